This design comes from an exercise in tuning for small area, a short achievable clock period and few clock cycles on the open sky130 flow, not from production work. RTL that was checked went through simulation tests only; none was proved equivalent to the original. Order is by start time. A run may have started before the one above it ended, and the first run may already hold edits. Some runs may be left out. An edit can pass the tests and still lose a function that they never use. For runs 2 to 4, 7 to 14, 16, 17 and 21, only the layout was checked, not whether the RTL still works.

--- constraint.sdc ---
create_clock -name core_clock -period 8.0 [get_ports {clk}]
set_input_delay 1.6000 -clock core_clock [delete_from_list [all_inputs] [get_ports {clk}]]
set_output_delay 1.6000 -clock core_clock [all_outputs]
set_load 0.01 [all_outputs]
--- design.v ---
module csum_codec (
    input  wire         clk,
    input  wire         rst,
    input  wire         start,
    input  wire [31:0]  cmd,
    input  wire [7:0]   blen,
    input  wire [623:0] frame,
    output wire         ready,
    output reg          done,
    output reg  [7:0]   status,
    output reg  [15:0]  value
);
    localparam MAX_PAYLOAD = 64;
    localparam HDR_BYTES   = 14;
    localparam NWORDS_MAX  = (HDR_BYTES + MAX_PAYLOAD) / 2;    
    localparam [7:0] OPC_COMPUTE = 8'h01;
    localparam [7:0] OPC_VERIFY  = 8'h02;
    localparam [7:0] ST_OK              = 8'h00;
    localparam [7:0] ST_INVALID_PACKET  = 8'h11;
    localparam [7:0] ST_ILLEGAL_COMMAND = 8'h20;
    function [7:0] fbyte(input integer i);
        fbyte = frame[8*i +: 8];
    endfunction
    wire [15:0] csum_field = {frame[8*8 +: 8], frame[9*8 +: 8]};
    wire [31:0] len_field  = {frame[10*8 +: 8], frame[11*8 +: 8],
                              frame[12*8 +: 8], frame[13*8 +: 8]};
    wire cmd_legal  = (cmd[31:8] == 24'd0) &&
                      (cmd[7:0] == OPC_COMPUTE || cmd[7:0] == OPC_VERIFY);
    wire runt       = (blen < HDR_BYTES);
    wire oversize   = (len_field > MAX_PAYLOAD);
    wire truncated  = ({1'b0, blen} < (9'd14 + {2'b00, len_field[6:0]}));
    wire frame_bad  = runt || oversize || truncated;
    wire [5:0] nwords = 6'd7 + {1'b0, len_field[6:1]} + {5'd0, len_field[0]};
    reg        busy;
    reg        is_verify;
    reg [5:0]  widx;        
    reg [5:0]  wlast;       
    reg [15:0] acc;         
    assign ready = !busy;
    reg [15:0] word;
    integer k;
    always @(*) begin
        word = 16'h0000;
        for (k = 0; k < NWORDS_MAX; k = k + 1)
            if (widx == k)
                word = {fbyte(2*k), fbyte(2*k+1)};
        if (widx == 6'd4)
            word = 16'h0000;
        if (widx == wlast && len_field[0])
            word[7:0] = 8'h00;
    end
    wire [16:0] sum     = {1'b0, acc} + {1'b0, word};
    wire [15:0] acc_nxt = sum[15:0] + {15'd0, sum[16]};
    wire [15:0] csum    = ~acc_nxt;
    always @(posedge clk) begin
        if (rst) begin
            busy <= 1'b0;
            done <= 1'b0;
        end else begin
            done <= 1'b0;
            if (!busy) begin
                if (start) begin
                    is_verify <= (cmd[7:0] == OPC_VERIFY);
                    if (!cmd_legal) begin
                        done   <= 1'b1;
                        status <= ST_ILLEGAL_COMMAND;
                        value  <= 16'h0000;
                    end else if (frame_bad) begin
                        done   <= 1'b1;
                        status <= (cmd[7:0] == OPC_VERIFY) ? ST_OK : ST_INVALID_PACKET;
                        value  <= 16'h0000;
                    end else begin
                        busy  <= 1'b1;
                        widx  <= 6'd0;
                        wlast <= nwords - 6'd1;
                        acc   <= 16'h0000;
                    end
                end
            end else begin
                acc  <= acc_nxt;
                widx <= widx + 6'd1;
                if (widx == wlast) begin
                    busy   <= 1'b0;
                    done   <= 1'b1;
                    status <= ST_OK;
                    if (is_verify)
                        value <= {15'd0, (csum == csum_field)};
                    else
                        value <= csum;
                end
            end
        end
    end
endmodule
--- config.mk ---
export PLATFORM = sky130hd
export DESIGN_NAME = csum_codec
export DESIGN_NICKNAME = csum_codec
export VERILOG_FILES = /design/flow/design.v
export SDC_FILE = /design/flow/constraint.sdc
export NUM_CORES = 4
export LEC_CHECK = 0
export CAP_MARGIN = 20
export CORE_AREA = 10 10 250 250
export DIE_AREA = 0 0 260 260
export SLEW_MARGIN = 20
--- run.sh ---
#!/bin/bash
# synth_recipe.tcl (not shown) runs the flow's synth.tcl, then flattens the netlist and writes it again
# the make line also repeats each setting of config.mk as NAME=value (left out here)
make -C /OpenROAD-flow-scripts/flow DESIGN_CONFIG=/design/flow/config.mk WORK_HOME=/design/flow/orfs CLKGATE_MAP_FILE= SYNTH_SCRIPT=/design/flow/synth_recipe.tcl finish
==> results_dict.tcl, run 1 <==
set metrics [dict create \
    fin_crit_ns 7.518 \
    syn_inst 1346 \
    overflow 0 \
    num_io_pins 693 \
    via_per_inst 5.337 \
    grt_max_degree 23 \
    start_util_pct 16.89 \
    cts_buffers 5 \
    tightest_slew_ns 0.9661 \
    clk_path_buf_depth 2 \
    holdPathEnd "widx[0]$_SDFFCE_PN0P_" \
    critPathKind "input port to flip-flop" \
    drive_above_1_share_pct 9.747 \
    port_buffers 687 \
    detail_route.wl_per_cell_um 31.36 \
    critPathArrivalTime_ns 7.65 \
    grt_pass1_wl_mm 122.1 \
    cp-start-kind "input port" \
    crit_required_ns 8.14 \
    synth_cell_types 100 \
    ys_ff_latch 49 \
    cp_max_fo 5 \
    grt_usage_pct 24.77 \
    final_util_pct 32.35 \
    seq_area_frac_synth_pct 15.15 \
    timing.rr.start "widx[0]$_SDFFCE_PN0P_" \
    max_freq_mhz 133.0 \
    fillers 6093 \
    dp_hpwl_mm 77.95 \
    worst_setup_path_end_kind "flip-flop" \
    hold_viol_final 0 \
    antenna_found_initial 17 \
    cts_root_buf "clkbuf_16" \
    ys.flop_type "edfxtp_1" \
    setup_viol_count_final 0 \
    grt_pass1_vias 15690 \
    drt_iter0_drc 1498 \
    drt-total-wl_mm 89.70 \
    multi_input_area_um2 7719 \
    synth_edf_count 47 \
    syn_area_um2 9579 \
    fin_crit_sh_pct 93.97 \
    cts_tree "done" \
    hold_path_depth 1 \
    rsz0062_at_grt "no" \
    core_um2 56710 \
    reg2reg_depth 29 \
    cts.sinks 49 \
    cap_violations 0 \
    path_clk_slew_ns 0.06 \
    gp_congestion 0.9653 \
    final_cells 2860 \
    areaGrowthSynthToFinish_pct 91.55 \
    clkLatencyLatePin_ns 0.30 \
    syn_area_per_cell_um2 7.117 \
    r2r_setup_slack_ns 0.48 \
    dieWidth_um 260 \
    worst_path_most_repeated_cell "a21oi_1" \
    cpLargestDelayFamily "compound AO/OA/AOI/OAI gates" \
    slowest_delay_ns 0.48 \
    regArea_um2 1451 \
    hold_class "flip-flop to flip-flop" \
    crit-reg2reg-capture "value[0]$_SDFFCE_PN0P_" \
    status "complete, no violations" \
    vias 15270 \
    cp_num_buf_inv 2 \
    num_rows 87 \
    ys_warn_count 1 \
    slew_headroom_pct 35.35 \
    final.setup_skew_ns 0.005849 \
    hp-start "widx[0]$_SDFFCE_PN0P_" \
    postRouteAntennaNets 0 \
    cts-htree-levels 2 \
    post-route-drc-count 0 \
    dp_cells 2841 \
    cts_setup_buffers 0 \
    die_h_um 260 \
    ys_async_sr_fraction_pct 0 \
    dieArea_um2 67600 \
    nNetsFinal 2793 \
    final-max-slew-violation-count 0 \
    cp_slowest_cell "a211oi_1" \
    dr.pass1.iters 7 \
]
-- sequential cells by signal, summed over array words and instances, names as in the netlist --
signal	cells
acc	16
busy	1
done	1
is_verify	1
status	2
value	16
widx	6
wlast	6
-- through the flow --
stage                     hold slack [ns]  instance area [µm²]  setup slack, ns   TNS, ns
after detailed placement           0.7207                18090         -0.03671  -0.03671
after global placement             0.7084                18090           0.1642         0
final                              0.7440                18350           0.4822         0
after floorplan                    0.6352                 9594            1.574         0
after global routing               0.7875                18350          0.07773         0
after CTS                          0.7298                18260           0.1926         0
-- area by class of cell --
class | instances | area share, %
Antenna cell | 11 | 0.1500
Multi-Input combinational cell | 1186 | 42.07
Tap cell | 756 | 5.155
Clock inverter | 1 | 0.1637
Clock buffer | 7 | 0.7774
Timing Repair Buffer | 832 | 43.41
Inverter | 18 | 0.3682
Sequential cell | 49 | 7.910
-- synth_stat cells, drive strengths merged, types with 10 or more instances --
cell type  count  area [µm²]
a21oi         76       380.4
a221oi        67       586.8
nor3b         10       80.07
o211ai        27       207.7
o22ai         49       306.5
a221o         27       270.3
edfxtp        47        1411
o221ai        35       306.5
o2111ai       14       128.9
a2111oi       11       121.4
nand2        125       469.2
a21o          13       98.85
nor4          28       202.7
nand4         24       156.4
and2          26       165.2
nand3         69       345.3
a22oi         26       200.2
nor2b         13       81.33
nor3          41       220.2
a211oi        29       222.7
clkbuf        76       285.3
inv           18       67.56
buf           21       138.9
ha            33       412.9
o21ai         77       389.1
nor2         171       641.9
xor2          20       175.2
xnor2         29       261.5
a31oi         14       87.58
-- kinds of logic (layout without fill, tap and decap cells) --
kind of cell / Yosys count / after routing / share of synthesized area [%]
AOI/OAI and AO/OA: 533 / 533 / 41.03
xor gates and xnor gates: 50 / 50 / 4.794
adders and majority gates: 34 / 34 / 4.519
buffers and inverters: 115 / 858 / 5.133
DFF: 49 / 49 / 15.15
muxes: 3 / 3 / 0.3135
other: 1 / 16 / 0.03915
and+or+nand+nor: 561 / 561 / 29.02
-- per-layer routing --
layer  track usage (%)  vias to the layer above  share of wire (%)
met4             5.262                       10                1.9
li1                  -                     6890                  -
met3             4.251                       90                6.6
met2             44.08                      761                 50
met5                 0                        -              0.066
met1             30.56                     7514                 41
-- placed cells by master, fill, tap and decap left out, types with 6 or more instances in the layout --
cell type,Yosys,final
a22o_1,8,8
a21o_1,12,12
or3_1,8,8
xnor2_1,28,28
a221oi_1,67,67
or2_2,7,7
xor2_1,20,20
nor2_1,171,167
and2_1,22,22
ha_1,33,33
nand2b_1,8,8
o21ai_0,73,71
a211o_1,6,6
o21a_1,7,7
nor3_1,38,37
o211ai_1,26,26
nand4_1,23,23
a22oi_1,25,25
diode_2,0,11
a21oi_1,76,74
a2111oi_0,9,7
o31ai_1,7,7
a221o_1,27,27
a31oi_1,14,14
buf_4,7,145
nand2_1,125,123
o22ai_1,49,49
clkdlybuf4s50_1,0,687
inv_1,18,18
a211oi_1,28,28
nor3b_1,9,9
nand3_1,69,69
o2111ai_1,13,12
nor2b_1,13,13
edfxtp_1,47,47
nor4_1,25,25
o221ai_1,35,35
-- worst max-delay path by stage --
stage	from	end	slack [ns]	depth (start not counted)
floorplan	frame[280]	value[0]$_SDFFCE_PN0P_	1.57	27
global placement	frame[24]	value[0]$_SDFFCE_PN0P_	0.16	29
detailed placement	frame[29]	value[0]$_SDFFCE_PN0P_	-0.04	29
CTS	widx[1]$_SDFFCE_PN0P_	value[0]$_SDFFCE_PN0P_	0.19	33
global route	widx[0]$_SDFFCE_PN0P_	value[0]$_SDFFCE_PN0P_	0.08	33
finish	frame[31]	value[0]$_SDFFCE_PN0P_	0.48	26
-- timing repair --
item	in CTS	in global routing
hold endpoints to repair	0	0
setup endpoints to repair	0	3
gates resized for setup	0	15
hold buffers	0	0
Testbench counts, summed over its fixed seeds: cycles 70,618.
Power of run 1 is not shown: the default activity estimate is doubtful for this run.
==> run 2, diff against run 1 <==
==> design.v (replaced) <==
module csum_codec (
    input  wire         clk,
    input  wire         rst,
    input  wire         start,
    input  wire [31:0]  cmd,
    input  wire [7:0]   blen,
    input  wire [623:0] frame,
    output wire         ready,
    output reg          done,
    output wire [7:0]   status,
    output wire [15:0]  value
);
    localparam MAX_PAYLOAD = 64;
    localparam HDR_BYTES   = 14;
    wire [15:0] csum_field = {frame[8*8 +: 8], frame[9*8 +: 8]};
    wire [31:0] len_field  = {frame[10*8 +: 8], frame[11*8 +: 8],
                              frame[12*8 +: 8], frame[13*8 +: 8]};
    wire cmd_legal = (cmd[31:8] == 24'd0) &&
                     (cmd[7:0] == 8'h01 || cmd[7:0] == 8'h02);
    wire runt      = (blen < HDR_BYTES);
    wire oversize  = (len_field > MAX_PAYLOAD);
    wire truncated = ({1'b0, blen} < (9'd14 + {2'b00, len_field[6:0]}));
    wire frame_bad = runt || oversize || truncated;
    wire [6:0] len7 = frame[13*8 +: 7];
    reg  [511:0] pm;
    integer j;
    always @(*)
        for (j = 0; j < 64; j = j + 1)
            pm[8*j +: 8] = (len7 > j) ? frame[8*(14+j) +: 8] : 8'h00;
    wire ff_in = (csum_field == 16'hFFFF);
    wire [15:0] fv = (cmd[1] && !ff_in) ? csum_field : 16'h0000;
    wire ts0  = frame[104] ^ frame[24] ^ frame[40];
    wire tc0 = (frame[104] & frame[24]) | (frame[104] & frame[40]) | (frame[24] & frame[40]);
    wire ts1  = frame[105] ^ frame[25] ^ frame[41];
    wire tc1 = (frame[105] & frame[25]) | (frame[105] & frame[41]) | (frame[25] & frame[41]);
    wire ts2  = frame[106] ^ frame[10] ^ frame[26];
    wire tc2 = (frame[106] & frame[10]) | (frame[106] & frame[26]) | (frame[10] & frame[26]);
    wire ts3  = frame[107] ^ frame[11] ^ frame[27];
    wire tc3 = (frame[107] & frame[11]) | (frame[107] & frame[27]) | (frame[11] & frame[27]);
    wire ts4  = frame[108] ^ frame[12] ^ frame[28];
    wire tc4 = (frame[108] & frame[12]) | (frame[108] & frame[28]) | (frame[12] & frame[28]);
    wire ts5  = frame[109] ^ frame[13] ^ frame[29];
    wire tc5 = (frame[109] & frame[13]) | (frame[109] & frame[29]) | (frame[13] & frame[29]);
    wire ts6  = frame[110] ^ frame[14] ^ frame[30];
    wire tc6 = (frame[110] & frame[14]) | (frame[110] & frame[30]) | (frame[14] & frame[30]);
    wire ts7  = frame[15] ^ frame[31] ^ frame[47];
    wire tc7 = (frame[15] & frame[31]) | (frame[15] & frame[47]) | (frame[31] & frame[47]);
    wire ts8  = frame[0] ^ frame[16] ^ frame[32];
    wire tc8 = (frame[0] & frame[16]) | (frame[0] & frame[32]) | (frame[16] & frame[32]);
    wire ts9  = frame[17] ^ frame[1] ^ frame[33];
    wire tc9 = (frame[17] & frame[1]) | (frame[17] & frame[33]) | (frame[1] & frame[33]);
    wire ts10  = frame[18] ^ frame[2] ^ frame[34];
    wire tc10 = (frame[18] & frame[2]) | (frame[18] & frame[34]) | (frame[2] & frame[34]);
    wire ts11  = frame[19] ^ frame[35] ^ frame[3];
    wire tc11 = (frame[19] & frame[35]) | (frame[19] & frame[3]) | (frame[35] & frame[3]);
    wire ts12  = frame[20] ^ frame[36] ^ frame[4];
    wire tc12 = (frame[20] & frame[36]) | (frame[20] & frame[4]) | (frame[36] & frame[4]);
    wire ts13  = frame[21] ^ frame[37] ^ frame[53];
    wire tc13 = (frame[21] & frame[37]) | (frame[21] & frame[53]) | (frame[37] & frame[53]);
    wire ts14  = frame[22] ^ frame[38] ^ frame[54];
    wire tc14 = (frame[22] & frame[38]) | (frame[22] & frame[54]) | (frame[38] & frame[54]);
    wire ts15  = frame[23] ^ frame[39] ^ frame[55];
    wire tc15 = (frame[23] & frame[39]) | (frame[23] & frame[55]) | (frame[39] & frame[55]);
    wire ts16  = frame[56] ^ frame[8] ^ fv[0];
    wire tc16 = (frame[56] & frame[8]) | (frame[56] & fv[0]) | (frame[8] & fv[0]);
    wire ts17  = pm[104] ^ pm[120] ^ pm[136];
    wire tc17 = (pm[104] & pm[120]) | (pm[104] & pm[136]) | (pm[120] & pm[136]);
    wire ts18  = pm[152] ^ pm[168] ^ pm[184];
    wire tc18 = (pm[152] & pm[168]) | (pm[152] & pm[184]) | (pm[168] & pm[184]);
    wire ts19  = pm[200] ^ pm[216] ^ pm[232];
    wire tc19 = (pm[200] & pm[216]) | (pm[200] & pm[232]) | (pm[216] & pm[232]);
    wire ts20  = pm[248] ^ pm[24] ^ pm[264];
    wire tc20 = (pm[248] & pm[24]) | (pm[248] & pm[264]) | (pm[24] & pm[264]);
    wire ts21  = pm[280] ^ pm[296] ^ pm[312];
    wire tc21 = (pm[280] & pm[296]) | (pm[280] & pm[312]) | (pm[296] & pm[312]);
    wire ts22  = pm[328] ^ pm[344] ^ pm[360];
    wire tc22 = (pm[328] & pm[344]) | (pm[328] & pm[360]) | (pm[344] & pm[360]);
    wire ts23  = pm[376] ^ pm[392] ^ pm[408];
    wire tc23 = (pm[376] & pm[392]) | (pm[376] & pm[408]) | (pm[392] & pm[408]);
    wire ts24  = pm[40] ^ pm[424] ^ pm[440];
    wire tc24 = (pm[40] & pm[424]) | (pm[40] & pm[440]) | (pm[424] & pm[440]);
    wire ts25  = pm[456] ^ pm[472] ^ pm[488];
    wire tc25 = (pm[456] & pm[472]) | (pm[456] & pm[488]) | (pm[472] & pm[488]);
    wire ts26  = pm[504] ^ pm[56] ^ pm[72];
    wire tc26 = (pm[504] & pm[56]) | (pm[504] & pm[72]) | (pm[56] & pm[72]);
    wire ts27  = pm[88] ^ pm[8] ^ tc15;
    wire tc27 = (pm[88] & pm[8]) | (pm[88] & tc15) | (pm[8] & tc15);
    wire ts28  = frame[57] ^ frame[9] ^ fv[1];
    wire tc28 = (frame[57] & frame[9]) | (frame[57] & fv[1]) | (frame[9] & fv[1]);
    wire ts29  = pm[105] ^ pm[121] ^ pm[137];
    wire tc29 = (pm[105] & pm[121]) | (pm[105] & pm[137]) | (pm[121] & pm[137]);
    wire ts30  = pm[153] ^ pm[169] ^ pm[185];
    wire tc30 = (pm[153] & pm[169]) | (pm[153] & pm[185]) | (pm[169] & pm[185]);
    wire ts31  = pm[201] ^ pm[217] ^ pm[233];
    wire tc31 = (pm[201] & pm[217]) | (pm[201] & pm[233]) | (pm[217] & pm[233]);
    wire ts32  = pm[249] ^ pm[25] ^ pm[265];
    wire tc32 = (pm[249] & pm[25]) | (pm[249] & pm[265]) | (pm[25] & pm[265]);
    wire ts33  = pm[281] ^ pm[297] ^ pm[313];
    wire tc33 = (pm[281] & pm[297]) | (pm[281] & pm[313]) | (pm[297] & pm[313]);
    wire ts34  = pm[329] ^ pm[345] ^ pm[361];
    wire tc34 = (pm[329] & pm[345]) | (pm[329] & pm[361]) | (pm[345] & pm[361]);
    wire ts35  = pm[377] ^ pm[393] ^ pm[409];
    wire tc35 = (pm[377] & pm[393]) | (pm[377] & pm[409]) | (pm[393] & pm[409]);
    wire ts36  = pm[41] ^ pm[425] ^ pm[441];
    wire tc36 = (pm[41] & pm[425]) | (pm[41] & pm[441]) | (pm[425] & pm[441]);
    wire ts37  = pm[457] ^ pm[473] ^ pm[489];
    wire tc37 = (pm[457] & pm[473]) | (pm[457] & pm[489]) | (pm[473] & pm[489]);
    wire ts38  = pm[505] ^ pm[57] ^ pm[73];
    wire tc38 = (pm[505] & pm[57]) | (pm[505] & pm[73]) | (pm[57] & pm[73]);
    wire ts39  = pm[89] ^ pm[9] ^ tc0;
    wire tc39 = (pm[89] & pm[9]) | (pm[89] & tc0) | (pm[9] & tc0);
    wire ts40  = frame[42] ^ frame[58] ^ fv[2];
    wire tc40 = (frame[42] & frame[58]) | (frame[42] & fv[2]) | (frame[58] & fv[2]);
    wire ts41  = pm[106] ^ pm[10] ^ pm[122];
    wire tc41 = (pm[106] & pm[10]) | (pm[106] & pm[122]) | (pm[10] & pm[122]);
    wire ts42  = pm[138] ^ pm[154] ^ pm[170];
    wire tc42 = (pm[138] & pm[154]) | (pm[138] & pm[170]) | (pm[154] & pm[170]);
    wire ts43  = pm[186] ^ pm[202] ^ pm[218];
    wire tc43 = (pm[186] & pm[202]) | (pm[186] & pm[218]) | (pm[202] & pm[218]);
    wire ts44  = pm[234] ^ pm[250] ^ pm[266];
    wire tc44 = (pm[234] & pm[250]) | (pm[234] & pm[266]) | (pm[250] & pm[266]);
    wire ts45  = pm[26] ^ pm[282] ^ pm[298];
    wire tc45 = (pm[26] & pm[282]) | (pm[26] & pm[298]) | (pm[282] & pm[298]);
    wire ts46  = pm[314] ^ pm[330] ^ pm[346];
    wire tc46 = (pm[314] & pm[330]) | (pm[314] & pm[346]) | (pm[330] & pm[346]);
    wire ts47  = pm[362] ^ pm[378] ^ pm[394];
    wire tc47 = (pm[362] & pm[378]) | (pm[362] & pm[394]) | (pm[378] & pm[394]);
    wire ts48  = pm[410] ^ pm[426] ^ pm[42];
    wire tc48 = (pm[410] & pm[426]) | (pm[410] & pm[42]) | (pm[426] & pm[42]);
    wire ts49  = pm[442] ^ pm[458] ^ pm[474];
    wire tc49 = (pm[442] & pm[458]) | (pm[442] & pm[474]) | (pm[458] & pm[474]);
    wire ts50  = pm[490] ^ pm[506] ^ pm[58];
    wire tc50 = (pm[490] & pm[506]) | (pm[490] & pm[58]) | (pm[506] & pm[58]);
    wire ts51  = pm[74] ^ pm[90] ^ tc1;
    wire tc51 = (pm[74] & pm[90]) | (pm[74] & tc1) | (pm[90] & tc1);
    wire ts52  = frame[43] ^ frame[59] ^ fv[3];
    wire tc52 = (frame[43] & frame[59]) | (frame[43] & fv[3]) | (frame[59] & fv[3]);
    wire ts53  = pm[107] ^ pm[11] ^ pm[123];
    wire tc53 = (pm[107] & pm[11]) | (pm[107] & pm[123]) | (pm[11] & pm[123]);
    wire ts54  = pm[139] ^ pm[155] ^ pm[171];
    wire tc54 = (pm[139] & pm[155]) | (pm[139] & pm[171]) | (pm[155] & pm[171]);
    wire ts55  = pm[187] ^ pm[203] ^ pm[219];
    wire tc55 = (pm[187] & pm[203]) | (pm[187] & pm[219]) | (pm[203] & pm[219]);
    wire ts56  = pm[235] ^ pm[251] ^ pm[267];
    wire tc56 = (pm[235] & pm[251]) | (pm[235] & pm[267]) | (pm[251] & pm[267]);
    wire ts57  = pm[27] ^ pm[283] ^ pm[299];
    wire tc57 = (pm[27] & pm[283]) | (pm[27] & pm[299]) | (pm[283] & pm[299]);
    wire ts58  = pm[315] ^ pm[331] ^ pm[347];
    wire tc58 = (pm[315] & pm[331]) | (pm[315] & pm[347]) | (pm[331] & pm[347]);
    wire ts59  = pm[363] ^ pm[379] ^ pm[395];
    wire tc59 = (pm[363] & pm[379]) | (pm[363] & pm[395]) | (pm[379] & pm[395]);
    wire ts60  = pm[411] ^ pm[427] ^ pm[43];
    wire tc60 = (pm[411] & pm[427]) | (pm[411] & pm[43]) | (pm[427] & pm[43]);
    wire ts61  = pm[443] ^ pm[459] ^ pm[475];
    wire tc61 = (pm[443] & pm[459]) | (pm[443] & pm[475]) | (pm[459] & pm[475]);
    wire ts62  = pm[491] ^ pm[507] ^ pm[59];
    wire tc62 = (pm[491] & pm[507]) | (pm[491] & pm[59]) | (pm[507] & pm[59]);
    wire ts63  = pm[75] ^ pm[91] ^ tc2;
    wire tc63 = (pm[75] & pm[91]) | (pm[75] & tc2) | (pm[91] & tc2);
    wire ts64  = frame[44] ^ frame[60] ^ fv[4];
    wire tc64 = (frame[44] & frame[60]) | (frame[44] & fv[4]) | (frame[60] & fv[4]);
    wire ts65  = pm[108] ^ pm[124] ^ pm[12];
    wire tc65 = (pm[108] & pm[124]) | (pm[108] & pm[12]) | (pm[124] & pm[12]);
    wire ts66  = pm[140] ^ pm[156] ^ pm[172];
    wire tc66 = (pm[140] & pm[156]) | (pm[140] & pm[172]) | (pm[156] & pm[172]);
    wire ts67  = pm[188] ^ pm[204] ^ pm[220];
    wire tc67 = (pm[188] & pm[204]) | (pm[188] & pm[220]) | (pm[204] & pm[220]);
    wire ts68  = pm[236] ^ pm[252] ^ pm[268];
    wire tc68 = (pm[236] & pm[252]) | (pm[236] & pm[268]) | (pm[252] & pm[268]);
    wire ts69  = pm[284] ^ pm[28] ^ pm[300];
    wire tc69 = (pm[284] & pm[28]) | (pm[284] & pm[300]) | (pm[28] & pm[300]);
    wire ts70  = pm[316] ^ pm[332] ^ pm[348];
    wire tc70 = (pm[316] & pm[332]) | (pm[316] & pm[348]) | (pm[332] & pm[348]);
    wire ts71  = pm[364] ^ pm[380] ^ pm[396];
    wire tc71 = (pm[364] & pm[380]) | (pm[364] & pm[396]) | (pm[380] & pm[396]);
    wire ts72  = pm[412] ^ pm[428] ^ pm[444];
    wire tc72 = (pm[412] & pm[428]) | (pm[412] & pm[444]) | (pm[428] & pm[444]);
    wire ts73  = pm[44] ^ pm[460] ^ pm[476];
    wire tc73 = (pm[44] & pm[460]) | (pm[44] & pm[476]) | (pm[460] & pm[476]);
    wire ts74  = pm[492] ^ pm[508] ^ pm[60];
    wire tc74 = (pm[492] & pm[508]) | (pm[492] & pm[60]) | (pm[508] & pm[60]);
    wire ts75  = pm[76] ^ pm[92] ^ tc3;
    wire tc75 = (pm[76] & pm[92]) | (pm[76] & tc3) | (pm[92] & tc3);
    wire ts76  = frame[45] ^ frame[61] ^ fv[5];
    wire tc76 = (frame[45] & frame[61]) | (frame[45] & fv[5]) | (frame[61] & fv[5]);
    wire ts77  = pm[109] ^ pm[125] ^ pm[13];
    wire tc77 = (pm[109] & pm[125]) | (pm[109] & pm[13]) | (pm[125] & pm[13]);
    wire ts78  = pm[141] ^ pm[157] ^ pm[173];
    wire tc78 = (pm[141] & pm[157]) | (pm[141] & pm[173]) | (pm[157] & pm[173]);
    wire ts79  = pm[189] ^ pm[205] ^ pm[221];
    wire tc79 = (pm[189] & pm[205]) | (pm[189] & pm[221]) | (pm[205] & pm[221]);
    wire ts80  = pm[237] ^ pm[253] ^ pm[269];
    wire tc80 = (pm[237] & pm[253]) | (pm[237] & pm[269]) | (pm[253] & pm[269]);
    wire ts81  = pm[285] ^ pm[29] ^ pm[301];
    wire tc81 = (pm[285] & pm[29]) | (pm[285] & pm[301]) | (pm[29] & pm[301]);
    wire ts82  = pm[317] ^ pm[333] ^ pm[349];
    wire tc82 = (pm[317] & pm[333]) | (pm[317] & pm[349]) | (pm[333] & pm[349]);
    wire ts83  = pm[365] ^ pm[381] ^ pm[397];
    wire tc83 = (pm[365] & pm[381]) | (pm[365] & pm[397]) | (pm[381] & pm[397]);
    wire ts84  = pm[413] ^ pm[429] ^ pm[445];
    wire tc84 = (pm[413] & pm[429]) | (pm[413] & pm[445]) | (pm[429] & pm[445]);
    wire ts85  = pm[45] ^ pm[461] ^ pm[477];
    wire tc85 = (pm[45] & pm[461]) | (pm[45] & pm[477]) | (pm[461] & pm[477]);
    wire ts86  = pm[493] ^ pm[509] ^ pm[61];
    wire tc86 = (pm[493] & pm[509]) | (pm[493] & pm[61]) | (pm[509] & pm[61]);
    wire ts87  = pm[77] ^ pm[93] ^ tc4;
    wire tc87 = (pm[77] & pm[93]) | (pm[77] & tc4) | (pm[93] & tc4);
    wire ts88  = frame[46] ^ frame[62] ^ fv[6];
    wire tc88 = (frame[46] & frame[62]) | (frame[46] & fv[6]) | (frame[62] & fv[6]);
    wire ts89  = pm[110] ^ pm[126] ^ pm[142];
    wire tc89 = (pm[110] & pm[126]) | (pm[110] & pm[142]) | (pm[126] & pm[142]);
    wire ts90  = pm[14] ^ pm[158] ^ pm[174];
    wire tc90 = (pm[14] & pm[158]) | (pm[14] & pm[174]) | (pm[158] & pm[174]);
    wire ts91  = pm[190] ^ pm[206] ^ pm[222];
    wire tc91 = (pm[190] & pm[206]) | (pm[190] & pm[222]) | (pm[206] & pm[222]);
    wire ts92  = pm[238] ^ pm[254] ^ pm[270];
    wire tc92 = (pm[238] & pm[254]) | (pm[238] & pm[270]) | (pm[254] & pm[270]);
    wire ts93  = pm[286] ^ pm[302] ^ pm[30];
    wire tc93 = (pm[286] & pm[302]) | (pm[286] & pm[30]) | (pm[302] & pm[30]);
    wire ts94  = pm[318] ^ pm[334] ^ pm[350];
    wire tc94 = (pm[318] & pm[334]) | (pm[318] & pm[350]) | (pm[334] & pm[350]);
    wire ts95  = pm[366] ^ pm[382] ^ pm[398];
    wire tc95 = (pm[366] & pm[382]) | (pm[366] & pm[398]) | (pm[382] & pm[398]);
    wire ts96  = pm[414] ^ pm[430] ^ pm[446];
    wire tc96 = (pm[414] & pm[430]) | (pm[414] & pm[446]) | (pm[430] & pm[446]);
    wire ts97  = pm[462] ^ pm[46] ^ pm[478];
    wire tc97 = (pm[462] & pm[46]) | (pm[462] & pm[478]) | (pm[46] & pm[478]);
    wire ts98  = pm[494] ^ pm[510] ^ pm[62];
    wire tc98 = (pm[494] & pm[510]) | (pm[494] & pm[62]) | (pm[510] & pm[62]);
    wire ts99  = pm[78] ^ pm[94] ^ tc5;
    wire tc99 = (pm[78] & pm[94]) | (pm[78] & tc5) | (pm[94] & tc5);
    wire ts100  = frame[63] ^ fv[7] ^ pm[111];
    wire tc100 = (frame[63] & fv[7]) | (frame[63] & pm[111]) | (fv[7] & pm[111]);
    wire ts101  = pm[127] ^ pm[143] ^ pm[159];
    wire tc101 = (pm[127] & pm[143]) | (pm[127] & pm[159]) | (pm[143] & pm[159]);
    wire ts102  = pm[15] ^ pm[175] ^ pm[191];
    wire tc102 = (pm[15] & pm[175]) | (pm[15] & pm[191]) | (pm[175] & pm[191]);
    wire ts103  = pm[207] ^ pm[223] ^ pm[239];
    wire tc103 = (pm[207] & pm[223]) | (pm[207] & pm[239]) | (pm[223] & pm[239]);
    wire ts104  = pm[255] ^ pm[271] ^ pm[287];
    wire tc104 = (pm[255] & pm[271]) | (pm[255] & pm[287]) | (pm[271] & pm[287]);
    wire ts105  = pm[303] ^ pm[319] ^ pm[31];
    wire tc105 = (pm[303] & pm[319]) | (pm[303] & pm[31]) | (pm[319] & pm[31]);
    wire ts106  = pm[335] ^ pm[351] ^ pm[367];
    wire tc106 = (pm[335] & pm[351]) | (pm[335] & pm[367]) | (pm[351] & pm[367]);
    wire ts107  = pm[383] ^ pm[399] ^ pm[415];
    wire tc107 = (pm[383] & pm[399]) | (pm[383] & pm[415]) | (pm[399] & pm[415]);
    wire ts108  = pm[431] ^ pm[447] ^ pm[463];
    wire tc108 = (pm[431] & pm[447]) | (pm[431] & pm[463]) | (pm[447] & pm[463]);
    wire ts109  = pm[479] ^ pm[47] ^ pm[495];
    wire tc109 = (pm[479] & pm[47]) | (pm[479] & pm[495]) | (pm[47] & pm[495]);
    wire ts110  = pm[511] ^ pm[63] ^ pm[79];
    wire tc110 = (pm[511] & pm[63]) | (pm[511] & pm[79]) | (pm[63] & pm[79]);
    wire ts111  = pm[95] ^ tc6 ^ ts7;
    wire tc111 = (pm[95] & tc6) | (pm[95] & ts7) | (tc6 & ts7);
    wire ts112  = frame[48] ^ fv[8] ^ pm[0];
    wire tc112 = (frame[48] & fv[8]) | (frame[48] & pm[0]) | (fv[8] & pm[0]);
    wire ts113  = pm[112] ^ pm[128] ^ pm[144];
    wire tc113 = (pm[112] & pm[128]) | (pm[112] & pm[144]) | (pm[128] & pm[144]);
    wire ts114  = pm[160] ^ pm[16] ^ pm[176];
    wire tc114 = (pm[160] & pm[16]) | (pm[160] & pm[176]) | (pm[16] & pm[176]);
    wire ts115  = pm[192] ^ pm[208] ^ pm[224];
    wire tc115 = (pm[192] & pm[208]) | (pm[192] & pm[224]) | (pm[208] & pm[224]);
    wire ts116  = pm[240] ^ pm[256] ^ pm[272];
    wire tc116 = (pm[240] & pm[256]) | (pm[240] & pm[272]) | (pm[256] & pm[272]);
    wire ts117  = pm[288] ^ pm[304] ^ pm[320];
    wire tc117 = (pm[288] & pm[304]) | (pm[288] & pm[320]) | (pm[304] & pm[320]);
    wire ts118  = pm[32] ^ pm[336] ^ pm[352];
    wire tc118 = (pm[32] & pm[336]) | (pm[32] & pm[352]) | (pm[336] & pm[352]);
    wire ts119  = pm[368] ^ pm[384] ^ pm[400];
    wire tc119 = (pm[368] & pm[384]) | (pm[368] & pm[400]) | (pm[384] & pm[400]);
    wire ts120  = pm[416] ^ pm[432] ^ pm[448];
    wire tc120 = (pm[416] & pm[432]) | (pm[416] & pm[448]) | (pm[432] & pm[448]);
    wire ts121  = pm[464] ^ pm[480] ^ pm[48];
    wire tc121 = (pm[464] & pm[480]) | (pm[464] & pm[48]) | (pm[480] & pm[48]);
    wire ts122  = pm[496] ^ pm[64] ^ pm[80];
    wire tc122 = (pm[496] & pm[64]) | (pm[496] & pm[80]) | (pm[64] & pm[80]);
    wire ts123  = pm[96] ^ tc7 ^ ts8;
    wire tc123 = (pm[96] & tc7) | (pm[96] & ts8) | (tc7 & ts8);
    wire ts124  = frame[49] ^ fv[9] ^ pm[113];
    wire tc124 = (frame[49] & fv[9]) | (frame[49] & pm[113]) | (fv[9] & pm[113]);
    wire ts125  = pm[129] ^ pm[145] ^ pm[161];
    wire tc125 = (pm[129] & pm[145]) | (pm[129] & pm[161]) | (pm[145] & pm[161]);
    wire ts126  = pm[177] ^ pm[17] ^ pm[193];
    wire tc126 = (pm[177] & pm[17]) | (pm[177] & pm[193]) | (pm[17] & pm[193]);
    wire ts127  = pm[1] ^ pm[209] ^ pm[225];
    wire tc127 = (pm[1] & pm[209]) | (pm[1] & pm[225]) | (pm[209] & pm[225]);
    wire ts128  = pm[241] ^ pm[257] ^ pm[273];
    wire tc128 = (pm[241] & pm[257]) | (pm[241] & pm[273]) | (pm[257] & pm[273]);
    wire ts129  = pm[289] ^ pm[305] ^ pm[321];
    wire tc129 = (pm[289] & pm[305]) | (pm[289] & pm[321]) | (pm[305] & pm[321]);
    wire ts130  = pm[337] ^ pm[33] ^ pm[353];
    wire tc130 = (pm[337] & pm[33]) | (pm[337] & pm[353]) | (pm[33] & pm[353]);
    wire ts131  = pm[369] ^ pm[385] ^ pm[401];
    wire tc131 = (pm[369] & pm[385]) | (pm[369] & pm[401]) | (pm[385] & pm[401]);
    wire ts132  = pm[417] ^ pm[433] ^ pm[449];
    wire tc132 = (pm[417] & pm[433]) | (pm[417] & pm[449]) | (pm[433] & pm[449]);
    wire ts133  = pm[465] ^ pm[481] ^ pm[497];
    wire tc133 = (pm[465] & pm[481]) | (pm[465] & pm[497]) | (pm[481] & pm[497]);
    wire ts134  = pm[49] ^ pm[65] ^ pm[81];
    wire tc134 = (pm[49] & pm[65]) | (pm[49] & pm[81]) | (pm[65] & pm[81]);
    wire ts135  = pm[97] ^ tc8 ^ ts9;
    wire tc135 = (pm[97] & tc8) | (pm[97] & ts9) | (tc8 & ts9);
    wire ts136  = frame[50] ^ fv[10] ^ pm[114];
    wire tc136 = (frame[50] & fv[10]) | (frame[50] & pm[114]) | (fv[10] & pm[114]);
    wire ts137  = pm[130] ^ pm[146] ^ pm[162];
    wire tc137 = (pm[130] & pm[146]) | (pm[130] & pm[162]) | (pm[146] & pm[162]);
    wire ts138  = pm[178] ^ pm[18] ^ pm[194];
    wire tc138 = (pm[178] & pm[18]) | (pm[178] & pm[194]) | (pm[18] & pm[194]);
    wire ts139  = pm[210] ^ pm[226] ^ pm[242];
    wire tc139 = (pm[210] & pm[226]) | (pm[210] & pm[242]) | (pm[226] & pm[242]);
    wire ts140  = pm[258] ^ pm[274] ^ pm[290];
    wire tc140 = (pm[258] & pm[274]) | (pm[258] & pm[290]) | (pm[274] & pm[290]);
    wire ts141  = pm[2] ^ pm[306] ^ pm[322];
    wire tc141 = (pm[2] & pm[306]) | (pm[2] & pm[322]) | (pm[306] & pm[322]);
    wire ts142  = pm[338] ^ pm[34] ^ pm[354];
    wire tc142 = (pm[338] & pm[34]) | (pm[338] & pm[354]) | (pm[34] & pm[354]);
    wire ts143  = pm[370] ^ pm[386] ^ pm[402];
    wire tc143 = (pm[370] & pm[386]) | (pm[370] & pm[402]) | (pm[386] & pm[402]);
    wire ts144  = pm[418] ^ pm[434] ^ pm[450];
    wire tc144 = (pm[418] & pm[434]) | (pm[418] & pm[450]) | (pm[434] & pm[450]);
    wire ts145  = pm[466] ^ pm[482] ^ pm[498];
    wire tc145 = (pm[466] & pm[482]) | (pm[466] & pm[498]) | (pm[482] & pm[498]);
    wire ts146  = pm[50] ^ pm[66] ^ pm[82];
    wire tc146 = (pm[50] & pm[66]) | (pm[50] & pm[82]) | (pm[66] & pm[82]);
    wire ts147  = pm[98] ^ tc9 ^ ts10;
    wire tc147 = (pm[98] & tc9) | (pm[98] & ts10) | (tc9 & ts10);
    wire ts148  = frame[51] ^ fv[11] ^ pm[115];
    wire tc148 = (frame[51] & fv[11]) | (frame[51] & pm[115]) | (fv[11] & pm[115]);
    wire ts149  = pm[131] ^ pm[147] ^ pm[163];
    wire tc149 = (pm[131] & pm[147]) | (pm[131] & pm[163]) | (pm[147] & pm[163]);
    wire ts150  = pm[179] ^ pm[195] ^ pm[19];
    wire tc150 = (pm[179] & pm[195]) | (pm[179] & pm[19]) | (pm[195] & pm[19]);
    wire ts151  = pm[211] ^ pm[227] ^ pm[243];
    wire tc151 = (pm[211] & pm[227]) | (pm[211] & pm[243]) | (pm[227] & pm[243]);
    wire ts152  = pm[259] ^ pm[275] ^ pm[291];
    wire tc152 = (pm[259] & pm[275]) | (pm[259] & pm[291]) | (pm[275] & pm[291]);
    wire ts153  = pm[307] ^ pm[323] ^ pm[339];
    wire tc153 = (pm[307] & pm[323]) | (pm[307] & pm[339]) | (pm[323] & pm[339]);
    wire ts154  = pm[355] ^ pm[35] ^ pm[371];
    wire tc154 = (pm[355] & pm[35]) | (pm[355] & pm[371]) | (pm[35] & pm[371]);
    wire ts155  = pm[387] ^ pm[3] ^ pm[403];
    wire tc155 = (pm[387] & pm[3]) | (pm[387] & pm[403]) | (pm[3] & pm[403]);
    wire ts156  = pm[419] ^ pm[435] ^ pm[451];
    wire tc156 = (pm[419] & pm[435]) | (pm[419] & pm[451]) | (pm[435] & pm[451]);
    wire ts157  = pm[467] ^ pm[483] ^ pm[499];
    wire tc157 = (pm[467] & pm[483]) | (pm[467] & pm[499]) | (pm[483] & pm[499]);
    wire ts158  = pm[51] ^ pm[67] ^ pm[83];
    wire tc158 = (pm[51] & pm[67]) | (pm[51] & pm[83]) | (pm[67] & pm[83]);
    wire ts159  = pm[99] ^ tc10 ^ ts11;
    wire tc159 = (pm[99] & tc10) | (pm[99] & ts11) | (tc10 & ts11);
    wire ts160  = frame[52] ^ fv[12] ^ pm[100];
    wire tc160 = (frame[52] & fv[12]) | (frame[52] & pm[100]) | (fv[12] & pm[100]);
    wire ts161  = pm[116] ^ pm[132] ^ pm[148];
    wire tc161 = (pm[116] & pm[132]) | (pm[116] & pm[148]) | (pm[132] & pm[148]);
    wire ts162  = pm[164] ^ pm[180] ^ pm[196];
    wire tc162 = (pm[164] & pm[180]) | (pm[164] & pm[196]) | (pm[180] & pm[196]);
    wire ts163  = pm[20] ^ pm[212] ^ pm[228];
    wire tc163 = (pm[20] & pm[212]) | (pm[20] & pm[228]) | (pm[212] & pm[228]);
    wire ts164  = pm[244] ^ pm[260] ^ pm[276];
    wire tc164 = (pm[244] & pm[260]) | (pm[244] & pm[276]) | (pm[260] & pm[276]);
    wire ts165  = pm[292] ^ pm[308] ^ pm[324];
    wire tc165 = (pm[292] & pm[308]) | (pm[292] & pm[324]) | (pm[308] & pm[324]);
    wire ts166  = pm[340] ^ pm[356] ^ pm[36];
    wire tc166 = (pm[340] & pm[356]) | (pm[340] & pm[36]) | (pm[356] & pm[36]);
    wire ts167  = pm[372] ^ pm[388] ^ pm[404];
    wire tc167 = (pm[372] & pm[388]) | (pm[372] & pm[404]) | (pm[388] & pm[404]);
    wire ts168  = pm[420] ^ pm[436] ^ pm[452];
    wire tc168 = (pm[420] & pm[436]) | (pm[420] & pm[452]) | (pm[436] & pm[452]);
    wire ts169  = pm[468] ^ pm[484] ^ pm[4];
    wire tc169 = (pm[468] & pm[484]) | (pm[468] & pm[4]) | (pm[484] & pm[4]);
    wire ts170  = pm[500] ^ pm[52] ^ pm[68];
    wire tc170 = (pm[500] & pm[52]) | (pm[500] & pm[68]) | (pm[52] & pm[68]);
    wire ts171  = pm[84] ^ tc11 ^ ts12;
    wire tc171 = (pm[84] & tc11) | (pm[84] & ts12) | (tc11 & ts12);
    wire ts172  = frame[5] ^ fv[13] ^ pm[101];
    wire tc172 = (frame[5] & fv[13]) | (frame[5] & pm[101]) | (fv[13] & pm[101]);
    wire ts173  = pm[117] ^ pm[133] ^ pm[149];
    wire tc173 = (pm[117] & pm[133]) | (pm[117] & pm[149]) | (pm[133] & pm[149]);
    wire ts174  = pm[165] ^ pm[181] ^ pm[197];
    wire tc174 = (pm[165] & pm[181]) | (pm[165] & pm[197]) | (pm[181] & pm[197]);
    wire ts175  = pm[213] ^ pm[21] ^ pm[229];
    wire tc175 = (pm[213] & pm[21]) | (pm[213] & pm[229]) | (pm[21] & pm[229]);
    wire ts176  = pm[245] ^ pm[261] ^ pm[277];
    wire tc176 = (pm[245] & pm[261]) | (pm[245] & pm[277]) | (pm[261] & pm[277]);
    wire ts177  = pm[293] ^ pm[309] ^ pm[325];
    wire tc177 = (pm[293] & pm[309]) | (pm[293] & pm[325]) | (pm[309] & pm[325]);
    wire ts178  = pm[341] ^ pm[357] ^ pm[373];
    wire tc178 = (pm[341] & pm[357]) | (pm[341] & pm[373]) | (pm[357] & pm[373]);
    wire ts179  = pm[37] ^ pm[389] ^ pm[405];
    wire tc179 = (pm[37] & pm[389]) | (pm[37] & pm[405]) | (pm[389] & pm[405]);
    wire ts180  = pm[421] ^ pm[437] ^ pm[453];
    wire tc180 = (pm[421] & pm[437]) | (pm[421] & pm[453]) | (pm[437] & pm[453]);
    wire ts181  = pm[469] ^ pm[485] ^ pm[501];
    wire tc181 = (pm[469] & pm[485]) | (pm[469] & pm[501]) | (pm[485] & pm[501]);
    wire ts182  = pm[53] ^ pm[5] ^ pm[69];
    wire tc182 = (pm[53] & pm[5]) | (pm[53] & pm[69]) | (pm[5] & pm[69]);
    wire ts183  = pm[85] ^ tc12 ^ ts13;
    wire tc183 = (pm[85] & tc12) | (pm[85] & ts13) | (tc12 & ts13);
    wire ts184  = frame[6] ^ fv[14] ^ pm[102];
    wire tc184 = (frame[6] & fv[14]) | (frame[6] & pm[102]) | (fv[14] & pm[102]);
    wire ts185  = pm[118] ^ pm[134] ^ pm[150];
    wire tc185 = (pm[118] & pm[134]) | (pm[118] & pm[150]) | (pm[134] & pm[150]);
    wire ts186  = pm[166] ^ pm[182] ^ pm[198];
    wire tc186 = (pm[166] & pm[182]) | (pm[166] & pm[198]) | (pm[182] & pm[198]);
    wire ts187  = pm[214] ^ pm[22] ^ pm[230];
    wire tc187 = (pm[214] & pm[22]) | (pm[214] & pm[230]) | (pm[22] & pm[230]);
    wire ts188  = pm[246] ^ pm[262] ^ pm[278];
    wire tc188 = (pm[246] & pm[262]) | (pm[246] & pm[278]) | (pm[262] & pm[278]);
    wire ts189  = pm[294] ^ pm[310] ^ pm[326];
    wire tc189 = (pm[294] & pm[310]) | (pm[294] & pm[326]) | (pm[310] & pm[326]);
    wire ts190  = pm[342] ^ pm[358] ^ pm[374];
    wire tc190 = (pm[342] & pm[358]) | (pm[342] & pm[374]) | (pm[358] & pm[374]);
    wire ts191  = pm[38] ^ pm[390] ^ pm[406];
    wire tc191 = (pm[38] & pm[390]) | (pm[38] & pm[406]) | (pm[390] & pm[406]);
    wire ts192  = pm[422] ^ pm[438] ^ pm[454];
    wire tc192 = (pm[422] & pm[438]) | (pm[422] & pm[454]) | (pm[438] & pm[454]);
    wire ts193  = pm[470] ^ pm[486] ^ pm[502];
    wire tc193 = (pm[470] & pm[486]) | (pm[470] & pm[502]) | (pm[486] & pm[502]);
    wire ts194  = pm[54] ^ pm[6] ^ pm[70];
    wire tc194 = (pm[54] & pm[6]) | (pm[54] & pm[70]) | (pm[6] & pm[70]);
    wire ts195  = pm[86] ^ tc13 ^ ts14;
    wire tc195 = (pm[86] & tc13) | (pm[86] & ts14) | (tc13 & ts14);
    wire ts196  = frame[7] ^ fv[15] ^ pm[103];
    wire tc196 = (frame[7] & fv[15]) | (frame[7] & pm[103]) | (fv[15] & pm[103]);
    wire ts197  = pm[119] ^ pm[135] ^ pm[151];
    wire tc197 = (pm[119] & pm[135]) | (pm[119] & pm[151]) | (pm[135] & pm[151]);
    wire ts198  = pm[167] ^ pm[183] ^ pm[199];
    wire tc198 = (pm[167] & pm[183]) | (pm[167] & pm[199]) | (pm[183] & pm[199]);
    wire ts199  = pm[215] ^ pm[231] ^ pm[23];
    wire tc199 = (pm[215] & pm[231]) | (pm[215] & pm[23]) | (pm[231] & pm[23]);
    wire ts200  = pm[247] ^ pm[263] ^ pm[279];
    wire tc200 = (pm[247] & pm[263]) | (pm[247] & pm[279]) | (pm[263] & pm[279]);
    wire ts201  = pm[295] ^ pm[311] ^ pm[327];
    wire tc201 = (pm[295] & pm[311]) | (pm[295] & pm[327]) | (pm[311] & pm[327]);
    wire ts202  = pm[343] ^ pm[359] ^ pm[375];
    wire tc202 = (pm[343] & pm[359]) | (pm[343] & pm[375]) | (pm[359] & pm[375]);
    wire ts203  = pm[391] ^ pm[39] ^ pm[407];
    wire tc203 = (pm[391] & pm[39]) | (pm[391] & pm[407]) | (pm[39] & pm[407]);
    wire ts204  = pm[423] ^ pm[439] ^ pm[455];
    wire tc204 = (pm[423] & pm[439]) | (pm[423] & pm[455]) | (pm[439] & pm[455]);
    wire ts205  = pm[471] ^ pm[487] ^ pm[503];
    wire tc205 = (pm[471] & pm[487]) | (pm[471] & pm[503]) | (pm[487] & pm[503]);
    wire ts206  = pm[55] ^ pm[71] ^ pm[7];
    wire tc206 = (pm[55] & pm[71]) | (pm[55] & pm[7]) | (pm[71] & pm[7]);
    wire ts207  = pm[87] ^ tc14 ^ ts15;
    wire tc207 = (pm[87] & tc14) | (pm[87] & ts15) | (tc14 & ts15);
    wire ts208  = ts0 ^ tc196 ^ tc197;
    wire tc208 = (ts0 & tc196) | (ts0 & tc197) | (tc196 & tc197);
    wire ts209  = tc198 ^ tc199 ^ tc200;
    wire tc209 = (tc198 & tc199) | (tc198 & tc200) | (tc199 & tc200);
    wire ts210  = tc201 ^ tc202 ^ tc203;
    wire tc210 = (tc201 & tc202) | (tc201 & tc203) | (tc202 & tc203);
    wire ts211  = tc204 ^ tc205 ^ tc206;
    wire tc211 = (tc204 & tc205) | (tc204 & tc206) | (tc205 & tc206);
    wire ts212  = tc207 ^ ts16 ^ ts17;
    wire tc212 = (tc207 & ts16) | (tc207 & ts17) | (ts16 & ts17);
    wire ts213  = ts18 ^ ts19 ^ ts20;
    wire tc213 = (ts18 & ts19) | (ts18 & ts20) | (ts19 & ts20);
    wire ts214  = ts21 ^ ts22 ^ ts23;
    wire tc214 = (ts21 & ts22) | (ts21 & ts23) | (ts22 & ts23);
    wire ts215  = ts24 ^ ts25 ^ ts26;
    wire tc215 = (ts24 & ts25) | (ts24 & ts26) | (ts25 & ts26);
    wire ts216  = ts1 ^ tc16 ^ tc17;
    wire tc216 = (ts1 & tc16) | (ts1 & tc17) | (tc16 & tc17);
    wire ts217  = tc18 ^ tc19 ^ tc20;
    wire tc217 = (tc18 & tc19) | (tc18 & tc20) | (tc19 & tc20);
    wire ts218  = tc21 ^ tc22 ^ tc23;
    wire tc218 = (tc21 & tc22) | (tc21 & tc23) | (tc22 & tc23);
    wire ts219  = tc24 ^ tc25 ^ tc26;
    wire tc219 = (tc24 & tc25) | (tc24 & tc26) | (tc25 & tc26);
    wire ts220  = tc27 ^ ts28 ^ ts29;
    wire tc220 = (tc27 & ts28) | (tc27 & ts29) | (ts28 & ts29);
    wire ts221  = ts30 ^ ts31 ^ ts32;
    wire tc221 = (ts30 & ts31) | (ts30 & ts32) | (ts31 & ts32);
    wire ts222  = ts33 ^ ts34 ^ ts35;
    wire tc222 = (ts33 & ts34) | (ts33 & ts35) | (ts34 & ts35);
    wire ts223  = ts36 ^ ts37 ^ ts38;
    wire tc223 = (ts36 & ts37) | (ts36 & ts38) | (ts37 & ts38);
    wire ts224  = ts2 ^ tc28 ^ tc29;
    wire tc224 = (ts2 & tc28) | (ts2 & tc29) | (tc28 & tc29);
    wire ts225  = tc30 ^ tc31 ^ tc32;
    wire tc225 = (tc30 & tc31) | (tc30 & tc32) | (tc31 & tc32);
    wire ts226  = tc33 ^ tc34 ^ tc35;
    wire tc226 = (tc33 & tc34) | (tc33 & tc35) | (tc34 & tc35);
    wire ts227  = tc36 ^ tc37 ^ tc38;
    wire tc227 = (tc36 & tc37) | (tc36 & tc38) | (tc37 & tc38);
    wire ts228  = tc39 ^ ts40 ^ ts41;
    wire tc228 = (tc39 & ts40) | (tc39 & ts41) | (ts40 & ts41);
    wire ts229  = ts42 ^ ts43 ^ ts44;
    wire tc229 = (ts42 & ts43) | (ts42 & ts44) | (ts43 & ts44);
    wire ts230  = ts45 ^ ts46 ^ ts47;
    wire tc230 = (ts45 & ts46) | (ts45 & ts47) | (ts46 & ts47);
    wire ts231  = ts48 ^ ts49 ^ ts50;
    wire tc231 = (ts48 & ts49) | (ts48 & ts50) | (ts49 & ts50);
    wire ts232  = ts3 ^ tc40 ^ tc41;
    wire tc232 = (ts3 & tc40) | (ts3 & tc41) | (tc40 & tc41);
    wire ts233  = tc42 ^ tc43 ^ tc44;
    wire tc233 = (tc42 & tc43) | (tc42 & tc44) | (tc43 & tc44);
    wire ts234  = tc45 ^ tc46 ^ tc47;
    wire tc234 = (tc45 & tc46) | (tc45 & tc47) | (tc46 & tc47);
    wire ts235  = tc48 ^ tc49 ^ tc50;
    wire tc235 = (tc48 & tc49) | (tc48 & tc50) | (tc49 & tc50);
    wire ts236  = tc51 ^ ts52 ^ ts53;
    wire tc236 = (tc51 & ts52) | (tc51 & ts53) | (ts52 & ts53);
    wire ts237  = ts54 ^ ts55 ^ ts56;
    wire tc237 = (ts54 & ts55) | (ts54 & ts56) | (ts55 & ts56);
    wire ts238  = ts57 ^ ts58 ^ ts59;
    wire tc238 = (ts57 & ts58) | (ts57 & ts59) | (ts58 & ts59);
    wire ts239  = ts60 ^ ts61 ^ ts62;
    wire tc239 = (ts60 & ts61) | (ts60 & ts62) | (ts61 & ts62);
    wire ts240  = ts4 ^ tc52 ^ tc53;
    wire tc240 = (ts4 & tc52) | (ts4 & tc53) | (tc52 & tc53);
    wire ts241  = tc54 ^ tc55 ^ tc56;
    wire tc241 = (tc54 & tc55) | (tc54 & tc56) | (tc55 & tc56);
    wire ts242  = tc57 ^ tc58 ^ tc59;
    wire tc242 = (tc57 & tc58) | (tc57 & tc59) | (tc58 & tc59);
    wire ts243  = tc60 ^ tc61 ^ tc62;
    wire tc243 = (tc60 & tc61) | (tc60 & tc62) | (tc61 & tc62);
    wire ts244  = tc63 ^ ts64 ^ ts65;
    wire tc244 = (tc63 & ts64) | (tc63 & ts65) | (ts64 & ts65);
    wire ts245  = ts66 ^ ts67 ^ ts68;
    wire tc245 = (ts66 & ts67) | (ts66 & ts68) | (ts67 & ts68);
    wire ts246  = ts69 ^ ts70 ^ ts71;
    wire tc246 = (ts69 & ts70) | (ts69 & ts71) | (ts70 & ts71);
    wire ts247  = ts72 ^ ts73 ^ ts74;
    wire tc247 = (ts72 & ts73) | (ts72 & ts74) | (ts73 & ts74);
    wire ts248  = ts5 ^ tc64 ^ tc65;
    wire tc248 = (ts5 & tc64) | (ts5 & tc65) | (tc64 & tc65);
    wire ts249  = tc66 ^ tc67 ^ tc68;
    wire tc249 = (tc66 & tc67) | (tc66 & tc68) | (tc67 & tc68);
    wire ts250  = tc69 ^ tc70 ^ tc71;
    wire tc250 = (tc69 & tc70) | (tc69 & tc71) | (tc70 & tc71);
    wire ts251  = tc72 ^ tc73 ^ tc74;
    wire tc251 = (tc72 & tc73) | (tc72 & tc74) | (tc73 & tc74);
    wire ts252  = tc75 ^ ts76 ^ ts77;
    wire tc252 = (tc75 & ts76) | (tc75 & ts77) | (ts76 & ts77);
    wire ts253  = ts78 ^ ts79 ^ ts80;
    wire tc253 = (ts78 & ts79) | (ts78 & ts80) | (ts79 & ts80);
    wire ts254  = ts81 ^ ts82 ^ ts83;
    wire tc254 = (ts81 & ts82) | (ts81 & ts83) | (ts82 & ts83);
    wire ts255  = ts84 ^ ts85 ^ ts86;
    wire tc255 = (ts84 & ts85) | (ts84 & ts86) | (ts85 & ts86);
    wire ts256  = ts6 ^ tc76 ^ tc77;
    wire tc256 = (ts6 & tc76) | (ts6 & tc77) | (tc76 & tc77);
    wire ts257  = tc78 ^ tc79 ^ tc80;
    wire tc257 = (tc78 & tc79) | (tc78 & tc80) | (tc79 & tc80);
    wire ts258  = tc81 ^ tc82 ^ tc83;
    wire tc258 = (tc81 & tc82) | (tc81 & tc83) | (tc82 & tc83);
    wire ts259  = tc84 ^ tc85 ^ tc86;
    wire tc259 = (tc84 & tc85) | (tc84 & tc86) | (tc85 & tc86);
    wire ts260  = tc87 ^ ts88 ^ ts89;
    wire tc260 = (tc87 & ts88) | (tc87 & ts89) | (ts88 & ts89);
    wire ts261  = ts90 ^ ts91 ^ ts92;
    wire tc261 = (ts90 & ts91) | (ts90 & ts92) | (ts91 & ts92);
    wire ts262  = ts93 ^ ts94 ^ ts95;
    wire tc262 = (ts93 & ts94) | (ts93 & ts95) | (ts94 & ts95);
    wire ts263  = ts96 ^ ts97 ^ ts98;
    wire tc263 = (ts96 & ts97) | (ts96 & ts98) | (ts97 & ts98);
    wire ts264  = tc88 ^ tc89 ^ tc90;
    wire tc264 = (tc88 & tc89) | (tc88 & tc90) | (tc89 & tc90);
    wire ts265  = tc91 ^ tc92 ^ tc93;
    wire tc265 = (tc91 & tc92) | (tc91 & tc93) | (tc92 & tc93);
    wire ts266  = tc94 ^ tc95 ^ tc96;
    wire tc266 = (tc94 & tc95) | (tc94 & tc96) | (tc95 & tc96);
    wire ts267  = tc97 ^ tc98 ^ tc99;
    wire tc267 = (tc97 & tc98) | (tc97 & tc99) | (tc98 & tc99);
    wire ts268  = ts100 ^ ts101 ^ ts102;
    wire tc268 = (ts100 & ts101) | (ts100 & ts102) | (ts101 & ts102);
    wire ts269  = ts103 ^ ts104 ^ ts105;
    wire tc269 = (ts103 & ts104) | (ts103 & ts105) | (ts104 & ts105);
    wire ts270  = ts106 ^ ts107 ^ ts108;
    wire tc270 = (ts106 & ts107) | (ts106 & ts108) | (ts107 & ts108);
    wire ts271  = ts109 ^ ts110 ^ ts111;
    wire tc271 = (ts109 & ts110) | (ts109 & ts111) | (ts110 & ts111);
    wire ts272  = tc100 ^ tc101 ^ tc102;
    wire tc272 = (tc100 & tc101) | (tc100 & tc102) | (tc101 & tc102);
    wire ts273  = tc103 ^ tc104 ^ tc105;
    wire tc273 = (tc103 & tc104) | (tc103 & tc105) | (tc104 & tc105);
    wire ts274  = tc106 ^ tc107 ^ tc108;
    wire tc274 = (tc106 & tc107) | (tc106 & tc108) | (tc107 & tc108);
    wire ts275  = tc109 ^ tc110 ^ tc111;
    wire tc275 = (tc109 & tc110) | (tc109 & tc111) | (tc110 & tc111);
    wire ts276  = ts112 ^ ts113 ^ ts114;
    wire tc276 = (ts112 & ts113) | (ts112 & ts114) | (ts113 & ts114);
    wire ts277  = ts115 ^ ts116 ^ ts117;
    wire tc277 = (ts115 & ts116) | (ts115 & ts117) | (ts116 & ts117);
    wire ts278  = ts118 ^ ts119 ^ ts120;
    wire tc278 = (ts118 & ts119) | (ts118 & ts120) | (ts119 & ts120);
    wire ts279  = ts121 ^ ts122 ^ ts123;
    wire tc279 = (ts121 & ts122) | (ts121 & ts123) | (ts122 & ts123);
    wire ts280  = tc112 ^ tc113 ^ tc114;
    wire tc280 = (tc112 & tc113) | (tc112 & tc114) | (tc113 & tc114);
    wire ts281  = tc115 ^ tc116 ^ tc117;
    wire tc281 = (tc115 & tc116) | (tc115 & tc117) | (tc116 & tc117);
    wire ts282  = tc118 ^ tc119 ^ tc120;
    wire tc282 = (tc118 & tc119) | (tc118 & tc120) | (tc119 & tc120);
    wire ts283  = tc121 ^ tc122 ^ tc123;
    wire tc283 = (tc121 & tc122) | (tc121 & tc123) | (tc122 & tc123);
    wire ts284  = ts124 ^ ts125 ^ ts126;
    wire tc284 = (ts124 & ts125) | (ts124 & ts126) | (ts125 & ts126);
    wire ts285  = ts127 ^ ts128 ^ ts129;
    wire tc285 = (ts127 & ts128) | (ts127 & ts129) | (ts128 & ts129);
    wire ts286  = ts130 ^ ts131 ^ ts132;
    wire tc286 = (ts130 & ts131) | (ts130 & ts132) | (ts131 & ts132);
    wire ts287  = ts133 ^ ts134 ^ ts135;
    wire tc287 = (ts133 & ts134) | (ts133 & ts135) | (ts134 & ts135);
    wire ts288  = tc124 ^ tc125 ^ tc126;
    wire tc288 = (tc124 & tc125) | (tc124 & tc126) | (tc125 & tc126);
    wire ts289  = tc127 ^ tc128 ^ tc129;
    wire tc289 = (tc127 & tc128) | (tc127 & tc129) | (tc128 & tc129);
    wire ts290  = tc130 ^ tc131 ^ tc132;
    wire tc290 = (tc130 & tc131) | (tc130 & tc132) | (tc131 & tc132);
    wire ts291  = tc133 ^ tc134 ^ tc135;
    wire tc291 = (tc133 & tc134) | (tc133 & tc135) | (tc134 & tc135);
    wire ts292  = ts136 ^ ts137 ^ ts138;
    wire tc292 = (ts136 & ts137) | (ts136 & ts138) | (ts137 & ts138);
    wire ts293  = ts139 ^ ts140 ^ ts141;
    wire tc293 = (ts139 & ts140) | (ts139 & ts141) | (ts140 & ts141);
    wire ts294  = ts142 ^ ts143 ^ ts144;
    wire tc294 = (ts142 & ts143) | (ts142 & ts144) | (ts143 & ts144);
    wire ts295  = ts145 ^ ts146 ^ ts147;
    wire tc295 = (ts145 & ts146) | (ts145 & ts147) | (ts146 & ts147);
    wire ts296  = tc136 ^ tc137 ^ tc138;
    wire tc296 = (tc136 & tc137) | (tc136 & tc138) | (tc137 & tc138);
    wire ts297  = tc139 ^ tc140 ^ tc141;
    wire tc297 = (tc139 & tc140) | (tc139 & tc141) | (tc140 & tc141);
    wire ts298  = tc142 ^ tc143 ^ tc144;
    wire tc298 = (tc142 & tc143) | (tc142 & tc144) | (tc143 & tc144);
    wire ts299  = tc145 ^ tc146 ^ tc147;
    wire tc299 = (tc145 & tc146) | (tc145 & tc147) | (tc146 & tc147);
    wire ts300  = ts148 ^ ts149 ^ ts150;
    wire tc300 = (ts148 & ts149) | (ts148 & ts150) | (ts149 & ts150);
    wire ts301  = ts151 ^ ts152 ^ ts153;
    wire tc301 = (ts151 & ts152) | (ts151 & ts153) | (ts152 & ts153);
    wire ts302  = ts154 ^ ts155 ^ ts156;
    wire tc302 = (ts154 & ts155) | (ts154 & ts156) | (ts155 & ts156);
    wire ts303  = ts157 ^ ts158 ^ ts159;
    wire tc303 = (ts157 & ts158) | (ts157 & ts159) | (ts158 & ts159);
    wire ts304  = tc148 ^ tc149 ^ tc150;
    wire tc304 = (tc148 & tc149) | (tc148 & tc150) | (tc149 & tc150);
    wire ts305  = tc151 ^ tc152 ^ tc153;
    wire tc305 = (tc151 & tc152) | (tc151 & tc153) | (tc152 & tc153);
    wire ts306  = tc154 ^ tc155 ^ tc156;
    wire tc306 = (tc154 & tc155) | (tc154 & tc156) | (tc155 & tc156);
    wire ts307  = tc157 ^ tc158 ^ tc159;
    wire tc307 = (tc157 & tc158) | (tc157 & tc159) | (tc158 & tc159);
    wire ts308  = ts160 ^ ts161 ^ ts162;
    wire tc308 = (ts160 & ts161) | (ts160 & ts162) | (ts161 & ts162);
    wire ts309  = ts163 ^ ts164 ^ ts165;
    wire tc309 = (ts163 & ts164) | (ts163 & ts165) | (ts164 & ts165);
    wire ts310  = ts166 ^ ts167 ^ ts168;
    wire tc310 = (ts166 & ts167) | (ts166 & ts168) | (ts167 & ts168);
    wire ts311  = ts169 ^ ts170 ^ ts171;
    wire tc311 = (ts169 & ts170) | (ts169 & ts171) | (ts170 & ts171);
    wire ts312  = tc160 ^ tc161 ^ tc162;
    wire tc312 = (tc160 & tc161) | (tc160 & tc162) | (tc161 & tc162);
    wire ts313  = tc163 ^ tc164 ^ tc165;
    wire tc313 = (tc163 & tc164) | (tc163 & tc165) | (tc164 & tc165);
    wire ts314  = tc166 ^ tc167 ^ tc168;
    wire tc314 = (tc166 & tc167) | (tc166 & tc168) | (tc167 & tc168);
    wire ts315  = tc169 ^ tc170 ^ tc171;
    wire tc315 = (tc169 & tc170) | (tc169 & tc171) | (tc170 & tc171);
    wire ts316  = ts172 ^ ts173 ^ ts174;
    wire tc316 = (ts172 & ts173) | (ts172 & ts174) | (ts173 & ts174);
    wire ts317  = ts175 ^ ts176 ^ ts177;
    wire tc317 = (ts175 & ts176) | (ts175 & ts177) | (ts176 & ts177);
    wire ts318  = ts178 ^ ts179 ^ ts180;
    wire tc318 = (ts178 & ts179) | (ts178 & ts180) | (ts179 & ts180);
    wire ts319  = ts181 ^ ts182 ^ ts183;
    wire tc319 = (ts181 & ts182) | (ts181 & ts183) | (ts182 & ts183);
    wire ts320  = tc172 ^ tc173 ^ tc174;
    wire tc320 = (tc172 & tc173) | (tc172 & tc174) | (tc173 & tc174);
    wire ts321  = tc175 ^ tc176 ^ tc177;
    wire tc321 = (tc175 & tc176) | (tc175 & tc177) | (tc176 & tc177);
    wire ts322  = tc178 ^ tc179 ^ tc180;
    wire tc322 = (tc178 & tc179) | (tc178 & tc180) | (tc179 & tc180);
    wire ts323  = tc181 ^ tc182 ^ tc183;
    wire tc323 = (tc181 & tc182) | (tc181 & tc183) | (tc182 & tc183);
    wire ts324  = ts184 ^ ts185 ^ ts186;
    wire tc324 = (ts184 & ts185) | (ts184 & ts186) | (ts185 & ts186);
    wire ts325  = ts187 ^ ts188 ^ ts189;
    wire tc325 = (ts187 & ts188) | (ts187 & ts189) | (ts188 & ts189);
    wire ts326  = ts190 ^ ts191 ^ ts192;
    wire tc326 = (ts190 & ts191) | (ts190 & ts192) | (ts191 & ts192);
    wire ts327  = ts193 ^ ts194 ^ ts195;
    wire tc327 = (ts193 & ts194) | (ts193 & ts195) | (ts194 & ts195);
    wire ts328  = tc184 ^ tc185 ^ tc186;
    wire tc328 = (tc184 & tc185) | (tc184 & tc186) | (tc185 & tc186);
    wire ts329  = tc187 ^ tc188 ^ tc189;
    wire tc329 = (tc187 & tc188) | (tc187 & tc189) | (tc188 & tc189);
    wire ts330  = tc190 ^ tc191 ^ tc192;
    wire tc330 = (tc190 & tc191) | (tc190 & tc192) | (tc191 & tc192);
    wire ts331  = tc193 ^ tc194 ^ tc195;
    wire tc331 = (tc193 & tc194) | (tc193 & tc195) | (tc194 & tc195);
    wire ts332  = ts196 ^ ts197 ^ ts198;
    wire tc332 = (ts196 & ts197) | (ts196 & ts198) | (ts197 & ts198);
    wire ts333  = ts199 ^ ts200 ^ ts201;
    wire tc333 = (ts199 & ts200) | (ts199 & ts201) | (ts200 & ts201);
    wire ts334  = ts202 ^ ts203 ^ ts204;
    wire tc334 = (ts202 & ts203) | (ts202 & ts204) | (ts203 & ts204);
    wire ts335  = ts205 ^ ts206 ^ ts207;
    wire tc335 = (ts205 & ts206) | (ts205 & ts207) | (ts206 & ts207);
    wire ts336  = ts27 ^ tc328 ^ tc329;
    wire tc336 = (ts27 & tc328) | (ts27 & tc329) | (tc328 & tc329);
    wire ts337  = tc330 ^ tc331 ^ tc332;
    wire tc337 = (tc330 & tc331) | (tc330 & tc332) | (tc331 & tc332);
    wire ts338  = tc333 ^ tc334 ^ tc335;
    wire tc338 = (tc333 & tc334) | (tc333 & tc335) | (tc334 & tc335);
    wire ts339  = ts208 ^ ts209 ^ ts210;
    wire tc339 = (ts208 & ts209) | (ts208 & ts210) | (ts209 & ts210);
    wire ts340  = ts211 ^ ts212 ^ ts213;
    wire tc340 = (ts211 & ts212) | (ts211 & ts213) | (ts212 & ts213);
    wire ts341  = ts39 ^ tc208 ^ tc209;
    wire tc341 = (ts39 & tc208) | (ts39 & tc209) | (tc208 & tc209);
    wire ts342  = tc210 ^ tc211 ^ tc212;
    wire tc342 = (tc210 & tc211) | (tc210 & tc212) | (tc211 & tc212);
    wire ts343  = tc213 ^ tc214 ^ tc215;
    wire tc343 = (tc213 & tc214) | (tc213 & tc215) | (tc214 & tc215);
    wire ts344  = ts216 ^ ts217 ^ ts218;
    wire tc344 = (ts216 & ts217) | (ts216 & ts218) | (ts217 & ts218);
    wire ts345  = ts219 ^ ts220 ^ ts221;
    wire tc345 = (ts219 & ts220) | (ts219 & ts221) | (ts220 & ts221);
    wire ts346  = ts51 ^ tc216 ^ tc217;
    wire tc346 = (ts51 & tc216) | (ts51 & tc217) | (tc216 & tc217);
    wire ts347  = tc218 ^ tc219 ^ tc220;
    wire tc347 = (tc218 & tc219) | (tc218 & tc220) | (tc219 & tc220);
    wire ts348  = tc221 ^ tc222 ^ tc223;
    wire tc348 = (tc221 & tc222) | (tc221 & tc223) | (tc222 & tc223);
    wire ts349  = ts224 ^ ts225 ^ ts226;
    wire tc349 = (ts224 & ts225) | (ts224 & ts226) | (ts225 & ts226);
    wire ts350  = ts227 ^ ts228 ^ ts229;
    wire tc350 = (ts227 & ts228) | (ts227 & ts229) | (ts228 & ts229);
    wire ts351  = ts63 ^ tc224 ^ tc225;
    wire tc351 = (ts63 & tc224) | (ts63 & tc225) | (tc224 & tc225);
    wire ts352  = tc226 ^ tc227 ^ tc228;
    wire tc352 = (tc226 & tc227) | (tc226 & tc228) | (tc227 & tc228);
    wire ts353  = tc229 ^ tc230 ^ tc231;
    wire tc353 = (tc229 & tc230) | (tc229 & tc231) | (tc230 & tc231);
    wire ts354  = ts232 ^ ts233 ^ ts234;
    wire tc354 = (ts232 & ts233) | (ts232 & ts234) | (ts233 & ts234);
    wire ts355  = ts235 ^ ts236 ^ ts237;
    wire tc355 = (ts235 & ts236) | (ts235 & ts237) | (ts236 & ts237);
    wire ts356  = ts75 ^ tc232 ^ tc233;
    wire tc356 = (ts75 & tc232) | (ts75 & tc233) | (tc232 & tc233);
    wire ts357  = tc234 ^ tc235 ^ tc236;
    wire tc357 = (tc234 & tc235) | (tc234 & tc236) | (tc235 & tc236);
    wire ts358  = tc237 ^ tc238 ^ tc239;
    wire tc358 = (tc237 & tc238) | (tc237 & tc239) | (tc238 & tc239);
    wire ts359  = ts240 ^ ts241 ^ ts242;
    wire tc359 = (ts240 & ts241) | (ts240 & ts242) | (ts241 & ts242);
    wire ts360  = ts243 ^ ts244 ^ ts245;
    wire tc360 = (ts243 & ts244) | (ts243 & ts245) | (ts244 & ts245);
    wire ts361  = ts87 ^ tc240 ^ tc241;
    wire tc361 = (ts87 & tc240) | (ts87 & tc241) | (tc240 & tc241);
    wire ts362  = tc242 ^ tc243 ^ tc244;
    wire tc362 = (tc242 & tc243) | (tc242 & tc244) | (tc243 & tc244);
    wire ts363  = tc245 ^ tc246 ^ tc247;
    wire tc363 = (tc245 & tc246) | (tc245 & tc247) | (tc246 & tc247);
    wire ts364  = ts248 ^ ts249 ^ ts250;
    wire tc364 = (ts248 & ts249) | (ts248 & ts250) | (ts249 & ts250);
    wire ts365  = ts251 ^ ts252 ^ ts253;
    wire tc365 = (ts251 & ts252) | (ts251 & ts253) | (ts252 & ts253);
    wire ts366  = ts99 ^ tc248 ^ tc249;
    wire tc366 = (ts99 & tc248) | (ts99 & tc249) | (tc248 & tc249);
    wire ts367  = tc250 ^ tc251 ^ tc252;
    wire tc367 = (tc250 & tc251) | (tc250 & tc252) | (tc251 & tc252);
    wire ts368  = tc253 ^ tc254 ^ tc255;
    wire tc368 = (tc253 & tc254) | (tc253 & tc255) | (tc254 & tc255);
    wire ts369  = ts256 ^ ts257 ^ ts258;
    wire tc369 = (ts256 & ts257) | (ts256 & ts258) | (ts257 & ts258);
    wire ts370  = ts259 ^ ts260 ^ ts261;
    wire tc370 = (ts259 & ts260) | (ts259 & ts261) | (ts260 & ts261);
    wire ts371  = tc256 ^ tc257 ^ tc258;
    wire tc371 = (tc256 & tc257) | (tc256 & tc258) | (tc257 & tc258);
    wire ts372  = tc259 ^ tc260 ^ tc261;
    wire tc372 = (tc259 & tc260) | (tc259 & tc261) | (tc260 & tc261);
    wire ts373  = tc262 ^ tc263 ^ ts264;
    wire tc373 = (tc262 & tc263) | (tc262 & ts264) | (tc263 & ts264);
    wire ts374  = ts265 ^ ts266 ^ ts267;
    wire tc374 = (ts265 & ts266) | (ts265 & ts267) | (ts266 & ts267);
    wire ts375  = ts268 ^ ts269 ^ ts270;
    wire tc375 = (ts268 & ts269) | (ts268 & ts270) | (ts269 & ts270);
    wire ts376  = tc264 ^ tc265 ^ tc266;
    wire tc376 = (tc264 & tc265) | (tc264 & tc266) | (tc265 & tc266);
    wire ts377  = tc267 ^ tc268 ^ tc269;
    wire tc377 = (tc267 & tc268) | (tc267 & tc269) | (tc268 & tc269);
    wire ts378  = tc270 ^ tc271 ^ ts272;
    wire tc378 = (tc270 & tc271) | (tc270 & ts272) | (tc271 & ts272);
    wire ts379  = ts273 ^ ts274 ^ ts275;
    wire tc379 = (ts273 & ts274) | (ts273 & ts275) | (ts274 & ts275);
    wire ts380  = ts276 ^ ts277 ^ ts278;
    wire tc380 = (ts276 & ts277) | (ts276 & ts278) | (ts277 & ts278);
    wire ts381  = tc272 ^ tc273 ^ tc274;
    wire tc381 = (tc272 & tc273) | (tc272 & tc274) | (tc273 & tc274);
    wire ts382  = tc275 ^ tc276 ^ tc277;
    wire tc382 = (tc275 & tc276) | (tc275 & tc277) | (tc276 & tc277);
    wire ts383  = tc278 ^ tc279 ^ ts280;
    wire tc383 = (tc278 & tc279) | (tc278 & ts280) | (tc279 & ts280);
    wire ts384  = ts281 ^ ts282 ^ ts283;
    wire tc384 = (ts281 & ts282) | (ts281 & ts283) | (ts282 & ts283);
    wire ts385  = ts284 ^ ts285 ^ ts286;
    wire tc385 = (ts284 & ts285) | (ts284 & ts286) | (ts285 & ts286);
    wire ts386  = tc280 ^ tc281 ^ tc282;
    wire tc386 = (tc280 & tc281) | (tc280 & tc282) | (tc281 & tc282);
    wire ts387  = tc283 ^ tc284 ^ tc285;
    wire tc387 = (tc283 & tc284) | (tc283 & tc285) | (tc284 & tc285);
    wire ts388  = tc286 ^ tc287 ^ ts288;
    wire tc388 = (tc286 & tc287) | (tc286 & ts288) | (tc287 & ts288);
    wire ts389  = ts289 ^ ts290 ^ ts291;
    wire tc389 = (ts289 & ts290) | (ts289 & ts291) | (ts290 & ts291);
    wire ts390  = ts292 ^ ts293 ^ ts294;
    wire tc390 = (ts292 & ts293) | (ts292 & ts294) | (ts293 & ts294);
    wire ts391  = tc288 ^ tc289 ^ tc290;
    wire tc391 = (tc288 & tc289) | (tc288 & tc290) | (tc289 & tc290);
    wire ts392  = tc291 ^ tc292 ^ tc293;
    wire tc392 = (tc291 & tc292) | (tc291 & tc293) | (tc292 & tc293);
    wire ts393  = tc294 ^ tc295 ^ ts296;
    wire tc393 = (tc294 & tc295) | (tc294 & ts296) | (tc295 & ts296);
    wire ts394  = ts297 ^ ts298 ^ ts299;
    wire tc394 = (ts297 & ts298) | (ts297 & ts299) | (ts298 & ts299);
    wire ts395  = ts300 ^ ts301 ^ ts302;
    wire tc395 = (ts300 & ts301) | (ts300 & ts302) | (ts301 & ts302);
    wire ts396  = tc296 ^ tc297 ^ tc298;
    wire tc396 = (tc296 & tc297) | (tc296 & tc298) | (tc297 & tc298);
    wire ts397  = tc299 ^ tc300 ^ tc301;
    wire tc397 = (tc299 & tc300) | (tc299 & tc301) | (tc300 & tc301);
    wire ts398  = tc302 ^ tc303 ^ ts304;
    wire tc398 = (tc302 & tc303) | (tc302 & ts304) | (tc303 & ts304);
    wire ts399  = ts305 ^ ts306 ^ ts307;
    wire tc399 = (ts305 & ts306) | (ts305 & ts307) | (ts306 & ts307);
    wire ts400  = ts308 ^ ts309 ^ ts310;
    wire tc400 = (ts308 & ts309) | (ts308 & ts310) | (ts309 & ts310);
    wire ts401  = tc304 ^ tc305 ^ tc306;
    wire tc401 = (tc304 & tc305) | (tc304 & tc306) | (tc305 & tc306);
    wire ts402  = tc307 ^ tc308 ^ tc309;
    wire tc402 = (tc307 & tc308) | (tc307 & tc309) | (tc308 & tc309);
    wire ts403  = tc310 ^ tc311 ^ ts312;
    wire tc403 = (tc310 & tc311) | (tc310 & ts312) | (tc311 & ts312);
    wire ts404  = ts313 ^ ts314 ^ ts315;
    wire tc404 = (ts313 & ts314) | (ts313 & ts315) | (ts314 & ts315);
    wire ts405  = ts316 ^ ts317 ^ ts318;
    wire tc405 = (ts316 & ts317) | (ts316 & ts318) | (ts317 & ts318);
    wire ts406  = tc312 ^ tc313 ^ tc314;
    wire tc406 = (tc312 & tc313) | (tc312 & tc314) | (tc313 & tc314);
    wire ts407  = tc315 ^ tc316 ^ tc317;
    wire tc407 = (tc315 & tc316) | (tc315 & tc317) | (tc316 & tc317);
    wire ts408  = tc318 ^ tc319 ^ ts320;
    wire tc408 = (tc318 & tc319) | (tc318 & ts320) | (tc319 & ts320);
    wire ts409  = ts321 ^ ts322 ^ ts323;
    wire tc409 = (ts321 & ts322) | (ts321 & ts323) | (ts322 & ts323);
    wire ts410  = ts324 ^ ts325 ^ ts326;
    wire tc410 = (ts324 & ts325) | (ts324 & ts326) | (ts325 & ts326);
    wire ts411  = tc320 ^ tc321 ^ tc322;
    wire tc411 = (tc320 & tc321) | (tc320 & tc322) | (tc321 & tc322);
    wire ts412  = tc323 ^ tc324 ^ tc325;
    wire tc412 = (tc323 & tc324) | (tc323 & tc325) | (tc324 & tc325);
    wire ts413  = tc326 ^ tc327 ^ ts328;
    wire tc413 = (tc326 & tc327) | (tc326 & ts328) | (tc327 & ts328);
    wire ts414  = ts329 ^ ts330 ^ ts331;
    wire tc414 = (ts329 & ts330) | (ts329 & ts331) | (ts330 & ts331);
    wire ts415  = ts332 ^ ts333 ^ ts334;
    wire tc415 = (ts332 & ts333) | (ts332 & ts334) | (ts333 & ts334);
    wire ts416  = ts214 ^ ts215 ^ tc411;
    wire tc416 = (ts214 & ts215) | (ts214 & tc411) | (ts215 & tc411);
    wire ts417  = tc412 ^ tc413 ^ tc414;
    wire tc417 = (tc412 & tc413) | (tc412 & tc414) | (tc413 & tc414);
    wire ts418  = tc415 ^ ts336 ^ ts337;
    wire tc418 = (tc415 & ts336) | (tc415 & ts337) | (ts336 & ts337);
    wire ts419  = ts338 ^ ts339 ^ ts340;
    wire tc419 = (ts338 & ts339) | (ts338 & ts340) | (ts339 & ts340);
    wire ts420  = ts222 ^ ts223 ^ tc336;
    wire tc420 = (ts222 & ts223) | (ts222 & tc336) | (ts223 & tc336);
    wire ts421  = tc337 ^ tc338 ^ tc339;
    wire tc421 = (tc337 & tc338) | (tc337 & tc339) | (tc338 & tc339);
    wire ts422  = tc340 ^ ts341 ^ ts342;
    wire tc422 = (tc340 & ts341) | (tc340 & ts342) | (ts341 & ts342);
    wire ts423  = ts343 ^ ts344 ^ ts345;
    wire tc423 = (ts343 & ts344) | (ts343 & ts345) | (ts344 & ts345);
    wire ts424  = ts230 ^ ts231 ^ tc341;
    wire tc424 = (ts230 & ts231) | (ts230 & tc341) | (ts231 & tc341);
    wire ts425  = tc342 ^ tc343 ^ tc344;
    wire tc425 = (tc342 & tc343) | (tc342 & tc344) | (tc343 & tc344);
    wire ts426  = tc345 ^ ts346 ^ ts347;
    wire tc426 = (tc345 & ts346) | (tc345 & ts347) | (ts346 & ts347);
    wire ts427  = ts348 ^ ts349 ^ ts350;
    wire tc427 = (ts348 & ts349) | (ts348 & ts350) | (ts349 & ts350);
    wire ts428  = ts238 ^ ts239 ^ tc346;
    wire tc428 = (ts238 & ts239) | (ts238 & tc346) | (ts239 & tc346);
    wire ts429  = tc347 ^ tc348 ^ tc349;
    wire tc429 = (tc347 & tc348) | (tc347 & tc349) | (tc348 & tc349);
    wire ts430  = tc350 ^ ts351 ^ ts352;
    wire tc430 = (tc350 & ts351) | (tc350 & ts352) | (ts351 & ts352);
    wire ts431  = ts353 ^ ts354 ^ ts355;
    wire tc431 = (ts353 & ts354) | (ts353 & ts355) | (ts354 & ts355);
    wire ts432  = ts246 ^ ts247 ^ tc351;
    wire tc432 = (ts246 & ts247) | (ts246 & tc351) | (ts247 & tc351);
    wire ts433  = tc352 ^ tc353 ^ tc354;
    wire tc433 = (tc352 & tc353) | (tc352 & tc354) | (tc353 & tc354);
    wire ts434  = tc355 ^ ts356 ^ ts357;
    wire tc434 = (tc355 & ts356) | (tc355 & ts357) | (ts356 & ts357);
    wire ts435  = ts358 ^ ts359 ^ ts360;
    wire tc435 = (ts358 & ts359) | (ts358 & ts360) | (ts359 & ts360);
    wire ts436  = ts254 ^ ts255 ^ tc356;
    wire tc436 = (ts254 & ts255) | (ts254 & tc356) | (ts255 & tc356);
    wire ts437  = tc357 ^ tc358 ^ tc359;
    wire tc437 = (tc357 & tc358) | (tc357 & tc359) | (tc358 & tc359);
    wire ts438  = tc360 ^ ts361 ^ ts362;
    wire tc438 = (tc360 & ts361) | (tc360 & ts362) | (ts361 & ts362);
    wire ts439  = ts363 ^ ts364 ^ ts365;
    wire tc439 = (ts363 & ts364) | (ts363 & ts365) | (ts364 & ts365);
    wire ts440  = ts262 ^ ts263 ^ tc361;
    wire tc440 = (ts262 & ts263) | (ts262 & tc361) | (ts263 & tc361);
    wire ts441  = tc362 ^ tc363 ^ tc364;
    wire tc441 = (tc362 & tc363) | (tc362 & tc364) | (tc363 & tc364);
    wire ts442  = tc365 ^ ts366 ^ ts367;
    wire tc442 = (tc365 & ts366) | (tc365 & ts367) | (ts366 & ts367);
    wire ts443  = ts368 ^ ts369 ^ ts370;
    wire tc443 = (ts368 & ts369) | (ts368 & ts370) | (ts369 & ts370);
    wire ts444  = ts271 ^ tc366 ^ tc367;
    wire tc444 = (ts271 & tc366) | (ts271 & tc367) | (tc366 & tc367);
    wire ts445  = tc368 ^ tc369 ^ tc370;
    wire tc445 = (tc368 & tc369) | (tc368 & tc370) | (tc369 & tc370);
    wire ts446  = ts371 ^ ts372 ^ ts373;
    wire tc446 = (ts371 & ts372) | (ts371 & ts373) | (ts372 & ts373);
    wire ts447  = ts279 ^ tc371 ^ tc372;
    wire tc447 = (ts279 & tc371) | (ts279 & tc372) | (tc371 & tc372);
    wire ts448  = tc373 ^ tc374 ^ tc375;
    wire tc448 = (tc373 & tc374) | (tc373 & tc375) | (tc374 & tc375);
    wire ts449  = ts376 ^ ts377 ^ ts378;
    wire tc449 = (ts376 & ts377) | (ts376 & ts378) | (ts377 & ts378);
    wire ts450  = ts287 ^ tc376 ^ tc377;
    wire tc450 = (ts287 & tc376) | (ts287 & tc377) | (tc376 & tc377);
    wire ts451  = tc378 ^ tc379 ^ tc380;
    wire tc451 = (tc378 & tc379) | (tc378 & tc380) | (tc379 & tc380);
    wire ts452  = ts381 ^ ts382 ^ ts383;
    wire tc452 = (ts381 & ts382) | (ts381 & ts383) | (ts382 & ts383);
    wire ts453  = ts295 ^ tc381 ^ tc382;
    wire tc453 = (ts295 & tc381) | (ts295 & tc382) | (tc381 & tc382);
    wire ts454  = tc383 ^ tc384 ^ tc385;
    wire tc454 = (tc383 & tc384) | (tc383 & tc385) | (tc384 & tc385);
    wire ts455  = ts386 ^ ts387 ^ ts388;
    wire tc455 = (ts386 & ts387) | (ts386 & ts388) | (ts387 & ts388);
    wire ts456  = ts303 ^ tc386 ^ tc387;
    wire tc456 = (ts303 & tc386) | (ts303 & tc387) | (tc386 & tc387);
    wire ts457  = tc388 ^ tc389 ^ tc390;
    wire tc457 = (tc388 & tc389) | (tc388 & tc390) | (tc389 & tc390);
    wire ts458  = ts391 ^ ts392 ^ ts393;
    wire tc458 = (ts391 & ts392) | (ts391 & ts393) | (ts392 & ts393);
    wire ts459  = ts311 ^ tc391 ^ tc392;
    wire tc459 = (ts311 & tc391) | (ts311 & tc392) | (tc391 & tc392);
    wire ts460  = tc393 ^ tc394 ^ tc395;
    wire tc460 = (tc393 & tc394) | (tc393 & tc395) | (tc394 & tc395);
    wire ts461  = ts396 ^ ts397 ^ ts398;
    wire tc461 = (ts396 & ts397) | (ts396 & ts398) | (ts397 & ts398);
    wire ts462  = ts319 ^ tc396 ^ tc397;
    wire tc462 = (ts319 & tc396) | (ts319 & tc397) | (tc396 & tc397);
    wire ts463  = tc398 ^ tc399 ^ tc400;
    wire tc463 = (tc398 & tc399) | (tc398 & tc400) | (tc399 & tc400);
    wire ts464  = ts401 ^ ts402 ^ ts403;
    wire tc464 = (ts401 & ts402) | (ts401 & ts403) | (ts402 & ts403);
    wire ts465  = ts327 ^ tc401 ^ tc402;
    wire tc465 = (ts327 & tc401) | (ts327 & tc402) | (tc401 & tc402);
    wire ts466  = tc403 ^ tc404 ^ tc405;
    wire tc466 = (tc403 & tc404) | (tc403 & tc405) | (tc404 & tc405);
    wire ts467  = ts406 ^ ts407 ^ ts408;
    wire tc467 = (ts406 & ts407) | (ts406 & ts408) | (ts407 & ts408);
    wire ts468  = ts335 ^ tc406 ^ tc407;
    wire tc468 = (ts335 & tc406) | (ts335 & tc407) | (tc406 & tc407);
    wire ts469  = tc408 ^ tc409 ^ tc410;
    wire tc469 = (tc408 & tc409) | (tc408 & tc410) | (tc409 & tc410);
    wire ts470  = ts411 ^ ts412 ^ ts413;
    wire tc470 = (ts411 & ts412) | (ts411 & ts413) | (ts412 & ts413);
    wire ts471  = tc468 ^ tc469 ^ tc470;
    wire tc471 = (tc468 & tc469) | (tc468 & tc470) | (tc469 & tc470);
    wire ts472  = ts416 ^ ts417 ^ ts418;
    wire tc472 = (ts416 & ts417) | (ts416 & ts418) | (ts417 & ts418);
    wire ts473  = tc416 ^ tc417 ^ tc418;
    wire tc473 = (tc416 & tc417) | (tc416 & tc418) | (tc417 & tc418);
    wire ts474  = tc419 ^ ts420 ^ ts421;
    wire tc474 = (tc419 & ts420) | (tc419 & ts421) | (ts420 & ts421);
    wire ts475  = tc420 ^ tc421 ^ tc422;
    wire tc475 = (tc420 & tc421) | (tc420 & tc422) | (tc421 & tc422);
    wire ts476  = tc423 ^ ts424 ^ ts425;
    wire tc476 = (tc423 & ts424) | (tc423 & ts425) | (ts424 & ts425);
    wire ts477  = tc424 ^ tc425 ^ tc426;
    wire tc477 = (tc424 & tc425) | (tc424 & tc426) | (tc425 & tc426);
    wire ts478  = tc427 ^ ts428 ^ ts429;
    wire tc478 = (tc427 & ts428) | (tc427 & ts429) | (ts428 & ts429);
    wire ts479  = tc428 ^ tc429 ^ tc430;
    wire tc479 = (tc428 & tc429) | (tc428 & tc430) | (tc429 & tc430);
    wire ts480  = tc431 ^ ts432 ^ ts433;
    wire tc480 = (tc431 & ts432) | (tc431 & ts433) | (ts432 & ts433);
    wire ts481  = tc432 ^ tc433 ^ tc434;
    wire tc481 = (tc432 & tc433) | (tc432 & tc434) | (tc433 & tc434);
    wire ts482  = tc435 ^ ts436 ^ ts437;
    wire tc482 = (tc435 & ts436) | (tc435 & ts437) | (ts436 & ts437);
    wire ts483  = tc436 ^ tc437 ^ tc438;
    wire tc483 = (tc436 & tc437) | (tc436 & tc438) | (tc437 & tc438);
    wire ts484  = tc439 ^ ts440 ^ ts441;
    wire tc484 = (tc439 & ts440) | (tc439 & ts441) | (ts440 & ts441);
    wire ts485  = ts374 ^ ts375 ^ tc440;
    wire tc485 = (ts374 & ts375) | (ts374 & tc440) | (ts375 & tc440);
    wire ts486  = tc441 ^ tc442 ^ tc443;
    wire tc486 = (tc441 & tc442) | (tc441 & tc443) | (tc442 & tc443);
    wire ts487  = ts444 ^ ts445 ^ ts446;
    wire tc487 = (ts444 & ts445) | (ts444 & ts446) | (ts445 & ts446);
    wire ts488  = ts379 ^ ts380 ^ tc444;
    wire tc488 = (ts379 & ts380) | (ts379 & tc444) | (ts380 & tc444);
    wire ts489  = tc445 ^ tc446 ^ ts447;
    wire tc489 = (tc445 & tc446) | (tc445 & ts447) | (tc446 & ts447);
    wire ts490  = ts384 ^ ts385 ^ tc447;
    wire tc490 = (ts384 & ts385) | (ts384 & tc447) | (ts385 & tc447);
    wire ts491  = tc448 ^ tc449 ^ ts450;
    wire tc491 = (tc448 & tc449) | (tc448 & ts450) | (tc449 & ts450);
    wire ts492  = ts389 ^ ts390 ^ tc450;
    wire tc492 = (ts389 & ts390) | (ts389 & tc450) | (ts390 & tc450);
    wire ts493  = tc451 ^ tc452 ^ ts453;
    wire tc493 = (tc451 & tc452) | (tc451 & ts453) | (tc452 & ts453);
    wire ts494  = ts394 ^ ts395 ^ tc453;
    wire tc494 = (ts394 & ts395) | (ts394 & tc453) | (ts395 & tc453);
    wire ts495  = tc454 ^ tc455 ^ ts456;
    wire tc495 = (tc454 & tc455) | (tc454 & ts456) | (tc455 & ts456);
    wire ts496  = ts399 ^ ts400 ^ tc456;
    wire tc496 = (ts399 & ts400) | (ts399 & tc456) | (ts400 & tc456);
    wire ts497  = tc457 ^ tc458 ^ ts459;
    wire tc497 = (tc457 & tc458) | (tc457 & ts459) | (tc458 & ts459);
    wire ts498  = ts404 ^ ts405 ^ tc459;
    wire tc498 = (ts404 & ts405) | (ts404 & tc459) | (ts405 & tc459);
    wire ts499  = tc460 ^ tc461 ^ ts462;
    wire tc499 = (tc460 & tc461) | (tc460 & ts462) | (tc461 & ts462);
    wire ts500  = ts409 ^ ts410 ^ tc462;
    wire tc500 = (ts409 & ts410) | (ts409 & tc462) | (ts410 & tc462);
    wire ts501  = tc463 ^ tc464 ^ ts465;
    wire tc501 = (tc463 & tc464) | (tc463 & ts465) | (tc464 & ts465);
    wire ts502  = ts414 ^ ts415 ^ tc465;
    wire tc502 = (ts414 & ts415) | (ts414 & tc465) | (ts415 & tc465);
    wire ts503  = tc466 ^ tc467 ^ ts468;
    wire tc503 = (tc466 & tc467) | (tc466 & ts468) | (tc467 & ts468);
    wire ts504  = ts419 ^ tc502 ^ tc503;
    wire tc504 = (ts419 & tc502) | (ts419 & tc503) | (tc502 & tc503);
    wire ts505  = ts422 ^ ts423 ^ tc471;
    wire tc505 = (ts422 & ts423) | (ts422 & tc471) | (ts423 & tc471);
    wire ts506  = tc472 ^ ts473 ^ ts474;
    wire tc506 = (tc472 & ts473) | (tc472 & ts474) | (ts473 & ts474);
    wire ts507  = ts426 ^ ts427 ^ tc473;
    wire tc507 = (ts426 & ts427) | (ts426 & tc473) | (ts427 & tc473);
    wire ts508  = tc474 ^ ts475 ^ ts476;
    wire tc508 = (tc474 & ts475) | (tc474 & ts476) | (ts475 & ts476);
    wire ts509  = ts430 ^ ts431 ^ tc475;
    wire tc509 = (ts430 & ts431) | (ts430 & tc475) | (ts431 & tc475);
    wire ts510  = tc476 ^ ts477 ^ ts478;
    wire tc510 = (tc476 & ts477) | (tc476 & ts478) | (ts477 & ts478);
    wire ts511  = ts434 ^ ts435 ^ tc477;
    wire tc511 = (ts434 & ts435) | (ts434 & tc477) | (ts435 & tc477);
    wire ts512  = tc478 ^ ts479 ^ ts480;
    wire tc512 = (tc478 & ts479) | (tc478 & ts480) | (ts479 & ts480);
    wire ts513  = ts438 ^ ts439 ^ tc479;
    wire tc513 = (ts438 & ts439) | (ts438 & tc479) | (ts439 & tc479);
    wire ts514  = tc480 ^ ts481 ^ ts482;
    wire tc514 = (tc480 & ts481) | (tc480 & ts482) | (ts481 & ts482);
    wire ts515  = ts442 ^ ts443 ^ tc481;
    wire tc515 = (ts442 & ts443) | (ts442 & tc481) | (ts443 & tc481);
    wire ts516  = tc482 ^ ts483 ^ ts484;
    wire tc516 = (tc482 & ts483) | (tc482 & ts484) | (ts483 & ts484);
    wire ts517  = tc483 ^ tc484 ^ ts485;
    wire tc517 = (tc483 & tc484) | (tc483 & ts485) | (tc484 & ts485);
    wire ts518  = ts448 ^ ts449 ^ tc485;
    wire tc518 = (ts448 & ts449) | (ts448 & tc485) | (ts449 & tc485);
    wire ts519  = tc486 ^ tc487 ^ ts488;
    wire tc519 = (tc486 & tc487) | (tc486 & ts488) | (tc487 & ts488);
    wire ts520  = ts451 ^ ts452 ^ tc488;
    wire tc520 = (ts451 & ts452) | (ts451 & tc488) | (ts452 & tc488);
    wire ts521  = tc489 ^ ts490 ^ ts491;
    wire tc521 = (tc489 & ts490) | (tc489 & ts491) | (ts490 & ts491);
    wire ts522  = ts454 ^ ts455 ^ tc490;
    wire tc522 = (ts454 & ts455) | (ts454 & tc490) | (ts455 & tc490);
    wire ts523  = tc491 ^ ts492 ^ ts493;
    wire tc523 = (tc491 & ts492) | (tc491 & ts493) | (ts492 & ts493);
    wire ts524  = ts457 ^ ts458 ^ tc492;
    wire tc524 = (ts457 & ts458) | (ts457 & tc492) | (ts458 & tc492);
    wire ts525  = tc493 ^ ts494 ^ ts495;
    wire tc525 = (tc493 & ts494) | (tc493 & ts495) | (ts494 & ts495);
    wire ts526  = ts460 ^ ts461 ^ tc494;
    wire tc526 = (ts460 & ts461) | (ts460 & tc494) | (ts461 & tc494);
    wire ts527  = tc495 ^ ts496 ^ ts497;
    wire tc527 = (tc495 & ts496) | (tc495 & ts497) | (ts496 & ts497);
    wire ts528  = ts463 ^ ts464 ^ tc496;
    wire tc528 = (ts463 & ts464) | (ts463 & tc496) | (ts464 & tc496);
    wire ts529  = tc497 ^ ts498 ^ ts499;
    wire tc529 = (tc497 & ts498) | (tc497 & ts499) | (ts498 & ts499);
    wire ts530  = ts466 ^ ts467 ^ tc498;
    wire tc530 = (ts466 & ts467) | (ts466 & tc498) | (ts467 & tc498);
    wire ts531  = tc499 ^ ts500 ^ ts501;
    wire tc531 = (tc499 & ts500) | (tc499 & ts501) | (ts500 & ts501);
    wire ts532  = ts469 ^ ts470 ^ tc500;
    wire tc532 = (ts469 & ts470) | (ts469 & tc500) | (ts470 & tc500);
    wire ts533  = tc501 ^ ts502 ^ ts503;
    wire tc533 = (tc501 & ts502) | (tc501 & ts503) | (ts502 & ts503);
    wire ts534  = ts471 ^ ts472 ^ tc532;
    wire tc534 = (ts471 & ts472) | (ts471 & tc532) | (ts472 & tc532);
    wire ts535  = tc504 ^ ts505 ^ ts506;
    wire tc535 = (tc504 & ts505) | (tc504 & ts506) | (ts505 & ts506);
    wire ts536  = tc505 ^ tc506 ^ ts507;
    wire tc536 = (tc505 & tc506) | (tc505 & ts507) | (tc506 & ts507);
    wire ts537  = tc507 ^ tc508 ^ ts509;
    wire tc537 = (tc507 & tc508) | (tc507 & ts509) | (tc508 & ts509);
    wire ts538  = tc509 ^ tc510 ^ ts511;
    wire tc538 = (tc509 & tc510) | (tc509 & ts511) | (tc510 & ts511);
    wire ts539  = tc511 ^ tc512 ^ ts513;
    wire tc539 = (tc511 & tc512) | (tc511 & ts513) | (tc512 & ts513);
    wire ts540  = tc513 ^ tc514 ^ ts515;
    wire tc540 = (tc513 & tc514) | (tc513 & ts515) | (tc514 & ts515);
    wire ts541  = ts486 ^ ts487 ^ tc515;
    wire tc541 = (ts486 & ts487) | (ts486 & tc515) | (ts487 & tc515);
    wire ts542  = ts489 ^ tc517 ^ ts518;
    wire tc542 = (ts489 & tc517) | (ts489 & ts518) | (tc517 & ts518);
    wire ts543  = tc518 ^ tc519 ^ ts520;
    wire tc543 = (tc518 & tc519) | (tc518 & ts520) | (tc519 & ts520);
    wire ts544  = tc520 ^ tc521 ^ ts522;
    wire tc544 = (tc520 & tc521) | (tc520 & ts522) | (tc521 & ts522);
    wire ts545  = tc522 ^ tc523 ^ ts524;
    wire tc545 = (tc522 & tc523) | (tc522 & ts524) | (tc523 & ts524);
    wire ts546  = tc524 ^ tc525 ^ ts526;
    wire tc546 = (tc524 & tc525) | (tc524 & ts526) | (tc525 & ts526);
    wire ts547  = tc526 ^ tc527 ^ ts528;
    wire tc547 = (tc526 & tc527) | (tc526 & ts528) | (tc527 & ts528);
    wire ts548  = tc528 ^ tc529 ^ ts530;
    wire tc548 = (tc528 & tc529) | (tc528 & ts530) | (tc529 & ts530);
    wire ts549  = tc530 ^ tc531 ^ ts532;
    wire tc549 = (tc530 & tc531) | (tc530 & ts532) | (tc531 & ts532);
    wire ts550  = tc533 ^ ts504 ^ tc549;
    wire tc550 = (tc533 & ts504) | (tc533 & tc549) | (ts504 & tc549);
    wire ts551  = ts508 ^ tc535 ^ ts536;
    wire tc551 = (ts508 & tc535) | (ts508 & ts536) | (tc535 & ts536);
    wire ts552  = ts510 ^ tc536 ^ ts537;
    wire tc552 = (ts510 & tc536) | (ts510 & ts537) | (tc536 & ts537);
    wire ts553  = ts512 ^ tc537 ^ ts538;
    wire tc553 = (ts512 & tc537) | (ts512 & ts538) | (tc537 & ts538);
    wire ts554  = ts514 ^ tc538 ^ ts539;
    wire tc554 = (ts514 & tc538) | (ts514 & ts539) | (tc538 & ts539);
    wire ts555  = ts516 ^ tc539 ^ ts540;
    wire tc555 = (ts516 & tc539) | (ts516 & ts540) | (tc539 & ts540);
    wire ts556  = tc516 ^ ts517 ^ tc540;
    wire tc556 = (tc516 & ts517) | (tc516 & tc540) | (ts517 & tc540);
    wire ts557  = ts519 ^ tc541 ^ ts542;
    wire tc557 = (ts519 & tc541) | (ts519 & ts542) | (tc541 & ts542);
    wire ts558  = ts521 ^ tc542 ^ ts543;
    wire tc558 = (ts521 & tc542) | (ts521 & ts543) | (tc542 & ts543);
    wire ts559  = ts523 ^ tc543 ^ ts544;
    wire tc559 = (ts523 & tc543) | (ts523 & ts544) | (tc543 & ts544);
    wire ts560  = ts525 ^ tc544 ^ ts545;
    wire tc560 = (ts525 & tc544) | (ts525 & ts545) | (tc544 & ts545);
    wire ts561  = ts527 ^ tc545 ^ ts546;
    wire tc561 = (ts527 & tc545) | (ts527 & ts546) | (tc545 & ts546);
    wire ts562  = ts529 ^ tc546 ^ ts547;
    wire tc562 = (ts529 & tc546) | (ts529 & ts547) | (tc546 & ts547);
    wire ts563  = ts531 ^ tc547 ^ ts548;
    wire tc563 = (ts531 & tc547) | (ts531 & ts548) | (tc547 & ts548);
    wire ts564  = ts533 ^ tc548 ^ ts549;
    wire tc564 = (ts533 & tc548) | (ts533 & ts549) | (tc548 & ts549);
    wire ts565  = ts534 ^ tc564 ^ ts550;
    wire tc565 = (ts534 & tc564) | (ts534 & ts550) | (tc564 & ts550);
    wire ts566  = tc534 ^ ts535 ^ tc550;
    wire tc566 = (tc534 & ts535) | (tc534 & tc550) | (ts535 & tc550);
    wire ts567  = ts541 ^ tc555 ^ ts556;
    wire tc567 = (ts541 & tc555) | (ts541 & ts556) | (tc555 & ts556);
    wire ts568  = tc556 ^ ts557 ^ tc567;
    wire tc568 = (tc556 & ts557) | (tc556 & tc567) | (ts557 & tc567);
    wire ts569  = tc557 ^ ts558 ^ tc568;
    wire tc569 = (tc557 & ts558) | (tc557 & tc568) | (ts558 & tc568);
    wire ts570  = tc558 ^ ts559 ^ tc569;
    wire tc570 = (tc558 & ts559) | (tc558 & tc569) | (ts559 & tc569);
    wire ts571  = tc559 ^ ts560 ^ tc570;
    wire tc571 = (tc559 & ts560) | (tc559 & tc570) | (ts560 & tc570);
    wire ts572  = tc560 ^ ts561 ^ tc571;
    wire tc572 = (tc560 & ts561) | (tc560 & tc571) | (ts561 & tc571);
    wire ts573  = tc561 ^ ts562 ^ tc572;
    wire tc573 = (tc561 & ts562) | (tc561 & tc572) | (ts562 & tc572);
    wire ts574  = tc562 ^ ts563 ^ tc573;
    wire tc574 = (tc562 & ts563) | (tc562 & tc573) | (ts563 & tc573);
    wire ts575  = tc563 ^ ts564 ^ tc574;
    wire tc575 = (tc563 & ts564) | (tc563 & tc574) | (ts564 & tc574);
    reg [22:0] rq;
    reg mode_c, mode_v, ff, st_ill, st_inv, rdy;
    always @(posedge clk) begin
        rq     <= {ts575, ts574, ts573, ts572, ts571, ts570, ts569, ts568, ts567, ts555, tc554, ts554, tc553, ts553, tc552, ts552, tc551, tc566, ts551, ts566, tc565, tc575, ts565};
        mode_c <= cmd_legal && !frame_bad && !cmd[1];
        mode_v <= cmd_legal && !frame_bad &&  cmd[1];
        ff     <= ff_in;
        st_ill <= !cmd_legal;
        st_inv <= cmd_legal && frame_bad && !cmd[1];
        if (rst) begin
            done <= 1'b0;
            rdy  <= 1'b0;
        end else begin
            done <= start;
            rdy  <= 1'b1;
        end
    end
    assign ready = rdy;
    wire [15:0] a = {rq[22], rq[21], rq[20], rq[19], rq[18], rq[17], rq[16], rq[15], rq[14], rq[12], rq[10], rq[8], rq[6], rq[4], rq[2], rq[0]};
    wire [15:0] b = {1'b0, 1'b0, 1'b0, 1'b0, 1'b0, 1'b0, 1'b0, 1'b0, 1'b0, rq[13], rq[11], rq[9], rq[7], rq[5], rq[3], rq[1]};
    wire [16:0] ab  = {1'b0, a} + {1'b0, b};
    wire [15:0] sum = ab[15:0] + {15'd0, ab[16]};
    wire zero = ~|rq;
    wire ok   = ff ? zero : ((&(a ^ b)) | (&(a & b)));
    assign value  = mode_c ? ~sum : {15'd0, mode_v & ok};
    assign status = {2'b00, st_ill, st_inv, 3'b000, st_inv};
endmodule
==> run 2 against run 1 <==
  * Now fails the layout checks on setup timing
  * Synthesized cell count rose by 60%
  * Critical path depth up 5
  * Count of clock-buffer cells in the layout down 1
  * Sequential cell count down 19
  * Setup slack got worse by 2.2 ns
==> results_dict.tcl, run 2 <==
set metrics [dict create \
    largest_reg_flops 23 \
    status "complete, but fails checks" \
    detail_route.wl_per_cell_um 28.30 \
    cts-htree-levels 2 \
    final_cell_mix "666 x clkdlybuf4s50_1, 592 x inv_1, 527 x fa_1, 273 x nand2_1, 226 x and2_1" \
    final_common_cell "clkdlybuf4s50_1" \
    start_util_pct 34.80 \
    dieArea_um2 67600 \
    gp_congestion 1.007 \
    top_register "rq" \
    met2_length_mm 53.34 \
    final-max-slew-violation-count 0 \
    top_layer_used "met5" \
    postRouteAntennaNets 0 \
    crit_required_ns 8.16 \
    num_rows 87 \
    fin_crit_sh_pct 120.9 \
    hold_viol_final 0 \
    post-route-drc-count 0 \
    syn_area_um2 19740 \
    drt_iter0_drc 1319 \
    grt_pass1_vias 21770 \
    cts_root_buf "clkbuf_16" \
    grt_usage_pct 32.03 \
    route.met3.wl_mm 8.417 \
    synth_cell_types 64 \
    cp-start-kind "input port" \
    wl_met1_mm 45.19 \
    place_area_um2 29630 \
    grt_max_degree 19 \
    dp_hpwl_mm 100.9 \
    drive_above_1_share_pct 14.97 \
    critPathArrivalTime_ns 9.83 \
    clk_path_buf_depth 2 \
    die_h_um 260 \
    max_freq_mhz 103.4 \
    synth_top_area_share_pct 58.52 \
    antenna_found_initial 18 \
    cp_max_fo 4 \
    hold_ws_ns 1.831 \
    ys_warn_count 1 \
    hp-start "rst" \
    ys_ff_latch 30 \
    port_buffers 687 \
    seq_area_frac_synth_pct 3.043 \
    synthMostInstantiatedCell "inv_1" \
    yosys-top-cells-area "fa_1 59%, inv_1 12%, and2_1 7.6%" \
    tightest_slew_ns 0.5749 \
    hold_class "input port to flip-flop" \
    ys.flop_type "dfxtp_1" \
    holdPathEnd "rdy$_DFF_P_" \
    core_um2 56710 \
    drt-total-wl_mm 109.2 \
    synth_edf_count 0 \
    vias 18720 \
    cp_slowest_cell "fa_1" \
    slowest_delay_ns 0.55 \
    syn_area_per_cell_um2 9.146 \
    fin_crit_ns 9.670 \
    via_per_inst 4.851 \
    worst_setup_path_end_kind "flip-flop" \
    grt_pass1_wl_mm 153.9 \
    dr.pass1.iters 5 \
    path_clk_slew_ns 0.06 \
    dieWidth_um 260 \
    yosysTopAreaCell "fa_1" \
    slew_headroom_pct 61.57 \
    worst_path_most_repeated_cell "fa_2" \
    nNetsFinal 4365 \
    cts_tree "done" \
    cts.sinks 30 \
    rsz0062_at_grt "yes" \
    final_util_pct 54.27 \
    ys_async_sr_fraction_pct 0 \
    overflow 0 \
    violations "setup timing" \
    critPathKind "input port to flip-flop" \
    num_io_pins 693 \
    cap_violations 0 \
    synth_common_cells "612 x inv_1, 577 x fa_1, 299 x nand2_1" \
    cts_buffers 5 \
    design_area_um2 30780 \
    syn_inst 2158 \
    hold_path_depth 2 \
    hold_buffers 0 \
    setup_ws_ns -1.670 \
    setup_viol_count_final 7 \
    areaGrowthSynthToFinish_pct 55.95 \
]
-- run 2: cell count changes after synthesis, sizes merged, moves of 47 or more --
cell    change
clkbuf     -56
nor2b      +56
a21oi      -50
o22ai      -48
nand2     +174
fa        +576
edfxtp     -47
a221oi     -67
inv       +595
nand3      -53
nor2      -140
and2      +214
-- run 2: routing by layer --
metal | up-vias | global-route usage [%]
met2 | 826 | 54.77
met4 | 2 | 6.074
met5 | - | 0
met1 | 9752 | 42.30
met3 | 117 | 5.210
li1 | 8018 | -
-- run 2: how the worst max path moves through the flow --
stage	endpoint	cells after the start	slack, ns	start
floorplan	rq[22]$_DFF_P_	32	-1.48	frame[105]
global placement	rq[22]$_DFF_P_	32	-2.60	frame[105]
detailed placement	rq[22]$_DFF_P_	32	-2.64	frame[105]
CTS	rq[22]$_DFF_P_	31	-1.66	frame[106]
global route	rq[22]$_DFF_P_	28	-1.89	frame[107]
finish	rq[22]$_DFF_P_	31	-1.67	frame[106]
-- run 2: what timing repair did --
item | CTS | global route
endpoints found under the setup margin | 9 | 8
setup buffers | 36 | 5
resized for setup | 172 | 24
cloned | 1 | 0
pin swaps | 60 | 8
-- run 2: layout make-up --
cell class	count	area (µm²)
Fill cell	5257	25930
Multi-Input combinational cell	1484	17380
Tap cell	756	945.9
Clock inverter	2	60.06
Timing Repair Buffer	956	9305
Clock buffer	6	138.9
Sequential cell	30	600.6
Inverter	615	2331
Antenna cell	9	22.52
-- run 2: logic make-up after synthesis --
family,after synthesis,share of synthesized area (%)
flops,30,3.043
fa+ha+maj,606,60.36
buf+inv,648,12.54
mux,3,0.1521
xor+xnor,19,0.8431
other cells,1,0.01900
simple gates,739,19.32
compound gates,112,3.728
-- run 2: per-stage QoR --
step	setup TNS, ns	worst slack [ns]	cells
after floorplan	-5.518	-1.478	2162
final	-6.663	-1.670	3858
after global placement	-14.86	-2.597	3799
after CTS	-6.631	-1.663	3844
after global routing	-8.018	-1.891	3856
after detailed placement	-15.08	-2.642	3799
-- run 2: critical path, delay by kind of cell --
family	cells	cell delay, ns
adder cells (fa/ha/maj)	17	6.63
buffers and inverters	10	0.88
AO/OA/AOI/OAI	2	0.58
AND/OR/NAND/NOR	2	0.14
Power of run 2 is not shown: the default activity estimate is doubtful for this run.
==> run 3, diff against run 2 <==
==> design.v (replaced) <==
module csum_codec (
    input  wire         clk,
    input  wire         rst,
    input  wire         start,
    input  wire [31:0]  cmd,
    input  wire [7:0]   blen,
    input  wire [623:0] frame,
    output wire         ready,
    output reg          done,
    output wire [7:0]   status,
    output wire [15:0]  value
);
    localparam MAX_PAYLOAD = 64;
    localparam HDR_BYTES   = 14;
    wire [15:0] csum_field = {frame[8*8 +: 8], frame[9*8 +: 8]};
    wire [31:0] len_field  = {frame[10*8 +: 8], frame[11*8 +: 8],
                              frame[12*8 +: 8], frame[13*8 +: 8]};
    wire cmd_legal = (cmd[31:8] == 24'd0) &&
                     (cmd[7:0] == 8'h01 || cmd[7:0] == 8'h02);
    wire runt      = (blen < HDR_BYTES);
    wire oversize  = (len_field > MAX_PAYLOAD);
    wire truncated = ({1'b0, blen} < (9'd14 + {2'b00, len_field[6:0]}));
    wire frame_bad = runt || oversize || truncated;
    wire [6:0] len7 = frame[13*8 +: 7];
    reg  [511:0] pn;
    integer j;
    always @(*)
        for (j = 0; j < 64; j = j + 1)
            pn[8*j +: 8] = (len7 > j) ? ~frame[8*(14+j) +: 8] : 8'hFF;
    wire ff_in = (csum_field == 16'hFFFF);
    wire [15:0] fvn = (cmd[1] && !ff_in) ? ~csum_field : 16'hFFFF;
    wire hs0, hc0;
    csum_fa hfa0 (.a(frame[104]), .b(frame[24]), .c(frame[40]), .s(hs0), .co(hc0));
    wire hs1, hc1;
    csum_fa hfa1 (.a(frame[105]), .b(frame[25]), .c(frame[41]), .s(hs1), .co(hc1));
    wire hs2, hc2;
    csum_fa hfa2 (.a(frame[106]), .b(frame[10]), .c(frame[26]), .s(hs2), .co(hc2));
    wire hs3, hc3;
    csum_fa hfa3 (.a(frame[107]), .b(frame[11]), .c(frame[27]), .s(hs3), .co(hc3));
    wire hs4, hc4;
    csum_fa hfa4 (.a(frame[108]), .b(frame[12]), .c(frame[28]), .s(hs4), .co(hc4));
    wire hs5, hc5;
    csum_fa hfa5 (.a(frame[109]), .b(frame[13]), .c(frame[29]), .s(hs5), .co(hc5));
    wire hs6, hc6;
    csum_fa hfa6 (.a(frame[110]), .b(frame[14]), .c(frame[30]), .s(hs6), .co(hc6));
    wire hs7, hc7;
    csum_fa hfa7 (.a(frame[111]), .b(frame[15]), .c(frame[31]), .s(hs7), .co(hc7));
    wire hs8, hc8;
    csum_fa hfa8 (.a(frame[0]), .b(frame[16]), .c(frame[32]), .s(hs8), .co(hc8));
    wire hs9, hc9;
    csum_fa hfa9 (.a(frame[17]), .b(frame[1]), .c(frame[33]), .s(hs9), .co(hc9));
    wire hs10, hc10;
    csum_fa hfa10 (.a(frame[18]), .b(frame[2]), .c(frame[34]), .s(hs10), .co(hc10));
    wire hs11, hc11;
    csum_fa hfa11 (.a(frame[19]), .b(frame[35]), .c(frame[3]), .s(hs11), .co(hc11));
    wire hs12, hc12;
    csum_fa hfa12 (.a(frame[100]), .b(frame[20]), .c(frame[36]), .s(hs12), .co(hc12));
    wire hs13, hc13;
    csum_fa hfa13 (.a(frame[101]), .b(frame[21]), .c(frame[37]), .s(hs13), .co(hc13));
    wire hs14, hc14;
    csum_fa hfa14 (.a(frame[102]), .b(frame[22]), .c(frame[38]), .s(hs14), .co(hc14));
    wire hs15, hc15;
    csum_fa hfa15 (.a(frame[103]), .b(frame[23]), .c(frame[39]), .s(hs15), .co(hc15));
    wire hs16, hc16;
    csum_fa hfa16 (.a(frame[56]), .b(frame[8]), .c(hc15), .s(hs16), .co(hc16));
    wire hs17, hc17;
    csum_fa hfa17 (.a(frame[57]), .b(frame[9]), .c(hc0), .s(hs17), .co(hc17));
    wire hs18, hc18;
    csum_fa hfa18 (.a(frame[42]), .b(frame[58]), .c(hc1), .s(hs18), .co(hc18));
    wire hs19, hc19;
    csum_fa hfa19 (.a(frame[43]), .b(frame[59]), .c(hc2), .s(hs19), .co(hc19));
    wire hs20, hc20;
    csum_fa hfa20 (.a(frame[44]), .b(frame[60]), .c(hc3), .s(hs20), .co(hc20));
    wire hs21, hc21;
    csum_fa hfa21 (.a(frame[45]), .b(frame[61]), .c(hc4), .s(hs21), .co(hc21));
    wire hs22, hc22;
    csum_fa hfa22 (.a(frame[46]), .b(frame[62]), .c(hc5), .s(hs22), .co(hc22));
    wire hs23, hc23;
    csum_fa hfa23 (.a(frame[47]), .b(frame[63]), .c(hc6), .s(hs23), .co(hc23));
    wire hs24, hc24;
    csum_fa hfa24 (.a(frame[48]), .b(frame[96]), .c(hc7), .s(hs24), .co(hc24));
    wire hs25, hc25;
    csum_fa hfa25 (.a(frame[49]), .b(frame[97]), .c(hc8), .s(hs25), .co(hc25));
    wire hs26, hc26;
    csum_fa hfa26 (.a(frame[50]), .b(frame[98]), .c(hc9), .s(hs26), .co(hc26));
    wire hs27, hc27;
    csum_fa hfa27 (.a(frame[51]), .b(frame[99]), .c(hc10), .s(hs27), .co(hc27));
    wire hs28, hc28;
    csum_fa hfa28 (.a(frame[4]), .b(frame[52]), .c(hc11), .s(hs28), .co(hc28));
    wire hs29, hc29;
    csum_fa hfa29 (.a(frame[53]), .b(frame[5]), .c(hc12), .s(hs29), .co(hc29));
    wire hs30, hc30;
    csum_fa hfa30 (.a(frame[54]), .b(frame[6]), .c(hc13), .s(hs30), .co(hc30));
    wire hs31, hc31;
    csum_fa hfa31 (.a(frame[55]), .b(frame[7]), .c(hc14), .s(hs31), .co(hc31));
    wire hs32, hc32;
    csum_fa hfa32 (.a(hs0), .b(hc31), .c(hs16), .s(hs32), .co(hc32));
    wire hs33, hc33;
    csum_fa hfa33 (.a(hs1), .b(hc16), .c(hs17), .s(hs33), .co(hc33));
    wire hs34, hc34;
    csum_fa hfa34 (.a(hs2), .b(hc17), .c(hs18), .s(hs34), .co(hc34));
    wire hs35, hc35;
    csum_fa hfa35 (.a(hs3), .b(hc18), .c(hs19), .s(hs35), .co(hc35));
    wire hs36, hc36;
    csum_fa hfa36 (.a(hs4), .b(hc19), .c(hs20), .s(hs36), .co(hc36));
    wire hs37, hc37;
    csum_fa hfa37 (.a(hs5), .b(hc20), .c(hs21), .s(hs37), .co(hc37));
    wire hs38, hc38;
    csum_fa hfa38 (.a(hs6), .b(hc21), .c(hs22), .s(hs38), .co(hc38));
    wire hs39, hc39;
    csum_fa hfa39 (.a(hs7), .b(hc22), .c(hs23), .s(hs39), .co(hc39));
    wire hs40, hc40;
    csum_fa hfa40 (.a(hs8), .b(hc23), .c(hs24), .s(hs40), .co(hc40));
    wire hs41, hc41;
    csum_fa hfa41 (.a(hs9), .b(hc24), .c(hs25), .s(hs41), .co(hc41));
    wire hs42, hc42;
    csum_fa hfa42 (.a(hs10), .b(hc25), .c(hs26), .s(hs42), .co(hc42));
    wire hs43, hc43;
    csum_fa hfa43 (.a(hs11), .b(hc26), .c(hs27), .s(hs43), .co(hc43));
    wire hs44, hc44;
    csum_fa hfa44 (.a(hs12), .b(hc27), .c(hs28), .s(hs44), .co(hc44));
    wire hs45, hc45;
    csum_fa hfa45 (.a(hs13), .b(hc28), .c(hs29), .s(hs45), .co(hc45));
    wire hs46, hc46;
    csum_fa hfa46 (.a(hs14), .b(hc29), .c(hs30), .s(hs46), .co(hc46));
    wire hs47, hc47;
    csum_fa hfa47 (.a(hs15), .b(hc30), .c(hs31), .s(hs47), .co(hc47));
    wire hs32_n = ~hs32;
    wire hc47_n = ~hc47;
    wire hc32_n = ~hc32;
    wire hs33_n = ~hs33;
    wire hc33_n = ~hc33;
    wire hs34_n = ~hs34;
    wire hc34_n = ~hc34;
    wire hs35_n = ~hs35;
    wire hc35_n = ~hc35;
    wire hs36_n = ~hs36;
    wire hc36_n = ~hc36;
    wire hs37_n = ~hs37;
    wire hc37_n = ~hc37;
    wire hs38_n = ~hs38;
    wire hc38_n = ~hc38;
    wire hs39_n = ~hs39;
    wire hc39_n = ~hc39;
    wire hs40_n = ~hs40;
    wire hc40_n = ~hc40;
    wire hs41_n = ~hs41;
    wire hc41_n = ~hc41;
    wire hs42_n = ~hs42;
    wire hc42_n = ~hc42;
    wire hs43_n = ~hs43;
    wire hc43_n = ~hc43;
    wire hs44_n = ~hs44;
    wire hc44_n = ~hc44;
    wire hs45_n = ~hs45;
    wire hc45_n = ~hc45;
    wire hs46_n = ~hs46;
    wire hc46_n = ~hc46;
    wire hs47_n = ~hs47;
    wire ts48, tc48;
    csum_fa tfa48 (.a(fvn[0]), .b(pn[104]), .c(pn[120]), .s(ts48), .co(tc48));
    wire ts49, tc49;
    csum_fa tfa49 (.a(pn[136]), .b(pn[152]), .c(pn[168]), .s(ts49), .co(tc49));
    wire ts50, tc50;
    csum_fa tfa50 (.a(pn[184]), .b(pn[200]), .c(pn[216]), .s(ts50), .co(tc50));
    wire ts51, tc51;
    csum_fa tfa51 (.a(pn[232]), .b(pn[248]), .c(pn[24]), .s(ts51), .co(tc51));
    wire ts52, tc52;
    csum_fa tfa52 (.a(pn[264]), .b(pn[280]), .c(pn[296]), .s(ts52), .co(tc52));
    wire ts53, tc53;
    csum_fa tfa53 (.a(pn[312]), .b(pn[328]), .c(pn[344]), .s(ts53), .co(tc53));
    wire ts54, tc54;
    csum_fa tfa54 (.a(pn[360]), .b(pn[376]), .c(pn[392]), .s(ts54), .co(tc54));
    wire ts55, tc55;
    csum_fa tfa55 (.a(pn[408]), .b(pn[40]), .c(pn[424]), .s(ts55), .co(tc55));
    wire ts56, tc56;
    csum_fa tfa56 (.a(pn[440]), .b(pn[456]), .c(pn[472]), .s(ts56), .co(tc56));
    wire ts57, tc57;
    csum_fa tfa57 (.a(pn[488]), .b(pn[504]), .c(pn[56]), .s(ts57), .co(tc57));
    wire ts58, tc58;
    csum_fa tfa58 (.a(pn[72]), .b(pn[88]), .c(pn[8]), .s(ts58), .co(tc58));
    wire ts59, tc59;
    csum_fa tfa59 (.a(fvn[1]), .b(pn[105]), .c(pn[121]), .s(ts59), .co(tc59));
    wire ts60, tc60;
    csum_fa tfa60 (.a(pn[137]), .b(pn[153]), .c(pn[169]), .s(ts60), .co(tc60));
    wire ts61, tc61;
    csum_fa tfa61 (.a(pn[185]), .b(pn[201]), .c(pn[217]), .s(ts61), .co(tc61));
    wire ts62, tc62;
    csum_fa tfa62 (.a(pn[233]), .b(pn[249]), .c(pn[25]), .s(ts62), .co(tc62));
    wire ts63, tc63;
    csum_fa tfa63 (.a(pn[265]), .b(pn[281]), .c(pn[297]), .s(ts63), .co(tc63));
    wire ts64, tc64;
    csum_fa tfa64 (.a(pn[313]), .b(pn[329]), .c(pn[345]), .s(ts64), .co(tc64));
    wire ts65, tc65;
    csum_fa tfa65 (.a(pn[361]), .b(pn[377]), .c(pn[393]), .s(ts65), .co(tc65));
    wire ts66, tc66;
    csum_fa tfa66 (.a(pn[409]), .b(pn[41]), .c(pn[425]), .s(ts66), .co(tc66));
    wire ts67, tc67;
    csum_fa tfa67 (.a(pn[441]), .b(pn[457]), .c(pn[473]), .s(ts67), .co(tc67));
    wire ts68, tc68;
    csum_fa tfa68 (.a(pn[489]), .b(pn[505]), .c(pn[57]), .s(ts68), .co(tc68));
    wire ts69, tc69;
    csum_fa tfa69 (.a(pn[73]), .b(pn[89]), .c(pn[9]), .s(ts69), .co(tc69));
    wire ts70, tc70;
    csum_fa tfa70 (.a(fvn[2]), .b(pn[106]), .c(pn[10]), .s(ts70), .co(tc70));
    wire ts71, tc71;
    csum_fa tfa71 (.a(pn[122]), .b(pn[138]), .c(pn[154]), .s(ts71), .co(tc71));
    wire ts72, tc72;
    csum_fa tfa72 (.a(pn[170]), .b(pn[186]), .c(pn[202]), .s(ts72), .co(tc72));
    wire ts73, tc73;
    csum_fa tfa73 (.a(pn[218]), .b(pn[234]), .c(pn[250]), .s(ts73), .co(tc73));
    wire ts74, tc74;
    csum_fa tfa74 (.a(pn[266]), .b(pn[26]), .c(pn[282]), .s(ts74), .co(tc74));
    wire ts75, tc75;
    csum_fa tfa75 (.a(pn[298]), .b(pn[314]), .c(pn[330]), .s(ts75), .co(tc75));
    wire ts76, tc76;
    csum_fa tfa76 (.a(pn[346]), .b(pn[362]), .c(pn[378]), .s(ts76), .co(tc76));
    wire ts77, tc77;
    csum_fa tfa77 (.a(pn[394]), .b(pn[410]), .c(pn[426]), .s(ts77), .co(tc77));
    wire ts78, tc78;
    csum_fa tfa78 (.a(pn[42]), .b(pn[442]), .c(pn[458]), .s(ts78), .co(tc78));
    wire ts79, tc79;
    csum_fa tfa79 (.a(pn[474]), .b(pn[490]), .c(pn[506]), .s(ts79), .co(tc79));
    wire ts80, tc80;
    csum_fa tfa80 (.a(pn[58]), .b(pn[74]), .c(pn[90]), .s(ts80), .co(tc80));
    wire ts81, tc81;
    csum_fa tfa81 (.a(fvn[3]), .b(pn[107]), .c(pn[11]), .s(ts81), .co(tc81));
    wire ts82, tc82;
    csum_fa tfa82 (.a(pn[123]), .b(pn[139]), .c(pn[155]), .s(ts82), .co(tc82));
    wire ts83, tc83;
    csum_fa tfa83 (.a(pn[171]), .b(pn[187]), .c(pn[203]), .s(ts83), .co(tc83));
    wire ts84, tc84;
    csum_fa tfa84 (.a(pn[219]), .b(pn[235]), .c(pn[251]), .s(ts84), .co(tc84));
    wire ts85, tc85;
    csum_fa tfa85 (.a(pn[267]), .b(pn[27]), .c(pn[283]), .s(ts85), .co(tc85));
    wire ts86, tc86;
    csum_fa tfa86 (.a(pn[299]), .b(pn[315]), .c(pn[331]), .s(ts86), .co(tc86));
    wire ts87, tc87;
    csum_fa tfa87 (.a(pn[347]), .b(pn[363]), .c(pn[379]), .s(ts87), .co(tc87));
    wire ts88, tc88;
    csum_fa tfa88 (.a(pn[395]), .b(pn[411]), .c(pn[427]), .s(ts88), .co(tc88));
    wire ts89, tc89;
    csum_fa tfa89 (.a(pn[43]), .b(pn[443]), .c(pn[459]), .s(ts89), .co(tc89));
    wire ts90, tc90;
    csum_fa tfa90 (.a(pn[475]), .b(pn[491]), .c(pn[507]), .s(ts90), .co(tc90));
    wire ts91, tc91;
    csum_fa tfa91 (.a(pn[59]), .b(pn[75]), .c(pn[91]), .s(ts91), .co(tc91));
    wire ts92, tc92;
    csum_fa tfa92 (.a(fvn[4]), .b(pn[108]), .c(pn[124]), .s(ts92), .co(tc92));
    wire ts93, tc93;
    csum_fa tfa93 (.a(pn[12]), .b(pn[140]), .c(pn[156]), .s(ts93), .co(tc93));
    wire ts94, tc94;
    csum_fa tfa94 (.a(pn[172]), .b(pn[188]), .c(pn[204]), .s(ts94), .co(tc94));
    wire ts95, tc95;
    csum_fa tfa95 (.a(pn[220]), .b(pn[236]), .c(pn[252]), .s(ts95), .co(tc95));
    wire ts96, tc96;
    csum_fa tfa96 (.a(pn[268]), .b(pn[284]), .c(pn[28]), .s(ts96), .co(tc96));
    wire ts97, tc97;
    csum_fa tfa97 (.a(pn[300]), .b(pn[316]), .c(pn[332]), .s(ts97), .co(tc97));
    wire ts98, tc98;
    csum_fa tfa98 (.a(pn[348]), .b(pn[364]), .c(pn[380]), .s(ts98), .co(tc98));
    wire ts99, tc99;
    csum_fa tfa99 (.a(pn[396]), .b(pn[412]), .c(pn[428]), .s(ts99), .co(tc99));
    wire ts100, tc100;
    csum_fa tfa100 (.a(pn[444]), .b(pn[44]), .c(pn[460]), .s(ts100), .co(tc100));
    wire ts101, tc101;
    csum_fa tfa101 (.a(pn[476]), .b(pn[492]), .c(pn[508]), .s(ts101), .co(tc101));
    wire ts102, tc102;
    csum_fa tfa102 (.a(pn[60]), .b(pn[76]), .c(pn[92]), .s(ts102), .co(tc102));
    wire ts103, tc103;
    csum_fa tfa103 (.a(fvn[5]), .b(pn[109]), .c(pn[125]), .s(ts103), .co(tc103));
    wire ts104, tc104;
    csum_fa tfa104 (.a(pn[13]), .b(pn[141]), .c(pn[157]), .s(ts104), .co(tc104));
    wire ts105, tc105;
    csum_fa tfa105 (.a(pn[173]), .b(pn[189]), .c(pn[205]), .s(ts105), .co(tc105));
    wire ts106, tc106;
    csum_fa tfa106 (.a(pn[221]), .b(pn[237]), .c(pn[253]), .s(ts106), .co(tc106));
    wire ts107, tc107;
    csum_fa tfa107 (.a(pn[269]), .b(pn[285]), .c(pn[29]), .s(ts107), .co(tc107));
    wire ts108, tc108;
    csum_fa tfa108 (.a(pn[301]), .b(pn[317]), .c(pn[333]), .s(ts108), .co(tc108));
    wire ts109, tc109;
    csum_fa tfa109 (.a(pn[349]), .b(pn[365]), .c(pn[381]), .s(ts109), .co(tc109));
    wire ts110, tc110;
    csum_fa tfa110 (.a(pn[397]), .b(pn[413]), .c(pn[429]), .s(ts110), .co(tc110));
    wire ts111, tc111;
    csum_fa tfa111 (.a(pn[445]), .b(pn[45]), .c(pn[461]), .s(ts111), .co(tc111));
    wire ts112, tc112;
    csum_fa tfa112 (.a(pn[477]), .b(pn[493]), .c(pn[509]), .s(ts112), .co(tc112));
    wire ts113, tc113;
    csum_fa tfa113 (.a(pn[61]), .b(pn[77]), .c(pn[93]), .s(ts113), .co(tc113));
    wire ts114, tc114;
    csum_fa tfa114 (.a(fvn[6]), .b(pn[110]), .c(pn[126]), .s(ts114), .co(tc114));
    wire ts115, tc115;
    csum_fa tfa115 (.a(pn[142]), .b(pn[14]), .c(pn[158]), .s(ts115), .co(tc115));
    wire ts116, tc116;
    csum_fa tfa116 (.a(pn[174]), .b(pn[190]), .c(pn[206]), .s(ts116), .co(tc116));
    wire ts117, tc117;
    csum_fa tfa117 (.a(pn[222]), .b(pn[238]), .c(pn[254]), .s(ts117), .co(tc117));
    wire ts118, tc118;
    csum_fa tfa118 (.a(pn[270]), .b(pn[286]), .c(pn[302]), .s(ts118), .co(tc118));
    wire ts119, tc119;
    csum_fa tfa119 (.a(pn[30]), .b(pn[318]), .c(pn[334]), .s(ts119), .co(tc119));
    wire ts120, tc120;
    csum_fa tfa120 (.a(pn[350]), .b(pn[366]), .c(pn[382]), .s(ts120), .co(tc120));
    wire ts121, tc121;
    csum_fa tfa121 (.a(pn[398]), .b(pn[414]), .c(pn[430]), .s(ts121), .co(tc121));
    wire ts122, tc122;
    csum_fa tfa122 (.a(pn[446]), .b(pn[462]), .c(pn[46]), .s(ts122), .co(tc122));
    wire ts123, tc123;
    csum_fa tfa123 (.a(pn[478]), .b(pn[494]), .c(pn[510]), .s(ts123), .co(tc123));
    wire ts124, tc124;
    csum_fa tfa124 (.a(pn[62]), .b(pn[78]), .c(pn[94]), .s(ts124), .co(tc124));
    wire ts125, tc125;
    csum_fa tfa125 (.a(fvn[7]), .b(pn[111]), .c(pn[127]), .s(ts125), .co(tc125));
    wire ts126, tc126;
    csum_fa tfa126 (.a(pn[143]), .b(pn[159]), .c(pn[15]), .s(ts126), .co(tc126));
    wire ts127, tc127;
    csum_fa tfa127 (.a(pn[175]), .b(pn[191]), .c(pn[207]), .s(ts127), .co(tc127));
    wire ts128, tc128;
    csum_fa tfa128 (.a(pn[223]), .b(pn[239]), .c(pn[255]), .s(ts128), .co(tc128));
    wire ts129, tc129;
    csum_fa tfa129 (.a(pn[271]), .b(pn[287]), .c(pn[303]), .s(ts129), .co(tc129));
    wire ts130, tc130;
    csum_fa tfa130 (.a(pn[319]), .b(pn[31]), .c(pn[335]), .s(ts130), .co(tc130));
    wire ts131, tc131;
    csum_fa tfa131 (.a(pn[351]), .b(pn[367]), .c(pn[383]), .s(ts131), .co(tc131));
    wire ts132, tc132;
    csum_fa tfa132 (.a(pn[399]), .b(pn[415]), .c(pn[431]), .s(ts132), .co(tc132));
    wire ts133, tc133;
    csum_fa tfa133 (.a(pn[447]), .b(pn[463]), .c(pn[479]), .s(ts133), .co(tc133));
    wire ts134, tc134;
    csum_fa tfa134 (.a(pn[47]), .b(pn[495]), .c(pn[511]), .s(ts134), .co(tc134));
    wire ts135, tc135;
    csum_fa tfa135 (.a(pn[63]), .b(pn[79]), .c(pn[95]), .s(ts135), .co(tc135));
    wire ts136, tc136;
    csum_fa tfa136 (.a(fvn[8]), .b(pn[0]), .c(pn[112]), .s(ts136), .co(tc136));
    wire ts137, tc137;
    csum_fa tfa137 (.a(pn[128]), .b(pn[144]), .c(pn[160]), .s(ts137), .co(tc137));
    wire ts138, tc138;
    csum_fa tfa138 (.a(pn[16]), .b(pn[176]), .c(pn[192]), .s(ts138), .co(tc138));
    wire ts139, tc139;
    csum_fa tfa139 (.a(pn[208]), .b(pn[224]), .c(pn[240]), .s(ts139), .co(tc139));
    wire ts140, tc140;
    csum_fa tfa140 (.a(pn[256]), .b(pn[272]), .c(pn[288]), .s(ts140), .co(tc140));
    wire ts141, tc141;
    csum_fa tfa141 (.a(pn[304]), .b(pn[320]), .c(pn[32]), .s(ts141), .co(tc141));
    wire ts142, tc142;
    csum_fa tfa142 (.a(pn[336]), .b(pn[352]), .c(pn[368]), .s(ts142), .co(tc142));
    wire ts143, tc143;
    csum_fa tfa143 (.a(pn[384]), .b(pn[400]), .c(pn[416]), .s(ts143), .co(tc143));
    wire ts144, tc144;
    csum_fa tfa144 (.a(pn[432]), .b(pn[448]), .c(pn[464]), .s(ts144), .co(tc144));
    wire ts145, tc145;
    csum_fa tfa145 (.a(pn[480]), .b(pn[48]), .c(pn[496]), .s(ts145), .co(tc145));
    wire ts146, tc146;
    csum_fa tfa146 (.a(pn[64]), .b(pn[80]), .c(pn[96]), .s(ts146), .co(tc146));
    wire ts147, tc147;
    csum_fa tfa147 (.a(fvn[9]), .b(pn[113]), .c(pn[129]), .s(ts147), .co(tc147));
    wire ts148, tc148;
    csum_fa tfa148 (.a(pn[145]), .b(pn[161]), .c(pn[177]), .s(ts148), .co(tc148));
    wire ts149, tc149;
    csum_fa tfa149 (.a(pn[17]), .b(pn[193]), .c(pn[1]), .s(ts149), .co(tc149));
    wire ts150, tc150;
    csum_fa tfa150 (.a(pn[209]), .b(pn[225]), .c(pn[241]), .s(ts150), .co(tc150));
    wire ts151, tc151;
    csum_fa tfa151 (.a(pn[257]), .b(pn[273]), .c(pn[289]), .s(ts151), .co(tc151));
    wire ts152, tc152;
    csum_fa tfa152 (.a(pn[305]), .b(pn[321]), .c(pn[337]), .s(ts152), .co(tc152));
    wire ts153, tc153;
    csum_fa tfa153 (.a(pn[33]), .b(pn[353]), .c(pn[369]), .s(ts153), .co(tc153));
    wire ts154, tc154;
    csum_fa tfa154 (.a(pn[385]), .b(pn[401]), .c(pn[417]), .s(ts154), .co(tc154));
    wire ts155, tc155;
    csum_fa tfa155 (.a(pn[433]), .b(pn[449]), .c(pn[465]), .s(ts155), .co(tc155));
    wire ts156, tc156;
    csum_fa tfa156 (.a(pn[481]), .b(pn[497]), .c(pn[49]), .s(ts156), .co(tc156));
    wire ts157, tc157;
    csum_fa tfa157 (.a(pn[65]), .b(pn[81]), .c(pn[97]), .s(ts157), .co(tc157));
    wire ts158, tc158;
    csum_fa tfa158 (.a(fvn[10]), .b(pn[114]), .c(pn[130]), .s(ts158), .co(tc158));
    wire ts159, tc159;
    csum_fa tfa159 (.a(pn[146]), .b(pn[162]), .c(pn[178]), .s(ts159), .co(tc159));
    wire ts160, tc160;
    csum_fa tfa160 (.a(pn[18]), .b(pn[194]), .c(pn[210]), .s(ts160), .co(tc160));
    wire ts161, tc161;
    csum_fa tfa161 (.a(pn[226]), .b(pn[242]), .c(pn[258]), .s(ts161), .co(tc161));
    wire ts162, tc162;
    csum_fa tfa162 (.a(pn[274]), .b(pn[290]), .c(pn[2]), .s(ts162), .co(tc162));
    wire ts163, tc163;
    csum_fa tfa163 (.a(pn[306]), .b(pn[322]), .c(pn[338]), .s(ts163), .co(tc163));
    wire ts164, tc164;
    csum_fa tfa164 (.a(pn[34]), .b(pn[354]), .c(pn[370]), .s(ts164), .co(tc164));
    wire ts165, tc165;
    csum_fa tfa165 (.a(pn[386]), .b(pn[402]), .c(pn[418]), .s(ts165), .co(tc165));
    wire ts166, tc166;
    csum_fa tfa166 (.a(pn[434]), .b(pn[450]), .c(pn[466]), .s(ts166), .co(tc166));
    wire ts167, tc167;
    csum_fa tfa167 (.a(pn[482]), .b(pn[498]), .c(pn[50]), .s(ts167), .co(tc167));
    wire ts168, tc168;
    csum_fa tfa168 (.a(pn[66]), .b(pn[82]), .c(pn[98]), .s(ts168), .co(tc168));
    wire ts169, tc169;
    csum_fa tfa169 (.a(fvn[11]), .b(pn[115]), .c(pn[131]), .s(ts169), .co(tc169));
    wire ts170, tc170;
    csum_fa tfa170 (.a(pn[147]), .b(pn[163]), .c(pn[179]), .s(ts170), .co(tc170));
    wire ts171, tc171;
    csum_fa tfa171 (.a(pn[195]), .b(pn[19]), .c(pn[211]), .s(ts171), .co(tc171));
    wire ts172, tc172;
    csum_fa tfa172 (.a(pn[227]), .b(pn[243]), .c(pn[259]), .s(ts172), .co(tc172));
    wire ts173, tc173;
    csum_fa tfa173 (.a(pn[275]), .b(pn[291]), .c(pn[307]), .s(ts173), .co(tc173));
    wire ts174, tc174;
    csum_fa tfa174 (.a(pn[323]), .b(pn[339]), .c(pn[355]), .s(ts174), .co(tc174));
    wire ts175, tc175;
    csum_fa tfa175 (.a(pn[35]), .b(pn[371]), .c(pn[387]), .s(ts175), .co(tc175));
    wire ts176, tc176;
    csum_fa tfa176 (.a(pn[3]), .b(pn[403]), .c(pn[419]), .s(ts176), .co(tc176));
    wire ts177, tc177;
    csum_fa tfa177 (.a(pn[435]), .b(pn[451]), .c(pn[467]), .s(ts177), .co(tc177));
    wire ts178, tc178;
    csum_fa tfa178 (.a(pn[483]), .b(pn[499]), .c(pn[51]), .s(ts178), .co(tc178));
    wire ts179, tc179;
    csum_fa tfa179 (.a(pn[67]), .b(pn[83]), .c(pn[99]), .s(ts179), .co(tc179));
    wire ts180, tc180;
    csum_fa tfa180 (.a(fvn[12]), .b(pn[100]), .c(pn[116]), .s(ts180), .co(tc180));
    wire ts181, tc181;
    csum_fa tfa181 (.a(pn[132]), .b(pn[148]), .c(pn[164]), .s(ts181), .co(tc181));
    wire ts182, tc182;
    csum_fa tfa182 (.a(pn[180]), .b(pn[196]), .c(pn[20]), .s(ts182), .co(tc182));
    wire ts183, tc183;
    csum_fa tfa183 (.a(pn[212]), .b(pn[228]), .c(pn[244]), .s(ts183), .co(tc183));
    wire ts184, tc184;
    csum_fa tfa184 (.a(pn[260]), .b(pn[276]), .c(pn[292]), .s(ts184), .co(tc184));
    wire ts185, tc185;
    csum_fa tfa185 (.a(pn[308]), .b(pn[324]), .c(pn[340]), .s(ts185), .co(tc185));
    wire ts186, tc186;
    csum_fa tfa186 (.a(pn[356]), .b(pn[36]), .c(pn[372]), .s(ts186), .co(tc186));
    wire ts187, tc187;
    csum_fa tfa187 (.a(pn[388]), .b(pn[404]), .c(pn[420]), .s(ts187), .co(tc187));
    wire ts188, tc188;
    csum_fa tfa188 (.a(pn[436]), .b(pn[452]), .c(pn[468]), .s(ts188), .co(tc188));
    wire ts189, tc189;
    csum_fa tfa189 (.a(pn[484]), .b(pn[4]), .c(pn[500]), .s(ts189), .co(tc189));
    wire ts190, tc190;
    csum_fa tfa190 (.a(pn[52]), .b(pn[68]), .c(pn[84]), .s(ts190), .co(tc190));
    wire ts191, tc191;
    csum_fa tfa191 (.a(fvn[13]), .b(pn[101]), .c(pn[117]), .s(ts191), .co(tc191));
    wire ts192, tc192;
    csum_fa tfa192 (.a(pn[133]), .b(pn[149]), .c(pn[165]), .s(ts192), .co(tc192));
    wire ts193, tc193;
    csum_fa tfa193 (.a(pn[181]), .b(pn[197]), .c(pn[213]), .s(ts193), .co(tc193));
    wire ts194, tc194;
    csum_fa tfa194 (.a(pn[21]), .b(pn[229]), .c(pn[245]), .s(ts194), .co(tc194));
    wire ts195, tc195;
    csum_fa tfa195 (.a(pn[261]), .b(pn[277]), .c(pn[293]), .s(ts195), .co(tc195));
    wire ts196, tc196;
    csum_fa tfa196 (.a(pn[309]), .b(pn[325]), .c(pn[341]), .s(ts196), .co(tc196));
    wire ts197, tc197;
    csum_fa tfa197 (.a(pn[357]), .b(pn[373]), .c(pn[37]), .s(ts197), .co(tc197));
    wire ts198, tc198;
    csum_fa tfa198 (.a(pn[389]), .b(pn[405]), .c(pn[421]), .s(ts198), .co(tc198));
    wire ts199, tc199;
    csum_fa tfa199 (.a(pn[437]), .b(pn[453]), .c(pn[469]), .s(ts199), .co(tc199));
    wire ts200, tc200;
    csum_fa tfa200 (.a(pn[485]), .b(pn[501]), .c(pn[53]), .s(ts200), .co(tc200));
    wire ts201, tc201;
    csum_fa tfa201 (.a(pn[5]), .b(pn[69]), .c(pn[85]), .s(ts201), .co(tc201));
    wire ts202, tc202;
    csum_fa tfa202 (.a(fvn[14]), .b(pn[102]), .c(pn[118]), .s(ts202), .co(tc202));
    wire ts203, tc203;
    csum_fa tfa203 (.a(pn[134]), .b(pn[150]), .c(pn[166]), .s(ts203), .co(tc203));
    wire ts204, tc204;
    csum_fa tfa204 (.a(pn[182]), .b(pn[198]), .c(pn[214]), .s(ts204), .co(tc204));
    wire ts205, tc205;
    csum_fa tfa205 (.a(pn[22]), .b(pn[230]), .c(pn[246]), .s(ts205), .co(tc205));
    wire ts206, tc206;
    csum_fa tfa206 (.a(pn[262]), .b(pn[278]), .c(pn[294]), .s(ts206), .co(tc206));
    wire ts207, tc207;
    csum_fa tfa207 (.a(pn[310]), .b(pn[326]), .c(pn[342]), .s(ts207), .co(tc207));
    wire ts208, tc208;
    csum_fa tfa208 (.a(pn[358]), .b(pn[374]), .c(pn[38]), .s(ts208), .co(tc208));
    wire ts209, tc209;
    csum_fa tfa209 (.a(pn[390]), .b(pn[406]), .c(pn[422]), .s(ts209), .co(tc209));
    wire ts210, tc210;
    csum_fa tfa210 (.a(pn[438]), .b(pn[454]), .c(pn[470]), .s(ts210), .co(tc210));
    wire ts211, tc211;
    csum_fa tfa211 (.a(pn[486]), .b(pn[502]), .c(pn[54]), .s(ts211), .co(tc211));
    wire ts212, tc212;
    csum_fa tfa212 (.a(pn[6]), .b(pn[70]), .c(pn[86]), .s(ts212), .co(tc212));
    wire ts213, tc213;
    csum_fa tfa213 (.a(fvn[15]), .b(pn[103]), .c(pn[119]), .s(ts213), .co(tc213));
    wire ts214, tc214;
    csum_fa tfa214 (.a(pn[135]), .b(pn[151]), .c(pn[167]), .s(ts214), .co(tc214));
    wire ts215, tc215;
    csum_fa tfa215 (.a(pn[183]), .b(pn[199]), .c(pn[215]), .s(ts215), .co(tc215));
    wire ts216, tc216;
    csum_fa tfa216 (.a(pn[231]), .b(pn[23]), .c(pn[247]), .s(ts216), .co(tc216));
    wire ts217, tc217;
    csum_fa tfa217 (.a(pn[263]), .b(pn[279]), .c(pn[295]), .s(ts217), .co(tc217));
    wire ts218, tc218;
    csum_fa tfa218 (.a(pn[311]), .b(pn[327]), .c(pn[343]), .s(ts218), .co(tc218));
    wire ts219, tc219;
    csum_fa tfa219 (.a(pn[359]), .b(pn[375]), .c(pn[391]), .s(ts219), .co(tc219));
    wire ts220, tc220;
    csum_fa tfa220 (.a(pn[39]), .b(pn[407]), .c(pn[423]), .s(ts220), .co(tc220));
    wire ts221, tc221;
    csum_fa tfa221 (.a(pn[439]), .b(pn[455]), .c(pn[471]), .s(ts221), .co(tc221));
    wire ts222, tc222;
    csum_fa tfa222 (.a(pn[487]), .b(pn[503]), .c(pn[55]), .s(ts222), .co(tc222));
    wire ts223, tc223;
    csum_fa tfa223 (.a(pn[71]), .b(pn[7]), .c(pn[87]), .s(ts223), .co(tc223));
    wire ts224, tc224;
    csum_fa tfa224 (.a(hc47_n), .b(hs32_n), .c(tc213), .s(ts224), .co(tc224));
    wire ts225, tc225;
    csum_fa tfa225 (.a(tc214), .b(tc215), .c(tc216), .s(ts225), .co(tc225));
    wire ts226, tc226;
    csum_fa tfa226 (.a(tc217), .b(tc218), .c(tc219), .s(ts226), .co(tc226));
    wire ts227, tc227;
    csum_fa tfa227 (.a(tc220), .b(tc221), .c(tc222), .s(ts227), .co(tc227));
    wire ts228, tc228;
    csum_fa tfa228 (.a(tc223), .b(ts48), .c(ts49), .s(ts228), .co(tc228));
    wire ts229, tc229;
    csum_fa tfa229 (.a(ts50), .b(ts51), .c(ts52), .s(ts229), .co(tc229));
    wire ts230, tc230;
    csum_fa tfa230 (.a(ts53), .b(ts54), .c(ts55), .s(ts230), .co(tc230));
    wire ts231, tc231;
    csum_fa tfa231 (.a(ts56), .b(ts57), .c(ts58), .s(ts231), .co(tc231));
    wire ts232, tc232;
    csum_fa tfa232 (.a(hc32_n), .b(hs33_n), .c(tc48), .s(ts232), .co(tc232));
    wire ts233, tc233;
    csum_fa tfa233 (.a(tc49), .b(tc50), .c(tc51), .s(ts233), .co(tc233));
    wire ts234, tc234;
    csum_fa tfa234 (.a(tc52), .b(tc53), .c(tc54), .s(ts234), .co(tc234));
    wire ts235, tc235;
    csum_fa tfa235 (.a(tc55), .b(tc56), .c(tc57), .s(ts235), .co(tc235));
    wire ts236, tc236;
    csum_fa tfa236 (.a(tc58), .b(ts59), .c(ts60), .s(ts236), .co(tc236));
    wire ts237, tc237;
    csum_fa tfa237 (.a(ts61), .b(ts62), .c(ts63), .s(ts237), .co(tc237));
    wire ts238, tc238;
    csum_fa tfa238 (.a(ts64), .b(ts65), .c(ts66), .s(ts238), .co(tc238));
    wire ts239, tc239;
    csum_fa tfa239 (.a(ts67), .b(ts68), .c(ts69), .s(ts239), .co(tc239));
    wire ts240, tc240;
    csum_fa tfa240 (.a(hc33_n), .b(hs34_n), .c(tc59), .s(ts240), .co(tc240));
    wire ts241, tc241;
    csum_fa tfa241 (.a(tc60), .b(tc61), .c(tc62), .s(ts241), .co(tc241));
    wire ts242, tc242;
    csum_fa tfa242 (.a(tc63), .b(tc64), .c(tc65), .s(ts242), .co(tc242));
    wire ts243, tc243;
    csum_fa tfa243 (.a(tc66), .b(tc67), .c(tc68), .s(ts243), .co(tc243));
    wire ts244, tc244;
    csum_fa tfa244 (.a(tc69), .b(ts70), .c(ts71), .s(ts244), .co(tc244));
    wire ts245, tc245;
    csum_fa tfa245 (.a(ts72), .b(ts73), .c(ts74), .s(ts245), .co(tc245));
    wire ts246, tc246;
    csum_fa tfa246 (.a(ts75), .b(ts76), .c(ts77), .s(ts246), .co(tc246));
    wire ts247, tc247;
    csum_fa tfa247 (.a(ts78), .b(ts79), .c(ts80), .s(ts247), .co(tc247));
    wire ts248, tc248;
    csum_fa tfa248 (.a(hc34_n), .b(hs35_n), .c(tc70), .s(ts248), .co(tc248));
    wire ts249, tc249;
    csum_fa tfa249 (.a(tc71), .b(tc72), .c(tc73), .s(ts249), .co(tc249));
    wire ts250, tc250;
    csum_fa tfa250 (.a(tc74), .b(tc75), .c(tc76), .s(ts250), .co(tc250));
    wire ts251, tc251;
    csum_fa tfa251 (.a(tc77), .b(tc78), .c(tc79), .s(ts251), .co(tc251));
    wire ts252, tc252;
    csum_fa tfa252 (.a(tc80), .b(ts81), .c(ts82), .s(ts252), .co(tc252));
    wire ts253, tc253;
    csum_fa tfa253 (.a(ts83), .b(ts84), .c(ts85), .s(ts253), .co(tc253));
    wire ts254, tc254;
    csum_fa tfa254 (.a(ts86), .b(ts87), .c(ts88), .s(ts254), .co(tc254));
    wire ts255, tc255;
    csum_fa tfa255 (.a(ts89), .b(ts90), .c(ts91), .s(ts255), .co(tc255));
    wire ts256, tc256;
    csum_fa tfa256 (.a(hc35_n), .b(hs36_n), .c(tc81), .s(ts256), .co(tc256));
    wire ts257, tc257;
    csum_fa tfa257 (.a(tc82), .b(tc83), .c(tc84), .s(ts257), .co(tc257));
    wire ts258, tc258;
    csum_fa tfa258 (.a(tc85), .b(tc86), .c(tc87), .s(ts258), .co(tc258));
    wire ts259, tc259;
    csum_fa tfa259 (.a(tc88), .b(tc89), .c(tc90), .s(ts259), .co(tc259));
    wire ts260, tc260;
    csum_fa tfa260 (.a(tc91), .b(ts100), .c(ts101), .s(ts260), .co(tc260));
    wire ts261, tc261;
    csum_fa tfa261 (.a(ts102), .b(ts92), .c(ts93), .s(ts261), .co(tc261));
    wire ts262, tc262;
    csum_fa tfa262 (.a(ts94), .b(ts95), .c(ts96), .s(ts262), .co(tc262));
    wire ts263, tc263;
    csum_fa tfa263 (.a(ts97), .b(ts98), .c(ts99), .s(ts263), .co(tc263));
    wire ts264, tc264;
    csum_fa tfa264 (.a(hc36_n), .b(hs37_n), .c(tc100), .s(ts264), .co(tc264));
    wire ts265, tc265;
    csum_fa tfa265 (.a(tc101), .b(tc102), .c(tc92), .s(ts265), .co(tc265));
    wire ts266, tc266;
    csum_fa tfa266 (.a(tc93), .b(tc94), .c(tc95), .s(ts266), .co(tc266));
    wire ts267, tc267;
    csum_fa tfa267 (.a(tc96), .b(tc97), .c(tc98), .s(ts267), .co(tc267));
    wire ts268, tc268;
    csum_fa tfa268 (.a(tc99), .b(ts103), .c(ts104), .s(ts268), .co(tc268));
    wire ts269, tc269;
    csum_fa tfa269 (.a(ts105), .b(ts106), .c(ts107), .s(ts269), .co(tc269));
    wire ts270, tc270;
    csum_fa tfa270 (.a(ts108), .b(ts109), .c(ts110), .s(ts270), .co(tc270));
    wire ts271, tc271;
    csum_fa tfa271 (.a(ts111), .b(ts112), .c(ts113), .s(ts271), .co(tc271));
    wire ts272, tc272;
    csum_fa tfa272 (.a(hc37_n), .b(hs38_n), .c(tc103), .s(ts272), .co(tc272));
    wire ts273, tc273;
    csum_fa tfa273 (.a(tc104), .b(tc105), .c(tc106), .s(ts273), .co(tc273));
    wire ts274, tc274;
    csum_fa tfa274 (.a(tc107), .b(tc108), .c(tc109), .s(ts274), .co(tc274));
    wire ts275, tc275;
    csum_fa tfa275 (.a(tc110), .b(tc111), .c(tc112), .s(ts275), .co(tc275));
    wire ts276, tc276;
    csum_fa tfa276 (.a(tc113), .b(ts114), .c(ts115), .s(ts276), .co(tc276));
    wire ts277, tc277;
    csum_fa tfa277 (.a(ts116), .b(ts117), .c(ts118), .s(ts277), .co(tc277));
    wire ts278, tc278;
    csum_fa tfa278 (.a(ts119), .b(ts120), .c(ts121), .s(ts278), .co(tc278));
    wire ts279, tc279;
    csum_fa tfa279 (.a(ts122), .b(ts123), .c(ts124), .s(ts279), .co(tc279));
    wire ts280, tc280;
    csum_fa tfa280 (.a(hc38_n), .b(hs39_n), .c(tc114), .s(ts280), .co(tc280));
    wire ts281, tc281;
    csum_fa tfa281 (.a(tc115), .b(tc116), .c(tc117), .s(ts281), .co(tc281));
    wire ts282, tc282;
    csum_fa tfa282 (.a(tc118), .b(tc119), .c(tc120), .s(ts282), .co(tc282));
    wire ts283, tc283;
    csum_fa tfa283 (.a(tc121), .b(tc122), .c(tc123), .s(ts283), .co(tc283));
    wire ts284, tc284;
    csum_fa tfa284 (.a(tc124), .b(ts125), .c(ts126), .s(ts284), .co(tc284));
    wire ts285, tc285;
    csum_fa tfa285 (.a(ts127), .b(ts128), .c(ts129), .s(ts285), .co(tc285));
    wire ts286, tc286;
    csum_fa tfa286 (.a(ts130), .b(ts131), .c(ts132), .s(ts286), .co(tc286));
    wire ts287, tc287;
    csum_fa tfa287 (.a(ts133), .b(ts134), .c(ts135), .s(ts287), .co(tc287));
    wire ts288, tc288;
    csum_fa tfa288 (.a(hc39_n), .b(hs40_n), .c(tc125), .s(ts288), .co(tc288));
    wire ts289, tc289;
    csum_fa tfa289 (.a(tc126), .b(tc127), .c(tc128), .s(ts289), .co(tc289));
    wire ts290, tc290;
    csum_fa tfa290 (.a(tc129), .b(tc130), .c(tc131), .s(ts290), .co(tc290));
    wire ts291, tc291;
    csum_fa tfa291 (.a(tc132), .b(tc133), .c(tc134), .s(ts291), .co(tc291));
    wire ts292, tc292;
    csum_fa tfa292 (.a(tc135), .b(ts136), .c(ts137), .s(ts292), .co(tc292));
    wire ts293, tc293;
    csum_fa tfa293 (.a(ts138), .b(ts139), .c(ts140), .s(ts293), .co(tc293));
    wire ts294, tc294;
    csum_fa tfa294 (.a(ts141), .b(ts142), .c(ts143), .s(ts294), .co(tc294));
    wire ts295, tc295;
    csum_fa tfa295 (.a(ts144), .b(ts145), .c(ts146), .s(ts295), .co(tc295));
    wire ts296, tc296;
    csum_fa tfa296 (.a(hc40_n), .b(hs41_n), .c(tc136), .s(ts296), .co(tc296));
    wire ts297, tc297;
    csum_fa tfa297 (.a(tc137), .b(tc138), .c(tc139), .s(ts297), .co(tc297));
    wire ts298, tc298;
    csum_fa tfa298 (.a(tc140), .b(tc141), .c(tc142), .s(ts298), .co(tc298));
    wire ts299, tc299;
    csum_fa tfa299 (.a(tc143), .b(tc144), .c(tc145), .s(ts299), .co(tc299));
    wire ts300, tc300;
    csum_fa tfa300 (.a(tc146), .b(ts147), .c(ts148), .s(ts300), .co(tc300));
    wire ts301, tc301;
    csum_fa tfa301 (.a(ts149), .b(ts150), .c(ts151), .s(ts301), .co(tc301));
    wire ts302, tc302;
    csum_fa tfa302 (.a(ts152), .b(ts153), .c(ts154), .s(ts302), .co(tc302));
    wire ts303, tc303;
    csum_fa tfa303 (.a(ts155), .b(ts156), .c(ts157), .s(ts303), .co(tc303));
    wire ts304, tc304;
    csum_fa tfa304 (.a(hc41_n), .b(hs42_n), .c(tc147), .s(ts304), .co(tc304));
    wire ts305, tc305;
    csum_fa tfa305 (.a(tc148), .b(tc149), .c(tc150), .s(ts305), .co(tc305));
    wire ts306, tc306;
    csum_fa tfa306 (.a(tc151), .b(tc152), .c(tc153), .s(ts306), .co(tc306));
    wire ts307, tc307;
    csum_fa tfa307 (.a(tc154), .b(tc155), .c(tc156), .s(ts307), .co(tc307));
    wire ts308, tc308;
    csum_fa tfa308 (.a(tc157), .b(ts158), .c(ts159), .s(ts308), .co(tc308));
    wire ts309, tc309;
    csum_fa tfa309 (.a(ts160), .b(ts161), .c(ts162), .s(ts309), .co(tc309));
    wire ts310, tc310;
    csum_fa tfa310 (.a(ts163), .b(ts164), .c(ts165), .s(ts310), .co(tc310));
    wire ts311, tc311;
    csum_fa tfa311 (.a(ts166), .b(ts167), .c(ts168), .s(ts311), .co(tc311));
    wire ts312, tc312;
    csum_fa tfa312 (.a(hc42_n), .b(hs43_n), .c(tc158), .s(ts312), .co(tc312));
    wire ts313, tc313;
    csum_fa tfa313 (.a(tc159), .b(tc160), .c(tc161), .s(ts313), .co(tc313));
    wire ts314, tc314;
    csum_fa tfa314 (.a(tc162), .b(tc163), .c(tc164), .s(ts314), .co(tc314));
    wire ts315, tc315;
    csum_fa tfa315 (.a(tc165), .b(tc166), .c(tc167), .s(ts315), .co(tc315));
    wire ts316, tc316;
    csum_fa tfa316 (.a(tc168), .b(ts169), .c(ts170), .s(ts316), .co(tc316));
    wire ts317, tc317;
    csum_fa tfa317 (.a(ts171), .b(ts172), .c(ts173), .s(ts317), .co(tc317));
    wire ts318, tc318;
    csum_fa tfa318 (.a(ts174), .b(ts175), .c(ts176), .s(ts318), .co(tc318));
    wire ts319, tc319;
    csum_fa tfa319 (.a(ts177), .b(ts178), .c(ts179), .s(ts319), .co(tc319));
    wire ts320, tc320;
    csum_fa tfa320 (.a(hc43_n), .b(hs44_n), .c(tc169), .s(ts320), .co(tc320));
    wire ts321, tc321;
    csum_fa tfa321 (.a(tc170), .b(tc171), .c(tc172), .s(ts321), .co(tc321));
    wire ts322, tc322;
    csum_fa tfa322 (.a(tc173), .b(tc174), .c(tc175), .s(ts322), .co(tc322));
    wire ts323, tc323;
    csum_fa tfa323 (.a(tc176), .b(tc177), .c(tc178), .s(ts323), .co(tc323));
    wire ts324, tc324;
    csum_fa tfa324 (.a(tc179), .b(ts180), .c(ts181), .s(ts324), .co(tc324));
    wire ts325, tc325;
    csum_fa tfa325 (.a(ts182), .b(ts183), .c(ts184), .s(ts325), .co(tc325));
    wire ts326, tc326;
    csum_fa tfa326 (.a(ts185), .b(ts186), .c(ts187), .s(ts326), .co(tc326));
    wire ts327, tc327;
    csum_fa tfa327 (.a(ts188), .b(ts189), .c(ts190), .s(ts327), .co(tc327));
    wire ts328, tc328;
    csum_fa tfa328 (.a(hc44_n), .b(hs45_n), .c(tc180), .s(ts328), .co(tc328));
    wire ts329, tc329;
    csum_fa tfa329 (.a(tc181), .b(tc182), .c(tc183), .s(ts329), .co(tc329));
    wire ts330, tc330;
    csum_fa tfa330 (.a(tc184), .b(tc185), .c(tc186), .s(ts330), .co(tc330));
    wire ts331, tc331;
    csum_fa tfa331 (.a(tc187), .b(tc188), .c(tc189), .s(ts331), .co(tc331));
    wire ts332, tc332;
    csum_fa tfa332 (.a(tc190), .b(ts191), .c(ts192), .s(ts332), .co(tc332));
    wire ts333, tc333;
    csum_fa tfa333 (.a(ts193), .b(ts194), .c(ts195), .s(ts333), .co(tc333));
    wire ts334, tc334;
    csum_fa tfa334 (.a(ts196), .b(ts197), .c(ts198), .s(ts334), .co(tc334));
    wire ts335, tc335;
    csum_fa tfa335 (.a(ts199), .b(ts200), .c(ts201), .s(ts335), .co(tc335));
    wire ts336, tc336;
    csum_fa tfa336 (.a(hc45_n), .b(hs46_n), .c(tc191), .s(ts336), .co(tc336));
    wire ts337, tc337;
    csum_fa tfa337 (.a(tc192), .b(tc193), .c(tc194), .s(ts337), .co(tc337));
    wire ts338, tc338;
    csum_fa tfa338 (.a(tc195), .b(tc196), .c(tc197), .s(ts338), .co(tc338));
    wire ts339, tc339;
    csum_fa tfa339 (.a(tc198), .b(tc199), .c(tc200), .s(ts339), .co(tc339));
    wire ts340, tc340;
    csum_fa tfa340 (.a(tc201), .b(ts202), .c(ts203), .s(ts340), .co(tc340));
    wire ts341, tc341;
    csum_fa tfa341 (.a(ts204), .b(ts205), .c(ts206), .s(ts341), .co(tc341));
    wire ts342, tc342;
    csum_fa tfa342 (.a(ts207), .b(ts208), .c(ts209), .s(ts342), .co(tc342));
    wire ts343, tc343;
    csum_fa tfa343 (.a(ts210), .b(ts211), .c(ts212), .s(ts343), .co(tc343));
    wire ts344, tc344;
    csum_fa tfa344 (.a(hc46_n), .b(hs47_n), .c(tc202), .s(ts344), .co(tc344));
    wire ts345, tc345;
    csum_fa tfa345 (.a(tc203), .b(tc204), .c(tc205), .s(ts345), .co(tc345));
    wire ts346, tc346;
    csum_fa tfa346 (.a(tc206), .b(tc207), .c(tc208), .s(ts346), .co(tc346));
    wire ts347, tc347;
    csum_fa tfa347 (.a(tc209), .b(tc210), .c(tc211), .s(ts347), .co(tc347));
    wire ts348, tc348;
    csum_fa tfa348 (.a(tc212), .b(ts213), .c(ts214), .s(ts348), .co(tc348));
    wire ts349, tc349;
    csum_fa tfa349 (.a(ts215), .b(ts216), .c(ts217), .s(ts349), .co(tc349));
    wire ts350, tc350;
    csum_fa tfa350 (.a(ts218), .b(ts219), .c(ts220), .s(ts350), .co(tc350));
    wire ts351, tc351;
    csum_fa tfa351 (.a(ts221), .b(ts222), .c(ts223), .s(ts351), .co(tc351));
    wire ts352, tc352;
    csum_fa tfa352 (.a(tc344), .b(tc345), .c(tc346), .s(ts352), .co(tc352));
    wire ts353, tc353;
    csum_fa tfa353 (.a(tc347), .b(tc348), .c(tc349), .s(ts353), .co(tc353));
    wire ts354, tc354;
    csum_fa tfa354 (.a(tc350), .b(tc351), .c(ts224), .s(ts354), .co(tc354));
    wire ts355, tc355;
    csum_fa tfa355 (.a(ts225), .b(ts226), .c(ts227), .s(ts355), .co(tc355));
    wire ts356, tc356;
    csum_fa tfa356 (.a(ts228), .b(ts229), .c(ts230), .s(ts356), .co(tc356));
    wire ts357, tc357;
    csum_fa tfa357 (.a(tc224), .b(tc225), .c(tc226), .s(ts357), .co(tc357));
    wire ts358, tc358;
    csum_fa tfa358 (.a(tc227), .b(tc228), .c(tc229), .s(ts358), .co(tc358));
    wire ts359, tc359;
    csum_fa tfa359 (.a(tc230), .b(tc231), .c(ts232), .s(ts359), .co(tc359));
    wire ts360, tc360;
    csum_fa tfa360 (.a(ts233), .b(ts234), .c(ts235), .s(ts360), .co(tc360));
    wire ts361, tc361;
    csum_fa tfa361 (.a(ts236), .b(ts237), .c(ts238), .s(ts361), .co(tc361));
    wire ts362, tc362;
    csum_fa tfa362 (.a(tc232), .b(tc233), .c(tc234), .s(ts362), .co(tc362));
    wire ts363, tc363;
    csum_fa tfa363 (.a(tc235), .b(tc236), .c(tc237), .s(ts363), .co(tc363));
    wire ts364, tc364;
    csum_fa tfa364 (.a(tc238), .b(tc239), .c(ts240), .s(ts364), .co(tc364));
    wire ts365, tc365;
    csum_fa tfa365 (.a(ts241), .b(ts242), .c(ts243), .s(ts365), .co(tc365));
    wire ts366, tc366;
    csum_fa tfa366 (.a(ts244), .b(ts245), .c(ts246), .s(ts366), .co(tc366));
    wire ts367, tc367;
    csum_fa tfa367 (.a(tc240), .b(tc241), .c(tc242), .s(ts367), .co(tc367));
    wire ts368, tc368;
    csum_fa tfa368 (.a(tc243), .b(tc244), .c(tc245), .s(ts368), .co(tc368));
    wire ts369, tc369;
    csum_fa tfa369 (.a(tc246), .b(tc247), .c(ts248), .s(ts369), .co(tc369));
    wire ts370, tc370;
    csum_fa tfa370 (.a(ts249), .b(ts250), .c(ts251), .s(ts370), .co(tc370));
    wire ts371, tc371;
    csum_fa tfa371 (.a(ts252), .b(ts253), .c(ts254), .s(ts371), .co(tc371));
    wire ts372, tc372;
    csum_fa tfa372 (.a(tc248), .b(tc249), .c(tc250), .s(ts372), .co(tc372));
    wire ts373, tc373;
    csum_fa tfa373 (.a(tc251), .b(tc252), .c(tc253), .s(ts373), .co(tc373));
    wire ts374, tc374;
    csum_fa tfa374 (.a(tc254), .b(tc255), .c(ts256), .s(ts374), .co(tc374));
    wire ts375, tc375;
    csum_fa tfa375 (.a(ts257), .b(ts258), .c(ts259), .s(ts375), .co(tc375));
    wire ts376, tc376;
    csum_fa tfa376 (.a(ts260), .b(ts261), .c(ts262), .s(ts376), .co(tc376));
    wire ts377, tc377;
    csum_fa tfa377 (.a(tc256), .b(tc257), .c(tc258), .s(ts377), .co(tc377));
    wire ts378, tc378;
    csum_fa tfa378 (.a(tc259), .b(tc260), .c(tc261), .s(ts378), .co(tc378));
    wire ts379, tc379;
    csum_fa tfa379 (.a(tc262), .b(tc263), .c(ts264), .s(ts379), .co(tc379));
    wire ts380, tc380;
    csum_fa tfa380 (.a(ts265), .b(ts266), .c(ts267), .s(ts380), .co(tc380));
    wire ts381, tc381;
    csum_fa tfa381 (.a(ts268), .b(ts269), .c(ts270), .s(ts381), .co(tc381));
    wire ts382, tc382;
    csum_fa tfa382 (.a(tc264), .b(tc265), .c(tc266), .s(ts382), .co(tc382));
    wire ts383, tc383;
    csum_fa tfa383 (.a(tc267), .b(tc268), .c(tc269), .s(ts383), .co(tc383));
    wire ts384, tc384;
    csum_fa tfa384 (.a(tc270), .b(tc271), .c(ts272), .s(ts384), .co(tc384));
    wire ts385, tc385;
    csum_fa tfa385 (.a(ts273), .b(ts274), .c(ts275), .s(ts385), .co(tc385));
    wire ts386, tc386;
    csum_fa tfa386 (.a(ts276), .b(ts277), .c(ts278), .s(ts386), .co(tc386));
    wire ts387, tc387;
    csum_fa tfa387 (.a(tc272), .b(tc273), .c(tc274), .s(ts387), .co(tc387));
    wire ts388, tc388;
    csum_fa tfa388 (.a(tc275), .b(tc276), .c(tc277), .s(ts388), .co(tc388));
    wire ts389, tc389;
    csum_fa tfa389 (.a(tc278), .b(tc279), .c(ts280), .s(ts389), .co(tc389));
    wire ts390, tc390;
    csum_fa tfa390 (.a(ts281), .b(ts282), .c(ts283), .s(ts390), .co(tc390));
    wire ts391, tc391;
    csum_fa tfa391 (.a(ts284), .b(ts285), .c(ts286), .s(ts391), .co(tc391));
    wire ts392, tc392;
    csum_fa tfa392 (.a(tc280), .b(tc281), .c(tc282), .s(ts392), .co(tc392));
    wire ts393, tc393;
    csum_fa tfa393 (.a(tc283), .b(tc284), .c(tc285), .s(ts393), .co(tc393));
    wire ts394, tc394;
    csum_fa tfa394 (.a(tc286), .b(tc287), .c(ts288), .s(ts394), .co(tc394));
    wire ts395, tc395;
    csum_fa tfa395 (.a(ts289), .b(ts290), .c(ts291), .s(ts395), .co(tc395));
    wire ts396, tc396;
    csum_fa tfa396 (.a(ts292), .b(ts293), .c(ts294), .s(ts396), .co(tc396));
    wire ts397, tc397;
    csum_fa tfa397 (.a(tc288), .b(tc289), .c(tc290), .s(ts397), .co(tc397));
    wire ts398, tc398;
    csum_fa tfa398 (.a(tc291), .b(tc292), .c(tc293), .s(ts398), .co(tc398));
    wire ts399, tc399;
    csum_fa tfa399 (.a(tc294), .b(tc295), .c(ts296), .s(ts399), .co(tc399));
    wire ts400, tc400;
    csum_fa tfa400 (.a(ts297), .b(ts298), .c(ts299), .s(ts400), .co(tc400));
    wire ts401, tc401;
    csum_fa tfa401 (.a(ts300), .b(ts301), .c(ts302), .s(ts401), .co(tc401));
    wire ts402, tc402;
    csum_fa tfa402 (.a(tc296), .b(tc297), .c(tc298), .s(ts402), .co(tc402));
    wire ts403, tc403;
    csum_fa tfa403 (.a(tc299), .b(tc300), .c(tc301), .s(ts403), .co(tc403));
    wire ts404, tc404;
    csum_fa tfa404 (.a(tc302), .b(tc303), .c(ts304), .s(ts404), .co(tc404));
    wire ts405, tc405;
    csum_fa tfa405 (.a(ts305), .b(ts306), .c(ts307), .s(ts405), .co(tc405));
    wire ts406, tc406;
    csum_fa tfa406 (.a(ts308), .b(ts309), .c(ts310), .s(ts406), .co(tc406));
    wire ts407, tc407;
    csum_fa tfa407 (.a(tc304), .b(tc305), .c(tc306), .s(ts407), .co(tc407));
    wire ts408, tc408;
    csum_fa tfa408 (.a(tc307), .b(tc308), .c(tc309), .s(ts408), .co(tc408));
    wire ts409, tc409;
    csum_fa tfa409 (.a(tc310), .b(tc311), .c(ts312), .s(ts409), .co(tc409));
    wire ts410, tc410;
    csum_fa tfa410 (.a(ts313), .b(ts314), .c(ts315), .s(ts410), .co(tc410));
    wire ts411, tc411;
    csum_fa tfa411 (.a(ts316), .b(ts317), .c(ts318), .s(ts411), .co(tc411));
    wire ts412, tc412;
    csum_fa tfa412 (.a(tc312), .b(tc313), .c(tc314), .s(ts412), .co(tc412));
    wire ts413, tc413;
    csum_fa tfa413 (.a(tc315), .b(tc316), .c(tc317), .s(ts413), .co(tc413));
    wire ts414, tc414;
    csum_fa tfa414 (.a(tc318), .b(tc319), .c(ts320), .s(ts414), .co(tc414));
    wire ts415, tc415;
    csum_fa tfa415 (.a(ts321), .b(ts322), .c(ts323), .s(ts415), .co(tc415));
    wire ts416, tc416;
    csum_fa tfa416 (.a(ts324), .b(ts325), .c(ts326), .s(ts416), .co(tc416));
    wire ts417, tc417;
    csum_fa tfa417 (.a(tc320), .b(tc321), .c(tc322), .s(ts417), .co(tc417));
    wire ts418, tc418;
    csum_fa tfa418 (.a(tc323), .b(tc324), .c(tc325), .s(ts418), .co(tc418));
    wire ts419, tc419;
    csum_fa tfa419 (.a(tc326), .b(tc327), .c(ts328), .s(ts419), .co(tc419));
    wire ts420, tc420;
    csum_fa tfa420 (.a(ts329), .b(ts330), .c(ts331), .s(ts420), .co(tc420));
    wire ts421, tc421;
    csum_fa tfa421 (.a(ts332), .b(ts333), .c(ts334), .s(ts421), .co(tc421));
    wire ts422, tc422;
    csum_fa tfa422 (.a(tc328), .b(tc329), .c(tc330), .s(ts422), .co(tc422));
    wire ts423, tc423;
    csum_fa tfa423 (.a(tc331), .b(tc332), .c(tc333), .s(ts423), .co(tc423));
    wire ts424, tc424;
    csum_fa tfa424 (.a(tc334), .b(tc335), .c(ts336), .s(ts424), .co(tc424));
    wire ts425, tc425;
    csum_fa tfa425 (.a(ts337), .b(ts338), .c(ts339), .s(ts425), .co(tc425));
    wire ts426, tc426;
    csum_fa tfa426 (.a(ts340), .b(ts341), .c(ts342), .s(ts426), .co(tc426));
    wire ts427, tc427;
    csum_fa tfa427 (.a(tc336), .b(tc337), .c(tc338), .s(ts427), .co(tc427));
    wire ts428, tc428;
    csum_fa tfa428 (.a(tc339), .b(tc340), .c(tc341), .s(ts428), .co(tc428));
    wire ts429, tc429;
    csum_fa tfa429 (.a(tc342), .b(tc343), .c(ts344), .s(ts429), .co(tc429));
    wire ts430, tc430;
    csum_fa tfa430 (.a(ts345), .b(ts346), .c(ts347), .s(ts430), .co(tc430));
    wire ts431, tc431;
    csum_fa tfa431 (.a(ts348), .b(ts349), .c(ts350), .s(ts431), .co(tc431));
    wire ts432, tc432;
    csum_fa tfa432 (.a(ts231), .b(tc427), .c(tc428), .s(ts432), .co(tc432));
    wire ts433, tc433;
    csum_fa tfa433 (.a(tc429), .b(tc430), .c(tc431), .s(ts433), .co(tc433));
    wire ts434, tc434;
    csum_fa tfa434 (.a(ts352), .b(ts353), .c(ts354), .s(ts434), .co(tc434));
    wire ts435, tc435;
    csum_fa tfa435 (.a(ts239), .b(tc352), .c(tc353), .s(ts435), .co(tc435));
    wire ts436, tc436;
    csum_fa tfa436 (.a(tc354), .b(tc355), .c(tc356), .s(ts436), .co(tc436));
    wire ts437, tc437;
    csum_fa tfa437 (.a(ts357), .b(ts358), .c(ts359), .s(ts437), .co(tc437));
    wire ts438, tc438;
    csum_fa tfa438 (.a(ts247), .b(tc357), .c(tc358), .s(ts438), .co(tc438));
    wire ts439, tc439;
    csum_fa tfa439 (.a(tc359), .b(tc360), .c(tc361), .s(ts439), .co(tc439));
    wire ts440, tc440;
    csum_fa tfa440 (.a(ts362), .b(ts363), .c(ts364), .s(ts440), .co(tc440));
    wire ts441, tc441;
    csum_fa tfa441 (.a(ts255), .b(tc362), .c(tc363), .s(ts441), .co(tc441));
    wire ts442, tc442;
    csum_fa tfa442 (.a(tc364), .b(tc365), .c(tc366), .s(ts442), .co(tc442));
    wire ts443, tc443;
    csum_fa tfa443 (.a(ts367), .b(ts368), .c(ts369), .s(ts443), .co(tc443));
    wire ts444, tc444;
    csum_fa tfa444 (.a(ts263), .b(tc367), .c(tc368), .s(ts444), .co(tc444));
    wire ts445, tc445;
    csum_fa tfa445 (.a(tc369), .b(tc370), .c(tc371), .s(ts445), .co(tc445));
    wire ts446, tc446;
    csum_fa tfa446 (.a(ts372), .b(ts373), .c(ts374), .s(ts446), .co(tc446));
    wire ts447, tc447;
    csum_fa tfa447 (.a(ts271), .b(tc372), .c(tc373), .s(ts447), .co(tc447));
    wire ts448, tc448;
    csum_fa tfa448 (.a(tc374), .b(tc375), .c(tc376), .s(ts448), .co(tc448));
    wire ts449, tc449;
    csum_fa tfa449 (.a(ts377), .b(ts378), .c(ts379), .s(ts449), .co(tc449));
    wire ts450, tc450;
    csum_fa tfa450 (.a(ts279), .b(tc377), .c(tc378), .s(ts450), .co(tc450));
    wire ts451, tc451;
    csum_fa tfa451 (.a(tc379), .b(tc380), .c(tc381), .s(ts451), .co(tc451));
    wire ts452, tc452;
    csum_fa tfa452 (.a(ts382), .b(ts383), .c(ts384), .s(ts452), .co(tc452));
    wire ts453, tc453;
    csum_fa tfa453 (.a(ts287), .b(tc382), .c(tc383), .s(ts453), .co(tc453));
    wire ts454, tc454;
    csum_fa tfa454 (.a(tc384), .b(tc385), .c(tc386), .s(ts454), .co(tc454));
    wire ts455, tc455;
    csum_fa tfa455 (.a(ts387), .b(ts388), .c(ts389), .s(ts455), .co(tc455));
    wire ts456, tc456;
    csum_fa tfa456 (.a(ts295), .b(tc387), .c(tc388), .s(ts456), .co(tc456));
    wire ts457, tc457;
    csum_fa tfa457 (.a(tc389), .b(tc390), .c(tc391), .s(ts457), .co(tc457));
    wire ts458, tc458;
    csum_fa tfa458 (.a(ts392), .b(ts393), .c(ts394), .s(ts458), .co(tc458));
    wire ts459, tc459;
    csum_fa tfa459 (.a(ts303), .b(tc392), .c(tc393), .s(ts459), .co(tc459));
    wire ts460, tc460;
    csum_fa tfa460 (.a(tc394), .b(tc395), .c(tc396), .s(ts460), .co(tc460));
    wire ts461, tc461;
    csum_fa tfa461 (.a(ts397), .b(ts398), .c(ts399), .s(ts461), .co(tc461));
    wire ts462, tc462;
    csum_fa tfa462 (.a(ts311), .b(tc397), .c(tc398), .s(ts462), .co(tc462));
    wire ts463, tc463;
    csum_fa tfa463 (.a(tc399), .b(tc400), .c(tc401), .s(ts463), .co(tc463));
    wire ts464, tc464;
    csum_fa tfa464 (.a(ts402), .b(ts403), .c(ts404), .s(ts464), .co(tc464));
    wire ts465, tc465;
    csum_fa tfa465 (.a(ts319), .b(tc402), .c(tc403), .s(ts465), .co(tc465));
    wire ts466, tc466;
    csum_fa tfa466 (.a(tc404), .b(tc405), .c(tc406), .s(ts466), .co(tc466));
    wire ts467, tc467;
    csum_fa tfa467 (.a(ts407), .b(ts408), .c(ts409), .s(ts467), .co(tc467));
    wire ts468, tc468;
    csum_fa tfa468 (.a(ts327), .b(tc407), .c(tc408), .s(ts468), .co(tc468));
    wire ts469, tc469;
    csum_fa tfa469 (.a(tc409), .b(tc410), .c(tc411), .s(ts469), .co(tc469));
    wire ts470, tc470;
    csum_fa tfa470 (.a(ts412), .b(ts413), .c(ts414), .s(ts470), .co(tc470));
    wire ts471, tc471;
    csum_fa tfa471 (.a(ts335), .b(tc412), .c(tc413), .s(ts471), .co(tc471));
    wire ts472, tc472;
    csum_fa tfa472 (.a(tc414), .b(tc415), .c(tc416), .s(ts472), .co(tc472));
    wire ts473, tc473;
    csum_fa tfa473 (.a(ts417), .b(ts418), .c(ts419), .s(ts473), .co(tc473));
    wire ts474, tc474;
    csum_fa tfa474 (.a(ts343), .b(tc417), .c(tc418), .s(ts474), .co(tc474));
    wire ts475, tc475;
    csum_fa tfa475 (.a(tc419), .b(tc420), .c(tc421), .s(ts475), .co(tc475));
    wire ts476, tc476;
    csum_fa tfa476 (.a(ts422), .b(ts423), .c(ts424), .s(ts476), .co(tc476));
    wire ts477, tc477;
    csum_fa tfa477 (.a(ts351), .b(tc422), .c(tc423), .s(ts477), .co(tc477));
    wire ts478, tc478;
    csum_fa tfa478 (.a(tc424), .b(tc425), .c(tc426), .s(ts478), .co(tc478));
    wire ts479, tc479;
    csum_fa tfa479 (.a(ts427), .b(ts428), .c(ts429), .s(ts479), .co(tc479));
    wire ts480, tc480;
    csum_fa tfa480 (.a(ts355), .b(ts356), .c(tc477), .s(ts480), .co(tc480));
    wire ts481, tc481;
    csum_fa tfa481 (.a(tc478), .b(tc479), .c(ts432), .s(ts481), .co(tc481));
    wire ts482, tc482;
    csum_fa tfa482 (.a(ts360), .b(ts361), .c(tc432), .s(ts482), .co(tc482));
    wire ts483, tc483;
    csum_fa tfa483 (.a(tc433), .b(tc434), .c(ts435), .s(ts483), .co(tc483));
    wire ts484, tc484;
    csum_fa tfa484 (.a(ts365), .b(ts366), .c(tc435), .s(ts484), .co(tc484));
    wire ts485, tc485;
    csum_fa tfa485 (.a(tc436), .b(tc437), .c(ts438), .s(ts485), .co(tc485));
    wire ts486, tc486;
    csum_fa tfa486 (.a(ts370), .b(ts371), .c(tc438), .s(ts486), .co(tc486));
    wire ts487, tc487;
    csum_fa tfa487 (.a(tc439), .b(tc440), .c(ts441), .s(ts487), .co(tc487));
    wire ts488, tc488;
    csum_fa tfa488 (.a(ts375), .b(ts376), .c(tc441), .s(ts488), .co(tc488));
    wire ts489, tc489;
    csum_fa tfa489 (.a(tc442), .b(tc443), .c(ts444), .s(ts489), .co(tc489));
    wire ts490, tc490;
    csum_fa tfa490 (.a(ts380), .b(ts381), .c(tc444), .s(ts490), .co(tc490));
    wire ts491, tc491;
    csum_fa tfa491 (.a(tc445), .b(tc446), .c(ts447), .s(ts491), .co(tc491));
    wire ts492, tc492;
    csum_fa tfa492 (.a(ts385), .b(ts386), .c(tc447), .s(ts492), .co(tc492));
    wire ts493, tc493;
    csum_fa tfa493 (.a(tc448), .b(tc449), .c(ts450), .s(ts493), .co(tc493));
    wire ts494, tc494;
    csum_fa tfa494 (.a(ts390), .b(ts391), .c(tc450), .s(ts494), .co(tc494));
    wire ts495, tc495;
    csum_fa tfa495 (.a(tc451), .b(tc452), .c(ts453), .s(ts495), .co(tc495));
    wire ts496, tc496;
    csum_fa tfa496 (.a(ts395), .b(ts396), .c(tc453), .s(ts496), .co(tc496));
    wire ts497, tc497;
    csum_fa tfa497 (.a(tc454), .b(tc455), .c(ts456), .s(ts497), .co(tc497));
    wire ts498, tc498;
    csum_fa tfa498 (.a(ts400), .b(ts401), .c(tc456), .s(ts498), .co(tc498));
    wire ts499, tc499;
    csum_fa tfa499 (.a(tc457), .b(tc458), .c(ts459), .s(ts499), .co(tc499));
    wire ts500, tc500;
    csum_fa tfa500 (.a(ts405), .b(ts406), .c(tc459), .s(ts500), .co(tc500));
    wire ts501, tc501;
    csum_fa tfa501 (.a(tc460), .b(tc461), .c(ts462), .s(ts501), .co(tc501));
    wire ts502, tc502;
    csum_fa tfa502 (.a(ts410), .b(ts411), .c(tc462), .s(ts502), .co(tc502));
    wire ts503, tc503;
    csum_fa tfa503 (.a(tc463), .b(tc464), .c(ts465), .s(ts503), .co(tc503));
    wire ts504, tc504;
    csum_fa tfa504 (.a(ts415), .b(ts416), .c(tc465), .s(ts504), .co(tc504));
    wire ts505, tc505;
    csum_fa tfa505 (.a(tc466), .b(tc467), .c(ts468), .s(ts505), .co(tc505));
    wire ts506, tc506;
    csum_fa tfa506 (.a(ts420), .b(ts421), .c(tc468), .s(ts506), .co(tc506));
    wire ts507, tc507;
    csum_fa tfa507 (.a(tc469), .b(tc470), .c(ts471), .s(ts507), .co(tc507));
    wire ts508, tc508;
    csum_fa tfa508 (.a(ts425), .b(ts426), .c(tc471), .s(ts508), .co(tc508));
    wire ts509, tc509;
    csum_fa tfa509 (.a(tc472), .b(tc473), .c(ts474), .s(ts509), .co(tc509));
    wire ts510, tc510;
    csum_fa tfa510 (.a(ts430), .b(ts431), .c(tc474), .s(ts510), .co(tc510));
    wire ts511, tc511;
    csum_fa tfa511 (.a(tc475), .b(tc476), .c(ts477), .s(ts511), .co(tc511));
    wire ts512, tc512;
    csum_fa tfa512 (.a(ts433), .b(ts434), .c(tc510), .s(ts512), .co(tc512));
    wire ts513, tc513;
    csum_fa tfa513 (.a(tc511), .b(ts480), .c(ts481), .s(ts513), .co(tc513));
    wire ts514, tc514;
    csum_fa tfa514 (.a(ts436), .b(ts437), .c(tc480), .s(ts514), .co(tc514));
    wire ts515, tc515;
    csum_fa tfa515 (.a(tc481), .b(ts482), .c(ts483), .s(ts515), .co(tc515));
    wire ts516, tc516;
    csum_fa tfa516 (.a(ts439), .b(ts440), .c(tc482), .s(ts516), .co(tc516));
    wire ts517, tc517;
    csum_fa tfa517 (.a(tc483), .b(ts484), .c(ts485), .s(ts517), .co(tc517));
    wire ts518, tc518;
    csum_fa tfa518 (.a(ts442), .b(ts443), .c(tc484), .s(ts518), .co(tc518));
    wire ts519, tc519;
    csum_fa tfa519 (.a(tc485), .b(ts486), .c(ts487), .s(ts519), .co(tc519));
    wire ts520, tc520;
    csum_fa tfa520 (.a(ts445), .b(ts446), .c(tc486), .s(ts520), .co(tc520));
    wire ts521, tc521;
    csum_fa tfa521 (.a(tc487), .b(ts488), .c(ts489), .s(ts521), .co(tc521));
    wire ts522, tc522;
    csum_fa tfa522 (.a(ts448), .b(ts449), .c(tc488), .s(ts522), .co(tc522));
    wire ts523, tc523;
    csum_fa tfa523 (.a(tc489), .b(ts490), .c(ts491), .s(ts523), .co(tc523));
    wire ts524, tc524;
    csum_fa tfa524 (.a(ts451), .b(ts452), .c(tc490), .s(ts524), .co(tc524));
    wire ts525, tc525;
    csum_fa tfa525 (.a(tc491), .b(ts492), .c(ts493), .s(ts525), .co(tc525));
    wire ts526, tc526;
    csum_fa tfa526 (.a(ts454), .b(ts455), .c(tc492), .s(ts526), .co(tc526));
    wire ts527, tc527;
    csum_fa tfa527 (.a(tc493), .b(ts494), .c(ts495), .s(ts527), .co(tc527));
    wire ts528, tc528;
    csum_fa tfa528 (.a(ts457), .b(ts458), .c(tc494), .s(ts528), .co(tc528));
    wire ts529, tc529;
    csum_fa tfa529 (.a(tc495), .b(ts496), .c(ts497), .s(ts529), .co(tc529));
    wire ts530, tc530;
    csum_fa tfa530 (.a(ts460), .b(ts461), .c(tc496), .s(ts530), .co(tc530));
    wire ts531, tc531;
    csum_fa tfa531 (.a(tc497), .b(ts498), .c(ts499), .s(ts531), .co(tc531));
    wire ts532, tc532;
    csum_fa tfa532 (.a(ts463), .b(ts464), .c(tc498), .s(ts532), .co(tc532));
    wire ts533, tc533;
    csum_fa tfa533 (.a(tc499), .b(ts500), .c(ts501), .s(ts533), .co(tc533));
    wire ts534, tc534;
    csum_fa tfa534 (.a(ts466), .b(ts467), .c(tc500), .s(ts534), .co(tc534));
    wire ts535, tc535;
    csum_fa tfa535 (.a(tc501), .b(ts502), .c(ts503), .s(ts535), .co(tc535));
    wire ts536, tc536;
    csum_fa tfa536 (.a(ts469), .b(ts470), .c(tc502), .s(ts536), .co(tc536));
    wire ts537, tc537;
    csum_fa tfa537 (.a(tc503), .b(ts504), .c(ts505), .s(ts537), .co(tc537));
    wire ts538, tc538;
    csum_fa tfa538 (.a(ts472), .b(ts473), .c(tc504), .s(ts538), .co(tc538));
    wire ts539, tc539;
    csum_fa tfa539 (.a(tc505), .b(ts506), .c(ts507), .s(ts539), .co(tc539));
    wire ts540, tc540;
    csum_fa tfa540 (.a(ts475), .b(ts476), .c(tc506), .s(ts540), .co(tc540));
    wire ts541, tc541;
    csum_fa tfa541 (.a(tc507), .b(ts508), .c(ts509), .s(ts541), .co(tc541));
    wire ts542, tc542;
    csum_fa tfa542 (.a(ts478), .b(ts479), .c(tc508), .s(ts542), .co(tc542));
    wire ts543, tc543;
    csum_fa tfa543 (.a(tc509), .b(ts510), .c(ts511), .s(ts543), .co(tc543));
    wire ts544, tc544;
    csum_fa tfa544 (.a(tc542), .b(tc543), .c(ts512), .s(ts544), .co(tc544));
    wire ts545, tc545;
    csum_fa tfa545 (.a(tc512), .b(tc513), .c(ts514), .s(ts545), .co(tc545));
    wire ts546, tc546;
    csum_fa tfa546 (.a(tc514), .b(tc515), .c(ts516), .s(ts546), .co(tc546));
    wire ts547, tc547;
    csum_fa tfa547 (.a(tc516), .b(tc517), .c(ts518), .s(ts547), .co(tc547));
    wire ts548, tc548;
    csum_fa tfa548 (.a(tc518), .b(tc519), .c(ts520), .s(ts548), .co(tc548));
    wire ts549, tc549;
    csum_fa tfa549 (.a(tc520), .b(tc521), .c(ts522), .s(ts549), .co(tc549));
    wire ts550, tc550;
    csum_fa tfa550 (.a(tc522), .b(tc523), .c(ts524), .s(ts550), .co(tc550));
    wire ts551, tc551;
    csum_fa tfa551 (.a(tc524), .b(tc525), .c(ts526), .s(ts551), .co(tc551));
    wire ts552, tc552;
    csum_fa tfa552 (.a(tc526), .b(tc527), .c(ts528), .s(ts552), .co(tc552));
    wire ts553, tc553;
    csum_fa tfa553 (.a(tc528), .b(tc529), .c(ts530), .s(ts553), .co(tc553));
    wire ts554, tc554;
    csum_fa tfa554 (.a(tc530), .b(tc531), .c(ts532), .s(ts554), .co(tc554));
    wire ts555, tc555;
    csum_fa tfa555 (.a(tc532), .b(tc533), .c(ts534), .s(ts555), .co(tc555));
    wire ts556, tc556;
    csum_fa tfa556 (.a(tc534), .b(tc535), .c(ts536), .s(ts556), .co(tc556));
    wire ts557, tc557;
    csum_fa tfa557 (.a(tc536), .b(tc537), .c(ts538), .s(ts557), .co(tc557));
    wire ts558, tc558;
    csum_fa tfa558 (.a(tc538), .b(tc539), .c(ts540), .s(ts558), .co(tc558));
    wire ts559, tc559;
    csum_fa tfa559 (.a(tc540), .b(tc541), .c(ts542), .s(ts559), .co(tc559));
    wire ts560, tc560;
    csum_fa tfa560 (.a(ts513), .b(tc559), .c(ts544), .s(ts560), .co(tc560));
    wire ts561, tc561;
    csum_fa tfa561 (.a(ts515), .b(tc544), .c(ts545), .s(ts561), .co(tc561));
    wire ts562, tc562;
    csum_fa tfa562 (.a(ts517), .b(tc545), .c(ts546), .s(ts562), .co(tc562));
    wire ts563, tc563;
    csum_fa tfa563 (.a(ts519), .b(tc546), .c(ts547), .s(ts563), .co(tc563));
    wire ts564, tc564;
    csum_fa tfa564 (.a(ts521), .b(tc547), .c(ts548), .s(ts564), .co(tc564));
    wire ts565, tc565;
    csum_fa tfa565 (.a(ts523), .b(tc548), .c(ts549), .s(ts565), .co(tc565));
    wire ts566, tc566;
    csum_fa tfa566 (.a(ts525), .b(tc549), .c(ts550), .s(ts566), .co(tc566));
    wire ts567, tc567;
    csum_fa tfa567 (.a(ts527), .b(tc550), .c(ts551), .s(ts567), .co(tc567));
    wire ts568, tc568;
    csum_fa tfa568 (.a(ts529), .b(tc551), .c(ts552), .s(ts568), .co(tc568));
    wire ts569, tc569;
    csum_fa tfa569 (.a(ts531), .b(tc552), .c(ts553), .s(ts569), .co(tc569));
    wire ts570, tc570;
    csum_fa tfa570 (.a(ts533), .b(tc553), .c(ts554), .s(ts570), .co(tc570));
    wire ts571, tc571;
    csum_fa tfa571 (.a(ts535), .b(tc554), .c(ts555), .s(ts571), .co(tc571));
    wire ts572, tc572;
    csum_fa tfa572 (.a(ts537), .b(tc555), .c(ts556), .s(ts572), .co(tc572));
    wire ts573, tc573;
    csum_fa tfa573 (.a(ts539), .b(tc556), .c(ts557), .s(ts573), .co(tc573));
    wire ts574, tc574;
    csum_fa tfa574 (.a(ts541), .b(tc557), .c(ts558), .s(ts574), .co(tc574));
    wire ts575, tc575;
    csum_fa tfa575 (.a(ts543), .b(tc558), .c(ts559), .s(ts575), .co(tc575));
    reg [31:0] rq;
    reg mode_c, mode_v, ff, st_ill, st_inv, rdy;
    always @(posedge clk) begin
        rq     <= {ts575, tc574, ts574, tc573, ts573, tc572, ts572, tc571, ts571, tc570, ts570, tc569, ts569, tc568, ts568, tc567, ts567, tc566, ts566, tc565, ts565, tc564, ts564, tc563, ts563, tc562, ts562, tc561, ts561, tc560, ts560, tc575};
        mode_c <= cmd_legal && !frame_bad && !cmd[1];
        mode_v <= cmd_legal && !frame_bad &&  cmd[1];
        ff     <= ff_in;
        st_ill <= !cmd_legal;
        st_inv <= cmd_legal && frame_bad && !cmd[1];
        if (rst) begin
            done <= 1'b0;
            rdy  <= 1'b0;
        end else begin
            done <= start;
            rdy  <= 1'b1;
        end
    end
    assign ready = rdy;
    wire [15:0] a = {rq[30], rq[28], rq[26], rq[24], rq[22], rq[20], rq[18], rq[16], rq[14], rq[12], rq[10], rq[8], rq[6], rq[4], rq[2], rq[0]};
    wire [15:0] b = {rq[31], rq[29], rq[27], rq[25], rq[23], rq[21], rq[19], rq[17], rq[15], rq[13], rq[11], rq[9], rq[7], rq[5], rq[3], rq[1]};
    wire [15:0] A = ~a;
    wire [15:0] B = ~b;
    wire        cy  = ({1'b0, A} + {1'b0, B}) >> 16;
    wire [15:0] sum = A + B + {15'd0, cy};
    wire zero = &rq;
    wire ok   = ff ? zero : (!zero && ((&(A ^ B)) | (&(A & B))));
    assign value  = mode_c ? (zero ? 16'hFFFF : ~sum) : {15'd0, mode_v & ok};
    assign status = {2'b00, st_ill, st_inv, 3'b000, st_inv};
endmodule
module csum_fa (
    input  wire a,
    input  wire b,
    input  wire c,
    output wire s,
    output wire co
);
    assign s  = a ^ b ^ c;
    assign co = (a & b) | (a & c) | (b & c);
endmodule
--- a/config.mk
+++ b/config.mk
@@ -9,3 +9,4 @@
 export CORE_AREA = 10 10 250 250
 export DIE_AREA = 0 0 260 260
 export SLEW_MARGIN = 20
+export SYNTH_HIERARCHICAL = 1
==> run 3 against run 2 <==
  * Now clean on timing, DRC and antenna
  * Worst hold slack got worse by 0.022 ns
  * Die area unchanged
  * Via count is 15% lower
  * Global-route usage shrank 1.9 points
  * Final area is 17% lower
  * Critical endpoint is now rq[23]$_DFF_P_
  * Critical path type unchanged
  * Count of clock-buffer cells in the layout is 1 lower
==> results_dict.tcl, run 3 <==
set metrics [dict create \
    top_register "rq" \
    cts.sinks 39 \
    core_um2 56710 \
    critPathArrivalTime_ns 8.09 \
    port_buffers 687 \
    yosys-top-cells-area "fa_1 67%, nand2_1 13%, dfxtp_1 4.5%" \
    final_common_cell "clkdlybuf4s50_1" \
    grt_max_degree 28 \
    cts_root_buf "clkbuf_16" \
    hold_class "input port to flip-flop" \
    dieWidth_um 260 \
    gp_congestion 0.9806 \
    antenna_found_initial 19 \
    synth_edf_count 0 \
    fin_crit_ns 7.915 \
    ys_ff_latch 39 \
    syn_area_um2 17190 \
    detail_route.wl_per_cell_um 33.12 \
    dieArea_um2 67600 \
    clk_path_buf_depth 2 \
    path_clk_slew_ns 0.06 \
    areaGrowthSynthToFinish_pct 49.00 \
    syn_inst 1615 \
    fin_crit_sh_pct 98.94 \
    post-route-drc-count 0 \
    synth_cell_types 59 \
    fin_setup_tns_ns 0 \
    overflow 0 \
    rsz0062_at_grt "no" \
    vias 15920 \
    hold_viol_final 0 \
    syn_area_per_cell_um2 10.65 \
    cts_tree "done" \
    status "complete, no violations" \
    grt_usage_pct 30.09 \
    max_freq_mhz 126.3 \
    ys.flop_type "dfxtp_1" \
    synth_common_cells "578 x fa_1, 576 x nand2_1, 75 x inv_1" \
    multi_input_area_um2 15960 \
    grt_pass1_vias 18820 \
    drt_iter0_drc 1296 \
    final-max-slew-violation-count 0 \
    tightest_slew_ns 1.048 \
    seq_area_frac_synth_pct 4.541 \
    via_per_inst 5.090 \
    hold_ws_ns 1.809 \
    yosysTopAreaCell "fa_1" \
    postRouteAntennaNets 0 \
    drt-total-wl_mm 103.6 \
    final_cell_mix "687 x clkdlybuf4s50_1, 578 x fa_1, 576 x nand2_1, 75 x inv_1, 73 x buf_4" \
    crit_required_ns 8.17 \
    regArea_um2 780.7 \
    worst_setup_path_end_kind "flip-flop" \
    start_util_pct 30.32 \
    slew_headroom_pct 29.83 \
    num_rows 87 \
    dp_hpwl_mm 93.91 \
    largest_reg_flops 32 \
    ys_async_sr_fraction_pct 0 \
    cts-htree-levels 2 \
    cts_setup_buffers 0 \
    die_h_um 260 \
    synth_top_area_share_pct 67.30 \
    critPathKind "input port to flip-flop" \
    cap_violations 0 \
    cp_max_fo 8 \
    cp-start-kind "input port" \
    cts_buffers 5 \
    cp-startpoint "frame[105]" \
    hold_buffers 0 \
    num_io_pins 693 \
    ys_warn_count 7 \
    grt_pass1_wl_mm 140.5 \
    dr.pass1.iters 5 \
    fillers 5400 \
    setup_viol_count_final 0 \
    drive_above_1_share_pct 4.420 \
    worstSetupEndpoint "rq[23]$_DFF_P_" \
    nNetsFinal 3641 \
    synthMostInstantiatedCell "fa_1" \
]
## run 3: through the flow
stage	util [%]	instance area, µm²	setup WS [ns]	cells
after floorplan	-	17210	1.258	1619
after global placement	44.78	25390	-0.1459	3101
after detailed placement	44.78	25400	-0.2084	3101
after CTS	45.08	25570	0.1125	3109
after global routing	45.15	25610	0.02497	3122
final	45.17	25620	0.08468	3127
## run 3: per-module statistics from Yosys, one instance, submodules excluded
module / copies in the design / flip-flops and latches
csum_fa: 576 / 0
csum_codec: 1 / 39
## run 3: final cells by class
| class | instances | area share [%] |
|---|---|---|
| multi-input cells | 1467 | 62.29 |
| repair buffers | 760 | 28.98 |
| well taps | 756 | 3.692 |
| flip-flops and latches | 39 | 3.047 |
| inverters | 79 | 1.157 |
| clock buffers | 5 | 0.4884 |
| diodes | 18 | 0.1758 |
| clock inverters | 3 | 0.1709 |
## run 3: kinds of logic (layout without fill, tap and decap cells)
kind of cell / count (synthesis) / in the layout / synth area share, %
adders and majority gates: 622 / 622 / 70.50
xor gates and xnor gates: 18 / 18 / 0.9169
buffers and inverters: 113 / 847 / 2.816
other: 1 / 23 / 0.02181
and+or+nand+nor: 687 / 687 / 16.21
AOI/OAI and AO/OA: 135 / 135 / 4.999
DFF: 39 / 39 / 4.541
## run 3: worst min-delay path by stage
| stage | startpoint | end | slack (ns) | cells past startpoint |
|---|---|---|---|---|
| after floorplan | rst | rdy$_DFF_P_ | 1.66 | 1 |
| after detailed placement | rst | rdy$_DFF_P_ | 2.11 | 2 |
| after CTS | rst | rdy$_DFF_P_ | 1.80 | 2 |
| after global placement | rst | rdy$_DFF_P_ | 2.10 | 2 |
| final | rst | rdy$_DFF_P_ | 1.81 | 2 |
| after global routing | rst | rdy$_DFF_P_ | 1.82 | 2 |
## run 3: worst max-delay path: stages
cell and delay, ns:
clkdlybuf4s50_1 0.53, buf_4 0.22, ha_1 0.23, a31oi_1 0.43, and2_1 0.25, nand2_1 0.57
nand2_1 0.35, fa_1 0.46, fa_1 0.50, fa_1 0.53, fa_1 0.48, fa_1 0.48
fa_1 0.47, fa_1 0.56, fa_1 0.41
## run 3: metal layers
metal  routed length (µm)  GRT usage (%)  vias to the layer above
met5                   52              0                        -
met3                11160          10.89                      154
met4                 3696          11.00                        8
li1                     -              -                     6543
met1                39780          36.40                     8241
met2                48890          48.55                      970
## run 3: timing repair
item	4_1_cts	5_1_grt
endpoints found under the setup margin	0	1
gates resized for setup	0	1
hold endpoints to repair	0	0
Power of run 3 is not shown: the default activity estimate is doubtful for this run.
==> run 4, diff against run 3 <==
--- a/design.v
+++ b/design.v
@@ -1149,74 +1149,10 @@
     csum_fa tfa542 (.a(ts478), .b(ts479), .c(tc508), .s(ts542), .co(tc542));
     wire ts543, tc543;
     csum_fa tfa543 (.a(tc509), .b(ts510), .c(ts511), .s(ts543), .co(tc543));
-    wire ts544, tc544;
-    csum_fa tfa544 (.a(tc542), .b(tc543), .c(ts512), .s(ts544), .co(tc544));
-    wire ts545, tc545;
-    csum_fa tfa545 (.a(tc512), .b(tc513), .c(ts514), .s(ts545), .co(tc545));
-    wire ts546, tc546;
-    csum_fa tfa546 (.a(tc514), .b(tc515), .c(ts516), .s(ts546), .co(tc546));
-    wire ts547, tc547;
-    csum_fa tfa547 (.a(tc516), .b(tc517), .c(ts518), .s(ts547), .co(tc547));
-    wire ts548, tc548;
-    csum_fa tfa548 (.a(tc518), .b(tc519), .c(ts520), .s(ts548), .co(tc548));
-    wire ts549, tc549;
-    csum_fa tfa549 (.a(tc520), .b(tc521), .c(ts522), .s(ts549), .co(tc549));
-    wire ts550, tc550;
-    csum_fa tfa550 (.a(tc522), .b(tc523), .c(ts524), .s(ts550), .co(tc550));
-    wire ts551, tc551;
-    csum_fa tfa551 (.a(tc524), .b(tc525), .c(ts526), .s(ts551), .co(tc551));
-    wire ts552, tc552;
-    csum_fa tfa552 (.a(tc526), .b(tc527), .c(ts528), .s(ts552), .co(tc552));
-    wire ts553, tc553;
-    csum_fa tfa553 (.a(tc528), .b(tc529), .c(ts530), .s(ts553), .co(tc553));
-    wire ts554, tc554;
-    csum_fa tfa554 (.a(tc530), .b(tc531), .c(ts532), .s(ts554), .co(tc554));
-    wire ts555, tc555;
-    csum_fa tfa555 (.a(tc532), .b(tc533), .c(ts534), .s(ts555), .co(tc555));
-    wire ts556, tc556;
-    csum_fa tfa556 (.a(tc534), .b(tc535), .c(ts536), .s(ts556), .co(tc556));
-    wire ts557, tc557;
-    csum_fa tfa557 (.a(tc536), .b(tc537), .c(ts538), .s(ts557), .co(tc557));
-    wire ts558, tc558;
-    csum_fa tfa558 (.a(tc538), .b(tc539), .c(ts540), .s(ts558), .co(tc558));
-    wire ts559, tc559;
-    csum_fa tfa559 (.a(tc540), .b(tc541), .c(ts542), .s(ts559), .co(tc559));
-    wire ts560, tc560;
-    csum_fa tfa560 (.a(ts513), .b(tc559), .c(ts544), .s(ts560), .co(tc560));
-    wire ts561, tc561;
-    csum_fa tfa561 (.a(ts515), .b(tc544), .c(ts545), .s(ts561), .co(tc561));
-    wire ts562, tc562;
-    csum_fa tfa562 (.a(ts517), .b(tc545), .c(ts546), .s(ts562), .co(tc562));
-    wire ts563, tc563;
-    csum_fa tfa563 (.a(ts519), .b(tc546), .c(ts547), .s(ts563), .co(tc563));
-    wire ts564, tc564;
-    csum_fa tfa564 (.a(ts521), .b(tc547), .c(ts548), .s(ts564), .co(tc564));
-    wire ts565, tc565;
-    csum_fa tfa565 (.a(ts523), .b(tc548), .c(ts549), .s(ts565), .co(tc565));
-    wire ts566, tc566;
-    csum_fa tfa566 (.a(ts525), .b(tc549), .c(ts550), .s(ts566), .co(tc566));
-    wire ts567, tc567;
-    csum_fa tfa567 (.a(ts527), .b(tc550), .c(ts551), .s(ts567), .co(tc567));
-    wire ts568, tc568;
-    csum_fa tfa568 (.a(ts529), .b(tc551), .c(ts552), .s(ts568), .co(tc568));
-    wire ts569, tc569;
-    csum_fa tfa569 (.a(ts531), .b(tc552), .c(ts553), .s(ts569), .co(tc569));
-    wire ts570, tc570;
-    csum_fa tfa570 (.a(ts533), .b(tc553), .c(ts554), .s(ts570), .co(tc570));
-    wire ts571, tc571;
-    csum_fa tfa571 (.a(ts535), .b(tc554), .c(ts555), .s(ts571), .co(tc571));
-    wire ts572, tc572;
-    csum_fa tfa572 (.a(ts537), .b(tc555), .c(ts556), .s(ts572), .co(tc572));
-    wire ts573, tc573;
-    csum_fa tfa573 (.a(ts539), .b(tc556), .c(ts557), .s(ts573), .co(tc573));
-    wire ts574, tc574;
-    csum_fa tfa574 (.a(ts541), .b(tc557), .c(ts558), .s(ts574), .co(tc574));
-    wire ts575, tc575;
-    csum_fa tfa575 (.a(ts543), .b(tc558), .c(ts559), .s(ts575), .co(tc575));
-    reg [31:0] rq;
+    reg [63:0] rq;
     reg mode_c, mode_v, ff, st_ill, st_inv, rdy;
     always @(posedge clk) begin
-        rq     <= {ts575, tc574, ts574, tc573, ts573, tc572, ts572, tc571, ts571, tc570, ts570, tc569, ts569, tc568, ts568, tc567, ts567, tc566, ts566, tc565, ts565, tc564, ts564, tc563, ts563, tc562, ts562, tc561, ts561, tc560, ts560, tc575};
+        rq     <= {ts543, ts542, tc541, tc540, ts541, ts540, tc539, tc538, ts539, ts538, tc537, tc536, ts537, ts536, tc535, tc534, ts535, ts534, tc533, tc532, ts533, ts532, tc531, tc530, ts531, ts530, tc529, tc528, ts529, ts528, tc527, tc526, ts527, ts526, tc525, tc524, ts525, ts524, tc523, tc522, ts523, ts522, tc521, tc520, ts521, ts520, tc519, tc518, ts519, ts518, tc517, tc516, ts517, ts516, tc515, tc514, ts515, ts514, tc513, tc512, ts513, ts512, tc543, tc542};
         mode_c <= cmd_legal && !frame_bad && !cmd[1];
         mode_v <= cmd_legal && !frame_bad &&  cmd[1];
         ff     <= ff_in;
@@ -1231,8 +1167,72 @@
         end
     end
     assign ready = rdy;
-    wire [15:0] a = {rq[30], rq[28], rq[26], rq[24], rq[22], rq[20], rq[18], rq[16], rq[14], rq[12], rq[10], rq[8], rq[6], rq[4], rq[2], rq[0]};
-    wire [15:0] b = {rq[31], rq[29], rq[27], rq[25], rq[23], rq[21], rq[19], rq[17], rq[15], rq[13], rq[11], rq[9], rq[7], rq[5], rq[3], rq[1]};
+    wire us544, uc544;
+    csum_fa ufa544 (.a(rq[0]), .b(rq[1]), .c(rq[2]), .s(us544), .co(uc544));
+    wire us545, uc545;
+    csum_fa ufa545 (.a(rq[4]), .b(rq[5]), .c(rq[6]), .s(us545), .co(uc545));
+    wire us546, uc546;
+    csum_fa ufa546 (.a(rq[10]), .b(rq[11]), .c(rq[8]), .s(us546), .co(uc546));
+    wire us547, uc547;
+    csum_fa ufa547 (.a(rq[12]), .b(rq[13]), .c(rq[14]), .s(us547), .co(uc547));
+    wire us548, uc548;
+    csum_fa ufa548 (.a(rq[16]), .b(rq[17]), .c(rq[18]), .s(us548), .co(uc548));
+    wire us549, uc549;
+    csum_fa ufa549 (.a(rq[20]), .b(rq[21]), .c(rq[22]), .s(us549), .co(uc549));
+    wire us550, uc550;
+    csum_fa ufa550 (.a(rq[24]), .b(rq[25]), .c(rq[26]), .s(us550), .co(uc550));
+    wire us551, uc551;
+    csum_fa ufa551 (.a(rq[28]), .b(rq[29]), .c(rq[30]), .s(us551), .co(uc551));
+    wire us552, uc552;
+    csum_fa ufa552 (.a(rq[32]), .b(rq[33]), .c(rq[34]), .s(us552), .co(uc552));
+    wire us553, uc553;
+    csum_fa ufa553 (.a(rq[36]), .b(rq[37]), .c(rq[38]), .s(us553), .co(uc553));
+    wire us554, uc554;
+    csum_fa ufa554 (.a(rq[40]), .b(rq[41]), .c(rq[42]), .s(us554), .co(uc554));
+    wire us555, uc555;
+    csum_fa ufa555 (.a(rq[44]), .b(rq[45]), .c(rq[46]), .s(us555), .co(uc555));
+    wire us556, uc556;
+    csum_fa ufa556 (.a(rq[48]), .b(rq[49]), .c(rq[50]), .s(us556), .co(uc556));
+    wire us557, uc557;
+    csum_fa ufa557 (.a(rq[52]), .b(rq[53]), .c(rq[54]), .s(us557), .co(uc557));
+    wire us558, uc558;
+    csum_fa ufa558 (.a(rq[56]), .b(rq[57]), .c(rq[58]), .s(us558), .co(uc558));
+    wire us559, uc559;
+    csum_fa ufa559 (.a(rq[60]), .b(rq[61]), .c(rq[62]), .s(us559), .co(uc559));
+    wire us560, uc560;
+    csum_fa ufa560 (.a(rq[3]), .b(uc559), .c(us544), .s(us560), .co(uc560));
+    wire us561, uc561;
+    csum_fa ufa561 (.a(rq[7]), .b(uc544), .c(us545), .s(us561), .co(uc561));
+    wire us562, uc562;
+    csum_fa ufa562 (.a(rq[9]), .b(uc545), .c(us546), .s(us562), .co(uc562));
+    wire us563, uc563;
+    csum_fa ufa563 (.a(rq[15]), .b(uc546), .c(us547), .s(us563), .co(uc563));
+    wire us564, uc564;
+    csum_fa ufa564 (.a(rq[19]), .b(uc547), .c(us548), .s(us564), .co(uc564));
+    wire us565, uc565;
+    csum_fa ufa565 (.a(rq[23]), .b(uc548), .c(us549), .s(us565), .co(uc565));
+    wire us566, uc566;
+    csum_fa ufa566 (.a(rq[27]), .b(uc549), .c(us550), .s(us566), .co(uc566));
+    wire us567, uc567;
+    csum_fa ufa567 (.a(rq[31]), .b(uc550), .c(us551), .s(us567), .co(uc567));
+    wire us568, uc568;
+    csum_fa ufa568 (.a(rq[35]), .b(uc551), .c(us552), .s(us568), .co(uc568));
+    wire us569, uc569;
+    csum_fa ufa569 (.a(rq[39]), .b(uc552), .c(us553), .s(us569), .co(uc569));
+    wire us570, uc570;
+    csum_fa ufa570 (.a(rq[43]), .b(uc553), .c(us554), .s(us570), .co(uc570));
+    wire us571, uc571;
+    csum_fa ufa571 (.a(rq[47]), .b(uc554), .c(us555), .s(us571), .co(uc571));
+    wire us572, uc572;
+    csum_fa ufa572 (.a(rq[51]), .b(uc555), .c(us556), .s(us572), .co(uc572));
+    wire us573, uc573;
+    csum_fa ufa573 (.a(rq[55]), .b(uc556), .c(us557), .s(us573), .co(uc573));
+    wire us574, uc574;
+    csum_fa ufa574 (.a(rq[59]), .b(uc557), .c(us558), .s(us574), .co(uc574));
+    wire us575, uc575;
+    csum_fa ufa575 (.a(rq[63]), .b(uc558), .c(us559), .s(us575), .co(uc575));
+    wire [15:0] a = {uc574, uc573, uc572, uc571, uc570, uc569, uc568, uc567, uc566, uc565, uc564, uc563, uc562, uc561, uc560, us560};
+    wire [15:0] b = {us575, us574, us573, us572, us571, us570, us569, us568, us567, us566, us565, us564, us563, us562, us561, uc575};
     wire [15:0] A = ~a;
     wire [15:0] B = ~b;
     wire        cy  = ({1'b0, A} + {1'b0, B}) >> 16;
==> run 4 against run 3 <==
  * Via count rose by 2.2%
  * Final area rose by 2.1%
  * Worst hold slack got worse by 0.024 ns
  * Sequential share of layout area rose by 2.4 points
  * Critical path type is now flip-flop to output pin
  * Setup slack improved by 0.47 ns
  * First-iteration DRC count rose by 14%
  * Sequential cell count rose by 32
  * Still clean on timing, DRC and antenna
  * Area after synthesis rose by 3.8%
==> results_dict.tcl, run 4 <==
set metrics [dict create \
    status "complete, no violations" \
    cts_root_buf "clkbuf_16" \
    crit_required_ns 6.40 \
    cts_setup_buffers 0 \
    overflow 0 \
    fin_crit_ns 7.449 \
    num_rows 87 \
    core_um2 56710 \
    tightest_slew_ns 1.083 \
    drt_iter0_drc 1482 \
    top_register "rq" \
    cp-start-kind "flip-flop" \
    post-route-drc-count 0 \
    synth_common_cells "578 x fa_1, 576 x nand2_1, 71 x dfxtp_1, 71 x inv_1, 46 x nand4_1" \
    cp-startpoint "rq[29]$_DFF_P_" \
    postRouteAntennaNets 0 \
    num_io_pins 693 \
    grt_pass1_vias 18840 \
    dieArea_um2 67600 \
    grt_max_degree 28 \
    nNetsFinal 3627 \
    rsz0062_at_grt "no" \
    final_common_cell "clkdlybuf4s50_1" \
    yosys-top-cells-area "fa_1 65%, nand2_1 12%, dfxtp_1 8.0%" \
    drive_above_1_share_pct 3.095 \
    path_clk_slew_ns 0.07 \
    fin_crit_sh_pct 93.11 \
    synthMostInstantiatedCell "fa_1" \
    cts_tree "done" \
    cap_violations 0 \
    cts.sinks 71 \
    hold_ws_ns 1.785 \
    clk_path_buf_depth 2 \
    ctsResizeCount 0 \
    synth_top_area_share_pct 64.86 \
    slew_headroom_pct 27.33 \
    dp_cells 3098 \
    cts_buffers 9 \
    areaGrowthSynthToFinish_pct 46.58 \
    largest_reg_flops 64 \
    hold_class "input port to flip-flop" \
    via_per_inst 5.205 \
    fillers 5306 \
    hold_buffers 0 \
    drt-total-wl_mm 103.6 \
    design_area_um2 26150 \
    final_cell_mix "687 x clkdlybuf4s50_1, 578 x fa_1, 576 x nand2_1, 71 x inv_1, 71 x dfxtp_1" \
    ys_async_sr_fraction_pct 0 \
    ys.flop_type "dfxtp_1" \
    critPathArrivalTime_ns 5.85 \
    gp_congestion 1.008 \
    dr.pass1.iters 6 \
    hold_viol_final 0 \
    worst_setup_path_end_kind "output pin" \
    synth_edf_count 0 \
    grt_pass1_wl_mm 141.7 \
    port_buffers 687 \
    syn_area_per_cell_um2 10.80 \
    ys_ff_latch 71 \
    vias 16270 \
    syn_area_um2 17840 \
    start_util_pct 31.46 \
    critPathKind "flip-flop to output pin" \
    die_h_um 260 \
    hold_path_depth 2 \
    grt_usage_pct 30.11 \
    fin_setup_tns_ns 0 \
    setup_viol_count_final 0 \
    antenna_found_initial 15 \
    synth_cell_types 60 \
    cts-htree-levels 3 \
    final_cells 3125 \
    place_area_um2 25800 \
    yosysTopAreaCell "fa_1" \
    dp_hpwl_mm 93.43 \
    max_freq_mhz 134.2 \
    ys_warn_count 7 \
    hp-start "rst" \
    detail_route.wl_per_cell_um 33.14 \
    final-max-slew-violation-count 0 \
    dieWidth_um 260 \
    syn_inst 1652 \
    cp_max_fo 7 \
    seq_area_frac_synth_pct 7.967 \
]
-- run 4: cells by family after synthesis --
family,Yosys count,share of synthesized area [%]
compound gates,121,4.825
flops,71,7.967
xor+xnor,16,0.7854
fa+ha+maj,606,66.82
buf+inv,116,2.679
mux,1,0.06311
simple gates,720,16.84
other cells,1,0.02102
-- run 4: routing by layer --
metal  GRT usage (%)  up-vias  share of wire, %  wire (µm)
met3           6.847       86               8.9       9256
met2           50.73      921                49      50440
met4           5.327        8               1.5       1568
met1           39.35     8620                41      42250
li1                -     6632                 -          -
met5               0        -             0.047         49
-- run 4: modules after synthesis (local to each module, per instance) --
module,flops+latches,times used
csum_codec,71,1
csum_fa,0,576
-- run 4: per-stage QoR --
stage	worst slack, ns	util (%)
2_1_floorplan	1.908	-
3_3_place_gp	0.7325	45.49
4_1_cts	0.5449	46.05
6_report	0.5512	46.11
5_1_grt	0.1326	46.11
3_5_place_dp	0.7301	45.49
-- run 4: area by class of cell --
class | count | area, µm² | area share, %
diodes | 10 | 25.02 | 0.09569
clock buffers | 12 | 266.5 | 1.019
clock inverters | 4 | 51.30 | 0.1962
inverters | 72 | 270.3 | 1.033
multi-input cells | 1469 | 15960 | 61.05
flip-flops and latches | 71 | 1421 | 5.435
well taps | 756 | 945.9 | 3.617
repair buffers | 731 | 7207 | 27.56
-- run 4: worst max-delay path, stage by stage, from the launching register on --
cell and delay (ns):
dfxtp_1 0.47, fa_1 0.48, fa_1 0.49, inv_1 0.04
ha_1 0.37, a21o_1 0.22, a31oi_1 0.19, o21ai_0 0.14
a221oi_1 0.32, o21ai_0 0.14, fa_1 0.42, fa_1 0.43
a31o_2 0.30, a21boi_0 0.39, o21ai_0 0.17, xor2_1 0.16
a21boi_0 0.20, clkdlybuf4s50_1 0.57
-- run 4: worst paths after layout --
check	to	slack, ns
hold / removal	rdy$_DFF_P_	1.78
setup / recovery	value[10]	0.55
Power of run 4 is not shown: the default activity estimate is doubtful for this run.
==> run 5, diff against run 4 <==
--- a/design.v
+++ b/design.v
@@ -22,11 +22,26 @@
     wire truncated = ({1'b0, blen} < (9'd14 + {2'b00, len_field[6:0]}));
     wire frame_bad = runt || oversize || truncated;
     wire [6:0] len7 = frame[13*8 +: 7];
+    wire [7:0] hgt, heq, lgt;
+    genvar gi;
+    generate
+        for (gi = 0; gi < 8; gi = gi + 1) begin : g_dec
+            assign hgt[gi] = (len7[6:3] > gi);
+            assign heq[gi] = (len7[6:3] == gi);
+            assign lgt[gi] = (len7[2:0] > gi);
+        end
+    endgenerate
+    wire [63:0] m;
+    generate
+        for (gi = 0; gi < 64; gi = gi + 1) begin : g_mask
+            assign m[gi] = hgt[gi / 8] | (heq[gi / 8] & lgt[gi % 8]);
+        end
+    endgenerate
     reg  [511:0] pn;
     integer j;
     always @(*)
         for (j = 0; j < 64; j = j + 1)
-            pn[8*j +: 8] = (len7 > j) ? ~frame[8*(14+j) +: 8] : 8'hFF;
+            pn[8*j +: 8] = ~(frame[8*(14+j) +: 8] & {8{m[j]}});
     wire ff_in = (csum_field == 16'hFFFF);
     wire [15:0] fvn = (cmd[1] && !ff_in) ? ~csum_field : 16'hFFFF;
     wire hs0, hc0;
@@ -1235,10 +1250,23 @@
     wire [15:0] b = {us575, us574, us573, us572, us571, us570, us569, us568, us567, us566, us565, us564, us563, us562, us561, uc575};
     wire [15:0] A = ~a;
     wire [15:0] B = ~b;
-    wire        cy  = ({1'b0, A} + {1'b0, B}) >> 16;
-    wire [15:0] sum = A + B + {15'd0, cy};
+    wire [15:0] g0 = A & B;
+    wire [15:0] p0 = A ^ B;
+    wire [15:0] g1, p1, g2, p2, g3, p3, g4;
+    generate
+        for (gi = 0; gi < 16; gi = gi + 1) begin : g_eac
+            assign g1[gi] = g0[gi] | (p0[gi] & g0[(gi + 15) % 16]);
+            assign p1[gi] = p0[gi] & p0[(gi + 15) % 16];
+            assign g2[gi] = g1[gi] | (p1[gi] & g1[(gi + 14) % 16]);
+            assign p2[gi] = p1[gi] & p1[(gi + 14) % 16];
+            assign g3[gi] = g2[gi] | (p2[gi] & g2[(gi + 12) % 16]);
+            assign p3[gi] = p2[gi] & p2[(gi + 12) % 16];
+            assign g4[gi] = g3[gi] | (p3[gi] & g3[(gi + 8) % 16]);
+        end
+    endgenerate
+    wire [15:0] sum = p0 ^ {g4[14:0], g4[15]};
     wire zero = &rq;
-    wire ok   = ff ? zero : (!zero && ((&(A ^ B)) | (&(A & B))));
+    wire ok   = ff ? zero : (!zero && ((&p0) | (&g0)));
     assign value  = mode_c ? (zero ? 16'hFFFF : ~sum) : {15'd0, mode_v & ok};
     assign status = {2'b00, st_ill, st_inv, 3'b000, st_inv};
 endmodule
==> run 5 against run 4 <==
  * Synthesized cell count is 0.54% lower
  * Still clean on timing, DRC and antenna
  * Critical path depth decreased by 3
  * Core utilization decreased by 0.19 points
  * Non-clock buffer count rose by 1
  * Count of clock-buffer cells in the layout is 3 lower
  * Via count is essentially flat
  * Final area is 0.40% lower
  * Sequential cell count unchanged
  * Setup slack gained 0.27 ns
  * Area after synthesis decreased by 0.69%
  * Final cell count increased by 0.13%
  * Global-route usage is 0.76 points higher
==> results_dict.tcl, run 5 <==
set metrics [dict create \
    status "complete, no violations" \
    dp_hpwl_mm 95.71 \
    cts.sinks 71 \
    drive_above_1_share_pct 3.219 \
    cpLargestDelayFamily "adder cells" \
    fin_crit_sh_pct 89.76 \
    setup_viol_count_final 0 \
    ys_warn_count 7 \
    num_io_pins 693 \
    place_area_um2 25710 \
    synth_common_cells "576 x fa_1, 571 x nand2_1, 75 x inv_1" \
    dieWidth_um 260 \
    antenna_found_initial 19 \
    synth_top_area_share_pct 65.08 \
    post-route-drc-count 0 \
    cp_max_fo 10 \
    final_util_pct 45.93 \
    fin_setup_tns_ns 0 \
    slowest_delay_ns 0.90 \
    ys_async_sr_fraction_pct 0 \
    design_area_um2 26050 \
    syn_inst 1643 \
    nNetsFinal 3626 \
    yosys-top-cells-area "fa_1 65%, nand2_1 12%, dfxtp_1 8.0%" \
    max_freq_mhz 139.3 \
    largest_reg_flops 64 \
    hold_buffers 0 \
    port_buffers 687 \
    grt_usage_pct 30.87 \
    synth_edf_count 0 \
    hold_class "input port to flip-flop" \
    rsz0062_at_grt "no" \
    gp_congestion 0.9798 \
    fillers 5451 \
    grt_max_degree 22 \
    final_cell_mix "687 x clkdlybuf4s50_1, 576 x fa_1, 571 x nand2_1, 75 x inv_1, 71 x dfxtp_1" \
    crit_path_cell_trace "clkdlybuf4s50_1 -> inv_1 -> ha_1 -> mux2i_2 -> nor2_1 -> o21ai_0 -> nand2b_1 -> nand2_1 -> fa_1 -> fa_1 -> fa_1 -> fa_1 -> fa_1 -> fa_1" \
    drt-total-wl_mm 106.1 \
    hold_path_depth 2 \
    cp_num_buf_inv 2 \
    cts_setup_buffers 0 \
    core_um2 56710 \
    crit_required_ns 8.22 \
    drt_iter0_drc 1403 \
    critPathKind "input port to flip-flop" \
    top_register "rq" \
    dr.pass1.iters 5 \
    yosysTopAreaCell "fa_1" \
    cts_buffers 9 \
    critPathArrivalTime_ns 7.40 \
    postRouteAntennaNets 0 \
    slew_headroom_pct 19.92 \
    cts_tree "done" \
    worst_path_most_repeated_cell "fa_1" \
    cts-htree-levels 3 \
    ctsResizeCount 0 \
    clk_path_buf_depth 2 \
    die_h_um 260 \
    cts_root_buf "clkbuf_16" \
    tightest_slew_ns 1.201 \
    cp.depth 14 \
    vias 16280 \
    syn_area_um2 17720 \
    overflow 0 \
    fin_crit_ns 7.181 \
    setup_ws_ns 0.8193 \
    seq_area_frac_synth_pct 8.022 \
    worst_setup_path_end_kind "flip-flop" \
    hold_viol_final 0 \
    synthMostInstantiatedCell "fa_1" \
    final-max-slew-violation-count 0 \
    final_common_cell "clkdlybuf4s50_1" \
    grt_pass1_vias 19200 \
    preCtsSetupSlack_ns 0.5541 \
    cp-start-kind "input port" \
    syn_area_per_cell_um2 10.78 \
    synth_cell_types 47 \
    cp_slowest_cell "clkdlybuf4s50_1" \
    path_clk_slew_ns 0.07 \
    areaGrowthSynthToFinish_pct 47.00 \
    dieArea_um2 67600 \
    start_util_pct 31.24 \
    grt_pass1_wl_mm 144.9 \
    via_per_inst 5.203 \
    num_rows 87 \
    cap_violations 0 \
    detail_route.wl_per_cell_um 33.90 \
    ys_ff_latch 71 \
    ys.flop_type "dfxtp_1" \
]
==> run 5: changes by cell type after synthesis, sizes merged, moves of 6 or more <==
cell / previous run / this run
a21oi: 18 / 46
and3: 7 / 0
buf: 19 / 29
clkbuf: 25 / 5
nand2b: 11 / 5
nand3: 9 / 2
nand4: 46 / 37
o21ai: 26 / 56
==> run 5: worst paths after layout <==
kind	from	end	slack, ns
max	frame[106]	rq[59]$_DFF_P_	0.82
min	rst	rdy$_DFF_P_	1.76
==> run 5: final cells by class <==
cell class	instances	area (µm²)	share of cell area, %
sequential	71	1421	5.457
multi-input combinational	1467	15850	60.85
clock inverter	7	77.57	0.2978
tap	756	945.9	3.632
antenna	12	30.03	0.1153
timing repair buffer	732	7214	27.70
inverter	75	281.5	1.081
clock buffer	9	225.2	0.8647
==> run 5: cells by family (layout without fill, tap and decap cells) <==
family | count (synthesis) | after routing | synth area share [%]
buffers and inverters | 109 | 823 | 2.641
adders and majority gates | 603 | 603 | 66.99
xor gates and xnor gates | 21 | 21 | 1.038
DFF | 71 | 71 | 8.022
other | 1 | 17 | 0.02116
and+or+nand+nor | 679 | 679 | 15.73
muxes | 1 | 1 | 0.07766
AOI/OAI and AO/OA | 158 | 158 | 5.487
==> run 5: layer usage <==
metal / share of wire, % / vias to the layer above / GRT usage [%]
li1: - / 6625 / -
met1: 41 / 8623 / 39.67
met2: 49 / 894 / 52.57
met3: 8.6 / 117 / 7.089
met4: 1.9 / 22 / 5.847
met5: 0.14 / - / 0
==> run 5: per-stage QoR <==
stage	cells	hold slack, ns
after floorplan	1647	1.657
after global placement	3100	2.099
after detailed placement	3100	2.105
after CTS	3116	1.748
after global routing	3122	1.759
final	3129	1.757
==> run 5: per-module statistics from Yosys, one instance, submodules excluded <==
module / area, µm² / cells inside / flip-flops and latches
csum_codec: 6187 / 1067 / 71
csum_fa: 20.02 / 1 / 0
Testbench counts for the RTL of run 5, summed over its fixed seeds: cycles 3,200.
Power of run 5 is not shown: the default activity estimate is doubtful for this run.
==> run 6, diff against run 5 <==
==> flow/run.sh (new file) <==
#!/bin/bash
# The standard layout, with the port buffers made as buf_1 cells (every
# input and output port still gets its own buffer).
set -euo pipefail
export BUFFER_PORTS_ARGS="-buffer_cell sky130_fd_sc_hd__buf_1"
bash standard.sh synth > synth.log 2>&1
bash standard.sh finish > layout.log 2>&1
==> standard.sh (new file) <==
#!/bin/bash
# synth_recipe.tcl (not shown) runs the flow's synth.tcl, then flattens the netlist and writes it again
# the make line also repeats each setting of config.mk as NAME=value (left out here)
make -C /OpenROAD-flow-scripts/flow DESIGN_CONFIG=/design/flow/config.mk WORK_HOME=/design/flow/orfs CLKGATE_MAP_FILE= SYNTH_SCRIPT=/design/flow/synth_recipe.tcl "${@:-finish}"
removed: run.sh
==> run 6 against run 5 <==
  * Die area stayed put
  * Core utilization fell by 7.7 points
  * Global-route usage shrank 1.1 points
  * Final cell count is 0.54% lower
  * Setup slack improved by 0.45 ns
  * Sequential cell count unchanged
  * Wire length decreased by 3.1%
  * First-iteration DRC count is 9.4% higher
  * Non-clock buffer count shrank 11
  * Critical path depth fell by 1
  * Count of clock-buffer cells in the layout stayed put
  * Via count is 0.71% higher
  * Critical endpoint is now rq[11]$_DFF_P_
==> results_dict.tcl, run 6 <==
set metrics [dict create \
    die_h_um 260 \
    grt_pass1_vias 19060 \
    via_per_inst 5.269 \
    synth-compound-area-share_pct 5.487 \
    final_cell_mix "687 x buf_1, 576 x fa_1, 571 x nand2_1, 75 x inv_1, 71 x dfxtp_1" \
    areaGrowthSynthToFinish_pct 22.29 \
    seq_area_frac_synth_pct 8.022 \
    critPathArrivalTime_ns 6.95 \
    gp_congestion 1.019 \
    cts_setup_buffers 0 \
    ctsResizeCount 0 \
    grt_max_degree 22 \
    cts.sinks 71 \
    cts_buffers 9 \
    clk_path_buf_depth 2 \
    num_io_pins 693 \
    dp_hpwl_mm 92.75 \
    fin_crit_ns 6.728 \
    hold_ws_ns 1.409 \
    synth-simple-area-share_pct 15.73 \
    yosys-top-cells-area "fa_1 65%, nand2_1 12%, dfxtp_1 8.0%" \
    yosysTopAreaCell "fa_1" \
    ys_ff_latch 71 \
    cts_root_buf "clkbuf_16" \
    cap_violations 0 \
    grt_pass1_wl_mm 140.1 \
    synth_edf_count 0 \
    final-max-slew-violation-count 0 \
    synth_common_cells "576 x fa_1, 571 x nand2_1, 75 x inv_1" \
    overflow 0 \
    worst_setup_path_end_kind "flip-flop" \
    detail_route.wl_per_cell_um 33.02 \
    ys.flop_type "dfxtp_1" \
    max_freq_mhz 148.6 \
    final_common_cell "buf_1" \
    drt_iter0_drc 1535 \
    postRouteAntennaNets 0 \
    core_um2 56710 \
    post-route-drc-count 0 \
    cts_tree "done" \
    top_register "rq" \
    cts-htree-levels 3 \
    cp-startpoint "frame[105]" \
    tightest_slew_ns 1.211 \
    slew_headroom_pct 18.70 \
    fin_crit_sh_pct 84.10 \
    vias 16400 \
    ys_async_sr_fraction_pct 0 \
    synth_cell_types 47 \
    drt-total-wl_mm 102.8 \
    worstSetupEndpoint "rq[11]$_DFF_P_" \
    status "complete, no violations" \
    setup_viol_count_final 0 \
    nNetsFinal 3615 \
    fillers 5885 \
    cp-start-kind "input port" \
    dr.pass1.iters 5 \
    grt_usage_pct 29.80 \
    syn_area_per_cell_um2 10.78 \
    synthMuxAreaShare_pct 0.07768 \
    hold_buffers 0 \
    hold_class "input port to flip-flop" \
    path_clk_slew_ns 0.07 \
    synth_top_area_share_pct 65.08 \
    antenna_found_initial 20 \
    synthXorXnorAreaFrac_pct 1.038 \
    drive_above_1_share_pct 3.149 \
    dieArea_um2 67600 \
    num_rows 87 \
    fin_setup_tns_ns 0 \
    port_buffers 687 \
    rsz0062_at_grt "no" \
    ys_warn_count 7 \
    crit_required_ns 8.22 \
    dieWidth_um 260 \
    syn_inst 1643 \
    cp_max_fo 11 \
    hold_viol_final 0 \
    critPathKind "input port to flip-flop" \
    start_util_pct 31.24 \
    syn_area_um2 17720 \
    largest_reg_flops 64 \
    synthMostInstantiatedCell "fa_1" \
    synthAdderAreaFrac_pct 66.99 \
    synth_comb_area_leader "adder cells" \
]
run 6: cell counts after synthesis:
No cell type changed its count.
run 6: modules after synthesis, one instance, submodules excluded:
| module | cell area (µm²) | copies in the design |
|---|---|---|
| csum_codec | 6187 | 1 |
| csum_fa | 20.02 | 576 |
run 6: cell type report:
type / instances / area (µm²) / share of cell area [%]
Antenna cell: 6 / 15.01 / 0.06929
Clock buffer: 9 / 225.2 / 1.039
Clock inverter: 7 / 61.31 / 0.2829
Inverter: 75 / 281.5 / 1.299
Multi-Input combinational cell: 1467 / 15880 / 73.29
Sequential cell: 71 / 1421 / 6.560
Tap cell: 756 / 945.9 / 4.365
Timing Repair Buffer: 721 / 2838 / 13.10
run 6: worst min path at each step:
| stage | cells past startpoint | start | slack [ns] | to |
|---|---|---|---|---|
| global route | 2 | rst | 1.40 | rdy$_DFF_P_ |
| CTS | 2 | rst | 1.40 | rdy$_DFF_P_ |
| floorplan | 1 | rst | 1.66 | rdy$_DFF_P_ |
| global placement | 2 | rst | 1.75 | rdy$_DFF_P_ |
| detailed placement | 2 | rst | 1.76 | rdy$_DFF_P_ |
| finish | 2 | rst | 1.41 | rdy$_DFF_P_ |
run 6: cell families (layout without fill, tap and decap cells):
family | Yosys count | count (layout)
AND/OR/NAND/NOR | 679 | 679
buffers and inverters | 109 | 812
AO/OA/AOI/OAI | 158 | 158
other | 1 | 11
XOR/XNOR | 21 | 21
flip-flops | 71 | 71
adder cells (fa/ha/maj) | 603 | 603
multiplexers | 1 | 1
run 6: per-stage QoR:
stage                     cells  cell area, µm²  worst slack (ns)  utilization (%)
after global routing       3107           21660             1.032            38.18
final                      3112           21670             1.272            38.21
after CTS                  3106           21650             1.418            38.17
after detailed placement   3090           21360             1.068            37.67
after floorplan            1647           17730             2.297                -
after global placement     3088           21330            0.8702            37.60
run 6: critical path, stage by stage:
cell and delay, ns:
buf_1 0.46, ha_1 0.35, mux2i_2 0.53, nor2_1 0.07
o21ai_0 0.19, nand2b_1 0.52, nand2_1 0.29, fa_1 0.49
fa_1 0.47, fa_1 0.48, fa_1 0.48, fa_1 0.60
fa_1 0.41
run 6: routing by layer:
metal,GRT usage [%],part of all wire (%)
met1,37.69,39
met2,49.35,48
met3,9.742,11
met4,5.522,2.0
met5,0,0.21
Power of run 6 is not shown: the default activity estimate is doubtful for this run.
==> run 7, diff against run 6 <==
--- a/design.v
+++ b/design.v
@@ -22,16 +22,35 @@
     wire truncated = ({1'b0, blen} < (9'd14 + {2'b00, len_field[6:0]}));
     wire frame_bad = runt || oversize || truncated;
     wire [6:0] len7 = frame[13*8 +: 7];
+    wire [3:0] lh = len7[6:3];
+    wire [2:0] ll = len7[2:0];
     wire [7:0] hgt, heq, lgt;
-    genvar gi;
-    generate
-        for (gi = 0; gi < 8; gi = gi + 1) begin : g_dec
-            assign hgt[gi] = (len7[6:3] > gi);
-            assign heq[gi] = (len7[6:3] == gi);
-            assign lgt[gi] = (len7[2:0] > gi);
-        end
-    endgenerate
+    assign hgt[0] = lh[3] | (lh[2] & ~lh[3]) | (lh[1] & ~lh[3] & ~lh[2]) | (lh[0] & ~lh[3] & ~lh[2] & ~lh[1]);
+    assign hgt[1] = lh[3] | (lh[2] & ~lh[3]) | (lh[1] & ~lh[3] & ~lh[2]);
+    assign hgt[2] = lh[3] | (lh[2] & ~lh[3]) | (lh[0] & ~lh[3] & ~lh[2] & lh[1]);
+    assign hgt[3] = lh[3] | (lh[2] & ~lh[3]);
+    assign hgt[4] = lh[3] | (lh[1] & ~lh[3] & lh[2]) | (lh[0] & ~lh[3] & lh[2] & ~lh[1]);
+    assign hgt[5] = lh[3] | (lh[1] & ~lh[3] & lh[2]);
+    assign hgt[6] = lh[3] | (lh[0] & ~lh[3] & lh[2] & lh[1]);
+    assign hgt[7] = lh[3];
+    assign heq[0] = ~lh[3] & ~lh[2] & ~lh[1] & ~lh[0];
+    assign heq[1] = ~lh[3] & ~lh[2] & ~lh[1] & lh[0];
+    assign heq[2] = ~lh[3] & ~lh[2] & lh[1] & ~lh[0];
+    assign heq[3] = ~lh[3] & ~lh[2] & lh[1] & lh[0];
+    assign heq[4] = ~lh[3] & lh[2] & ~lh[1] & ~lh[0];
+    assign heq[5] = ~lh[3] & lh[2] & ~lh[1] & lh[0];
+    assign heq[6] = ~lh[3] & lh[2] & lh[1] & ~lh[0];
+    assign heq[7] = ~lh[3] & lh[2] & lh[1] & lh[0];
+    assign lgt[0] = ll[2] | (ll[1] & ~ll[2]) | (ll[0] & ~ll[2] & ~ll[1]);
+    assign lgt[1] = ll[2] | (ll[1] & ~ll[2]);
+    assign lgt[2] = ll[2] | (ll[0] & ~ll[2] & ll[1]);
+    assign lgt[3] = ll[2];
+    assign lgt[4] = (ll[1] & ll[2]) | (ll[0] & ll[2] & ~ll[1]);
+    assign lgt[5] = (ll[1] & ll[2]);
+    assign lgt[6] = (ll[0] & ll[2] & ll[1]);
+    assign lgt[7] = 1'b0;
     wire [63:0] m;
+    genvar gi;
     generate
         for (gi = 0; gi < 64; gi = gi + 1) begin : g_mask
             assign m[gi] = hgt[gi / 8] | (heq[gi / 8] & lgt[gi % 8]);
@@ -1177,7 +1196,7 @@
             done <= 1'b0;
             rdy  <= 1'b0;
         end else begin
-            done <= start;
+            done <= start && rdy;
             rdy  <= 1'b1;
         end
     end
==> run 7 against run 6 <==
  * Still clean
  * First-iteration DRC count increased by 1.0%
  * Non-clock buffer count shrank 8
  * Count of clock-buffer cells in the layout increased by 2
  * Critical path depth down 1
  * Sequential cell count did not move
  * Area after synthesis rose by 0.12%
  * Sequential share of layout area about the same
  * Wire length is 1.1% higher
  * Critical path type unchanged
==> results_dict.tcl, run 7 <==
set metrics [dict create \
    port_buffers 687 \
    hp-start "rdy$_DFF_P_" \
    areaGrowthSynthToFinish_pct 21.86 \
    timing.rr.start "rdy$_DFF_P_" \
    gp_congestion 1.019 \
    syn_area_per_cell_um2 10.84 \
    cp_slowest_cell "a21oi_2" \
    final_common_cell "buf_1" \
    fin_setup_tns_ns 0 \
    nNetsFinal 3593 \
    cp_num_buf_inv 2 \
    cts_tree "done" \
    yosys-top-cells-area "fa_1 65%, nand2_1 12%, dfxtp_1 8.0%" \
    ys.flop_type "dfxtp_1" \
    ys_async_sr_fraction_pct 0 \
    die_h_um 260 \
    final.setup_skew_ns 0.00002667 \
    crit-reg2reg-capture "done$_SDFF_PP0_" \
    antenna_found_initial 14 \
    grt_max_degree 26 \
    top_register "rq" \
    critPathArrivalTime_ns 7.16 \
    postRouteAntennaNets 0 \
    hold_path_depth 1 \
    rsz0062_at_grt "no" \
    dieArea_um2 67600 \
    dieWidth_um 260 \
    dp_hpwl_mm 93.98 \
    seq_area_frac_synth_pct 8.012 \
    cp.depth 12 \
    core_um2 56710 \
    cts.sinks 71 \
    cts_root_buf "clkbuf_16" \
    fillers 5816 \
    synth_top_area_share_pct 65.00 \
    vias 16500 \
    start_util_pct 31.28 \
    ctsResizeCount 0 \
    synth_cell_types 48 \
    final-max-slew-violation-count 0 \
    cp-start-kind "input port" \
    max_freq_mhz 144.3 \
    tightest_slew_ns 1.118 \
    overflow 0 \
    yosysTopAreaCell "fa_1" \
    largest_reg_flops 64 \
    cpLargestDelayFamily "adder cells" \
    ys_warn_count 7 \
    grt_usage_pct 29.98 \
    path_clk_slew_ns 0.07 \
    cts-htree-levels 3 \
    ys_ff_latch 71 \
    via_per_inst 5.328 \
    fin_crit_sh_pct 86.63 \
    slew_headroom_pct 25.45 \
    detail_route.wl_per_cell_um 33.55 \
    status "complete, no violations" \
    clk_path_buf_depth 2 \
    syn_inst 1636 \
    synth_edf_count 0 \
    cp_max_fo 20 \
    hold_viol_final 0 \
    r2r_setup_slack_ns 7.45 \
    dr.pass1.iters 5 \
    cp-startpoint "frame[108]" \
    num_io_pins 693 \
    post-route-drc-count 0 \
    drive_above_1_share_pct 3.391 \
    worst_path_most_repeated_cell "fa_1" \
    setup_viol_count_final 0 \
    clkLatencyLatePin_ns 0.36 \
    crit_path_cell_trace "buf_1 -> o21ai_0 -> nor2b_1 -> buf_4 -> a21oi_2 -> nand2_1 -> fa_1 -> fa_1 -> fa_1 -> fa_1 -> fa_1 -> fa_1" \
    worst_setup_path_end_kind "flip-flop" \
    final_cell_mix "686 x buf_1, 576 x fa_1, 565 x nand2_1, 72 x inv_1, 71 x dfxtp_1" \
    slowest_delay_ns 0.81 \
    hold_buffers 0 \
    grt_pass1_wl_mm 140.9 \
    cts_buffers 9 \
    drt-total-wl_mm 103.9 \
    fin_crit_ns 6.930 \
    crit_required_ns 8.23 \
    worstSetupEndpoint "rq[59]$_DFF_P_" \
    synthMostInstantiatedCell "fa_1" \
    critPathKind "input port to flip-flop" \
    hold_class "flip-flop to flip-flop" \
    syn_area_um2 17740 \
    drt_iter0_drc 1551 \
    cts_setup_buffers 0 \
    synth_common_cells "576 x fa_1, 565 x nand2_1, 72 x inv_1" \
    cap_violations 0 \
    reg2reg_depth 1 \
    grt_pass1_vias 19120 \
    num_rows 87 \
]
[run 7: cell count changes in the layout (fill, tap and decap cells not counted), moves of 7 or more]
| cell | delta |
|---|---|
| o21ai_2 | +8 |
| nand3_1 | +7 |
| a21boi_1 | -7 |
| a21oi_1 | -13 |
| a21boi_0 | +7 |
| buf_4 | -7 |
[run 7: final cells by class]
class,count,area (µm²),area share [%]
multi-input combinational,1457,15850,73.33
timing repair buffer,713,2775,12.84
sequential,71,1421,6.575
tap,756,945.9,4.376
inverter,73,274.0,1.268
clock buffer,11,242.7,1.123
clock inverter,5,81.33,0.3762
antenna,10,25.02,0.1158
[run 7: cell families (layout without fill, tap and decap cells)]
group,after synthesis,in the layout,share of synthesized area [%]
adders and majority gates,601,601,66.77
buffers and inverters,112,802,2.737
and+or+nand+nor,689,689,15.91
other,1,15,0.02114
DFF,71,71,8.012
AOI/OAI and AO/OA,141,141,5.516
xor gates and xnor gates,21,21,1.037
[run 7: worst min-delay path by stage]
stage / to
2_1_floorplan: done$_SDFF_PP0_
3_3_place_gp: done$_SDFF_PP0_
3_5_place_dp: done$_SDFF_PP0_
4_1_cts: done$_SDFF_PP0_
5_1_grt: done$_SDFF_PP0_
6_report: done$_SDFF_PP0_
[run 7: stage by stage]
stage | area, µm² | setup slack (ns) | util (%) | std cells | hold slack [ns]
finish | 21620 | 1.070 | 38.12 | 3096 | 0.4886
global placement | 21260 | 0.8435 | 37.49 | 3069 | 0.4596
CTS | 21580 | 1.156 | 38.06 | 3085 | 0.4893
floorplan | 17750 | 2.126 | - | 1640 | 0.5055
global route | 21590 | 0.9875 | 38.07 | 3086 | 0.4988
detailed placement | 21260 | 0.8081 | 37.49 | 3069 | 0.4709
[run 7: modules after synthesis, one instance, submodules excluded]
module | copies in the design | flip-flops and latches
csum_codec | 1 | 71
csum_fa | 576 | 0
[run 7: layer usage]
metal | GRT usage, % | wire length (µm) | up-vias
li1 | - | - | 6540
met1 | 37.63 | 40310 | 8739
met2 | 48.69 | 49130 | 1033
met3 | 9.316 | 11090 | 162
met4 | 9.225 | 3186 | 22
met5 | 0 | 159 | -
Power of run 7 is not shown: the default activity estimate is doubtful for this run.
==> run 8, diff against run 7 <==
--- a/config.mk
+++ b/config.mk
@@ -8,5 +8,6 @@
 export CAP_MARGIN = 20
 export CORE_AREA = 10 10 250 250
 export DIE_AREA = 0 0 260 260
+export SETUP_SLACK_MARGIN = 2.0
 export SLEW_MARGIN = 20
 export SYNTH_HIERARCHICAL = 1
==> run 8 against run 7 <==
  * Non-clock buffer count up 18
  * Final area grew 2.9%
  * Core utilization grew 1.1 points
  * Final cell count is 0.45% higher
  * Critical path depth increased by 1
  * Synthesized cell count is the same
  * First-iteration DRC count rose by 1.4%
  * Critical path type unchanged
  * Count of clock-buffer cells in the layout stayed put
  * Sequential share of layout area shrank 0.18 points
  * Setup slack better by 0.89 ns
==> results_dict.tcl, run 8 <==
set metrics [dict create \
    die_h_um 260 \
    overflow 0 \
    areaGrowthSynthToFinish_pct 25.36 \
    cp-start-kind "input port" \
    dp_cells 3069 \
    status "complete, no violations" \
    final_cell_mix "684 x buf_1, 575 x fa_1, 559 x nand2_1, 72 x inv_1, 71 x dfxtp_1" \
    postRouteAntennaNets 0 \
    cts-htree-levels 3 \
    setup_viol_count_final 0 \
    crit_path_cell_trace "buf_1 -> nand4_1 -> nor4_2 -> buf_4 -> nor2b_1 -> buf_4 -> nand2_1 -> fa_1 -> fa_1 -> fa_1 -> fa_1 -> fa_1 -> fa_1" \
    rsz0062_at_grt "no" \
    port_buffers 687 \
    drt-total-wl_mm 104.4 \
    top_register "rq" \
    slew_headroom_pct 40.63 \
    final.setup_skew_ns 0.00002651 \
    grt_usage_pct 30.11 \
    syn_area_um2 17740 \
    synth_cell_types 48 \
    clk_path_buf_depth 2 \
    num_io_pins 693 \
    syn_inst 1636 \
    path_clk_slew_ns 0.07 \
    ys.flop_type "dfxtp_1" \
    clkLatencyLatePin_ns 0.36 \
    critPathArrivalTime_ns 6.26 \
    detail_route.wl_per_cell_um 33.56 \
    cp_slowest_cell "fa_1" \
    worst_setup_path_end_kind "flip-flop" \
    seq_area_frac_synth_pct 8.012 \
    fin_crit_ns 6.040 \
    cts_buffers 9 \
    synth_top_area_share_pct 65.00 \
    drive_above_1_share_pct 5.409 \
    dieArea_um2 67600 \
    setup_ws_ns 1.960 \
    worst_path_most_repeated_cell "fa_1" \
    fin_setup_tns_ns 0 \
    core_um2 56710 \
    reg2reg_depth 1 \
    cts_root_buf "clkbuf_16" \
    synth_common_cells "576 x fa_1, 565 x nand2_1, 72 x inv_1" \
    hold_path_depth 1 \
    syn_area_per_cell_um2 10.84 \
    cp_max_fo 16 \
    grt_pass1_wl_mm 141.6 \
    tightest_slew_ns 0.8905 \
    fin_crit_sh_pct 75.50 \
    synth_edf_count 0 \
    dieWidth_um 260 \
    ys_ff_latch 71 \
    crit_required_ns 8.22 \
    largest_reg_flops 64 \
    hold_buffers 0 \
    drt_iter0_drc 1573 \
    via_per_inst 5.314 \
    final_common_cell "buf_1" \
    synthMostInstantiatedCell "fa_1" \
    antenna_found_initial 15 \
    ys_warn_count 7 \
    max_freq_mhz 165.6 \
    cap_violations 0 \
    critPathKind "input port to flip-flop" \
    cts_tree "done" \
    num_rows 87 \
    grt_pass1_vias 19220 \
    grt_max_degree 26 \
    post-route-drc-count 0 \
    design_area_um2 22240 \
    dr.pass1.iters 5 \
    place_area_um2 21260 \
    cts.sinks 71 \
    yosys-top-cells-area "fa_1 65%, nand2_1 12%, dfxtp_1 8.0%" \
    fillers 5736 \
    hold_viol_final 0 \
    dp_hpwl_mm 93.98 \
    yosysTopAreaCell "fa_1" \
    ys_async_sr_fraction_pct 0 \
    hold_class "flip-flop to flip-flop" \
    final-max-slew-violation-count 0 \
    slowest_delay_ns 0.63 \
    vias 16530 \
    gp_congestion 1.019 \
    start_util_pct 31.28 \
    final_cells 3110 \
    nNetsFinal 3611 \
    preCtsSetupSlack_ns 0.8081 \
]
==> run 8: cell count changes in the layout (fill, tap and decap cells not counted), sizes merged <==
cell / before / now
buf: 712 / 729
clkbuf: 12 / 13
diode: 10 / 6
==> run 8: area by class of cell <==
cell class | count | area, µm² | area share [%]
inverter | 73 | 276.5 | 1.243
sequential | 71 | 1421 | 6.391
multi-input combinational | 1457 | 16160 | 72.65
timing repair buffer | 731 | 3099 | 13.94
clock inverter | 5 | 81.33 | 0.3657
tap | 756 | 945.9 | 4.253
antenna | 6 | 15.01 | 0.06751
clock buffer | 11 | 242.7 | 1.091
==> run 8: what timing repair did <==
action / in CTS / in global routing
cloned: 0 / 0
resized for setup: 50 / 24
setup endpoints to repair: 64 / 32
pin swaps: 7 / 6
setup buffers: 11 / 8
==> run 8: per-layer routing <==
layer  track usage [%]  up-vias  routed length (µm)
li1                  -     6564                   -
met3             9.394      176               11050
met4             8.852       24                3138
met1             37.53     8756               40360
met2             49.37     1006               49650
met5                 0        -                 172
==> run 8: cells by family (layout without fill, tap and decap cells) <==
logic type	count (synthesis)	count (layout)	synth area share (%)
xor+xnor	21	21	1.037
flops	71	71	8.012
compound gates	141	141	5.516
fa+ha+maj	601	601	66.77
buf+inv	112	820	2.737
other cells	1	11	0.02114
simple gates	689	689	15.91
==> run 8: path summary, 6_finish.rpt <==
kind                     from              end  slack [ns]
setup / recovery    frame[71]   rq[11]$_DFF_P_        1.96
hold / removal    rdy$_DFF_P_  done$_SDFF_PP0_        0.49
setup reg to reg  rdy$_DFF_P_  done$_SDFF_PP0_        7.45
hold reg to reg   rdy$_DFF_P_  done$_SDFF_PP0_        0.49
==> run 8: worst max-delay path: cells and delay by family <==
| kind | cells | cell delay (ns) |
|---|---|---|
| adders and majority gates | 6 | 3.00 |
| and+or+nand+nor | 4 | 0.94 |
| buffers and inverters | 3 | 0.68 |
==> run 8: Yosys stat by module (local to each module, per instance) <==
module | cells inside | times used | cell area (µm²) | flip-flops and latches
csum_codec | 1060 | 1 | 6208 | 71
csum_fa | 1 | 576 | 20.02 | 0
==> run 8: through the flow <==
stage | hold WS (ns) | utilization, %
floorplan | 0.5055 | -
global placement | 0.4596 | 37.49
detailed placement | 0.4709 | 37.49
CTS | 0.4893 | 38.80
global route | 0.4988 | 39.19
finish | 0.4887 | 39.21
Power of run 8 is not shown: the default activity estimate is doubtful for this run.
## Run 9: large edit since run 8, in outline
design.v: 1301 -> 1301 lines; modules unchanged: 1
  csum_codec: edited, 1291 -> 1291 lines, shown in part
==> module csum_codec, changes in run 9, first 31 of 1471 lines <==
@@ -192,991 +192,991 @@
     wire hc46_n = ~hc46;
     wire hs47_n = ~hs47;
     wire ts48, tc48;
-    csum_fa tfa48 (.a(fvn[0]), .b(pn[104]), .c(pn[120]), .s(ts48), .co(tc48));
+    csum_fa tfa48 (.a(pn[104]), .b(pn[120]), .c(pn[136]), .s(ts48), .co(tc48));
     wire ts49, tc49;
-    csum_fa tfa49 (.a(pn[136]), .b(pn[152]), .c(pn[168]), .s(ts49), .co(tc49));
+    csum_fa tfa49 (.a(pn[152]), .b(pn[168]), .c(pn[184]), .s(ts49), .co(tc49));
     wire ts50, tc50;
-    csum_fa tfa50 (.a(pn[184]), .b(pn[200]), .c(pn[216]), .s(ts50), .co(tc50));
+    csum_fa tfa50 (.a(pn[200]), .b(pn[216]), .c(pn[232]), .s(ts50), .co(tc50));
     wire ts51, tc51;
-    csum_fa tfa51 (.a(pn[232]), .b(pn[248]), .c(pn[24]), .s(ts51), .co(tc51));
+    csum_fa tfa51 (.a(pn[248]), .b(pn[24]), .c(pn[264]), .s(ts51), .co(tc51));
     wire ts52, tc52;
-    csum_fa tfa52 (.a(pn[264]), .b(pn[280]), .c(pn[296]), .s(ts52), .co(tc52));
+    csum_fa tfa52 (.a(pn[280]), .b(pn[296]), .c(pn[312]), .s(ts52), .co(tc52));
     wire ts53, tc53;
-    csum_fa tfa53 (.a(pn[312]), .b(pn[328]), .c(pn[344]), .s(ts53), .co(tc53));
+    csum_fa tfa53 (.a(pn[328]), .b(pn[344]), .c(pn[360]), .s(ts53), .co(tc53));
     wire ts54, tc54;
-    csum_fa tfa54 (.a(pn[360]), .b(pn[376]), .c(pn[392]), .s(ts54), .co(tc54));
+    csum_fa tfa54 (.a(pn[376]), .b(pn[392]), .c(pn[408]), .s(ts54), .co(tc54));
     wire ts55, tc55;
-    csum_fa tfa55 (.a(pn[408]), .b(pn[40]), .c(pn[424]), .s(ts55), .co(tc55));
+    csum_fa tfa55 (.a(pn[40]), .b(pn[424]), .c(pn[440]), .s(ts55), .co(tc55));
     wire ts56, tc56;
-    csum_fa tfa56 (.a(pn[440]), .b(pn[456]), .c(pn[472]), .s(ts56), .co(tc56));
+    csum_fa tfa56 (.a(pn[456]), .b(pn[472]), .c(pn[488]), .s(ts56), .co(tc56));
     wire ts57, tc57;
--- a/config.mk
+++ b/config.mk
@@ -8,6 +8,6 @@
 export CAP_MARGIN = 20
 export CORE_AREA = 10 10 250 250
 export DIE_AREA = 0 0 260 260
-export SETUP_SLACK_MARGIN = 2.0
+export SETUP_SLACK_MARGIN = 3.0
 export SLEW_MARGIN = 20
 export SYNTH_HIERARCHICAL = 1
==> run 9 against run 8 <==
  * Still clean on timing, DRC and antenna
  * Wire length is 1.8% higher
  * Global-route usage increased by 0.39 points
  * Clock skew hardly changed
  * Critical path type unchanged
  * Largest cell class unchanged
  * Highest routed layer unchanged
==> results_dict.tcl, run 9 <==
set metrics [dict create \
    cts.sinks 71 \
    cp-start-kind "input port" \
    cts_tree "done" \
    dp_hpwl_mm 92.15 \
    rsz0062_at_grt "yes" \
    synth_edf_count 0 \
    final_cell_mix "666 x buf_1, 508 x nand2_1, 293 x fa_1, 283 x fa_2, 91 x buf_4" \
    final_common_cell "buf_1" \
    areaGrowthSynthToFinish_pct 42.90 \
    final.setup_skew_ns 0.00004222 \
    hp-start "rdy$_DFF_P_" \
    holdPathEnd "done$_SDFF_PP0_" \
    hold_path_depth 1 \
    drive_above_1_share_pct 28.32 \
    grt_pass1_wl_mm 144.3 \
    top_register "rq" \
    syn_area_per_cell_um2 10.84 \
    syn_inst 1636 \
    timing.rr.start "rdy$_DFF_P_" \
    reg2reg_depth 1 \
    start_util_pct 31.28 \
    cap_violations 0 \
    crit_path_cell_trace "clkbuf_16 -> nand2b_4 -> or3_4 -> o21ai_4 -> buf_6 -> buf_12 -> nand2_4 -> fa_2 -> fa_2 -> fa_2 -> fa_2 -> fa_2 -> fa_2" \
    fin_crit_sh_pct 70.56 \
    syn_area_um2 17740 \
    regArea_um2 1439 \
    detail_route.wl_per_cell_um 32.92 \
    tightest_slew_ns 1.071 \
    synthMostInstantiatedCell "fa_1" \
    cts-htree-levels 3 \
    critPathKind "input port to flip-flop" \
    num_io_pins 693 \
    core_um2 56710 \
    hold_buffers 0 \
    status "complete, no violations" \
    gp_congestion 1.008 \
    vias 16850 \
    drt-total-wl_mm 106.3 \
    cts_root_buf "clkbuf_16" \
    final-max-slew-violation-count 0 \
    grt_usage_pct 30.51 \
    yosys-top-cells-area "fa_1 65%, nand2_1 12%, dfxtp_1 8.0%" \
    yosysTopAreaCell "fa_1" \
    slowest_delay_ns 0.64 \
    cts_buffers 9 \
    hold_class "flip-flop to flip-flop" \
    overflow 0 \
    clk_path_buf_depth 2 \
    grt_pass1_vias 19820 \
    postRouteAntennaNets 0 \
    dr.pass1.iters 6 \
    fin_setup_tns_ns 0 \
    cpLargestDelayFamily "adder cells" \
    multi_input_area_um2 17870 \
    fillers 5437 \
    drt_iter0_drc 1464 \
    worst_path_most_repeated_cell "fa_2" \
    ys.flop_type "dfxtp_1" \
    fin_crit_ns 5.645 \
    critPathArrivalTime_ns 5.88 \
    crit-reg2reg-capture "done$_SDFF_PP0_" \
    port_buffers 687 \
    cp_num_buf_inv 3 \
    ys_async_sr_fraction_pct 0 \
    cp_max_fo 8 \
    synth_common_cells "576 x fa_1, 565 x nand2_1, 72 x inv_1" \
    antenna_found_initial 14 \
    post-route-drc-count 0 \
    die_h_um 260 \
    hold_viol_final 0 \
    dieArea_um2 67600 \
    largest_reg_flops 64 \
    seq_area_frac_synth_pct 8.012 \
    grt_max_degree 19 \
    ys_ff_latch 71 \
    num_rows 87 \
    max_freq_mhz 177.2 \
    r2r_setup_slack_ns 7.46 \
    synth_top_area_share_pct 65.00 \
    crit_required_ns 8.23 \
    path_clk_slew_ns 0.06 \
    slew_headroom_pct 28.12 \
    worst_setup_path_end_kind "flip-flop" \
    ys_warn_count 7 \
    synth_cell_types 48 \
    dieWidth_um 260 \
    nNetsFinal 3724 \
    cp_slowest_cell "fa_2" \
    via_per_inst 5.220 \
    clkLatencyLatePin_ns 0.35 \
    setup_viol_count_final 0 \
]
## run 9: routing by layer
layer  up-vias  track usage (%)  wire length, µm
met1      8855            37.93            41440
met2       962            50.09            50510
met5         -                0               86
met3       195            9.055            10410
li1       6822                -                -
met4        16            9.842             3831
## run 9: timing repair
| action | in CTS | in global routing |
|---|---|---|
| setup buffers | 106 | 32 |
| endpoints found under the hold margin | 0 | 0 |
| pin swaps | 157 | 109 |
| gates cloned | 3 | 1 |
| resized for setup | 350 | 175 |
| setup endpoints to repair | 80 | 80 |
## run 9: cells by family after synthesis
| family | share of synthesized area, % |
|---|---|
| compound gates | 5.516 |
| xor+xnor | 1.037 |
| fa+ha+maj | 66.77 |
| buf+inv | 2.737 |
| flops | 8.012 |
| other cells | 0.02114 |
| simple gates | 15.91 |
## run 9: final cells by class
cell class              count  area share, %
multi-input cells        1458          70.51
repair buffers            843          17.76
flip-flops and latches     71          5.676
well taps                 756          3.731
inverters                  73          1.140
clock buffers              10         0.9032
clock inverters             6         0.1727
diodes                     11         0.1086
## run 9: worst max-delay path by stage
stage	start	endpoint	slack, ns	cells after the start
floorplan	frame[106]	rq[55]$_DFF_P_	2.48	14
global placement	frame[109]	rq[35]$_DFF_P_	1.02	10
detailed placement	frame[109]	rq[35]$_DFF_P_	0.94	11
CTS	frame[110]	rq[3]$_DFF_P_	2.40	13
global route	frame[110]	rq[39]$_DFF_P_	2.34	13
finish	frame[110]	rq[39]$_DFF_P_	2.36	13
## run 9: per-module statistics from Yosys, one instance, submodules excluded
module	cell area, µm²	cells	flip-flops and latches
csum_fa	20.02	1	0
csum_codec	6208	1060	71
## run 9: per-stage QoR
step                      area, µm²  hold slack (ns)  util (%)  setup slack (ns)  instances
after CTS                     24500           0.4873     43.20             2.397       3184
after detailed placement      21680           0.4672     38.23            0.9383       3059
final                         25350           0.4869     44.70             2.355       3228
after global placement        21680           0.4641     38.23             1.017       3059
after global routing          25330           0.5161     44.66             2.342       3219
after floorplan               18310           0.5055         -             2.480       1640
Power of run 9 is not shown: the default activity estimate is doubtful for this run.
==> run 10, diff against run 9 <==
--- a/config.mk
+++ b/config.mk
@@ -8,6 +8,6 @@
 export CAP_MARGIN = 20
 export CORE_AREA = 10 10 250 250
 export DIE_AREA = 0 0 260 260
-export SETUP_SLACK_MARGIN = 3.0
+export SETUP_SLACK_MARGIN = 2.0
 export SLEW_MARGIN = 20
 export SYNTH_HIERARCHICAL = 1
==> run 10 against run 9 <==
  * Synthesized cell count unchanged
  * Non-clock buffer count fell by 98
  * Core utilization decreased by 5.3 points
  * Largest cell class unchanged
  * Final cell count fell by 3.2%
  * Still clean
  * Via count is 2.8% lower
  * Worst hold slack lost 0.0056 ns
  * Register-to-register slack barely moved
==> results_dict.tcl, run 10 <==
set metrics [dict create \
    status "complete, no violations" \
    cts.sinks 71 \
    fin_setup_tns_ns 0 \
    drt-total-wl_mm 101.8 \
    yosysTopAreaCell "fa_1" \
    nNetsFinal 3625 \
    overflow 0 \
    hold_path_depth 1 \
    slew_headroom_pct 23.82 \
    via_per_inst 5.243 \
    multi_input_area_um2 16150 \
    final-max-slew-violation-count 0 \
    timing.rr.start "rdy$_DFF_P_" \
    regArea_um2 1421 \
    core_um2 56710 \
    cp-start-kind "input port" \
    ys.flop_type "dfxtp_1" \
    crit_required_ns 8.22 \
    vias 16380 \
    worst_setup_path_end_kind "flip-flop" \
    cp-startpoint "frame[106]" \
    synthMostInstantiatedCell "fa_1" \
    fillers 5739 \
    dp_hpwl_mm 90.54 \
    hold_viol_final 0 \
    cts_root_buf "clkbuf_16" \
    path_clk_slew_ns 0.06 \
    setup_viol_count_final 0 \
    syn_inst 1636 \
    num_rows 87 \
    num_io_pins 693 \
    dr.pass1.iters 5 \
    r2r_setup_slack_ns 7.46 \
    clk_path_buf_depth 2 \
    gp_congestion 0.9976 \
    clkLatencyLatePin_ns 0.36 \
    critPathArrivalTime_ns 6.15 \
    cts-htree-levels 3 \
    cts_tree "done" \
    synth_top_area_share_pct 65.00 \
    cap_violations 0 \
    areaGrowthSynthToFinish_pct 25.93 \
    synth_common_cells "576 x fa_1, 565 x nand2_1, 72 x inv_1" \
    fin_crit_sh_pct 74.05 \
    detail_route.wl_per_cell_um 32.57 \
    start_util_pct 31.28 \
    synth_edf_count 0 \
    max_freq_mhz 168.8 \
    cp_max_fo 10 \
    drive_above_1_share_pct 5.843 \
    grt_usage_pct 29.54 \
    grt_pass1_wl_mm 139.4 \
    final_util_pct 39.39 \
    reg2reg_depth 1 \
    critPathKind "input port to flip-flop" \
    final.setup_skew_ns 0.00003231 \
    syn_area_um2 17740 \
    ys_ff_latch 71 \
    final_cell_mix "683 x buf_1, 576 x fa_1, 559 x nand2_1, 71 x inv_1, 71 x dfxtp_1" \
    antenna_found_initial 20 \
    die_h_um 260 \
    synth_cell_types 48 \
    seq_area_frac_synth_pct 8.012 \
    port_buffers 687 \
    hold_class "flip-flop to flip-flop" \
    fin_crit_ns 5.924 \
    top_register "rq" \
    cts_buffers 9 \
    tightest_slew_ns 1.138 \
    yosys-top-cells-area "fa_1 65%, nand2_1 12%, dfxtp_1 8.0%" \
    grt_max_degree 28 \
    dieArea_um2 67600 \
    grt_pass1_vias 19260 \
    largest_reg_flops 64 \
    drt_iter0_drc 1655 \
    post-route-drc-count 0 \
    final_common_cell "buf_1" \
    dieWidth_um 260 \
    postRouteAntennaNets 0 \
    rsz0062_at_grt "yes" \
    ys_warn_count 7 \
    hp-start "rdy$_DFF_P_" \
    syn_area_per_cell_um2 10.84 \
    ys_async_sr_fraction_pct 0 \
]
run 10: cell types whose count changed in the layout (fill, tap and decap cells not counted), moves of 15 or more:
| cell | change |
|---|---|
| fa_1 | +283 |
| fa_2 | -283 |
| buf_4 | -51 |
| nand2_1 | +51 |
| nand2_2 | -31 |
| buf_12 | -30 |
| a21oi_1 | +18 |
| buf_6 | -18 |
| buf_1 | +17 |
| ha_1 | +17 |
| nand2_4 | -17 |
| ha_4 | -15 |
run 10: critical path, cell delays in order:
cell and delay, ns:
buf_1 0.25, inv_2 0.24, ha_4 0.28, and2_4 0.22
o21ai_4 0.42, nand2_1 0.25, fa_1 0.48, fa_1 0.55
fa_1 0.44, fa_1 0.40, fa_1 0.58, fa_1 0.42
run 10: worst paths after layout:
kind                     end
max            rq[7]$_DFF_P_
min          done$_SDFF_PP0_
max reg2reg  done$_SDFF_PP0_
min reg2reg  done$_SDFF_PP0_
run 10: kinds of logic after synthesis:
logic type               after synthesis  share of synthesized area (%)
adder cells (fa/ha/maj)              601                          66.77
AO/OA/AOI/OAI                        141                          5.516
XOR/XNOR                              21                          1.037
other                                  1                        0.02114
flip-flops                            71                          8.012
buffers and inverters                112                          2.737
AND/OR/NAND/NOR                      689                          15.91
run 10: what timing repair did:
action,4_1_cts,5_1_grt
hold endpoints to repair,0,0
resized for setup,44,18
setup endpoints to repair,64,51
pin swaps,11,5
setup buffers,18,12
hold buffers,0,0
run 10: layout make-up:
| type | instances | share of cell area, % |
|---|---|---|
| multi-input cells | 1457 | 72.28 |
| inverters | 73 | 1.243 |
| diodes | 6 | 0.06721 |
| clock buffers | 10 | 1.025 |
| repair buffers | 745 | 14.48 |
| well taps | 756 | 4.234 |
| flip-flops and latches | 71 | 6.362 |
| clock inverters | 6 | 0.3080 |
run 10: stage by stage:
| step | instance area (µm²) | setup slack (ns) | hold slack [ns] | instances |
|---|---|---|---|---|
| finish | 22340 | 2.076 | 0.4813 | 3124 |
| global placement | 21280 | 0.9614 | 0.4600 | 3071 |
| floorplan | 17750 | 2.058 | 0.5055 | 1640 |
| detailed placement | 21280 | 0.8665 | 0.4735 | 3072 |
| CTS | 22100 | 2.003 | 0.4871 | 3106 |
| global route | 22330 | 1.955 | 0.5071 | 3118 |
run 10: modules after synthesis (local to each module, per instance):
module	area, µm²	cells	flops+latches
csum_fa	20.02	1	0
csum_codec	6208	1060	71
run 10: per-layer routing:
metal / global-route usage [%] / routed length [µm] / vias to the layer above
met5: 0 / 185 / -
met2: 49.40 / 49310 / 1007
met4: 8.299 / 3163 / 30
met3: 7.825 / 9902 / 192
li1: - / - / 6599
met1: 37.04 / 39190 / 8550
Power of run 10 is not shown: the default activity estimate is doubtful for this run.
==> run 11, diff against run 10 <==
--- a/config.mk
+++ b/config.mk
@@ -5,6 +5,7 @@
 export SDC_FILE = /design/flow/constraint.sdc
 export NUM_CORES = 4
 export LEC_CHECK = 0
+export ABC_CLOCK_PERIOD_IN_PS = 1500
 export CAP_MARGIN = 20
 export CORE_AREA = 10 10 250 250
 export DIE_AREA = 0 0 260 260
==> run 11 against run 10 <==
  * Sequential share of layout area did not move
  * Clock skew did not move
  * Area after synthesis did not move
  * Count of clock-buffer cells in the layout did not move
  * Still clean
  * Highest routed layer unchanged
  * Critical path depth did not move
  * Critical path type unchanged
==> results_dict.tcl, run 11 <==
set metrics [dict create \
    syn_area_per_cell_um2 10.84 \
    hold_viol_final 0 \
    gp_congestion 0.9976 \
    multi_input_area_um2 16150 \
    cpLargestDelayFamily "adder cells" \
    top_register "rq" \
    cap_violations 0 \
    die_h_um 260 \
    vias 16380 \
    cp_num_buf_inv 2 \
    clk_path_buf_depth 2 \
    core_um2 56710 \
    ys_ff_latch 71 \
    final_cell_mix "683 x buf_1, 576 x fa_1, 559 x nand2_1, 71 x inv_1, 71 x dfxtp_1" \
    hold_buffers 0 \
    nNetsFinal 3625 \
    seq_area_frac_synth_pct 8.012 \
    critPathKind "input port to flip-flop" \
    setup_viol_count_final 0 \
    critPathArrivalTime_ns 6.15 \
    cts_buffers 9 \
    detail_route.wl_per_cell_um 32.57 \
    regArea_um2 1421 \
    rsz0062_at_grt "yes" \
    synth_cell_types 48 \
    ys.flop_type "dfxtp_1" \
    fin_crit_sh_pct 74.05 \
    final_common_cell "buf_1" \
    tightest_slew_ns 1.138 \
    crit_path_cell_trace "buf_1 -> inv_2 -> ha_4 -> and2_4 -> o21ai_4 -> nand2_1 -> fa_1 -> fa_1 -> fa_1 -> fa_1 -> fa_1 -> fa_1" \
    cts_root_buf "clkbuf_16" \
    num_io_pins 693 \
    num_rows 87 \
    synth_common_cells "576 x fa_1, 565 x nand2_1, 72 x inv_1" \
    hold_class "flip-flop to flip-flop" \
    post-route-drc-count 0 \
    fin_crit_ns 5.924 \
    cp_max_fo 10 \
    antenna_found_initial 20 \
    slew_headroom_pct 23.82 \
    max_freq_mhz 168.8 \
    grt_max_degree 28 \
    crit_required_ns 8.22 \
    final.setup_skew_ns 0.00003231 \
    synthMostInstantiatedCell "fa_1" \
    overflow 0 \
    ys_async_sr_fraction_pct 0 \
    drt_iter0_drc 1655 \
    cts_tree "done" \
    cts.sinks 71 \
    postRouteAntennaNets 0 \
    clkLatencyLatePin_ns 0.36 \
    ys_warn_count 7 \
    grt_usage_pct 29.54 \
    fillers 5739 \
    syn_inst 1636 \
    yosysTopAreaCell "fa_1" \
    grt_pass1_vias 19260 \
    grt_pass1_wl_mm 139.4 \
    port_buffers 687 \
    dr.pass1.iters 5 \
    cp-start-kind "input port" \
    fin_setup_tns_ns 0 \
    cp_slowest_cell "fa_1" \
    drt-total-wl_mm 101.8 \
    start_util_pct 31.28 \
    drive_above_1_share_pct 5.843 \
    via_per_inst 5.243 \
    worst_setup_path_end_kind "flip-flop" \
    cts-htree-levels 3 \
    status "complete, no violations" \
    dieWidth_um 260 \
    largest_reg_flops 64 \
    dp_hpwl_mm 90.54 \
    areaGrowthSynthToFinish_pct 25.93 \
    slowest_delay_ns 0.58 \
    path_clk_slew_ns 0.06 \
    final-max-slew-violation-count 0 \
    synth_edf_count 0 \
    yosys-top-cells-area "fa_1 65%, nand2_1 12%, dfxtp_1 8.0%" \
    worst_path_most_repeated_cell "fa_1" \
    syn_area_um2 17740 \
    synth_top_area_share_pct 65.00 \
    dieArea_um2 67600 \
]
-- run 11: cell counts after synthesis --
Identical to the previous run, type by type.
-- run 11: final timing paths --
| kind | start | slack [ns] | cells after the start | end |
|---|---|---|---|---|
| worst max-delay path | frame[106] | 2.08 | 12 | rq[7]$_DFF_P_ |
| worst min-delay path | rdy$_DFF_P_ | 0.48 | 1 | done$_SDFF_PP0_ |
| worst max register to register | rdy$_DFF_P_ | 7.46 | 1 | done$_SDFF_PP0_ |
| worst min register to register | rdy$_DFF_P_ | 0.48 | 1 | done$_SDFF_PP0_ |
-- run 11: layer usage --
metal / GRT usage, % / vias up / wire (µm)
li1: - / 6599 / -
met1: 37.04 / 8550 / 39190
met2: 49.40 / 1007 / 49310
met4: 8.299 / 30 / 3163
met5: 0 / - / 185
met3: 7.825 / 192 / 9902
-- run 11: cell families after synthesis --
family	count (synthesis)	share of synthesized area, %
AOI/OAI and AO/OA	141	5.516
other	1	0.02114
adders and majority gates	601	66.77
DFF	71	8.012
and+or+nand+nor	689	15.91
buffers and inverters	112	2.737
xor gates and xnor gates	21	1.037
-- run 11: metrics by stage --
| stage | hold slack, ns | cell area, µm² | utilization (%) | instances | setup slack [ns] |
|---|---|---|---|---|---|
| 3_3_place_gp | 0.4600 | 21280 | 37.52 | 3071 | 0.9614 |
| 4_1_cts | 0.4871 | 22100 | 38.97 | 3106 | 2.003 |
| 5_1_grt | 0.5071 | 22330 | 39.37 | 3118 | 1.955 |
| 3_5_place_dp | 0.4735 | 21280 | 37.53 | 3072 | 0.8665 |
| 2_1_floorplan | 0.5055 | 17750 | - | 1640 | 2.058 |
| 6_report | 0.4813 | 22340 | 39.39 | 3124 | 2.076 |
-- run 11: cell type report --
class                   count  share of cell area [%]
diodes                      6                 0.06721
clock buffers              10                   1.025
clock inverters             6                  0.3080
inverters                  73                   1.243
multi-input cells        1457                   72.28
flip-flops and latches     71                   6.362
well taps                 756                   4.234
repair buffers            745                   14.48
-- run 11: repair_timing --
action / 4_1_cts / 5_1_grt
pin swaps: 11 / 5
hold endpoints to repair: 0 / 0
resized for setup: 44 / 18
setup endpoints to repair: 64 / 51
setup buffers: 18 / 12
-- run 11: Yosys stat by module, one instance, submodules excluded --
module,cells inside,flip-flops and latches
csum_codec,1060,71
csum_fa,1,0
Power of run 11 is not shown: the default activity estimate is doubtful for this run.
==> run 12, diff against run 11 <==
==> config.mk (replaced) <==
export PLATFORM = sky130hd
export DESIGN_NAME = csum_codec
export DESIGN_NICKNAME = csum_codec
export VERILOG_FILES = /design/flow/design.v
export SDC_FILE = /design/flow/constraint.sdc
export NUM_CORES = 4
export LEC_CHECK = 0
export CAP_MARGIN = 20
export CORE_AREA = 5 5 195 195
export DIE_AREA = 0 0 200 200
export SETUP_SLACK_MARGIN = 2.0
export SLEW_MARGIN = 20
export SYNTH_HIERARCHICAL = 1
==> run 12 against run 11 <==
  * Core utilization grew 22 points
  * First-iteration DRC count grew 21%
  * Area after synthesis is the same
  * Critical endpoint is now rq[63]$_DFF_P_
  * Highest routed layer unchanged
==> results_dict.tcl, run 12 <==
set metrics [dict create \
    grt_max_degree 21 \
    synth_common_cells "576 x fa_1, 565 x nand2_1, 72 x inv_1" \
    holdPathEnd "done$_SDFF_PP0_" \
    fillers 2995 \
    largest_reg_flops 64 \
    hold_buffers 0 \
    seq_area_frac_synth_pct 8.012 \
    antenna_found_initial 20 \
    vias 17280 \
    postRouteAntennaNets 0 \
    crit_required_ns 8.22 \
    drt_iter0_drc 1998 \
    hold_class "flip-flop to flip-flop" \
    final-max-slew-violation-count 0 \
    overflow 0 \
    multi_input_area_um2 16160 \
    grt_pass1_wl_mm 124.0 \
    ys_ff_latch 71 \
    die_h_um 200 \
    fin_crit_ns 5.967 \
    cts.sinks 71 \
    drt-total-wl_mm 91.90 \
    yosysTopAreaCell "fa_1" \
    setup_ws_ns 2.033 \
    areaGrowthSynthToFinish_pct 23.90 \
    hold_ws_ns 0.4890 \
    setup_viol_count_final 0 \
    port_buffers 687 \
    final_cell_mix "682 x buf_1, 574 x fa_1, 560 x nand2_1, 71 x inv_1, 71 x dfxtp_1" \
    drive_above_1_share_pct 5.695 \
    synthMostInstantiatedCell "fa_1" \
    hp-start "rdy$_DFF_P_" \
    ys_async_sr_fraction_pct 0 \
    gp_congestion 1.061 \
    hold_viol_final 0 \
    start_util_pct 49.87 \
    tightest_slew_ns 0.8943 \
    reg2reg_depth 1 \
    clkLatencyLatePin_ns 0.34 \
    ys_warn_count 7 \
    synth_top_area_share_pct 65.00 \
    grt_pass1_vias 18900 \
    critPathArrivalTime_ns 6.19 \
    post-route-drc-count 0 \
    cp_max_fo 20 \
    cts_buffers 9 \
    dieWidth_um 200 \
    timing.rr.start "rdy$_DFF_P_" \
    worst_setup_path_end_kind "flip-flop" \
    synth_edf_count 0 \
    syn_inst 1636 \
    rsz0062_at_grt "yes" \
    final.setup_skew_ns 0.00005693 \
    cap_violations 0 \
    nNetsFinal 3616 \
    regArea_um2 1421 \
    ys.flop_type "dfxtp_1" \
    core_um2 35570 \
    path_clk_slew_ns 0.07 \
    preCtsSetupSlack_ns 0.6485 \
    r2r_setup_slack_ns 7.45 \
    critPathKind "input port to flip-flop" \
    yosys-top-cells-area "fa_1 65%, nand2_1 12%, dfxtp_1 8.0%" \
    fin_crit_sh_pct 74.59 \
    fin_setup_tns_ns 0 \
    top_register "rq" \
    final_common_cell "buf_1" \
    via_per_inst 6.120 \
    synth_cell_types 48 \
    cts_tree "done" \
    status "complete, no violations" \
    detail_route.wl_per_cell_um 32.54 \
    grt_usage_pct 44.78 \
    syn_area_um2 17740 \
    num_io_pins 693 \
    syn_area_per_cell_um2 10.84 \
    num_rows 69 \
    crit-reg2reg-capture "done$_SDFF_PP0_" \
    dr.pass1.iters 8 \
    cts-htree-levels 3 \
    dp_hpwl_mm 80.71 \
    dieArea_um2 40000 \
    hold_path_depth 1 \
    cts_root_buf "clkbuf_16" \
    cp-start-kind "input port" \
    slew_headroom_pct 40.38 \
    clk_path_buf_depth 2 \
    max_freq_mhz 167.6 \
]
-- run 12: layout make-up --
class / instances / area share (%)
antenna: 10 / 0.1139
clock buffer: 9 / 1.025
clock inverter: 7 / 0.2960
inverter: 73 / 1.275
multi-input combinational: 1457 / 73.51
sequential: 71 / 6.467
tap: 461 / 2.624
timing repair buffer: 736 / 14.69
-- run 12: how the worst max path moves through the flow --
stage / start / end / slack (ns) / cells past startpoint
after floorplan: frame[106] / rq[51]$_DFF_P_ / 2.06 / 14
after global placement: frame[108] / rq[23]$_DFF_P_ / 0.70 / 11
after detailed placement: frame[106] / rq[63]$_DFF_P_ / 0.65 / 12
after CTS: frame[109] / rq[63]$_DFF_P_ / 1.97 / 12
after global routing: frame[108] / rq[63]$_DFF_P_ / 1.95 / 12
final: frame[108] / rq[63]$_DFF_P_ / 2.03 / 12
-- run 12: cell families (layout without fill, tap and decap cells) --
family,count (synthesis),count (layout),share of synthesized area (%)
AO/OA/AOI/OAI,141,141,5.516
buffers and inverters,112,825,2.737
XOR/XNOR,21,21,1.037
AND/OR/NAND/NOR,689,689,15.91
other,1,15,0.02114
flip-flops,71,71,8.012
adder cells (fa/ha/maj),601,601,66.77
-- run 12: worst max-delay path, cell delays in order --
cell and delay (ns):
clkbuf_4 0.28, nor2b_1 0.25, nand3_2 0.31, o21ai_1 0.29, buf_4 0.28, nand2_1 0.12
fa_1 0.53, fa_1 0.48, fa_1 0.49, fa_1 0.50, fa_1 0.60, fa_1 0.43
-- run 12: repair_timing --
| action | in CTS | in global routing |
|---|---|---|
| resized for setup | 54 | 22 |
| endpoints found under the setup margin | 64 | 39 |
| setup buffers | 17 | 11 |
| pin swaps | 10 | 11 |
-- run 12: metal layers --
metal	wire length (µm)	global-route usage, %	part of all wire [%]
met5	73	0	0.079
met2	41640	68.82	45
met1	31060	57.87	34
met3	14460	18.73	16
met4	4666	15.92	5.1
-- run 12: metrics by stage --
stage	area, µm²	utilization (%)	instances
3_5_place_dp	20870	58.66	2770
6_report	21980	61.79	2824
5_1_grt	21960	61.75	2818
3_3_place_gp	20860	58.64	2770
2_1_floorplan	17750	-	1640
4_1_cts	21660	60.88	2803
-- run 12: modules after synthesis, one instance, submodules excluded --
| module | cells inside | times used | flip-flops and latches | area, µm² |
|---|---|---|---|---|
| csum_codec | 1060 | 1 | 71 | 6208 |
| csum_fa | 1 | 576 | 0 | 20.02 |
Power of run 12 is not shown: the default activity estimate is doubtful for this run.
==> run 13, diff against run 12 <==
--- a/config.mk
+++ b/config.mk
@@ -6,8 +6,9 @@
 export NUM_CORES = 4
 export LEC_CHECK = 0
 export CAP_MARGIN = 20
-export CORE_AREA = 5 5 195 195
-export DIE_AREA = 0 0 200 200
-export SETUP_SLACK_MARGIN = 2.0
+export CORE_AREA = 10 10 250 250
+export CTS_BUF_LIST = sky130_fd_sc_hd__clkbuf_4 sky130_fd_sc_hd__clkbuf_8
+export DIE_AREA = 0 0 260 260
+export SETUP_SLACK_MARGIN = 2.5
 export SLEW_MARGIN = 20
 export SYNTH_HIERARCHICAL = 1
==> run 13 against run 12 <==
  * Core utilization down 20 points
  * Wire length up 13%
  * Die area up 69%
  * Largest cell class unchanged
  * Still clean on timing, DRC and antenna
==> results_dict.tcl, run 13 <==
set metrics [dict create \
    cts.sinks 71 \
    gp_congestion 0.9899 \
    cp-start-kind "input port" \
    crit_required_ns 8.23 \
    detail_route.wl_per_cell_um 32.60 \
    cp_slowest_cell "fa_2" \
    hp-start "rdy$_DFF_P_" \
    start_util_pct 31.28 \
    core_um2 56710 \
    overflow 0 \
    via_per_inst 5.282 \
    dr.pass1.iters 5 \
    worst_setup_path_end_kind "flip-flop" \
    dieArea_um2 67600 \
    fin_setup_tns_ns 0 \
    cp_max_fo 9 \
    max_freq_mhz 180.1 \
    drt-total-wl_mm 103.4 \
    final_common_cell "buf_1" \
    worst_path_most_repeated_cell "fa_2" \
    syn_area_per_cell_um2 10.84 \
    hold_class "flip-flop to flip-flop" \
    setup_viol_count_final 0 \
    cts_root_buf "clkbuf_8" \
    hold_viol_final 0 \
    final-max-slew-violation-count 0 \
    cts-htree-levels 3 \
    cpLargestDelayFamily "adder cells" \
    dieWidth_um 260 \
    cap_violations 0 \
    cp_num_buf_inv 3 \
    dp_hpwl_mm 90.62 \
    synth_top_area_share_pct 65.00 \
    num_io_pins 693 \
    drive_above_1_share_pct 16.08 \
    slew_headroom_pct 30.13 \
    syn_area_um2 17740 \
    ys_ff_latch 71 \
    top_register "rq" \
    ys.flop_type "dfxtp_1" \
    critPathKind "input port to flip-flop" \
    yosys-top-cells-area "fa_1 65%, nand2_1 12%, dfxtp_1 8.0%" \
    final_util_pct 41.98 \
    seq_area_frac_synth_pct 8.012 \
    cts_tree "done" \
    die_h_um 260 \
    ys_async_sr_fraction_pct 0 \
    nNetsFinal 3670 \
    tightest_slew_ns 1.043 \
    grt_pass1_vias 19540 \
    largest_reg_flops 64 \
    fin_crit_sh_pct 69.39 \
    yosysTopAreaCell "fa_1" \
    cp-startpoint "frame[110]" \
    slowest_delay_ns 0.58 \
    grt_max_degree 19 \
    ys_warn_count 7 \
    post-route-drc-count 0 \
    syn_inst 1636 \
    num_rows 87 \
    postRouteAntennaNets 0 \
    grt_usage_pct 29.88 \
    rsz0062_at_grt "yes" \
    crit_path_cell_trace "clkbuf_16 -> buf_12 -> or3_4 -> nor2_4 -> buf_12 -> nand3_4 -> nand2_2 -> fa_1 -> fa_2 -> fa_2 -> fa_2 -> fa_2 -> fa_1" \
    final.setup_skew_ns 0.00003814 \
    clk_path_buf_depth 2 \
    synthMostInstantiatedCell "fa_1" \
    synth_cell_types 48 \
    vias 16760 \
    timing.rr.start "rdy$_DFF_P_" \
    final_cell_mix "678 x buf_1, 529 x nand2_1, 441 x fa_1, 135 x fa_2, 71 x dfxtp_1" \
    drt_iter0_drc 1779 \
    fin_crit_ns 5.551 \
    clkLatencyLatePin_ns 0.38 \
    fillers 5488 \
    hold_ws_ns 0.4819 \
    cts_buffers 9 \
    synth_edf_count 0 \
    areaGrowthSynthToFinish_pct 34.22 \
    path_clk_slew_ns 0.11 \
    grt_pass1_wl_mm 141.6 \
    status "complete, no violations" \
    critPathArrivalTime_ns 5.78 \
    synth_common_cells "576 x fa_1, 565 x nand2_1, 72 x inv_1" \
    port_buffers 687 \
    antenna_found_initial 28 \
]
## run 13: cell counts after synthesis
No cell type changed its count.
## run 13: cells by family after synthesis
group / Yosys count / synth area share [%]
other: 1 / 0.02114
buffers and inverters: 112 / 2.737
adders and majority gates: 601 / 66.77
AOI/OAI and AO/OA: 141 / 5.516
and+or+nand+nor: 689 / 15.91
DFF: 71 / 8.012
xor gates and xnor gates: 21 / 1.037
## run 13: through the flow
step / worst slack (ns) / area, µm² / cells
3_3_place_gp: 1.027 / 21510 / 3055
2_1_floorplan: 2.462 / 18160 / 1640
3_5_place_dp: 0.9818 / 21510 / 3055
5_1_grt: 2.416 / 23790 / 3166
4_1_cts: 2.491 / 23270 / 3145
6_report: 2.449 / 23810 / 3173
## run 13: path summary, 6_finish.rpt
path                                        end  slack, ns  depth (start not counted)
worst min-delay path            done$_SDFF_PP0_       0.48                          1
worst max register to register  done$_SDFF_PP0_       7.46                          1
worst min register to register  done$_SDFF_PP0_       0.48                          1
worst max-delay path             rq[39]$_DFF_P_       2.45                         13
## run 13: what timing repair did
item / in CTS / in global routing
hold buffers: 0 / 0
setup endpoints to repair: 64 / 50
cloned: 1 / 0
pin swaps: 88 / 88
resized for setup: 151 / 104
setup buffers: 73 / 18
## run 13: cell type report
class	instances	area [µm²]	area share [%]
Tap cell	756	945.9	3.973
Clock inverter	5	57.56	0.2417
Clock buffer	11	145.1	0.6096
Timing Repair Buffer	790	3985	16.74
Inverter	73	289.0	1.214
Antenna cell	10	25.02	0.1051
Multi-Input combinational cell	1457	16940	71.15
Sequential cell	71	1421	5.970
## run 13: routing by layer
layer / GRT usage, % / part of all wire (%) / up-vias
met5: 0 / 0.15 / -
met4: 9.583 / 3.9 / 26
met3: 8.987 / 10 / 210
met2: 49.21 / 47 / 1086
met1: 36.99 / 38 / 8740
li1: - / - / 6699
## run 13: per-module statistics from Yosys (local to each module, per instance)
module	flops+latches	cells inside	cell area, µm²	copies in the design
csum_codec	71	1060	6208	1
csum_fa	0	1	20.02	576
Power of run 13 is not shown: the default activity estimate is doubtful for this run.
==> run 14, diff against run 13 <==
--- a/design.v
+++ b/design.v
@@ -22,38 +22,32 @@
     wire truncated = ({1'b0, blen} < (9'd14 + {2'b00, len_field[6:0]}));
     wire frame_bad = runt || oversize || truncated;
     wire [6:0] len7 = frame[13*8 +: 7];
-    wire [3:0] lh = len7[6:3];
-    wire [2:0] ll = len7[2:0];
-    wire [7:0] hgt, heq, lgt;
-    assign hgt[0] = lh[3] | (lh[2] & ~lh[3]) | (lh[1] & ~lh[3] & ~lh[2]) | (lh[0] & ~lh[3] & ~lh[2] & ~lh[1]);
-    assign hgt[1] = lh[3] | (lh[2] & ~lh[3]) | (lh[1] & ~lh[3] & ~lh[2]);
-    assign hgt[2] = lh[3] | (lh[2] & ~lh[3]) | (lh[0] & ~lh[3] & ~lh[2] & lh[1]);
-    assign hgt[3] = lh[3] | (lh[2] & ~lh[3]);
-    assign hgt[4] = lh[3] | (lh[1] & ~lh[3] & lh[2]) | (lh[0] & ~lh[3] & lh[2] & ~lh[1]);
-    assign hgt[5] = lh[3] | (lh[1] & ~lh[3] & lh[2]);
-    assign hgt[6] = lh[3] | (lh[0] & ~lh[3] & lh[2] & lh[1]);
-    assign hgt[7] = lh[3];
-    assign heq[0] = ~lh[3] & ~lh[2] & ~lh[1] & ~lh[0];
-    assign heq[1] = ~lh[3] & ~lh[2] & ~lh[1] & lh[0];
-    assign heq[2] = ~lh[3] & ~lh[2] & lh[1] & ~lh[0];
-    assign heq[3] = ~lh[3] & ~lh[2] & lh[1] & lh[0];
-    assign heq[4] = ~lh[3] & lh[2] & ~lh[1] & ~lh[0];
-    assign heq[5] = ~lh[3] & lh[2] & ~lh[1] & lh[0];
-    assign heq[6] = ~lh[3] & lh[2] & lh[1] & ~lh[0];
-    assign heq[7] = ~lh[3] & lh[2] & lh[1] & lh[0];
-    assign lgt[0] = ll[2] | (ll[1] & ~ll[2]) | (ll[0] & ~ll[2] & ~ll[1]);
-    assign lgt[1] = ll[2] | (ll[1] & ~ll[2]);
-    assign lgt[2] = ll[2] | (ll[0] & ~ll[2] & ll[1]);
-    assign lgt[3] = ll[2];
-    assign lgt[4] = (ll[1] & ll[2]) | (ll[0] & ll[2] & ~ll[1]);
-    assign lgt[5] = (ll[1] & ll[2]);
-    assign lgt[6] = (ll[0] & ll[2] & ll[1]);
+    wire [7:0] hgt, lgt;
+    assign hgt[0] = len7[6] | len7[5] | len7[4] | len7[3];
+    assign hgt[1] = len7[6] | len7[5] | len7[4];
+    assign hgt[2] = len7[6] | len7[5] | (len7[3] & len7[4]);
+    assign hgt[3] = len7[6] | len7[5];
+    assign hgt[4] = len7[6] | (len7[4] & len7[5]) | (len7[3] & len7[5]);
+    assign hgt[5] = len7[6] | (len7[4] & len7[5]);
+    assign hgt[6] = len7[6] | (len7[3] & len7[5] & len7[4]);
+    assign hgt[7] = len7[6];
+    assign lgt[0] = len7[2] | len7[1] | len7[0];
+    assign lgt[1] = len7[2] | len7[1];
+    assign lgt[2] = len7[2] | (len7[0] & len7[1]);
+    assign lgt[3] = len7[2];
+    assign lgt[4] = (len7[1] & len7[2]) | (len7[0] & len7[2]);
+    assign lgt[5] = (len7[1] & len7[2]);
+    assign lgt[6] = (len7[0] & len7[2] & len7[1]);
     assign lgt[7] = 1'b0;
     wire [63:0] m;
     genvar gi;
     generate
         for (gi = 0; gi < 64; gi = gi + 1) begin : g_mask
-            assign m[gi] = hgt[gi / 8] | (heq[gi / 8] & lgt[gi % 8]);
+            if (gi < 8) begin : g_lo
+                assign m[gi] = hgt[0] | lgt[gi];
+            end else begin : g_hi
+                assign m[gi] = hgt[gi / 8] | (hgt[gi / 8 - 1] & lgt[gi % 8]);
+            end
         end
     endgenerate
     reg  [511:0] pn;
@@ -1122,71 +1116,39 @@
     wire ts512, tc512;
     csum_fa tfa512 (.a(ts418), .b(ts419), .c(tc510), .s(ts512), .co(tc512));
     wire ts513, tc513;
-    csum_fa tfa513 (.a(tc511), .b(ts480), .c(ts481), .s(ts513), .co(tc513));
+    csum_fa tfa513 (.a(ts422), .b(ts423), .c(tc480), .s(ts513), .co(tc513));
     wire ts514, tc514;
-    csum_fa tfa514 (.a(ts422), .b(ts423), .c(tc480), .s(ts514), .co(tc514));
+    csum_fa tfa514 (.a(ts426), .b(ts427), .c(tc482), .s(ts514), .co(tc514));
     wire ts515, tc515;
-    csum_fa tfa515 (.a(tc481), .b(ts482), .c(ts483), .s(ts515), .co(tc515));
+    csum_fa tfa515 (.a(ts430), .b(ts431), .c(tc484), .s(ts515), .co(tc515));
     wire ts516, tc516;
-    csum_fa tfa516 (.a(ts426), .b(ts427), .c(tc482), .s(ts516), .co(tc516));
+    csum_fa tfa516 (.a(ts434), .b(ts435), .c(tc486), .s(ts516), .co(tc516));
     wire ts517, tc517;
-    csum_fa tfa517 (.a(tc483), .b(ts484), .c(ts485), .s(ts517), .co(tc517));
+    csum_fa tfa517 (.a(ts438), .b(ts439), .c(tc488), .s(ts517), .co(tc517));
     wire ts518, tc518;
-    csum_fa tfa518 (.a(ts430), .b(ts431), .c(tc484), .s(ts518), .co(tc518));
+    csum_fa tfa518 (.a(ts442), .b(ts443), .c(tc490), .s(ts518), .co(tc518));
     wire ts519, tc519;
-    csum_fa tfa519 (.a(tc485), .b(ts486), .c(ts487), .s(ts519), .co(tc519));
+    csum_fa tfa519 (.a(ts446), .b(ts447), .c(tc492), .s(ts519), .co(tc519));
     wire ts520, tc520;
-    csum_fa tfa520 (.a(ts434), .b(ts435), .c(tc486), .s(ts520), .co(tc520));
+    csum_fa tfa520 (.a(ts450), .b(ts451), .c(tc494), .s(ts520), .co(tc520));
     wire ts521, tc521;
-    csum_fa tfa521 (.a(tc487), .b(ts488), .c(ts489), .s(ts521), .co(tc521));
+    csum_fa tfa521 (.a(ts454), .b(ts455), .c(tc496), .s(ts521), .co(tc521));
     wire ts522, tc522;
-    csum_fa tfa522 (.a(ts438), .b(ts439), .c(tc488), .s(ts522), .co(tc522));
+    csum_fa tfa522 (.a(ts458), .b(ts459), .c(tc498), .s(ts522), .co(tc522));
     wire ts523, tc523;
-    csum_fa tfa523 (.a(tc489), .b(ts490), .c(ts491), .s(ts523), .co(tc523));
+    csum_fa tfa523 (.a(ts462), .b(ts463), .c(tc500), .s(ts523), .co(tc523));
     wire ts524, tc524;
-    csum_fa tfa524 (.a(ts442), .b(ts443), .c(tc490), .s(ts524), .co(tc524));
+    csum_fa tfa524 (.a(ts466), .b(ts467), .c(tc502), .s(ts524), .co(tc524));
     wire ts525, tc525;
-    csum_fa tfa525 (.a(tc491), .b(ts492), .c(ts493), .s(ts525), .co(tc525));
+    csum_fa tfa525 (.a(ts470), .b(ts471), .c(tc504), .s(ts525), .co(tc525));
     wire ts526, tc526;
-    csum_fa tfa526 (.a(ts446), .b(ts447), .c(tc492), .s(ts526), .co(tc526));
+    csum_fa tfa526 (.a(ts474), .b(ts475), .c(tc506), .s(ts526), .co(tc526));
     wire ts527, tc527;
-    csum_fa tfa527 (.a(tc493), .b(ts494), .c(ts495), .s(ts527), .co(tc527));
-    wire ts528, tc528;
-    csum_fa tfa528 (.a(ts450), .b(ts451), .c(tc494), .s(ts528), .co(tc528));
-    wire ts529, tc529;
-    csum_fa tfa529 (.a(tc495), .b(ts496), .c(ts497), .s(ts529), .co(tc529));
-    wire ts530, tc530;
-    csum_fa tfa530 (.a(ts454), .b(ts455), .c(tc496), .s(ts530), .co(tc530));
-    wire ts531, tc531;
-    csum_fa tfa531 (.a(tc497), .b(ts498), .c(ts499), .s(ts531), .co(tc531));
-    wire ts532, tc532;
-    csum_fa tfa532 (.a(ts458), .b(ts459), .c(tc498), .s(ts532), .co(tc532));
-    wire ts533, tc533;
-    csum_fa tfa533 (.a(tc499), .b(ts500), .c(ts501), .s(ts533), .co(tc533));
-    wire ts534, tc534;
-    csum_fa tfa534 (.a(ts462), .b(ts463), .c(tc500), .s(ts534), .co(tc534));
-    wire ts535, tc535;
-    csum_fa tfa535 (.a(tc501), .b(ts502), .c(ts503), .s(ts535), .co(tc535));
-    wire ts536, tc536;
-    csum_fa tfa536 (.a(ts466), .b(ts467), .c(tc502), .s(ts536), .co(tc536));
-    wire ts537, tc537;
-    csum_fa tfa537 (.a(tc503), .b(ts504), .c(ts505), .s(ts537), .co(tc537));
-    wire ts538, tc538;
-    csum_fa tfa538 (.a(ts470), .b(ts471), .c(tc504), .s(ts538), .co(tc538));
-    wire ts539, tc539;
-    csum_fa tfa539 (.a(tc505), .b(ts506), .c(ts507), .s(ts539), .co(tc539));
-    wire ts540, tc540;
-    csum_fa tfa540 (.a(ts474), .b(ts475), .c(tc506), .s(ts540), .co(tc540));
-    wire ts541, tc541;
-    csum_fa tfa541 (.a(tc507), .b(ts508), .c(ts509), .s(ts541), .co(tc541));
-    wire ts542, tc542;
-    csum_fa tfa542 (.a(ts478), .b(ts479), .c(tc508), .s(ts542), .co(tc542));
-    wire ts543, tc543;
-    csum_fa tfa543 (.a(tc509), .b(ts510), .c(ts511), .s(ts543), .co(tc543));
-    reg [63:0] rq;
+    csum_fa tfa527 (.a(ts478), .b(ts479), .c(tc508), .s(ts527), .co(tc527));
+    reg [79:0] rq;
     reg mode_c, mode_v, ff, st_ill, st_inv, rdy;
     always @(posedge clk) begin
-        rq     <= {ts543, ts542, tc541, tc540, ts541, ts540, tc539, tc538, ts539, ts538, tc537, tc536, ts537, ts536, tc535, tc534, ts535, ts534, tc533, tc532, ts533, ts532, tc531, tc530, ts531, ts530, tc529, tc528, ts529, ts528, tc527, tc526, ts527, ts526, tc525, tc524, ts525, ts524, tc523, tc522, ts523, ts522, tc521, tc520, ts521, ts520, tc519, tc518, ts519, ts518, tc517, tc516, ts517, ts516, tc515, tc514, ts515, ts514, tc513, tc512, ts513, ts512, tc543, tc542};
+        rq     <= {ts527, tc526, ts511, ts510, tc509, ts526, tc525, ts509, ts508, tc507, ts525, tc524, ts507, ts506, tc505, ts524, tc523, ts505, ts504, tc503, ts523, tc522, ts503, ts502, tc501, ts522, tc521, ts501, ts500, tc499, ts521, tc520, ts499, ts498, tc497, ts520, tc519, ts497, ts496, tc495, ts519, tc518, ts495, ts494, tc493, ts518, tc517, ts493, ts492, tc491, ts517, tc516, ts491, ts490, tc489, ts516, tc515, ts489, ts488, tc487, ts515, tc514, ts487, ts486, tc485, ts514, tc513, ts485, ts484, tc483, ts513, tc512, ts483, ts482, tc481, ts512, tc527, ts481, ts480, tc511};
         mode_c <= cmd_legal && !frame_bad && !cmd[1];
         mode_v <= cmd_legal && !frame_bad &&  cmd[1];
         ff     <= ff_in;
@@ -1201,70 +1163,102 @@
         end
     end
     assign ready = rdy;
+    wire us528, uc528;
+    csum_fa ufa528 (.a(rq[0]), .b(rq[1]), .c(rq[2]), .s(us528), .co(uc528));
+    wire us529, uc529;
+    csum_fa ufa529 (.a(rq[5]), .b(rq[6]), .c(rq[7]), .s(us529), .co(uc529));
+    wire us530, uc530;
+    csum_fa ufa530 (.a(rq[10]), .b(rq[11]), .c(rq[12]), .s(us530), .co(uc530));
+    wire us531, uc531;
+    csum_fa ufa531 (.a(rq[15]), .b(rq[16]), .c(rq[17]), .s(us531), .co(uc531));
+    wire us532, uc532;
+    csum_fa ufa532 (.a(rq[20]), .b(rq[21]), .c(rq[22]), .s(us532), .co(uc532));
+    wire us533, uc533;
+    csum_fa ufa533 (.a(rq[25]), .b(rq[26]), .c(rq[27]), .s(us533), .co(uc533));
+    wire us534, uc534;
+    csum_fa ufa534 (.a(rq[30]), .b(rq[31]), .c(rq[32]), .s(us534), .co(uc534));
+    wire us535, uc535;
+    csum_fa ufa535 (.a(rq[35]), .b(rq[36]), .c(rq[37]), .s(us535), .co(uc535));
+    wire us536, uc536;
+    csum_fa ufa536 (.a(rq[40]), .b(rq[41]), .c(rq[42]), .s(us536), .co(uc536));
+    wire us537, uc537;
+    csum_fa ufa537 (.a(rq[45]), .b(rq[46]), .c(rq[47]), .s(us537), .co(uc537));
+    wire us538, uc538;
+    csum_fa ufa538 (.a(rq[50]), .b(rq[51]), .c(rq[52]), .s(us538), .co(uc538));
+    wire us539, uc539;
+    csum_fa ufa539 (.a(rq[55]), .b(rq[56]), .c(rq[57]), .s(us539), .co(uc539));
+    wire us540, uc540;
+    csum_fa ufa540 (.a(rq[60]), .b(rq[61]), .c(rq[62]), .s(us540), .co(uc540));
+    wire us541, uc541;
+    csum_fa ufa541 (.a(rq[65]), .b(rq[66]), .c(rq[67]), .s(us541), .co(uc541));
+    wire us542, uc542;
+    csum_fa ufa542 (.a(rq[70]), .b(rq[71]), .c(rq[72]), .s(us542), .co(uc542));
+    wire us543, uc543;
+    csum_fa ufa543 (.a(rq[75]), .b(rq[76]), .c(rq[77]), .s(us543), .co(uc543));
     wire us544, uc544;
-    csum_fa ufa544 (.a(rq[0]), .b(rq[1]), .c(rq[2]), .s(us544), .co(uc544));
+    csum_fa ufa544 (.a(rq[3]), .b(rq[4]), .c(uc543), .s(us544), .co(uc544));
     wire us545, uc545;
-    csum_fa ufa545 (.a(rq[4]), .b(rq[5]), .c(rq[6]), .s(us545), .co(uc545));
+    csum_fa ufa545 (.a(rq[8]), .b(rq[9]), .c(uc528), .s(us545), .co(uc545));
     wire us546, uc546;
-    csum_fa ufa546 (.a(rq[10]), .b(rq[11]), .c(rq[8]), .s(us546), .co(uc546));
+    csum_fa ufa546 (.a(rq[13]), .b(rq[14]), .c(uc529), .s(us546), .co(uc546));
     wire us547, uc547;
-    csum_fa ufa547 (.a(rq[12]), .b(rq[13]), .c(rq[14]), .s(us547), .co(uc547));
+    csum_fa ufa547 (.a(rq[18]), .b(rq[19]), .c(uc530), .s(us547), .co(uc547));
     wire us548, uc548;
-    csum_fa ufa548 (.a(rq[16]), .b(rq[17]), .c(rq[18]), .s(us548), .co(uc548));
+    csum_fa ufa548 (.a(rq[23]), .b(rq[24]), .c(uc531), .s(us548), .co(uc548));
     wire us549, uc549;
-    csum_fa ufa549 (.a(rq[20]), .b(rq[21]), .c(rq[22]), .s(us549), .co(uc549));
+    csum_fa ufa549 (.a(rq[28]), .b(rq[29]), .c(uc532), .s(us549), .co(uc549));
     wire us550, uc550;
-    csum_fa ufa550 (.a(rq[24]), .b(rq[25]), .c(rq[26]), .s(us550), .co(uc550));
+    csum_fa ufa550 (.a(rq[33]), .b(rq[34]), .c(uc533), .s(us550), .co(uc550));
     wire us551, uc551;
-    csum_fa ufa551 (.a(rq[28]), .b(rq[29]), .c(rq[30]), .s(us551), .co(uc551));
+    csum_fa ufa551 (.a(rq[38]), .b(rq[39]), .c(uc534), .s(us551), .co(uc551));
     wire us552, uc552;
-    csum_fa ufa552 (.a(rq[32]), .b(rq[33]), .c(rq[34]), .s(us552), .co(uc552));
+    csum_fa ufa552 (.a(rq[43]), .b(rq[44]), .c(uc535), .s(us552), .co(uc552));
     wire us553, uc553;
-    csum_fa ufa553 (.a(rq[36]), .b(rq[37]), .c(rq[38]), .s(us553), .co(uc553));
+    csum_fa ufa553 (.a(rq[48]), .b(rq[49]), .c(uc536), .s(us553), .co(uc553));
     wire us554, uc554;
-    csum_fa ufa554 (.a(rq[40]), .b(rq[41]), .c(rq[42]), .s(us554), .co(uc554));
+    csum_fa ufa554 (.a(rq[53]), .b(rq[54]), .c(uc537), .s(us554), .co(uc554));
     wire us555, uc555;
-    csum_fa ufa555 (.a(rq[44]), .b(rq[45]), .c(rq[46]), .s(us555), .co(uc555));
+    csum_fa ufa555 (.a(rq[58]), .b(rq[59]), .c(uc538), .s(us555), .co(uc555));
     wire us556, uc556;
-    csum_fa ufa556 (.a(rq[48]), .b(rq[49]), .c(rq[50]), .s(us556), .co(uc556));
+    csum_fa ufa556 (.a(rq[63]), .b(rq[64]), .c(uc539), .s(us556), .co(uc556));
     wire us557, uc557;
-    csum_fa ufa557 (.a(rq[52]), .b(rq[53]), .c(rq[54]), .s(us557), .co(uc557));
+    csum_fa ufa557 (.a(rq[68]), .b(rq[69]), .c(uc540), .s(us557), .co(uc557));
     wire us558, uc558;
-    csum_fa ufa558 (.a(rq[56]), .b(rq[57]), .c(rq[58]), .s(us558), .co(uc558));
+    csum_fa ufa558 (.a(rq[73]), .b(rq[74]), .c(uc541), .s(us558), .co(uc558));
     wire us559, uc559;
-    csum_fa ufa559 (.a(rq[60]), .b(rq[61]), .c(rq[62]), .s(us559), .co(uc559));
+    csum_fa ufa559 (.a(rq[78]), .b(rq[79]), .c(uc542), .s(us559), .co(uc559));
     wire us560, uc560;
-    csum_fa ufa560 (.a(rq[3]), .b(uc559), .c(us544), .s(us560), .co(uc560));
+    csum_fa ufa560 (.a(us528), .b(uc559), .c(us544), .s(us560), .co(uc560));
     wire us561, uc561;
-    csum_fa ufa561 (.a(rq[7]), .b(uc544), .c(us545), .s(us561), .co(uc561));
+    csum_fa ufa561 (.a(us529), .b(uc544), .c(us545), .s(us561), .co(uc561));
     wire us562, uc562;
-    csum_fa ufa562 (.a(rq[9]), .b(uc545), .c(us546), .s(us562), .co(uc562));
+    csum_fa ufa562 (.a(us530), .b(uc545), .c(us546), .s(us562), .co(uc562));
     wire us563, uc563;
-    csum_fa ufa563 (.a(rq[15]), .b(uc546), .c(us547), .s(us563), .co(uc563));
+    csum_fa ufa563 (.a(us531), .b(uc546), .c(us547), .s(us563), .co(uc563));
     wire us564, uc564;
-    csum_fa ufa564 (.a(rq[19]), .b(uc547), .c(us548), .s(us564), .co(uc564));
+    csum_fa ufa564 (.a(us532), .b(uc547), .c(us548), .s(us564), .co(uc564));
     wire us565, uc565;
-    csum_fa ufa565 (.a(rq[23]), .b(uc548), .c(us549), .s(us565), .co(uc565));
+    csum_fa ufa565 (.a(us533), .b(uc548), .c(us549), .s(us565), .co(uc565));
     wire us566, uc566;
-    csum_fa ufa566 (.a(rq[27]), .b(uc549), .c(us550), .s(us566), .co(uc566));
+    csum_fa ufa566 (.a(us534), .b(uc549), .c(us550), .s(us566), .co(uc566));
     wire us567, uc567;
-    csum_fa ufa567 (.a(rq[31]), .b(uc550), .c(us551), .s(us567), .co(uc567));
+    csum_fa ufa567 (.a(us535), .b(uc550), .c(us551), .s(us567), .co(uc567));
     wire us568, uc568;
-    csum_fa ufa568 (.a(rq[35]), .b(uc551), .c(us552), .s(us568), .co(uc568));
+    csum_fa ufa568 (.a(us536), .b(uc551), .c(us552), .s(us568), .co(uc568));
     wire us569, uc569;
-    csum_fa ufa569 (.a(rq[39]), .b(uc552), .c(us553), .s(us569), .co(uc569));
+    csum_fa ufa569 (.a(us537), .b(uc552), .c(us553), .s(us569), .co(uc569));
     wire us570, uc570;
-    csum_fa ufa570 (.a(rq[43]), .b(uc553), .c(us554), .s(us570), .co(uc570));
+    csum_fa ufa570 (.a(us538), .b(uc553), .c(us554), .s(us570), .co(uc570));
     wire us571, uc571;
-    csum_fa ufa571 (.a(rq[47]), .b(uc554), .c(us555), .s(us571), .co(uc571));
+    csum_fa ufa571 (.a(us539), .b(uc554), .c(us555), .s(us571), .co(uc571));
     wire us572, uc572;
-    csum_fa ufa572 (.a(rq[51]), .b(uc555), .c(us556), .s(us572), .co(uc572));
+    csum_fa ufa572 (.a(us540), .b(uc555), .c(us556), .s(us572), .co(uc572));
     wire us573, uc573;
-    csum_fa ufa573 (.a(rq[55]), .b(uc556), .c(us557), .s(us573), .co(uc573));
+    csum_fa ufa573 (.a(us541), .b(uc556), .c(us557), .s(us573), .co(uc573));
     wire us574, uc574;
-    csum_fa ufa574 (.a(rq[59]), .b(uc557), .c(us558), .s(us574), .co(uc574));
+    csum_fa ufa574 (.a(us542), .b(uc557), .c(us558), .s(us574), .co(uc574));
     wire us575, uc575;
-    csum_fa ufa575 (.a(rq[63]), .b(uc558), .c(us559), .s(us575), .co(uc575));
+    csum_fa ufa575 (.a(us543), .b(uc558), .c(us559), .s(us575), .co(uc575));
     wire [15:0] a = {uc574, uc573, uc572, uc571, uc570, uc569, uc568, uc567, uc566, uc565, uc564, uc563, uc562, uc561, uc560, us560};
     wire [15:0] b = {us575, us574, us573, us572, us571, us570, us569, us568, us567, us566, us565, us564, us563, us562, us561, uc575};
     wire [15:0] A = ~a;
--- a/config.mk
+++ b/config.mk
@@ -7,8 +7,7 @@
 export LEC_CHECK = 0
 export CAP_MARGIN = 20
 export CORE_AREA = 10 10 250 250
-export CTS_BUF_LIST = sky130_fd_sc_hd__clkbuf_4 sky130_fd_sc_hd__clkbuf_8
 export DIE_AREA = 0 0 260 260
-export SETUP_SLACK_MARGIN = 2.5
+export SETUP_SLACK_MARGIN = 2.0
 export SLEW_MARGIN = 20
 export SYNTH_HIERARCHICAL = 1
==> run 14 against run 13 <==
  * Register-to-register slack is essentially flat
  * Largest cell class unchanged
  * Clock skew is essentially flat
  * Die area unchanged
  * Worst hold slack improved by 0.0047 ns
  * Still clean on timing, DRC and antenna
  * Critical path depth unchanged
  * Non-clock buffer count decreased by 64
  * Core utilization decreased by 2.8 points
  * Sequential share of layout area up 1.9 points
==> results_dict.tcl, run 14 <==
set metrics [dict create \
    ys_ff_latch 87 \
    hold_ws_ns 0.4866 \
    dr.pass1.iters 5 \
    crit_required_ns 8.25 \
    final-max-slew-violation-count 0 \
    num_io_pins 693 \
    cp-start-kind "input port" \
    dieArea_um2 67600 \
    grt_pass1_wl_mm 144.4 \
    grt_max_degree 21 \
    final_cell_mix "680 x buf_1, 576 x fa_1, 561 x nand2_1, 87 x dfxtp_1, 71 x inv_1" \
    cts_buffers 9 \
    final_common_cell "buf_1" \
    overflow 0 \
    cts-htree-levels 3 \
    synth_common_cells "576 x fa_1, 563 x nand2_1, 87 x dfxtp_1" \
    detail_route.wl_per_cell_um 33.46 \
    postRouteAntennaNets 0 \
    cpLargestDelayFamily "adder cells" \
    ys_async_sr_fraction_pct 0 \
    yosysTopAreaCell "fa_1" \
    cap_violations 0 \
    die_h_um 260 \
    cp_slowest_cell "fa_1" \
    max_freq_mhz 169.1 \
    fin_crit_ns 5.914 \
    status "complete, no violations" \
    port_buffers 687 \
    drive_above_1_share_pct 4.240 \
    syn_area_per_cell_um2 10.79 \
    slowest_delay_ns 0.63 \
    final_cells 3149 \
    cts_root_buf "clkbuf_16" \
    dp_cells 3121 \
    cp_max_fo 13 \
    grt_usage_pct 30.51 \
    crit_path_cell_trace "buf_2 -> clkinv_2 -> nand2_2 -> nor2_4 -> nand2_2 -> or2_4 -> nand2_1 -> fa_1 -> fa_1 -> fa_1 -> fa_1 -> fa_1 -> fa_1" \
    post-route-drc-count 0 \
    cp_num_buf_inv 2 \
    hold_viol_final 0 \
    final.setup_skew_ns 0.00003733 \
    antenna_found_initial 24 \
    vias 17240 \
    syn_area_um2 18130 \
    synthMostInstantiatedCell "fa_1" \
    fillers 5789 \
    dp_hpwl_mm 93.68 \
    nNetsFinal 3646 \
    worst_setup_path_end_kind "flip-flop" \
    worst_path_most_repeated_cell "fa_1" \
    synth_cell_types 47 \
    via_per_inst 5.474 \
    tightest_slew_ns 1.119 \
    clkLatencyLatePin_ns 0.36 \
    rsz0062_at_grt "no" \
    ys.flop_type "dfxtp_1" \
    areaGrowthSynthToFinish_pct 22.55 \
    num_rows 87 \
    synth_top_area_share_pct 63.60 \
    critPathKind "input port to flip-flop" \
    ys_warn_count 7 \
    core_um2 56710 \
    drt_iter0_drc 2325 \
    yosys-top-cells-area "fa_1 64%, nand2_1 12%, dfxtp_1 9.6%" \
    seq_area_frac_synth_pct 9.606 \
    slew_headroom_pct 25.11 \
    hold_class "flip-flop to flip-flop" \
    fin_setup_tns_ns 0 \
    clk_path_buf_depth 2 \
    drt-total-wl_mm 105.4 \
    gp_congestion 1.051 \
    cts_tree "done" \
    syn_inst 1681 \
    synth_edf_count 0 \
    start_util_pct 31.97 \
    largest_reg_flops 80 \
    setup_viol_count_final 0 \
    top_register "rq" \
    path_clk_slew_ns 0.08 \
    critPathArrivalTime_ns 6.17 \
    hold_buffers 0 \
    fin_crit_sh_pct 73.93 \
    grt_pass1_vias 19570 \
    dieWidth_um 260 \
    cts.sinks 87 \
]
-- run 14: changes by cell type in the layout (fill, tap and decap cells not counted), moves of 11 or more --
cell,before,now
a21boi_0,12,0
buf_12,40,0
buf_4,56,39
buf_6,13,0
dfxtp_1,71,87
fa_1,441,576
fa_2,135,0
nand2_1,529,561
nand2_2,23,5
nand4_1,38,58
o21a_1,1,15
o21ai_1,10,32
o21ai_4,24,4
o31ai_1,2,13
-- run 14: final timing paths --
check                    from              end  slack, ns  cells after the start
setup reg to reg  rdy$_DFF_P_  done$_SDFF_PP0_       7.46                      1
hold / removal    rdy$_DFF_P_  done$_SDFF_PP0_       0.49                      1
setup / recovery   frame[108]   rq[59]$_DFF_P_       2.09                     13
hold reg to reg   rdy$_DFF_P_  done$_SDFF_PP0_       0.49                      1
-- run 14: final cells by class --
class                           count  area, µm²  area share (%)
Antenna cell                       11      27.53          0.1239
Clock buffer                        9      225.2           1.014
Clock inverter                      7      90.09          0.4054
Inverter                           74      284.0           1.278
Multi-Input combinational cell   1479      16030           72.12
Sequential cell                    87       1742           7.838
Tap cell                          756      945.9           4.257
Timing Repair Buffer              726       2880           12.96
-- run 14: layer usage --
| metal | track usage (%) | part of all wire (%) | wire length, µm |
|---|---|---|---|
| met5 | 0 | 0.086 | 91 |
| met2 | 48.33 | 46 | 48520 |
| met4 | 8.998 | 3.3 | 3471 |
| met1 | 40.50 | 40 | 41970 |
| met3 | 7.912 | 11 | 11300 |
-- run 14: cell families (layout without fill, tap and decap cells) --
logic type                 Yosys count  in the layout  synth area share (%)
other                                1             16               0.02068
AOI/OAI and AO/OA                  143            143                 4.582
DFF                                 87             87                 9.606
muxes                                1              1               0.05521
and+or+nand+nor                    707            707                 16.43
buffers and inverters              119            816                 2.898
adders and majority gates          602            602                 65.39
xor gates and xnor gates            21             21                 1.014
-- run 14: per-stage QoR --
| stage | util [%] | instance area (µm²) | setup slack [ns] |
|---|---|---|---|
| after floorplan | - | 18150 | 2.118 |
| after global placement | 38.29 | 21720 | 1.311 |
| after detailed placement | 38.29 | 21720 | 1.258 |
| after CTS | 39.01 | 22120 | 2.010 |
| after global routing | 39.16 | 22210 | 2.000 |
| final | 39.18 | 22220 | 2.086 |
-- run 14: modules after synthesis (local to each module, per instance) --
| module | times used | flops+latches | area [µm²] | cells |
|---|---|---|---|---|
| csum_fa | 576 | 0 | 20.02 | 1 |
| csum_codec | 1 | 87 | 6600 | 1105 |
-- run 14: repair_timing --
item                       in CTS  in global routing
setup buffers                   1                  0
pin swaps                       1                  0
setup endpoints to repair      38                 30
gates resized for setup        24                 16
Power of run 14 is not shown: the default activity estimate is doubtful for this run.
==> run 15, diff against run 14 <==
--- a/design.v
+++ b/design.v
@@ -1116,39 +1116,71 @@
     wire ts512, tc512;
     csum_fa tfa512 (.a(ts418), .b(ts419), .c(tc510), .s(ts512), .co(tc512));
     wire ts513, tc513;
-    csum_fa tfa513 (.a(ts422), .b(ts423), .c(tc480), .s(ts513), .co(tc513));
+    csum_fa tfa513 (.a(tc511), .b(ts480), .c(ts481), .s(ts513), .co(tc513));
     wire ts514, tc514;
-    csum_fa tfa514 (.a(ts426), .b(ts427), .c(tc482), .s(ts514), .co(tc514));
+    csum_fa tfa514 (.a(ts422), .b(ts423), .c(tc480), .s(ts514), .co(tc514));
     wire ts515, tc515;
-    csum_fa tfa515 (.a(ts430), .b(ts431), .c(tc484), .s(ts515), .co(tc515));
+    csum_fa tfa515 (.a(tc481), .b(ts482), .c(ts483), .s(ts515), .co(tc515));
     wire ts516, tc516;
-    csum_fa tfa516 (.a(ts434), .b(ts435), .c(tc486), .s(ts516), .co(tc516));
+    csum_fa tfa516 (.a(ts426), .b(ts427), .c(tc482), .s(ts516), .co(tc516));
     wire ts517, tc517;
-    csum_fa tfa517 (.a(ts438), .b(ts439), .c(tc488), .s(ts517), .co(tc517));
+    csum_fa tfa517 (.a(tc483), .b(ts484), .c(ts485), .s(ts517), .co(tc517));
     wire ts518, tc518;
-    csum_fa tfa518 (.a(ts442), .b(ts443), .c(tc490), .s(ts518), .co(tc518));
+    csum_fa tfa518 (.a(ts430), .b(ts431), .c(tc484), .s(ts518), .co(tc518));
     wire ts519, tc519;
-    csum_fa tfa519 (.a(ts446), .b(ts447), .c(tc492), .s(ts519), .co(tc519));
+    csum_fa tfa519 (.a(tc485), .b(ts486), .c(ts487), .s(ts519), .co(tc519));
     wire ts520, tc520;
-    csum_fa tfa520 (.a(ts450), .b(ts451), .c(tc494), .s(ts520), .co(tc520));
+    csum_fa tfa520 (.a(ts434), .b(ts435), .c(tc486), .s(ts520), .co(tc520));
     wire ts521, tc521;
-    csum_fa tfa521 (.a(ts454), .b(ts455), .c(tc496), .s(ts521), .co(tc521));
+    csum_fa tfa521 (.a(tc487), .b(ts488), .c(ts489), .s(ts521), .co(tc521));
     wire ts522, tc522;
-    csum_fa tfa522 (.a(ts458), .b(ts459), .c(tc498), .s(ts522), .co(tc522));
+    csum_fa tfa522 (.a(ts438), .b(ts439), .c(tc488), .s(ts522), .co(tc522));
     wire ts523, tc523;
-    csum_fa tfa523 (.a(ts462), .b(ts463), .c(tc500), .s(ts523), .co(tc523));
+    csum_fa tfa523 (.a(tc489), .b(ts490), .c(ts491), .s(ts523), .co(tc523));
     wire ts524, tc524;
-    csum_fa tfa524 (.a(ts466), .b(ts467), .c(tc502), .s(ts524), .co(tc524));
+    csum_fa tfa524 (.a(ts442), .b(ts443), .c(tc490), .s(ts524), .co(tc524));
     wire ts525, tc525;
-    csum_fa tfa525 (.a(ts470), .b(ts471), .c(tc504), .s(ts525), .co(tc525));
+    csum_fa tfa525 (.a(tc491), .b(ts492), .c(ts493), .s(ts525), .co(tc525));
     wire ts526, tc526;
-    csum_fa tfa526 (.a(ts474), .b(ts475), .c(tc506), .s(ts526), .co(tc526));
+    csum_fa tfa526 (.a(ts446), .b(ts447), .c(tc492), .s(ts526), .co(tc526));
     wire ts527, tc527;
-    csum_fa tfa527 (.a(ts478), .b(ts479), .c(tc508), .s(ts527), .co(tc527));
-    reg [79:0] rq;
+    csum_fa tfa527 (.a(tc493), .b(ts494), .c(ts495), .s(ts527), .co(tc527));
+    wire ts528, tc528;
+    csum_fa tfa528 (.a(ts450), .b(ts451), .c(tc494), .s(ts528), .co(tc528));
+    wire ts529, tc529;
+    csum_fa tfa529 (.a(tc495), .b(ts496), .c(ts497), .s(ts529), .co(tc529));
+    wire ts530, tc530;
+    csum_fa tfa530 (.a(ts454), .b(ts455), .c(tc496), .s(ts530), .co(tc530));
+    wire ts531, tc531;
+    csum_fa tfa531 (.a(tc497), .b(ts498), .c(ts499), .s(ts531), .co(tc531));
+    wire ts532, tc532;
+    csum_fa tfa532 (.a(ts458), .b(ts459), .c(tc498), .s(ts532), .co(tc532));
+    wire ts533, tc533;
+    csum_fa tfa533 (.a(tc499), .b(ts500), .c(ts501), .s(ts533), .co(tc533));
+    wire ts534, tc534;
+    csum_fa tfa534 (.a(ts462), .b(ts463), .c(tc500), .s(ts534), .co(tc534));
+    wire ts535, tc535;
+    csum_fa tfa535 (.a(tc501), .b(ts502), .c(ts503), .s(ts535), .co(tc535));
+    wire ts536, tc536;
+    csum_fa tfa536 (.a(ts466), .b(ts467), .c(tc502), .s(ts536), .co(tc536));
+    wire ts537, tc537;
+    csum_fa tfa537 (.a(tc503), .b(ts504), .c(ts505), .s(ts537), .co(tc537));
+    wire ts538, tc538;
+    csum_fa tfa538 (.a(ts470), .b(ts471), .c(tc504), .s(ts538), .co(tc538));
+    wire ts539, tc539;
+    csum_fa tfa539 (.a(tc505), .b(ts506), .c(ts507), .s(ts539), .co(tc539));
+    wire ts540, tc540;
+    csum_fa tfa540 (.a(ts474), .b(ts475), .c(tc506), .s(ts540), .co(tc540));
+    wire ts541, tc541;
+    csum_fa tfa541 (.a(tc507), .b(ts508), .c(ts509), .s(ts541), .co(tc541));
+    wire ts542, tc542;
+    csum_fa tfa542 (.a(ts478), .b(ts479), .c(tc508), .s(ts542), .co(tc542));
+    wire ts543, tc543;
+    csum_fa tfa543 (.a(tc509), .b(ts510), .c(ts511), .s(ts543), .co(tc543));
+    reg [63:0] rq;
     reg mode_c, mode_v, ff, st_ill, st_inv, rdy;
     always @(posedge clk) begin
-        rq     <= {ts527, tc526, ts511, ts510, tc509, ts526, tc525, ts509, ts508, tc507, ts525, tc524, ts507, ts506, tc505, ts524, tc523, ts505, ts504, tc503, ts523, tc522, ts503, ts502, tc501, ts522, tc521, ts501, ts500, tc499, ts521, tc520, ts499, ts498, tc497, ts520, tc519, ts497, ts496, tc495, ts519, tc518, ts495, ts494, tc493, ts518, tc517, ts493, ts492, tc491, ts517, tc516, ts491, ts490, tc489, ts516, tc515, ts489, ts488, tc487, ts515, tc514, ts487, ts486, tc485, ts514, tc513, ts485, ts484, tc483, ts513, tc512, ts483, ts482, tc481, ts512, tc527, ts481, ts480, tc511};
+        rq     <= {ts543, ts542, tc541, tc540, ts541, ts540, tc539, tc538, ts539, ts538, tc537, tc536, ts537, ts536, tc535, tc534, ts535, ts534, tc533, tc532, ts533, ts532, tc531, tc530, ts531, ts530, tc529, tc528, ts529, ts528, tc527, tc526, ts527, ts526, tc525, tc524, ts525, ts524, tc523, tc522, ts523, ts522, tc521, tc520, ts521, ts520, tc519, tc518, ts519, ts518, tc517, tc516, ts517, ts516, tc515, tc514, ts515, ts514, tc513, tc512, ts513, ts512, tc543, tc542};
         mode_c <= cmd_legal && !frame_bad && !cmd[1];
         mode_v <= cmd_legal && !frame_bad &&  cmd[1];
         ff     <= ff_in;
@@ -1163,102 +1195,70 @@
         end
     end
     assign ready = rdy;
-    wire us528, uc528;
-    csum_fa ufa528 (.a(rq[0]), .b(rq[1]), .c(rq[2]), .s(us528), .co(uc528));
-    wire us529, uc529;
-    csum_fa ufa529 (.a(rq[5]), .b(rq[6]), .c(rq[7]), .s(us529), .co(uc529));
-    wire us530, uc530;
-    csum_fa ufa530 (.a(rq[10]), .b(rq[11]), .c(rq[12]), .s(us530), .co(uc530));
-    wire us531, uc531;
-    csum_fa ufa531 (.a(rq[15]), .b(rq[16]), .c(rq[17]), .s(us531), .co(uc531));
-    wire us532, uc532;
-    csum_fa ufa532 (.a(rq[20]), .b(rq[21]), .c(rq[22]), .s(us532), .co(uc532));
-    wire us533, uc533;
-    csum_fa ufa533 (.a(rq[25]), .b(rq[26]), .c(rq[27]), .s(us533), .co(uc533));
-    wire us534, uc534;
-    csum_fa ufa534 (.a(rq[30]), .b(rq[31]), .c(rq[32]), .s(us534), .co(uc534));
-    wire us535, uc535;
-    csum_fa ufa535 (.a(rq[35]), .b(rq[36]), .c(rq[37]), .s(us535), .co(uc535));
-    wire us536, uc536;
-    csum_fa ufa536 (.a(rq[40]), .b(rq[41]), .c(rq[42]), .s(us536), .co(uc536));
-    wire us537, uc537;
-    csum_fa ufa537 (.a(rq[45]), .b(rq[46]), .c(rq[47]), .s(us537), .co(uc537));
-    wire us538, uc538;
-    csum_fa ufa538 (.a(rq[50]), .b(rq[51]), .c(rq[52]), .s(us538), .co(uc538));
-    wire us539, uc539;
-    csum_fa ufa539 (.a(rq[55]), .b(rq[56]), .c(rq[57]), .s(us539), .co(uc539));
-    wire us540, uc540;
-    csum_fa ufa540 (.a(rq[60]), .b(rq[61]), .c(rq[62]), .s(us540), .co(uc540));
-    wire us541, uc541;
-    csum_fa ufa541 (.a(rq[65]), .b(rq[66]), .c(rq[67]), .s(us541), .co(uc541));
-    wire us542, uc542;
-    csum_fa ufa542 (.a(rq[70]), .b(rq[71]), .c(rq[72]), .s(us542), .co(uc542));
-    wire us543, uc543;
-    csum_fa ufa543 (.a(rq[75]), .b(rq[76]), .c(rq[77]), .s(us543), .co(uc543));
     wire us544, uc544;
-    csum_fa ufa544 (.a(rq[3]), .b(rq[4]), .c(uc543), .s(us544), .co(uc544));
+    csum_fa ufa544 (.a(rq[0]), .b(rq[1]), .c(rq[2]), .s(us544), .co(uc544));
     wire us545, uc545;
-    csum_fa ufa545 (.a(rq[8]), .b(rq[9]), .c(uc528), .s(us545), .co(uc545));
+    csum_fa ufa545 (.a(rq[4]), .b(rq[5]), .c(rq[6]), .s(us545), .co(uc545));
     wire us546, uc546;
-    csum_fa ufa546 (.a(rq[13]), .b(rq[14]), .c(uc529), .s(us546), .co(uc546));
+    csum_fa ufa546 (.a(rq[10]), .b(rq[11]), .c(rq[8]), .s(us546), .co(uc546));
     wire us547, uc547;
-    csum_fa ufa547 (.a(rq[18]), .b(rq[19]), .c(uc530), .s(us547), .co(uc547));
+    csum_fa ufa547 (.a(rq[12]), .b(rq[13]), .c(rq[14]), .s(us547), .co(uc547));
     wire us548, uc548;
-    csum_fa ufa548 (.a(rq[23]), .b(rq[24]), .c(uc531), .s(us548), .co(uc548));
+    csum_fa ufa548 (.a(rq[16]), .b(rq[17]), .c(rq[18]), .s(us548), .co(uc548));
     wire us549, uc549;
-    csum_fa ufa549 (.a(rq[28]), .b(rq[29]), .c(uc532), .s(us549), .co(uc549));
+    csum_fa ufa549 (.a(rq[20]), .b(rq[21]), .c(rq[22]), .s(us549), .co(uc549));
     wire us550, uc550;
-    csum_fa ufa550 (.a(rq[33]), .b(rq[34]), .c(uc533), .s(us550), .co(uc550));
+    csum_fa ufa550 (.a(rq[24]), .b(rq[25]), .c(rq[26]), .s(us550), .co(uc550));
     wire us551, uc551;
-    csum_fa ufa551 (.a(rq[38]), .b(rq[39]), .c(uc534), .s(us551), .co(uc551));
+    csum_fa ufa551 (.a(rq[28]), .b(rq[29]), .c(rq[30]), .s(us551), .co(uc551));
     wire us552, uc552;
-    csum_fa ufa552 (.a(rq[43]), .b(rq[44]), .c(uc535), .s(us552), .co(uc552));
+    csum_fa ufa552 (.a(rq[32]), .b(rq[33]), .c(rq[34]), .s(us552), .co(uc552));
     wire us553, uc553;
-    csum_fa ufa553 (.a(rq[48]), .b(rq[49]), .c(uc536), .s(us553), .co(uc553));
+    csum_fa ufa553 (.a(rq[36]), .b(rq[37]), .c(rq[38]), .s(us553), .co(uc553));
     wire us554, uc554;
-    csum_fa ufa554 (.a(rq[53]), .b(rq[54]), .c(uc537), .s(us554), .co(uc554));
+    csum_fa ufa554 (.a(rq[40]), .b(rq[41]), .c(rq[42]), .s(us554), .co(uc554));
     wire us555, uc555;
-    csum_fa ufa555 (.a(rq[58]), .b(rq[59]), .c(uc538), .s(us555), .co(uc555));
+    csum_fa ufa555 (.a(rq[44]), .b(rq[45]), .c(rq[46]), .s(us555), .co(uc555));
     wire us556, uc556;
-    csum_fa ufa556 (.a(rq[63]), .b(rq[64]), .c(uc539), .s(us556), .co(uc556));
+    csum_fa ufa556 (.a(rq[48]), .b(rq[49]), .c(rq[50]), .s(us556), .co(uc556));
     wire us557, uc557;
-    csum_fa ufa557 (.a(rq[68]), .b(rq[69]), .c(uc540), .s(us557), .co(uc557));
+    csum_fa ufa557 (.a(rq[52]), .b(rq[53]), .c(rq[54]), .s(us557), .co(uc557));
     wire us558, uc558;
-    csum_fa ufa558 (.a(rq[73]), .b(rq[74]), .c(uc541), .s(us558), .co(uc558));
+    csum_fa ufa558 (.a(rq[56]), .b(rq[57]), .c(rq[58]), .s(us558), .co(uc558));
     wire us559, uc559;
-    csum_fa ufa559 (.a(rq[78]), .b(rq[79]), .c(uc542), .s(us559), .co(uc559));
+    csum_fa ufa559 (.a(rq[60]), .b(rq[61]), .c(rq[62]), .s(us559), .co(uc559));
     wire us560, uc560;
-    csum_fa ufa560 (.a(us528), .b(uc559), .c(us544), .s(us560), .co(uc560));
+    csum_fa ufa560 (.a(rq[3]), .b(uc559), .c(us544), .s(us560), .co(uc560));
     wire us561, uc561;
-    csum_fa ufa561 (.a(us529), .b(uc544), .c(us545), .s(us561), .co(uc561));
+    csum_fa ufa561 (.a(rq[7]), .b(uc544), .c(us545), .s(us561), .co(uc561));
     wire us562, uc562;
-    csum_fa ufa562 (.a(us530), .b(uc545), .c(us546), .s(us562), .co(uc562));
+    csum_fa ufa562 (.a(rq[9]), .b(uc545), .c(us546), .s(us562), .co(uc562));
     wire us563, uc563;
-    csum_fa ufa563 (.a(us531), .b(uc546), .c(us547), .s(us563), .co(uc563));
+    csum_fa ufa563 (.a(rq[15]), .b(uc546), .c(us547), .s(us563), .co(uc563));
     wire us564, uc564;
-    csum_fa ufa564 (.a(us532), .b(uc547), .c(us548), .s(us564), .co(uc564));
+    csum_fa ufa564 (.a(rq[19]), .b(uc547), .c(us548), .s(us564), .co(uc564));
     wire us565, uc565;
-    csum_fa ufa565 (.a(us533), .b(uc548), .c(us549), .s(us565), .co(uc565));
+    csum_fa ufa565 (.a(rq[23]), .b(uc548), .c(us549), .s(us565), .co(uc565));
     wire us566, uc566;
-    csum_fa ufa566 (.a(us534), .b(uc549), .c(us550), .s(us566), .co(uc566));
+    csum_fa ufa566 (.a(rq[27]), .b(uc549), .c(us550), .s(us566), .co(uc566));
     wire us567, uc567;
-    csum_fa ufa567 (.a(us535), .b(uc550), .c(us551), .s(us567), .co(uc567));
+    csum_fa ufa567 (.a(rq[31]), .b(uc550), .c(us551), .s(us567), .co(uc567));
     wire us568, uc568;
-    csum_fa ufa568 (.a(us536), .b(uc551), .c(us552), .s(us568), .co(uc568));
+    csum_fa ufa568 (.a(rq[35]), .b(uc551), .c(us552), .s(us568), .co(uc568));
     wire us569, uc569;
-    csum_fa ufa569 (.a(us537), .b(uc552), .c(us553), .s(us569), .co(uc569));
+    csum_fa ufa569 (.a(rq[39]), .b(uc552), .c(us553), .s(us569), .co(uc569));
     wire us570, uc570;
-    csum_fa ufa570 (.a(us538), .b(uc553), .c(us554), .s(us570), .co(uc570));
+    csum_fa ufa570 (.a(rq[43]), .b(uc553), .c(us554), .s(us570), .co(uc570));
     wire us571, uc571;
-    csum_fa ufa571 (.a(us539), .b(uc554), .c(us555), .s(us571), .co(uc571));
+    csum_fa ufa571 (.a(rq[47]), .b(uc554), .c(us555), .s(us571), .co(uc571));
     wire us572, uc572;
-    csum_fa ufa572 (.a(us540), .b(uc555), .c(us556), .s(us572), .co(uc572));
+    csum_fa ufa572 (.a(rq[51]), .b(uc555), .c(us556), .s(us572), .co(uc572));
     wire us573, uc573;
-    csum_fa ufa573 (.a(us541), .b(uc556), .c(us557), .s(us573), .co(uc573));
+    csum_fa ufa573 (.a(rq[55]), .b(uc556), .c(us557), .s(us573), .co(uc573));
     wire us574, uc574;
-    csum_fa ufa574 (.a(us542), .b(uc557), .c(us558), .s(us574), .co(uc574));
+    csum_fa ufa574 (.a(rq[59]), .b(uc557), .c(us558), .s(us574), .co(uc574));
     wire us575, uc575;
-    csum_fa ufa575 (.a(us543), .b(uc558), .c(us559), .s(us575), .co(uc575));
+    csum_fa ufa575 (.a(rq[63]), .b(uc558), .c(us559), .s(us575), .co(uc575));
     wire [15:0] a = {uc574, uc573, uc572, uc571, uc570, uc569, uc568, uc567, uc566, uc565, uc564, uc563, uc562, uc561, uc560, us560};
     wire [15:0] b = {us575, us574, us573, us572, us571, us570, us569, us568, us567, us566, us565, us564, us563, us562, us561, uc575};
     wire [15:0] A = ~a;
==> run 15 against run 14 <==
  * Die area unchanged
  * Via count decreased by 4.8%
  * Final cell count fell by 1.2%
  * Largest cell class unchanged
  * Sequential cell count shrank 16
  * Highest routed layer unchanged
  * Maximum frequency shrank 1.2%
  * Area after synthesis shrank 3.1%
==> results_dict.tcl, run 15 <==
set metrics [dict create \
    worst_setup_path_end_kind "flip-flop" \
    path_clk_slew_ns 0.07 \
    rsz0062_at_grt "yes" \
    overflow 0 \
    syn_inst 1618 \
    dieArea_um2 67600 \
    clkLatencyLatePin_ns 0.35 \
    syn_area_um2 17580 \
    final-max-slew-violation-count 0 \
    crit_path_cell_trace "clkdlybuf4s18_2 -> inv_1 -> o21ai_1 -> buf_4 -> nand2_1 -> fa_1 -> fa_1 -> fa_1 -> fa_1 -> fa_1 -> fa_1" \
    drt-total-wl_mm 100.8 \
    regArea_um2 1421 \
    ys_async_sr_fraction_pct 0 \
    grt_util_met2_pct 48.52 \
    grt_pass1_vias 19220 \
    areaGrowthSynthToFinish_pct 25.56 \
    postRouteAntennaNets 0 \
    cp_slowest_cell "fa_1" \
    syn_area_per_cell_um2 10.86 \
    cap_violations 0 \
    final_cell_mix "680 x buf_1, 576 x fa_1, 555 x nand2_1, 71 x inv_1, 71 x dfxtp_1" \
    slowest_delay_ns 0.63 \
    drt_iter0_drc 1537 \
    dr.pass1.iters 6 \
    hp-start "rdy$_DFF_P_" \
    die_h_um 260 \
    grt_max_degree 19 \
    final_common_cell "buf_1" \
    critPathArrivalTime_ns 6.21 \
    ys_warn_count 7 \
    fillers 5733 \
    crit-reg2reg-capture "done$_SDFF_PP0_" \
    dieWidth_um 260 \
    cts-htree-levels 3 \
    drive_above_1_share_pct 5.870 \
    yosys-top-cells-area "fa_1 66%, nand2_1 12%, dfxtp_1 8.1%" \
    grt_usage_pct 29.24 \
    synth_top_area_share_pct 65.60 \
    fin_crit_ns 5.984 \
    fin_setup_tns_ns 0 \
    antenna_found_initial 19 \
    via_per_inst 5.275 \
    cp-start-kind "input port" \
    synth_edf_count 0 \
    yosysTopAreaCell "fa_1" \
    hold_class "flip-flop to flip-flop" \
    start_util_pct 30.99 \
    grt.met3_usage_pct 7.728 \
    holdPathEnd "done$_SDFF_PP0_" \
    ys_ff_latch 71 \
    max_freq_mhz 167.1 \
    detail_route.wl_per_cell_um 32.41 \
    critPathKind "input port to flip-flop" \
    slew_headroom_pct 27.73 \
    synth_cell_types 44 \
    grt-busiest-layer "met2" \
    synthMostInstantiatedCell "fa_1" \
    tightest_slew_ns 1.077 \
    seq_area_frac_synth_pct 8.086 \
    post-route-drc-count 0 \
    final.setup_skew_ns 0.00004638 \
    num_rows 87 \
    num_io_pins 693 \
    dp_hpwl_mm 90.00 \
    clk_path_buf_depth 2 \
    crit_required_ns 8.23 \
    cts_tree "done" \
    cts_buffers 9 \
    hold_path_depth 1 \
    r2r_setup_slack_ns 7.46 \
    gp_congestion 1.005 \
    fin_crit_sh_pct 74.80 \
    gr-usage-met1_pct 37.05 \
    nNetsFinal 3615 \
    cp_max_fo 15 \
    cts_root_buf "clkbuf_16" \
    core_um2 56710 \
    grt_pass1_wl_mm 138.6 \
    port_buffers 687 \
    timing.rr.start "rdy$_DFF_P_" \
    hold_viol_final 0 \
    ys.flop_type "dfxtp_1" \
    multi_input_area_um2 15990 \
    reg2reg_depth 1 \
    top_register "rq" \
    synth_common_cells "576 x fa_1, 565 x nand2_1, 71 x dfxtp_1, 71 x inv_1, 40 x a21oi_1" \
    setup_viol_count_final 0 \
    vias 16410 \
    status "complete, no violations" \
    worst_path_most_repeated_cell "fa_1" \
    cts.sinks 71 \
    largest_reg_flops 64 \
]
==> run 15: changes by cell type in the layout (fill, tap and decap cells not counted), moves of 8 or more <==
cell      previous run  this run
nand4_1             58        36
o31ai_1             13         0
buf_12               0         8
dfxtp_1             87        71
o21ai_0             16         7
buf_4               39        51
a21boi_1             1        15
o21a_1              15         1
==> run 15: stage by stage <==
| stage | setup WS, ns | cells | instance area [µm²] | hold WS, ns | util, % |
|---|---|---|---|---|---|
| 2_1_floorplan | 2.023 | 1622 | 17610 | 0.5055 | - |
| 3_3_place_gp | 0.5996 | 3069 | 21230 | 0.4616 | 37.43 |
| 3_5_place_dp | 0.8229 | 3069 | 21250 | 0.4774 | 37.47 |
| 4_1_cts | 1.994 | 3095 | 21870 | 0.4865 | 38.57 |
| 5_1_grt | 1.956 | 3107 | 22060 | 0.5017 | 38.90 |
| 6_report | 2.016 | 3111 | 22070 | 0.4850 | 38.92 |
==> run 15: final cells by class <==
class,instances,share of cell area [%]
Clock inverter,7,0.2834
Clock buffer,9,1.020
Timing Repair Buffer,746,14.22
Antenna cell,4,0.04535
Inverter,73,1.270
Sequential cell,71,6.440
Tap cell,756,4.286
Multi-Input combinational cell,1445,72.44
==> run 15: worst max-delay path by stage <==
stage	to	from	depth (start not counted)	slack, ns
3_3_place_gp	rq[63]$_DFF_P_	frame[110]	11	0.60
4_1_cts	rq[63]$_DFF_P_	frame[108]	10	1.99
2_1_floorplan	rq[3]$_DFF_P_	frame[106]	14	2.02
5_1_grt	rq[55]$_DFF_P_	frame[110]	13	1.96
6_report	rq[11]$_DFF_P_	frame[108]	11	2.02
3_5_place_dp	rq[63]$_DFF_P_	frame[110]	11	0.82
==> run 15: repair_timing <==
item                                    in CTS  in global routing
hold endpoints to repair                     0                  0
endpoints found under the setup margin      64                 42
resized for setup                           50                 14
pin swaps                                    6                  5
setup buffers                               10                 12
hold buffers                                 0                  0
gates cloned                                 0                  0
==> run 15: Yosys stat by module, one instance, submodules excluded <==
module      cell area [µm²]  cells inside
csum_codec             6047          1042
csum_fa               20.02             1
==> run 15: logic make-up after synthesis <==
group           synth area share (%)
compound gates                 5.253
simple gates                   15.52
flops                          8.086
xor+xnor                       1.046
buf+inv                        2.619
fa+ha+maj                      67.45
other cells                  0.02133
==> run 15: critical path, delay by kind of cell <==
family / cells / cell delay [ns]
AO/OA/AOI/OAI: 1 / 0.28
buffers and inverters: 3 / 1.16
AND/OR/NAND/NOR: 1 / 0.11
adder cells (fa/ha/maj): 6 / 3.04
==> run 15: routing by layer <==
layer,part of all wire [%],up-vias
li1,-,6553
met1,39,8612
met2,48,1050
met3,9.9,169
met4,2.8,28
met5,0.18,-
Testbench counts for the RTL of run 15, summed over its fixed seeds: cycles 3,200.
Power of run 15 is not shown: the default activity estimate is doubtful for this run.
==> run 16, diff against run 15 <==
==> design.v: back to that of run 14 <==
--- a/config.mk
+++ b/config.mk
@@ -8,6 +8,6 @@
 export CAP_MARGIN = 20
 export CORE_AREA = 10 10 250 250
 export DIE_AREA = 0 0 260 260
-export SETUP_SLACK_MARGIN = 2.0
+export SETUP_SLACK_MARGIN = 2.5
 export SLEW_MARGIN = 20
 export SYNTH_HIERARCHICAL = 1
==> run 16 against run 15 <==
  * Sequential share of layout area grew 0.97 points
  * Core utilization grew 2.8 points
  * Final area grew 7.2%
  * Wire length grew 5.7%
  * Worst hold slack lost 0.0067 ns
  * Sequential cell count grew 16
  * Synthesized cell count grew 3.9%
  * Via count grew 5.7%
  * Global-route usage grew 1.5 points
  * First-iteration DRC count grew 21%
  * Register-to-register slack is essentially flat
  * Count of clock-buffer cells in the layout is the same
  * Critical endpoint is now rq[39]$_DFF_P_
==> results_dict.tcl, run 16 <==
set metrics [dict create \
    final-max-slew-violation-count 0 \
    dieWidth_um 260 \
    dieArea_um2 67600 \
    hold_buffers 0 \
    setup_viol_count_final 0 \
    drt-total-wl_mm 106.5 \
    hold_class "flip-flop to flip-flop" \
    synth_edf_count 0 \
    crit_required_ns 8.23 \
    ys_ff_latch 87 \
    crit_path_cell_trace "buf_8 -> nor2_4 -> buf_4 -> buf_4 -> o21ai_4 -> nand2_1 -> fa_1 -> fa_1 -> fa_1 -> fa_1 -> fa_1 -> fa_1" \
    slowest_delay_ns 0.52 \
    detail_route.wl_per_cell_um 33.37 \
    cp_slowest_cell "fa_1" \
    synth_comb_area_leader "adder cells" \
    final_common_cell "buf_1" \
    grt_pass1_vias 20020 \
    cp_max_fo 28 \
    fin_crit_sh_pct 68.46 \
    seq_area_frac_synth_pct 9.606 \
    top_register "rq" \
    vias 17340 \
    final.setup_skew_ns 0.000003136 \
    drive_above_1_share_pct 12.07 \
    antenna_found_initial 23 \
    critPathKind "input port to flip-flop" \
    slew_headroom_pct 24.38 \
    cap_violations 0 \
    post-route-drc-count 0 \
    max_freq_mhz 182.6 \
    port_buffers 687 \
    hold_viol_final 0 \
    cts_buffers 9 \
    synthMuxAreaShare_pct 0.05521 \
    path_clk_slew_ns 0.07 \
    ys.flop_type "dfxtp_1" \
    tightest_slew_ns 1.124 \
    overflow 0 \
    core_um2 56710 \
    cts-htree-levels 3 \
    yosys-top-cells-area "fa_1 64%, nand2_1 12%, dfxtp_1 9.6%" \
    syn_area_per_cell_um2 10.79 \
    cp-start-kind "input port" \
    clkLatencyLatePin_ns 0.35 \
    grt_max_degree 29 \
    synthAdderAreaFrac_pct 65.39 \
    clk_path_buf_depth 2 \
    grt_pass1_wl_mm 145.5 \
    worst_setup_path_end_kind "flip-flop" \
    num_io_pins 693 \
    yosysTopAreaCell "fa_1" \
    status "complete, no violations" \
    synth_common_cells "576 x fa_1, 563 x nand2_1, 87 x dfxtp_1" \
    fin_setup_tns_ns 0 \
    areaGrowthSynthToFinish_pct 30.50 \
    synth-simple-area-share_pct 16.43 \
    syn_area_um2 18130 \
    worst_path_most_repeated_cell "fa_1" \
    cts_tree "done" \
    drt_iter0_drc 1858 \
    via_per_inst 5.431 \
    ys_warn_count 7 \
    postRouteAntennaNets 0 \
    synthXorXnorAreaFrac_pct 1.014 \
    gp_congestion 1.008 \
    fin_crit_ns 5.477 \
    die_h_um 260 \
    synthMostInstantiatedCell "fa_1" \
    cp_num_buf_inv 3 \
    rsz0062_at_grt "yes" \
    critPathArrivalTime_ns 5.71 \
    cpLargestDelayFamily "adder cells" \
    cts_root_buf "clkbuf_16" \
    nNetsFinal 3692 \
    final_cell_mix "677 x buf_1, 544 x nand2_1, 525 x fa_1, 77 x dfxtp_1, 65 x inv_1" \
    syn_inst 1681 \
    synth-compound-area-share_pct 4.582 \
    grt_usage_pct 30.71 \
    cts.sinks 87 \
    dr.pass1.iters 6 \
    synth_cell_types 47 \
    largest_reg_flops 80 \
    num_rows 87 \
    start_util_pct 31.97 \
    dp_hpwl_mm 93.61 \
    ys_async_sr_fraction_pct 0 \
    synth_top_area_share_pct 63.60 \
]
run 16: repair_timing:
item | CTS | global route
pin swaps | 22 | 34
resized for setup | 111 | 91
setup buffers | 32 | 31
setup endpoints to repair | 96 | 47
run 16: final timing paths:
path | slack (ns) | to | depth (start not counted) | start
max | 2.52 | rq[39]$_DFF_P_ | 12 | frame[110]
min | 0.48 | done$_SDFF_PP0_ | 1 | rdy$_DFF_P_
max reg2reg | 7.46 | done$_SDFF_PP0_ | 1 | rdy$_DFF_P_
min reg2reg | 0.48 | done$_SDFF_PP0_ | 1 | rdy$_DFF_P_
run 16: routing by layer:
| layer | track usage [%] | vias up | share of wire (%) | routed length (µm) |
|---|---|---|---|---|
| met5 | 0 | - | 0.17 | 184 |
| li1 | - | 6812 | - | - |
| met3 | 9.859 | 215 | 11 | 11800 |
| met2 | 50.41 | 1229 | 48 | 50620 |
| met4 | 9.696 | 28 | 3.4 | 3598 |
| met1 | 37.80 | 9056 | 38 | 40350 |
run 16: cell families after synthesis:
kind of cell	Yosys count
fa+ha+maj	602
mux	1
other cells	1
xor+xnor	21
flops	87
simple gates	707
buf+inv	119
compound gates	143
run 16: final cells by class:
| type | instances | area, µm² |
|---|---|---|
| inverters | 74 | 304.0 |
| fillers | 5611 | 33050 |
| repair buffers | 772 | 3548 |
| flip-flops and latches | 87 | 1754 |
| clock buffers | 9 | 225.2 |
| diodes | 9 | 22.52 |
| well taps | 756 | 945.9 |
| clock inverters | 7 | 66.31 |
| multi-input cells | 1479 | 16790 |
run 16: through the flow:
stage	setup slack, ns	util (%)	cell area, µm²	hold slack, ns	std cells
4_1_cts	2.500	40.64	23050	0.4839	3153
2_1_floorplan	2.479	-	18340	0.5055	1685
5_1_grt	2.431	41.71	23650	0.5121	3190
6_report	2.523	41.72	23660	0.4783	3193
3_5_place_dp	1.144	38.48	21820	0.4699	3105
3_3_place_gp	0.9547	38.44	21800	0.4597	3105
run 16: modules after synthesis, one instance, submodules excluded:
| module | cells | cell area (µm²) | copies in the design |
|---|---|---|---|
| csum_codec | 1105 | 6600 | 1 |
| csum_fa | 1 | 20.02 | 576 |
Power of run 16 is not shown: the default activity estimate is doubtful for this run.
==> run 17, diff against run 16 <==
--- a/design.v
+++ b/design.v
@@ -21,35 +21,9 @@
     wire oversize  = (len_field > MAX_PAYLOAD);
     wire truncated = ({1'b0, blen} < (9'd14 + {2'b00, len_field[6:0]}));
     wire frame_bad = runt || oversize || truncated;
-    wire [6:0] len7 = frame[13*8 +: 7];
-    wire [7:0] hgt, lgt;
-    assign hgt[0] = len7[6] | len7[5] | len7[4] | len7[3];
-    assign hgt[1] = len7[6] | len7[5] | len7[4];
-    assign hgt[2] = len7[6] | len7[5] | (len7[3] & len7[4]);
-    assign hgt[3] = len7[6] | len7[5];
-    assign hgt[4] = len7[6] | (len7[4] & len7[5]) | (len7[3] & len7[5]);
-    assign hgt[5] = len7[6] | (len7[4] & len7[5]);
-    assign hgt[6] = len7[6] | (len7[3] & len7[5] & len7[4]);
-    assign hgt[7] = len7[6];
-    assign lgt[0] = len7[2] | len7[1] | len7[0];
-    assign lgt[1] = len7[2] | len7[1];
-    assign lgt[2] = len7[2] | (len7[0] & len7[1]);
-    assign lgt[3] = len7[2];
-    assign lgt[4] = (len7[1] & len7[2]) | (len7[0] & len7[2]);
-    assign lgt[5] = (len7[1] & len7[2]);
-    assign lgt[6] = (len7[0] & len7[2] & len7[1]);
-    assign lgt[7] = 1'b0;
     wire [63:0] m;
+    csum_mdec mdec (.len7(frame[13*8 +: 7]), .m(m));
     genvar gi;
-    generate
-        for (gi = 0; gi < 64; gi = gi + 1) begin : g_mask
-            if (gi < 8) begin : g_lo
-                assign m[gi] = hgt[0] | lgt[gi];
-            end else begin : g_hi
-                assign m[gi] = hgt[gi / 8] | (hgt[gi / 8 - 1] & lgt[gi % 8]);
-            end
-        end
-    endgenerate
     reg  [511:0] pn;
     integer j;
     always @(*)
@@ -1116,39 +1090,71 @@
     wire ts512, tc512;
     csum_fa tfa512 (.a(ts418), .b(ts419), .c(tc510), .s(ts512), .co(tc512));
     wire ts513, tc513;
-    csum_fa tfa513 (.a(ts422), .b(ts423), .c(tc480), .s(ts513), .co(tc513));
+    csum_fa tfa513 (.a(tc511), .b(ts480), .c(ts481), .s(ts513), .co(tc513));
     wire ts514, tc514;
-    csum_fa tfa514 (.a(ts426), .b(ts427), .c(tc482), .s(ts514), .co(tc514));
+    csum_fa tfa514 (.a(ts422), .b(ts423), .c(tc480), .s(ts514), .co(tc514));
     wire ts515, tc515;
-    csum_fa tfa515 (.a(ts430), .b(ts431), .c(tc484), .s(ts515), .co(tc515));
+    csum_fa tfa515 (.a(tc481), .b(ts482), .c(ts483), .s(ts515), .co(tc515));
     wire ts516, tc516;
-    csum_fa tfa516 (.a(ts434), .b(ts435), .c(tc486), .s(ts516), .co(tc516));
+    csum_fa tfa516 (.a(ts426), .b(ts427), .c(tc482), .s(ts516), .co(tc516));
     wire ts517, tc517;
-    csum_fa tfa517 (.a(ts438), .b(ts439), .c(tc488), .s(ts517), .co(tc517));
+    csum_fa tfa517 (.a(tc483), .b(ts484), .c(ts485), .s(ts517), .co(tc517));
     wire ts518, tc518;
-    csum_fa tfa518 (.a(ts442), .b(ts443), .c(tc490), .s(ts518), .co(tc518));
+    csum_fa tfa518 (.a(ts430), .b(ts431), .c(tc484), .s(ts518), .co(tc518));
     wire ts519, tc519;
-    csum_fa tfa519 (.a(ts446), .b(ts447), .c(tc492), .s(ts519), .co(tc519));
+    csum_fa tfa519 (.a(tc485), .b(ts486), .c(ts487), .s(ts519), .co(tc519));
     wire ts520, tc520;
-    csum_fa tfa520 (.a(ts450), .b(ts451), .c(tc494), .s(ts520), .co(tc520));
+    csum_fa tfa520 (.a(ts434), .b(ts435), .c(tc486), .s(ts520), .co(tc520));
     wire ts521, tc521;
-    csum_fa tfa521 (.a(ts454), .b(ts455), .c(tc496), .s(ts521), .co(tc521));
+    csum_fa tfa521 (.a(tc487), .b(ts488), .c(ts489), .s(ts521), .co(tc521));
     wire ts522, tc522;
-    csum_fa tfa522 (.a(ts458), .b(ts459), .c(tc498), .s(ts522), .co(tc522));
+    csum_fa tfa522 (.a(ts438), .b(ts439), .c(tc488), .s(ts522), .co(tc522));
     wire ts523, tc523;
-    csum_fa tfa523 (.a(ts462), .b(ts463), .c(tc500), .s(ts523), .co(tc523));
+    csum_fa tfa523 (.a(tc489), .b(ts490), .c(ts491), .s(ts523), .co(tc523));
     wire ts524, tc524;
-    csum_fa tfa524 (.a(ts466), .b(ts467), .c(tc502), .s(ts524), .co(tc524));
+    csum_fa tfa524 (.a(ts442), .b(ts443), .c(tc490), .s(ts524), .co(tc524));
     wire ts525, tc525;
-    csum_fa tfa525 (.a(ts470), .b(ts471), .c(tc504), .s(ts525), .co(tc525));
+    csum_fa tfa525 (.a(tc491), .b(ts492), .c(ts493), .s(ts525), .co(tc525));
     wire ts526, tc526;
-    csum_fa tfa526 (.a(ts474), .b(ts475), .c(tc506), .s(ts526), .co(tc526));
+    csum_fa tfa526 (.a(ts446), .b(ts447), .c(tc492), .s(ts526), .co(tc526));
     wire ts527, tc527;
-    csum_fa tfa527 (.a(ts478), .b(ts479), .c(tc508), .s(ts527), .co(tc527));
-    reg [79:0] rq;
+    csum_fa tfa527 (.a(tc493), .b(ts494), .c(ts495), .s(ts527), .co(tc527));
+    wire ts528, tc528;
+    csum_fa tfa528 (.a(ts450), .b(ts451), .c(tc494), .s(ts528), .co(tc528));
+    wire ts529, tc529;
+    csum_fa tfa529 (.a(tc495), .b(ts496), .c(ts497), .s(ts529), .co(tc529));
+    wire ts530, tc530;
+    csum_fa tfa530 (.a(ts454), .b(ts455), .c(tc496), .s(ts530), .co(tc530));
+    wire ts531, tc531;
+    csum_fa tfa531 (.a(tc497), .b(ts498), .c(ts499), .s(ts531), .co(tc531));
+    wire ts532, tc532;
+    csum_fa tfa532 (.a(ts458), .b(ts459), .c(tc498), .s(ts532), .co(tc532));
+    wire ts533, tc533;
+    csum_fa tfa533 (.a(tc499), .b(ts500), .c(ts501), .s(ts533), .co(tc533));
+    wire ts534, tc534;
+    csum_fa tfa534 (.a(ts462), .b(ts463), .c(tc500), .s(ts534), .co(tc534));
+    wire ts535, tc535;
+    csum_fa tfa535 (.a(tc501), .b(ts502), .c(ts503), .s(ts535), .co(tc535));
+    wire ts536, tc536;
+    csum_fa tfa536 (.a(ts466), .b(ts467), .c(tc502), .s(ts536), .co(tc536));
+    wire ts537, tc537;
+    csum_fa tfa537 (.a(tc503), .b(ts504), .c(ts505), .s(ts537), .co(tc537));
+    wire ts538, tc538;
+    csum_fa tfa538 (.a(ts470), .b(ts471), .c(tc504), .s(ts538), .co(tc538));
+    wire ts539, tc539;
+    csum_fa tfa539 (.a(tc505), .b(ts506), .c(ts507), .s(ts539), .co(tc539));
+    wire ts540, tc540;
+    csum_fa tfa540 (.a(ts474), .b(ts475), .c(tc506), .s(ts540), .co(tc540));
+    wire ts541, tc541;
+    csum_fa tfa541 (.a(tc507), .b(ts508), .c(ts509), .s(ts541), .co(tc541));
+    wire ts542, tc542;
+    csum_fa tfa542 (.a(ts478), .b(ts479), .c(tc508), .s(ts542), .co(tc542));
+    wire ts543, tc543;
+    csum_fa tfa543 (.a(tc509), .b(ts510), .c(ts511), .s(ts543), .co(tc543));
+    reg [63:0] rq;
     reg mode_c, mode_v, ff, st_ill, st_inv, rdy;
     always @(posedge clk) begin
-        rq     <= {ts527, tc526, ts511, ts510, tc509, ts526, tc525, ts509, ts508, tc507, ts525, tc524, ts507, ts506, tc505, ts524, tc523, ts505, ts504, tc503, ts523, tc522, ts503, ts502, tc501, ts522, tc521, ts501, ts500, tc499, ts521, tc520, ts499, ts498, tc497, ts520, tc519, ts497, ts496, tc495, ts519, tc518, ts495, ts494, tc493, ts518, tc517, ts493, ts492, tc491, ts517, tc516, ts491, ts490, tc489, ts516, tc515, ts489, ts488, tc487, ts515, tc514, ts487, ts486, tc485, ts514, tc513, ts485, ts484, tc483, ts513, tc512, ts483, ts482, tc481, ts512, tc527, ts481, ts480, tc511};
+        rq     <= {ts543, ts542, tc541, tc540, ts541, ts540, tc539, tc538, ts539, ts538, tc537, tc536, ts537, ts536, tc535, tc534, ts535, ts534, tc533, tc532, ts533, ts532, tc531, tc530, ts531, ts530, tc529, tc528, ts529, ts528, tc527, tc526, ts527, ts526, tc525, tc524, ts525, ts524, tc523, tc522, ts523, ts522, tc521, tc520, ts521, ts520, tc519, tc518, ts519, ts518, tc517, tc516, ts517, ts516, tc515, tc514, ts515, ts514, tc513, tc512, ts513, ts512, tc543, tc542};
         mode_c <= cmd_legal && !frame_bad && !cmd[1];
         mode_v <= cmd_legal && !frame_bad &&  cmd[1];
         ff     <= ff_in;
@@ -1163,108 +1169,74 @@
         end
     end
     assign ready = rdy;
-    wire us528, uc528;
-    csum_fa ufa528 (.a(rq[0]), .b(rq[1]), .c(rq[2]), .s(us528), .co(uc528));
-    wire us529, uc529;
-    csum_fa ufa529 (.a(rq[5]), .b(rq[6]), .c(rq[7]), .s(us529), .co(uc529));
-    wire us530, uc530;
-    csum_fa ufa530 (.a(rq[10]), .b(rq[11]), .c(rq[12]), .s(us530), .co(uc530));
-    wire us531, uc531;
-    csum_fa ufa531 (.a(rq[15]), .b(rq[16]), .c(rq[17]), .s(us531), .co(uc531));
-    wire us532, uc532;
-    csum_fa ufa532 (.a(rq[20]), .b(rq[21]), .c(rq[22]), .s(us532), .co(uc532));
-    wire us533, uc533;
-    csum_fa ufa533 (.a(rq[25]), .b(rq[26]), .c(rq[27]), .s(us533), .co(uc533));
-    wire us534, uc534;
-    csum_fa ufa534 (.a(rq[30]), .b(rq[31]), .c(rq[32]), .s(us534), .co(uc534));
-    wire us535, uc535;
-    csum_fa ufa535 (.a(rq[35]), .b(rq[36]), .c(rq[37]), .s(us535), .co(uc535));
-    wire us536, uc536;
-    csum_fa ufa536 (.a(rq[40]), .b(rq[41]), .c(rq[42]), .s(us536), .co(uc536));
-    wire us537, uc537;
-    csum_fa ufa537 (.a(rq[45]), .b(rq[46]), .c(rq[47]), .s(us537), .co(uc537));
-    wire us538, uc538;
-    csum_fa ufa538 (.a(rq[50]), .b(rq[51]), .c(rq[52]), .s(us538), .co(uc538));
-    wire us539, uc539;
-    csum_fa ufa539 (.a(rq[55]), .b(rq[56]), .c(rq[57]), .s(us539), .co(uc539));
-    wire us540, uc540;
-    csum_fa ufa540 (.a(rq[60]), .b(rq[61]), .c(rq[62]), .s(us540), .co(uc540));
-    wire us541, uc541;
-    csum_fa ufa541 (.a(rq[65]), .b(rq[66]), .c(rq[67]), .s(us541), .co(uc541));
-    wire us542, uc542;
-    csum_fa ufa542 (.a(rq[70]), .b(rq[71]), .c(rq[72]), .s(us542), .co(uc542));
-    wire us543, uc543;
-    csum_fa ufa543 (.a(rq[75]), .b(rq[76]), .c(rq[77]), .s(us543), .co(uc543));
     wire us544, uc544;
-    csum_fa ufa544 (.a(rq[3]), .b(rq[4]), .c(uc543), .s(us544), .co(uc544));
+    csum_fa ufa544 (.a(rq[0]), .b(rq[1]), .c(rq[2]), .s(us544), .co(uc544));
     wire us545, uc545;
-    csum_fa ufa545 (.a(rq[8]), .b(rq[9]), .c(uc528), .s(us545), .co(uc545));
+    csum_fa ufa545 (.a(rq[4]), .b(rq[5]), .c(rq[6]), .s(us545), .co(uc545));
     wire us546, uc546;
-    csum_fa ufa546 (.a(rq[13]), .b(rq[14]), .c(uc529), .s(us546), .co(uc546));
+    csum_fa ufa546 (.a(rq[10]), .b(rq[11]), .c(rq[8]), .s(us546), .co(uc546));
     wire us547, uc547;
-    csum_fa ufa547 (.a(rq[18]), .b(rq[19]), .c(uc530), .s(us547), .co(uc547));
+    csum_fa ufa547 (.a(rq[12]), .b(rq[13]), .c(rq[14]), .s(us547), .co(uc547));
     wire us548, uc548;
-    csum_fa ufa548 (.a(rq[23]), .b(rq[24]), .c(uc531), .s(us548), .co(uc548));
+    csum_fa ufa548 (.a(rq[16]), .b(rq[17]), .c(rq[18]), .s(us548), .co(uc548));
     wire us549, uc549;
-    csum_fa ufa549 (.a(rq[28]), .b(rq[29]), .c(uc532), .s(us549), .co(uc549));
+    csum_fa ufa549 (.a(rq[20]), .b(rq[21]), .c(rq[22]), .s(us549), .co(uc549));
     wire us550, uc550;
-    csum_fa ufa550 (.a(rq[33]), .b(rq[34]), .c(uc533), .s(us550), .co(uc550));
+    csum_fa ufa550 (.a(rq[24]), .b(rq[25]), .c(rq[26]), .s(us550), .co(uc550));
     wire us551, uc551;
-    csum_fa ufa551 (.a(rq[38]), .b(rq[39]), .c(uc534), .s(us551), .co(uc551));
+    csum_fa ufa551 (.a(rq[28]), .b(rq[29]), .c(rq[30]), .s(us551), .co(uc551));
     wire us552, uc552;
-    csum_fa ufa552 (.a(rq[43]), .b(rq[44]), .c(uc535), .s(us552), .co(uc552));
+    csum_fa ufa552 (.a(rq[32]), .b(rq[33]), .c(rq[34]), .s(us552), .co(uc552));
     wire us553, uc553;
-    csum_fa ufa553 (.a(rq[48]), .b(rq[49]), .c(uc536), .s(us553), .co(uc553));
+    csum_fa ufa553 (.a(rq[36]), .b(rq[37]), .c(rq[38]), .s(us553), .co(uc553));
     wire us554, uc554;
-    csum_fa ufa554 (.a(rq[53]), .b(rq[54]), .c(uc537), .s(us554), .co(uc554));
+    csum_fa ufa554 (.a(rq[40]), .b(rq[41]), .c(rq[42]), .s(us554), .co(uc554));
     wire us555, uc555;
-    csum_fa ufa555 (.a(rq[58]), .b(rq[59]), .c(uc538), .s(us555), .co(uc555));
+    csum_fa ufa555 (.a(rq[44]), .b(rq[45]), .c(rq[46]), .s(us555), .co(uc555));
     wire us556, uc556;
-    csum_fa ufa556 (.a(rq[63]), .b(rq[64]), .c(uc539), .s(us556), .co(uc556));
+    csum_fa ufa556 (.a(rq[48]), .b(rq[49]), .c(rq[50]), .s(us556), .co(uc556));
     wire us557, uc557;
-    csum_fa ufa557 (.a(rq[68]), .b(rq[69]), .c(uc540), .s(us557), .co(uc557));
+    csum_fa ufa557 (.a(rq[52]), .b(rq[53]), .c(rq[54]), .s(us557), .co(uc557));
     wire us558, uc558;
-    csum_fa ufa558 (.a(rq[73]), .b(rq[74]), .c(uc541), .s(us558), .co(uc558));
+    csum_fa ufa558 (.a(rq[56]), .b(rq[57]), .c(rq[58]), .s(us558), .co(uc558));
     wire us559, uc559;
-    csum_fa ufa559 (.a(rq[78]), .b(rq[79]), .c(uc542), .s(us559), .co(uc559));
+    csum_fa ufa559 (.a(rq[60]), .b(rq[61]), .c(rq[62]), .s(us559), .co(uc559));
     wire us560, uc560;
-    csum_fa ufa560 (.a(us528), .b(uc559), .c(us544), .s(us560), .co(uc560));
+    csum_fa ufa560 (.a(rq[3]), .b(uc559), .c(us544), .s(us560), .co(uc560));
     wire us561, uc561;
-    csum_fa ufa561 (.a(us529), .b(uc544), .c(us545), .s(us561), .co(uc561));
+    csum_fa ufa561 (.a(rq[7]), .b(uc544), .c(us545), .s(us561), .co(uc561));
     wire us562, uc562;
-    csum_fa ufa562 (.a(us530), .b(uc545), .c(us546), .s(us562), .co(uc562));
+    csum_fa ufa562 (.a(rq[9]), .b(uc545), .c(us546), .s(us562), .co(uc562));
     wire us563, uc563;
-    csum_fa ufa563 (.a(us531), .b(uc546), .c(us547), .s(us563), .co(uc563));
+    csum_fa ufa563 (.a(rq[15]), .b(uc546), .c(us547), .s(us563), .co(uc563));
     wire us564, uc564;
-    csum_fa ufa564 (.a(us532), .b(uc547), .c(us548), .s(us564), .co(uc564));
+    csum_fa ufa564 (.a(rq[19]), .b(uc547), .c(us548), .s(us564), .co(uc564));
     wire us565, uc565;
-    csum_fa ufa565 (.a(us533), .b(uc548), .c(us549), .s(us565), .co(uc565));
+    csum_fa ufa565 (.a(rq[23]), .b(uc548), .c(us549), .s(us565), .co(uc565));
     wire us566, uc566;
-    csum_fa ufa566 (.a(us534), .b(uc549), .c(us550), .s(us566), .co(uc566));
+    csum_fa ufa566 (.a(rq[27]), .b(uc549), .c(us550), .s(us566), .co(uc566));
     wire us567, uc567;
-    csum_fa ufa567 (.a(us535), .b(uc550), .c(us551), .s(us567), .co(uc567));
+    csum_fa ufa567 (.a(rq[31]), .b(uc550), .c(us551), .s(us567), .co(uc567));
     wire us568, uc568;
-    csum_fa ufa568 (.a(us536), .b(uc551), .c(us552), .s(us568), .co(uc568));
+    csum_fa ufa568 (.a(rq[35]), .b(uc551), .c(us552), .s(us568), .co(uc568));
     wire us569, uc569;
-    csum_fa ufa569 (.a(us537), .b(uc552), .c(us553), .s(us569), .co(uc569));
+    csum_fa ufa569 (.a(rq[39]), .b(uc552), .c(us553), .s(us569), .co(uc569));
     wire us570, uc570;
-    csum_fa ufa570 (.a(us538), .b(uc553), .c(us554), .s(us570), .co(uc570));
+    csum_fa ufa570 (.a(rq[43]), .b(uc553), .c(us554), .s(us570), .co(uc570));
     wire us571, uc571;
-    csum_fa ufa571 (.a(us539), .b(uc554), .c(us555), .s(us571), .co(uc571));
+    csum_fa ufa571 (.a(rq[47]), .b(uc554), .c(us555), .s(us571), .co(uc571));
     wire us572, uc572;
-    csum_fa ufa572 (.a(us540), .b(uc555), .c(us556), .s(us572), .co(uc572));
+    csum_fa ufa572 (.a(rq[51]), .b(uc555), .c(us556), .s(us572), .co(uc572));
     wire us573, uc573;
-    csum_fa ufa573 (.a(us541), .b(uc556), .c(us557), .s(us573), .co(uc573));
+    csum_fa ufa573 (.a(rq[55]), .b(uc556), .c(us557), .s(us573), .co(uc573));
     wire us574, uc574;
-    csum_fa ufa574 (.a(us542), .b(uc557), .c(us558), .s(us574), .co(uc574));
+    csum_fa ufa574 (.a(rq[59]), .b(uc557), .c(us558), .s(us574), .co(uc574));
     wire us575, uc575;
-    csum_fa ufa575 (.a(us543), .b(uc558), .c(us559), .s(us575), .co(uc575));
+    csum_fa ufa575 (.a(rq[63]), .b(uc558), .c(us559), .s(us575), .co(uc575));
     wire [15:0] a = {uc574, uc573, uc572, uc571, uc570, uc569, uc568, uc567, uc566, uc565, uc564, uc563, uc562, uc561, uc560, us560};
     wire [15:0] b = {us575, us574, us573, us572, us571, us570, us569, us568, us567, us566, us565, us564, us563, us562, us561, uc575};
-    wire [15:0] A = ~a;
-    wire [15:0] B = ~b;
-    wire [15:0] g0 = A & B;
-    wire [15:0] p0 = A ^ B;
+    wire [15:0] g0 = a & b;
+    wire [15:0] p0 = a ^ b;
     wire [15:0] g1, p1, g2, p2, g3, p3, g4;
     generate
         for (gi = 0; gi < 16; gi = gi + 1) begin : g_eac
@@ -1277,12 +1249,45 @@
             assign g4[gi] = g3[gi] | (p3[gi] & g3[(gi + 8) % 16]);
         end
     endgenerate
-    wire [15:0] sum = p0 ^ {g4[14:0], g4[15]};
+    wire [15:0] t = p0 ^ {g4[14:0], g4[15]};
     wire zero = &rq;
-    wire ok   = ff ? zero : (!zero && ((&p0) | (&g0)));
-    assign value  = mode_c ? (zero ? 16'hFFFF : ~sum) : {15'd0, mode_v & ok};
+    wire s0   = (&p0) | (&g0) | ~|(a | b);
+    wire ok   = ff ? zero : (!zero && s0);
+    assign value  = mode_c ? (s0 ? {16{zero}} : t) : {15'd0, mode_v & ok};
     assign status = {2'b00, st_ill, st_inv, 3'b000, st_inv};
 endmodule
+module csum_mdec (
+    input  wire [6:0]  len7,
+    output wire [63:0] m
+);
+    wire [7:0] hgt, lgt;
+    assign hgt[0] = len7[6] | len7[5] | len7[4] | len7[3];
+    assign hgt[1] = len7[6] | len7[5] | len7[4];
+    assign hgt[2] = len7[6] | len7[5] | (len7[3] & len7[4]);
+    assign hgt[3] = len7[6] | len7[5];
+    assign hgt[4] = len7[6] | (len7[4] & len7[5]) | (len7[3] & len7[5]);
+    assign hgt[5] = len7[6] | (len7[4] & len7[5]);
+    assign hgt[6] = len7[6] | (len7[3] & len7[5] & len7[4]);
+    assign hgt[7] = len7[6];
+    assign lgt[0] = len7[2] | len7[1] | len7[0];
+    assign lgt[1] = len7[2] | len7[1];
+    assign lgt[2] = len7[2] | (len7[0] & len7[1]);
+    assign lgt[3] = len7[2];
+    assign lgt[4] = (len7[1] & len7[2]) | (len7[0] & len7[2]);
+    assign lgt[5] = (len7[1] & len7[2]);
+    assign lgt[6] = (len7[0] & len7[2] & len7[1]);
+    assign lgt[7] = 1'b0;
+    genvar gi;
+    generate
+        for (gi = 0; gi < 64; gi = gi + 1) begin : g_mask
+            if (gi < 8) begin : g_lo
+                assign m[gi] = hgt[0] | lgt[gi];
+            end else begin : g_hi
+                assign m[gi] = hgt[gi / 8] | (hgt[gi / 8 - 1] & lgt[gi % 8]);
+            end
+        end
+    endgenerate
+endmodule
 module csum_fa (
     input  wire a,
     input  wire b,
--- a/config.mk
+++ b/config.mk
@@ -8,6 +8,6 @@
 export CAP_MARGIN = 20
 export CORE_AREA = 10 10 250 250
 export DIE_AREA = 0 0 260 260
-export SETUP_SLACK_MARGIN = 2.5
+export SETUP_SLACK_MARGIN = 2.0
 export SLEW_MARGIN = 20
 export SYNTH_HIERARCHICAL = 1
==> run 17 against run 16 <==
  * Still clean
  * Synthesized cell count increased by 2.3%
  * Maximum frequency decreased by 7.5%
  * Setup slack got worse by 0.44 ns
  * Wire length decreased by 2.0%
  * Final area decreased by 6.6%
  * Count of clock-buffer cells in the layout increased by 1
  * First-iteration DRC count decreased by 17%
  * Die area unchanged
  * Core utilization decreased by 2.8 points
  * Area after synthesis increased by 0.65%
  * Largest cell class unchanged
==> results_dict.tcl, run 17 <==
set metrics [dict create \
    grt_max_degree 22 \
    critPathArrivalTime_ns 6.13 \
    cp-start-kind "input port" \
    cp-startpoint "frame[109]" \
    cts.sinks 71 \
    top_register "rq" \
    cts_tree "done" \
    ys.flop_type "dfxtp_1" \
    syn_area_per_cell_um2 10.62 \
    cp_slowest_cell "fa_1" \
    regArea_um2 1421 \
    ys_warn_count 7 \
    synth_cell_types 48 \
    grt_pass1_vias 19290 \
    port_buffers 687 \
    dieWidth_um 260 \
    num_io_pins 693 \
    yosysTopAreaCell "fa_1" \
    dieArea_um2 67600 \
    final.setup_skew_ns 0.00004025 \
    post-route-drc-count 0 \
    yosys-top-cells-area "fa_1 63%, nand2_1 12%, dfxtp_1 7.8%" \
    nNetsFinal 3657 \
    hold_class "flip-flop to flip-flop" \
    antenna_found_initial 19 \
    final_cell_mix "682 x buf_1, 576 x fa_1, 560 x nand2_1, 80 x inv_1, 71 x dfxtp_1" \
    fin_setup_tns_ns 0 \
    preCtsSetupSlack_ns 1.237 \
    setup_ws_ns 2.081 \
    cp_num_buf_inv 3 \
    overflow 0 \
    num_rows 87 \
    worst_path_most_repeated_cell "fa_1" \
    vias 16770 \
    synth_common_cells "576 x fa_1, 561 x nand2_1, 80 x inv_1" \
    fin_crit_ns 5.919 \
    gp_congestion 0.9986 \
    clkLatencyLatePin_ns 0.34 \
    multi_input_area_um2 16060 \
    path_clk_slew_ns 0.06 \
    fillers 5772 \
    syn_area_um2 18250 \
    dr.pass1.iters 7 \
    core_um2 56710 \
    ys_ff_latch 71 \
    final_common_cell "buf_1" \
    synthMostInstantiatedCell "fa_1" \
    cpLargestDelayFamily "adder cells" \
    synth_top_area_share_pct 63.19 \
    cp_max_fo 10 \
    syn_inst 1719 \
    detail_route.wl_per_cell_um 33.23 \
    postRouteAntennaNets 0 \
    hp-start "rdy$_DFF_P_" \
    ys_async_sr_fraction_pct 0 \
    worst_setup_path_end_kind "flip-flop" \
    critPathKind "input port to flip-flop" \
    cts_buffers 9 \
    status "complete, no violations" \
    slowest_delay_ns 0.59 \
    final-max-slew-violation-count 0 \
    max_freq_mhz 168.9 \
    grt_pass1_wl_mm 143.4 \
    timing.rr.start "rdy$_DFF_P_" \
    slew_headroom_pct 32.38 \
    crit_required_ns 8.21 \
    cts_root_buf "clkbuf_16" \
    seq_area_frac_synth_pct 7.789 \
    largest_reg_flops 64 \
    hold_viol_final 0 \
    areaGrowthSynthToFinish_pct 21.05 \
    hold_buffers 0 \
    via_per_inst 5.336 \
    setup_viol_count_final 0 \
    drt-total-wl_mm 104.4 \
    fin_crit_sh_pct 73.99 \
    drt_iter0_drc 1536 \
    cap_violations 0 \
    start_util_pct 32.18 \
    drive_above_1_share_pct 4.540 \
    crit_path_cell_trace "buf_2 -> buf_4 -> fa_1 -> fa_1 -> fa_1 -> inv_1 -> fa_1 -> fa_1 -> fa_1 -> fa_1 -> fa_1" \
    synth_edf_count 0 \
    cts-htree-levels 3 \
    clk_path_buf_depth 2 \
    grt_usage_pct 30.39 \
    dp_hpwl_mm 93.91 \
    rsz0062_at_grt "no" \
    tightest_slew_ns 1.010 \
    r2r_setup_slack_ns 7.46 \
    die_h_um 260 \
]
## run 17: changes by cell type after synthesis, moves of 7 or more
cell | before | now
buf_2 | 21 | 10
buf_4 | 10 | 19
clkbuf_1 | 11 | 66
dfxtp_1 | 87 | 71
ha_1 | 26 | 40
inv_1 | 71 | 80
nand4_1 | 58 | 47
o211ai_1 | 0 | 7
o21a_1 | 15 | 0
o21ai_0 | 16 | 36
o21ai_1 | 43 | 22
o21ai_2 | 0 | 10
o21bai_1 | 7 | 0
## run 17: worst paths after layout
path	end	cells past startpoint
worst max-delay path	rq[31]$_DFF_P_	11
worst min-delay path	done$_SDFF_PP0_	1
worst max register to register	done$_SDFF_PP0_	1
worst min register to register	done$_SDFF_PP0_	1
## run 17: final cells by class
cell class | instances | area share (%)
multi-input cells | 1469 | 72.70
repair buffers | 743 | 13.67
flip-flops and latches | 71 | 6.434
well taps | 756 | 4.282
inverters | 80 | 1.359
clock buffers | 10 | 1.037
clock inverters | 6 | 0.4248
diodes | 8 | 0.09063
## run 17: per-layer routing
layer / vias to the layer above / part of all wire [%] / wire (µm) / global-route usage [%]
met5: - / 0.11 / 117 / 0
met2: 1102 / 48 / 50570 / 50.51
li1: 6683 / - / - / -
met1: 8788 / 39 / 40430 / 38.46
met3: 180 / 9.7 / 10150 / 7.951
met4: 18 / 3.0 / 3173 / 8.446
## run 17: what timing repair did
action,in CTS,in global routing
resized for setup,13,10
pin swaps,4,1
gates cloned,0,0
setup buffers,6,3
endpoints found under the setup margin,64,40
## run 17: logic make-up (layout without fill, tap and decap cells)
group / after synthesis / in the layout / synth area share, %
compound gates: 145 / 145 / 4.745
fa+ha+maj: 616 / 616 / 65.93
simple gates: 682 / 682 / 15.98
mux: 1 / 1 / 0.05485
other cells: 1 / 13 / 0.02055
flops: 71 / 71 / 7.789
buf+inv: 183 / 839 / 4.518
xor+xnor: 20 / 20 / 0.9599
## run 17: Yosys stat by module (local to each module, per instance)
| module | flops+latches | copies in the design | cells inside | cell area (µm²) |
|---|---|---|---|---|
| csum_codec | 71 | 1 | 1046 | 6146 |
| csum_fa | 0 | 576 | 1 | 20.02 |
| csum_mdec | 0 | 1 | 97 | 571.8 |
## run 17: per-stage QoR
stage	hold WS, ns	std cells	util [%]	cell area [µm²]
after detailed placement	0.4739	3110	38.12	21620
final	0.4811	3143	38.95	22090
after floorplan	0.5055	1723	-	18260
after CTS	0.4849	3132	38.83	22020
after global routing	0.4950	3139	38.93	22080
after global placement	0.4614	3110	38.12	21620
Power of run 17 is not shown: the default activity estimate is doubtful for this run.
==> run 18, diff against run 17 <==
--- a/design.v
+++ b/design.v
@@ -32,21 +32,21 @@
     wire ff_in = (csum_field == 16'hFFFF);
     wire [15:0] fvn = (cmd[1] && !ff_in) ? ~csum_field : 16'hFFFF;
     wire hs0, hc0;
-    csum_fa hfa0 (.a(frame[104]), .b(frame[24]), .c(frame[40]), .s(hs0), .co(hc0));
+    csum_fa hfa0 (.a(frame[24]), .b(frame[40]), .c(frame[56]), .s(hs0), .co(hc0));
     wire hs1, hc1;
-    csum_fa hfa1 (.a(frame[105]), .b(frame[25]), .c(frame[41]), .s(hs1), .co(hc1));
+    csum_fa hfa1 (.a(frame[25]), .b(frame[41]), .c(frame[57]), .s(hs1), .co(hc1));
     wire hs2, hc2;
-    csum_fa hfa2 (.a(frame[106]), .b(frame[10]), .c(frame[26]), .s(hs2), .co(hc2));
+    csum_fa hfa2 (.a(frame[10]), .b(frame[26]), .c(frame[42]), .s(hs2), .co(hc2));
     wire hs3, hc3;
-    csum_fa hfa3 (.a(frame[107]), .b(frame[11]), .c(frame[27]), .s(hs3), .co(hc3));
+    csum_fa hfa3 (.a(frame[11]), .b(frame[27]), .c(frame[43]), .s(hs3), .co(hc3));
     wire hs4, hc4;
-    csum_fa hfa4 (.a(frame[108]), .b(frame[12]), .c(frame[28]), .s(hs4), .co(hc4));
+    csum_fa hfa4 (.a(frame[12]), .b(frame[28]), .c(frame[44]), .s(hs4), .co(hc4));
     wire hs5, hc5;
-    csum_fa hfa5 (.a(frame[109]), .b(frame[13]), .c(frame[29]), .s(hs5), .co(hc5));
+    csum_fa hfa5 (.a(frame[13]), .b(frame[29]), .c(frame[45]), .s(hs5), .co(hc5));
     wire hs6, hc6;
-    csum_fa hfa6 (.a(frame[110]), .b(frame[14]), .c(frame[30]), .s(hs6), .co(hc6));
+    csum_fa hfa6 (.a(frame[14]), .b(frame[30]), .c(frame[46]), .s(hs6), .co(hc6));
     wire hs7, hc7;
-    csum_fa hfa7 (.a(frame[111]), .b(frame[15]), .c(frame[31]), .s(hs7), .co(hc7));
+    csum_fa hfa7 (.a(frame[15]), .b(frame[31]), .c(frame[47]), .s(hs7), .co(hc7));
     wire hs8, hc8;
     csum_fa hfa8 (.a(frame[0]), .b(frame[16]), .c(frame[32]), .s(hs8), .co(hc8));
     wire hs9, hc9;
@@ -56,29 +56,29 @@
     wire hs11, hc11;
     csum_fa hfa11 (.a(frame[19]), .b(frame[35]), .c(frame[3]), .s(hs11), .co(hc11));
     wire hs12, hc12;
-    csum_fa hfa12 (.a(frame[100]), .b(frame[20]), .c(frame[36]), .s(hs12), .co(hc12));
+    csum_fa hfa12 (.a(frame[20]), .b(frame[36]), .c(frame[4]), .s(hs12), .co(hc12));
     wire hs13, hc13;
-    csum_fa hfa13 (.a(frame[101]), .b(frame[21]), .c(frame[37]), .s(hs13), .co(hc13));
+    csum_fa hfa13 (.a(frame[21]), .b(frame[37]), .c(frame[53]), .s(hs13), .co(hc13));
     wire hs14, hc14;
-    csum_fa hfa14 (.a(frame[102]), .b(frame[22]), .c(frame[38]), .s(hs14), .co(hc14));
+    csum_fa hfa14 (.a(frame[22]), .b(frame[38]), .c(frame[54]), .s(hs14), .co(hc14));
     wire hs15, hc15;
-    csum_fa hfa15 (.a(frame[103]), .b(frame[23]), .c(frame[39]), .s(hs15), .co(hc15));
+    csum_fa hfa15 (.a(frame[23]), .b(frame[39]), .c(frame[55]), .s(hs15), .co(hc15));
     wire hs16, hc16;
-    csum_fa hfa16 (.a(frame[56]), .b(frame[8]), .c(hc15), .s(hs16), .co(hc16));
+    csum_fa hfa16 (.a(frame[8]), .b(frame[104]), .c(hc15), .s(hs16), .co(hc16));
     wire hs17, hc17;
-    csum_fa hfa17 (.a(frame[57]), .b(frame[9]), .c(hc0), .s(hs17), .co(hc17));
+    csum_fa hfa17 (.a(frame[9]), .b(frame[105]), .c(hc0), .s(hs17), .co(hc17));
     wire hs18, hc18;
-    csum_fa hfa18 (.a(frame[42]), .b(frame[58]), .c(hc1), .s(hs18), .co(hc18));
+    csum_fa hfa18 (.a(frame[58]), .b(frame[106]), .c(hc1), .s(hs18), .co(hc18));
     wire hs19, hc19;
-    csum_fa hfa19 (.a(frame[43]), .b(frame[59]), .c(hc2), .s(hs19), .co(hc19));
+    csum_fa hfa19 (.a(frame[59]), .b(frame[107]), .c(hc2), .s(hs19), .co(hc19));
     wire hs20, hc20;
-    csum_fa hfa20 (.a(frame[44]), .b(frame[60]), .c(hc3), .s(hs20), .co(hc20));
+    csum_fa hfa20 (.a(frame[60]), .b(frame[108]), .c(hc3), .s(hs20), .co(hc20));
     wire hs21, hc21;
-    csum_fa hfa21 (.a(frame[45]), .b(frame[61]), .c(hc4), .s(hs21), .co(hc21));
+    csum_fa hfa21 (.a(frame[61]), .b(frame[109]), .c(hc4), .s(hs21), .co(hc21));
     wire hs22, hc22;
-    csum_fa hfa22 (.a(frame[46]), .b(frame[62]), .c(hc5), .s(hs22), .co(hc22));
+    csum_fa hfa22 (.a(frame[62]), .b(frame[110]), .c(hc5), .s(hs22), .co(hc22));
     wire hs23, hc23;
-    csum_fa hfa23 (.a(frame[47]), .b(frame[63]), .c(hc6), .s(hs23), .co(hc23));
+    csum_fa hfa23 (.a(frame[63]), .b(frame[111]), .c(hc6), .s(hs23), .co(hc23));
     wire hs24, hc24;
     csum_fa hfa24 (.a(frame[48]), .b(frame[96]), .c(hc7), .s(hs24), .co(hc24));
     wire hs25, hc25;
@@ -88,13 +88,13 @@
     wire hs27, hc27;
     csum_fa hfa27 (.a(frame[51]), .b(frame[99]), .c(hc10), .s(hs27), .co(hc27));
     wire hs28, hc28;
-    csum_fa hfa28 (.a(frame[4]), .b(frame[52]), .c(hc11), .s(hs28), .co(hc28));
+    csum_fa hfa28 (.a(frame[52]), .b(frame[100]), .c(hc11), .s(hs28), .co(hc28));
     wire hs29, hc29;
-    csum_fa hfa29 (.a(frame[53]), .b(frame[5]), .c(hc12), .s(hs29), .co(hc29));
+    csum_fa hfa29 (.a(frame[5]), .b(frame[101]), .c(hc12), .s(hs29), .co(hc29));
     wire hs30, hc30;
-    csum_fa hfa30 (.a(frame[54]), .b(frame[6]), .c(hc13), .s(hs30), .co(hc30));
+    csum_fa hfa30 (.a(frame[6]), .b(frame[102]), .c(hc13), .s(hs30), .co(hc30));
     wire hs31, hc31;
-    csum_fa hfa31 (.a(frame[55]), .b(frame[7]), .c(hc14), .s(hs31), .co(hc31));
+    csum_fa hfa31 (.a(frame[7]), .b(frame[103]), .c(hc14), .s(hs31), .co(hc31));
     wire hs32, hc32;
     csum_fa hfa32 (.a(hs0), .b(hc31), .c(hs16), .s(hs32), .co(hc32));
     wire hs33, hc33;
==> run 18 against run 17 <==
  * Still clean
  * Non-clock buffer count up 1
  * Setup slack better by 0.0010 ns
  * Sequential share of layout area hardly changed
  * Sequential cell count is the same
  * Final area about the same
  * Register-to-register slack hardly changed
  * Critical path type unchanged
  * Largest cell class unchanged
==> results_dict.tcl, run 18 <==
set metrics [dict create \
    fin_setup_tns_ns 0 \
    dieArea_um2 67600 \
    num_rows 87 \
    postRouteAntennaNets 0 \
    crit_required_ns 8.22 \
    final.setup_skew_ns 0.00003367 \
    grt_max_degree 18 \
    port_buffers 687 \
    tightest_slew_ns 1.112 \
    final-max-slew-violation-count 0 \
    path_clk_slew_ns 0.07 \
    synth_comb_area_leader "adder cells" \
    synth_cell_types 48 \
    areaGrowthSynthToFinish_pct 20.93 \
    syn_area_per_cell_um2 10.62 \
    num_io_pins 693 \
    synthMostInstantiatedCell "fa_1" \
    cpLargestDelayFamily "adder cells" \
    ys_warn_count 7 \
    cap_violations 0 \
    rsz0062_at_grt "yes" \
    largest_reg_flops 64 \
    cts.sinks 71 \
    slowest_delay_ns 0.63 \
    cts-htree-levels 3 \
    synth_common_cells "576 x fa_1, 561 x nand2_1, 80 x inv_1" \
    critPathArrivalTime_ns 6.14 \
    post-route-drc-count 0 \
    cp_num_buf_inv 3 \
    cts_root_buf "clkbuf_16" \
    start_util_pct 32.18 \
    clkLatencyLatePin_ns 0.34 \
    cts_tree "done" \
    yosys-top-cells-area "fa_1 63%, nand2_1 12%, dfxtp_1 7.8%" \
    overflow 0 \
    worst_setup_path_end_kind "flip-flop" \
    slew_headroom_pct 25.51 \
    max_freq_mhz 169.0 \
    synthAdderAreaFrac_pct 65.93 \
    detail_route.wl_per_cell_um 32.58 \
    gp_congestion 1.030 \
    cp-start-kind "input port" \
    drt_iter0_drc 1519 \
    setup_viol_count_final 0 \
    syn_area_um2 18250 \
    dr.pass1.iters 5 \
    route.met3.wl_mm 10.82 \
    met2_length_mm 47.85 \
    dp_hpwl_mm 91.30 \
    synthMuxAreaShare_pct 0.05485 \
    drt-total-wl_mm 102.3 \
    synthXorXnorAreaFrac_pct 0.9599 \
    via_per_inst 5.287 \
    cp_max_fo 11 \
    cts_buffers 9 \
    ys.flop_type "dfxtp_1" \
    setup_ws_ns 2.082 \
    drive_above_1_share_pct 4.916 \
    crit_path_cell_trace "buf_1 -> buf_4 -> nor3_4 -> a21oi_2 -> buf_4 -> nand2_1 -> fa_1 -> fa_1 -> fa_1 -> fa_1 -> fa_1 -> fa_1" \
    synth_top_area_share_pct 63.19 \
    grt_usage_pct 29.63 \
    synth_edf_count 0 \
    seq_area_frac_synth_pct 7.789 \
    ys_ff_latch 71 \
    die_h_um 260 \
    critPathKind "input port to flip-flop" \
    fin_crit_ns 5.918 \
    cp_slowest_cell "fa_1" \
    dieWidth_um 260 \
    syn_inst 1719 \
    top_register "rq" \
    ys_async_sr_fraction_pct 0 \
    fin_crit_sh_pct 73.98 \
    worst_path_most_repeated_cell "fa_1" \
    yosysTopAreaCell "fa_1" \
    final_common_cell "buf_1" \
    hold_buffers 0 \
    status "complete, no violations" \
    final_cell_mix "682 x buf_1, 574 x fa_1, 555 x nand2_1, 79 x inv_1, 71 x dfxtp_1" \
    hold_class "flip-flop to flip-flop" \
    clk_path_buf_depth 2 \
    wl_met1_mm 40.39 \
    core_um2 56710 \
    grt_pass1_vias 19220 \
    antenna_found_initial 20 \
    final_cells 3141 \
    synth-simple-area-share_pct 15.98 \
    preCtsSetupSlack_ns 1.123 \
    dp_cells 3114 \
    grt_pass1_wl_mm 139.6 \
    hold_viol_final 0 \
    synth-compound-area-share_pct 4.745 \
    top_layer_used "met5" \
    vias 16610 \
    nNetsFinal 3658 \
]
run 18: cell counts after synthesis:
No cell type changed its count.
run 18: metal layers:
metal / GRT usage, % / vias to the layer above
li1: - / 6682
met1: 37.52 / 8700
met2: 47.73 / 1026
met3: 9.617 / 170
met4: 8.413 / 28
met5: 0 / -
run 18: kinds of logic (layout without fill, tap and decap cells):
| kind of cell | count (synthesis) | count (layout) |
|---|---|---|
| AND/OR/NAND/NOR | 682 | 682 |
| adder cells (fa/ha/maj) | 616 | 616 |
| buffers and inverters | 183 | 840 |
| AO/OA/AOI/OAI | 145 | 145 |
| flip-flops | 71 | 71 |
| XOR/XNOR | 20 | 20 |
| other | 1 | 10 |
| multiplexers | 1 | 1 |
run 18: path summary, 6_finish.rpt:
check	start	end	slack, ns	depth (start not counted)
max	frame[109]	rq[11]$_DFF_P_	2.08	12
min	rdy$_DFF_P_	done$_SDFF_PP0_	0.49	1
max reg2reg	rdy$_DFF_P_	done$_SDFF_PP0_	7.46	1
min reg2reg	rdy$_DFF_P_	done$_SDFF_PP0_	0.49	1
run 18: through the flow:
| step | utilization [%] | hold WS [ns] | instance area (µm²) |
|---|---|---|---|
| 6_report | 38.91 | 0.4852 | 22070 |
| 5_1_grt | 38.90 | 0.5064 | 22060 |
| 3_3_place_gp | 38.18 | 0.4593 | 21650 |
| 2_1_floorplan | - | 0.5055 | 18260 |
| 4_1_cts | 38.84 | 0.4900 | 22030 |
| 3_5_place_dp | 38.18 | 0.4794 | 21650 |
run 18: repair_timing:
item                                   in CTS  in global routing
setup buffers                               5                  1
endpoints found under the hold margin       0                  0
cloned                                      0                  0
pin swaps                                   2                  1
gates resized for setup                    15                 10
setup endpoints to repair                  64                 33
run 18: per-module statistics from Yosys (local to each module, per instance):
module | cell area (µm²) | flip-flops and latches | cells inside | copies in the design
csum_codec | 6146 | 71 | 1046 | 1
csum_mdec | 571.8 | 0 | 97 | 1
csum_fa | 20.02 | 0 | 1 | 576
run 18: final cells by class:
type / instances / area, µm²
multi-input cells: 1469 / 16080
repair buffers: 744 / 3017
clock inverters: 7 / 62.56
well taps: 756 / 945.9
flip-flops and latches: 71 / 1421
clock buffers: 9 / 225.2
inverters: 80 / 304.0
fillers: 5737 / 34640
diodes: 5 / 12.51
Testbench counts for the RTL of run 18, summed over its fixed seeds: cycles 3,200.
Power of run 18 is not shown: the default activity estimate is doubtful for this run.
==> run 19, diff against run 18 <==
--- a/config.mk
+++ b/config.mk
@@ -8,6 +8,6 @@
 export CAP_MARGIN = 20
 export CORE_AREA = 10 10 250 250
 export DIE_AREA = 0 0 260 260
-export SETUP_SLACK_MARGIN = 2.0
+export SETUP_SLACK_MARGIN = 2.5
 export SLEW_MARGIN = 20
 export SYNTH_HIERARCHICAL = 1
==> run 19 against run 18 <==
  * Still clean on timing, DRC and antenna
  * Setup slack better by 0.36 ns
  * Register-to-register slack is essentially flat
  * Area after synthesis unchanged
  * Die area unchanged
  * Wire length grew 1.5%
  * Final area grew 4.7%
  * Worst hold slack barely moved
  * Non-clock buffer count up 45
  * Critical endpoint is now rq[19]$_DFF_P_
==> results_dict.tcl, run 19 <==
set metrics [dict create \
    cts_tree "done" \
    dieArea_um2 67600 \
    hp-start "rdy$_DFF_P_" \
    critPathKind "input port to flip-flop" \
    synth_cell_types 48 \
    final.setup_skew_ns 0.00003367 \
    ys_warn_count 7 \
    cp_slowest_cell "fa_1" \
    cts_buffers 9 \
    hold_path_depth 1 \
    crit_required_ns 8.22 \
    ys_ff_latch 71 \
    crit_path_cell_trace "buf_4 -> buf_8 -> nor3_4 -> buf_4 -> nor2_1 -> buf_6 -> nand2_1 -> fa_1 -> fa_2 -> fa_1 -> fa_2 -> fa_1 -> fa_1" \
    final-max-slew-violation-count 0 \
    gp_congestion 1.030 \
    cts-htree-levels 3 \
    r2r_setup_slack_ns 7.46 \
    worst_setup_path_end_kind "flip-flop" \
    holdPathEnd "done$_SDFF_PP0_" \
    max_freq_mhz 180.0 \
    postRouteAntennaNets 0 \
    cap_violations 0 \
    slew_headroom_pct 27.15 \
    syn_area_um2 18250 \
    areaGrowthSynthToFinish_pct 26.63 \
    drt-total-wl_mm 103.8 \
    dr.pass1.iters 6 \
    synthMostInstantiatedCell "fa_1" \
    clkLatencyLatePin_ns 0.34 \
    synthAdderAreaFrac_pct 65.93 \
    drive_above_1_share_pct 11.45 \
    via_per_inst 5.348 \
    dp_hpwl_mm 91.30 \
    antenna_found_initial 21 \
    detail_route.wl_per_cell_um 32.53 \
    grt_pass1_wl_mm 140.6 \
    cp-start-kind "input port" \
    nNetsFinal 3705 \
    num_rows 87 \
    status "complete, no violations" \
    synth_edf_count 0 \
    overflow 0 \
    yosysTopAreaCell "fa_1" \
    yosys-top-cells-area "fa_1 63%, nand2_1 12%, dfxtp_1 7.8%" \
    rsz0062_at_grt "yes" \
    tightest_slew_ns 1.088 \
    hold_buffers 0 \
    final_common_cell "buf_1" \
    start_util_pct 32.18 \
    reg2reg_depth 1 \
    synth-compound-area-share_pct 4.745 \
    synth-simple-area-share_pct 15.98 \
    grt_usage_pct 29.78 \
    vias 17070 \
    synth_common_cells "576 x fa_1, 561 x nand2_1, 80 x inv_1" \
    slowest_delay_ns 0.74 \
    timing.rr.start "rdy$_DFF_P_" \
    port_buffers 687 \
    critPathArrivalTime_ns 5.78 \
    seq_area_frac_synth_pct 7.789 \
    synthMuxAreaShare_pct 0.05485 \
    grt_pass1_vias 19440 \
    setup_viol_count_final 0 \
    fillers 5644 \
    synth_top_area_share_pct 63.19 \
    fin_crit_sh_pct 69.45 \
    top_register "rq" \
    final_cell_mix "680 x buf_1, 545 x nand2_1, 498 x fa_1, 78 x fa_2, 78 x buf_4" \
    worst_path_most_repeated_cell "fa_1" \
    drt_iter0_drc 1437 \
    synth_comb_area_leader "adder cells" \
    core_um2 56710 \
    largest_reg_flops 64 \
    path_clk_slew_ns 0.07 \
    ys_async_sr_fraction_pct 0 \
    cts_root_buf "clkbuf_16" \
    cp_max_fo 8 \
    hold_class "flip-flop to flip-flop" \
    synthXorXnorAreaFrac_pct 0.9599 \
    fin_setup_tns_ns 0 \
    cts.sinks 71 \
    post-route-drc-count 0 \
    grt_max_degree 17 \
    crit-reg2reg-capture "done$_SDFF_PP0_" \
    syn_area_per_cell_um2 10.62 \
    ys.flop_type "dfxtp_1" \
    hold_viol_final 0 \
    fin_crit_ns 5.556 \
    dieWidth_um 260 \
    clk_path_buf_depth 2 \
    die_h_um 260 \
    num_io_pins 693 \
    syn_inst 1719 \
]
run 19: area by class of cell:
class / count / area, µm² / share of cell area, %
repair buffers: 789 / 3627 / 15.70
clock inverters: 7 / 62.56 / 0.2707
well taps: 756 / 945.9 / 4.093
diodes: 9 / 22.52 / 0.09746
clock buffers: 9 / 225.2 / 0.9746
flip-flops and latches: 71 / 1421 / 6.151
repair inverters: 1 / 5.005 / 0.02166
inverters: 80 / 326.6 / 1.413
multi-input cells: 1470 / 16470 / 71.28
run 19: per-module statistics from Yosys, one instance, submodules excluded:
module / flip-flops and latches / area (µm²)
csum_codec: 71 / 6146
csum_fa: 0 / 20.02
csum_mdec: 0 / 571.8
run 19: worst max-delay path: cells and delay by family:
family | cells | cell delay, ns
adder cells (fa/ha/maj) | 6 | 3.10
buffers and inverters | 4 | 0.69
AND/OR/NAND/NOR | 3 | 0.36
run 19: cells by family after synthesis:
group,Yosys count
AOI/OAI and AO/OA,145
and+or+nand+nor,682
DFF,71
muxes,1
xor gates and xnor gates,20
adders and majority gates,616
other,1
buffers and inverters,183
run 19: what timing repair did:
action	in CTS	in global routing
gates cloned	1	3
setup endpoints to repair	79	51
setup buffers	30	19
resized for setup	89	99
pin swaps	21	47
run 19: through the flow:
stage                     area, µm²  setup WS, ns  cells  util, %  hold slack [ns]
final                         23110         2.444   3192    40.75           0.4852
after global routing          23090         2.418   3184    40.71           0.5064
after CTS                     22550         2.474   3161    39.76           0.4900
after detailed placement      21650         1.123   3114    38.18           0.4794
after global placement        21650         1.207   3114    38.18           0.4593
after floorplan               18260         2.507   1723        -           0.5055
run 19: routing by layer:
metal  share of wire (%)  global-route usage (%)
met4                 3.3                   8.576
met1                  39                   37.78
met3                  11                   9.481
met2                  47                   47.98
met5                0.15                       0
run 19: worst max path at each step:
stage / startpoint / end / cells after the start
after floorplan: frame[24] / rq[11]$_DFF_P_ / 9
after global placement: frame[106] / rq[11]$_DFF_P_ / 11
after detailed placement: frame[106] / rq[11]$_DFF_P_ / 11
after CTS: frame[24] / rq[11]$_DFF_P_ / 10
after global routing: frame[109] / rq[23]$_DFF_P_ / 14
final: frame[108] / rq[19]$_DFF_P_ / 13
Power of run 19 is not shown: the default activity estimate is doubtful for this run.
==> run 20, diff against run 19 <==
--- a/config.mk
+++ b/config.mk
@@ -8,6 +8,7 @@
 export CAP_MARGIN = 20
 export CORE_AREA = 10 10 250 250
 export DIE_AREA = 0 0 260 260
+export PLACE_DENSITY = 0.8
 export SETUP_SLACK_MARGIN = 2.5
 export SLEW_MARGIN = 20
 export SYNTH_HIERARCHICAL = 1
==> run 20 against run 19 <==
  * Critical endpoint is now rq[23]$_DFF_P_
  * Synthesized cell count is the same
  * Count of clock-buffer cells in the layout grew 2
  * Critical path depth grew 2
  * Register-to-register slack is essentially flat
  * Final area grew 0.84%
  * Setup slack gained 0.069 ns
  * Die area is the same
  * Largest cell class unchanged
  * Still clean on timing, DRC and antenna
  * Core utilization grew 0.34 points
==> results_dict.tcl, run 20 <==
set metrics [dict create \
    cap_violations 0 \
    cts_root_buf "clkbuf_16" \
    detail_route.wl_per_cell_um 31.36 \
    drt-total-wl_mm 100.3 \
    syn_area_per_cell_um2 10.62 \
    synthAdderAreaFrac_pct 65.93 \
    ys_ff_latch 71 \
    largest_reg_flops 64 \
    overflow 0 \
    critPathArrivalTime_ns 5.71 \
    dr.pass1.iters 6 \
    cts_tree "done" \
    cp-start-kind "input port" \
    crit_path_cell_trace "buf_6 -> buf_12 -> nor3_4 -> buf_4 -> buf_4 -> a21oi_1 -> buf_6 -> buf_4 -> nand2_1 -> fa_2 -> fa_2 -> fa_1 -> fa_2 -> fa_1 -> fa_1" \
    synth_comb_area_leader "adder cells" \
    slew_headroom_pct 41.14 \
    synth-compound-area-share_pct 4.745 \
    syn_area_um2 18250 \
    cp_max_fo 10 \
    regArea_um2 1421 \
    grt_pass1_wl_mm 137.4 \
    seq_area_frac_synth_pct 7.789 \
    nNetsFinal 3717 \
    hold_viol_final 0 \
    core_um2 56710 \
    fin_crit_ns 5.487 \
    cts_buffers 9 \
    synthXorXnorAreaFrac_pct 0.9599 \
    synthMostInstantiatedCell "fa_1" \
    port_buffers 687 \
    status "complete, no violations" \
    setup_viol_count_final 0 \
    fillers 5536 \
    final.setup_skew_ns 0.000002331 \
    dieWidth_um 260 \
    critPathKind "input port to flip-flop" \
    num_rows 87 \
    dp_cells 3116 \
    ys.flop_type "dfxtp_1" \
    tightest_slew_ns 0.8749 \
    grt_usage_pct 29.00 \
    synth_common_cells "576 x fa_1, 561 x nand2_1, 80 x inv_1" \
    setup_ws_ns 2.513 \
    fin_setup_tns_ns 0 \
    via_per_inst 5.350 \
    synthMuxAreaShare_pct 0.05485 \
    syn_inst 1719 \
    post-route-drc-count 0 \
    synth-simple-area-share_pct 15.98 \
    areaGrowthSynthToFinish_pct 27.69 \
    hold_buffers 0 \
    start_util_pct 32.18 \
    path_clk_slew_ns 0.06 \
    antenna_found_initial 21 \
    synth_cell_types 48 \
    multi_input_area_um2 16480 \
    ys_warn_count 7 \
    synth_edf_count 0 \
    yosys-top-cells-area "fa_1 63%, nand2_1 12%, dfxtp_1 7.8%" \
    postRouteAntennaNets 0 \
    cp_slowest_cell "fa_2" \
    preCtsSetupSlack_ns 1.083 \
    synth_top_area_share_pct 63.19 \
    worst_setup_path_end_kind "flip-flop" \
    yosysTopAreaCell "fa_1" \
    dieArea_um2 67600 \
    max_freq_mhz 182.3 \
    die_h_um 260 \
    final_cell_mix "680 x buf_1, 542 x nand2_1, 520 x fa_1, 84 x buf_4, 72 x inv_1" \
    clk_path_buf_depth 2 \
    top_register "rq" \
    fin_crit_sh_pct 68.59 \
    cts-htree-levels 3 \
    drive_above_1_share_pct 11.40 \
    cts.sinks 71 \
    rsz0062_at_grt "yes" \
    crit_required_ns 8.23 \
    grt_max_degree 17 \
    clkLatencyLatePin_ns 0.35 \
    drt_iter0_drc 1868 \
    final-max-slew-violation-count 0 \
    slowest_delay_ns 0.62 \
    final_common_cell "buf_1" \
    ys_async_sr_fraction_pct 0 \
    dp_hpwl_mm 87.63 \
    gp_congestion 1.006 \
    hold_class "flip-flop to flip-flop" \
    grt_pass1_vias 19320 \
    vias 17110 \
    final_cells 3198 \
    num_io_pins 693 \
]
## run 20: kinds of logic (layout without fill, tap and decap cells)
kind of cell,Yosys count,in the layout
fa+ha+maj,616,616
simple gates,682,682
compound gates,145,146
mux,1,1
flops,71,71
buf+inv,183,898
other cells,1,8
xor+xnor,20,20
## run 20: layer usage
metal / vias to the layer above / wire [µm] / track usage (%)
met3: 329 / 12190 / 10.78
met4: 34 / 4909 / 11.55
met2: 1338 / 45210 / 45.16
li1: 6812 / - / -
met1: 8597 / 37750 / 35.93
met5: - / 217 / 0
## run 20: metrics by stage
step	util, %	hold slack, ns	instance area (µm²)
final	41.09	0.4768	23300
after global routing	41.08	0.4934	23300
after CTS	40.10	0.4779	22740
after detailed placement	38.20	0.4638	21670
after global placement	38.16	0.4669	21640
after floorplan	-	0.5055	18260
## run 20: area by class of cell
| cell class | instances | share of cell area (%) |
|---|---|---|
| multi-input combinational | 1470 | 70.72 |
| timing repair buffer | 802 | 16.17 |
| sequential | 71 | 6.100 |
| antenna | 3 | 0.03222 |
| tap | 756 | 4.059 |
| clock inverter | 5 | 0.4457 |
| inverter | 80 | 1.385 |
| clock buffer | 11 | 1.085 |
## run 20: worst paths after layout
check | slack [ns] | startpoint | end | cells after the start
worst max register to register | 7.47 | rdy$_DFF_P_ | done$_SDFF_PP0_ | 1
worst max-delay path | 2.51 | frame[108] | rq[23]$_DFF_P_ | 15
worst min register to register | 0.48 | rdy$_DFF_P_ | done$_SDFF_PP0_ | 1
worst min-delay path | 0.48 | rdy$_DFF_P_ | done$_SDFF_PP0_ | 1
## run 20: what timing repair did
action,CTS,global route
endpoints found under the setup margin,79,63
setup buffers,36,25
cloned,1,1
gates resized for setup,97,92
pin swaps,30,39
## run 20: Yosys stat by module (local to each module, per instance)
module,cells inside,copies in the design
csum_fa,1,576
csum_mdec,97,1
csum_codec,1046,1
## run 20: critical path, delay by kind of cell
family                     cells  cell delay [ns]
and+or+nand+nor                2             0.13
buffers and inverters          6             0.90
adders and majority gates      6             2.95
AOI/OAI and AO/OA              1             0.15
Power of run 20 is not shown: the default activity estimate is doubtful for this run.
==> run 21, diff against run 20 <==
--- a/design.v
+++ b/design.v
@@ -21,14 +21,15 @@
     wire oversize  = (len_field > MAX_PAYLOAD);
     wire truncated = ({1'b0, blen} < (9'd14 + {2'b00, len_field[6:0]}));
     wire frame_bad = runt || oversize || truncated;
-    wire [63:0] m;
-    csum_mdec mdec (.len7(frame[13*8 +: 7]), .m(m));
+    wire [63:0] ml, mh;
+    csum_mdec mdec_l (.len7(frame[13*8 +: 7]), .m(ml));
+    csum_mdec mdec_h (.len7(frame[13*8 +: 7]), .m(mh));
     genvar gi;
     reg  [511:0] pn;
     integer j;
     always @(*)
         for (j = 0; j < 64; j = j + 1)
-            pn[8*j +: 8] = ~(frame[8*(14+j) +: 8] & {8{m[j]}});
+            pn[8*j +: 8] = ~(frame[8*(14+j) +: 8] & {{4{mh[j]}}, {4{ml[j]}}});
     wire ff_in = (csum_field == 16'hFFFF);
     wire [15:0] fvn = (cmd[1] && !ff_in) ? ~csum_field : 16'hFFFF;
     wire hs0, hc0;
--- a/config.mk
+++ b/config.mk
@@ -8,7 +8,6 @@
 export CAP_MARGIN = 20
 export CORE_AREA = 10 10 250 250
 export DIE_AREA = 0 0 260 260
-export PLACE_DENSITY = 0.8
 export SETUP_SLACK_MARGIN = 2.5
 export SLEW_MARGIN = 20
 export SYNTH_HIERARCHICAL = 1
==> run 21 against run 20 <==
  * Maximum frequency shrank 0.82%
  * Worst hold slack gained 0.0087 ns
  * Final cell count grew 3.0%
  * Via count grew 4.6%
  * Non-clock buffer count shrank 9
  * Critical path type unchanged
  * Critical endpoint is now rq[35]$_DFF_P_
  * Largest cell class unchanged
==> results_dict.tcl, run 21 <==
set metrics [dict create \
    status "complete, no violations" \
    ys_ff_latch 71 \
    dr.pass1.iters 5 \
    dieWidth_um 260 \
    syn_inst 1765 \
    overflow 0 \
    synth_edf_count 0 \
    post-route-drc-count 0 \
    ys.flop_type "dfxtp_1" \
    num_rows 87 \
    final.setup_skew_ns 0.00002695 \
    postRouteAntennaNets 0 \
    drive_above_1_share_pct 14.18 \
    dp_hpwl_mm 103.8 \
    synth_common_cells "576 x fa_1, 573 x nand2_1, 87 x inv_1" \
    top_register "rq" \
    synth_cell_types 53 \
    cp_max_fo 19 \
    yosysTopAreaCell "fa_1" \
    fin_crit_ns 5.532 \
    core_um2 56710 \
    cts_root_buf "clkbuf_16" \
    hold_class "flip-flop to flip-flop" \
    ys_async_sr_fraction_pct 0 \
    syn_area_um2 18690 \
    final_util_pct 43.05 \
    hp-start "rdy$_DFF_P_" \
    cts.sinks 71 \
    cp-start-kind "input port" \
    cts_tree "done" \
    vias 17900 \
    r2r_setup_slack_ns 7.46 \
    grt_pass1_vias 20370 \
    grt_usage_pct 32.53 \
    hold_buffers 0 \
    areaGrowthSynthToFinish_pct 30.63 \
    setup_ws_ns 2.468 \
    grt_pass1_wl_mm 153.7 \
    ys_warn_count 7 \
    worst_setup_path_end_kind "flip-flop" \
    path_clk_slew_ns 0.06 \
    gp_congestion 1.051 \
    largest_reg_flops 64 \
    cts-htree-levels 3 \
    nNetsFinal 3809 \
    cap_violations 0 \
    setup_viol_count_final 0 \
    dieArea_um2 67600 \
    final_cell_mix "680 x buf_1, 544 x nand2_1, 488 x fa_1, 88 x fa_2, 81 x inv_1" \
    drt_iter0_drc 1794 \
    die_h_um 260 \
    crit-reg2reg-capture "done$_SDFF_PP0_" \
    clk_path_buf_depth 2 \
    antenna_found_initial 8 \
    seq_area_frac_synth_pct 7.605 \
    hold_path_depth 1 \
    grt_max_degree 23 \
    detail_route.wl_per_cell_um 34.41 \
    synthMostInstantiatedCell "fa_1" \
    num_io_pins 693 \
    synth_top_area_share_pct 61.70 \
    cts_buffers 9 \
    final_common_cell "buf_1" \
    fin_crit_sh_pct 69.15 \
    final-max-slew-violation-count 0 \
    slew_headroom_pct 30.19 \
    rsz0062_at_grt "yes" \
    fin_setup_tns_ns 0 \
    hold_ws_ns 0.4855 \
    crit_required_ns 8.20 \
    critPathKind "input port to flip-flop" \
    clkLatencyLatePin_ns 0.34 \
    preCtsSetupSlack_ns 0.9562 \
    syn_area_per_cell_um2 10.59 \
    via_per_inst 5.434 \
    max_freq_mhz 180.8 \
    drt-total-wl_mm 113.3 \
    holdPathEnd "done$_SDFF_PP0_" \
    reg2reg_depth 1 \
    hold_viol_final 0 \
    port_buffers 687 \
    yosys-top-cells-area "fa_1 62%, nand2_1 12%, dfxtp_1 7.6%" \
    timing.rr.start "rdy$_DFF_P_" \
    tightest_slew_ns 1.042 \
    start_util_pct 32.96 \
    critPathArrivalTime_ns 5.73 \
]
-- run 21: layout make-up --
class,count,area (µm²)
fill,5636,32300
multi-input combinational,1563,17590
inverter,88,349.1
antenna,6,15.01
clock inverter,7,65.06
timing repair buffer,793,3806
clock buffer,9,225.2
sequential,71,1421
tap,756,945.9
-- run 21: logic make-up (layout without fill, tap and decap cells) --
kind of cell	after synthesis	in the layout	share of synthesized area, %
buffers and inverters	138	897	3.749
DFF	71	71	7.605
xor gates and xnor gates	20	20	0.9372
and+or+nand+nor	719	720	16.68
adders and majority gates	616	616	64.37
AOI/OAI and AO/OA	200	202	6.634
other	1	11	0.02006
-- run 21: modules after synthesis, one instance, submodules excluded --
module / flip-flops and latches / area, µm² / copies in the design
csum_codec: 71 / 6016 / 1
csum_mdec: 0 / 571.8 / 2
csum_fa: 0 / 20.02 / 576
-- run 21: worst max-delay path, cell delays in order --
cell	delay, ns
clkbuf_16	0.18
clkbuf_16	0.20
nor4_4	0.31
buf_6	0.19
nand2_2	0.12
nand2_1	0.14
fa_1	0.45
fa_2	0.62
fa_1	0.46
fa_2	0.39
fa_1	0.49
fa_1	0.56
-- run 21: what timing repair did --
| item | CTS | global route |
|---|---|---|
| resized for setup | 225 | 123 |
| gates cloned | 4 | 5 |
| pin swaps | 46 | 66 |
| setup buffers | 53 | 24 |
| endpoints found under the setup margin | 79 | 46 |
-- run 21: metal layers --
layer / share of wire (%) / vias up / GRT usage, %
li1: - / 7219 / -
met1: 39 / 9362 / 41.48
met2: 48 / 1124 / 53.60
met3: 9.1 / 184 / 8.183
met4: 3.6 / 6 / 9.810
met5: 0.034 / - / 0
-- run 21: how the worst max path moves through the flow --
stage,slack (ns),cells after the start,end,start
2_1_floorplan,2.51,9,rq[11]$_DFF_P_,frame[24]
3_3_place_gp,0.93,11,rq[3]$_DFF_P_,frame[109]
3_5_place_dp,0.96,11,rq[19]$_DFF_P_,frame[105]
4_1_cts,2.49,12,rq[19]$_DFF_P_,frame[108]
5_1_grt,2.47,10,rq[63]$_DFF_P_,frame[21]
6_report,2.47,12,rq[35]$_DFF_P_,frame[108]
-- run 21: through the flow --
| stage | area (µm²) | cells |
|---|---|---|
| final | 24420 | 3293 |
| after CTS | 23640 | 3258 |
| after global routing | 24410 | 3292 |
| after detailed placement | 22040 | 3185 |
| after floorplan | 18710 | 1769 |
| after global placement | 22020 | 3183 |
Power of run 21 is not shown: the default activity estimate is doubtful for this run.
==> run 22, diff against run 21 <==
--- a/design.v
+++ b/design.v
@@ -21,15 +21,14 @@
     wire oversize  = (len_field > MAX_PAYLOAD);
     wire truncated = ({1'b0, blen} < (9'd14 + {2'b00, len_field[6:0]}));
     wire frame_bad = runt || oversize || truncated;
-    wire [63:0] ml, mh;
-    csum_mdec mdec_l (.len7(frame[13*8 +: 7]), .m(ml));
-    csum_mdec mdec_h (.len7(frame[13*8 +: 7]), .m(mh));
+    wire [63:0] m;
+    csum_mdec mdec (.len7(frame[13*8 +: 7]), .m(m));
     genvar gi;
     reg  [511:0] pn;
     integer j;
     always @(*)
         for (j = 0; j < 64; j = j + 1)
-            pn[8*j +: 8] = ~(frame[8*(14+j) +: 8] & {{4{mh[j]}}, {4{ml[j]}}});
+            pn[8*j +: 8] = ~(frame[8*(14+j) +: 8] & {8{m[j]}});
     wire ff_in = (csum_field == 16'hFFFF);
     wire [15:0] fvn = (cmd[1] && !ff_in) ? ~csum_field : 16'hFFFF;
     wire hs0, hc0;
--- a/config.mk
+++ b/config.mk
@@ -6,8 +6,11 @@
 export NUM_CORES = 4
 export LEC_CHECK = 0
 export CAP_MARGIN = 20
+export CELL_PAD_IN_SITES_DETAIL_PLACEMENT = 0
+export CELL_PAD_IN_SITES_GLOBAL_PLACEMENT = 0
 export CORE_AREA = 10 10 250 250
 export DIE_AREA = 0 0 260 260
+export PLACE_DENSITY = 0.8
 export SETUP_SLACK_MARGIN = 2.5
 export SLEW_MARGIN = 20
 export SYNTH_HIERARCHICAL = 1
==> run 22 against run 21 <==
  * Area after synthesis decreased by 2.4%
  * Critical path depth up 3
  * Register-to-register slack is essentially flat
  * Setup slack improved by 0.045 ns
==> results_dict.tcl, run 22 <==
set metrics [dict create \
    status "complete, no violations" \
    r2r_setup_slack_ns 7.47 \
    critPathKind "input port to flip-flop" \
    cp_num_buf_inv 6 \
    dieWidth_um 260 \
    cp_slowest_cell "fa_2" \
    gp_congestion 1.006 \
    largest_reg_flops 64 \
    syn_inst 1719 \
    seq_area_frac_synth_pct 7.789 \
    fin_crit_sh_pct 68.59 \
    synth_cell_types 48 \
    rsz0062_at_grt "yes" \
    via_per_inst 5.350 \
    fin_crit_ns 5.487 \
    fin_setup_tns_ns 0 \
    top_layer_used "met5" \
    grt_pass1_wl_mm 137.4 \
    core_um2 56710 \
    drt-total-wl_mm 100.3 \
    cts-htree-levels 3 \
    syn_area_per_cell_um2 10.62 \
    fillers 5536 \
    wl_met1_mm 37.75 \
    slew_headroom_pct 41.14 \
    nNetsFinal 3717 \
    slowest_delay_ns 0.62 \
    syn_area_um2 18250 \
    multi_input_area_um2 16480 \
    timing.rr.start "rdy$_DFF_P_" \
    path_clk_slew_ns 0.06 \
    ys_async_sr_fraction_pct 0 \
    post-route-drc-count 0 \
    dp_hpwl_mm 87.63 \
    synth_top_area_share_pct 63.19 \
    cp_max_fo 10 \
    hold_buffers 0 \
    holdPathEnd "done$_SDFF_PP0_" \
    cap_violations 0 \
    die_h_um 260 \
    hold_class "flip-flop to flip-flop" \
    crit_required_ns 8.23 \
    final_cell_mix "680 x buf_1, 542 x nand2_1, 520 x fa_1, 84 x buf_4, 72 x inv_1" \
    yosys-top-cells-area "fa_1 63%, nand2_1 12%, dfxtp_1 7.8%" \
    areaGrowthSynthToFinish_pct 27.69 \
    final-max-slew-violation-count 0 \
    tightest_slew_ns 0.8749 \
    met2_length_mm 45.21 \
    hold_path_depth 1 \
    synth_edf_count 0 \
    reg2reg_depth 1 \
    grt_pass1_vias 19320 \
    ys.flop_type "dfxtp_1" \
    clk_path_buf_depth 2 \
    grt_usage_pct 29.00 \
    final.setup_skew_ns 0.000002331 \
    cts_buffers 9 \
    synth_common_cells "576 x fa_1, 561 x nand2_1, 80 x inv_1" \
    cpLargestDelayFamily "adder cells" \
    port_buffers 687 \
    hold_viol_final 0 \
    cts_tree "done" \
    num_rows 87 \
    drive_above_1_share_pct 11.40 \
    regArea_um2 1421 \
    drt_iter0_drc 1868 \
    detail_route.wl_per_cell_um 31.36 \
    max_freq_mhz 182.3 \
    cp-start-kind "input port" \
    overflow 0 \
    setup_viol_count_final 0 \
    hp-start "rdy$_DFF_P_" \
    start_util_pct 32.18 \
    antenna_found_initial 21 \
    ys_ff_latch 71 \
    ys_warn_count 7 \
    dr.pass1.iters 6 \
    grt_max_degree 17 \
    crit_path_cell_trace "buf_6 -> buf_12 -> nor3_4 -> buf_4 -> buf_4 -> a21oi_1 -> buf_6 -> buf_4 -> nand2_1 -> fa_2 -> fa_2 -> fa_1 -> fa_2 -> fa_1 -> fa_1" \
    critPathArrivalTime_ns 5.71 \
    clkLatencyLatePin_ns 0.35 \
    crit-reg2reg-capture "done$_SDFF_PP0_" \
    cts.sinks 71 \
    vias 17110 \
    worst_setup_path_end_kind "flip-flop" \
    cts_root_buf "clkbuf_16" \
    num_io_pins 693 \
    synthMostInstantiatedCell "fa_1" \
    dieArea_um2 67600 \
    final_common_cell "buf_1" \
    route.met3.wl_mm 12.19 \
    top_register "rq" \
    postRouteAntennaNets 0 \
    yosysTopAreaCell "fa_1" \
]
## run 22: worst max path at each step
stage	start	endpoint	depth (start not counted)
detailed placement	frame[107]	rq[23]$_DFF_P_	11
global route	frame[108]	rq[19]$_DFF_P_	12
global placement	frame[107]	rq[7]$_DFF_P_	11
CTS	frame[108]	rq[3]$_DFF_P_	12
floorplan	frame[24]	rq[11]$_DFF_P_	9
finish	frame[108]	rq[23]$_DFF_P_	15
## run 22: cells by family after synthesis
kind of cell / Yosys count / synth area share (%)
AOI/OAI and AO/OA: 145 / 4.745
other: 1 / 0.02055
muxes: 1 / 0.05485
xor gates and xnor gates: 20 / 0.9599
buffers and inverters: 183 / 4.518
adders and majority gates: 616 / 65.93
DFF: 71 / 7.789
and+or+nand+nor: 682 / 15.98
## run 22: per-stage QoR
stage / hold WS, ns / area [µm²] / std cells / setup WS (ns) / utilization [%]
finish: 0.4768 / 23300 / 3198 / 2.513 / 41.09
global route: 0.4934 / 23300 / 3196 / 2.447 / 41.08
floorplan: 0.5055 / 18260 / 1723 / 2.507 / -
global placement: 0.4669 / 21640 / 3113 / 1.157 / 38.16
CTS: 0.4779 / 22740 / 3169 / 2.502 / 40.10
detailed placement: 0.4638 / 21670 / 3116 / 1.083 / 38.20
## run 22: final cells by class
cell class,count,area share [%]
Antenna cell,3,0.03222
Inverter,80,1.385
Clock inverter,5,0.4457
Clock buffer,11,1.085
Multi-Input combinational cell,1470,70.72
Sequential cell,71,6.100
Timing Repair Buffer,802,16.17
Tap cell,756,4.059
## run 22: what timing repair did
item	4_1_cts	5_1_grt
endpoints found under the hold margin	0	0
gates cloned	1	1
resized for setup	97	92
pin swaps	30	39
endpoints found under the setup margin	79	63
setup buffers	36	25
## run 22: Yosys stat by module, one instance, submodules excluded
| module | cell area, µm² | cells | flops+latches |
|---|---|---|---|
| csum_mdec | 571.8 | 97 | 0 |
| csum_codec | 6146 | 1046 | 71 |
| csum_fa | 20.02 | 1 | 0 |
## run 22: layer usage
layer  global-route usage [%]  vias to the layer above
met5                        0                        -
met4                    11.55                       34
met3                    10.78                      329
met2                    45.16                     1338
met1                    35.93                     8597
li1                         -                     6812
Testbench counts for the RTL of run 22, summed over its fixed seeds: cycles 3,200.
Power of run 22 is not shown: the default activity estimate is doubtful for this run.
==> run 23, diff against run 22 <==
--- a/config.mk
+++ b/config.mk
@@ -6,11 +6,11 @@
 export NUM_CORES = 4
 export LEC_CHECK = 0
 export CAP_MARGIN = 20
-export CELL_PAD_IN_SITES_DETAIL_PLACEMENT = 0
-export CELL_PAD_IN_SITES_GLOBAL_PLACEMENT = 0
 export CORE_AREA = 10 10 250 250
+export CTS_BUF_LIST = sky130_fd_sc_hd__clkbuf_8
+export CTS_CLUSTER_DIAMETER = 150
+export CTS_CLUSTER_SIZE = 24
 export DIE_AREA = 0 0 260 260
-export PLACE_DENSITY = 0.8
 export SETUP_SLACK_MARGIN = 2.5
 export SLEW_MARGIN = 20
 export SYNTH_HIERARCHICAL = 1
==> run 23 against run 22 <==
  * Sequential cell count stayed put
  * Core utilization is 0.73 points lower
  * Critical endpoint is now rq[19]$_DFF_P_
  * Register-to-register slack worse by 0.02 ns
  * Via count is 1.9% lower
  * Count of clock-buffer cells in the layout is 2 lower
  * Still clean on timing, DRC and antenna
  * Critical path depth is 1 lower
  * Non-clock buffer count is 25 lower
==> results_dict.tcl, run 23 <==
set metrics [dict create \
    status "complete, no violations" \
    ys_warn_count 7 \
    rsz0062_at_grt "yes" \
    areaGrowthSynthToFinish_pct 25.44 \
    overflow 0 \
    start_util_pct 32.18 \
    fillers 5677 \
    ys.flop_type "dfxtp_1" \
    grt_max_degree 18 \
    synth_edf_count 0 \
    antenna_found_initial 22 \
    clkLatencyLatePin_ns 0.37 \
    dp_hpwl_mm 91.30 \
    critPathKind "input port to flip-flop" \
    hold_buffers 0 \
    drive_above_1_share_pct 10.19 \
    final_common_cell "buf_1" \
    port_buffers 687 \
    ys_ff_latch 71 \
    syn_area_um2 18250 \
    synthMostInstantiatedCell "fa_1" \
    cts_tree "done" \
    crit_required_ns 8.25 \
    nNetsFinal 3693 \
    cts_buffers 9 \
    dr.pass1.iters 7 \
    fin_crit_ns 5.499 \
    via_per_inst 5.282 \
    critPathArrivalTime_ns 5.75 \
    cts.sinks 71 \
    syn_area_per_cell_um2 10.62 \
    hold_viol_final 0 \
    yosys-top-cells-area "fa_1 63%, nand2_1 12%, dfxtp_1 7.8%" \
    slew_headroom_pct 27.50 \
    syn_inst 1719 \
    clk_path_buf_depth 2 \
    die_h_um 260 \
    drt-total-wl_mm 103.1 \
    cts_root_buf "clkbuf_8" \
    worst_setup_path_end_kind "flip-flop" \
    tightest_slew_ns 1.083 \
    gp_congestion 1.030 \
    num_io_pins 693 \
    post-route-drc-count 0 \
    grt_usage_pct 29.74 \
    cp_slowest_cell "fa_2" \
    max_freq_mhz 181.9 \
    dieArea_um2 67600 \
    fin_setup_tns_ns 0 \
    synth_common_cells "576 x fa_1, 561 x nand2_1, 80 x inv_1" \
    synth_top_area_share_pct 63.19 \
    core_um2 56710 \
    seq_area_frac_synth_pct 7.789 \
    cp-startpoint "frame[109]" \
    hold_class "flip-flop to flip-flop" \
    ys_async_sr_fraction_pct 0 \
    synth_cell_types 48 \
    cp-start-kind "input port" \
    crit_path_cell_trace "buf_4 -> buf_12 -> nor3_4 -> buf_12 -> buf_12 -> nor2_1 -> buf_6 -> nand2_1 -> fa_2 -> fa_2 -> fa_1 -> fa_2 -> fa_1 -> fa_1" \
    slowest_delay_ns 0.67 \
    final_cell_mix "680 x buf_1, 546 x nand2_1, 518 x fa_1, 74 x inv_1, 71 x dfxtp_1" \
    detail_route.wl_per_cell_um 32.44 \
    hp-start "rdy$_DFF_P_" \
    final.setup_skew_ns 0.00003358 \
    cp_max_fo 12 \
    postRouteAntennaNets 0 \
    grt_pass1_vias 19310 \
    cap_violations 0 \
    yosysTopAreaCell "fa_1" \
    num_rows 87 \
    setup_viol_count_final 0 \
    grt_pass1_wl_mm 140.4 \
    cts-htree-levels 3 \
    vias 16780 \
    timing.rr.start "rdy$_DFF_P_" \
    final-max-slew-violation-count 0 \
    dieWidth_um 260 \
    top_register "rq" \
    final_util_pct 40.36 \
    drt_iter0_drc 1531 \
    largest_reg_flops 64 \
    path_clk_slew_ns 0.09 \
    fin_crit_sh_pct 68.73 \
]
==> run 23: path summary, 6_finish.rpt <==
kind | endpoint | slack [ns] | depth (start not counted)
max reg2reg | done$_SDFF_PP0_ | 7.45 | 1
min reg2reg | done$_SDFF_PP0_ | 0.49 | 1
min | done$_SDFF_PP0_ | 0.49 | 1
max | rq[19]$_DFF_P_ | 2.50 | 14
==> run 23: per-layer routing <==
| layer | up-vias | GRT usage, % | share of wire (%) |
|---|---|---|---|
| met5 | - | 0 | 0.17 |
| met1 | 8762 | 37.33 | 39 |
| met2 | 1039 | 48.00 | 47 |
| li1 | 6762 | - | - |
| met3 | 187 | 9.917 | 11 |
| met4 | 32 | 8.706 | 3.1 |
==> run 23: what timing repair did <==
| action | 4_1_cts | 5_1_grt |
|---|---|---|
| endpoints found under the setup margin | 79 | 52 |
| setup buffers | 18 | 20 |
| gates cloned | 1 | 2 |
| pin swaps | 10 | 42 |
| hold endpoints to repair | 0 | 0 |
| resized for setup | 63 | 111 |
==> run 23: cell families after synthesis <==
family,share of synthesized area [%]
fa+ha+maj,65.93
xor+xnor,0.9599
simple gates,15.98
other cells,0.02055
compound gates,4.745
mux,0.05485
buf+inv,4.518
flops,7.789
==> run 23: per-stage QoR <==
stage / setup WS (ns) / hold slack, ns / area (µm²) / cells
floorplan: 2.507 / 0.5055 / 18260 / 1723
global placement: 1.207 / 0.4593 / 21650 / 3114
detailed placement: 1.123 / 0.4794 / 21650 / 3114
CTS: 2.436 / 0.4944 / 22250 / 3149
global route: 2.446 / 0.5109 / 22880 / 3172
finish: 2.501 / 0.4892 / 22890 / 3177
==> run 23: critical path, delay by kind of cell <==
family	cells	cell delay, ns
fa+ha+maj	6	2.98
buf+inv	5	0.79
simple gates	3	0.35
==> run 23: layout make-up <==
type	instances	area, µm²	area share, %
multi-input cells	1470	16430	71.80
repair buffers	777	3557	15.54
well taps	756	945.9	4.132
inverters	80	322.8	1.410
diodes	6	15.01	0.06559
clock inverters	7	62.56	0.2733
flip-flops and latches	71	1421	6.209
repair inverters	1	7.507	0.03280
clock buffers	9	123.9	0.5411
==> run 23: Yosys stat by module (local to each module, per instance) <==
module / flip-flops and latches / cell area, µm²
csum_fa: 0 / 20.02
csum_codec: 71 / 6146
csum_mdec: 0 / 571.8
Power of run 23 is not shown: the default activity estimate is doubtful for this run.
==> run 24, diff against run 23 <==
--- a/config.mk
+++ b/config.mk
@@ -11,6 +11,7 @@
 export CTS_CLUSTER_DIAMETER = 150
 export CTS_CLUSTER_SIZE = 24
 export DIE_AREA = 0 0 260 260
-export SETUP_SLACK_MARGIN = 2.5
+export PLACE_DENSITY = 0.8
+export SETUP_SLACK_MARGIN = 2.7
 export SLEW_MARGIN = 20
 export SYNTH_HIERARCHICAL = 1
==> run 24 against run 23 <==
  * Still clean on timing, DRC and antenna
  * Sequential share of layout area fell by 0.13 points
  * Die area unchanged
  * Area after synthesis unchanged
  * Largest cell class unchanged
==> results_dict.tcl, run 24 <==
set metrics [dict create \
    status "complete, no violations" \
    final.setup_skew_ns 0.00005465 \
    tightest_slew_ns 0.8528 \
    gp_congestion 1.001 \
    nNetsFinal 3712 \
    grt_usage_pct 28.72 \
    dp_hpwl_mm 86.60 \
    port_buffers 687 \
    syn_area_um2 18250 \
    cts_root_buf "clkbuf_8" \
    synth_common_cells "576 x fa_1, 561 x nand2_1, 80 x inv_1" \
    die_h_um 260 \
    overflow 0 \
    cap_violations 0 \
    postRouteAntennaNets 0 \
    start_util_pct 32.18 \
    final_common_cell "buf_1" \
    critPathKind "input port to flip-flop" \
    setup_viol_count_final 0 \
    core_um2 56710 \
    rsz0062_at_grt "yes" \
    cts_tree "done" \
    hold_class "flip-flop to flip-flop" \
    synth_cell_types 48 \
    synth_edf_count 0 \
    fillers 5516 \
    max_freq_mhz 184.8 \
    ys_async_sr_fraction_pct 0 \
    synthMostInstantiatedCell "fa_1" \
    fin_crit_ns 5.411 \
    drt-total-wl_mm 99.82 \
    detail_route.wl_per_cell_um 31.09 \
    hold_viol_final 0 \
    ys_warn_count 7 \
    final-max-slew-violation-count 0 \
    clk_path_buf_depth 2 \
    syn_area_per_cell_um2 10.62 \
    post-route-drc-count 0 \
    drt_iter0_drc 1812 \
    hold_buffers 0 \
    antenna_found_initial 30 \
    top_register "rq" \
    seq_area_frac_synth_pct 7.789 \
    final_cell_mix "667 x buf_1, 547 x nand2_1, 475 x fa_1, 101 x fa_2, 78 x buf_4" \
    syn_inst 1719 \
    critPathArrivalTime_ns 5.67 \
    num_io_pins 693 \
    synth_top_area_share_pct 63.19 \
    ys.flop_type "dfxtp_1" \
    cp_max_fo 1 \
    cts-htree-levels 3 \
    cts.sinks 71 \
    r2r_setup_slack_ns 7.45 \
    fin_setup_tns_ns 0 \
    dr.pass1.iters 6 \
    grt_pass1_wl_mm 135.9 \
    yosysTopAreaCell "fa_1" \
    dieArea_um2 67600 \
    yosys-top-cells-area "fa_1 63%, nand2_1 12%, dfxtp_1 7.8%" \
    areaGrowthSynthToFinish_pct 29.04 \
    fin_crit_sh_pct 67.64 \
    drive_above_1_share_pct 14.26 \
    clkLatencyLatePin_ns 0.37 \
    cp-start-kind "input port" \
    dieWidth_um 260 \
    cts_buffers 9 \
    largest_reg_flops 64 \
    slew_headroom_pct 42.62 \
    num_rows 87 \
    grt_max_degree 17 \
    grt_pass1_vias 19210 \
    via_per_inst 5.326 \
    path_clk_slew_ns 0.09 \
    worst_setup_path_end_kind "flip-flop" \
    vias 17100 \
    ys_ff_latch 71 \
    crit_required_ns 8.25 \
]
## run 24: cell counts after synthesis
No cell type changed its count.
## run 24: kinds of logic (layout without fill, tap and decap cells)
kind of cell    after synthesis  count (layout)  synth area share (%)
mux                           1               1               0.05485
buf+inv                     183             891                 4.518
fa+ha+maj                   616             616                 65.93
flops                        71              71                 7.789
xor+xnor                     20              20                0.9599
compound gates              145             147                 4.745
simple gates                682             683                 15.98
other cells                   1              26               0.02055
## run 24: final timing paths
path / from / endpoint / cells past startpoint
hold reg to reg: rdy$_DFF_P_ / done$_SDFF_PP0_ / 1
setup reg to reg: rdy$_DFF_P_ / done$_SDFF_PP0_ / 1
hold / removal: rdy$_DFF_P_ / done$_SDFF_PP0_ / 1
setup / recovery: frame[10] / rq[19]$_DFF_P_ / 10
## run 24: metrics by stage
step	hold WS [ns]	util (%)	worst slack, ns	cells	cell area, µm²
floorplan	0.5055	-	2.616	1723	18380
global placement	0.4630	38.33	1.056	3111	21740
detailed placement	0.4923	38.35	1.193	3111	21750
CTS	0.5012	40.00	2.603	3158	22690
global route	0.5314	41.44	2.523	3192	23500
finish	0.4961	41.52	2.589	3211	23550
## run 24: layer usage
metal | track usage, % | vias up | wire length, µm
met5 | 0 | - | 172
met4 | 11.76 | 26 | 4837
met3 | 11.97 | 322 | 13110
met2 | 44.08 | 1367 | 44660
met1 | 35.18 | 8567 | 37040
li1 | - | 6820 | -
## run 24: cell type report
type	count	area (µm²)	area share (%)
clock buffers	9	123.9	0.5260
multi-input cells	1472	16850	71.54
diodes	21	52.55	0.2232
inverters	80	326.6	1.387
clock inverters	7	71.32	0.3029
repair buffers	795	3750	15.92
flip-flops and latches	71	1431	6.078
well taps	756	945.9	4.017
## run 24: Yosys stat by module (local to each module, per instance)
module / times used / cells / area (µm²) / flops+latches
csum_codec: 1 / 1046 / 6146 / 71
csum_mdec: 1 / 97 / 571.8 / 0
csum_fa: 576 / 1 / 20.02 / 0
## run 24: worst max-delay path: stages
cell   delay [ns]
buf_6        0.09
fa_2         0.40
fa_1         0.50
fa_2         0.62
inv_2        0.06
fa_2         0.58
fa_1         0.46
fa_2         0.37
fa_2         0.58
fa_1         0.41
## run 24: what timing repair did
action | 4_1_cts | 5_1_grt
resized for setup | 123 | 144
gates cloned | 4 | 1
setup buffers | 27 | 31
pin swaps | 32 | 58
endpoints found under the setup margin | 80 | 70
endpoints found under the hold margin | 0 | 0
Power of run 24 is not shown: the default activity estimate is doubtful for this run.
==> run 25, diff against run 24 <==
--- a/config.mk
+++ b/config.mk
@@ -11,7 +11,6 @@
 export CTS_CLUSTER_DIAMETER = 150
 export CTS_CLUSTER_SIZE = 24
 export DIE_AREA = 0 0 260 260
-export PLACE_DENSITY = 0.8
-export SETUP_SLACK_MARGIN = 2.7
+export SETUP_SLACK_MARGIN = 2.3
 export SLEW_MARGIN = 20
 export SYNTH_HIERARCHICAL = 1
==> run 25 against run 24 <==
  * Register-to-register slack about the same
  * Synthesized cell count unchanged
  * Non-clock buffer count decreased by 37
  * Final area decreased by 5.6%
==> results_dict.tcl, run 25 <==
set metrics [dict create \
    status "complete, no violations" \
    antenna_found_initial 22 \
    synth_cell_types 48 \
    cts_buffers 9 \
    via_per_inst 5.302 \
    worst_setup_path_end_kind "flip-flop" \
    crit_required_ns 8.26 \
    nNetsFinal 3672 \
    cts.sinks 71 \
    grt_max_degree 18 \
    hold_buffers 0 \
    slew_headroom_pct 27.88 \
    cts_root_buf "clkbuf_8" \
    start_util_pct 32.18 \
    dieArea_um2 67600 \
    final-max-slew-violation-count 0 \
    hold_class "flip-flop to flip-flop" \
    dieWidth_um 260 \
    place_area_um2 21650 \
    synth_top_area_share_pct 63.19 \
    cts-htree-levels 3 \
    cap_violations 0 \
    final.setup_skew_ns 0.00003367 \
    grt_pass1_wl_mm 140.1 \
    clk_path_buf_depth 2 \
    clkLatencyLatePin_ns 0.37 \
    r2r_setup_slack_ns 7.45 \
    regArea_um2 1421 \
    seq_area_frac_synth_pct 7.789 \
    syn_area_um2 18250 \
    hold_ws_ns 0.4892 \
    ys_ff_latch 71 \
    syn_inst 1719 \
    fin_crit_ns 5.698 \
    critPathKind "input port to flip-flop" \
    largest_reg_flops 64 \
    syn_area_per_cell_um2 10.62 \
    yosysTopAreaCell "fa_1" \
    critPathArrivalTime_ns 5.96 \
    final_cell_mix "680 x buf_1, 569 x fa_1, 549 x nand2_1, 76 x inv_1, 71 x dfxtp_1" \
    cts_tree "done" \
    drive_above_1_share_pct 6.349 \
    postRouteAntennaNets 0 \
    port_buffers 687 \
    hold_viol_final 0 \
    preCtsSetupSlack_ns 1.123 \
    setup_ws_ns 2.302 \
    post-route-drc-count 0 \
    drt-total-wl_mm 102.7 \
    grt_pass1_vias 19210 \
    tightest_slew_ns 1.077 \
    cp-start-kind "input port" \
    grt_usage_pct 29.71 \
    top_register "rq" \
    areaGrowthSynthToFinish_pct 21.82 \
    gp_congestion 1.030 \
    multi_input_area_um2 16160 \
    setup_viol_count_final 0 \
    die_h_um 260 \
    fillers 5737 \
    fin_setup_tns_ns 0 \
    num_io_pins 693 \
    final_common_cell "buf_1" \
    detail_route.wl_per_cell_um 32.53 \
    design_area_um2 22230 \
    synth_common_cells "576 x fa_1, 561 x nand2_1, 80 x inv_1" \
    synthMostInstantiatedCell "fa_1" \
    max_freq_mhz 175.5 \
    dp_hpwl_mm 91.30 \
    cp_max_fo 11 \
    dr.pass1.iters 5 \
    yosys-top-cells-area "fa_1 63%, nand2_1 12%, dfxtp_1 7.8%" \
    ys_async_sr_fraction_pct 0 \
    num_rows 87 \
    overflow 0 \
    rsz0062_at_grt "yes" \
    core_um2 56710 \
    ys.flop_type "dfxtp_1" \
    synth_edf_count 0 \
    fin_crit_sh_pct 71.22 \
    vias 16740 \
    ys_warn_count 7 \
    drt_iter0_drc 1533 \
    path_clk_slew_ns 0.10 \
]
==> run 25: cell counts after synthesis <==
No cell type changed its count.
==> run 25: per-stage QoR <==
| stage | instances | utilization, % |
|---|---|---|
| final | 3157 | 39.20 |
| after global routing | 3151 | 39.17 |
| after CTS | 3142 | 38.90 |
| after detailed placement | 3114 | 38.18 |
| after global placement | 3114 | 38.18 |
| after floorplan | 1723 | - |
==> run 25: worst max-delay path, cell delays in order <==
cell and delay (ns):
buf_2 0.16, buf_6 0.22, nor3_4 0.08, buf_12 0.16, a21oi_1 0.20, buf_4 0.26, nand2_1 0.11, fa_2 0.71
fa_1 0.51, fa_1 0.54, fa_1 0.42, fa_1 0.57, fa_1 0.41
==> run 25: worst paths after layout <==
path	to	start	cells after the start
setup / recovery	rq[7]$_DFF_P_	frame[109]	13
hold / removal	done$_SDFF_PP0_	rdy$_DFF_P_	1
setup reg to reg	done$_SDFF_PP0_	rdy$_DFF_P_	1
hold reg to reg	done$_SDFF_PP0_	rdy$_DFF_P_	1
==> run 25: cell families after synthesis <==
kind of cell | after synthesis | share of synthesized area [%]
AOI/OAI and AO/OA | 145 | 4.745
other | 1 | 0.02055
and+or+nand+nor | 682 | 15.98
muxes | 1 | 0.05485
xor gates and xnor gates | 20 | 0.9599
buffers and inverters | 183 | 4.518
DFF | 71 | 7.789
adders and majority gates | 616 | 65.93
==> run 25: final cells by class <==
class | count | area share [%]
repair buffers | 758 | 14.34
clock inverters | 7 | 0.2814
inverters | 80 | 1.418
well taps | 756 | 4.255
clock buffers | 9 | 0.5572
diodes | 7 | 0.07879
multi-input cells | 1469 | 72.68
flip-flops and latches | 71 | 6.394
==> run 25: repair_timing <==
item / 4_1_cts / 5_1_grt
endpoints found under the setup margin: 64 / 48
setup buffers: 12 / 8
pin swaps: 4 / 2
gates resized for setup: 31 / 27
endpoints found under the hold margin: 0 / 0
==> run 25: modules after synthesis, one instance, submodules excluded <==
module | cells inside | flops+latches | area, µm² | times used
csum_codec | 1046 | 71 | 6146 | 1
csum_fa | 1 | 0 | 20.02 | 576
csum_mdec | 97 | 0 | 571.8 | 1
==> run 25: layer usage <==
metal  global-route usage (%)  vias up  share of wire (%)
met5                        0        -               0.17
met4                    8.446       30                3.1
met3                    9.442      196                 10
met2                    47.88     1036                 47
met1                    37.73     8767                 40
li1                         -     6709                  -
Power of run 25 is not shown: the default activity estimate is doubtful for this run.
==> run 26, diff against run 25 <==
--- a/config.mk
+++ b/config.mk
@@ -11,6 +11,7 @@
 export CTS_CLUSTER_DIAMETER = 150
 export CTS_CLUSTER_SIZE = 24
 export DIE_AREA = 0 0 260 260
-export SETUP_SLACK_MARGIN = 2.3
+export GPL_ROUTABILITY_DRIVEN = 0
+export SETUP_SLACK_MARGIN = 2.5
 export SLEW_MARGIN = 20
 export SYNTH_HIERARCHICAL = 1
==> run 26 against run 25 <==
  * Synthesized cell count unchanged
  * Final area increased by 4.3%
  * Via count increased by 4.1%
  * Setup slack improved by 0.19 ns
  * Sequential share of layout area decreased by 0.27 points
  * Register-to-register slack about the same
  * Wire length decreased by 2.8%
  * Critical path depth decreased by 1
  * Count of clock-buffer cells in the layout unchanged
  * Critical path type unchanged
  * Largest cell class unchanged
==> results_dict.tcl, run 26 <==
set metrics [dict create \
    cts-htree-levels 3 \
    cts.sinks 71 \
    ys_async_sr_fraction_pct 0 \
    final_cells 3203 \
    drt-total-wl_mm 99.85 \
    final.setup_skew_ns 0.00002004 \
    yosys-top-cells-area "fa_1 63%, nand2_1 12%, dfxtp_1 7.8%" \
    ys_warn_count 7 \
    dieWidth_um 260 \
    critPathKind "input port to flip-flop" \
    fin_setup_tns_ns 0 \
    grt_pass1_vias 19980 \
    reg2reg_depth 1 \
    clkLatencyLatePin_ns 0.39 \
    seq_area_frac_synth_pct 7.789 \
    start_util_pct 32.18 \
    crit-reg2reg-capture "done$_SDFF_PP0_" \
    dr.pass1.iters 6 \
    num_rows 87 \
    port_buffers 687 \
    ys_ff_latch 71 \
    worstSetupEndpoint "rq[39]$_DFF_P_" \
    post-route-drc-count 0 \
    synth_cell_types 48 \
    drive_above_1_share_pct 11.30 \
    path_clk_slew_ns 0.09 \
    hold_class "flip-flop to flip-flop" \
    worst_setup_path_end_kind "flip-flop" \
    place_area_um2 21640 \
    cts_tree "done" \
    detail_route.wl_per_cell_um 31.17 \
    crit_required_ns 8.25 \
    dieArea_um2 67600 \
    vias 17430 \
    fin_crit_sh_pct 68.79 \
    syn_area_um2 18250 \
    hold_buffers 0 \
    cp-startpoint "frame[109]" \
    top_register "rq" \
    slew_headroom_pct 44.37 \
    syn_area_per_cell_um2 10.62 \
    grt_usage_pct 28.57 \
    nNetsFinal 3712 \
    yosysTopAreaCell "fa_1" \
    setup_viol_count_final 0 \
    cts_root_buf "clkbuf_8" \
    hold_viol_final 0 \
    drt_iter0_drc 1838 \
    critPathArrivalTime_ns 5.75 \
    cap_violations 0 \
    final_common_cell "buf_1" \
    final_cell_mix "679 x buf_1, 540 x nand2_1, 520 x fa_1, 84 x buf_4, 75 x inv_1" \
    fin_crit_ns 5.503 \
    timing.rr.start "rdy$_DFF_P_" \
    synthMostInstantiatedCell "fa_1" \
    dp_cells 3113 \
    status "complete, no violations" \
    dp_hpwl_mm 87.53 \
    synth_top_area_share_pct 63.19 \
    grt_max_degree 18 \
    final-max-slew-violation-count 0 \
    ys.flop_type "dfxtp_1" \
    clk_path_buf_depth 2 \
    rsz0062_at_grt "yes" \
    cp_max_fo 8 \
    core_um2 56710 \
    synth_common_cells "576 x fa_1, 561 x nand2_1, 80 x inv_1" \
    die_h_um 260 \
    areaGrowthSynthToFinish_pct 27.10 \
    design_area_um2 23190 \
    largest_reg_flops 64 \
    syn_inst 1719 \
    grt_pass1_wl_mm 137.0 \
    tightest_slew_ns 0.8269 \
    antenna_found_initial 22 \
    postRouteAntennaNets 0 \
    synth_edf_count 0 \
    r2r_setup_slack_ns 7.46 \
    cp-start-kind "input port" \
    overflow 0 \
    num_io_pins 693 \
    via_per_inst 5.441 \
    cts_buffers 9 \
    max_freq_mhz 181.7 \
]
==> run 26: routing by layer <==
metal	track usage, %	wire length (µm)
met1	34.75	37070
met2	44.27	44830
met3	11.50	12780
met4	12.10	4998
met5	0	174
==> run 26: cell families after synthesis <==
family / count (synthesis) / synth area share, %
compound gates: 145 / 4.745
xor+xnor: 20 / 0.9599
fa+ha+maj: 616 / 65.93
buf+inv: 183 / 4.518
flops: 71 / 7.789
mux: 1 / 0.05485
other cells: 1 / 0.02055
simple gates: 682 / 15.98
==> run 26: metrics by stage <==
| step | setup slack, ns | utilization [%] | hold WS [ns] |
|---|---|---|---|
| floorplan | 2.507 | - | 0.5055 |
| global placement | 0.8730 | 38.12 | 0.4595 |
| detailed placement | 1.047 | 38.16 | 0.4729 |
| CTS | 2.484 | 39.57 | 0.4910 |
| global route | 2.470 | 40.85 | 0.5082 |
| finish | 2.497 | 40.90 | 0.4860 |
==> run 26: repair_timing <==
item                       4_1_cts  5_1_grt
setup buffers                   30       25
cloned                           0        6
setup endpoints to repair       79       60
pin swaps                       12       38
gates resized for setup         83      111
==> run 26: area by class of cell <==
| type | instances | area [µm²] |
|---|---|---|
| fillers | 5563 | 33520 |
| multi-input cells | 1472 | 16550 |
| repair buffers | 795 | 3681 |
| flip-flops and latches | 71 | 1421 |
| well taps | 756 | 945.9 |
| inverters | 80 | 326.6 |
| clock buffers | 9 | 123.9 |
| clock inverters | 7 | 113.9 |
| diodes | 13 | 32.53 |
==> run 26: modules after synthesis (local to each module, per instance) <==
module      cell area (µm²)  copies in the design
csum_codec             6146                     1
csum_fa               20.02                   576
csum_mdec             571.8                     1
==> run 26: worst min-delay path by stage <==
stage / from / endpoint / cells after the start / slack [ns]
floorplan: rdy$_DFF_P_ / done$_SDFF_PP0_ / 1 / 0.51
global placement: rdy$_DFF_P_ / done$_SDFF_PP0_ / 1 / 0.46
detailed placement: rdy$_DFF_P_ / done$_SDFF_PP0_ / 1 / 0.47
CTS: rdy$_DFF_P_ / done$_SDFF_PP0_ / 1 / 0.49
global route: rdy$_DFF_P_ / done$_SDFF_PP0_ / 1 / 0.51
finish: rdy$_DFF_P_ / done$_SDFF_PP0_ / 1 / 0.49
==> run 26: worst max-delay path, cell delays in order <==
cell,delay (ns)
clkbuf_4,0.16
clkbuf_16,0.18
a21oi_4,0.33
o21ai_0,0.18
buf_4,0.24
nand2_1,0.10
fa_1,0.46
fa_1,0.50
fa_1,0.50
fa_1,0.47
fa_1,0.57
fa_1,0.42
Power of run 26 is not shown: the default activity estimate is doubtful for this run.

[re-timing with driven ports]
The flow's constraints put no driver on any port. The routed layouts listed below were extracted and timed again, unchanged, in two steps. Step 1 (the two cells are an assumption about what drives the block):
set clk [get_ports {clk}]
set_driving_cell -lib_cell sky130_fd_sc_hd__clkbuf_16 $clk
set_driving_cell -lib_cell sky130_fd_sc_hd__buf_2 [delete_from_list [all_inputs] $clk]
Step 2, shift: input delay + t, output delay - t, t = (earliest + latest rising clock arrival at the registers) / 2. This alone moves slack from input paths to output paths. Three values: ideal ports, drivers, drivers and shift; two values: the first two.
run | shift t [ns] | slack for setup (ns) | worst register clock-pin slew, ns | worst data-port slew with drivers (ns)
run 1 | 0.337 | 0.482 / 0.484 / 0.154 | 0.07 / 0.07 | 0.14
run 2 | 0.326 | -1.670 / -1.671 / -1.997 | 0.06 / 0.06 | 0.13
run 3 | 0.345 | 0.085 / 0.114 / -0.231 | 0.07 / 0.07 | 0.13
run 4 | 0.397 | 0.551 / 0.500 / 0.687 | 0.07 / 0.07 | 0.15
run 5 | 0.392 | 0.819 / 0.843 / 0.451 | 0.08 / 0.08 | 0.14
run 6 | 0.389 | 1.272 / 1.225 / 0.836 | 0.08 / 0.08 | 0.14
run 7 | 0.400 | 1.070 / 1.083 / 0.683 | 0.07 / 0.07 | 0.14
run 8 | 0.404 | 1.960 / 1.983 / 1.578 | 0.07 / 0.07 | 0.14
run 9 | 0.397 | 2.355 / 2.299 / 1.903 | 0.06 / 0.06 | 0.16
run 10 | 0.407 | 2.076 / 2.093 / 1.686 | 0.07 / 0.07 | 0.14
run 11 | 0.407 | 2.076 / 2.093 / 1.686 | 0.07 / 0.07 | 0.14
run 12 | 0.395 | 2.033 / 2.053 / 1.658 | 0.07 / 0.07 | 0.21
run 13 | 0.404 | 2.449 / 2.403 / 1.999 | 0.11 / 0.11 | 0.19
run 14 | 0.408 | 2.086 / 2.097 / 1.696 | 0.08 / 0.08 | 0.30
run 15 | 0.398 | 2.016 / 2.031 / 1.634 | 0.08 / 0.08 | 0.15
run 16 | 0.400 | 2.523 / 2.514 / 2.114 | 0.07 / 0.07 | 0.14
run 17 | 0.394 | 2.081 / 2.102 / 1.708 | 0.07 / 0.07 | 0.15
run 18 | 0.390 | 2.082 / 2.096 / 1.706 | 0.07 / 0.07 | 0.13
run 19 | 0.395 | 2.444 / 2.464 / 2.069 | 0.07 / 0.07 | 0.13
run 20 | 0.409 | 2.513 / 2.525 / 2.116 | 0.07 / 0.07 | 0.17
run 21 | 0.390 | 2.468 / 2.346 / 1.956 | 0.08 / 0.08 | 0.21
run 22 | 0.409 | 2.513 / 2.525 / 2.116 | 0.07 / 0.07 | 0.17
run 23 | 0.416 | 2.501 / 2.514 / 2.098 | 0.10 / 0.10 | 0.13
run 24 | 0.429 | 2.589 / 2.523 / 2.093 | 0.09 / 0.09 | 0.16
run 25 | 0.415 | 2.302 / 2.315 / 1.900 | 0.10 / 0.10 | 0.13
run 26 | 0.428 | 2.497 / 2.516 / 2.087 | 0.09 / 0.09 | 0.17
With both steps, setup timing fails in run 3, where it was met with ideal ports. For run 21, which loses most, drivers alone change the setup slack by -0.122 ns; drivers and shift together by -0.512 ns.
